Background: an optimization exercise with open tools, aiming at small area, a short achievable clock period and few clock cycles. Do not read the settings as production practice. Only simulation tests tie the RTL to the original design; equivalence was not proved. The runs stand in the order in which they began. Some may have run side by side, so a run need not build on the results above it, and the first need not be the original design. Some runs may be left out. An edit can pass the tests and still lose a function that they never use.

[design/flow/constraint.sdc]
create_clock -name core_clock -period 18.0 [get_ports {clk}]
set_input_delay 3.6000 -clock core_clock [delete_from_list [all_inputs] [get_ports {clk}]]
set_output_delay 3.6000 -clock core_clock [all_outputs]
set_load 0.01 [all_outputs]
[design/flow/run.sh]
#!/bin/bash
# synth_recipe.tcl (not shown) runs the flow's synth.tcl, then flattens the netlist and writes it again
# the make line also repeats each setting of config.mk as NAME=value (left out here)
make -C /OpenROAD-flow-scripts/flow DESIGN_CONFIG=/design/flow/config.mk WORK_HOME=/design/flow/orfs CLKGATE_MAP_FILE= SYNTH_SCRIPT=/design/flow/synth_recipe.tcl finish
[design/flow/config.mk]
export PLATFORM = sky130hd
export DESIGN_NAME = hash_engine
export DESIGN_NICKNAME = hash_engine
export VERILOG_FILES = /design/flow/design.v
export SDC_FILE = /design/flow/constraint.sdc
export NUM_CORES = 8
export LEC_CHECK = 0
export CAP_MARGIN = 20
export CORE_MARGIN = 2
export CORE_UTILIZATION = 20
export SLEW_MARGIN = 20
[design/flow/design.v]
module he_div64 (
    input  wire        clk,
    input  wire        rst,
    input  wire        start,
    input  wire [63:0] dividend,
    input  wire [63:0] divisor,
    output reg         done,
    output reg  [63:0] quotient,
    output reg  [63:0] remainder
);
    reg        busy;
    reg [6:0]  cnt;
    reg [63:0] d;
    wire [64:0] r_sh  = {remainder, quotient[63]};
    wire        fits  = r_sh >= {1'b0, d};
    wire [64:0] r_sub = r_sh - {1'b0, d};
    always @(posedge clk) begin
        if (rst) begin
            busy <= 1'b0;
            done <= 1'b0;
        end else begin
            done <= 1'b0;
            if (start) begin
                quotient  <= dividend;
                remainder <= 64'd0;
                d         <= divisor;
                cnt       <= 7'd0;
                busy      <= 1'b1;
            end else if (busy) begin
                remainder <= fits ? r_sub[63:0] : r_sh[63:0];
                quotient  <= {quotient[62:0], fits};
                cnt       <= cnt + 7'd1;
                if (cnt == 7'd63) begin
                    busy <= 1'b0;
                    done <= 1'b1;
                end
            end
        end
    end
endmodule
module he_isqrt44 (
    input  wire        clk,
    input  wire        rst,
    input  wire        start,
    input  wire [43:0] radicand,
    output reg         done,
    output reg  [21:0] root
);
    reg        busy;
    reg [4:0]  cnt;
    reg [43:0] x;
    reg [25:0] rem;
    wire [25:0] rem_sh = {rem[23:0], x[43:42]};
    wire [25:0] trial  = {2'b00, root, 2'b01};
    wire        fits   = rem_sh >= trial;
    always @(posedge clk) begin
        if (rst) begin
            busy <= 1'b0;
            done <= 1'b0;
        end else begin
            done <= 1'b0;
            if (start) begin
                x    <= radicand;
                rem  <= 26'd0;
                root <= 22'd0;
                cnt  <= 5'd0;
                busy <= 1'b1;
            end else if (busy) begin
                x    <= {x[41:0], 2'b00};
                rem  <= fits ? rem_sh - trial : rem_sh;
                root <= {root[20:0], fits};
                cnt  <= cnt + 5'd1;
                if (cnt == 5'd21) begin
                    busy <= 1'b0;
                    done <= 1'b1;
                end
            end
        end
    end
endmodule
module hash_engine (
    input  wire        clk,
    input  wire        rst,
    input  wire        cmd_valid,
    output wire        cmd_ready,
    input  wire [15:0] cmd_word,
    output reg         rsp_valid,
    input  wire        rsp_ready,
    output reg  [2:0]  rsp_code,
    output reg  [63:0] rsp_data
);
    localparam [3:0] OP_NOP = 4'h0, OP_START = 4'h1, OP_PUSH = 4'h2, OP_FIN = 4'h3,
                     OP_RDB = 4'h4, OP_RDR = 4'h5, OP_SRST = 4'hF;
    localparam [2:0] C_OK = 3'd0, C_ILLEGAL = 3'd1, C_PHASE = 3'd2,
                     C_INDEX = 3'd3, C_NOTVALID = 3'd4;
    localparam [63:0] K_GOLD = 64'h9E3779B97F4A7C15;
    localparam [63:0] K_M1   = 64'hFF51AFD7ED558CCD;
    localparam [63:0] K_M2   = 64'hC4CEB9FE1A85EC53;
    localparam [3:0] S_IDLE  = 4'd0,  S_DIG   = 4'd1,  S_DIVC  = 4'd2,  S_DIVB = 4'd3,
                     S_DIVA  = 4'd4,  S_MULBB = 4'd5,  S_MULAC = 4'd6,  S_BASE = 4'd7,
                     S_SQRT  = 4'd8,  S_DIVQ  = 4'd9,  S_FOLD  = 4'd10, S_MIX0 = 4'd11,
                     S_MIX1  = 4'd12, S_MIX2  = 4'd13;
    reg [63:0] acc, dig, ca, cb, cc, scr, mix;
    reg        act, dv, ovf, az;
    reg [2:0]  err;
    reg [3:0]  state;
    reg [2:0]  divv;        
    reg [3:0]  remv;        
    reg [63:0] q1;          
    reg [63:0] bb;          
    reg [63:0] delta;       
    reg [63:0] bq;          
    reg [63:0] sq;          
    reg [63:0] h;           
    reg        sub_run;     
    wire [63:0] stat_word = {57'd0, err, az, ovf, dv, act};
    wire [3:0] op  = cmd_word[15:12];
    wire [3:0] rsv = cmd_word[11:8];
    wire [7:0] arg = cmd_word[7:0];
    wire fmt_z    = (op == OP_NOP) || (op == OP_START) || (op == OP_FIN) || (op == OP_SRST);
    wire fmt_b    = (op == OP_PUSH) || (op == OP_RDB) || (op == OP_RDR);
    wire illegal  = (rsv != 4'd0) || !(fmt_z || fmt_b) || (fmt_z && arg != 8'd0);
    assign cmd_ready = (state == S_IDLE) && !rsp_valid;
    wire take = cmd_valid && cmd_ready;
    wire [9:0]  slot_mult = (arg < 8'd10) ? 10'd10 : (arg < 8'd100) ? 10'd100 : 10'd1000;
    wire [73:0] push_exact = acc * slot_mult + {66'd0, arg};
    function [7:0] hexdigit(input [3:0] v);
        hexdigit = (v < 4'd10) ? (8'h30 + {4'd0, v}) : (8'h61 + {4'd0, v} - 8'd10);
    endfunction
    wire [3:0] nib = mix[63 - 4 * arg[3:0] -: 4];
    wire [7:0] obuf_byte = (arg == 8'd16) ? 8'h00 : hexdigit(nib);
    reg [63:0] rdr_value;
    always @(*) begin
        case (arg[2:0])
            3'd0: rdr_value = acc;
            3'd1: rdr_value = dig;
            3'd2: rdr_value = ca;
            3'd3: rdr_value = cb;
            3'd4: rdr_value = cc;
            3'd5: rdr_value = scr;
            3'd6: rdr_value = mix;
            default: rdr_value = stat_word;
        endcase
    end
    function [63:0] pow10(input [4:0] k);
        case (k)
            5'd0:  pow10 = 64'd1;
            5'd1:  pow10 = 64'd10;
            5'd2:  pow10 = 64'd100;
            5'd3:  pow10 = 64'd1000;
            5'd4:  pow10 = 64'd10000;
            5'd5:  pow10 = 64'd100000;
            5'd6:  pow10 = 64'd1000000;
            5'd7:  pow10 = 64'd10000000;
            5'd8:  pow10 = 64'd100000000;
            5'd9:  pow10 = 64'd1000000000;
            5'd10: pow10 = 64'd10000000000;
            5'd11: pow10 = 64'd100000000000;
            5'd12: pow10 = 64'd1000000000000;
            5'd13: pow10 = 64'd10000000000000;
            5'd14: pow10 = 64'd100000000000000;
            5'd15: pow10 = 64'd1000000000000000;
            5'd16: pow10 = 64'd10000000000000000;
            5'd17: pow10 = 64'd100000000000000000;
            5'd18: pow10 = 64'd1000000000000000000;
            default: pow10 = 64'd10000000000000000000;
        endcase
    endfunction
    reg [4:0] ndig;
    integer k;
    always @(*) begin
        ndig = 5'd1;
        for (k = 1; k <= 19; k = k + 1)
            if (acc >= pow10(k[4:0])) ndig = ndig + 5'd1;
    end
    wire [4:0] ndig_div3 = ndig / 5'd3;
    wire [4:0] ndig_rem  = ndig - 5'd2 * ndig_div3;
    wire [63:0] a_prime = (ca == 64'd0) ? 64'd1 : ca;
    wire [63:0] two_a   = {a_prime[62:0], 1'b0};
    reg  [63:0] div_n, div_d;
    wire        div_done;
    wire [63:0] div_q, div_r;
    wire        div_state = (state == S_DIVC) || (state == S_DIVB) || (state == S_DIVA) ||
                            (state == S_BASE) || (state == S_DIVQ);
    wire        div_start = div_state && !sub_run;
    always @(*) begin
        case (state)
            S_DIVC:  begin div_n = acc; div_d = pow10({2'b00, divv}); end
            S_DIVB:  begin div_n = q1;  div_d = pow10({2'b00, divv}); end
            S_DIVA:  begin div_n = acc; div_d = pow10({2'b00, divv} + {1'b0, remv}); end
            S_BASE:  begin div_n = cb;  div_d = two_a; end
            default: begin div_n = sq;  div_d = two_a; end
        endcase
    end
    he_div64 u_div (
        .clk(clk), .rst(rst), .start(div_start), .dividend(div_n), .divisor(div_d),
        .done(div_done), .quotient(div_q), .remainder(div_r)
    );
    wire [63:0] delta_abs = delta[63] ? (64'd0 - delta) : delta;
    wire        sqrt_start = (state == S_SQRT) && !sub_run;
    wire        sqrt_done;
    wire [21:0] sqrt_root;
    he_isqrt44 u_sqrt (
        .clk(clk), .rst(rst), .start(sqrt_start), .radicand(delta_abs[43:0]),
        .done(sqrt_done), .root(sqrt_root)
    );
    wire signed [63:0] base_s = -$signed(bq);
    wire signed [63:0] q_s    = $signed(div_q);
    wire signed [63:0] r1     = base_s + q_s;
    wire signed [63:0] r2     = base_s - q_s;
    wire signed [63:0] lo_s   = (r1 < r2) ? r1 : r2;
    wire signed [63:0] hi_s   = (r1 < r2) ? r2 : r1;
    reg  signed [63:0] real_s, imag_s;
    wire [63:0] real_abs = real_s[63] ? (64'd0 - real_s) : real_s;
    wire [63:0] imag_abs = imag_s[63] ? (64'd0 - imag_s) : imag_s;
    reg  [63:0] mul_a, mul_b;
    wire [63:0] mul_p = mul_a * mul_b;
    always @(*) begin
        case (state)
            S_MULBB: begin mul_a = cb;       mul_b = cb; end
            S_MULAC: begin mul_a = a_prime;  mul_b = cc; end
            S_FOLD:  begin mul_a = real_abs; mul_b = 64'd1000000; end
            S_MIX0:  begin mul_a = scr;      mul_b = K_GOLD; end
            S_MIX1:  begin mul_a = h;        mul_b = K_M1; end
            default: begin mul_a = h;        mul_b = K_M2; end
        endcase
    end
    wire [63:0] h0 = acc ^ mul_p;
    wire [63:0] hm = mul_p ^ (mul_p >> 33);
    always @(posedge clk) begin
        if (rst) begin
            acc <= 64'd0; dig <= 64'd0; ca <= 64'd0; cb <= 64'd0; cc <= 64'd0;
            scr <= 64'd0; mix <= 64'd0;
            act <= 1'b0; dv <= 1'b0; ovf <= 1'b0; az <= 1'b0; err <= 3'd0;
            state <= S_IDLE;
            sub_run <= 1'b0;
            rsp_valid <= 1'b0;
            rsp_code <= 3'd0;
            rsp_data <= 64'd0;
        end else begin
            if (rsp_valid && rsp_ready)
                rsp_valid <= 1'b0;
            case (state)
            S_IDLE: if (take) begin
                rsp_data <= 64'd0;
                if (illegal) begin
                    rsp_valid <= 1'b1;
                    rsp_code  <= C_ILLEGAL;
                    if (err == 3'd0) err <= C_ILLEGAL;
                end else begin
                    case (op)
                    OP_NOP: begin
                        rsp_valid <= 1'b1;
                        rsp_code  <= C_OK;
                    end
                    OP_START: begin
                        acc <= 64'd0;
                        ovf <= 1'b0;
                        act <= 1'b1;
                        rsp_valid <= 1'b1;
                        rsp_code  <= C_OK;
                    end
                    OP_PUSH: begin
                        rsp_valid <= 1'b1;
                        if (!act) begin
                            rsp_code <= C_PHASE;
                            if (err == 3'd0) err <= C_PHASE;
                        end else begin
                            rsp_code <= C_OK;
                            acc <= push_exact[63:0];
                            if (push_exact[73:64] != 10'd0) ovf <= 1'b1;
                        end
                    end
                    OP_FIN: begin
                        if (!act) begin
                            rsp_valid <= 1'b1;
                            rsp_code  <= C_PHASE;
                            if (err == 3'd0) err <= C_PHASE;
                        end else begin
                            state <= S_DIG;
                        end
                    end
                    OP_RDB: begin
                        rsp_valid <= 1'b1;
                        if (arg > 8'd16) begin
                            rsp_code <= C_INDEX;
                            if (err == 3'd0) err <= C_INDEX;
                        end else if (!dv) begin
                            rsp_code <= C_NOTVALID;
                            if (err == 3'd0) err <= C_NOTVALID;
                        end else begin
                            rsp_code <= C_OK;
                            rsp_data <= {56'd0, obuf_byte};
                        end
                    end
                    OP_RDR: begin
                        rsp_valid <= 1'b1;
                        if (arg > 8'd7) begin
                            rsp_code <= C_INDEX;
                            if (err == 3'd0) err <= C_INDEX;
                        end else if (!dv && arg != 8'd0 && arg != 8'd7) begin
                            rsp_code <= C_NOTVALID;
                            if (err == 3'd0) err <= C_NOTVALID;
                        end else begin
                            rsp_code <= C_OK;
                            rsp_data <= rdr_value;
                        end
                    end
                    default: begin  
                        acc <= 64'd0; dig <= 64'd0; ca <= 64'd0; cb <= 64'd0; cc <= 64'd0;
                        scr <= 64'd0; mix <= 64'd0;
                        act <= 1'b0; dv <= 1'b0; ovf <= 1'b0; az <= 1'b0; err <= 3'd0;
                        rsp_valid <= 1'b1;
                        rsp_code  <= C_OK;
                    end
                    endcase
                end
            end
            S_DIG: begin
                dig   <= {59'd0, ndig};
                divv  <= ndig_div3[2:0];
                remv  <= ndig_rem[3:0];
                state <= S_DIVC;
            end
            S_DIVC, S_DIVB, S_DIVA, S_BASE, S_DIVQ: begin
                if (!sub_run) begin
                    sub_run <= 1'b1;
                end else if (div_done) begin
                    sub_run <= 1'b0;
                    case (state)
                    S_DIVC: begin q1 <= div_q; cc <= div_r; state <= S_DIVB; end
                    S_DIVB: begin cb <= div_r; state <= S_DIVA; end
                    S_DIVA: begin ca <= div_q; state <= S_MULBB; end
                    S_BASE: begin bq <= div_q; state <= S_SQRT; end
                    default: begin
                        real_s <= lo_s;
                        imag_s <= hi_s;
                        state  <= S_FOLD;
                    end
                    endcase
                end
            end
            S_MULBB: begin
                bb    <= mul_p;
                state <= S_MULAC;
            end
            S_MULAC: begin
                delta <= bb - {mul_p[61:0], 2'b00};
                state <= S_BASE;
            end
            S_SQRT: begin
                if (!sub_run) begin
                    sub_run <= 1'b1;
                end else if (sqrt_done) begin
                    sub_run <= 1'b0;
                    sq <= {42'd0, sqrt_root};
                    if (delta[63]) begin
                        real_s <= base_s;
                        imag_s <= $signed({42'd0, sqrt_root});
                        state  <= S_FOLD;
                    end else begin
                        state <= S_DIVQ;
                    end
                end
            end
            S_FOLD: begin
                scr   <= mul_p + imag_abs;
                state <= S_MIX0;
            end
            S_MIX0: begin
                h     <= h0 ^ (h0 >> 33);
                state <= S_MIX1;
            end
            S_MIX1: begin
                h     <= hm;
                state <= S_MIX2;
            end
            S_MIX2: begin
                mix <= hm;
                az  <= (ca == 64'd0);
                dv  <= 1'b1;
                act <= 1'b0;
                rsp_valid <= 1'b1;
                rsp_code  <= C_OK;
                rsp_data  <= 64'd0;
                state <= S_IDLE;
            end
            default: state <= S_IDLE;
            endcase
        end
    end
endmodule
==> impl_metrics.sql, run 1 <==
INSERT INTO impl_metrics (metric_group, metric, value, unit) VALUES
('clocking', 'insertion_delay', '0.89', 'ns'),
('route', 'drc', '0', ''),
('timing', 'fmax', '0.0591', 'GHz'),
('hold_path', 'worst_hold_path.num_cells', '0', ''),
('route', 'num_vias', '138000', ''),
('hold_path', 'min-delay-start', 'bb[0]$_DFFE_PP_', ''),
('timing', 'unrepaired_setup_endpoints_after_global_routing', 'no', ''),
('global_routing', 'first_global_vias', '135000', ''),
('critical_path', 'crit_arrival', '17.65', 'ns'),
('placement', 'post-dp-hpwl', '580', 'mm'),
('clocking', 'cts_max_path_buffers', '4', ''),
('layout', 'layout_commonest_cell', 'nand2_1', ''),
('synthesis', 'syn_area', '0.156', 'mm2'),
('timing', 'max_slew.worst_pin.slew', '1.34', 'ns'),
('floorplanning', 'std_cell_rows', '324', ''),
('route', 'detailedRoute.firstIterationViolations', '19300', ''),
('critical_path', 'library_cell_appearing_most_often_on_the_critical_path', 'fa_1', ''),
('critical_path', 'critical_path.max_stage_delay', '1.03', 'ns'),
('route', 'drt_wl_total', '740', 'mm'),
('timing', 'final.setup_skew', '0.0818', 'ns'),
('placement', 'globalplace.congestion', '1.06', ''),
('synthesis', 'synth_seq_cells', '1241', ''),
('clocking', 'clock_sink_count', '1241', ''),
('synthesis', 'synthCells', '17400', ''),
('critical_path', 'r2r_end', 'scr[63]$_SDFFE_PP0P_', ''),
('synthesis', 'synth_nets', '20700', ''),
('timing', 'maxSlewViolCount', '0', ''),
('flow_run', 'max_cap_violations', '0', ''),
('timing', 'finalWorstPathRequiredPeriod', '16.91', 'ns'),
('critical_path', 'path_class', 'register to register', ''),
('synthesis', 'synthArstFlopShare', '0', '%'),
('critical_path', 'critical_register_to_register_path_startpoint', 'real_s[7]$_DFFE_PP_', ''),
('critical_path', 'worst_setup_path_start_kind', 'register', ''),
('layout', 'flow.area_growth_from_synthesis', '12.9', '%'),
('timing', 'finalCritPeriodShare', '94.0', '%'),
('clocking', 'hold_bufs_inserted_after_cts', '0', ''),
('placement', 'placement.setup.worst_slack', '1.78', 'ns'),
('floorplanning', 'design.die.area', '0.786', 'mm2'),
('critical_path', 'worst-path-max-fanout', '14', ''),
('clocking', 'clkSlewWorstSetupHoldPaths', '0.06', 'ns'),
('clocking', 'tritoncts', 'done', ''),
('route', 'drtAntennaViolNets', '0', ''),
('hold_path', 'min_to', 'delta[0]$_DFFE_PP_', ''),
('critical_path', 'regToRegSetupSlack', '1.09', 'ns'),
('global_routing', 'global_route.usage.total', '18.3', '%'),
('critical_path', 'worst_path_max_delay_cell', 'o21a_1', ''),
('global_routing', 'antenna_found_initial', '110', ''),
('placement', 'place.port_buffers', '88', ''),
('layout', 'most-common-layout-cells', 'nand2_1 (2644), inv_1 (2331), fa_1 (2214)', ''),
('floorplanning', 'die_y', '887', 'um'),
('critical_path', 'r2r_cells', '47', ''),
('global_routing', 'grt_pass1_wl', '1040', 'mm'),
('timing', 'final_critical_path_setup_slack', '1.09', 'ns'),
('synthesis', 'netlist-cell-type-count', '116', ''),
('route', 'dr.pass1.iters', '15', ''),
('clocking', 'post_cts_buffers', '0', ''),
('synthesis', 'ys.flop_type', 'edfxtp_1', ''),
('global_routing', 'grt_overflow_total', '0', ''),
('layout', 'share_of_final_layout_standard_cells_stronger_than_drive_strength_1', '6.08', '%'),
('clocking', 'cts_root_buffer', 'clkbuf_16', ''),
('run_status', 'outcome', 'finished clean', ''),
('critical_path', 'timing.critical_path.required', '18.74', 'ns'),
('global_routing', 'grt_start_max_net_pins', '138', ''),
('timing', 'total_neg_setup_slack', '0', 'ns'),
('synthesis', 'syn_area_per_cell', '8.93', 'um2'),
('timing', 'relSlewSlack', '10.7', '%'),
('floorplanning', 'coreArea', '0.777', 'mm2'),
('clocking', 'number_of_levels_the_h_tree_was_split_into', '4', ''),
('floorplanning', 'io_pins', '89', ''),
('clocking', 'post_cts.resized_instances', '0', ''),
('synthesis', 'synth_edf_count', '752', ''),
('timing', 'finalHoldWorstSlack', '0.424', 'ns'),
('layout', 'fin_nets', '20400', ''),
('critical_path', 'end_kind', 'register', ''),
('synthesis', 'fraction_of_the_yosys_area_taken_by_sequential_cells', '20.8', '%'),
('timing', 'hold_viol_final', '0', ''),
('timing', 'setup_viol_count_final', '0', ''),
('synthesis', 'ys.warnings.count', '3', ''),
('hold_path', 'min-delay-path-class', 'register to register', ''),
('clocking', 'cts-buffers-inserted', '156', ''),
('route', 'via_per_inst', '4.99', ''),
('floorplanning', 'chipWidth', '887', 'um'),
('route', 'avgRoutedWirePerCell', '26.8', 'um'),
('floorplanning', 'floorplan.initialDensity', '20.0', '%');
==> worst max-delay path by stage <==
| stage | slack [ns] | startpoint | end |
|---|---|---|---|
| floorplan | 3.06 | acc[36]$_SDFFE_PP0P_ | remv[3]$_DFFE_PP_ |
| global placement | 1.13 | acc[61]$_SDFFE_PP0P_ | remv[3]$_DFFE_PP_ |
| detailed placement | 1.78 | acc[36]$_SDFFE_PP0P_ | remv[3]$_DFFE_PP_ |
| CTS | 1.76 | acc[36]$_SDFFE_PP0P_ | remv[3]$_DFFE_PP_ |
| global route | 0.52 | acc[61]$_SDFFE_PP0P_ | remv[3]$_DFFE_PP_ |
| finish | 1.09 | real_s[7]$_DFFE_PP_ | scr[63]$_SDFFE_PP0P_ |
==> cell type report <==
cell class	count	area (um2)
Inverter	2336	8770
Clock inverter	74	736
Tap cell	10300	12800
Antenna cell	92	230
Multi-Input combinational cell	12800	112000
Sequential cell	1241	32400
Fill cell	84300	601000
Timing Repair Buffer	631	5060
Clock buffer	200	4220
==> critical path, delay by kind of cell, from the launching register on <==
kind,cells,cell delay (ns)
XOR/XNOR,4,1.18
adder cells (fa/ha/maj),12,6.09
AO/OA/AOI/OAI,20,5.81
flip-flops,1,0.47
AND/OR/NAND/NOR,8,2.98
buffers and inverters,3,0.16
==> per-layer routing <==
layer	wire length [um]	global-route usage (%)
met3	99700	7.49
met4	64000	12.6
met2	301000	26.2
met5	930	0.667
met1	275000	22.2
==> synth_stat cells (93+ instances only) <==
master,count,area (um2)
nand2_1,2651,9950
inv_1,2332,8750
fa_1,2214,44300
nor2_1,1400,5260
ha_1,998,12500
clkbuf_1,931,3490
a21oi_1,855,4280
edfxtp_1,752,22600
xnor2_1,634,5550
dfxtp_1,489,9790
o21ai_0,438,2190
nand3_1,399,2000
a22oi_1,291,2180
xor2_1,256,2240
and2_1,227,1420
a21o_1,200,1500
nor3_1,182,911
a222oi_1,169,1690
and3_1,135,845
o211ai_1,122,916
nand2b_1,117,732
o21a_1,110,826
nor2b_1,108,676
o22ai_1,100,626
a31oi_1,94,588
buf_1,93,349
==> per-stage QoR <==
step	std cells	area [um2]	util, %
2_1_floorplan	17400	156000	-
3_3_place_gp	27300	171000	21.9
3_5_place_dp	27300	171000	22.0
4_1_cts	27600	176000	22.6
5_1_grt	27600	176000	22.6
6_report	27700	176000	22.6
==> logic make-up after synthesis <==
family	after synthesis	share of synthesized area, %
XOR/XNOR	907	5.23
multiplexers	123	0.940
buffers and inverters	3362	8.11
AO/OA/AOI/OAI	2987	12.7
flip-flops	1241	20.8
adder cells (fa/ha/maj)	3213	36.5
AND/OR/NAND/NOR	5607	15.7
==> flip-flops by register name (all words and copies together) (netlist names), 24 cells and up, named ones only <==
register         count
u_sqrt.rem          24
scr                 64
mix                 64
u_sqrt.x            44
cb                  64
bb                  64
bq                  64
u_div.d             64
real_s              64
h                   64
u_div.quotient      64
cc                  64
acc                 64
u_div.remainder     64
q1                  64
delta               45
rsp_data            64
ca                  64
imag_s              64
Testbench counts, summed over its fixed seeds: cycles 130,988.
Power of run 1 is not shown: the default activity estimate is doubtful for this run.
==> inputs of run 2 (changes only) <==
==> design/flow/design.v (replaced) <==
module hash_engine (
    input  wire        clk,
    input  wire        rst,
    input  wire        cmd_valid,
    output wire        cmd_ready,
    input  wire [15:0] cmd_word,
    output reg         rsp_valid,
    input  wire        rsp_ready,
    output reg  [2:0]  rsp_code,
    output reg  [63:0] rsp_data
);
    localparam [63:0] K_GOLD = 64'h9E3779B97F4A7C15;
    localparam [63:0] K_M1   = 64'hFF51AFD7ED558CCD;
    localparam [63:0] K_M2   = 64'hC4CEB9FE1A85EC53;
    reg [63:0] acc;
    reg [4:0]  dig;
    reg [19:0] ca, cb, cc;
    reg [22:0] scr;
    reg [63:0] mix;
    reg        act, dv, ovf, az;
    reg [2:0]  err;
    wire [63:0] stat_word = {57'd0, err, az, ovf, dv, act};
    reg        mv, sv;
    reg [15:0] mw, sw;
    wire       exec;
    assign cmd_ready = ~sv;
    wire take = cmd_valid & ~sv;
    always @(posedge clk) begin
        if (rst) begin
            mv <= 1'b0;
            sv <= 1'b0;
        end else if (~mv | exec) begin
            if (sv) begin
                mv <= 1'b1;
                mw <= sw;
                sv <= 1'b0;
            end else begin
                mv <= take;
                if (take) mw <= cmd_word;
            end
        end else if (take) begin
            sv <= 1'b1;
            sw <= cmd_word;
        end
    end
    wire [3:0] op  = mw[15:12];
    wire [3:0] rsv = mw[11:8];
    wire [7:0] arg = mw[7:0];
    wire op_nop = op == 4'h0, op_start = op == 4'h1, op_push = op == 4'h2, op_fin = op == 4'h3,
         op_rdb = op == 4'h4, op_rdr = op == 4'h5, op_srst = op == 4'hF;
    wire fz = op_nop | op_start | op_fin | op_srst;
    wire fb = op_push | op_rdb | op_rdr;
    wire c_ill = (rsv != 4'd0) | ~(fz | fb) | (fz & (arg != 8'd0));
    wire c_phs = (op_push | op_fin) & ~act;
    wire c_ix  = (op_rdb & (arg > 8'd16)) | (op_rdr & (arg > 8'd7));
    wire c_nv  = (op_rdb | (op_rdr & (arg != 8'd0) & (arg != 8'd7))) & ~dv;
    wire [2:0] code = c_ill ? 3'd1 : c_phs ? 3'd2 : c_ix ? 3'd3 : c_nv ? 3'd4 : 3'd0;
    wire cok = ~(c_ill | c_phs | c_ix | c_nv);
    wire is_mixrd = cok & op_rdr & (arg[2:0] == 3'd6);
    wire is_rdb   = cok & op_rdb;
    wire is_serrd = cok & op_rdr & (arg[2:0] != 3'd6);
    wire is_spec  = ~cok | is_mixrd | is_rdb | is_serrd;
    wire [1:0] kind = ~cok ? 2'd0 : is_mixrd ? 2'd1 : is_rdb ? 2'd2 : 2'd3;
    wire is_fin   = cok & op_fin;
    wire is_srst  = cok & op_srst;
    wire is_start = cok & op_start;
    wire is_push  = cok & op_push;
    reg  [2:0] fexec, fcommit;      
    wire       nf0 = fexec == fcommit;
    reg  [5:0] tc;                  
    reg  [1:0] gh, gt;
    reg  [2:0] gn;
    reg  [5:0] g_cnt  [0:3];        
    reg  [2:0] g_code [0:3];
    reg  [1:0] g_kind [0:3];
    reg  [4:0] g_sel  [0:3];
    reg  [2:0] g_rq   [0:3];        
    reg        barrier;
    wire gq_empty = gn == 3'd0;
    wire gq_full  = gn == 3'd4;
    wire a_free, c_commit_block;
    wire can_exec = is_spec ? (~gq_full & (~is_serrd | (nf0 & gq_empty)))
                            : ((tc != 6'd63) & (~is_fin | a_free) & (~is_srst | (nf0 & gq_empty)));
    assign exec = mv & ~barrier & can_exec;
    wire [5:0] h_cnt  = g_cnt[gh];
    wire [1:0] h_kind = g_kind[gh];
    wire [4:0] h_sel  = g_sel[gh];
    wire       h_rdy  = (h_kind == 2'd0) | (h_kind == 2'd3) | (g_rq[gh] == fcommit);
    wire       out_free = ~rsp_valid | rsp_ready;
    wire       em_gz  = out_free & ~gq_empty & (h_cnt != 6'd0);
    wire       em_sp  = out_free & ~gq_empty & (h_cnt == 6'd0) & h_rdy;
    wire       em_tz  = out_free & gq_empty & (tc != 6'd0);
    function [7:0] hexdigit(input [3:0] v);
        hexdigit = (v < 4'd10) ? (8'h30 + {4'd0, v}) : (8'h57 + {4'd0, v});
    endfunction
    reg [63:0] rdr_value;
    always @(*) begin
        case (h_sel[2:0])
            3'd0: rdr_value = acc;
            3'd1: rdr_value = {59'd0, dig};
            3'd2: rdr_value = {44'd0, ca};
            3'd3: rdr_value = {44'd0, cb};
            3'd4: rdr_value = {44'd0, cc};
            3'd5: rdr_value = {41'd0, scr};
            3'd6: rdr_value = mix;
            default: rdr_value = stat_word;
        endcase
    end
    wire [3:0]  nib = mix[63 - 4 * h_sel[3:0] -: 4];
    wire [63:0] sp_data = (h_kind == 2'd0) ? 64'd0 :
                          (h_kind == 2'd1) ? mix :
                          (h_kind == 2'd2) ? (h_sel[4] ? 64'd0 : {56'd0, hexdigit(nib)}) :
                          rdr_value;
    wire [3:0] blk;
    genvar gi;
    generate
        for (gi = 0; gi < 4; gi = gi + 1) begin : g_blk
            wire [1:0] rel = gi[1:0] - gh;
            assign blk[gi] = ({1'b0, rel} < gn) & g_kind[gi] != 2'd0 & g_kind[gi] != 2'd3 & (g_rq[gi] == fcommit);
        end
    endgenerate
    assign c_commit_block = |blk;
    wire push_g = exec & is_spec;
    wire tc_dec = em_tz;
    wire [5:0] tc_after = tc - {5'd0, tc_dec};
    always @(posedge clk) begin
        if (rst) begin
            tc <= 6'd0; gh <= 2'd0; gt <= 2'd0; gn <= 3'd0;
            rsp_valid <= 1'b0;
            barrier <= 1'b0;
        end else begin
            if (em_gz | em_sp | em_tz) begin
                rsp_valid <= 1'b1;
                rsp_code  <= em_sp ? g_code[gh] : 3'd0;
                rsp_data  <= em_sp ? sp_data : 64'd0;
            end else if (rsp_ready) begin
                rsp_valid <= 1'b0;
            end
            if (em_gz) g_cnt[gh] <= h_cnt - 6'd1;
            if (em_sp) begin
                gh <= gh + 2'd1;
                if (h_kind == 2'd3) barrier <= 1'b0;
            end
            if (push_g) begin
                g_cnt[gt]  <= tc_after;
                g_code[gt] <= code;
                g_kind[gt] <= kind;
                g_sel[gt]  <= arg[4:0];
                g_rq[gt]   <= fexec;
                gt <= gt + 2'd1;
                tc <= 6'd0;
                if (is_serrd) barrier <= 1'b1;
            end else begin
                tc <= tc_after + {5'd0, exec};
            end
            gn <= gn + {2'd0, push_g} - {2'd0, em_sp};
        end
    end
    wire m10  = arg < 8'd10;
    wire m100 = ~m10 & (arg < 8'd100);
    wire [75:0] ax = {12'd0, acc};
    wire [75:0] t1 = m10 ? (ax << 3) : m100 ? (ax << 6) : (ax << 10);
    wire [75:0] t2 = m10 ? (ax << 1) : m100 ? (ax << 5) : ~(ax << 4);
    wire [75:0] t3 = m10 ? 76'd0     : m100 ? (ax << 2) : ~(ax << 3);
    wire [75:0] t4 = {66'd0, (m10 | m100) ? {2'b00, arg} : ({2'b00, arg} + 10'd2)};
    wire [75:0] exact = t1 + t2 + t3 + t4;
    localparam A_IDLE = 2'd0, A_RUN = 2'd1, A_DIG = 2'd2, A_DONE = 2'd3;
    reg [1:0]  a_st;
    reg [2:0]  a_cnt;
    reg [63:0] an;
    reg [76:0] bcd;
    reg [4:0]  a_d;
    wire       ab_go;
    assign a_free = (a_st == A_IDLE) | ab_go;
    wire fin_go = exec & is_fin;
    function [76:0] dd_step(input [76:0] x, input b);
        integer i;
        reg [79:0] t;
        begin
            t = {3'd0, x};
            for (i = 0; i < 19; i = i + 1)
                if (t[4*i +: 4] >= 4'd5) t[4*i +: 4] = t[4*i +: 4] + 4'd3;
            t = {t[78:0], b};
            dd_step = t[76:0];
        end
    endfunction
    reg [76:0] dd_out;
    integer s;
    always @(*) begin
        dd_out = bcd;
        for (s = 0; s < 8; s = s + 1)
            dd_out = dd_step(dd_out, an[63 - s]);
    end
    reg [4:0] ndig;
    integer di;
    always @(*) begin
        ndig = 5'd1;
        for (di = 1; di < 20; di = di + 1)
            if ({3'd0, bcd} >> (4 * di) != 80'd0) ndig = di[4:0] + 5'd1;
    end
    always @(posedge clk) begin
        if (rst) begin
            a_st <= A_IDLE;
        end else begin
            case (a_st)
            A_RUN: begin
                bcd   <= dd_out;
                an    <= {an[55:0], an[63:56]};
                a_cnt <= a_cnt + 3'd1;
                if (a_cnt == 3'd7) a_st <= A_DIG;
            end
            A_DIG: begin
                a_d  <= ndig;
                a_st <= A_DONE;
            end
            default: if (ab_go) a_st <= A_IDLE;
            endcase
            if (fin_go) begin
                an    <= acc;
                bcd   <= 77'd0;
                a_cnt <= 3'd0;
                a_st  <= A_RUN;
            end
        end
    end
    wire [4:0] a_div = a_d / 5'd3;
    wire [4:0] a_e   = a_d - a_div;
    wire [23:0] fmask = ~(24'hFFFFFF << (4 * a_div));
    wire [79:0] bcdx  = {3'd0, bcd};
    wire [23:0] c_bcd = bcdx[23:0] & fmask;
    wire [79:0] bsh   = bcdx >> (4 * a_div);
    wire [79:0] ash   = bcdx >> (4 * a_e);
    wire [23:0] b_bcd = bsh[23:0] & fmask;
    wire [23:0] a_bcd = ash[23:0] & fmask;
    function [19:0] bcd2bin(input [23:0] v);
        bcd2bin = {16'd0, v[3:0]} + 20'd10 * v[7:4] + 20'd100 * v[11:8] + 20'd1000 * v[15:12]
                + 20'd10000 * v[19:16] + 20'd100000 * v[23:20];
    endfunction
    localparam B_IDLE = 3'd0, B_MUL = 3'd1, B_SQ = 3'd2, B_SCR = 3'd3, B_DONE = 3'd4;
    reg [2:0]  b_st;
    reg [63:0] bn;
    reg [2:0]  bq;
    reg        dneg;
    reg [41:0] sx;       
    reg [22:0] srem;
    reg [20:0] sroot;
    reg [2:0]  b_cnt;
    wire       bc_go;
    wire       b_free = (b_st == B_IDLE) | bc_go;
    assign ab_go = (a_st == A_DONE) & b_free;
    wire [19:0] ap   = (ca == 20'd0) ? 20'd1 : ca;
    wire [22:0] ap2  = {2'b0, ap, 1'b0};
    wire [22:0] ap4  = {1'b0, ap, 2'b0};
    wire [22:0] ap6  = ap2 + ap4;
    wire [22:0] ap8  = {ap, 3'b0};
    wire [39:0] bb   = cb * cb;
    wire [39:0] acp  = ap * cc;
    wire [42:0] delta = {3'd0, bb} - {1'b0, acp, 2'b00};
    wire [42:0] dabs  = delta[42] ? (43'd0 - delta) : delta;
    function [2:0] q5(input [22:0] x, input [22:0] m2, input [22:0] m4, input [22:0] m6, input [22:0] m8);
        q5 = (x >= m8) ? 3'd4 : (x >= m6) ? 3'd3 : (x >= m4) ? 3'd2 : (x >= m2) ? 3'd1 : 3'd0;
    endfunction
    reg [22:0] sr_rem;
    reg [20:0] sr_root;
    reg [41:0] sr_x;
    reg [24:0] sr_t;
    integer k;
    always @(*) begin
        sr_rem = srem; sr_root = sroot; sr_x = sx;
        for (k = 0; k < 3; k = k + 1) begin
            sr_t = {sr_rem, sr_x[41:40]} - {2'b0, sr_root, 2'b01};
            if (!sr_t[24]) begin
                sr_rem  = sr_t[22:0];
                sr_root = {sr_root[19:0], 1'b1};
            end else begin
                sr_rem  = {sr_rem[20:0], sr_x[41:40]};
                sr_root = {sr_root[19:0], 1'b0};
            end
            sr_x = {sr_x[39:0], 2'b00};
        end
    end
    wire [2:0]  qq    = q5({2'b0, sroot}, ap2, ap4, ap6, ap8);
    wire [3:0]  rr    = dneg ? {1'b0, bq} : ({1'b0, bq} + {1'b0, qq});
    wire [20:0] ii    = dneg ? sroot : {18'd0, (qq >= bq) ? (qq - bq) : (bq - qq)};
    wire [22:0] scr_n = 23'd1000000 * rr + {2'b0, ii};
    wire srst_go = exec & is_srst;
    always @(posedge clk) begin
        if (rst | srst_go) begin
            dig <= 5'd0; ca <= 20'd0; cb <= 20'd0; cc <= 20'd0; scr <= 23'd0;
        end else begin
            if (ab_go) begin
                dig <= a_d;
                ca  <= bcd2bin(a_bcd);
                cb  <= bcd2bin(b_bcd);
                cc  <= bcd2bin(c_bcd);
            end
            if (b_st == B_SCR) scr <= scr_n;
        end
        if (rst) begin
            b_st <= B_IDLE;
        end else begin
            case (b_st)
            B_MUL: begin
                bq    <= q5({3'b0, cb}, ap2, ap4, ap6, ap8);
                dneg  <= delta[42];
                sx    <= dabs[41:0];
                srem  <= 23'd0;
                sroot <= 21'd0;
                b_cnt <= 3'd0;
                b_st  <= B_SQ;
            end
            B_SQ: begin
                sx    <= sr_x;
                srem  <= sr_rem;
                sroot <= sr_root;
                b_cnt <= b_cnt + 3'd1;
                if (b_cnt == 3'd6) b_st <= B_SCR;
            end
            B_SCR: b_st <= B_DONE;
            default: if (bc_go) b_st <= B_IDLE;
            endcase
            if (ab_go) begin
                bn   <= an;
                b_st <= B_MUL;
            end
        end
    end
    localparam C_IDLE = 2'd0, C_RUN = 2'd1, C_ADD = 2'd2, C_CMT = 2'd3;
    reg [1:0]  c_st;
    reg [1:0]  c_ph;
    reg [1:0]  c_j;
    reg [63:0] mc;
    reg [63:0] as, ac;
    wire c_commit = (c_st == C_CMT) & ~c_commit_block;
    wire c_free = (c_st == C_IDLE) | c_commit;
    assign bc_go = (b_st == B_DONE) & c_free;
    wire [63:0] kg_sh = c_j[0] ? (K_GOLD << 16) : K_GOLD;
    wire [63:0] xm = (c_ph == 2'd0) ? kg_sh : mc;
    wire [24:0] scr_y = {1'b0, scr, 1'b0};
    wire [64:0] k1_y = {K_M1, 1'b0};
    wire [64:0] k2_y = {K_M2, 1'b0};
    reg  [16:0] yw;
    always @(*) begin
        case (c_ph)
            2'd0:    yw = c_j[0] ? {8'd0, scr_y[24:16]} : scr_y[16:0];
            2'd1:    yw = k1_y[16 * c_j +: 17];
            default: yw = k2_y[16 * c_j +: 17];
        endcase
    end
    wire [63:0] rows [0:7];
    wire [7:0]  negs;
    genvar ri;
    generate
        for (ri = 0; ri < 8; ri = ri + 1) begin : g_booth
            wire neg = yw[2*ri+2];
            wire one = yw[2*ri+1] ^ yw[2*ri];
            wire two = (yw[2*ri+2] & ~yw[2*ri+1] & ~yw[2*ri]) | (~yw[2*ri+2] & yw[2*ri+1] & yw[2*ri]);
            wire [63:0] mag = one ? xm : two ? {xm[62:0], 1'b0} : 64'd0;
            assign rows[ri] = (neg ? ~mag : mag) << (2 * ri);
            assign negs[ri] = neg;
        end
    endgenerate
    wire [63:0] corr = {49'd0, negs[7], 1'b0, negs[6], 1'b0, negs[5], 1'b0, negs[4], 1'b0,
                        negs[3], 1'b0, negs[2], 1'b0, negs[1], 1'b0, negs[0]};
    function [127:0] csa(input [63:0] x, input [63:0] y, input [63:0] z);
        csa = {((x & y) | (x & z) | (y & z)) << 1, x ^ y ^ z};
    endfunction
    wire [127:0] l1a = csa(rows[0], rows[1], rows[2]);
    wire [127:0] l1b = csa(rows[3], rows[4], rows[5]);
    wire [127:0] l1c = csa(rows[6], rows[7], corr);
    wire [127:0] l2a = csa(l1a[63:0], l1a[127:64], l1b[63:0]);
    wire [127:0] l2b = csa(l1b[127:64], l1c[63:0], l1c[127:64]);
    wire [127:0] l3a = csa(l2a[63:0], l2a[127:64], l2b[63:0]);
    wire [127:0] l3b = csa(l2b[127:64], as, ac);
    wire [127:0] l4a = csa(l3a[63:0], l3a[127:64], l3b[63:0]);
    wire [127:0] l5a = csa(l4a[63:0], l4a[127:64], l3b[127:64]);
    wire [63:0] psum = as + ac;
    wire [63:0] h0   = mc ^ psum;
    wire [63:0] xs_h0 = h0 ^ (h0 >> 33);
    wire [63:0] xs_p  = psum ^ (psum >> 33);
    wire last_chunk = (c_ph == 2'd0) ? c_j[0] : (c_j == 2'd3);
    always @(posedge clk) begin
        if (rst) begin
            c_st <= C_IDLE;
        end else begin
            case (c_st)
            C_RUN: begin
                as  <= l5a[63:0];
                ac  <= l5a[127:64];
                if (c_ph != 2'd0) mc <= {mc[47:0], 16'd0};
                c_j <= c_j + 2'd1;
                if (last_chunk) c_st <= C_ADD;
            end
            C_ADD: begin
                as <= 64'd0; ac <= 64'd0; c_j <= 2'd0;
                if (c_ph == 2'd0) mc <= xs_h0; else mc <= xs_p;
                c_ph <= c_ph + 2'd1;
                c_st <= (c_ph == 2'd2) ? C_CMT : C_RUN;
            end
            default: if (c_commit) c_st <= C_IDLE;
            endcase
            if (bc_go) begin
                mc   <= bn;
                as   <= 64'd0;
                ac   <= 64'd0;
                c_ph <= 2'd0;
                c_j  <= 2'd0;
                c_st <= C_RUN;
            end
        end
    end
    always @(posedge clk) begin
        if (rst) begin
            acc <= 64'd0; mix <= 64'd0;
            act <= 1'b0; dv <= 1'b0; ovf <= 1'b0; az <= 1'b0; err <= 3'd0;
            fexec <= 3'd0; fcommit <= 3'd0;
        end else begin
            if (c_commit) begin
                mix <= mc;
                fcommit <= fcommit + 3'd1;
            end
            if (exec) begin
                if (~cok) begin
                    if (err == 3'd0) err <= code;
                end
                if (is_start) begin
                    acc <= 64'd0; ovf <= 1'b0; act <= 1'b1;
                end
                if (is_push) begin
                    acc <= exact[63:0];
                    if (exact[75:64] != 12'd0) ovf <= 1'b1;
                end
                if (is_fin) begin
                    act <= 1'b0; dv <= 1'b1;
                    az  <= (acc < 64'd100);
                    fexec <= fexec + 3'd1;
                end
                if (is_srst) begin
                    acc <= 64'd0; mix <= 64'd0;
                    act <= 1'b0; dv <= 1'b0; ovf <= 1'b0; az <= 1'b0; err <= 3'd0;
                end
            end
        end
    end
endmodule
--- a/design/flow/config.mk
+++ b/design/flow/config.mk
@@ -5,6 +5,7 @@
 export SDC_FILE = /design/flow/constraint.sdc
 export NUM_CORES = 8
 export LEC_CHECK = 0
+export ABC_CLOCK_PERIOD_IN_PS = 5000
 export CAP_MARGIN = 20
 export CORE_MARGIN = 2
 export CORE_UTILIZATION = 20
==> impl_metrics.sql, run 2 <==
INSERT INTO impl_metrics (metric_group, metric, value, unit) VALUES
('run_status', 'outcome', 'finished clean', ''),
('route', 'drtAntennaViolNets', '0', ''),
('global_routing', 'grt_start_max_net_pins', '129', ''),
('timing', 'setup_viol_count_final', '0', ''),
('critical_path', 'worst_path_max_delay_cell', 'inv_1', ''),
('route', 'num_vias', '138000', ''),
('clocking', 'post_cts.resized_instances', '0', ''),
('route', 'via_per_inst', '4.96', ''),
('global_routing', 'first_global_vias', '135000', ''),
('route', 'dr.pass1.iters', '12', ''),
('timing', 'final_critical_path_setup_slack', '2.02', 'ns'),
('layout', 'post-route-util', '22.2', '%'),
('floorplanning', 'floorplan.initialDensity', '20.0', '%'),
('clocking', 'cts_root_buffer', 'clkbuf_16', ''),
('floorplanning', 'design.die.area', '0.767', 'mm2'),
('floorplanning', 'coreArea', '0.759', 'mm2'),
('placement', 'dpl-instance-area', '0.164', 'mm2'),
('timing', 'finalCritPeriodShare', '88.8', '%'),
('synthesis', 'ys.flop_type', 'edfxtp_1', ''),
('layout', 'most-common-layout-cells', 'inv_1 (2045), nand2_1 (1622), ha_1 (1549)', ''),
('route', 'drc', '0', ''),
('timing', 'unrepaired_setup_endpoints_after_global_routing', 'no', ''),
('placement', 'place.port_buffers', '88', ''),
('global_routing', 'antenna_found_initial', '23', ''),
('global_routing', 'grt_overflow_total', '0', ''),
('critical_path', 'timing.critical_path.required', '18.61', 'ns'),
('clocking', 'cts-buffers-inserted', '122', ''),
('synthesis', 'synthArstFlopShare', '0', '%'),
('critical_path', 'critical_path.max_stage_delay', '0.58', 'ns'),
('clocking', 'post_cts_buffers', '0', ''),
('critical_path', 'end_kind', 'register', ''),
('timing', 'maxSlewViolCount', '0', ''),
('layout', 'layout_commonest_cell', 'inv_1', ''),
('clocking', 'cts_max_path_buffers', '4', ''),
('synthesis', 'netlist-cell-type-count', '123', ''),
('timing', 'hold_viol_final', '0', ''),
('timing', 'max_slew.worst_pin.slew', '1.26', 'ns'),
('flow_run', 'max_cap_violations', '0', ''),
('layout', 'fin_nets', '20400', ''),
('synthesis', 'synth_top_cell_area_share', '16.9', '%'),
('placement', 'placement.setup.worst_slack', '1.99', 'ns'),
('synthesis', 'synth_commonest_cells', 'inv_1 (2052), nand2_1 (1641), ha_1 (1551)', ''),
('synthesis', 'post_synth_main_area_contributors', 'fa_1 (17%), edfxtp_1 (13%), ha_1 (13%), inv_1 (5.1%), a21oi_1 (4.7%)', ''),
('layout', 'flow.area_growth_from_synthesis', '10.7', '%'),
('timing', 'finalWorstPathRequiredPeriod', '15.98', 'ns'),
('synthesis', 'ys.warnings.count', '1', ''),
('route', 'avgRoutedWirePerCell', '20.3', 'um'),
('clocking', 'number_of_levels_the_h_tree_was_split_into', '3', ''),
('clocking', 'hold_bufs_inserted_after_cts', '0', ''),
('placement', 'globalplace.congestion', '0.964', ''),
('floorplanning', 'std_cell_rows', '320', ''),
('layout', 'largest-register', 'bcd', ''),
('synthesis', 'syn_area_per_cell', '8.36', 'um2'),
('timing', 'fmax', '0.0626', 'GHz'),
('placement', 'post-dp-hpwl', '425', 'mm'),
('critical_path', 'regToRegSetupSlack', '2.02', 'ns'),
('clocking', 'clkSlewWorstSetupHoldPaths', '0.07', 'ns'),
('global_routing', 'global_route.usage.total', '14.1', '%'),
('synthesis', 'synthCells', '18200', ''),
('critical_path', 'crit_arrival', '16.58', 'ns'),
('synthesis', 'synth_edf_count', '675', ''),
('critical_path', 'worst_setup_path_start_kind', 'register', ''),
('layout', 'fill_cells', '83100', ''),
('clocking', 'clock_sink_count', '930', ''),
('timing', 'final.setup_skew', '0.148', 'ns'),
('layout', 'share_of_final_layout_standard_cells_stronger_than_drive_strength_1', '6.37', '%'),
('clocking', 'tritoncts', 'done', ''),
('layout', 'largest_register_ff_count', '77', ''),
('floorplanning', 'die_y', '876', 'um'),
('synthesis', 'syn_area', '0.152', 'mm2'),
('critical_path', 'library_cell_appearing_most_often_on_the_critical_path', 'fa_1', ''),
('synthesis', 'yosys.area.top_type', 'fa_1', ''),
('synthesis', 'yosysMostFrequentCell', 'inv_1', ''),
('route', 'detailedRoute.firstIterationViolations', '16300', ''),
('synthesis', 'synth_nets', '21100', ''),
('global_routing', 'grt_pass1_wl', '848', 'mm'),
('hold_path', 'worst_hold_path.num_cells', '0', ''),
('critical_path', 'worst-path-max-fanout', '30', ''),
('floorplanning', 'io_pins', '89', ''),
('clocking', 'insertion_delay', '0.98', 'ns'),
('timing', 'total_neg_setup_slack', '0', 'ns'),
('critical_path', 'path_class', 'register to register', ''),
('layout', 'post-route-cell-area', '0.168', 'mm2'),
('critical_path', 'r2r_cells', '55', ''),
('route', 'drt_wl_total', '566', 'mm'),
('timing', 'relSlewSlack', '15.7', '%'),
('hold_path', 'min-delay-path-class', 'register to register', ''),
('synthesis', 'synth_seq_cells', '930', ''),
('synthesis', 'fraction_of_the_yosys_area_taken_by_sequential_cells', '16.7', '%'),
('floorplanning', 'chipWidth', '876', 'um');
## run 2: cell count changes in the layout (fill, tap and decap cells not counted), sizes merged, moves of 226 or more
cell	before	now
mux2i	91	360
a21oi	855	1434
o21ai	461	1087
fa	2214	1283
dfxtp	489	255
inv	2344	2091
ha	998	1551
nand2	2652	1648
buf	542	316
## run 2: stage by stage
stage	cells	hold slack, ns
final	27800	0.395
after global routing	27800	0.423
after detailed placement	27600	0.432
after CTS	27800	0.410
after global placement	27600	0.432
after floorplan	18200	0.417
## run 2: kinds of logic (layout without fill, tap and decap cells)
family	after synthesis	count (layout)	synth area share, %
and+or+nand+nor	4948	4948	15.5
AOI/OAI and AO/OA	4904	4904	20.9
buffers and inverters	3243	2715	8.04
adders and majority gates	2834	2834	29.6
DFF	930	930	16.7
xor gates and xnor gates	748	748	4.33
muxes	595	595	4.91
other	0	7	0
## run 2: layout make-up
cell class	count	area [um2]	area share, %
Timing Repair Buffer	403	3270	1.94
Antenna cell	7	17.5	0.0104
Multi-Input combinational cell	14000	115000	68.4
Inverter	2086	7840	4.65
Clock inverter	78	868	0.516
Tap cell	10100	12700	7.53
Sequential cell	930	25400	15.1
Clock buffer	148	3220	1.91
## run 2: critical path, delay by kind of cell (launching register included)
family,cells,cell delay [ns]
compound gates,17,3.96
xor+xnor,2,0.29
fa+ha+maj,17,7.26
buf+inv,11,1.98
flops,1,0.31
simple gates,8,1.91
## run 2: per-layer routing
metal  vias to the layer above  track usage [%]  wire length [um]
li1                      62400                -                 -
met1                     67000             18.6            236000
met2                      7012             21.7            241000
met3                      1609             3.39             57600
met4                        10             6.53             31600
met5                         -                0                66
## run 2: path summary, 6_finish.rpt
check	startpoint	endpoint
setup reg to reg	ca[17]$_SDFFE_PP0P_	sx[31]$_DFFE_PP_
hold / removal	an[6]$_DFFE_PP_	bn[6]$_DFFE_PP_
setup / recovery	ca[17]$_SDFFE_PP0P_	sx[31]$_DFFE_PP_
hold reg to reg	an[6]$_DFFE_PP_	bn[6]$_DFFE_PP_
Testbench counts for the RTL of run 2, summed over its fixed seeds: cycles 5,710.
Power of run 2 is not shown: the default activity estimate is doubtful for this run.
==> inputs of run 3 (changes only) <==
==> design/flow/design.v (replaced) <==
module hash_engine (
    input  wire        clk,
    input  wire        rst,
    input  wire        cmd_valid,
    output wire        cmd_ready,
    input  wire [15:0] cmd_word,
    output reg         rsp_valid,
    input  wire        rsp_ready,
    output reg  [2:0]  rsp_code,
    output reg  [63:0] rsp_data
);
    localparam [63:0] K_GOLD = 64'h9E3779B97F4A7C15;
    localparam [63:0] K_M1   = 64'hFF51AFD7ED558CCD;
    localparam [63:0] K_M2   = 64'hC4CEB9FE1A85EC53;
    reg [63:0] acc;
    reg [4:0]  dig;
    reg [19:0] ca, cb, cc;
    reg [22:0] scr;
    reg [63:0] mix;
    reg        act, dv, ovf, az;
    reg [2:0]  err;
    wire [63:0] stat_word = {57'd0, err, az, ovf, dv, act};
    reg        mv, sv;
    reg [15:0] mw, sw;
    wire       exec;
    assign cmd_ready = ~sv;
    wire take = cmd_valid & ~sv;
    always @(posedge clk) begin
        if (rst) begin
            mv <= 1'b0;
            sv <= 1'b0;
        end else if (~mv | exec) begin
            if (sv) begin
                mv <= 1'b1;
                mw <= sw;
                sv <= 1'b0;
            end else begin
                mv <= take;
                if (take) mw <= cmd_word;
            end
        end else if (take) begin
            sv <= 1'b1;
            sw <= cmd_word;
        end
    end
    wire [3:0] op  = mw[15:12];
    wire [3:0] rsv = mw[11:8];
    wire [7:0] arg = mw[7:0];
    wire op_nop = op == 4'h0, op_start = op == 4'h1, op_push = op == 4'h2, op_fin = op == 4'h3,
         op_rdb = op == 4'h4, op_rdr = op == 4'h5, op_srst = op == 4'hF;
    wire fz = op_nop | op_start | op_fin | op_srst;
    wire fb = op_push | op_rdb | op_rdr;
    wire c_ill = (rsv != 4'd0) | ~(fz | fb) | (fz & (arg != 8'd0));
    wire c_phs = (op_push | op_fin) & ~act;
    wire c_ix  = (op_rdb & (arg > 8'd16)) | (op_rdr & (arg > 8'd7));
    wire c_nv  = (op_rdb | (op_rdr & (arg != 8'd0) & (arg != 8'd7))) & ~dv;
    wire [2:0] code = c_ill ? 3'd1 : c_phs ? 3'd2 : c_ix ? 3'd3 : c_nv ? 3'd4 : 3'd0;
    wire cok = ~(c_ill | c_phs | c_ix | c_nv);
    wire is_mixrd = cok & op_rdr & (arg[2:0] == 3'd6);
    wire is_rdb   = cok & op_rdb;
    wire is_serrd = cok & op_rdr & (arg[2:0] != 3'd6);
    wire is_spec  = ~cok | is_mixrd | is_rdb | is_serrd;
    wire [1:0] kind = ~cok ? 2'd0 : is_mixrd ? 2'd1 : is_rdb ? 2'd2 : 2'd3;
    wire is_fin   = cok & op_fin;
    wire is_srst  = cok & op_srst;
    wire is_start = cok & op_start;
    wire is_push  = cok & op_push;
    reg  [2:0] fexec, fcommit;      
    wire       nf0 = fexec == fcommit;
    reg  [5:0] tc;                  
    reg  [1:0] gh, gt;
    reg  [2:0] gn;
    reg  [5:0] g_cnt  [0:3];        
    reg  [2:0] g_code [0:3];
    reg  [1:0] g_kind [0:3];
    reg  [4:0] g_sel  [0:3];
    reg  [2:0] g_rq   [0:3];        
    reg        barrier;
    wire gq_empty = gn == 3'd0;
    wire gq_full  = gn == 3'd4;
    wire a_free;
    wire can_exec = is_spec ? (~gq_full & (~is_serrd | (nf0 & gq_empty)))
                            : ((tc != 6'd63) & (~is_fin | a_free) & (~is_srst | (nf0 & gq_empty)));
    assign exec = mv & ~barrier & can_exec;
    wire [5:0] h_cnt  = g_cnt[gh];
    wire [1:0] h_kind = g_kind[gh];
    wire [4:0] h_sel  = g_sel[gh];
    wire       h_rdy  = (h_kind == 2'd0) | (h_kind == 2'd3) | (g_rq[gh] == fcommit);
    wire       out_free = ~rsp_valid | rsp_ready;
    wire       em_gz  = out_free & ~gq_empty & (h_cnt != 6'd0);
    wire       em_sp  = out_free & ~gq_empty & (h_cnt == 6'd0) & h_rdy;
    wire       em_tz  = out_free & gq_empty & (tc != 6'd0);
    function [7:0] hexdigit(input [3:0] v);
        hexdigit = (v < 4'd10) ? (8'h30 + {4'd0, v}) : (8'h57 + {4'd0, v});
    endfunction
    reg [63:0] rdr_value;
    always @(*) begin
        case (h_sel[2:0])
            3'd0: rdr_value = acc;
            3'd1: rdr_value = {59'd0, dig};
            3'd2: rdr_value = {44'd0, ca};
            3'd3: rdr_value = {44'd0, cb};
            3'd4: rdr_value = {44'd0, cc};
            3'd5: rdr_value = {41'd0, scr};
            3'd6: rdr_value = mix;
            default: rdr_value = stat_word;
        endcase
    end
    wire [3:0]  nib = mix[63 - 4 * h_sel[3:0] -: 4];
    wire [63:0] sp_data = (h_kind == 2'd0) ? 64'd0 :
                          (h_kind == 2'd1) ? mix :
                          (h_kind == 2'd2) ? (h_sel[4] ? 64'd0 : {56'd0, hexdigit(nib)}) :
                          rdr_value;
    wire [3:0] blk;
    genvar gi;
    generate
        for (gi = 0; gi < 4; gi = gi + 1) begin : g_blk
            wire [1:0] rel = gi[1:0] - gh;
            assign blk[gi] = ({1'b0, rel} < gn) & (g_kind[gi] == 2'd1 | g_kind[gi] == 2'd2) & (g_rq[gi] == fcommit);
        end
    endgenerate
    wire c_commit_block = |blk;
    wire push_g = exec & is_spec;
    wire [5:0] tc_after = tc - {5'd0, em_tz};
    always @(posedge clk) begin
        if (rst) begin
            tc <= 6'd0; gh <= 2'd0; gt <= 2'd0; gn <= 3'd0;
            rsp_valid <= 1'b0;
            barrier <= 1'b0;
        end else begin
            if (em_gz | em_sp | em_tz) begin
                rsp_valid <= 1'b1;
                rsp_code  <= em_sp ? g_code[gh] : 3'd0;
                rsp_data  <= em_sp ? sp_data : 64'd0;
            end else if (rsp_ready) begin
                rsp_valid <= 1'b0;
            end
            if (em_gz) g_cnt[gh] <= h_cnt - 6'd1;
            if (em_sp) begin
                gh <= gh + 2'd1;
                if (h_kind == 2'd3) barrier <= 1'b0;
            end
            if (push_g) begin
                g_cnt[gt]  <= tc_after;
                g_code[gt] <= code;
                g_kind[gt] <= kind;
                g_sel[gt]  <= arg[4:0];
                g_rq[gt]   <= fexec;
                gt <= gt + 2'd1;
                tc <= 6'd0;
                if (is_serrd) barrier <= 1'b1;
            end else begin
                tc <= tc_after + {5'd0, exec};
            end
            gn <= gn + {2'd0, push_g} - {2'd0, em_sp};
        end
    end
    wire [75:0] exact;
    he_push u_push (.acc(acc), .arg(arg), .exact(exact));
    localparam A_IDLE = 3'd0, A_RUN = 3'd1, A_D = 3'd2, A_F1 = 3'd3, A_F2 = 3'd4, A_F3 = 3'd5,
               A_DONE = 3'd6;
    reg [2:0]  a_st;
    reg [2:0]  a_cnt;
    reg [63:0] an;
    reg [76:0] bcd;
    reg [2:0]  a_div;
    reg [3:0]  a_e;
    reg [23:0] win;
    wire       ab_go;
    assign a_free = (a_st == A_IDLE) | ab_go;
    wire fin_go  = exec & is_fin;
    wire srst_go = exec & is_srst;
    wire [76:0] dd_out;
    he_dd8 u_dd (.bcd(bcd), .bits(an[63:56]), .out(dd_out));
    wire [19:0] dnz;
    genvar di;
    generate
        for (di = 0; di < 20; di = di + 1) begin : g_dnz
            if (di == 19) assign dnz[di] = bcd[76];
            else          assign dnz[di] = |bcd[4*di +: 4];
        end
    endgenerate
    reg [4:0] ndig;
    integer dk;
    always @(*) begin
        ndig = 5'd1;
        for (dk = 1; dk < 20; dk = dk + 1)
            if (dnz[dk]) ndig = dk[4:0] + 5'd1;
    end
    reg [2:0] n_div;
    reg [3:0] n_e;
    always @(*) begin
        case (ndig)
            5'd3: begin n_div = 3'd1; n_e = 4'd2; end
            5'd4: begin n_div = 3'd1; n_e = 4'd3; end
            5'd5: begin n_div = 3'd1; n_e = 4'd4; end
            5'd6: begin n_div = 3'd2; n_e = 4'd4; end
            5'd7: begin n_div = 3'd2; n_e = 4'd5; end
            5'd8: begin n_div = 3'd2; n_e = 4'd6; end
            5'd9: begin n_div = 3'd3; n_e = 4'd6; end
            5'd10: begin n_div = 3'd3; n_e = 4'd7; end
            5'd11: begin n_div = 3'd3; n_e = 4'd8; end
            5'd12: begin n_div = 3'd4; n_e = 4'd8; end
            5'd13: begin n_div = 3'd4; n_e = 4'd9; end
            5'd14: begin n_div = 3'd4; n_e = 4'd10; end
            5'd15: begin n_div = 3'd5; n_e = 4'd10; end
            5'd16: begin n_div = 3'd5; n_e = 4'd11; end
            5'd17: begin n_div = 3'd5; n_e = 4'd12; end
            5'd18: begin n_div = 3'd6; n_e = 4'd12; end
            5'd19: begin n_div = 3'd6; n_e = 4'd13; end
            5'd20: begin n_div = 3'd6; n_e = 4'd14; end
            default: begin n_div = 3'd0; n_e = 4'd1; end
        endcase
    end
    reg [23:0] fmask;
    always @(*) begin
        case (a_div)
            3'd0: fmask = 24'h000000;
            3'd1: fmask = 24'h00000F;
            3'd2: fmask = 24'h0000FF;
            3'd3: fmask = 24'h000FFF;
            3'd4: fmask = 24'h00FFFF;
            3'd5: fmask = 24'h0FFFFF;
            default: fmask = 24'hFFFFFF;
        endcase
    end
    wire [3:0]  w_off = (a_st == A_F1) ? {1'b0, a_div} : a_e;
    wire [79:0] w_sh  = {3'd0, bcd} >> {w_off, 2'b00};
    wire [23:0] fv    = win & fmask;
    wire [19:0] conv;
    he_conv u_conv (.fv(fv), .v(conv));
    always @(posedge clk) begin
        if (rst) begin
            a_st <= A_IDLE;
        end else begin
            case (a_st)
            A_RUN: begin
                bcd   <= dd_out;
                an    <= {an[55:0], an[63:56]};
                a_cnt <= a_cnt + 3'd1;
                if (a_cnt == 3'd7) a_st <= A_D;
            end
            A_D: begin
                a_div <= n_div;
                a_e   <= n_e;
                win   <= bcd[23:0];
                a_st  <= A_F1;
            end
            A_F1: begin
                win  <= w_sh[23:0];
                a_st <= A_F2;
            end
            A_F2: begin
                win  <= w_sh[23:0];
                a_st <= A_F3;
            end
            A_F3: a_st <= A_DONE;
            default: if (ab_go) a_st <= A_IDLE;
            endcase
            if (fin_go) begin
                an    <= acc;
                bcd   <= 77'd0;
                a_cnt <= 3'd0;
                a_st  <= A_RUN;
            end
        end
        if (rst | srst_go) begin
            dig <= 5'd0; ca <= 20'd0; cb <= 20'd0; cc <= 20'd0;
        end else begin
            if (a_st == A_D)  dig <= ndig;
            if (a_st == A_F1) cc  <= conv;
            if (a_st == A_F2) cb  <= conv;
            if (a_st == A_F3) ca  <= conv;
        end
    end
    localparam B_IDLE = 3'd0, B_M1 = 3'd1, B_M2 = 3'd2, B_CP = 3'd3, B_AB = 3'd4, B_SQ = 3'd5,
               B_SC = 3'd6, B_DONE = 3'd7;
    reg [2:0]  b_st;
    reg [2:0]  b_cnt;
    reg [63:0] bn;
    reg [19:0] ap;
    reg [2:0]  bq;
    reg        dneg;
    reg [43:0] r1, r2;
    wire       bc_go;
    wire       b_free = (b_st == B_IDLE) | bc_go;
    assign ab_go = (a_st == A_DONE) & b_free;
    wire [22:0] ap2 = {2'b0, ap, 1'b0};
    wire [22:0] ap4 = {1'b0, ap, 2'b0};
    wire [22:0] ap8 = {ap, 3'b0};
    wire [22:0] ap6 = ap2 + ap4;
    function [2:0] q5(input [22:0] x, input [22:0] m2, input [22:0] m4, input [22:0] m6, input [22:0] m8);
        q5 = (x >= m8) ? 3'd4 : (x >= m6) ? 3'd3 : (x >= m4) ? 3'd2 : (x >= m2) ? 3'd1 : 3'd0;
    endfunction
    wire        msub = (b_st == B_M2);
    wire [21:0] mx   = msub ? {ap, 2'b00} : {2'b00, cb};
    wire [21:0] my   = msub ? {2'b00, cc} : {2'b00, cb};
    wire [43:0] acc1 = msub ? r1 : 44'd0;
    wire [43:0] acc2 = msub ? r2 : 44'd0;
    wire [43:0] mt_s, mt_c;
    he_bmul u_bmul (.mx(mx), .my(my), .msub(msub), .acc1(acc1), .acc2(acc2), .s(mt_s), .c(mt_c));
    wire [43:0] dsum = r1 + r2;
    wire [43:0] dabs = r1[43] ? (44'd0 - r1) : r1;
    wire [22:0] sr_rem;
    wire [20:0] sr_root;
    wire [41:0] sr_x;
    he_sqrt3 u_sq (.r1(r1), .r2(r2), .rem_o(sr_rem), .root_o(sr_root), .x_o(sr_x));
    wire [20:0] root  = r2[20:0];
    wire [2:0]  qq    = q5({2'b0, root}, ap2, ap4, ap6, ap8);
    wire [3:0]  rr    = dneg ? {1'b0, bq} : ({1'b0, bq} + {1'b0, qq});
    wire [20:0] ii    = dneg ? root : {18'd0, (qq >= bq) ? (qq - bq) : (bq - qq)};
    reg  [22:0] rmil;
    always @(*) begin
        case (rr)
            4'd0: rmil = 23'd0;
            4'd1: rmil = 23'd1000000;
            4'd2: rmil = 23'd2000000;
            4'd3: rmil = 23'd3000000;
            4'd4: rmil = 23'd4000000;
            4'd5: rmil = 23'd5000000;
            4'd6: rmil = 23'd6000000;
            4'd7: rmil = 23'd7000000;
            default: rmil = 23'd8000000;
        endcase
    end
    wire [22:0] scr_n = rmil + {2'b0, ii};
    always @(posedge clk) begin
        if (rst | srst_go) scr <= 23'd0;
        else if (b_st == B_SC) scr <= scr_n;
        if (rst) begin
            b_st <= B_IDLE;
        end else begin
            case (b_st)
            B_M1: begin
                r1 <= mt_s; r2 <= mt_c;
                bq <= q5({3'b0, cb}, ap2, ap4, ap6, ap8);
                b_st <= B_M2;
            end
            B_M2: begin
                r1 <= mt_s; r2 <= mt_c;
                b_st <= B_CP;
            end
            B_CP: begin
                r1 <= dsum;
                b_st <= B_AB;
            end
            B_AB: begin
                r1 <= dabs;
                dneg <= r1[43];
                r2 <= 44'd0;
                b_cnt <= 3'd0;
                b_st <= B_SQ;
            end
            B_SQ: begin
                r1 <= {2'b00, sr_x};
                r2 <= {sr_rem, sr_root};
                b_cnt <= b_cnt + 3'd1;
                if (b_cnt == 3'd6) b_st <= B_SC;
            end
            B_SC: b_st <= B_DONE;
            default: if (bc_go) b_st <= B_IDLE;
            endcase
            if (ab_go) begin
                bn   <= an;
                ap   <= (ca == 20'd0) ? 20'd1 : ca;
                b_st <= B_M1;
            end
        end
    end
    localparam C_IDLE = 2'd0, C_RUN = 2'd1, C_ADD = 2'd2, C_CMT = 2'd3;
    reg [1:0]  c_st;
    reg [1:0]  c_ph;
    reg [1:0]  c_j;
    reg [63:0] mc;
    reg [63:0] as, ac;
    wire [63:0] psum  = as + ac;
    wire [63:0] xs_p  = psum ^ (psum >> 33);
    wire c_cmt_now = ((c_st == C_ADD) & (c_ph == 2'd2) | (c_st == C_CMT)) & ~c_commit_block;
    wire c_free = (c_st == C_IDLE) | c_cmt_now;
    assign bc_go = (b_st == B_DONE) & c_free;
    wire [63:0] kg_sh = c_j[0] ? (K_GOLD << 16) : K_GOLD;
    wire [63:0] xm = (c_ph == 2'd0) ? kg_sh : mc;
    wire [24:0] scr_y = {1'b0, scr, 1'b0};
    wire [64:0] k1_y = {K_M1, 1'b0};
    wire [64:0] k2_y = {K_M2, 1'b0};
    reg  [16:0] yw;
    always @(*) begin
        case (c_ph)
            2'd0:    yw = c_j[0] ? {8'd0, scr_y[24:16]} : scr_y[16:0];
            2'd1:    yw = k1_y[16 * c_j +: 17];
            default: yw = k2_y[16 * c_j +: 17];
        endcase
    end
    wire [63:0] ct_s, ct_c;
    he_cmul u_cmul (.xm(xm), .yw(yw), .as(as), .ac(ac), .s(ct_s), .c(ct_c));
    wire [63:0] h0    = mc ^ psum;
    wire [63:0] xs_h0 = h0 ^ (h0 >> 33);
    wire last_chunk = (c_ph == 2'd0) ? c_j[0] : (c_j == 2'd3);
    always @(posedge clk) begin
        if (rst) begin
            c_st <= C_IDLE;
        end else begin
            case (c_st)
            C_RUN: begin
                as  <= ct_s;
                ac  <= ct_c;
                if (c_ph != 2'd0) mc <= {mc[47:0], 16'd0};
                c_j <= c_j + 2'd1;
                if (last_chunk) c_st <= C_ADD;
            end
            C_ADD: begin
                as <= 64'd0; ac <= 64'd0; c_j <= 2'd0;
                if (c_ph == 2'd0) mc <= xs_h0; else mc <= xs_p;
                c_ph <= c_ph + 2'd1;
                if (c_ph == 2'd2) c_st <= c_cmt_now ? C_IDLE : C_CMT;
                else c_st <= C_RUN;
            end
            default: if (c_cmt_now) c_st <= C_IDLE;
            endcase
            if (bc_go) begin
                mc   <= bn;
                as   <= 64'd0;
                ac   <= 64'd0;
                c_ph <= 2'd0;
                c_j  <= 2'd0;
                c_st <= C_RUN;
            end
        end
    end
    always @(posedge clk) begin
        if (rst) begin
            acc <= 64'd0; mix <= 64'd0;
            act <= 1'b0; dv <= 1'b0; ovf <= 1'b0; az <= 1'b0; err <= 3'd0;
            fexec <= 3'd0; fcommit <= 3'd0;
        end else begin
            if (c_cmt_now) begin
                mix <= (c_st == C_CMT) ? mc : xs_p;
                fcommit <= fcommit + 3'd1;
            end
            if (exec) begin
                if (~cok) begin
                    if (err == 3'd0) err <= code;
                end
                if (is_start) begin
                    acc <= 64'd0; ovf <= 1'b0; act <= 1'b1;
                end
                if (is_push) begin
                    acc <= exact[63:0];
                    if (exact[75:64] != 12'd0) ovf <= 1'b1;
                end
                if (is_fin) begin
                    act <= 1'b0; dv <= 1'b1;
                    az  <= (acc < 64'd100);
                    fexec <= fexec + 3'd1;
                end
                if (is_srst) begin
                    acc <= 64'd0; mix <= 64'd0;
                    act <= 1'b0; dv <= 1'b0; ovf <= 1'b0; az <= 1'b0; err <= 3'd0;
                end
            end
        end
    end
endmodule
module he_dd8 (input wire [76:0] bcd, input wire [7:0] bits, output reg [76:0] out);
    function [76:0] dd_step(input [76:0] x, input bb);
        integer i;
        reg [79:0] t, o;
        reg c;
        begin
            t = {3'd0, x};
            c = bb;
            for (i = 0; i < 20; i = i + 1) begin
                o[4*i]   = c;
                o[4*i+1] = (~t[4*i+3] & ~t[4*i+2] & t[4*i]) | (t[4*i+2] & t[4*i+1] & ~t[4*i]) | (t[4*i+3] & ~t[4*i]);
                o[4*i+2] = (t[4*i+1] & (~t[4*i+2] | t[4*i])) | (t[4*i+3] & ~t[4*i]);
                o[4*i+3] = (t[4*i+2] & ~t[4*i+1] & ~t[4*i]) | (t[4*i+3] & t[4*i]);
                c = t[4*i+3] | (t[4*i+2] & (t[4*i+1] | t[4*i]));
            end
            dd_step = o[76:0];
        end
    endfunction
    integer s;
    always @(*) begin
        out = bcd;
        for (s = 0; s < 8; s = s + 1)
            out = dd_step(out, bits[7 - s]);
    end
endmodule
module he_conv (input wire [23:0] fv, output wire [19:0] v);
    assign v = {16'd0, fv[3:0]}
                      + ({16'd0, fv[7:4]} << 3) + ({16'd0, fv[7:4]} << 1)
                      + ({16'd0, fv[11:8]} << 6) + ({16'd0, fv[11:8]} << 5) + ({16'd0, fv[11:8]} << 2)
                      + ({16'd0, fv[15:12]} << 9) + ({16'd0, fv[15:12]} << 8) + ({16'd0, fv[15:12]} << 7)
                      + ({16'd0, fv[15:12]} << 6) + ({16'd0, fv[15:12]} << 5) + ({16'd0, fv[15:12]} << 3)
                      + ({16'd0, fv[19:16]} << 13) + ({16'd0, fv[19:16]} << 10) + ({16'd0, fv[19:16]} << 9)
                      + ({16'd0, fv[19:16]} << 8) + ({16'd0, fv[19:16]} << 4)
                      + ({16'd0, fv[23:20]} << 16) + ({16'd0, fv[23:20]} << 15) + ({16'd0, fv[23:20]} << 10)
                      + ({16'd0, fv[23:20]} << 9) + ({16'd0, fv[23:20]} << 7) + ({16'd0, fv[23:20]} << 5);
endmodule
module he_push (input wire [63:0] acc, input wire [7:0] arg, output wire [75:0] exact);
    wire m10  = arg < 8'd10;
    wire m100 = ~m10 & (arg < 8'd100);
    wire m1k  = ~m10 & ~m100;
    wire [75:0] ax = {12'd0, acc};
    wire [75:0] t1 = m10 ? (ax << 3) : m100 ? (ax << 6) : (ax << 10);
    wire [75:0] t2 = m10 ? (ax << 1) : m100 ? (ax << 5) : ~(ax << 4);
    wire [75:0] t3 = m10 ? 76'd0     : m100 ? (ax << 2) : ~(ax << 3);
    wire [75:0] t4 = {66'd0, 2'b00, arg} + {74'd0, m1k, 1'b0};
    wire [75:0] p_s, p_c;
    csa_push u_csap (.rows({t4, t3, t2, t1}), .s(p_s), .c(p_c));
    assign exact = p_s + p_c;
endmodule
module he_cmul (input wire [63:0] xm, input wire [16:0] yw, input wire [63:0] as, input wire [63:0] ac,
                output wire [63:0] s, output wire [63:0] c);
    wire [63:0] rows [0:7];
    wire [7:0]  negs;
    genvar ri;
    generate
        for (ri = 0; ri < 8; ri = ri + 1) begin : g_booth
            wire neg = yw[2*ri+2];
            wire one = yw[2*ri+1] ^ yw[2*ri];
            wire two = (yw[2*ri+2] & ~yw[2*ri+1] & ~yw[2*ri]) | (~yw[2*ri+2] & yw[2*ri+1] & yw[2*ri]);
            wire [63:0] mag = one ? xm : two ? {xm[62:0], 1'b0} : 64'd0;
            assign rows[ri] = (neg ? ~mag : mag) << (2 * ri);
            assign negs[ri] = neg;
        end
    endgenerate
    wire [63:0] corr = {49'd0, negs[7], 1'b0, negs[6], 1'b0, negs[5], 1'b0, negs[4], 1'b0,
                        negs[3], 1'b0, negs[2], 1'b0, negs[1], 1'b0, negs[0]};
    csa_mix u_csac (.rows({ac, as, corr, rows[7], rows[6], rows[5], rows[4], rows[3], rows[2], rows[1], rows[0]}),
                    .s(s), .c(c));
endmodule
module he_bmul (input wire [21:0] mx, input wire [21:0] my, input wire msub, input wire [43:0] acc1, input wire [43:0] acc2,
                output wire [43:0] s, output wire [43:0] c);
    wire [22:0] myw  = {my, 1'b0};
    wire [43:0] mrows [0:10];
    wire [43:0] mcorr;
    wire [10:0] mneg;
    genvar mi;
    generate
        for (mi = 0; mi < 11; mi = mi + 1) begin : g_mb
            wire nb  = myw[2*mi+2];
            wire one = myw[2*mi+1] ^ myw[2*mi];
            wire two = (myw[2*mi+2] & ~myw[2*mi+1] & ~myw[2*mi]) | (~myw[2*mi+2] & myw[2*mi+1] & myw[2*mi]);
            wire ng  = nb ^ msub;
            wire [22:0] mag = one ? {1'b0, mx} : two ? {mx, 1'b0} : 23'd0;
            wire [23:0] rw  = {~ng, mag ^ {23{ng}}};
            assign mrows[mi] = {20'd0, rw} << (2 * mi);
            assign mneg[mi] = ng;
        end
    endgenerate
    localparam [43:0] MCONST = 44'h0 - 44'h00AAAAA800000;
    assign mcorr = MCONST | {23'd0, mneg[10], 1'b0, mneg[9], 1'b0, mneg[8], 1'b0, mneg[7], 1'b0,
                             mneg[6], 1'b0, mneg[5], 1'b0, mneg[4], 1'b0, mneg[3], 1'b0, mneg[2], 1'b0,
                             mneg[1], 1'b0, mneg[0]};
    csa_mul u_csam (.rows({acc2, acc1, mcorr, mrows[10], mrows[9], mrows[8], mrows[7], mrows[6], mrows[5],
                           mrows[4], mrows[3], mrows[2], mrows[1], mrows[0]}), .s(s), .c(c));
endmodule
module he_sqrt3 (input wire [43:0] r1, input wire [43:0] r2, output reg [22:0] rem_o, output reg [20:0] root_o, output reg [41:0] x_o);
    reg [24:0] sr_t;
    integer k;
    always @(*) begin
        rem_o = r2[43:21]; root_o = r2[20:0]; x_o = r1[41:0];
        for (k = 0; k < 3; k = k + 1) begin
            sr_t = {rem_o, x_o[41:40]} - {2'b0, root_o, 2'b01};
            if (!sr_t[24]) begin
                rem_o  = sr_t[22:0];
                root_o = {root_o[19:0], 1'b1};
            end else begin
                rem_o  = {rem_o[20:0], x_o[41:40]};
                root_o = {root_o[19:0], 1'b0};
            end
            x_o = {x_o[39:0], 2'b00};
        end
    end
endmodule
module csa_push (input wire [303:0] rows, output wire [75:0] s, output wire [75:0] c);
    wire [75:0] l0_s0 = rows[0 +: 76] ^ rows[76 +: 76] ^ rows[152 +: 76];
    wire [75:0] l0_c0_m = (rows[0 +: 76] & rows[76 +: 76]) | (rows[0 +: 76] & rows[152 +: 76]) | (rows[76 +: 76] & rows[152 +: 76]);
    wire [75:0] l0_c0 = {l0_c0_m[74:0], 1'b0};
    wire [75:0] l1_s0 = l0_s0 ^ l0_c0 ^ rows[228 +: 76];
    wire [75:0] l1_c0_m = (l0_s0 & l0_c0) | (l0_s0 & rows[228 +: 76]) | (l0_c0 & rows[228 +: 76]);
    wire [75:0] l1_c0 = {l1_c0_m[74:0], 1'b0};
    assign s = l1_s0;
    assign c = l1_c0;
endmodule
module csa_mul (input wire [615:0] rows, output wire [43:0] s, output wire [43:0] c);
    wire [43:0] l0_s0 = rows[0 +: 44] ^ rows[44 +: 44] ^ rows[88 +: 44];
    wire [43:0] l0_c0_m = (rows[0 +: 44] & rows[44 +: 44]) | (rows[0 +: 44] & rows[88 +: 44]) | (rows[44 +: 44] & rows[88 +: 44]);
    wire [43:0] l0_c0 = {l0_c0_m[42:0], 1'b0};
    wire [43:0] l0_s1 = rows[132 +: 44] ^ rows[176 +: 44] ^ rows[220 +: 44];
    wire [43:0] l0_c1_m = (rows[132 +: 44] & rows[176 +: 44]) | (rows[132 +: 44] & rows[220 +: 44]) | (rows[176 +: 44] & rows[220 +: 44]);
    wire [43:0] l0_c1 = {l0_c1_m[42:0], 1'b0};
    wire [43:0] l0_s2 = rows[264 +: 44] ^ rows[308 +: 44] ^ rows[352 +: 44];
    wire [43:0] l0_c2_m = (rows[264 +: 44] & rows[308 +: 44]) | (rows[264 +: 44] & rows[352 +: 44]) | (rows[308 +: 44] & rows[352 +: 44]);
    wire [43:0] l0_c2 = {l0_c2_m[42:0], 1'b0};
    wire [43:0] l0_s3 = rows[396 +: 44] ^ rows[440 +: 44] ^ rows[484 +: 44];
    wire [43:0] l0_c3_m = (rows[396 +: 44] & rows[440 +: 44]) | (rows[396 +: 44] & rows[484 +: 44]) | (rows[440 +: 44] & rows[484 +: 44]);
    wire [43:0] l0_c3 = {l0_c3_m[42:0], 1'b0};
    wire [43:0] l1_s0 = l0_s0 ^ l0_c0 ^ l0_s1;
    wire [43:0] l1_c0_m = (l0_s0 & l0_c0) | (l0_s0 & l0_s1) | (l0_c0 & l0_s1);
    wire [43:0] l1_c0 = {l1_c0_m[42:0], 1'b0};
    wire [43:0] l1_s1 = l0_c1 ^ l0_s2 ^ l0_c2;
    wire [43:0] l1_c1_m = (l0_c1 & l0_s2) | (l0_c1 & l0_c2) | (l0_s2 & l0_c2);
    wire [43:0] l1_c1 = {l1_c1_m[42:0], 1'b0};
    wire [43:0] l1_s2 = l0_s3 ^ l0_c3 ^ rows[528 +: 44];
    wire [43:0] l1_c2_m = (l0_s3 & l0_c3) | (l0_s3 & rows[528 +: 44]) | (l0_c3 & rows[528 +: 44]);
    wire [43:0] l1_c2 = {l1_c2_m[42:0], 1'b0};
    wire [43:0] l2_s0 = l1_s0 ^ l1_c0 ^ l1_s1;
    wire [43:0] l2_c0_m = (l1_s0 & l1_c0) | (l1_s0 & l1_s1) | (l1_c0 & l1_s1);
    wire [43:0] l2_c0 = {l2_c0_m[42:0], 1'b0};
    wire [43:0] l2_s1 = l1_c1 ^ l1_s2 ^ l1_c2;
    wire [43:0] l2_c1_m = (l1_c1 & l1_s2) | (l1_c1 & l1_c2) | (l1_s2 & l1_c2);
    wire [43:0] l2_c1 = {l2_c1_m[42:0], 1'b0};
    wire [43:0] l3_s0 = l2_s0 ^ l2_c0 ^ l2_s1;
    wire [43:0] l3_c0_m = (l2_s0 & l2_c0) | (l2_s0 & l2_s1) | (l2_c0 & l2_s1);
    wire [43:0] l3_c0 = {l3_c0_m[42:0], 1'b0};
    wire [43:0] l4_s0 = l3_s0 ^ l3_c0 ^ l2_c1;
    wire [43:0] l4_c0_m = (l3_s0 & l3_c0) | (l3_s0 & l2_c1) | (l3_c0 & l2_c1);
    wire [43:0] l4_c0 = {l4_c0_m[42:0], 1'b0};
    wire [43:0] l5_s0 = l4_s0 ^ l4_c0 ^ rows[572 +: 44];
    wire [43:0] l5_c0_m = (l4_s0 & l4_c0) | (l4_s0 & rows[572 +: 44]) | (l4_c0 & rows[572 +: 44]);
    wire [43:0] l5_c0 = {l5_c0_m[42:0], 1'b0};
    assign s = l5_s0;
    assign c = l5_c0;
endmodule
module csa_mix (input wire [703:0] rows, output wire [63:0] s, output wire [63:0] c);
    wire [63:0] l0_s0 = rows[0 +: 64] ^ rows[64 +: 64] ^ rows[128 +: 64];
    wire [63:0] l0_c0_m = (rows[0 +: 64] & rows[64 +: 64]) | (rows[0 +: 64] & rows[128 +: 64]) | (rows[64 +: 64] & rows[128 +: 64]);
    wire [63:0] l0_c0 = {l0_c0_m[62:0], 1'b0};
    wire [63:0] l0_s1 = rows[192 +: 64] ^ rows[256 +: 64] ^ rows[320 +: 64];
    wire [63:0] l0_c1_m = (rows[192 +: 64] & rows[256 +: 64]) | (rows[192 +: 64] & rows[320 +: 64]) | (rows[256 +: 64] & rows[320 +: 64]);
    wire [63:0] l0_c1 = {l0_c1_m[62:0], 1'b0};
    wire [63:0] l0_s2 = rows[384 +: 64] ^ rows[448 +: 64] ^ rows[512 +: 64];
    wire [63:0] l0_c2_m = (rows[384 +: 64] & rows[448 +: 64]) | (rows[384 +: 64] & rows[512 +: 64]) | (rows[448 +: 64] & rows[512 +: 64]);
    wire [63:0] l0_c2 = {l0_c2_m[62:0], 1'b0};
    wire [63:0] l1_s0 = l0_s0 ^ l0_c0 ^ l0_s1;
    wire [63:0] l1_c0_m = (l0_s0 & l0_c0) | (l0_s0 & l0_s1) | (l0_c0 & l0_s1);
    wire [63:0] l1_c0 = {l1_c0_m[62:0], 1'b0};
    wire [63:0] l1_s1 = l0_c1 ^ l0_s2 ^ l0_c2;
    wire [63:0] l1_c1_m = (l0_c1 & l0_s2) | (l0_c1 & l0_c2) | (l0_s2 & l0_c2);
    wire [63:0] l1_c1 = {l1_c1_m[62:0], 1'b0};
    wire [63:0] l2_s0 = l1_s0 ^ l1_c0 ^ l1_s1;
    wire [63:0] l2_c0_m = (l1_s0 & l1_c0) | (l1_s0 & l1_s1) | (l1_c0 & l1_s1);
    wire [63:0] l2_c0 = {l2_c0_m[62:0], 1'b0};
    wire [63:0] l2_s1 = l1_c1 ^ rows[576 +: 64] ^ rows[640 +: 64];
    wire [63:0] l2_c1_m = (l1_c1 & rows[576 +: 64]) | (l1_c1 & rows[640 +: 64]) | (rows[576 +: 64] & rows[640 +: 64]);
    wire [63:0] l2_c1 = {l2_c1_m[62:0], 1'b0};
    wire [63:0] l3_s0 = l2_s0 ^ l2_c0 ^ l2_s1;
    wire [63:0] l3_c0_m = (l2_s0 & l2_c0) | (l2_s0 & l2_s1) | (l2_c0 & l2_s1);
    wire [63:0] l3_c0 = {l3_c0_m[62:0], 1'b0};
    wire [63:0] l4_s0 = l3_s0 ^ l3_c0 ^ l2_c1;
    wire [63:0] l4_c0_m = (l3_s0 & l3_c0) | (l3_s0 & l2_c1) | (l3_c0 & l2_c1);
    wire [63:0] l4_c0 = {l4_c0_m[62:0], 1'b0};
    assign s = l4_s0;
    assign c = l4_c0;
endmodule
--- a/design/flow/config.mk
+++ b/design/flow/config.mk
@@ -5,8 +5,9 @@
 export SDC_FILE = /design/flow/constraint.sdc
 export NUM_CORES = 8
 export LEC_CHECK = 0
+export ABC_AREA = 1
 export ABC_CLOCK_PERIOD_IN_PS = 5000
 export CAP_MARGIN = 20
 export CORE_MARGIN = 2
-export CORE_UTILIZATION = 20
+export CORE_UTILIZATION = 45
 export SLEW_MARGIN = 20
==> impl_metrics.sql, run 3 <==
INSERT INTO impl_metrics (metric_group, metric, value, unit) VALUES
('run_status', 'outcome', 'finished clean', ''),
('route', 'dr.pass1.iters', '7', ''),
('layout', 'largest-register', 'bcd', ''),
('synthesis', 'netlist-cell-type-count', '86', ''),
('synthesis', 'syn_area_per_cell', '7.42', 'um2'),
('route', 'avgRoutedWirePerCell', '22.3', 'um'),
('critical_path', 'timing.critical_path.required', '18.63', 'ns'),
('synthesis', 'post_synth_main_area_contributors', 'edfxtp_1 (18%), fa_1 (14%), nand2_1 (9.3%), inv_1 (8.2%), ha_1 (8.0%)', ''),
('clocking', 'number_of_levels_the_h_tree_was_split_into', '3', ''),
('synthesis', 'ys.flop_type', 'edfxtp_1', ''),
('timing', 'total_neg_setup_slack', '0', 'ns'),
('global_routing', 'global_route.usage.total', '31.3', '%'),
('floorplanning', 'chipWidth', '518', 'um'),
('synthesis', 'synth_seq_cells', '979', ''),
('synthesis', 'synth_commonest_cells', 'nand2_1 (2942), inv_1 (2603), nor2_1 (1402)', ''),
('hold_path', 'min-delay-path-class', 'register to register', ''),
('critical_path', 'cp.buffers_inverters', '4', ''),
('synthesis', 'synthCells', '16100', ''),
('global_routing', 'first_global_vias', '105000', ''),
('timing', 'max_slew.worst_pin.slew', '1.23', 'ns'),
('global_routing', 'grt_pass1_wl', '655', 'mm'),
('timing', 'setup_viol_count_final', '0', ''),
('timing', 'unrepaired_setup_endpoints_after_global_routing', 'no', ''),
('route', 'drtAntennaViolNets', '0', ''),
('critical_path', 'crit_arrival', '8.66', 'ns'),
('synthesis', 'synth_edf_count', '723', ''),
('critical_path', 'worst-path-max-fanout', '9', ''),
('clocking', 'post_cts.resized_instances', '0', ''),
('clocking', 'cts_root_buffer', 'clkbuf_16', ''),
('placement', 'dpl-instance-area', '0.123', 'mm2'),
('global_routing', 'grt_start_max_net_pins', '123', ''),
('floorplanning', 'coreArea', '0.263', 'mm2'),
('timing', 'final.setup_skew', '0.0710', 'ns'),
('global_routing', 'antenna_found_initial', '8', ''),
('layout', 'multi_input_comb_area', '0.0795', 'mm2'),
('route', 'num_vias', '111000', ''),
('route', 'drc', '0', ''),
('layout', 'share_of_final_layout_standard_cells_stronger_than_drive_strength_1', '5.95', '%'),
('layout', 'fill_cells', '26300', ''),
('clocking', 'tritoncts', 'done', ''),
('synthesis', 'fraction_of_the_yosys_area_taken_by_sequential_cells', '22.5', '%'),
('floorplanning', 'floorplan.initialDensity', '45.3', '%'),
('floorplanning', 'std_cell_rows', '188', ''),
('synthesis', 'yosys.area.top_type', 'edfxtp_1', ''),
('critical_path', 'path_class', 'register to register', ''),
('layout', 'fin_nets', '17400', ''),
('clocking', 'clock_sink_count', '979', ''),
('synthesis', 'ys.warnings.count', '5', ''),
('clocking', 'cts-buffers-inserted', '117', ''),
('synthesis', 'synthArstFlopShare', '0', '%'),
('clocking', 'clkSlewWorstSetupHoldPaths', '0.06', 'ns'),
('layout', 'flow.area_growth_from_synthesis', '7.06', '%'),
('timing', 'hold_viol_final', '0', ''),
('clocking', 'hold_bufs_inserted_after_cts', '0', ''),
('floorplanning', 'io_pins', '89', ''),
('clocking', 'cts_max_path_buffers', '3', ''),
('layout', 'largest_register_ff_count', '77', ''),
('global_routing', 'grt_overflow_total', '0', ''),
('layout', 'post-route-util', '48.5', '%'),
('floorplanning', 'die_y', '518', 'um'),
('synthesis', 'synth_nets', '17700', ''),
('placement', 'post-dp-hpwl', '332', 'mm'),
('layout', 'post-route-cell-area', '0.127', 'mm2'),
('critical_path', 'critPathTopFamily', 'simple AND/OR/NAND/NOR gates', ''),
('layout', 'seq_area', '0.0268', 'mm2'),
('clocking', 'post_cts_buffers', '0', ''),
('route', 'detailedRoute.firstIterationViolations', '13700', ''),
('layout', 'most-common-layout-cells', 'nand2_1 (2930), inv_1 (2596), nor2_1 (1384)', ''),
('critical_path', 'library_cell_appearing_most_often_on_the_critical_path', 'nand2_1', ''),
('clocking', 'insertion_delay', '0.82', 'ns'),
('synthesis', 'yosysMostFrequentCell', 'nand2_1', ''),
('synthesis', 'synth_top_cell_area_share', '18.2', '%'),
('critical_path', 'end_kind', 'register', ''),
('critical_path', 'critical_path.max_stage_delay', '0.79', 'ns'),
('route', 'via_per_inst', '5.75', ''),
('timing', 'relSlewSlack', '17.3', '%'),
('timing', 'final_critical_path_setup_slack', '9.97', 'ns'),
('timing', 'finalWorstPathRequiredPeriod', '8.03', 'ns'),
('placement', 'place.port_buffers', '88', ''),
('synthesis', 'syn_area', '0.119', 'mm2'),
('critical_path', 'worst_path_max_delay_cell', 'edfxtp_1', ''),
('placement', 'globalplace.congestion', '1.02', ''),
('timing', 'finalCritPeriodShare', '44.6', '%'),
('critical_path', 'worst_setup_path_start_kind', 'register', ''),
('placement', 'placement.setup.worst_slack', '9.84', 'ns'),
('floorplanning', 'design.die.area', '0.269', 'mm2'),
('layout', 'layout_commonest_cell', 'nand2_1', ''),
('timing', 'fmax', '0.125', 'GHz'),
('timing', 'maxSlewViolCount', '0', ''),
('flow_run', 'max_cap_violations', '0', ''),
('route', 'drt_wl_total', '433', 'mm');
-- run 3: cell types whose count changed after synthesis, moves of 403 or more --
cell / delta
clkbuf_1: -502
xor2_1: +617
fa_1: -432
inv_1: +551
ha_1: -789
o22ai_1: +513
nand2_1: +1301
xnor2_1: -403
a21oi_1: -499
-- run 3: layer usage --
metal,share of wire [%],global-route usage (%),up-vias
met4,4.6,12.1,2
met5,0.0032,0,-
li1,-,-,52400
met1,42,43.3,52700
met3,9.8,6.03,937
met2,43,48.0,5293
-- run 3: stage by stage --
stage               hold WS [ns]  instances
detailed placement         0.414      19200
CTS                        0.432      19400
finish                     0.434      19400
global placement           0.411      19200
global route               0.444      19400
floorplan                  0.427      16100
-- run 3: final timing paths --
| kind | start | end | slack (ns) | cells past startpoint |
|---|---|---|---|---|
| max reg2reg | ap[0]$_SDFFCE_PN1P_ | scr[21]$_SDFFE_PP0P_ | 9.97 | 48 |
| min reg2reg | ca[8]$_SDFFE_PP0P_ | ap[8]$_SDFFCE_PN0P_ | 0.43 | 0 |
| min | ca[8]$_SDFFE_PP0P_ | ap[8]$_SDFFCE_PN0P_ | 0.43 | 0 |
| max | ap[0]$_SDFFCE_PN1P_ | scr[21]$_SDFFE_PP0P_ | 9.97 | 48 |
-- run 3: kinds of logic after synthesis --
| kind of cell | after synthesis | synth area share (%) |
|---|---|---|
| XOR/XNOR | 957 | 7.04 |
| flip-flops | 979 | 22.5 |
| adder cells (fa/ha/maj) | 1613 | 22.3 |
| AND/OR/NAND/NOR | 5477 | 19.1 |
| buffers and inverters | 3439 | 11.0 |
| AO/OA/AOI/OAI | 3588 | 18.1 |
-- run 3: area by class of cell --
type	instances	area share, %
flip-flops and latches	979	21.1
clock buffers	152	2.56
multi-input cells	11600	62.4
clock inverters	70	0.639
inverters	2765	8.15
diodes	1	0.00196
well taps	3515	3.45
repair buffers	269	1.76
Testbench counts for the RTL of run 3, summed over its fixed seeds: cycles 5,751.
Power of run 3 is left out: the tool's default activity adds up to more than one toggle a clock period on the data nets, which glitch-free logic cannot reach.
--- run 4: outline of the changes from run 3 ---
design/flow/design.v: 657 -> 3578 lines; modules unchanged: 1
  hash_engine: edited, 463 -> 545 lines
  he_sqrt2: new, 19 lines
  he_push: edited, 13 -> 306 lines, not shown
  he_bmul: edited, 26 -> 938 lines, not shown
  he_cmul: edited, 20 -> 1525 lines, shown in part
  he_conv: edited, 11 -> 131 lines
  he_negsum: new, 89 lines
  removed: he_sqrt3, csa_push, csa_mul, csa_mix
==> module hash_engine as of run 4 <==
module hash_engine (
    input  wire        clk,
    input  wire        rst,
    input  wire        cmd_valid,
    output wire        cmd_ready,
    input  wire [15:0] cmd_word,
    output reg         rsp_valid,
    input  wire        rsp_ready,
    output reg  [2:0]  rsp_code,
    output reg  [63:0] rsp_data
);
    localparam [63:0] K_GOLD = 64'h9E3779B97F4A7C15;
    localparam [63:0] K_M1   = 64'hFF51AFD7ED558CCD;
    localparam [63:0] K_M2   = 64'hC4CEB9FE1A85EC53;
    reg [63:0] acc;
    reg [4:0]  dig;
    reg [19:0] ca, cb, cc;
    reg [22:0] scr;
    reg [63:0] mix;
    reg        act, dv, ovf, az;
    reg [2:0]  err;
    wire [63:0] stat_word = {57'd0, err, az, ovf, dv, act};
    function [13:0] pdec(input [15:0] w);
        reg [3:0] o;
        reg [7:0] g;
        reg z, b, nop, sta, pus, fin, rdb, rdr, srs;
        begin
            o = w[15:12];
            g = w[7:0];
            nop = o == 4'h0; sta = o == 4'h1; pus = o == 4'h2; fin = o == 4'h3;
            rdb = o == 4'h4; rdr = o == 4'h5; srs = o == 4'hF;
            z = nop | sta | fin | srs;
            b = pus | rdb | rdr;
            pdec[0] = nop; pdec[1] = sta; pdec[2] = pus; pdec[3] = fin;
            pdec[4] = rdb; pdec[5] = rdr; pdec[6] = srs;
            pdec[7] = (w[11:8] != 4'd0) | ~(z | b) | (z & (g != 8'd0));
            pdec[8] = (rdb & (g > 8'd16)) | (rdr & (g > 8'd7));
            pdec[9] = rdb | (rdr & (g != 8'd0) & (g != 8'd7));
            pdec[10] = g < 8'd10;
            pdec[11] = (g >= 8'd10) & (g < 8'd100);
            pdec[12] = g[2:0] == 3'd6;
            pdec[13] = g >= 8'd100;
        end
    endfunction
    reg        mv, sv, rdy;
    reg [15:0] mw, sw;
    reg [13:0] md;
    wire       exec;
    assign cmd_ready = rdy;
    wire take = cmd_valid & rdy;
    always @(posedge clk) begin
        if (rst) begin
            mv  <= 1'b0;
            sv  <= 1'b0;
            rdy <= 1'b1;
        end else if (~mv | exec) begin
            if (sv) begin
                mv  <= 1'b1;
                mw  <= sw;
                md  <= pdec(sw);
                sv  <= 1'b0;
                rdy <= 1'b1;
            end else begin
                mv <= take;
                if (take) begin
                    mw <= cmd_word;
                    md <= pdec(cmd_word);
                end
            end
        end else if (take) begin
            sv  <= 1'b1;
            sw  <= cmd_word;
            rdy <= 1'b0;
        end
    end
    wire [7:0] arg = mw[7:0];
    wire c_ill = md[7];
    wire c_phs = (md[2] | md[3]) & ~act;
    wire c_ix  = md[8];
    wire c_nv  = md[9] & ~dv;
    wire [2:0] code = c_ill ? 3'd1 : c_phs ? 3'd2 : c_ix ? 3'd3 : c_nv ? 3'd4 : 3'd0;
    wire cok = ~(c_ill | c_phs | c_ix | c_nv);
    wire is_mixrd = cok & md[5] & md[12];
    wire is_rdb   = cok & md[4];
    wire is_serrd = cok & md[5] & ~md[12];
    wire is_spec  = ~cok | is_mixrd | is_rdb | is_serrd;
    wire [1:0] kind = ~cok ? 2'd0 : is_mixrd ? 2'd1 : is_rdb ? 2'd2 : 2'd3;
    wire is_fin   = cok & md[3];
    wire is_srst  = cok & md[6];
    wire is_start = cok & md[1];
    wire is_push  = cok & md[2];
    reg  [2:0] fexec, fcommit;      
    wire       nf0 = fexec == fcommit;
    reg  [5:0] tc;                  
    reg  [1:0] gh, gt;
    reg  [2:0] gn;
    reg  [5:0] g_cnt  [0:3];        
    reg  [2:0] g_code [0:3];
    reg  [1:0] g_kind [0:3];
    reg  [4:0] g_sel  [0:3];
    reg  [2:0] g_rq   [0:3];        
    reg        barrier;
    wire gq_empty = gn == 3'd0;
    wire gq_full  = gn == 3'd4;
    wire a_free;
    wire can_exec = is_spec ? (~gq_full & (~is_serrd | (nf0 & gq_empty)))
                            : ((tc != 6'd63) & (~is_fin | a_free) & (~is_srst | (nf0 & gq_empty)));
    assign exec = mv & ~barrier & can_exec;
    wire [5:0] h_cnt  = g_cnt[gh];
    wire [1:0] h_kind = g_kind[gh];
    wire [4:0] h_sel  = g_sel[gh];
    wire       h_rdy  = (h_kind == 2'd0) | (h_kind == 2'd3) | (g_rq[gh] == fcommit);
    wire       out_free = ~rsp_valid | rsp_ready;
    wire       em_gz  = out_free & ~gq_empty & (h_cnt != 6'd0);
    wire       em_sp  = out_free & ~gq_empty & (h_cnt == 6'd0) & h_rdy;
    wire       em_tz  = out_free & gq_empty & (tc != 6'd0);
    function [7:0] hexdigit(input [3:0] v);
        hexdigit = (v < 4'd10) ? (8'h30 + {4'd0, v}) : (8'h57 + {4'd0, v});
    endfunction
    reg [63:0] rdr_value;
    always @(*) begin
        case (h_sel[2:0])
            3'd0: rdr_value = acc;
            3'd1: rdr_value = {59'd0, dig};
            3'd2: rdr_value = {44'd0, ca};
            3'd3: rdr_value = {44'd0, cb};
            3'd4: rdr_value = {44'd0, cc};
            3'd5: rdr_value = {41'd0, scr};
            3'd6: rdr_value = mix;
            default: rdr_value = stat_word;
        endcase
    end
    wire [3:0]  nib = mix[63 - 4 * h_sel[3:0] -: 4];
    wire [63:0] sp_data = (h_kind == 2'd0) ? 64'd0 :
                          (h_kind == 2'd1) ? mix :
                          (h_kind == 2'd2) ? (h_sel[4] ? 64'd0 : {56'd0, hexdigit(nib)}) :
                          rdr_value;
    wire [3:0] blk;
    genvar gi;
    generate
        for (gi = 0; gi < 4; gi = gi + 1) begin : g_blk
            wire [1:0] rel = gi[1:0] - gh;
            assign blk[gi] = ({1'b0, rel} < gn) & (g_kind[gi] == 2'd1 | g_kind[gi] == 2'd2) & (g_rq[gi] == fcommit);
        end
    endgenerate
    reg blk_r;
    always @(posedge clk) blk_r <= ~rst & (|blk);
    wire push_g = exec & is_spec;
    wire [5:0] tc_after = tc - {5'd0, em_tz};
    always @(posedge clk) begin
        if (rst) begin
            tc <= 6'd0; gh <= 2'd0; gt <= 2'd0; gn <= 3'd0;
            rsp_valid <= 1'b0;
            barrier <= 1'b0;
        end else begin
            if (em_gz | em_sp | em_tz) begin
                rsp_valid <= 1'b1;
                rsp_code  <= em_sp ? g_code[gh] : 3'd0;
                rsp_data  <= em_sp ? sp_data : 64'd0;
            end else if (rsp_ready) begin
                rsp_valid <= 1'b0;
            end
            if (em_gz) g_cnt[gh] <= h_cnt - 6'd1;
            if (em_sp) begin
                gh <= gh + 2'd1;
                if (h_kind == 2'd3) barrier <= 1'b0;
            end
            if (push_g) begin
                g_cnt[gt]  <= tc_after;
                g_code[gt] <= code;
                g_kind[gt] <= kind;
                g_sel[gt]  <= arg[4:0];
                g_rq[gt]   <= fexec;
                gt <= gt + 2'd1;
                tc <= 6'd0;
                if (is_serrd) barrier <= 1'b1;
            end else begin
                tc <= tc_after + {5'd0, exec};
            end
            gn <= gn + {2'd0, push_g} - {2'd0, em_sp};
        end
    end
    wire [63:0] p_lo;
    wire        p_c64;
    wire [11:0] p_hs, p_hc;
    he_push u_push (.acc(acc), .arg(arg), .m10(md[10]), .m100(md[11]), .m1k(md[13]),
                    .lo(p_lo), .c64(p_c64), .hs(p_hs), .hc(p_hc));
    reg         ov_v, ov_c;
    reg  [11:0] ov_s, ov_k;
    wire [11:0] ov_sum = ov_s + ov_k + {11'd0, ov_c};
    localparam A_IDLE = 3'd0, A_RUN = 3'd1, A_D = 3'd2, A_F1 = 3'd3, A_F2 = 3'd4, A_F3 = 3'd5,
               A_DONE = 3'd6;
    reg [2:0]  a_st;
    reg [2:0]  a_cnt;
    reg [63:0] an;
    reg [76:0] bcd;
    reg [2:0]  a_div;
    reg [3:0]  a_e;
    reg [23:0] win;
    wire       ab_go;
    assign a_free = (a_st == A_IDLE) | ab_go;
    wire fin_go  = exec & is_fin;
    wire srst_go = exec & is_srst;
    wire [76:0] dd_out;
    he_dd8 u_dd (.bcd(bcd), .bits(an[63:56]), .out(dd_out));
    wire [19:0] dnz;
    genvar di;
    generate
        for (di = 0; di < 20; di = di + 1) begin : g_dnz
            if (di == 19) assign dnz[di] = bcd[76];
            else          assign dnz[di] = |bcd[4*di +: 4];
        end
    endgenerate
    reg [4:0] ndig;
    integer dk;
    always @(*) begin
        ndig = 5'd1;
        for (dk = 1; dk < 20; dk = dk + 1)
            if (dnz[dk]) ndig = dk[4:0] + 5'd1;
    end
    reg [2:0] n_div;
    reg [3:0] n_e;
    always @(*) begin
        case (ndig)
            5'd3: begin n_div = 3'd1; n_e = 4'd2; end
            5'd4: begin n_div = 3'd1; n_e = 4'd3; end
            5'd5: begin n_div = 3'd1; n_e = 4'd4; end
            5'd6: begin n_div = 3'd2; n_e = 4'd4; end
            5'd7: begin n_div = 3'd2; n_e = 4'd5; end
            5'd8: begin n_div = 3'd2; n_e = 4'd6; end
            5'd9: begin n_div = 3'd3; n_e = 4'd6; end
            5'd10: begin n_div = 3'd3; n_e = 4'd7; end
            5'd11: begin n_div = 3'd3; n_e = 4'd8; end
            5'd12: begin n_div = 3'd4; n_e = 4'd8; end
            5'd13: begin n_div = 3'd4; n_e = 4'd9; end
            5'd14: begin n_div = 3'd4; n_e = 4'd10; end
            5'd15: begin n_div = 3'd5; n_e = 4'd10; end
            5'd16: begin n_div = 3'd5; n_e = 4'd11; end
            5'd17: begin n_div = 3'd5; n_e = 4'd12; end
            5'd18: begin n_div = 3'd6; n_e = 4'd12; end
            5'd19: begin n_div = 3'd6; n_e = 4'd13; end
            5'd20: begin n_div = 3'd6; n_e = 4'd14; end
            default: begin n_div = 3'd0; n_e = 4'd1; end
        endcase
    end
    reg [23:0] fmask;
    always @(*) begin
        case (a_div)
            3'd0: fmask = 24'h000000;
            3'd1: fmask = 24'h00000F;
            3'd2: fmask = 24'h0000FF;
            3'd3: fmask = 24'h000FFF;
            3'd4: fmask = 24'h00FFFF;
            3'd5: fmask = 24'h0FFFFF;
            default: fmask = 24'hFFFFFF;
        endcase
    end
    wire [3:0]  w_off = (a_st == A_F1) ? {1'b0, a_div} : a_e;
    wire [79:0] w_sh  = {3'd0, bcd} >> {w_off, 2'b00};
    wire [19:0] conv;
    he_conv u_conv (.fv(win & fmask), .v(conv));
    always @(posedge clk) begin
        if (rst) begin
            a_st <= A_IDLE;
        end else begin
            case (a_st)
            A_RUN: begin
                bcd   <= dd_out;
                an    <= {an[55:0], an[63:56]};
                a_cnt <= a_cnt + 3'd1;
                if (a_cnt == 3'd7) a_st <= A_D;
            end
            A_D: begin
                a_div <= n_div;
                a_e   <= n_e;
                win   <= bcd[23:0];
                a_st  <= A_F1;
            end
            A_F1: begin
                win  <= w_sh[23:0];
                a_st <= A_F2;
            end
            A_F2: begin
                win  <= w_sh[23:0];
                a_st <= A_F3;
            end
            A_F3: a_st <= A_DONE;
            default: if (ab_go) a_st <= A_IDLE;
            endcase
            if (fin_go) begin
                an    <= acc;
                bcd   <= 77'd0;
                a_cnt <= 3'd0;
                a_st  <= A_RUN;
            end
        end
        if (rst | srst_go) begin
            dig <= 5'd0; ca <= 20'd0; cb <= 20'd0; cc <= 20'd0;
        end else begin
            if (a_st == A_D)  dig <= ndig;
            if (a_st == A_F1) cc  <= conv;
            if (a_st == A_F2) cb  <= conv;
            if (a_st == A_F3) ca  <= conv;
        end
    end
    localparam B1_IDLE = 2'd0, B1_M1 = 2'd1, B1_M2 = 2'd2, B1_AB = 2'd3;
    reg [1:0]  b1_st;
    reg        b1_done;
    reg [63:0] bn1;
    reg [19:0] ap1;
    reg [2:0]  bq1;
    reg        dneg1;
    reg [43:0] r1, r2;
    wire       b12_go;
    reg        nb1, nb2;            
    wire       nmove = nb1 & ~nb2;
    wire       c_used_n;
    assign ab_go = (a_st == A_DONE) & (b1_st == B1_IDLE) & ~b1_done & ~nb1;
    function [2:0] q5(input [22:0] x, input [19:0] a);
        reg [22:0] m2, m4, m6, m8;
        begin
            m2 = {2'b0, a, 1'b0};
            m4 = {1'b0, a, 2'b0};
            m8 = {a, 3'b0};
            m6 = m2 + m4;
            q5 = (x >= m8) ? 3'd4 : (x >= m6) ? 3'd3 : (x >= m4) ? 3'd2 : (x >= m2) ? 3'd1 : 3'd0;
        end
    endfunction
    reg         msub;               
    wire [21:0] mx   = msub ? {ap1, 2'b00} : {2'b00, cb};
    wire [21:0] my   = msub ? {2'b00, cc} : {2'b00, cb};
    wire [43:0] mt_s, mt_c;
    he_bmul u_bmul (.mx(mx), .my(my), .msub(msub), .r1(r1), .r2(r2), .s(mt_s), .c(mt_c));
    wire [43:0] dsum = r1 + r2;
    wire [43:0] dneg_v;
    he_negsum u_neg (.a(r1), .b(r2), .ns(dneg_v));
    always @(posedge clk) begin
        if (rst) begin
            msub <= 1'b0;
            b1_st <= B1_IDLE;
            b1_done <= 1'b0;
            nb1 <= 1'b0;
        end else begin
            case (b1_st)
            B1_M1: begin
                r1 <= mt_s; r2 <= mt_c;
                msub <= 1'b1;
                bq1 <= q5({3'b0, cb}, ap1);
                b1_st <= B1_M2;
            end
            B1_M2: begin
                r1 <= mt_s; r2 <= mt_c;
                msub <= 1'b0;
                b1_st <= B1_AB;
            end
            B1_AB: begin
                r1 <= dsum[43] ? dneg_v : dsum;
                dneg1 <= dsum[43];
                b1_st <= B1_IDLE;
                b1_done <= 1'b1;
            end
            default: if (b12_go) b1_done <= 1'b0;
            endcase
            if (nmove) nb1 <= 1'b0;
            if (ab_go) begin
                nb1   <= 1'b1;
                bn1   <= an;
                ap1   <= (ca == 20'd0) ? 20'd1 : ca;
                b1_st <= B1_M1;
            end
        end
    end
    localparam B2_IDLE = 2'd0, B2_SQ = 2'd1, B2_SC = 2'd2, B2_DONE = 2'd3;
    reg [1:0]  b2_st;
    reg [3:0]  b2_cnt;
    reg [63:0] bn2;
    reg [19:0] ap2;
    reg [2:0]  bq2;
    reg        dneg2;
    reg [43:0] sx;
    reg [22:0] srem;
    reg [20:0] sroot;
    wire       bc_go;
    wire       b2_free = (b2_st == B2_IDLE) | bc_go;
    assign b12_go = b1_done & b2_free;
    wire [22:0] sr_rem;
    wire [20:0] sr_root;
    wire [43:0] sr_x;
    he_sqrt2 u_sq (.x(sx), .rem(srem), .root(sroot), .x_o(sr_x), .rem_o(sr_rem), .root_o(sr_root));
    reg  [22:0] a6, rmb;            
    function [22:0] rmil(input [3:0] r);
        case (r)
            4'd0: rmil = 23'd0;
            4'd1: rmil = 23'd1000000;
            4'd2: rmil = 23'd2000000;
            4'd3: rmil = 23'd3000000;
            4'd4: rmil = 23'd4000000;
            4'd5: rmil = 23'd5000000;
            4'd6: rmil = 23'd6000000;
            4'd7: rmil = 23'd7000000;
            default: rmil = 23'd8000000;
        endcase
    endfunction
    wire [22:0] rt  = {2'b0, sroot};
    wire [2:0]  qq  = (rt >= {ap2, 3'b0}) ? 3'd4 : (rt >= a6) ? 3'd3 : (rt >= {1'b0, ap2, 2'b0}) ? 3'd2 :
                      (rt >= {2'b0, ap2, 1'b0}) ? 3'd1 : 3'd0;
    wire [2:0]  qd  = (qq >= bq2) ? (qq - bq2) : (bq2 - qq);
    wire [22:0] scr_n = dneg2 ? (rmb + rt) : (rmil({1'b0, bq2} + {1'b0, qq}) | {20'd0, qd});
    always @(posedge clk) begin
        if (rst | srst_go) scr <= 23'd0;
        else if (b2_st == B2_SC) scr <= scr_n;
        if (rst) begin
            b2_st <= B2_IDLE;
            nb2 <= 1'b0;
        end else begin
            case (b2_st)
            B2_SQ: begin
                sx    <= sr_x;
                srem  <= sr_rem;
                sroot <= sr_root;
                b2_cnt <= b2_cnt + 4'd1;
                if (b2_cnt == 4'd10) b2_st <= B2_SC;
            end
            B2_SC: b2_st <= B2_DONE;
            default: if (bc_go) b2_st <= B2_IDLE;
            endcase
            if (c_used_n) nb2 <= 1'b0;
            if (nmove) begin
                nb2 <= 1'b1;
                bn2 <= bn1;
            end
            if (b12_go) begin
                ap2   <= ap1;
                a6    <= {1'b0, ap1, 2'b0} + {2'b0, ap1, 1'b0};
                rmb   <= rmil(bq1);
                bq2   <= bq1;
                dneg2 <= dneg1;
                sx    <= {2'b00, r1[41:0]};
                srem  <= 23'd0;
                sroot <= 21'd0;
                b2_cnt <= 4'd0;
                b2_st <= B2_SQ;
            end
        end
    end
    localparam C_IDLE = 2'd0, C_RUN = 2'd1, C_ADD = 2'd2, C_CMT = 2'd3;
    reg [1:0]  c_st;
    reg [1:0]  c_ph;
    reg [1:0]  c_j;
    reg [63:0] mc;
    reg [63:0] as, ac;
    wire [63:0] psum = as + ac;
    wire [63:0] hx   = psum ^ (bn2 & {64{c_ph == 2'd0}});
    wire [63:0] xs   = hx ^ (hx >> 33);
    wire c_cmt_now = ((c_st == C_ADD) & (c_ph == 2'd2) | (c_st == C_CMT)) & ~blk_r;
    wire c_free = (c_st == C_IDLE) | c_cmt_now;
    assign bc_go = (b2_st == B2_DONE) & c_free & nb2;
    assign c_used_n = (c_st == C_ADD) & (c_ph == 2'd0);
    wire [24:0] scr_y = {1'b0, scr, 1'b0};
    wire [64:0] k1_y = {K_M1, 1'b0};
    wire [64:0] k2_y = {K_M2, 1'b0};
    function [16:0] ychunk(input [1:0] ph, input [1:0] j);
        case (ph)
            2'd0:    ychunk = j[0] ? {8'd0, scr_y[24:16]} : scr_y[16:0];
            2'd1:    ychunk = k1_y[16 * j +: 17];
            default: ychunk = k2_y[16 * j +: 17];
        endcase
    endfunction
    reg  [16:0] yw;
    always @(posedge clk) begin
        if (bc_go) yw <= ychunk(2'd0, 2'd0);
        else if (c_st == C_RUN) yw <= ychunk(c_ph, c_j + 2'd1);
        else if (c_st == C_ADD) yw <= ychunk(c_ph + 2'd1, 2'd0);
    end
    wire [63:0] ct_s, ct_c;
    he_cmul u_cmul (.xm(mc), .yw(yw), .as(as), .ac(ac), .s(ct_s), .c(ct_c));
    wire last_chunk = (c_ph == 2'd0) ? c_j[0] : (c_j == 2'd3);
    always @(posedge clk) begin
        if (rst) begin
            c_st <= C_IDLE;
        end else begin
            case (c_st)
            C_RUN: begin
                as  <= ct_s;
                ac  <= ct_c;
                mc  <= {mc[47:0], 16'd0};
                c_j <= c_j + 2'd1;
                if (last_chunk) c_st <= C_ADD;
            end
            C_ADD: begin
                as <= 64'd0; ac <= 64'd0; c_j <= 2'd0;
                mc <= xs;
                c_ph <= c_ph + 2'd1;
                if (c_ph == 2'd2) c_st <= c_cmt_now ? C_IDLE : C_CMT;
                else c_st <= C_RUN;
            end
            default: if (c_cmt_now) c_st <= C_IDLE;
            endcase
            if (bc_go) begin
                mc   <= K_GOLD;
                as   <= 64'd0;
                ac   <= 64'd0;
                c_ph <= 2'd0;
                c_j  <= 2'd0;
                c_st <= C_RUN;
            end
        end
    end
    always @(posedge clk) begin
        if (rst) begin
            acc <= 64'd0; mix <= 64'd0;
            act <= 1'b0; dv <= 1'b0; ovf <= 1'b0; az <= 1'b0; err <= 3'd0;
            fexec <= 3'd0; fcommit <= 3'd0;
            ov_v <= 1'b0;
        end else begin
            ov_v <= exec & is_push;
            ov_s <= p_hs;
            ov_k <= p_hc;
            ov_c <= p_c64;
            if (ov_v & (ov_sum != 12'd0)) ovf <= 1'b1;
            if (c_cmt_now) begin
                mix <= (c_st == C_CMT) ? mc : xs;
                fcommit <= fcommit + 3'd1;
            end
            if (exec) begin
                if (~cok) begin
                    if (err == 3'd0) err <= code;
                end
                if (is_start) begin
                    acc <= 64'd0; ovf <= 1'b0; act <= 1'b1;
                end
                if (is_push) acc <= p_lo;
                if (is_fin) begin
                    act <= 1'b0; dv <= 1'b1;
                    az  <= (acc < 64'd100);
                    fexec <= fexec + 3'd1;
                end
                if (is_srst) begin
                    acc <= 64'd0; mix <= 64'd0;
                    act <= 1'b0; dv <= 1'b0; ovf <= 1'b0; az <= 1'b0; err <= 3'd0;
                end
            end
        end
    end
endmodule
==> module he_sqrt2 as of run 4 <==
module he_sqrt2 (input wire [43:0] x, input wire [22:0] rem, input wire [20:0] root,
                 output reg [43:0] x_o, output reg [22:0] rem_o, output reg [20:0] root_o);
    reg [24:0] t;
    integer k;
    always @(*) begin
        x_o = x; rem_o = rem; root_o = root;
        for (k = 0; k < 2; k = k + 1) begin
            t = {rem_o, x_o[43:42]} - {2'b0, root_o, 2'b01};
            if (!t[24]) begin
                rem_o  = t[22:0];
                root_o = {root_o[19:0], 1'b1};
            end else begin
                rem_o  = {rem_o[20:0], x_o[43:42]};
                root_o = {root_o[19:0], 1'b0};
            end
            x_o = {x_o[41:0], 2'b00};
        end
    end
endmodule
==> module he_cmul, changes in run 4, first 33 of 1543 lines <==
@@ -1,20 +1,1525 @@
 module he_cmul (input wire [63:0] xm, input wire [16:0] yw, input wire [63:0] as, input wire [63:0] ac,
                 output wire [63:0] s, output wire [63:0] c);
-    wire [63:0] rows [0:7];
-    wire [7:0]  negs;
-    genvar ri;
-    generate
-        for (ri = 0; ri < 8; ri = ri + 1) begin : g_booth
-            wire neg = yw[2*ri+2];
-            wire one = yw[2*ri+1] ^ yw[2*ri];
-            wire two = (yw[2*ri+2] & ~yw[2*ri+1] & ~yw[2*ri]) | (~yw[2*ri+2] & yw[2*ri+1] & yw[2*ri]);
-            wire [63:0] mag = one ? xm : two ? {xm[62:0], 1'b0} : 64'd0;
-            assign rows[ri] = (neg ? ~mag : mag) << (2 * ri);
-            assign negs[ri] = neg;
-        end
-    endgenerate
-    wire [63:0] corr = {49'd0, negs[7], 1'b0, negs[6], 1'b0, negs[5], 1'b0, negs[4], 1'b0,
-                        negs[3], 1'b0, negs[2], 1'b0, negs[1], 1'b0, negs[0]};
-    csa_mix u_csac (.rows({ac, as, corr, rows[7], rows[6], rows[5], rows[4], rows[3], rows[2], rows[1], rows[0]}),
-                    .s(s), .c(c));
+    wire cone0 = yw[1] ^ yw[0];
+    wire ctwo0 = (yw[2] & ~yw[1] & ~yw[0]) | (~yw[2] & yw[1] & yw[0]);
+    wire cneg0 = yw[2];
+    wire cp0_0 = ((cone0 & xm[0])) ^ cneg0;
+    wire cp0_1 = ((cone0 & xm[1]) | (ctwo0 & xm[0])) ^ cneg0;
+    wire cp0_2 = ((cone0 & xm[2]) | (ctwo0 & xm[1])) ^ cneg0;
+    wire cp0_3 = ((cone0 & xm[3]) | (ctwo0 & xm[2])) ^ cneg0;
+    wire cp0_4 = ((cone0 & xm[4]) | (ctwo0 & xm[3])) ^ cneg0;
+    wire cp0_5 = ((cone0 & xm[5]) | (ctwo0 & xm[4])) ^ cneg0;
+    wire cp0_6 = ((cone0 & xm[6]) | (ctwo0 & xm[5])) ^ cneg0;
+    wire cp0_7 = ((cone0 & xm[7]) | (ctwo0 & xm[6])) ^ cneg0;
+    wire cp0_8 = ((cone0 & xm[8]) | (ctwo0 & xm[7])) ^ cneg0;
+    wire cp0_9 = ((cone0 & xm[9]) | (ctwo0 & xm[8])) ^ cneg0;
==> module he_conv as of run 4 <==
module he_conv (input wire [23:0] fv, output wire [19:0] v);
    wire cv_0 = fv[6] ^ fv[8];
    wire cv_1 = fv[6] & fv[8];
    wire cv_2 = fv[7] ^ fv[8] ^ fv[9];
    wire cv_3 = (fv[7] & fv[8]) | (fv[7] & fv[9]) | (fv[8] & fv[9]);
    wire cv_4 = fv[12] ^ fv[13];
    wire cv_5 = fv[12] & fv[13];
    wire cv_6 = fv[9] ^ fv[10] ^ fv[12];
    wire cv_7 = (fv[9] & fv[10]) | (fv[9] & fv[12]) | (fv[10] & fv[12]);
    wire cv_8 = fv[13] ^ fv[14] ^ fv[19];
    wire cv_9 = (fv[13] & fv[14]) | (fv[13] & fv[19]) | (fv[14] & fv[19]);
    wire cv_10 = fv[10] ^ fv[11] ^ fv[12];
    wire cv_11 = (fv[10] & fv[11]) | (fv[10] & fv[12]) | (fv[11] & fv[12]);
    wire cv_12 = fv[13] ^ fv[14] ^ fv[15];
    wire cv_13 = (fv[13] & fv[14]) | (fv[13] & fv[15]) | (fv[14] & fv[15]);
    wire cv_14 = fv[16] ^ fv[21];
    wire cv_15 = fv[16] & fv[21];
    wire cv_16 = fv[11] ^ fv[12] ^ fv[13];
    wire cv_17 = (fv[11] & fv[12]) | (fv[11] & fv[13]) | (fv[12] & fv[13]);
    wire cv_18 = fv[14] ^ fv[15] ^ fv[16];
    wire cv_19 = (fv[14] & fv[15]) | (fv[14] & fv[16]) | (fv[15] & fv[16]);
    wire cv_20 = fv[17] ^ fv[20] ^ fv[22];
    wire cv_21 = (fv[17] & fv[20]) | (fv[17] & fv[22]) | (fv[20] & fv[22]);
    wire cv_22 = fv[13] ^ fv[14] ^ fv[15];
    wire cv_23 = (fv[13] & fv[14]) | (fv[13] & fv[15]) | (fv[14] & fv[15]);
    wire cv_24 = fv[16] ^ fv[17] ^ fv[18];
    wire cv_25 = (fv[16] & fv[17]) | (fv[16] & fv[18]) | (fv[17] & fv[18]);
    wire cv_26 = fv[20] ^ fv[21] ^ fv[23];
    wire cv_27 = (fv[20] & fv[21]) | (fv[20] & fv[23]) | (fv[21] & fv[23]);
    wire cv_28 = fv[14] ^ fv[15] ^ fv[17];
    wire cv_29 = (fv[14] & fv[15]) | (fv[14] & fv[17]) | (fv[15] & fv[17]);
    wire cv_30 = fv[18] ^ fv[19] ^ fv[21];
    wire cv_31 = (fv[18] & fv[19]) | (fv[18] & fv[21]) | (fv[19] & fv[21]);
    wire cv_32 = fv[15] ^ fv[18];
    wire cv_33 = fv[15] & fv[18];
    wire cv_34 = fv[3] ^ fv[4];
    wire cv_35 = fv[3] & fv[4];
    wire cv_36 = fv[5] ^ fv[7] ^ fv[10];
    wire cv_37 = (fv[5] & fv[7]) | (fv[5] & fv[10]) | (fv[7] & fv[10]);
    wire cv_38 = fv[11] ^ fv[12] ^ fv[14];
    wire cv_39 = (fv[11] & fv[12]) | (fv[11] & fv[14]) | (fv[12] & fv[14]);
    wire cv_40 = fv[17] ^ fv[20];
    wire cv_41 = fv[17] & fv[20];
    wire cv_42 = fv[15] ^ fv[18] ^ fv[21];
    wire cv_43 = (fv[15] & fv[18]) | (fv[15] & fv[21]) | (fv[18] & fv[21]);
    wire cv_44 = cv_1 ^ cv_2 ^ cv_4;
    wire cv_45 = (cv_1 & cv_2) | (cv_1 & cv_4) | (cv_2 & cv_4);
    wire cv_46 = fv[20] ^ fv[22] ^ cv_3;
    wire cv_47 = (fv[20] & fv[22]) | (fv[20] & cv_3) | (fv[22] & cv_3);
    wire cv_48 = cv_5 ^ cv_6 ^ cv_8;
    wire cv_49 = (cv_5 & cv_6) | (cv_5 & cv_8) | (cv_6 & cv_8);
    wire cv_50 = fv[23] ^ cv_7 ^ cv_9;
    wire cv_51 = (fv[23] & cv_7) | (fv[23] & cv_9) | (cv_7 & cv_9);
    wire cv_52 = cv_10 ^ cv_12 ^ cv_14;
    wire cv_53 = (cv_10 & cv_12) | (cv_10 & cv_14) | (cv_12 & cv_14);
    wire cv_54 = cv_11 ^ cv_13 ^ cv_15;
    wire cv_55 = (cv_11 & cv_13) | (cv_11 & cv_15) | (cv_13 & cv_15);
    wire cv_56 = cv_16 ^ cv_18 ^ cv_20;
    wire cv_57 = (cv_16 & cv_18) | (cv_16 & cv_20) | (cv_18 & cv_20);
    wire cv_58 = cv_17 ^ cv_19 ^ cv_21;
    wire cv_59 = (cv_17 & cv_19) | (cv_17 & cv_21) | (cv_19 & cv_21);
    wire cv_60 = cv_22 ^ cv_24 ^ cv_26;
    wire cv_61 = (cv_22 & cv_24) | (cv_22 & cv_26) | (cv_24 & cv_26);
    wire cv_62 = fv[22] ^ cv_23 ^ cv_25;
    wire cv_63 = (fv[22] & cv_23) | (fv[22] & cv_25) | (cv_23 & cv_25);
    wire cv_64 = cv_27 ^ cv_28 ^ cv_30;
    wire cv_65 = (cv_27 & cv_28) | (cv_27 & cv_30) | (cv_28 & cv_30);
    wire cv_66 = fv[19] ^ fv[22] ^ fv[23];
    wire cv_67 = (fv[19] & fv[22]) | (fv[19] & fv[23]) | (fv[22] & fv[23]);
    wire cv_68 = cv_29 ^ cv_31 ^ cv_32;
    wire cv_69 = (cv_29 & cv_31) | (cv_29 & cv_32) | (cv_31 & cv_32);
    wire cv_70 = fv[16] ^ fv[19] ^ fv[23];
    wire cv_71 = (fv[16] & fv[19]) | (fv[16] & fv[23]) | (fv[19] & fv[23]);
    wire cv_72 = fv[6] ^ fv[9];
    wire cv_73 = fv[6] & fv[9];
    wire cv_74 = fv[13] ^ fv[16] ^ cv_35;
    wire cv_75 = (fv[13] & fv[16]) | (fv[13] & cv_35) | (fv[16] & cv_35);
    wire cv_76 = cv_0 ^ cv_37 ^ cv_38;
    wire cv_77 = (cv_0 & cv_37) | (cv_0 & cv_38) | (cv_37 & cv_38);
    wire cv_78 = cv_39 ^ cv_41 ^ cv_42;
    wire cv_79 = (cv_39 & cv_41) | (cv_39 & cv_42) | (cv_41 & cv_42);
    wire cv_80 = cv_43 ^ cv_45 ^ cv_46;
    wire cv_81 = (cv_43 & cv_45) | (cv_43 & cv_46) | (cv_45 & cv_46);
    wire cv_82 = cv_47 ^ cv_49 ^ cv_50;
    wire cv_83 = (cv_47 & cv_49) | (cv_47 & cv_50) | (cv_49 & cv_50);
    wire cv_84 = cv_51 ^ cv_53 ^ cv_54;
    wire cv_85 = (cv_51 & cv_53) | (cv_51 & cv_54) | (cv_53 & cv_54);
    wire cv_86 = cv_55 ^ cv_57 ^ cv_58;
    wire cv_87 = (cv_55 & cv_57) | (cv_55 & cv_58) | (cv_57 & cv_58);
    wire cv_88 = cv_59 ^ cv_61 ^ cv_62;
    wire cv_89 = (cv_59 & cv_61) | (cv_59 & cv_62) | (cv_61 & cv_62);
    wire cv_90 = cv_63 ^ cv_65 ^ cv_66;
    wire cv_91 = (cv_63 & cv_65) | (cv_63 & cv_66) | (cv_65 & cv_66);
    wire cv_92 = cv_33 ^ cv_67 ^ cv_69;
    wire cv_93 = (cv_33 & cv_67) | (cv_33 & cv_69) | (cv_67 & cv_69);
    wire cv_94 = fv[2] ^ fv[5];
    wire cv_95 = fv[2] & fv[5];
    wire cv_96 = fv[12] ^ cv_34 ^ cv_72;
    wire cv_97 = (fv[12] & cv_34) | (fv[12] & cv_72) | (cv_34 & cv_72);
    wire cv_98 = cv_36 ^ cv_73 ^ cv_74;
    wire cv_99 = (cv_36 & cv_73) | (cv_36 & cv_74) | (cv_73 & cv_74);
    wire cv_100 = cv_40 ^ cv_75 ^ cv_76;
    wire cv_101 = (cv_40 & cv_75) | (cv_40 & cv_76) | (cv_75 & cv_76);
    wire cv_102 = cv_44 ^ cv_77 ^ cv_78;
    wire cv_103 = (cv_44 & cv_77) | (cv_44 & cv_78) | (cv_77 & cv_78);
    wire cv_104 = cv_48 ^ cv_79 ^ cv_80;
    wire cv_105 = (cv_48 & cv_79) | (cv_48 & cv_80) | (cv_79 & cv_80);
    wire cv_106 = cv_52 ^ cv_81 ^ cv_82;
    wire cv_107 = (cv_52 & cv_81) | (cv_52 & cv_82) | (cv_81 & cv_82);
    wire cv_108 = cv_56 ^ cv_83 ^ cv_84;
    wire cv_109 = (cv_56 & cv_83) | (cv_56 & cv_84) | (cv_83 & cv_84);
    wire cv_110 = cv_60 ^ cv_85 ^ cv_86;
    wire cv_111 = (cv_60 & cv_85) | (cv_60 & cv_86) | (cv_85 & cv_86);
    wire cv_112 = cv_64 ^ cv_87 ^ cv_88;
    wire cv_113 = (cv_64 & cv_87) | (cv_64 & cv_88) | (cv_87 & cv_88);
    wire cv_114 = cv_68 ^ cv_89 ^ cv_90;
    wire cv_115 = (cv_68 & cv_89) | (cv_68 & cv_90) | (cv_89 & cv_90);
    wire cv_116 = cv_70 ^ cv_91 ^ cv_92;
    wire cv_117 = (cv_70 & cv_91) | (cv_70 & cv_92) | (cv_91 & cv_92);
    wire cv_118 = fv[17] ^ cv_71 ^ cv_93;
    wire cv_119 = (fv[17] & cv_71) | (fv[17] & cv_93) | (cv_71 & cv_93);
    wire cv_120 = fv[18] ^ fv[20];
    wire cv_121 = fv[18] & fv[20];
    wire cv_122 = fv[19] ^ fv[20] ^ fv[21];
    wire cv_123 = (fv[19] & fv[20]) | (fv[19] & fv[21]) | (fv[20] & fv[21]);
    wire cv_124 = fv[21] ^ fv[22];
    wire cv_125 = fv[21] & fv[22];
    wire cv_126 = fv[22] ^ fv[23];
    wire cv_127 = fv[22] & fv[23];
    assign v = {fv[23], cv_125, cv_123, cv_121, cv_119, cv_117, cv_115, cv_113, cv_111, cv_109, cv_107, cv_105, cv_103, cv_101, cv_99, cv_97, cv_95, fv[8], fv[1], fv[0]} + {cv_127, cv_126, cv_124, cv_122, cv_120, cv_118, cv_116, cv_114, cv_112, cv_110, cv_108, cv_106, cv_104, cv_102, cv_100, cv_98, cv_96, cv_94, fv[4], 1'b0};
endmodule
==> module he_negsum as of run 4 <==
module he_negsum (input wire [43:0] a, input wire [43:0] b, output wire [43:0] ns);
    wire ng_0 = ~(~a[1] ^ ~b[1]);
    wire ng_1 = ~a[1] | ~b[1];
    wire ng_2 = ~a[2] ^ ~b[2];
    wire ng_3 = ~a[2] & ~b[2];
    wire ng_4 = ~a[3] ^ ~b[3];
    wire ng_5 = ~a[3] & ~b[3];
    wire ng_6 = ~a[4] ^ ~b[4];
    wire ng_7 = ~a[4] & ~b[4];
    wire ng_8 = ~a[5] ^ ~b[5];
    wire ng_9 = ~a[5] & ~b[5];
    wire ng_10 = ~a[6] ^ ~b[6];
    wire ng_11 = ~a[6] & ~b[6];
    wire ng_12 = ~a[7] ^ ~b[7];
    wire ng_13 = ~a[7] & ~b[7];
    wire ng_14 = ~a[8] ^ ~b[8];
    wire ng_15 = ~a[8] & ~b[8];
    wire ng_16 = ~a[9] ^ ~b[9];
    wire ng_17 = ~a[9] & ~b[9];
    wire ng_18 = ~a[10] ^ ~b[10];
    wire ng_19 = ~a[10] & ~b[10];
    wire ng_20 = ~a[11] ^ ~b[11];
    wire ng_21 = ~a[11] & ~b[11];
    wire ng_22 = ~a[12] ^ ~b[12];
    wire ng_23 = ~a[12] & ~b[12];
    wire ng_24 = ~a[13] ^ ~b[13];
    wire ng_25 = ~a[13] & ~b[13];
    wire ng_26 = ~a[14] ^ ~b[14];
    wire ng_27 = ~a[14] & ~b[14];
    wire ng_28 = ~a[15] ^ ~b[15];
    wire ng_29 = ~a[15] & ~b[15];
    wire ng_30 = ~a[16] ^ ~b[16];
    wire ng_31 = ~a[16] & ~b[16];
    wire ng_32 = ~a[17] ^ ~b[17];
    wire ng_33 = ~a[17] & ~b[17];
    wire ng_34 = ~a[18] ^ ~b[18];
    wire ng_35 = ~a[18] & ~b[18];
    wire ng_36 = ~a[19] ^ ~b[19];
    wire ng_37 = ~a[19] & ~b[19];
    wire ng_38 = ~a[20] ^ ~b[20];
    wire ng_39 = ~a[20] & ~b[20];
    wire ng_40 = ~a[21] ^ ~b[21];
    wire ng_41 = ~a[21] & ~b[21];
    wire ng_42 = ~a[22] ^ ~b[22];
    wire ng_43 = ~a[22] & ~b[22];
    wire ng_44 = ~a[23] ^ ~b[23];
    wire ng_45 = ~a[23] & ~b[23];
    wire ng_46 = ~a[24] ^ ~b[24];
    wire ng_47 = ~a[24] & ~b[24];
    wire ng_48 = ~a[25] ^ ~b[25];
    wire ng_49 = ~a[25] & ~b[25];
    wire ng_50 = ~a[26] ^ ~b[26];
    wire ng_51 = ~a[26] & ~b[26];
    wire ng_52 = ~a[27] ^ ~b[27];
    wire ng_53 = ~a[27] & ~b[27];
    wire ng_54 = ~a[28] ^ ~b[28];
    wire ng_55 = ~a[28] & ~b[28];
    wire ng_56 = ~a[29] ^ ~b[29];
    wire ng_57 = ~a[29] & ~b[29];
    wire ng_58 = ~a[30] ^ ~b[30];
    wire ng_59 = ~a[30] & ~b[30];
    wire ng_60 = ~a[31] ^ ~b[31];
    wire ng_61 = ~a[31] & ~b[31];
    wire ng_62 = ~a[32] ^ ~b[32];
    wire ng_63 = ~a[32] & ~b[32];
    wire ng_64 = ~a[33] ^ ~b[33];
    wire ng_65 = ~a[33] & ~b[33];
    wire ng_66 = ~a[34] ^ ~b[34];
    wire ng_67 = ~a[34] & ~b[34];
    wire ng_68 = ~a[35] ^ ~b[35];
    wire ng_69 = ~a[35] & ~b[35];
    wire ng_70 = ~a[36] ^ ~b[36];
    wire ng_71 = ~a[36] & ~b[36];
    wire ng_72 = ~a[37] ^ ~b[37];
    wire ng_73 = ~a[37] & ~b[37];
    wire ng_74 = ~a[38] ^ ~b[38];
    wire ng_75 = ~a[38] & ~b[38];
    wire ng_76 = ~a[39] ^ ~b[39];
    wire ng_77 = ~a[39] & ~b[39];
    wire ng_78 = ~a[40] ^ ~b[40];
    wire ng_79 = ~a[40] & ~b[40];
    wire ng_80 = ~a[41] ^ ~b[41];
    wire ng_81 = ~a[41] & ~b[41];
    wire ng_82 = ~a[42] ^ ~b[42];
    wire ng_83 = ~a[42] & ~b[42];
    wire ng_84 = ~a[43] ^ ~b[43];
    wire ng_85 = ~a[43] & ~b[43];
    assign ns = {ng_83, ng_81, ng_79, ng_77, ng_75, ng_73, ng_71, ng_69, ng_67, ng_65, ng_63, ng_61, ng_59, ng_57, ng_55, ng_53, ng_51, ng_49, ng_47, ng_45, ng_43, ng_41, ng_39, ng_37, ng_35, ng_33, ng_31, ng_29, ng_27, ng_25, ng_23, ng_21, ng_19, ng_17, ng_15, ng_13, ng_11, ng_9, ng_7, ng_5, ng_3, ng_1, ng_0, ~a[0]} + {ng_84, ng_82, ng_80, ng_78, ng_76, ng_74, ng_72, ng_70, ng_68, ng_66, ng_64, ng_62, ng_60, ng_58, ng_56, ng_54, ng_52, ng_50, ng_48, ng_46, ng_44, ng_42, ng_40, ng_38, ng_36, ng_34, ng_32, ng_30, ng_28, ng_26, ng_24, ng_22, ng_20, ng_18, ng_16, ng_14, ng_12, ng_10, ng_8, ng_6, ng_4, ng_2, 1'b0, ~b[0]};
endmodule
==> impl_metrics.sql, run 4 <==
INSERT INTO impl_metrics (metric_group, metric, value, unit) VALUES
('synthesis', 'syn_area', '0.127', 'mm2'),
('layout', 'layout_commonest_cell', 'nand2_1', ''),
('clocking', 'clkSlewWorstSetupHoldPaths', '0.06', 'ns'),
('synthesis', 'yosysMostFrequentCell', 'nand2_1', ''),
('synthesis', 'synthCells', '16400', ''),
('timing', 'unrepaired_setup_endpoints_after_global_routing', 'no', ''),
('clocking', 'post_cts.resized_instances', '0', ''),
('timing', 'finalCritPeriodShare', '35.4', '%'),
('critical_path', 'library_cell_appearing_most_often_on_the_critical_path', 'fa_1', ''),
('synthesis', 'synth_nets', '18000', ''),
('route', 'met3WireLength', '35.8', 'mm'),
('critical_path', 'cp_cell_instances', 'clkinv_1 -> buf_4 -> o21ai_0 -> inv_1 -> or2_2 -> nand3_1 -> nand2_1 -> o22ai_1 -> xor2_1 -> fa_1 -> inv_1 -> fa_1 -> fa_1 -> fa_1 -> fa_1 -> nand2_1 -> o21ai_0', ''),
('timing', 'relSlewSlack', '21.2', '%'),
('critical_path', 'end_kind', 'register', ''),
('route', 'highest-signal-layer', 'met4', ''),
('floorplanning', 'std_cell_rows', '195', ''),
('placement', 'globalplace.congestion', '0.984', ''),
('floorplanning', 'chipWidth', '535', 'um'),
('critical_path', 'worst-path-max-fanout', '60', ''),
('timing', 'finalWorstPathRequiredPeriod', '6.37', 'ns'),
('route', 'met2RoutedLength', '192', 'mm'),
('clocking', 'tritoncts', 'done', ''),
('clocking', 'insertion_delay', '0.89', 'ns'),
('critical_path', 'critPathTopFamily', 'adder cells', ''),
('clocking', 'number_of_levels_the_h_tree_was_split_into', '4', ''),
('route', 'num_vias', '113000', ''),
('global_routing', 'first_global_vias', '109000', ''),
('layout', 'post-route-cell-area', '0.137', 'mm2'),
('placement', 'place.port_buffers', '88', ''),
('timing', 'final.setup_skew', '0.0863', 'ns'),
('synthesis', 'synth_commonest_cells', 'nand2_1 (3024), inv_1 (2474), nor2_1 (1453)', ''),
('critical_path', 'worst_path_max_delay_cell', 'dfxtp_4', ''),
('global_routing', 'global_route.usage.total', '29.7', '%'),
('timing', 'finalHoldWorstSlack', '0.350', 'ns'),
('critical_path', 'cp.buffers_inverters', '4', ''),
('critical_path', 'worst_setup_path_start_kind', 'register', ''),
('placement', 'dpl-instance-area', '0.131', 'mm2'),
('floorplanning', 'io_pins', '89', ''),
('timing', 'total_neg_setup_slack', '0', 'ns'),
('synthesis', 'synth_seq_cells', '1240', ''),
('route', 'avgRoutedWirePerCell', '21.6', 'um'),
('clocking', 'cts-buffers-inserted', '159', ''),
('placement', 'placement.setup.worst_slack', '11.53', 'ns'),
('clocking', 'hold_bufs_inserted_after_cts', '0', ''),
('global_routing', 'grt_start_max_net_pins', '145', ''),
('floorplanning', 'floorplan.initialDensity', '45.1', '%'),
('route', 'drt_wl_total', '433', 'mm'),
('timing', 'maxSlewViolCount', '0', ''),
('synthesis', 'ys.warnings.count', '3', ''),
('hold_path', 'min-delay-path-class', 'register to register', ''),
('timing', 'fmax', '0.157', 'GHz'),
('synthesis', 'synth_edf_count', '975', ''),
('layout', 'fill_cells', '28000', ''),
('critical_path', 'path_class', 'register to register', ''),
('synthesis', 'syn_area_per_cell', '7.74', 'um2'),
('global_routing', 'grt_overflow_total', '0', ''),
('synthesis', 'netlist-cell-type-count', '81', ''),
('timing', 'setup_viol_count_final', '0', ''),
('synthesis', 'synthArstFlopShare', '0', '%'),
('flow_run', 'max_cap_violations', '0', ''),
('clocking', 'cts_root_buffer', 'clkbuf_16', ''),
('global_routing', 'antenna_found_initial', '19', ''),
('layout', 'largest_register_ff_count', '77', ''),
('timing', 'max_slew.worst_pin.slew', '1.18', 'ns'),
('floorplanning', 'die_y', '535', 'um'),
('critical_path', 'critical_path.max_stage_delay', '0.77', 'ns'),
('synthesis', 'post_synth_main_area_contributors', 'edfxtp_1 (23%), fa_1 (13%), nand2_1 (8.9%), ha_1 (7.6%), inv_1 (7.3%)', ''),
('critical_path', 'crit_arrival', '6.94', 'ns'),
('timing', 'final_critical_path_setup_slack', '11.63', 'ns'),
('critical_path', 'timing.critical_path.required', '18.56', 'ns'),
('synthesis', 'fraction_of_the_yosys_area_taken_by_sequential_cells', '27.2', '%'),
('floorplanning', 'design.die.area', '0.286', 'mm2'),
('layout', 'fin_nets', '17800', ''),
('floorplanning', 'coreArea', '0.282', 'mm2'),
('route', 'drc', '0', ''),
('route', 'detailedRoute.firstIterationViolations', '11700', ''),
('route', 'drtAntennaViolNets', '0', ''),
('layout', 'share_of_final_layout_standard_cells_stronger_than_drive_strength_1', '5.65', '%'),
('synthesis', 'ys.flop_type', 'edfxtp_1', ''),
('timing', 'hold_viol_final', '0', ''),
('route', 'detail_route.wirelength.met1', '182', 'mm'),
('route', 'via_per_inst', '5.64', ''),
('run_status', 'outcome', 'finished clean', ''),
('clocking', 'post_cts_buffers', '0', ''),
('layout', 'most-common-layout-cells', 'nand2_1 (3014), inv_1 (2467), nor2_1 (1446)', ''),
('layout', 'largest-register', 'bcd', ''),
('synthesis', 'yosys.area.top_type', 'edfxtp_1', ''),
('route', 'dr.pass1.iters', '6', ''),
('synthesis', 'synth_top_cell_area_share', '23.1', '%'),
('global_routing', 'grt_pass1_wl', '658', 'mm'),
('clocking', 'clock_sink_count', '1240', ''),
('layout', 'flow.area_growth_from_synthesis', '7.67', '%'),
('clocking', 'cts_max_path_buffers', '4', ''),
('placement', 'post-dp-hpwl', '329', 'mm');
run 4: changes by cell type in the layout (fill, tap and decap cells not counted), moves of 51 or more:
| cell | previous run | this run |
|---|---|---|
| nor2_1 | 1384 | 1446 |
| o21ai_2 | 98 | 45 |
| xnor2_1 | 113 | 184 |
| nand2_2 | 56 | 136 |
| o21ai_0 | 836 | 899 |
| nand3_1 | 605 | 695 |
| or2_2 | 91 | 38 |
| o22ai_1 | 830 | 754 |
| edfxtp_1 | 723 | 975 |
| inv_1 | 2596 | 2467 |
| nor3_1 | 123 | 72 |
| nand2_1 | 2930 | 3014 |
run 4: path summary, 6_finish.rpt:
path	from	to	slack, ns	depth (start not counted)
setup reg to reg	msub$_SDFFE_PP0N_	r1[23]$_DFFE_PP_	11.63	17
hold / removal	bn1[33]$_DFFE_PP_	bn2[33]$_DFFE_PP_	0.35	0
hold reg to reg	bn1[33]$_DFFE_PP_	bn2[33]$_DFFE_PP_	0.35	0
setup / recovery	msub$_SDFFE_PP0N_	r1[23]$_DFFE_PP_	11.63	17
run 4: metal layers:
layer,global-route usage [%],up-vias
li1,-,53800
met1,39.6,53300
met2,46.7,4811
met3,5.12,894
met4,14.4,0
met5,0,-
run 4: kinds of logic after synthesis:
group,after synthesis,share of synthesized area (%)
multiplexers,1,0.00788
flip-flops,1240,27.2
AND/OR/NAND/NOR,5708,18.7
XOR/XNOR,1068,7.37
AO/OA/AOI/OAI,3486,16.2
buffers and inverters,3290,9.76
adder cells (fa/ha/maj),1602,20.7
run 4: worst reg2reg max path, stage by stage (launching register included):
cell,delay (ns)
dfxtp_4,0.77
clkinv_1,0.43
buf_4,0.39
o21ai_0,0.25
inv_1,0.10
or2_2,0.31
nand3_1,0.07
nand2_1,0.54
o22ai_1,0.38
xor2_1,0.27
fa_1,0.48
inv_1,0.12
fa_1,0.44
fa_1,0.40
fa_1,0.45
fa_1,0.51
nand2_1,0.11
o21ai_0,0.08
run 4: cell type report:
class / count / area [um2] / share of cell area (%)
Inverter: 2631 / 9890 / 7.23
Clock buffer: 194 / 4340 / 3.18
Multi-Input combinational cell: 11900 / 80300 / 58.7
Sequential cell: 1240 / 34600 / 25.3
Antenna cell: 8 / 20.0 / 0.0146
Timing Repair Buffer: 239 / 2040 / 1.50
Tap cell: 3743 / 4680 / 3.43
Clock inverter: 88 / 832 / 0.609
run 4: stage by stage:
stage | cells | util [%]
finish | 20000 | 48.6
global route | 20000 | 48.6
CTS | 20000 | 48.5
detailed placement | 19700 | 46.7
global placement | 19700 | 46.7
floorplan | 16400 | -
Testbench counts for the RTL of run 4, summed over its fixed seeds: cycles 5,783.
Power of run 4 is left out for the same reason.
==> run 5: too many edits to list; what changed since run 4 <==
design/flow/design.v: 3578 -> 3045 lines; modules unchanged: 3
  hash_engine: edited, 545 -> 572 lines
  he_push: edited, 306 -> 258 lines, not shown
  he_bmul: edited, 938 -> 539 lines, not shown
  he_cmul: edited, 1525 -> 1501 lines, shown in part
  removed: he_negsum
==> module hash_engine, changes in run 5 <==
@@ -180,14 +180,13 @@
             gn <= gn + {2'd0, push_g} - {2'd0, em_sp};
         end
     end
+    localparam [63:0] Q10 = 64'd1844674407370955161, Q100 = 64'd184467440737095516,
+                      Q1000 = 64'd18446744073709551;
     wire [63:0] p_lo;
-    wire        p_c64;
-    wire [11:0] p_hs, p_hc;
-    he_push u_push (.acc(acc), .arg(arg), .m10(md[10]), .m100(md[11]), .m1k(md[13]),
-                    .lo(p_lo), .c64(p_c64), .hs(p_hs), .hc(p_hc));
-    reg         ov_v, ov_c;
-    reg  [11:0] ov_s, ov_k;
-    wire [11:0] ov_sum = ov_s + ov_k + {11'd0, ov_c};
+    he_push u_push (.acc(acc), .arg(arg), .m10(md[10]), .m100(md[11]), .m1k(md[13]), .lo(p_lo));
+    wire ovf_push = md[10] & ((acc > Q10) | ((acc == Q10) & (arg >= 8'd6)))
+                  | md[11] & ((acc > Q100) | ((acc == Q100) & (arg >= 8'd16)))
+                  | md[13] & (acc > Q1000);
     localparam A_IDLE = 3'd0, A_RUN = 3'd1, A_D = 3'd2, A_F1 = 3'd3, A_F2 = 3'd4, A_F3 = 3'd5,
                A_DONE = 3'd6;
     reg [2:0]  a_st;
@@ -303,19 +302,23 @@
             if (a_st == A_F3) ca  <= conv;
         end
     end
-    localparam B1_IDLE = 2'd0, B1_M1 = 2'd1, B1_M2 = 2'd2, B1_AB = 2'd3;
-    reg [1:0]  b1_st;
+    localparam B1_IDLE = 3'd0, B1_MA = 3'd1, B1_MB = 3'd2, B1_CP = 3'd3, B1_AB = 3'd4;
+    reg [2:0]  b1_st;
+    reg [1:0]  b1_cnt;
     reg        b1_done;
     reg [63:0] bn1;
     reg [19:0] ap1;
     reg [2:0]  bq1;
     reg        dneg1;
     reg [43:0] r1, r2;
+    reg [36:0] mxs;                 
+    reg [20:0] myr;                 
+    reg        minv;                
     wire       b12_go;
     reg        nb1, nb2;            
-    wire       nmove = nb1 & ~nb2;
+    wire       nmove = nb1 & (~nb2 | c_used_n);
     wire       c_used_n;
-    assign ab_go = (a_st == A_DONE) & (b1_st == B1_IDLE) & ~b1_done & ~nb1;
+    assign ab_go = (a_st == A_DONE) & (b1_st == B1_IDLE) & ~b1_done & (~nb1 | nmove);
     function [2:0] q5(input [22:0] x, input [19:0] a);
         reg [22:0] m2, m4, m6, m8;
         begin
@@ -326,36 +329,44 @@
             q5 = (x >= m8) ? 3'd4 : (x >= m6) ? 3'd3 : (x >= m4) ? 3'd2 : (x >= m2) ? 3'd1 : 3'd0;
         end
     endfunction
-    reg         msub;               
-    wire [21:0] mx   = msub ? {ap1, 2'b00} : {2'b00, cb};
-    wire [21:0] my   = msub ? {2'b00, cc} : {2'b00, cb};
+    wire [19:0] ap1n = (ca == 20'd0) ? 20'd1 : ca;
     wire [43:0] mt_s, mt_c;
-    he_bmul u_bmul (.mx(mx), .my(my), .msub(msub), .r1(r1), .r2(r2), .s(mt_s), .c(mt_c));
+    he_bmul u_bmul (.mx(mxs), .my(myr[6:0]), .inv(minv), .r1(r1), .r2(r2), .s(mt_s), .c(mt_c));
     wire [43:0] dsum = r1 + r2;
-    wire [43:0] dneg_v;
-    he_negsum u_neg (.a(r1), .b(r2), .ns(dneg_v));
+    wire [43:0] dinc = ~r1 + 44'd1;
     always @(posedge clk) begin
         if (rst) begin
-            msub <= 1'b0;
             b1_st <= B1_IDLE;
             b1_done <= 1'b0;
             nb1 <= 1'b0;
         end else begin
             case (b1_st)
-            B1_M1: begin
+            B1_MA, B1_MB: begin
                 r1 <= mt_s; r2 <= mt_c;
-                msub <= 1'b1;
-                bq1 <= q5({3'b0, cb}, ap1);
-                b1_st <= B1_M2;
+                minv <= 1'b0;
+                mxs <= {mxs[29:0], 7'd0};
+                myr <= {7'd0, myr[20:7]};
+                b1_cnt <= b1_cnt + 2'd1;
+                if (b1_st == B1_MA && b1_cnt == 2'd0) bq1 <= q5({3'b0, cb}, ap1);
+                if (b1_cnt == 2'd2) begin
+                    b1_cnt <= 2'd0;
+                    if (b1_st == B1_MA) begin
+                        mxs <= {17'd0, cb};
+                        myr <= {1'd0, cb};
+                        minv <= 1'b1;
+                        b1_st <= B1_MB;
+                    end else begin
+                        b1_st <= B1_CP;
+                    end
+                end
             end
-            B1_M2: begin
-                r1 <= mt_s; r2 <= mt_c;
-                msub <= 1'b0;
+            B1_CP: begin
+                r1 <= dsum;
+                dneg1 <= dsum[43];
                 b1_st <= B1_AB;
             end
             B1_AB: begin
-                r1 <= dsum[43] ? dneg_v : dsum;
-                dneg1 <= dsum[43];
+                if (dneg1) r1 <= dinc;
                 b1_st <= B1_IDLE;
                 b1_done <= 1'b1;
             end
@@ -363,10 +374,16 @@
             endcase
             if (nmove) nb1 <= 1'b0;
             if (ab_go) begin
+                mxs   <= {15'd0, ap1n, 2'b00};
+                myr   <= {1'd0, cc};
+                r1    <= 44'd0;
+                r2    <= 44'd0;
+                minv  <= 1'b0;
+                b1_cnt <= 2'd0;
                 nb1   <= 1'b1;
                 bn1   <= an;
-                ap1   <= (ca == 20'd0) ? 20'd1 : ca;
-                b1_st <= B1_M1;
+                ap1   <= ap1n;
+                b1_st <= B1_MA;
             end
         end
     end
@@ -466,14 +483,24 @@
             default: ychunk = k2_y[16 * j +: 17];
         endcase
     endfunction
-    reg  [16:0] yw;
+    function [23:0] bdec(input [16:0] y);
+        integer k;
+        for (k = 0; k < 8; k = k + 1) begin
+            bdec[3*k]   = y[2*k+1] ^ y[2*k];
+            bdec[3*k+1] = (y[2*k+2] & ~y[2*k+1] & ~y[2*k]) | (~y[2*k+2] & y[2*k+1] & y[2*k]);
+            bdec[3*k+2] = y[2*k+2];
+        end
+    endfunction
+    reg  [23:0] bd;
     always @(posedge clk) begin
-        if (bc_go) yw <= ychunk(2'd0, 2'd0);
-        else if (c_st == C_RUN) yw <= ychunk(c_ph, c_j + 2'd1);
-        else if (c_st == C_ADD) yw <= ychunk(c_ph + 2'd1, 2'd0);
+        case (c_st)
+            C_RUN:   bd <= bdec(ychunk(c_ph, c_j + 2'd1));
+            C_ADD:   bd <= bdec(ychunk((c_ph == 2'd2) ? 2'd0 : c_ph + 2'd1, 2'd0));
+            default: bd <= bdec(ychunk(2'd0, 2'd0));
+        endcase
     end
     wire [63:0] ct_s, ct_c;
-    he_cmul u_cmul (.xm(mc), .yw(yw), .as(as), .ac(ac), .s(ct_s), .c(ct_c));
+    he_cmul u_cmul (.xm(mc), .bd(bd), .as(as), .ac(ac), .s(ct_s), .c(ct_c));
     wire last_chunk = (c_ph == 2'd0) ? c_j[0] : (c_j == 2'd3);
     always @(posedge clk) begin
         if (rst) begin
@@ -481,15 +508,11 @@
         end else begin
             case (c_st)
             C_RUN: begin
-                as  <= ct_s;
-                ac  <= ct_c;
-                mc  <= {mc[47:0], 16'd0};
                 c_j <= c_j + 2'd1;
                 if (last_chunk) c_st <= C_ADD;
             end
             C_ADD: begin
-                as <= 64'd0; ac <= 64'd0; c_j <= 2'd0;
-                mc <= xs;
+                c_j <= 2'd0;
                 c_ph <= c_ph + 2'd1;
                 if (c_ph == 2'd2) c_st <= c_cmt_now ? C_IDLE : C_CMT;
                 else c_st <= C_RUN;
@@ -497,9 +520,6 @@
             default: if (c_cmt_now) c_st <= C_IDLE;
             endcase
             if (bc_go) begin
-                mc   <= K_GOLD;
-                as   <= 64'd0;
-                ac   <= 64'd0;
                 c_ph <= 2'd0;
                 c_j  <= 2'd0;
                 c_st <= C_RUN;
@@ -507,20 +527,24 @@
         end
     end
     always @(posedge clk) begin
+        as <= (c_st == C_RUN) ? ct_s : 64'd0;
+        ac <= (c_st == C_RUN) ? ct_c : 64'd0;
+        case (c_st)
+            C_RUN:   mc <= {mc[47:0], 16'd0};
+            C_ADD:   mc <= ((c_ph == 2'd2) & ~blk_r) ? K_GOLD : xs;
+            C_CMT:   if (~blk_r) mc <= K_GOLD;
+            default: mc <= K_GOLD;
+        endcase
+    end
+    always @(posedge clk) begin
         if (rst) begin
             acc <= 64'd0; mix <= 64'd0;
             act <= 1'b0; dv <= 1'b0; ovf <= 1'b0; az <= 1'b0; err <= 3'd0;
-            fexec <= 3'd0; fcommit <= 3'd0;
-            ov_v <= 1'b0;
+            fexec <= 4'd0; fcommit <= 4'd0;
         end else begin
-            ov_v <= exec & is_push;
-            ov_s <= p_hs;
-            ov_k <= p_hc;
-            ov_c <= p_c64;
-            if (ov_v & (ov_sum != 12'd0)) ovf <= 1'b1;
             if (c_cmt_now) begin
                 mix <= (c_st == C_CMT) ? mc : xs;
-                fcommit <= fcommit + 3'd1;
+                fcommit <= fcommit + 4'd1;
             end
             if (exec) begin
                 if (~cok) begin
@@ -529,11 +553,14 @@
                 if (is_start) begin
                     acc <= 64'd0; ovf <= 1'b0; act <= 1'b1;
                 end
-                if (is_push) acc <= p_lo;
+                if (is_push) begin
+                    acc <= p_lo;
+                    if (ovf_push) ovf <= 1'b1;
+                end
                 if (is_fin) begin
                     act <= 1'b0; dv <= 1'b1;
                     az  <= (acc < 64'd100);
-                    fexec <= fexec + 3'd1;
+                    fexec <= fexec + 4'd1;
                 end
                 if (is_srst) begin
                     acc <= 64'd0; mix <= 64'd0;
==> module he_cmul as of run 5, first 27 of 1501 lines <==
module he_cmul (input wire [63:0] xm, input wire [23:0] bd, input wire [63:0] as, input wire [63:0] ac,
                output wire [63:0] s, output wire [63:0] c);
    wire cp0_0 = ((bd[0] & xm[0])) ^ bd[2];
    wire cp0_1 = ((bd[0] & xm[1]) | (bd[1] & xm[0])) ^ bd[2];
    wire cp0_2 = ((bd[0] & xm[2]) | (bd[1] & xm[1])) ^ bd[2];
    wire cp0_3 = ((bd[0] & xm[3]) | (bd[1] & xm[2])) ^ bd[2];
    wire cp0_4 = ((bd[0] & xm[4]) | (bd[1] & xm[3])) ^ bd[2];
    wire cp0_5 = ((bd[0] & xm[5]) | (bd[1] & xm[4])) ^ bd[2];
    wire cp0_6 = ((bd[0] & xm[6]) | (bd[1] & xm[5])) ^ bd[2];
    wire cp0_7 = ((bd[0] & xm[7]) | (bd[1] & xm[6])) ^ bd[2];
    wire cp0_8 = ((bd[0] & xm[8]) | (bd[1] & xm[7])) ^ bd[2];
    wire cp0_9 = ((bd[0] & xm[9]) | (bd[1] & xm[8])) ^ bd[2];
    wire cp0_10 = ((bd[0] & xm[10]) | (bd[1] & xm[9])) ^ bd[2];
    wire cp0_11 = ((bd[0] & xm[11]) | (bd[1] & xm[10])) ^ bd[2];
    wire cp0_12 = ((bd[0] & xm[12]) | (bd[1] & xm[11])) ^ bd[2];
    wire cp0_13 = ((bd[0] & xm[13]) | (bd[1] & xm[12])) ^ bd[2];
    wire cp0_14 = ((bd[0] & xm[14]) | (bd[1] & xm[13])) ^ bd[2];
    wire cp0_15 = ((bd[0] & xm[15]) | (bd[1] & xm[14])) ^ bd[2];
    wire cp0_16 = ((bd[0] & xm[16]) | (bd[1] & xm[15])) ^ bd[2];
    wire cp0_17 = ((bd[0] & xm[17]) | (bd[1] & xm[16])) ^ bd[2];
    wire cp0_18 = ((bd[0] & xm[18]) | (bd[1] & xm[17])) ^ bd[2];
    wire cp0_19 = ((bd[0] & xm[19]) | (bd[1] & xm[18])) ^ bd[2];
    wire cp0_20 = ((bd[0] & xm[20]) | (bd[1] & xm[19])) ^ bd[2];
    wire cp0_21 = ((bd[0] & xm[21]) | (bd[1] & xm[20])) ^ bd[2];
    wire cp0_22 = ((bd[0] & xm[22]) | (bd[1] & xm[21])) ^ bd[2];
    wire cp0_23 = ((bd[0] & xm[23]) | (bd[1] & xm[22])) ^ bd[2];
    wire cp0_24 = ((bd[0] & xm[24]) | (bd[1] & xm[23])) ^ bd[2];
==> impl_metrics.sql, run 5 <==
INSERT INTO impl_metrics (metric_group, metric, value, unit) VALUES
('layout', 'flow.area_growth_from_synthesis', '7.81', '%'),
('global_routing', 'grt_start_max_net_pins', '98', ''),
('timing', 'setup_viol_count_final', '0', ''),
('critical_path', 'path_class', 'register to register', ''),
('route', 'drtAntennaViolNets', '0', ''),
('synthesis', 'synth_compound_area_share', '15.7', '%'),
('route', 'dr.pass1.iters', '9', ''),
('layout', 'largest-register', 'bcd', ''),
('timing', 'total_neg_setup_slack', '0', 'ns'),
('layout', 'most-common-layout-cells', 'nand2_1 (3425), inv_1 (2467), nor2_1 (1323)', ''),
('route', 'drc', '0', ''),
('critical_path', 'critical_register_to_register_path_startpoint', 'md[13]$_DFFE_PP_', ''),
('route', 'detailedRoute.firstIterationViolations', '12200', ''),
('layout', 'fill_cells', '27000', ''),
('global_routing', 'antenna_found_initial', '10', ''),
('route', 'avgRoutedWirePerCell', '21.8', 'um'),
('critical_path', 'timing.critical_path.required', '18.80', 'ns'),
('timing', 'relSlewSlack', '20.0', '%'),
('placement', 'dpl-instance-area', '0.127', 'mm2'),
('clocking', 'hold_bufs_inserted_after_cts', '0', ''),
('timing', 'finalWorstPathRequiredPeriod', '6.16', 'ns'),
('floorplanning', 'floorplan.initialDensity', '45.2', '%'),
('global_routing', 'global_route.usage.total', '30.4', '%'),
('floorplanning', 'coreArea', '0.273', 'mm2'),
('synthesis', 'post_synth_main_area_contributors', 'edfxtp_1 (21%), fa_1 (13%), nand2_1 (10%), inv_1 (7.5%), dfxtp_1 (6.7%)', ''),
('critical_path', 'worst-path-max-fanout', '66', ''),
('route', 'drt_wl_total', '431', 'mm'),
('placement', 'place_inst', '19500', ''),
('timing', 'unrepaired_setup_endpoints_after_global_routing', 'no', ''),
('global_routing', 'first_global_vias', '105000', ''),
('critical_path', 'end_kind', 'register', ''),
('synthesis', 'fraction_of_the_yosys_area_taken_by_sequential_cells', '27.8', '%'),
('floorplanning', 'design.die.area', '0.278', 'mm2'),
('synthesis', 'synthCells', '16300', ''),
('route', 'via_per_inst', '5.64', ''),
('synthesis', 'synth_seq_cells', '1282', ''),
('synthesis', 'yosys.area_share.adder', '19.5', '%'),
('layout', 'fin_nets', '17500', ''),
('layout', 'largest_register_ff_count', '77', ''),
('run_status', 'outcome', 'finished clean', ''),
('synthesis', 'ys.flop_type', 'edfxtp_1', ''),
('synthesis', 'netlist-cell-type-count', '79', ''),
('synthesis', 'synth_commonest_cells', 'nand2_1 (3429), inv_1 (2478), nor2_1 (1331)', ''),
('route', 'num_vias', '112000', ''),
('hold_path', 'min-delay-start', 'bn1[17]$_DFFE_PP_', ''),
('flow_run', 'max_cap_violations', '0', ''),
('layout', 'layout_commonest_cell', 'nand2_1', ''),
('clocking', 'cts_max_path_buffers', '4', ''),
('synthesis', 'synth_top_cell_area_share', '21.1', '%'),
('floorplanning', 'io_pins', '89', ''),
('synthesis', 'synth_simple_gate_area_share', '20.9', '%'),
('synthesis', 'synth.area.mux_share', '0.0599', '%'),
('critical_path', 'crit_arrival', '6.96', 'ns'),
('clocking', 'clock_sink_count', '1282', ''),
('synthesis', 'synth_comb_area_leader', 'simple AND/OR/NAND/NOR gates', ''),
('clocking', 'insertion_delay', '0.87', 'ns'),
('synthesis', 'syn_area_per_cell', '7.56', 'um2'),
('timing', 'finalCritPeriodShare', '34.2', '%'),
('synthesis', 'yosysMostFrequentCell', 'nand2_1', ''),
('clocking', 'tritoncts', 'done', ''),
('synthesis', 'yosys.area.top_type', 'edfxtp_1', ''),
('synthesis', 'ys.warnings.count', '3', ''),
('timing', 'max_slew.worst_pin.slew', '1.20', 'ns'),
('critical_path', 'crit_start', 'md[13]$_DFFE_PP_', ''),
('global_routing', 'grt_overflow_total', '0', ''),
('clocking', 'clkSlewWorstSetupHoldPaths', '0.06', 'ns'),
('floorplanning', 'chipWidth', '528', 'um'),
('timing', 'maxSlewViolCount', '0', ''),
('clocking', 'post_cts_buffers', '0', ''),
('synthesis', 'synthArstFlopShare', '0', '%'),
('clocking', 'number_of_levels_the_h_tree_was_split_into', '4', ''),
('floorplanning', 'die_y', '528', 'um'),
('critical_path', 'worst_setup_path_start_kind', 'register', ''),
('synthesis', 'syn_area', '0.123', 'mm2'),
('placement', 'post-dp-hpwl', '327', 'mm'),
('clocking', 'post_cts.resized_instances', '0', ''),
('layout', 'share_of_final_layout_standard_cells_stronger_than_drive_strength_1', '5.93', '%'),
('synthesis', 'synth_edf_count', '867', ''),
('hold_path', 'min-delay-path-class', 'register to register', ''),
('synthesis', 'synth-xor-area-share', '5.77', '%'),
('floorplanning', 'std_cell_rows', '192', ''),
('timing', 'final.setup_skew', '0.0746', 'ns'),
('timing', 'hold_viol_final', '0', ''),
('synthesis', 'synth_nets', '17800', ''),
('layout', 'post-route-cell-area', '0.133', 'mm2'),
('placement', 'globalplace.congestion', '0.992', ''),
('placement', 'place.port_buffers', '88', ''),
('timing', 'fmax', '0.162', 'GHz'),
('clocking', 'cts_root_buffer', 'clkbuf_16', ''),
('layout', 'stdcell_count', '19800', ''),
('global_routing', 'grt_pass1_wl', '652', 'mm'),
('clocking', 'cts-buffers-inserted', '168', '');
## run 5: logic make-up (layout without fill, tap and decap cells)
group	count (synthesis)	after routing
compound gates	3288	3288
xor+xnor	812	812
fa+ha+maj	1434	1434
buf+inv	3330	3189
flops	1282	1282
mux	7	7
other cells	0	6
simple gates	6167	6167
## run 5: cell type report
type,count,area [um2],share of cell area (%)
Antenna cell,6,15.0,0.0113
Clock buffer,205,4600,3.46
Clock inverter,95,1010,0.763
Inverter,2678,10100,7.56
Multi-Input combinational cell,11700,76600,57.6
Sequential cell,1282,34400,25.8
Tap cell,3589,4490,3.38
Timing Repair Buffer,211,1840,1.38
## run 5: per-stage QoR
step                      utilization, %  hold WS [ns]  setup WS, ns
after floorplan                        -         0.400          6.36
after global placement              46.6         0.401         11.50
after detailed placement            46.6         0.405         11.46
after CTS                           48.7         0.393         11.95
after global routing                48.7         0.392         11.58
final                               48.7         0.378         11.84
## run 5: path summary, 6_finish.rpt
path | end | slack, ns | depth (start not counted)
max reg2reg | acc[57]$_SDFFE_PP0P_ | 11.84 | 24
min reg2reg | bn2[17]$_DFFE_PP_ | 0.38 | 0
min | bn2[17]$_DFFE_PP_ | 0.38 | 0
max | acc[57]$_SDFFE_PP0P_ | 11.84 | 24
## run 5: layer usage
| layer | track usage [%] | part of all wire [%] |
|---|---|---|
| met5 | 0 | 0.0063 |
| met4 | 11.6 | 4.4 |
| met3 | 5.67 | 9.3 |
| met2 | 45.2 | 42 |
| met1 | 43.5 | 44 |
## run 5: critical path, cell delays in order, from the launching register on
cell,delay [ns]
edfxtp_1,0.36
buf_4,0.32
inv_2,0.10
buf_4,0.54
o21ai_0,0.22
fa_1,0.52
inv_1,0.05
fa_1,0.47
inv_1,0.05
ha_1,0.36
nand3_1,0.10
nand3_1,0.09
nand2_1,0.07
nand2_1,0.06
a21oi_1,0.09
o21ai_0,0.29
a21boi_0,0.27
o21ai_0,0.63
a21oi_1,0.23
o21ai_0,0.52
nand3_1,0.14
nand2_1,0.11
o21ai_0,0.07
a21oi_1,0.25
o21a_1,0.14
Testbench counts for the RTL of run 5, summed over its fixed seeds: cycles 5,823.
Power of run 5 is not shown: the default activity estimate is doubtful for this run.
==> inputs of run 6 (changes only) <==
--- a/design/flow/design.v
+++ b/design/flow/design.v
@@ -92,24 +92,25 @@
     reg  [2:0] fexec, fcommit;      
     wire       nf0 = fexec == fcommit;
     reg  [5:0] tc;                  
-    reg  [1:0] gh, gt;
-    reg  [2:0] gn;
-    reg  [5:0] g_cnt  [0:3];        
-    reg  [2:0] g_code [0:3];
-    reg  [1:0] g_kind [0:3];
-    reg  [4:0] g_sel  [0:3];
-    reg  [2:0] g_rq   [0:3];        
+    localparam QB = 3, QN = 1 << QB;    
+    reg  [QB-1:0] gh, gt;
+    reg  [QB:0]   gn;
+    reg  [5:0] g_cnt  [0:QN-1];     
+    reg  [1:0] g_kind [0:QN-1];
+    reg  [4:0] g_pay  [0:QN-1];     
     reg        barrier;
-    wire gq_empty = gn == 3'd0;
-    wire gq_full  = gn == 3'd4;
+    wire gq_empty = gn == 0;
+    wire gq_full  = gn == QN;
     wire a_free;
-    wire can_exec = is_spec ? (~gq_full & (~is_serrd | (nf0 & gq_empty)))
-                            : ((tc != 6'd63) & (~is_fin | a_free) & (~is_srst | (nf0 & gq_empty)));
+    reg  fbv;                       
+    wire is_ser   = is_serrd | is_rdb;   
+    wire can_exec = is_spec ? (~gq_full & (~is_ser | (nf0 & gq_empty)))
+                            : ((tc != 6'd63) & (~is_fin | ~fbv | a_free) & (~is_srst | (nf0 & gq_empty)));
     assign exec = mv & ~barrier & can_exec;
     wire [5:0] h_cnt  = g_cnt[gh];
     wire [1:0] h_kind = g_kind[gh];
-    wire [4:0] h_sel  = g_sel[gh];
-    wire       h_rdy  = (h_kind == 2'd0) | (h_kind == 2'd3) | (g_rq[gh] == fcommit);
+    wire [4:0] h_sel  = g_pay[gh];
+    wire       h_rdy  = (h_kind != 2'd1) | (h_sel[2:0] == fcommit);
     wire       out_free = ~rsp_valid | rsp_ready;
     wire       em_gz  = out_free & ~gq_empty & (h_cnt != 6'd0);
     wire       em_sp  = out_free & ~gq_empty & (h_cnt == 6'd0) & h_rdy;
@@ -135,12 +136,12 @@
                           (h_kind == 2'd1) ? mix :
                           (h_kind == 2'd2) ? (h_sel[4] ? 64'd0 : {56'd0, hexdigit(nib)}) :
                           rdr_value;
-    wire [3:0] blk;
+    wire [QN-1:0] blk;
     genvar gi;
     generate
-        for (gi = 0; gi < 4; gi = gi + 1) begin : g_blk
-            wire [1:0] rel = gi[1:0] - gh;
-            assign blk[gi] = ({1'b0, rel} < gn) & (g_kind[gi] == 2'd1 | g_kind[gi] == 2'd2) & (g_rq[gi] == fcommit);
+        for (gi = 0; gi < QN; gi = gi + 1) begin : g_blk
+            wire [QB-1:0] rel = gi[QB-1:0] - gh;
+            assign blk[gi] = ({1'b0, rel} < gn) & (g_kind[gi] == 2'd1) & (g_pay[gi][2:0] == fcommit);
         end
     endgenerate
     reg blk_r;
@@ -149,35 +150,33 @@
     wire [5:0] tc_after = tc - {5'd0, em_tz};
     always @(posedge clk) begin
         if (rst) begin
-            tc <= 6'd0; gh <= 2'd0; gt <= 2'd0; gn <= 3'd0;
+            tc <= 6'd0; gh <= 0; gt <= 0; gn <= 0;
             rsp_valid <= 1'b0;
             barrier <= 1'b0;
         end else begin
             if (em_gz | em_sp | em_tz) begin
                 rsp_valid <= 1'b1;
-                rsp_code  <= em_sp ? g_code[gh] : 3'd0;
+                rsp_code  <= (em_sp & (h_kind == 2'd0)) ? h_sel[2:0] : 3'd0;
                 rsp_data  <= em_sp ? sp_data : 64'd0;
             end else if (rsp_ready) begin
                 rsp_valid <= 1'b0;
             end
             if (em_gz) g_cnt[gh] <= h_cnt - 6'd1;
             if (em_sp) begin
-                gh <= gh + 2'd1;
-                if (h_kind == 2'd3) barrier <= 1'b0;
+                gh <= gh + 1'b1;
+                if (h_kind[1]) barrier <= 1'b0;
             end
             if (push_g) begin
                 g_cnt[gt]  <= tc_after;
-                g_code[gt] <= code;
                 g_kind[gt] <= kind;
-                g_sel[gt]  <= arg[4:0];
-                g_rq[gt]   <= fexec;
-                gt <= gt + 2'd1;
+                g_pay[gt]  <= (kind == 2'd0) ? {2'b00, code} : (kind == 2'd1) ? {2'b00, fexec} : arg[4:0];
+                gt <= gt + 1'b1;
                 tc <= 6'd0;
-                if (is_serrd) barrier <= 1'b1;
+                if (is_ser) barrier <= 1'b1;
             end else begin
                 tc <= tc_after + {5'd0, exec};
             end
-            gn <= gn + {2'd0, push_g} - {2'd0, em_sp};
+            gn <= gn + push_g - em_sp;
         end
     end
     localparam [63:0] Q10 = 64'd1844674407370955161, Q100 = 64'd184467440737095516,
@@ -199,6 +198,8 @@
     wire       ab_go;
     assign a_free = (a_st == A_IDLE) | ab_go;
     wire fin_go  = exec & is_fin;
+    reg  [63:0] fb;
+    wire a_start = a_free & (fbv | fin_go);
     wire srst_go = exec & is_srst;
     wire [76:0] dd_out;
     he_dd8 u_dd (.bcd(bcd), .bits(an[63:56]), .out(dd_out));
@@ -261,6 +262,7 @@
     always @(posedge clk) begin
         if (rst) begin
             a_st <= A_IDLE;
+            fbv <= 1'b0;
         end else begin
             case (a_st)
             A_RUN: begin
@@ -286,8 +288,11 @@
             A_F3: a_st <= A_DONE;
             default: if (ab_go) a_st <= A_IDLE;
             endcase
-            if (fin_go) begin
-                an    <= acc;
+            if (fin_go & (fbv | ~a_free)) fb <= acc;
+            if (fin_go & (fbv | ~a_free)) fbv <= 1'b1;
+            else if (a_start) fbv <= 1'b0;
+            if (a_start) begin
+                an    <= fbv ? fb : acc;
                 bcd   <= 77'd0;
                 a_cnt <= 3'd0;
                 a_st  <= A_RUN;
==> impl_metrics.sql, run 6 <==
INSERT INTO impl_metrics (metric_group, metric, value, unit) VALUES
('clocking', 'post_cts.resized_instances', '0', ''),
('placement', 'post-dp-hpwl', '339', 'mm'),
('critical_path', 'regToRegSetupSlack', '11.12', 'ns'),
('floorplanning', 'std_cell_rows', '195', ''),
('clocking', 'clkSlewWorstSetupHoldPaths', '0.06', 'ns'),
('synthesis', 'synth_top_cell_area_share', '22.5', '%'),
('route', 'via_per_inst', '5.68', ''),
('route', 'detailedRoute.firstIterationViolations', '12900', ''),
('timing', 'finalCritPeriodShare', '38.2', '%'),
('clocking', 'insertion_delay', '0.88', 'ns'),
('critical_path', 'worst_setup_path_start_kind', 'register', ''),
('route', 'drt_wl_total', '446', 'mm'),
('layout', 'largest-register', 'bcd', ''),
('route', 'avgRoutedWirePerCell', '21.9', 'um'),
('flow_run', 'max_cap_violations', '0', ''),
('layout', 'stdcell_count', '20300', ''),
('synthesis', 'post_synth_main_area_contributors', 'edfxtp_1 (23%), fa_1 (13%), nand2_1 (10%), inv_1 (7.2%), dfxtp_1 (6.6%)', ''),
('global_routing', 'grt_start_max_net_pins', '106', ''),
('timing', 'setup_viol_count_final', '0', ''),
('critical_path', 'crit_arrival', '7.35', 'ns'),
('layout', 'flow.area_growth_from_synthesis', '7.71', '%'),
('layout', 'fill_cells', '27800', ''),
('timing', 'finalHoldWorstSlack', '0.411', 'ns'),
('route', 'drc', '0', ''),
('critical_path', 'timing.critical_path.required', '18.46', 'ns'),
('critical_path', 'end_kind', 'register', ''),
('layout', 'most-common-layout-cells', 'nand2_1 (3567), inv_1 (2445), nor2_1 (1378)', ''),
('layout', 'largest_register_ff_count', '77', ''),
('synthesis', 'ys.warnings.count', '3', ''),
('placement', 'globalplace.congestion', '1.01', ''),
('critical_path', 'critical_register_to_register_path_startpoint', 'c_ph[1]$_SDFFCE_PP0P_', ''),
('timing', 'total_neg_setup_slack', '0', 'ns'),
('floorplanning', 'coreArea', '0.282', 'mm2'),
('clocking', 'tritoncts', 'done', ''),
('critical_path', 'r2r_cells', '19', ''),
('floorplanning', 'design.die.area', '0.288', 'mm2'),
('clocking', 'clock_sink_count', '1379', ''),
('run_status', 'outcome', 'finished clean', ''),
('timing', 'hold_viol_final', '0', ''),
('synthesis', 'yosys.area.top_type', 'edfxtp_1', ''),
('synthesis', 'yosysMostFrequentCell', 'nand2_1', ''),
('clocking', 'hold_bufs_inserted_after_cts', '0', ''),
('floorplanning', 'floorplan.initialDensity', '45.3', '%'),
('clocking', 'cts_root_buffer', 'clkbuf_16', ''),
('critical_path', 'path_class', 'register to register', ''),
('floorplanning', 'chipWidth', '537', 'um'),
('timing', 'max_slew.worst_pin.slew', '1.38', 'ns'),
('critical_path', 'worst_path_max_delay_cell', 'a21oi_4', ''),
('global_routing', 'grt_overflow_total', '0', ''),
('layout', 'share_of_final_layout_standard_cells_stronger_than_drive_strength_1', '5.93', '%'),
('synthesis', 'syn_area', '0.128', 'mm2'),
('clocking', 'number_of_levels_the_h_tree_was_split_into', '4', ''),
('timing', 'maxSlewViolCount', '0', ''),
('synthesis', 'ys.flop_type', 'edfxtp_1', ''),
('global_routing', 'grt_pass1_wl', '675', 'mm'),
('synthesis', 'synthCells', '16700', ''),
('route', 'drtAntennaViolNets', '0', ''),
('critical_path', 'critical_path.max_stage_delay', '0.89', 'ns'),
('timing', 'finalWorstPathRequiredPeriod', '6.88', 'ns'),
('synthesis', 'netlist-cell-type-count', '76', ''),
('hold_path', 'min-delay-start', 'bn1[5]$_DFFE_PP_', ''),
('clocking', 'cts_max_path_buffers', '3', ''),
('hold_path', 'worst_hold_path.num_cells', '0', ''),
('timing', 'unrepaired_setup_endpoints_after_global_routing', 'no', ''),
('placement', 'place.port_buffers', '88', ''),
('timing', 'relSlewSlack', '7.18', '%'),
('synthesis', 'synth_nets', '18200', ''),
('hold_path', 'min_to', 'bn2[5]$_DFFE_PP_', ''),
('layout', 'fin_nets', '17900', ''),
('route', 'dr.pass1.iters', '9', ''),
('synthesis', 'syn_area_per_cell', '7.63', 'um2'),
('layout', 'layout_commonest_cell', 'nand2_1', ''),
('synthesis', 'synth_edf_count', '959', ''),
('route', 'num_vias', '115000', ''),
('global_routing', 'global_route.usage.total', '30.5', '%'),
('critical_path', 'cp_cell_instances', 'inv_1 -> ha_2 -> buf_4 -> a21boi_1 -> nand2_1 -> nand2_4 -> nand2_1 -> inv_2 -> nand2_1 -> nor2_1 -> o21ai_1 -> nand3_2 -> nor2_2 -> inv_2 -> a21oi_4 -> inv_2 -> a21oi_4 -> buf_4 -> buf_4', ''),
('synthesis', 'synth_commonest_cells', 'nand2_1 (3571), inv_1 (2456), nor2_1 (1390)', ''),
('hold_path', 'min-delay-path-class', 'register to register', ''),
('timing', 'fmax', '0.145', 'GHz'),
('synthesis', 'synthArstFlopShare', '0', '%'),
('synthesis', 'synth_seq_cells', '1379', ''),
('clocking', 'cts-buffers-inserted', '169', ''),
('placement', 'place_inst', '20000', ''),
('floorplanning', 'io_pins', '89', ''),
('synthesis', 'fraction_of_the_yosys_area_taken_by_sequential_cells', '29.1', '%'),
('global_routing', 'antenna_found_initial', '21', ''),
('critical_path', 'worst-path-max-fanout', '66', ''),
('floorplanning', 'die_y', '537', 'um'),
('global_routing', 'first_global_vias', '109000', ''),
('critical_path', 'r2r_end', 'an[37]$_DFFE_PP_', ''),
('timing', 'final.setup_skew', '0.0397', 'ns'),
('clocking', 'post_cts_buffers', '0', '');
[run 6: cell types whose count changed in the layout (fill, tap and decap cells not counted), moves of 17 or more]
cell and delta:
edfxtp_1 +92, a21oi_1 +32, nand2_2 +17, nor2_1 +55, clkbuf_1 +23, nand2_1 +142
ha_1 +17, buf_4 +25, a31oi_1 +66, a22oi_1 -38, inv_1 -22, o21ai_1 +19
o211ai_1 +20, inv_2 -18
[run 6: kinds of logic after synthesis]
kind of cell / count (synthesis) / synth area share (%)
AO/OA/AOI/OAI: 3347 / 15.3
multiplexers: 4 / 0.0333
buffers and inverters: 3346 / 9.92
XOR/XNOR: 829 / 5.68
adder cells (fa/ha/maj): 1452 / 19.0
AND/OR/NAND/NOR: 6382 / 20.9
flip-flops: 1379 / 29.1
[run 6: final cells by class]
class	count	area, um2	share of cell area (%)
diodes	7	17.5	0.0127
clock buffers	234	4750	3.45
clock inverters	80	918	0.667
inverters	2650	9960	7.24
multi-input cells	12000	78100	56.8
flip-flops and latches	1379	37200	27.0
well taps	3743	4680	3.40
repair buffers	232	1960	1.42
[run 6: worst max-delay path by stage]
stage	slack (ns)	from	endpoint	depth (start not counted)
2_1_floorplan	6.17	rst	a_cnt[0]$_SDFFCE_PP0P_	4
3_3_place_gp	11.30	c_ph[1]$_SDFFCE_PP0P_	an[41]$_DFFE_PP_	19
3_5_place_dp	11.19	c_ph[1]$_SDFFCE_PP0P_	an[41]$_DFFE_PP_	19
4_1_cts	11.21	c_ph[1]$_SDFFCE_PP0P_	an[37]$_DFFE_PP_	19
5_1_grt	10.73	c_ph[1]$_SDFFCE_PP0P_	an[38]$_DFFE_PP_	19
6_report	11.12	c_ph[1]$_SDFFCE_PP0P_	an[37]$_DFFE_PP_	19
[run 6: critical path: cells and delay by family (launching register included)]
kind	cells	cell delay [ns]
flops	1	0.59
compound gates	4	1.45
simple gates	7	1.14
fa+ha+maj	1	0.19
buf+inv	7	2.82
[run 6: per-stage QoR]
stage	setup slack (ns)	utilization, %	area, um2
3_5_place_dp	11.19	46.7	132000
2_1_floorplan	6.17	-	128000
4_1_cts	11.21	48.7	138000
3_3_place_gp	11.30	46.7	132000
6_report	11.12	48.7	138000
5_1_grt	10.73	48.7	138000
[run 6: metal layers]
layer  up-vias  GRT usage [%]  share of wire (%)
met5         -              0              0.010
met4         8           13.5                5.0
met3       906           5.95                9.6
met2      5367           45.9                 43
met1     54700           42.4                 43
li1      54400              -                  -
Testbench counts for the RTL of run 6, summed over its fixed seeds: cycles 5,488.
Power of run 6 is not shown: the default activity estimate is doubtful for this run.
==> inputs of run 7 (changes only) <==
--- a/design/flow/design.v
+++ b/design/flow/design.v
@@ -105,7 +105,7 @@
     reg  fbv;                       
     wire is_ser   = is_serrd | is_rdb;   
     wire can_exec = is_spec ? (~gq_full & (~is_ser | (nf0 & gq_empty)))
-                            : ((tc != 6'd63) & (~is_fin | ~fbv | a_free) & (~is_srst | (nf0 & gq_empty)));
+                            : ((tc != 6'd63) & (~is_fin | ~fbv) & (~is_srst | (nf0 & gq_empty)));
     assign exec = mv & ~barrier & can_exec;
     wire [5:0] h_cnt  = g_cnt[gh];
     wire [1:0] h_kind = g_kind[gh];
@@ -113,7 +113,8 @@
     wire       h_rdy  = (h_kind != 2'd1) | (h_sel[2:0] == fcommit);
     wire       out_free = ~rsp_valid | rsp_ready;
     wire       em_gz  = out_free & ~gq_empty & (h_cnt != 6'd0);
-    wire       em_sp  = out_free & ~gq_empty & (h_cnt == 6'd0) & h_rdy;
+    wire       sp_pre = ~gq_empty & (h_cnt == 6'd0) & h_rdy;
+    wire       em_sp  = out_free & sp_pre;
     wire       em_tz  = out_free & gq_empty & (tc != 6'd0);
     function [7:0] hexdigit(input [3:0] v);
         hexdigit = (v < 4'd10) ? (8'h30 + {4'd0, v}) : (8'h57 + {4'd0, v});
@@ -157,7 +158,7 @@
             if (em_gz | em_sp | em_tz) begin
                 rsp_valid <= 1'b1;
                 rsp_code  <= (em_sp & (h_kind == 2'd0)) ? h_sel[2:0] : 3'd0;
-                rsp_data  <= em_sp ? sp_data : 64'd0;
+                rsp_data  <= sp_pre ? sp_data : 64'd0;
             end else if (rsp_ready) begin
                 rsp_valid <= 1'b0;
             end
@@ -199,7 +200,7 @@
     assign a_free = (a_st == A_IDLE) | ab_go;
     wire fin_go  = exec & is_fin;
     reg  [63:0] fb;
-    wire a_start = a_free & (fbv | fin_go);
+    wire a_start = a_free & fbv;
     wire srst_go = exec & is_srst;
     wire [76:0] dd_out;
     he_dd8 u_dd (.bcd(bcd), .bits(an[63:56]), .out(dd_out));
@@ -243,22 +244,21 @@
             default: begin n_div = 3'd0; n_e = 4'd1; end
         endcase
     end
-    reg [23:0] fmask;
-    always @(*) begin
-        case (a_div)
-            3'd0: fmask = 24'h000000;
-            3'd1: fmask = 24'h00000F;
-            3'd2: fmask = 24'h0000FF;
-            3'd3: fmask = 24'h000FFF;
-            3'd4: fmask = 24'h00FFFF;
-            3'd5: fmask = 24'h0FFFFF;
-            default: fmask = 24'hFFFFFF;
+    function [23:0] fmaskf(input [2:0] dv3);
+        case (dv3)
+            3'd0: fmaskf = 24'h000000;
+            3'd1: fmaskf = 24'h00000F;
+            3'd2: fmaskf = 24'h0000FF;
+            3'd3: fmaskf = 24'h000FFF;
+            3'd4: fmaskf = 24'h00FFFF;
+            3'd5: fmaskf = 24'h0FFFFF;
+            default: fmaskf = 24'hFFFFFF;
         endcase
-    end
+    endfunction
     wire [3:0]  w_off = (a_st == A_F1) ? {1'b0, a_div} : a_e;
     wire [79:0] w_sh  = {3'd0, bcd} >> {w_off, 2'b00};
     wire [19:0] conv;
-    he_conv u_conv (.fv(win & fmask), .v(conv));
+    he_conv u_conv (.fv(win), .v(conv));    
     always @(posedge clk) begin
         if (rst) begin
             a_st <= A_IDLE;
@@ -274,25 +274,25 @@
             A_D: begin
                 a_div <= n_div;
                 a_e   <= n_e;
-                win   <= bcd[23:0];
+                win   <= bcd[23:0] & fmaskf(n_div);
                 a_st  <= A_F1;
             end
             A_F1: begin
-                win  <= w_sh[23:0];
+                win  <= w_sh[23:0] & fmaskf(a_div);
                 a_st <= A_F2;
             end
             A_F2: begin
-                win  <= w_sh[23:0];
+                win  <= w_sh[23:0] & fmaskf(a_div);
                 a_st <= A_F3;
             end
             A_F3: a_st <= A_DONE;
             default: if (ab_go) a_st <= A_IDLE;
             endcase
-            if (fin_go & (fbv | ~a_free)) fb <= acc;
-            if (fin_go & (fbv | ~a_free)) fbv <= 1'b1;
+            if (fin_go) fb <= acc;
+            if (fin_go) fbv <= 1'b1;
             else if (a_start) fbv <= 1'b0;
             if (a_start) begin
-                an    <= fbv ? fb : acc;
+                an    <= fb;
                 bcd   <= 77'd0;
                 a_cnt <= 3'd0;
                 a_st  <= A_RUN;
@@ -601,23 +601,19 @@
     end
 endmodule
 module he_sqrt2 (input wire [43:0] x, input wire [22:0] rem, input wire [20:0] root,
-                 output reg [43:0] x_o, output reg [22:0] rem_o, output reg [20:0] root_o);
-    reg [24:0] t;
-    integer k;
-    always @(*) begin
-        x_o = x; rem_o = rem; root_o = root;
-        for (k = 0; k < 2; k = k + 1) begin
-            t = {rem_o, x_o[43:42]} - {2'b0, root_o, 2'b01};
-            if (!t[24]) begin
-                rem_o  = t[22:0];
-                root_o = {root_o[19:0], 1'b1};
-            end else begin
-                rem_o  = {rem_o[20:0], x_o[43:42]};
-                root_o = {root_o[19:0], 1'b0};
-            end
-            x_o = {x_o[41:0], 2'b00};
-        end
-    end
+                 output wire [43:0] x_o, output wire [22:0] rem_o, output wire [20:0] root_o);
+    wire [1:0]  p1 = x[43:42], p2 = x[41:40];
+    wire [27:0] a1  = {3'b0, rem, p1};
+    wire [27:0] a2  = {1'b0, rem, p1, p2};
+    wire [27:0] t1  = a1 - {5'b0, root, 2'b01};
+    wire [27:0] t20 = a2 - {4'b0, root, 3'b001};
+    wire [27:0] t21 = a2 - {3'b0, root, 4'b0100} - {4'b0, root, 3'b101};
+    wire        q1  = ~t1[27];
+    wire        q2  = q1 ? ~t21[27] : ~t20[27];
+    wire [23:0] k1  = {t1[21:0], p2};
+    assign rem_o  = q1 ? (q2 ? t21[22:0] : k1[22:0]) : (q2 ? t20[22:0] : a2[22:0]);
+    assign root_o = {root[18:0], q1, q2};
+    assign x_o    = {x[39:0], 4'b0000};
 endmodule
 module he_push (input wire [63:0] acc, input wire [7:0] arg, input wire m10, input wire m100, input wire m1k,
                 output wire [63:0] lo);
--- a/design/flow/config.mk
+++ b/design/flow/config.mk
@@ -9,5 +9,6 @@
 export ABC_CLOCK_PERIOD_IN_PS = 5000
 export CAP_MARGIN = 20
 export CORE_MARGIN = 2
-export CORE_UTILIZATION = 45
+export CORE_UTILIZATION = 60
+export PLACE_DENSITY = 0.75
 export SLEW_MARGIN = 20
==> impl_metrics.sql, run 7 <==
INSERT INTO impl_metrics (metric_group, metric, value, unit) VALUES
('run_status', 'outcome', 'finished clean', ''),
('layout', 'share_of_final_layout_standard_cells_stronger_than_drive_strength_1', '5.19', '%'),
('critical_path', 'worst_path_max_delay_cell', 'dfxtp_1', ''),
('route', 'detailedRoute.firstIterationViolations', '14100', ''),
('floorplanning', 'design.die.area', '0.216', 'mm2'),
('route', 'drt_wl_total', '432', 'mm'),
('critical_path', 'worst-path-max-fanout', '63', ''),
('placement', 'post-dp-hpwl', '327', 'mm'),
('synthesis', 'ys.warnings.count', '2', ''),
('clocking', 'clock_sink_count', '1379', ''),
('timing', 'finalWorstPathRequiredPeriod', '6.14', 'ns'),
('critical_path', 'critPathTopFamily', 'buffers and inverters', ''),
('critical_path', 'end_kind', 'register', ''),
('layout', 'largest_register_ff_count', '77', ''),
('global_routing', 'globalRoute.busiestLayer', 'met2', ''),
('global_routing', 'global_route.usage.met2', '61.7', '%'),
('floorplanning', 'floorplan.initialDensity', '60.2', '%'),
('route', 'dr.pass1.iters', '7', ''),
('critical_path', 'crit_arrival', '6.78', 'ns'),
('flow_run', 'max_cap_violations', '0', ''),
('clocking', 'number_of_levels_the_h_tree_was_split_into', '4', ''),
('route', 'avgRoutedWirePerCell', '22.3', 'um'),
('placement', 'placement.setup.worst_slack', '11.57', 'ns'),
('synthesis', 'synth_edf_count', '959', ''),
('clocking', 'hold_bufs_inserted_after_cts', '0', ''),
('synthesis', 'synth_top_cell_area_share', '22.6', '%'),
('synthesis', 'ys.flop_type', 'edfxtp_1', ''),
('synthesis', 'fraction_of_the_yosys_area_taken_by_sequential_cells', '29.1', '%'),
('layout', 'post-route-util', '64.3', '%'),
('synthesis', 'syn_area', '0.128', 'mm2'),
('layout', 'largest-register', 'bcd', ''),
('synthesis', 'yosysMostFrequentCell', 'nand2_1', ''),
('timing', 'final.setup_skew', '0.0363', 'ns'),
('synthesis', 'synth_commonest_cells', 'nand2_1 (3615), inv_1 (2463), nor2_1 (1333)', ''),
('timing', 'total_neg_setup_slack', '0', 'ns'),
('clocking', 'cts-buffers-inserted', '159', ''),
('timing', 'fmax', '0.163', 'GHz'),
('floorplanning', 'chipWidth', '465', 'um'),
('layout', 'flow.area_growth_from_synthesis', '6.68', '%'),
('timing', 'setup_viol_count_final', '0', ''),
('synthesis', 'synthCells', '16700', ''),
('layout', 'fin_nets', '17900', ''),
('clocking', 'clkSlewWorstSetupHoldPaths', '0.06', 'ns'),
('critical_path', 'timing.critical_path.required', '18.64', 'ns'),
('hold_path', 'min-delay-path-class', 'register to register', ''),
('synthesis', 'synthArstFlopShare', '0', '%'),
('global_routing', 'grt_pass1_wl', '659', 'mm'),
('synthesis', 'synth_nets', '18200', ''),
('floorplanning', 'die_y', '465', 'um'),
('global_routing', 'antenna_found_initial', '8', ''),
('critical_path', 'worst_setup_path_start_kind', 'register', ''),
('route', 'via_per_inst', '6.05', ''),
('synthesis', 'synth_seq_cells', '1379', ''),
('clocking', 'post_cts.resized_instances', '0', ''),
('synthesis', 'yosys.area.top_type', 'edfxtp_1', ''),
('clocking', 'cts_max_path_buffers', '3', ''),
('route', 'num_vias', '117000', ''),
('global_routing', 'grt_overflow_total', '0', ''),
('timing', 'max_slew.worst_pin.slew', '1.20', 'ns'),
('critical_path', 'regToRegSetupSlack', '11.86', 'ns'),
('timing', 'unrepaired_setup_endpoints_after_global_routing', 'no', ''),
('clocking', 'cts_root_buffer', 'clkbuf_16', ''),
('global_routing', 'first_global_vias', '112000', ''),
('clocking', 'tritoncts', 'done', ''),
('synthesis', 'syn_area_per_cell', '7.66', 'um2'),
('critical_path', 'library_cell_appearing_most_often_on_the_critical_path', 'nor2_1', ''),
('critical_path', 'cp.buffers_inverters', '5', ''),
('layout', 'fill_cells', '18700', ''),
('critical_path', 'critical_path.max_stage_delay', '0.99', 'ns'),
('timing', 'maxSlewViolCount', '0', ''),
('timing', 'relSlewSlack', '20.1', '%'),
('floorplanning', 'coreArea', '0.212', 'mm2'),
('clocking', 'insertion_delay', '0.86', 'ns'),
('route', 'drc', '0', ''),
('layout', 'layout_commonest_cell', 'nand2_1', ''),
('global_routing', 'grt_util_met3', '7.51', '%'),
('critical_path', 'path_class', 'register to register', ''),
('layout', 'most-common-layout-cells', 'nand2_1 (3609), inv_1 (2454), nor2_1 (1324)', ''),
('synthesis', 'post_synth_main_area_contributors', 'edfxtp_1 (23%), fa_1 (13%), nand2_1 (11%), inv_1 (7.2%), dfxtp_1 (6.6%)', ''),
('global_routing', 'groute.layer.met1.usage', '50.9', '%'),
('timing', 'final_critical_path_setup_slack', '11.86', 'ns'),
('global_routing', 'grt_start_max_net_pins', '93', ''),
('placement', 'place.port_buffers', '88', ''),
('synthesis', 'netlist-cell-type-count', '76', ''),
('global_routing', 'global_route.usage.total', '39.3', '%'),
('timing', 'hold_viol_final', '0', ''),
('route', 'drtAntennaViolNets', '0', ''),
('clocking', 'post_cts_buffers', '0', ''),
('timing', 'finalCritPeriodShare', '34.1', '%'),
('floorplanning', 'std_cell_rows', '169', ''),
('critical_path', 'cp_cell_instances', 'inv_1 -> nor2_1 -> o21ai_0 -> nand3_1 -> nand2_2 -> buf_4 -> inv_1 -> buf_4 -> nor2_1 -> o41ai_1 -> nand3_1 -> nor2_1 -> clkinv_2 -> a31oi_1', ''),
('placement', 'globalplace.congestion', '1.08', ''),
('floorplanning', 'io_pins', '89', '');
run 7: cell types whose count changed in the layout (fill, tap and decap cells not counted), moves of 33 or more:
cell     delta
fa_1       +33
nor2_1     -54
nand2_2    -51
a31oi_1    -40
nand2_1    +42
a21oi_1    +44
run 7: per-layer routing:
metal	share of wire, %	wire length (um)
met1	39	167000
met4	6.7	29100
met3	10	43200
met5	0.031	136
met2	45	193000
run 7: worst paths after layout:
path                                      to        startpoint  cells after the start
setup / recovery  rsp_data[51]$_SDFFCE_PP0P_          register                     14
hold / removal              bn2[2]$_DFFE_PP_  bn1[2]$_DFFE_PP_                      0
setup reg to reg  rsp_data[51]$_SDFFCE_PP0P_          register                     14
hold reg to reg             bn2[2]$_DFFE_PP_  bn1[2]$_DFFE_PP_                      0
run 7: cell families after synthesis:
group	after synthesis	synth area share, %
simple gates	6285	20.4
compound gates	3368	15.3
buf+inv	3294	9.74
fa+ha+maj	1509	19.8
flops	1379	29.1
xor+xnor	819	5.62
mux	5	0.0412
run 7: worst register-to-register path, cell delays in order (launching register included):
cell and delay (ns):
dfxtp_1 0.99, inv_1 0.71, nor2_1 0.23, o21ai_0 0.11, nand3_1 0.14, nand2_2 0.06
buf_4 0.27, inv_1 0.15, buf_4 0.28, nor2_1 0.08, o41ai_1 0.60, nand3_1 0.20
nor2_1 0.63, clkinv_2 0.98, a31oi_1 0.52
run 7: cell type report:
| type | count | area [um2] | share of cell area (%) |
|---|---|---|---|
| Timing Repair Buffer | 217 | 1850 | 1.36 |
| Clock inverter | 98 | 1090 | 0.803 |
| Tap cell | 2821 | 3530 | 2.59 |
| Inverter | 2647 | 9940 | 7.30 |
| Clock buffer | 200 | 4310 | 3.17 |
| Sequential cell | 1379 | 37200 | 27.3 |
| Multi-Input combinational cell | 12000 | 78200 | 57.4 |
| Antenna cell | 6 | 15.0 | 0.0110 |
run 7: per-stage QoR:
step | std cells | hold slack [ns] | instance area, um2
after floorplan | 16700 | 0.400 | 128000
after global placement | 19000 | 0.401 | 131000
after detailed placement | 19100 | 0.405 | 131000
after CTS | 19300 | 0.413 | 136000
after global routing | 19300 | 0.422 | 136000
final | 19400 | 0.417 | 136000
Testbench counts for the RTL of run 7, summed over its fixed seeds: cycles 5,496.
Power of run 7 is not shown: the default activity estimate is doubtful for this run.
==> inputs of run 8 (changes only) <==
--- a/design/flow/design.v
+++ b/design/flow/design.v
@@ -323,22 +323,19 @@
     reg        nb1, nb2;            
     wire       nmove = nb1 & (~nb2 | c_used_n);
     wire       c_used_n;
-    assign ab_go = (a_st == A_DONE) & (b1_st == B1_IDLE) & ~b1_done & (~nb1 | nmove);
-    function [2:0] q5(input [22:0] x, input [19:0] a);
-        reg [22:0] m2, m4, m6, m8;
-        begin
-            m2 = {2'b0, a, 1'b0};
-            m4 = {1'b0, a, 2'b0};
-            m8 = {a, 3'b0};
-            m6 = m2 + m4;
-            q5 = (x >= m8) ? 3'd4 : (x >= m6) ? 3'd3 : (x >= m4) ? 3'd2 : (x >= m2) ? 3'd1 : 3'd0;
-        end
-    endfunction
+    assign ab_go = (a_st == A_DONE) & (b1_st == B1_IDLE) & ~b1_done & ~nb1;
+    wire [22:0] ap1x6;
+    wire        ap1x6_c;
+    bk_add #(23) u_a6 (.a({1'b0, ap1, 2'b0}), .b({2'b0, ap1, 1'b0}), .ci(1'b0), .s(ap1x6), .co(ap1x6_c));
+    wire [2:0]  bq_n;
+    he_q5 u_bq (.x({3'b0, cb}), .a(ap1), .a6(ap1x6), .q(bq_n));
     wire [19:0] ap1n = (ca == 20'd0) ? 20'd1 : ca;
     wire [43:0] mt_s, mt_c;
     he_bmul u_bmul (.mx(mxs), .my(myr[6:0]), .inv(minv), .r1(r1), .r2(r2), .s(mt_s), .c(mt_c));
-    wire [43:0] dsum = r1 + r2;
-    wire [43:0] dinc = ~r1 + 44'd1;
+    wire [43:0] dsum, dinc;
+    wire        dsum_c, dinc_c;
+    bk_add #(44) u_dsum (.a(r1), .b(r2), .ci(1'b0), .s(dsum), .co(dsum_c));
+    bk_add #(44) u_dinc (.a(~r1), .b(44'd0), .ci(1'b1), .s(dinc), .co(dinc_c));
     always @(posedge clk) begin
         if (rst) begin
             b1_st <= B1_IDLE;
@@ -352,7 +349,7 @@
                 mxs <= {mxs[29:0], 7'd0};
                 myr <= {7'd0, myr[20:7]};
                 b1_cnt <= b1_cnt + 2'd1;
-                if (b1_st == B1_MA && b1_cnt == 2'd0) bq1 <= q5({3'b0, cb}, ap1);
+                if (b1_st == B1_MA && b1_cnt == 2'd0) bq1 <= bq_n;
                 if (b1_cnt == 2'd2) begin
                     b1_cnt <= 2'd0;
                     if (b1_st == B1_MA) begin
@@ -424,10 +421,13 @@
         endcase
     endfunction
     wire [22:0] rt  = {2'b0, sroot};
-    wire [2:0]  qq  = (rt >= {ap2, 3'b0}) ? 3'd4 : (rt >= a6) ? 3'd3 : (rt >= {1'b0, ap2, 2'b0}) ? 3'd2 :
-                      (rt >= {2'b0, ap2, 1'b0}) ? 3'd1 : 3'd0;
+    wire [2:0]  qq;
+    he_q5 u_qq (.x(rt), .a(ap2), .a6(a6), .q(qq));
     wire [2:0]  qd  = (qq >= bq2) ? (qq - bq2) : (bq2 - qq);
-    wire [22:0] scr_n = dneg2 ? (rmb + rt) : (rmil({1'b0, bq2} + {1'b0, qq}) | {20'd0, qd});
+    wire [22:0] scr_c;
+    wire        scr_cc;
+    bk_add #(23) u_scrc (.a(rmb), .b(rt), .ci(1'b0), .s(scr_c), .co(scr_cc));
+    wire [22:0] scr_n = dneg2 ? scr_c : (rmil({1'b0, bq2} + {1'b0, qq}) | {20'd0, qd});
     always @(posedge clk) begin
         if (rst | srst_go) scr <= 23'd0;
         else if (b2_st == B2_SC) scr <= scr_n;
@@ -453,7 +453,7 @@
             end
             if (b12_go) begin
                 ap2   <= ap1;
-                a6    <= {1'b0, ap1, 2'b0} + {2'b0, ap1, 1'b0};
+                a6    <= ap1x6;
                 rmb   <= rmil(bq1);
                 bq2   <= bq1;
                 dneg2 <= dneg1;
@@ -615,6 +615,66 @@
     assign root_o = {root[18:0], q1, q2};
     assign x_o    = {x[39:0], 4'b0000};
 endmodule
+module he_q5 (input wire [22:0] x, input wire [19:0] a, input wire [22:0] a6, output wire [2:0] q);
+    wire [22:0] s2, s4, s6, s8;
+    wire g2, g4, g6, g8;
+    bk_add #(23) u2 (.a(x), .b(~{2'b0, a, 1'b0}), .ci(1'b1), .s(s2), .co(g2));
+    bk_add #(23) u4 (.a(x), .b(~{1'b0, a, 2'b0}), .ci(1'b1), .s(s4), .co(g4));
+    bk_add #(23) u6 (.a(x), .b(~a6), .ci(1'b1), .s(s6), .co(g6));
+    bk_add #(23) u8 (.a(x), .b(~{a, 3'b0}), .ci(1'b1), .s(s8), .co(g8));
+    assign q = g8 ? 3'd4 : g6 ? 3'd3 : g4 ? 3'd2 : g2 ? 3'd1 : 3'd0;
+endmodule
+module bk_add #(parameter W = 64) (input wire [W-1:0] a, input wire [W-1:0] b, input wire ci,
+                                   output wire [W-1:0] s, output wire co);
+    function integer lg2(input integer n);
+        integer v;
+        begin
+            lg2 = 0;
+            for (v = 1; v < n; v = v * 2) lg2 = lg2 + 1;
+        end
+    endfunction
+    localparam L = lg2(W);
+    wire [W-1:0] g0 = a & b;
+    wire [W-1:0] p0 = a ^ b;
+    wire [W-1:0] G [0:2*L];
+    wire [W-1:0] P [0:2*L];
+    assign G[0] = g0;
+    assign P[0] = p0;
+    genvar l, i;
+    generate
+        for (l = 0; l < L; l = l + 1) begin : up
+            for (i = 0; i < W; i = i + 1) begin : b
+                if (((i + 1) % (2 << l)) == 0) begin : m
+                    assign G[l+1][i] = G[l][i] | (P[l][i] & G[l][i - (1 << l)]);
+                    assign P[l+1][i] = P[l][i] & P[l][i - (1 << l)];
+                end else begin : p
+                    assign G[l+1][i] = G[l][i];
+                    assign P[l+1][i] = P[l][i];
+                end
+            end
+        end
+        for (l = L - 2; l >= 0; l = l - 1) begin : dn
+            for (i = 0; i < W; i = i + 1) begin : b
+                if (((i + 1) % (2 << l)) == (1 << l) && i >= (2 << l)) begin : m
+                    assign G[2*L-1-l][i] = G[2*L-2-l][i] | (P[2*L-2-l][i] & G[2*L-2-l][i - (1 << l)]);
+                    assign P[2*L-1-l][i] = P[2*L-2-l][i] & P[2*L-2-l][i - (1 << l)];
+                end else begin : p
+                    assign G[2*L-1-l][i] = G[2*L-2-l][i];
+                    assign P[2*L-1-l][i] = P[2*L-2-l][i];
+                end
+            end
+        end
+    endgenerate
+    wire [W:0] c;
+    assign c[0] = ci;
+    generate
+        for (i = 0; i < W; i = i + 1) begin : cc
+            assign c[i+1] = G[2*L-1][i] | (P[2*L-1][i] & ci);
+        end
+    endgenerate
+    assign s  = p0 ^ c[W-1:0];
+    assign co = c[W];
+endmodule
 module he_push (input wire [63:0] acc, input wire [7:0] arg, input wire m10, input wire m100, input wire m1k,
                 output wire [63:0] lo);
     wire pu_0 = ((m10 & acc[0]) | m1k) ^ (m1k);
@@ -3042,5 +3102,6 @@
     wire cv_125 = fv[21] & fv[22];
     wire cv_126 = fv[22] ^ fv[23];
     wire cv_127 = fv[22] & fv[23];
-    assign v = {fv[23], cv_125, cv_123, cv_121, cv_119, cv_117, cv_115, cv_113, cv_111, cv_109, cv_107, cv_105, cv_103, cv_101, cv_99, cv_97, cv_95, fv[8], fv[1], fv[0]} + {cv_127, cv_126, cv_124, cv_122, cv_120, cv_118, cv_116, cv_114, cv_112, cv_110, cv_108, cv_106, cv_104, cv_102, cv_100, cv_98, cv_96, cv_94, fv[4], 1'b0};
+    wire vco;
+    bk_add #(20) u_cpa (.a({fv[23], cv_125, cv_123, cv_121, cv_119, cv_117, cv_115, cv_113, cv_111, cv_109, cv_107, cv_105, cv_103, cv_101, cv_99, cv_97, cv_95, fv[8], fv[1], fv[0]}), .b({cv_127, cv_126, cv_124, cv_122, cv_120, cv_118, cv_116, cv_114, cv_112, cv_110, cv_108, cv_106, cv_104, cv_102, cv_100, cv_98, cv_96, cv_94, fv[4], 1'b0}), .ci(1'b0), .s(v), .co(vco));
 endmodule
==> impl_metrics.sql, run 8 <==
INSERT INTO impl_metrics (metric_group, metric, value, unit) VALUES
('synthesis', 'ys.warnings.count', '5', ''),
('clocking', 'hold_bufs_inserted_after_cts', '0', ''),
('synthesis', 'ys.flop_type', 'edfxtp_1', ''),
('placement', 'place.port_buffers', '88', ''),
('global_routing', 'grt_pass1_wl', '634', 'mm'),
('synthesis', 'post_synth_main_area_contributors', 'edfxtp_1 (23%), fa_1 (14%), nand2_1 (9.9%), inv_1 (7.3%), ha_1 (6.7%)', ''),
('placement', 'place_inst', '18400', ''),
('synthesis', 'synth_commonest_cells', 'nand2_1 (3345), inv_1 (2453), nor2_1 (1231)', ''),
('critical_path', 'worst-path-max-fanout', '9', ''),
('synthesis', 'fraction_of_the_yosys_area_taken_by_sequential_cells', '29.5', '%'),
('route', 'via_per_inst', '6.01', ''),
('synthesis', 'syn_area', '0.126', 'mm2'),
('global_routing', 'grt_overflow_total', '0', ''),
('route', 'drc', '0', ''),
('layout', 'most-common-layout-cells', 'nand2_1 (3340), inv_1 (2441), nor2_1 (1220)', ''),
('global_routing', 'antenna_found_initial', '27', ''),
('floorplanning', 'die_y', '463', 'um'),
('route', 'drt_wl_total', '415', 'mm'),
('floorplanning', 'io_pins', '89', ''),
('layout', 'post-route-cell-area', '0.135', 'mm2'),
('placement', 'post-dp-hpwl', '314', 'mm'),
('route', 'detailedRoute.firstIterationViolations', '15000', ''),
('route', 'drtAntennaViolNets', '0', ''),
('timing', 'max_slew.worst_pin.slew', '1.22', 'ns'),
('synthesis', 'synthCells', '16000', ''),
('clocking', 'cts_root_buffer', 'clkbuf_16', ''),
('synthesis', 'synth_seq_cells', '1379', ''),
('critical_path', 'worst_setup_path_start_kind', 'input pin', ''),
('global_routing', 'grt_start_max_net_pins', '132', ''),
('floorplanning', 'floorplan.initialDensity', '60.3', '%'),
('timing', 'finalCritPeriodShare', '33.4', '%'),
('layout', 'stdcell_count', '18700', ''),
('clocking', 'cts-buffers-inserted', '157', ''),
('global_routing', 'first_global_vias', '106000', ''),
('synthesis', 'synth_edf_count', '959', ''),
('layout', 'largest-register', 'bcd', ''),
('clocking', 'cts_max_path_buffers', '3', ''),
('floorplanning', 'std_cell_rows', '168', ''),
('run_status', 'outcome', 'finished clean', ''),
('critical_path', 'cp.buffers_inverters', '3', ''),
('timing', 'setup_viol_count_final', '0', ''),
('synthesis', 'synthArstFlopShare', '0', '%'),
('clocking', 'post_cts_buffers', '0', ''),
('route', 'dr.pass1.iters', '9', ''),
('timing', 'relSlewSlack', '18.7', '%'),
('route', 'avgRoutedWirePerCell', '22.2', 'um'),
('hold_path', 'min-delay-path-class', 'register to register', ''),
('critical_path', 'end_kind', 'register', ''),
('clocking', 'number_of_levels_the_h_tree_was_split_into', '4', ''),
('floorplanning', 'chipWidth', '463', 'um'),
('floorplanning', 'coreArea', '0.209', 'mm2'),
('timing', 'unrepaired_setup_endpoints_after_global_routing', 'no', ''),
('synthesis', 'yosysMostFrequentCell', 'nand2_1', ''),
('placement', 'globalplace.congestion', '1.01', ''),
('synthesis', 'netlist-cell-type-count', '87', ''),
('timing', 'final.setup_skew', '0.0440', 'ns'),
('route', 'num_vias', '112000', ''),
('timing', 'finalWorstPathRequiredPeriod', '6.01', 'ns'),
('clocking', 'post_cts.resized_instances', '0', ''),
('clocking', 'clock_sink_count', '1379', ''),
('layout', 'flow.area_growth_from_synthesis', '6.65', '%'),
('timing', 'maxSlewViolCount', '0', ''),
('synthesis', 'synth_nets', '17600', ''),
('synthesis', 'synth_top_cell_area_share', '22.8', '%'),
('timing', 'hold_viol_final', '0', ''),
('critical_path', 'timing.critical_path.required', '18.71', 'ns'),
('global_routing', 'global_route.usage.total', '38.2', '%'),
('synthesis', 'yosys.area.top_type', 'edfxtp_1', ''),
('clocking', 'clkSlewWorstSetupHoldPaths', '0.06', 'ns'),
('critical_path', 'critPathTopFamily', 'simple AND/OR/NAND/NOR gates', ''),
('clocking', 'insertion_delay', '0.86', 'ns'),
('layout', 'share_of_final_layout_standard_cells_stronger_than_drive_strength_1', '5.68', '%'),
('layout', 'layout_commonest_cell', 'nand2_1', ''),
('timing', 'finalHoldWorstSlack', '0.407', 'ns'),
('floorplanning', 'design.die.area', '0.214', 'mm2'),
('synthesis', 'syn_area_per_cell', '7.88', 'um2'),
('timing', 'fmax', '0.166', 'GHz'),
('critical_path', 'worst_path_max_delay_cell', 'nor2_1', ''),
('critical_path', 'crit_arrival', '6.73', 'ns'),
('critical_path', 'path_class', 'input pin to register', ''),
('clocking', 'tritoncts', 'done', ''),
('layout', 'fin_nets', '17300', ''),
('critical_path', 'cp_cell_instances', 'clkdlybuf4s50_1 -> nor2_1 -> a211oi_1 -> ha_1 -> clkinv_1 -> ha_1 -> ha_1 -> inv_1 -> nor2_1 -> nand2_1 -> xor2_1 -> nor2_1', ''),
('placement', 'dpl-instance-area', '0.129', 'mm2'),
('timing', 'total_neg_setup_slack', '0', 'ns'),
('critical_path', 'critical_path.max_stage_delay', '0.85', 'ns'),
('layout', 'largest_register_ff_count', '77', ''),
('flow_run', 'max_cap_violations', '0', '');
-- run 8: cell count changes after synthesis, sizes merged, moves of 17 or more --
cell | before | now
a211oi | 55 | 83
a21oi | 1056 | 873
a31oi | 208 | 155
buf | 130 | 147
fa | 847 | 891
ha | 662 | 679
inv | 2583 | 2565
nand2 | 3706 | 3467
nor2 | 1394 | 1293
o211ai | 155 | 127
o21ai | 1059 | 876
o22ai | 550 | 568
xor2 | 678 | 706
-- run 8: cell type report --
class	instances	area [um2]
Fill cell	18200	74700
Inverter	2623	9850
Clock buffer	201	4260
Sequential cell	1379	37200
Clock inverter	92	1150
Antenna cell	14	35.0
Tap cell	2805	3510
Timing Repair Buffer	200	1760
Multi-Input combinational cell	11400	76800
-- run 8: cell families after synthesis --
group	synth area share, %
mux	0.0496
flops	29.5
fa+ha+maj	20.9
xor+xnor	5.89
compound gates	14.3
simple gates	19.6
buf+inv	9.81
-- run 8: per-layer routing --
| metal | up-vias | global-route usage (%) | share of wire, % |
|---|---|---|---|
| met5 | - | 0 | 0.023 |
| met2 | 6400 | 56.6 | 42 |
| met3 | 1093 | 8.76 | 12 |
| met4 | 14 | 19.1 | 5.9 |
| met1 | 52800 | 52.8 | 40 |
| li1 | 52000 | - | - |
-- run 8: worst register-to-register path, delay by kind of cell (launching register included) --
| kind | cells | cell delay [ns] |
|---|---|---|
| compound gates | 10 | 2.39 |
| buf+inv | 4 | 1.07 |
| simple gates | 5 | 0.71 |
| fa+ha+maj | 3 | 1.34 |
| flops | 1 | 0.32 |
-- run 8: final timing paths --
check / startpoint / to / slack [ns] / depth (start not counted)
worst max-delay path: rsp_ready / tc[4]$_SDFF_PP0_ / 11.99 / 12
worst min-delay path: bn1[2]$_DFFE_PP_ / bn2[2]$_DFFE_PP_ / 0.41 / 0
worst max register to register: md[10]$_DFFE_PP_ / acc[50]$_SDFFE_PP0P_ / 12.03 / 22
worst min register to register: bn1[2]$_DFFE_PP_ / bn2[2]$_DFFE_PP_ / 0.41 / 0
-- run 8: per-stage QoR --
| stage | setup WS (ns) | utilization [%] |
|---|---|---|
| 5_1_grt | 11.64 | 64.3 |
| 6_report | 11.99 | 64.3 |
| 2_1_floorplan | 6.37 | - |
| 3_5_place_dp | 11.16 | 61.7 |
| 4_1_cts | 12.05 | 64.2 |
| 3_3_place_gp | 11.17 | 61.7 |
Testbench counts for the RTL of run 8, summed over its fixed seeds: cycles 5,496.
Power of run 8 is not shown: the default activity estimate is doubtful for this run.
==> inputs of run 9 (changes only) <==
--- a/design/flow/design.v
+++ b/design/flow/design.v
@@ -12,7 +12,9 @@
     localparam [63:0] K_GOLD = 64'h9E3779B97F4A7C15;
     localparam [63:0] K_M1   = 64'hFF51AFD7ED558CCD;
     localparam [63:0] K_M2   = 64'hC4CEB9FE1A85EC53;
-    reg [63:0] acc;
+    reg [63:0] acc_r;
+    reg        acc_c;
+    wire [63:0] acc = {acc_r[63:32] + {31'd0, acc_c}, acc_r[31:0]};
     reg [4:0]  dig;
     reg [19:0] ca, cb, cc;
     reg [22:0] scr;
@@ -107,15 +109,11 @@
     wire can_exec = is_spec ? (~gq_full & (~is_ser | (nf0 & gq_empty)))
                             : ((tc != 6'd63) & (~is_fin | ~fbv) & (~is_srst | (nf0 & gq_empty)));
     assign exec = mv & ~barrier & can_exec;
-    wire [5:0] h_cnt  = g_cnt[gh];
-    wire [1:0] h_kind = g_kind[gh];
-    wire [4:0] h_sel  = g_pay[gh];
+    reg  [5:0] h_cnt;
+    reg  [1:0] h_kind;
+    reg  [4:0] h_sel;
     wire       h_rdy  = (h_kind != 2'd1) | (h_sel[2:0] == fcommit);
-    wire       out_free = ~rsp_valid | rsp_ready;
-    wire       em_gz  = out_free & ~gq_empty & (h_cnt != 6'd0);
     wire       sp_pre = ~gq_empty & (h_cnt == 6'd0) & h_rdy;
-    wire       em_sp  = out_free & sp_pre;
-    wire       em_tz  = out_free & gq_empty & (tc != 6'd0);
     function [7:0] hexdigit(input [3:0] v);
         hexdigit = (v < 4'd10) ? (8'h30 + {4'd0, v}) : (8'h57 + {4'd0, v});
     endfunction
@@ -148,42 +146,60 @@
     reg blk_r;
     always @(posedge clk) blk_r <= ~rst & (|blk);
     wire push_g = exec & is_spec;
-    wire [5:0] tc_after = tc - {5'd0, em_tz};
+    wire [4:0] npay = (kind == 2'd0) ? {2'b00, code} : (kind == 2'd1) ? {2'b00, fexec} : arg[4:0];
+    wire [QB-1:0] gh1 = gh + 1'b1;
+    wire [QB:0] gn_p = gn + {{QB{1'b0}}, push_g};
+    wire [QB:0] gn_m = gn_p - 1'b1;
+    wire [5:0] tc_p = tc + {5'd0, exec};
+    wire [5:0] tc_m = tc + {5'd0, exec} - 6'd1;
+    wire [5:0] tc_d = tc - 6'd1;
+    wire       pgz = ~gq_empty & (h_cnt != 6'd0);
+    wire       ptz = gq_empty & (tc != 6'd0);
+    wire [5:0] tca1 = ptz ? tc_d : tc;
+    wire [5:0] tc_n1 = push_g ? 6'd0 : (ptz ? tc_m : tc_p);
+    wire [5:0] tc_n0 = push_g ? 6'd0 : tc_p;
+    wire       hnew1 = push_g & (gn == {{QB{1'b0}}, sp_pre});
+    wire       hnew0 = push_g & gq_empty;
+    wire [5:0] hc_n1 = hnew1 ? tca1 : sp_pre ? g_cnt[gh1] : pgz ? h_cnt - 6'd1 : h_cnt;
+    wire [1:0] hk_n1 = hnew1 ? kind : sp_pre ? g_kind[gh1] : h_kind;
+    wire [4:0] hs_n1 = hnew1 ? npay : sp_pre ? g_pay[gh1] : h_sel;
+    wire [5:0] hc_n0 = hnew0 ? tc : h_cnt;
+    wire [1:0] hk_n0 = hnew0 ? kind : h_kind;
+    wire [4:0] hs_n0 = hnew0 ? npay : h_sel;
+    wire       ofr = ~rsp_valid | rsp_ready;
     always @(posedge clk) begin
         if (rst) begin
             tc <= 6'd0; gh <= 0; gt <= 0; gn <= 0;
             rsp_valid <= 1'b0;
             barrier <= 1'b0;
         end else begin
-            if (em_gz | em_sp | em_tz) begin
-                rsp_valid <= 1'b1;
-                rsp_code  <= (em_sp & (h_kind == 2'd0)) ? h_sel[2:0] : 3'd0;
-                rsp_data  <= sp_pre ? sp_data : 64'd0;
-            end else if (rsp_ready) begin
-                rsp_valid <= 1'b0;
-            end
-            if (em_gz) g_cnt[gh] <= h_cnt - 6'd1;
-            if (em_sp) begin
-                gh <= gh + 1'b1;
-                if (h_kind[1]) barrier <= 1'b0;
-            end
+            if (ofr) begin
+                rsp_valid <= pgz | sp_pre | ptz;
+                rsp_code  <= (sp_pre & (h_kind == 2'd0)) ? h_sel[2:0] : 3'd0;
+            end
+            if (ofr & (pgz | sp_pre | ptz)) rsp_data <= sp_pre ? sp_data : 64'd0;
+            if (ofr & sp_pre) gh <= gh1;
+            if (ofr & sp_pre & h_kind[1]) barrier <= 1'b0;
             if (push_g) begin
-                g_cnt[gt]  <= tc_after;
+                g_cnt[gt]  <= ofr ? tca1 : tc;
                 g_kind[gt] <= kind;
-                g_pay[gt]  <= (kind == 2'd0) ? {2'b00, code} : (kind == 2'd1) ? {2'b00, fexec} : arg[4:0];
+                g_pay[gt]  <= npay;
                 gt <= gt + 1'b1;
-                tc <= 6'd0;
                 if (is_ser) barrier <= 1'b1;
-            end else begin
-                tc <= tc_after + {5'd0, exec};
             end
-            gn <= gn + push_g - em_sp;
+            tc <= ofr ? tc_n1 : tc_n0;
+            gn <= (ofr & sp_pre) ? gn_m : gn_p;
+            h_cnt  <= ofr ? hc_n1 : hc_n0;
+            h_kind <= ofr ? hk_n1 : hk_n0;
+            h_sel  <= ofr ? hs_n1 : hs_n0;
         end
     end
     localparam [63:0] Q10 = 64'd1844674407370955161, Q100 = 64'd184467440737095516,
                       Q1000 = 64'd18446744073709551;
     wire [63:0] p_lo;
-    he_push u_push (.acc(acc), .arg(arg), .m10(md[10]), .m100(md[11]), .m1k(md[13]), .lo(p_lo));
+    wire        p_c;
+    he_push u_push (.acc(acc_r), .ci(acc_c), .arg(arg), .m10(md[10]), .m100(md[11]), .m1k(md[13]),
+                    .lo(p_lo), .co(p_c));
     wire ovf_push = md[10] & ((acc > Q10) | ((acc == Q10) & (arg >= 8'd6)))
                   | md[11] & ((acc > Q100) | ((acc == Q100) & (arg >= 8'd16)))
                   | md[13] & (acc > Q1000);
@@ -543,7 +559,7 @@
     end
     always @(posedge clk) begin
         if (rst) begin
-            acc <= 64'd0; mix <= 64'd0;
+            acc_r <= 64'd0; acc_c <= 1'b0; mix <= 64'd0;
             act <= 1'b0; dv <= 1'b0; ovf <= 1'b0; az <= 1'b0; err <= 3'd0;
             fexec <= 4'd0; fcommit <= 4'd0;
         end else begin
@@ -556,19 +572,20 @@
                     if (err == 3'd0) err <= code;
                 end
                 if (is_start) begin
-                    acc <= 64'd0; ovf <= 1'b0; act <= 1'b1;
+                    acc_r <= 64'd0; acc_c <= 1'b0; ovf <= 1'b0; act <= 1'b1;
                 end
                 if (is_push) begin
-                    acc <= p_lo;
+                    acc_r <= p_lo;
+                    acc_c <= p_c;
                     if (ovf_push) ovf <= 1'b1;
                 end
                 if (is_fin) begin
                     act <= 1'b0; dv <= 1'b1;
-                    az  <= (acc < 64'd100);
+                    az  <= (acc_r[63:32] == 32'd0) & ~acc_c & (acc_r[31:0] < 32'd100);
                     fexec <= fexec + 4'd1;
                 end
                 if (is_srst) begin
-                    acc <= 64'd0; mix <= 64'd0;
+                    acc_r <= 64'd0; acc_c <= 1'b0; mix <= 64'd0;
                     act <= 1'b0; dv <= 1'b0; ovf <= 1'b0; az <= 1'b0; err <= 3'd0;
                 end
             end
@@ -675,263 +692,278 @@
     assign s  = p0 ^ c[W-1:0];
     assign co = c[W];
 endmodule
-module he_push (input wire [63:0] acc, input wire [7:0] arg, input wire m10, input wire m100, input wire m1k,
-                output wire [63:0] lo);
-    wire pu_0 = ((m10 & acc[0]) | m1k) ^ (m1k);
-    wire pu_1 = ((m10 & acc[0]) | m1k) & (m1k);
-    wire pu_2 = ((m10 & acc[1]) | m1k) ^ ((m100 & acc[0]) | m1k);
-    wire pu_3 = ((m10 & acc[1]) | m1k) & ((m100 & acc[0]) | m1k);
-    wire pu_4 = ((m10 & acc[0])) ^ ((m10 & acc[2]) | m1k) ^ ((m100 & acc[1]) | (m1k & ~acc[0]));
-    wire pu_5 = (((m10 & acc[0])) & ((m10 & acc[2]) | m1k)) | (((m10 & acc[0])) & ((m100 & acc[1]) | (m1k & ~acc[0]))) | (((m10 & acc[2]) | m1k) & ((m100 & acc[1]) | (m1k & ~acc[0])));
-    wire pu_6 = ((m10 & acc[1])) ^ ((m10 & acc[3]) | (m1k & ~acc[0])) ^ ((m100 & acc[2]) | (m1k & ~acc[1]));
-    wire pu_7 = (((m10 & acc[1])) & ((m10 & acc[3]) | (m1k & ~acc[0]))) | (((m10 & acc[1])) & ((m100 & acc[2]) | (m1k & ~acc[1]))) | (((m10 & acc[3]) | (m1k & ~acc[0])) & ((m100 & acc[2]) | (m1k & ~acc[1])));
-    wire pu_8 = ((m10 & acc[2])) ^ ((m10 & acc[4]) | (m100 & acc[0]) | (m1k & ~acc[1])) ^ ((m100 & acc[3]) | (m1k & ~acc[2]));
-    wire pu_9 = (((m10 & acc[2])) & ((m10 & acc[4]) | (m100 & acc[0]) | (m1k & ~acc[1]))) | (((m10 & acc[2])) & ((m100 & acc[3]) | (m1k & ~acc[2]))) | (((m10 & acc[4]) | (m100 & acc[0]) | (m1k & ~acc[1])) & ((m100 & acc[3]) | (m1k & ~acc[2])));
-    wire pu_10 = ((m10 & acc[3]) | (m100 & acc[0])) ^ ((m10 & acc[5]) | (m100 & acc[1]) | (m1k & ~acc[2])) ^ ((m100 & acc[4]) | (m1k & ~acc[3]));
-    wire pu_11 = (((m10 & acc[3]) | (m100 & acc[0])) & ((m10 & acc[5]) | (m100 & acc[1]) | (m1k & ~acc[2]))) | (((m10 & acc[3]) | (m100 & acc[0])) & ((m100 & acc[4]) | (m1k & ~acc[3]))) | (((m10 & acc[5]) | (m100 & acc[1]) | (m1k & ~acc[2])) & ((m100 & acc[4]) | (m1k & ~acc[3])));
-    wire pu_12 = ((m10 & acc[4]) | (m100 & acc[1])) ^ ((m10 & acc[6]) | (m100 & acc[2]) | (m1k & ~acc[3])) ^ ((m100 & acc[5]) | (m1k & ~acc[4]));
-    wire pu_13 = (((m10 & acc[4]) | (m100 & acc[1])) & ((m10 & acc[6]) | (m100 & acc[2]) | (m1k & ~acc[3]))) | (((m10 & acc[4]) | (m100 & acc[1])) & ((m100 & acc[5]) | (m1k & ~acc[4]))) | (((m10 & acc[6]) | (m100 & acc[2]) | (m1k & ~acc[3])) & ((m100 & acc[5]) | (m1k & ~acc[4])));
-    wire pu_14 = ((m10 & acc[5]) | (m100 & acc[2])) ^ ((m10 & acc[7]) | (m100 & acc[3]) | (m1k & ~acc[4]));
-    wire pu_15 = ((m10 & acc[5]) | (m100 & acc[2])) & ((m10 & acc[7]) | (m100 & acc[3]) | (m1k & ~acc[4]));
-    wire pu_16 = ((m10 & acc[6]) | (m100 & acc[3])) ^ ((m10 & acc[8]) | (m100 & acc[4]) | (m1k & ~acc[5]));
-    wire pu_17 = ((m10 & acc[6]) | (m100 & acc[3])) & ((m10 & acc[8]) | (m100 & acc[4]) | (m1k & ~acc[5]));
-    wire pu_18 = ((m10 & acc[7]) | (m100 & acc[4]) | (m1k & acc[0])) ^ ((m10 & acc[9]) | (m100 & acc[5]) | (m1k & ~acc[6]));
-    wire pu_19 = ((m10 & acc[7]) | (m100 & acc[4]) | (m1k & acc[0])) & ((m10 & acc[9]) | (m100 & acc[5]) | (m1k & ~acc[6]));
-    wire pu_20 = ((m10 & acc[8]) | (m100 & acc[5]) | (m1k & acc[1])) ^ ((m10 & acc[10]) | (m100 & acc[6]) | (m1k & ~acc[7]));
-    wire pu_21 = ((m10 & acc[8]) | (m100 & acc[5]) | (m1k & acc[1])) & ((m10 & acc[10]) | (m100 & acc[6]) | (m1k & ~acc[7]));
-    wire pu_22 = ((m10 & acc[9]) | (m100 & acc[6]) | (m1k & acc[2])) ^ ((m10 & acc[11]) | (m100 & acc[7]) | (m1k & ~acc[8]));
-    wire pu_23 = ((m10 & acc[9]) | (m100 & acc[6]) | (m1k & acc[2])) & ((m10 & acc[11]) | (m100 & acc[7]) | (m1k & ~acc[8]));
-    wire pu_24 = ((m10 & acc[10]) | (m100 & acc[7]) | (m1k & acc[3])) ^ ((m10 & acc[12]) | (m100 & acc[8]) | (m1k & ~acc[9]));
-    wire pu_25 = ((m10 & acc[10]) | (m100 & acc[7]) | (m1k & acc[3])) & ((m10 & acc[12]) | (m100 & acc[8]) | (m1k & ~acc[9]));
-    wire pu_26 = ((m10 & acc[11]) | (m100 & acc[8]) | (m1k & acc[4])) ^ ((m10 & acc[13]) | (m100 & acc[9]) | (m1k & ~acc[10]));
-    wire pu_27 = ((m10 & acc[11]) | (m100 & acc[8]) | (m1k & acc[4])) & ((m10 & acc[13]) | (m100 & acc[9]) | (m1k & ~acc[10]));
-    wire pu_28 = ((m10 & acc[12]) | (m100 & acc[9]) | (m1k & acc[5])) ^ ((m10 & acc[14]) | (m100 & acc[10]) | (m1k & ~acc[11]));
-    wire pu_29 = ((m10 & acc[12]) | (m100 & acc[9]) | (m1k & acc[5])) & ((m10 & acc[14]) | (m100 & acc[10]) | (m1k & ~acc[11]));
-    wire pu_30 = ((m10 & acc[13]) | (m100 & acc[10]) | (m1k & acc[6])) ^ ((m10 & acc[15]) | (m100 & acc[11]) | (m1k & ~acc[12]));
-    wire pu_31 = ((m10 & acc[13]) | (m100 & acc[10]) | (m1k & acc[6])) & ((m10 & acc[15]) | (m100 & acc[11]) | (m1k & ~acc[12]));
-    wire pu_32 = ((m10 & acc[14]) | (m100 & acc[11]) | (m1k & acc[7])) ^ ((m10 & acc[16]) | (m100 & acc[12]) | (m1k & ~acc[13]));
-    wire pu_33 = ((m10 & acc[14]) | (m100 & acc[11]) | (m1k & acc[7])) & ((m10 & acc[16]) | (m100 & acc[12]) | (m1k & ~acc[13]));
-    wire pu_34 = ((m10 & acc[15]) | (m100 & acc[12]) | (m1k & acc[8])) ^ ((m10 & acc[17]) | (m100 & acc[13]) | (m1k & ~acc[14]));
-    wire pu_35 = ((m10 & acc[15]) | (m100 & acc[12]) | (m1k & acc[8])) & ((m10 & acc[17]) | (m100 & acc[13]) | (m1k & ~acc[14]));
-    wire pu_36 = ((m10 & acc[16]) | (m100 & acc[13]) | (m1k & acc[9])) ^ ((m10 & acc[18]) | (m100 & acc[14]) | (m1k & ~acc[15]));
-    wire pu_37 = ((m10 & acc[16]) | (m100 & acc[13]) | (m1k & acc[9])) & ((m10 & acc[18]) | (m100 & acc[14]) | (m1k & ~acc[15]));
-    wire pu_38 = ((m10 & acc[17]) | (m100 & acc[14]) | (m1k & acc[10])) ^ ((m10 & acc[19]) | (m100 & acc[15]) | (m1k & ~acc[16]));
-    wire pu_39 = ((m10 & acc[17]) | (m100 & acc[14]) | (m1k & acc[10])) & ((m10 & acc[19]) | (m100 & acc[15]) | (m1k & ~acc[16]));
-    wire pu_40 = ((m10 & acc[18]) | (m100 & acc[15]) | (m1k & acc[11])) ^ ((m10 & acc[20]) | (m100 & acc[16]) | (m1k & ~acc[17]));
-    wire pu_41 = ((m10 & acc[18]) | (m100 & acc[15]) | (m1k & acc[11])) & ((m10 & acc[20]) | (m100 & acc[16]) | (m1k & ~acc[17]));
-    wire pu_42 = ((m10 & acc[19]) | (m100 & acc[16]) | (m1k & acc[12])) ^ ((m10 & acc[21]) | (m100 & acc[17]) | (m1k & ~acc[18]));
-    wire pu_43 = ((m10 & acc[19]) | (m100 & acc[16]) | (m1k & acc[12])) & ((m10 & acc[21]) | (m100 & acc[17]) | (m1k & ~acc[18]));
-    wire pu_44 = ((m10 & acc[20]) | (m100 & acc[17]) | (m1k & acc[13])) ^ ((m10 & acc[22]) | (m100 & acc[18]) | (m1k & ~acc[19]));
-    wire pu_45 = ((m10 & acc[20]) | (m100 & acc[17]) | (m1k & acc[13])) & ((m10 & acc[22]) | (m100 & acc[18]) | (m1k & ~acc[19]));
-    wire pu_46 = ((m10 & acc[21]) | (m100 & acc[18]) | (m1k & acc[14])) ^ ((m10 & acc[23]) | (m100 & acc[19]) | (m1k & ~acc[20]));
-    wire pu_47 = ((m10 & acc[21]) | (m100 & acc[18]) | (m1k & acc[14])) & ((m10 & acc[23]) | (m100 & acc[19]) | (m1k & ~acc[20]));
-    wire pu_48 = ((m10 & acc[22]) | (m100 & acc[19]) | (m1k & acc[15])) ^ ((m10 & acc[24]) | (m100 & acc[20]) | (m1k & ~acc[21]));
-    wire pu_49 = ((m10 & acc[22]) | (m100 & acc[19]) | (m1k & acc[15])) & ((m10 & acc[24]) | (m100 & acc[20]) | (m1k & ~acc[21]));
-    wire pu_50 = ((m10 & acc[23]) | (m100 & acc[20]) | (m1k & acc[16])) ^ ((m10 & acc[25]) | (m100 & acc[21]) | (m1k & ~acc[22]));
-    wire pu_51 = ((m10 & acc[23]) | (m100 & acc[20]) | (m1k & acc[16])) & ((m10 & acc[25]) | (m100 & acc[21]) | (m1k & ~acc[22]));
-    wire pu_52 = ((m10 & acc[24]) | (m100 & acc[21]) | (m1k & acc[17])) ^ ((m10 & acc[26]) | (m100 & acc[22]) | (m1k & ~acc[23]));
-    wire pu_53 = ((m10 & acc[24]) | (m100 & acc[21]) | (m1k & acc[17])) & ((m10 & acc[26]) | (m100 & acc[22]) | (m1k & ~acc[23]));
-    wire pu_54 = ((m10 & acc[25]) | (m100 & acc[22]) | (m1k & acc[18])) ^ ((m10 & acc[27]) | (m100 & acc[23]) | (m1k & ~acc[24]));
-    wire pu_55 = ((m10 & acc[25]) | (m100 & acc[22]) | (m1k & acc[18])) & ((m10 & acc[27]) | (m100 & acc[23]) | (m1k & ~acc[24]));
-    wire pu_56 = ((m10 & acc[26]) | (m100 & acc[23]) | (m1k & acc[19])) ^ ((m10 & acc[28]) | (m100 & acc[24]) | (m1k & ~acc[25]));
-    wire pu_57 = ((m10 & acc[26]) | (m100 & acc[23]) | (m1k & acc[19])) & ((m10 & acc[28]) | (m100 & acc[24]) | (m1k & ~acc[25]));
-    wire pu_58 = ((m10 & acc[27]) | (m100 & acc[24]) | (m1k & acc[20])) ^ ((m10 & acc[29]) | (m100 & acc[25]) | (m1k & ~acc[26]));
-    wire pu_59 = ((m10 & acc[27]) | (m100 & acc[24]) | (m1k & acc[20])) & ((m10 & acc[29]) | (m100 & acc[25]) | (m1k & ~acc[26]));
-    wire pu_60 = ((m10 & acc[28]) | (m100 & acc[25]) | (m1k & acc[21])) ^ ((m10 & acc[30]) | (m100 & acc[26]) | (m1k & ~acc[27]));
-    wire pu_61 = ((m10 & acc[28]) | (m100 & acc[25]) | (m1k & acc[21])) & ((m10 & acc[30]) | (m100 & acc[26]) | (m1k & ~acc[27]));
-    wire pu_62 = ((m10 & acc[29]) | (m100 & acc[26]) | (m1k & acc[22])) ^ ((m10 & acc[31]) | (m100 & acc[27]) | (m1k & ~acc[28]));
-    wire pu_63 = ((m10 & acc[29]) | (m100 & acc[26]) | (m1k & acc[22])) & ((m10 & acc[31]) | (m100 & acc[27]) | (m1k & ~acc[28]));
-    wire pu_64 = ((m10 & acc[30]) | (m100 & acc[27]) | (m1k & acc[23])) ^ ((m10 & acc[32]) | (m100 & acc[28]) | (m1k & ~acc[29]));
-    wire pu_65 = ((m10 & acc[30]) | (m100 & acc[27]) | (m1k & acc[23])) & ((m10 & acc[32]) | (m100 & acc[28]) | (m1k & ~acc[29]));
-    wire pu_66 = ((m10 & acc[31]) | (m100 & acc[28]) | (m1k & acc[24])) ^ ((m10 & acc[33]) | (m100 & acc[29]) | (m1k & ~acc[30]));
-    wire pu_67 = ((m10 & acc[31]) | (m100 & acc[28]) | (m1k & acc[24])) & ((m10 & acc[33]) | (m100 & acc[29]) | (m1k & ~acc[30]));
-    wire pu_68 = ((m10 & acc[32]) | (m100 & acc[29]) | (m1k & acc[25])) ^ ((m10 & acc[34]) | (m100 & acc[30]) | (m1k & ~acc[31]));
-    wire pu_69 = ((m10 & acc[32]) | (m100 & acc[29]) | (m1k & acc[25])) & ((m10 & acc[34]) | (m100 & acc[30]) | (m1k & ~acc[31]));
-    wire pu_70 = ((m10 & acc[33]) | (m100 & acc[30]) | (m1k & acc[26])) ^ ((m10 & acc[35]) | (m100 & acc[31]) | (m1k & ~acc[32]));
-    wire pu_71 = ((m10 & acc[33]) | (m100 & acc[30]) | (m1k & acc[26])) & ((m10 & acc[35]) | (m100 & acc[31]) | (m1k & ~acc[32]));
-    wire pu_72 = ((m10 & acc[34]) | (m100 & acc[31]) | (m1k & acc[27])) ^ ((m10 & acc[36]) | (m100 & acc[32]) | (m1k & ~acc[33]));
-    wire pu_73 = ((m10 & acc[34]) | (m100 & acc[31]) | (m1k & acc[27])) & ((m10 & acc[36]) | (m100 & acc[32]) | (m1k & ~acc[33]));
-    wire pu_74 = ((m10 & acc[35]) | (m100 & acc[32]) | (m1k & acc[28])) ^ ((m10 & acc[37]) | (m100 & acc[33]) | (m1k & ~acc[34]));
-    wire pu_75 = ((m10 & acc[35]) | (m100 & acc[32]) | (m1k & acc[28])) & ((m10 & acc[37]) | (m100 & acc[33]) | (m1k & ~acc[34]));
-    wire pu_76 = ((m10 & acc[36]) | (m100 & acc[33]) | (m1k & acc[29])) ^ ((m10 & acc[38]) | (m100 & acc[34]) | (m1k & ~acc[35]));
-    wire pu_77 = ((m10 & acc[36]) | (m100 & acc[33]) | (m1k & acc[29])) & ((m10 & acc[38]) | (m100 & acc[34]) | (m1k & ~acc[35]));
-    wire pu_78 = ((m10 & acc[37]) | (m100 & acc[34]) | (m1k & acc[30])) ^ ((m10 & acc[39]) | (m100 & acc[35]) | (m1k & ~acc[36]));
-    wire pu_79 = ((m10 & acc[37]) | (m100 & acc[34]) | (m1k & acc[30])) & ((m10 & acc[39]) | (m100 & acc[35]) | (m1k & ~acc[36]));
-    wire pu_80 = ((m10 & acc[38]) | (m100 & acc[35]) | (m1k & acc[31])) ^ ((m10 & acc[40]) | (m100 & acc[36]) | (m1k & ~acc[37]));
-    wire pu_81 = ((m10 & acc[38]) | (m100 & acc[35]) | (m1k & acc[31])) & ((m10 & acc[40]) | (m100 & acc[36]) | (m1k & ~acc[37]));
-    wire pu_82 = ((m10 & acc[39]) | (m100 & acc[36]) | (m1k & acc[32])) ^ ((m10 & acc[41]) | (m100 & acc[37]) | (m1k & ~acc[38]));
-    wire pu_83 = ((m10 & acc[39]) | (m100 & acc[36]) | (m1k & acc[32])) & ((m10 & acc[41]) | (m100 & acc[37]) | (m1k & ~acc[38]));
-    wire pu_84 = ((m10 & acc[40]) | (m100 & acc[37]) | (m1k & acc[33])) ^ ((m10 & acc[42]) | (m100 & acc[38]) | (m1k & ~acc[39]));
-    wire pu_85 = ((m10 & acc[40]) | (m100 & acc[37]) | (m1k & acc[33])) & ((m10 & acc[42]) | (m100 & acc[38]) | (m1k & ~acc[39]));
-    wire pu_86 = ((m10 & acc[41]) | (m100 & acc[38]) | (m1k & acc[34])) ^ ((m10 & acc[43]) | (m100 & acc[39]) | (m1k & ~acc[40]));
-    wire pu_87 = ((m10 & acc[41]) | (m100 & acc[38]) | (m1k & acc[34])) & ((m10 & acc[43]) | (m100 & acc[39]) | (m1k & ~acc[40]));
-    wire pu_88 = ((m10 & acc[42]) | (m100 & acc[39]) | (m1k & acc[35])) ^ ((m10 & acc[44]) | (m100 & acc[40]) | (m1k & ~acc[41]));
-    wire pu_89 = ((m10 & acc[42]) | (m100 & acc[39]) | (m1k & acc[35])) & ((m10 & acc[44]) | (m100 & acc[40]) | (m1k & ~acc[41]));
-    wire pu_90 = ((m10 & acc[43]) | (m100 & acc[40]) | (m1k & acc[36])) ^ ((m10 & acc[45]) | (m100 & acc[41]) | (m1k & ~acc[42]));
-    wire pu_91 = ((m10 & acc[43]) | (m100 & acc[40]) | (m1k & acc[36])) & ((m10 & acc[45]) | (m100 & acc[41]) | (m1k & ~acc[42]));
-    wire pu_92 = ((m10 & acc[44]) | (m100 & acc[41]) | (m1k & acc[37])) ^ ((m10 & acc[46]) | (m100 & acc[42]) | (m1k & ~acc[43]));
-    wire pu_93 = ((m10 & acc[44]) | (m100 & acc[41]) | (m1k & acc[37])) & ((m10 & acc[46]) | (m100 & acc[42]) | (m1k & ~acc[43]));
-    wire pu_94 = ((m10 & acc[45]) | (m100 & acc[42]) | (m1k & acc[38])) ^ ((m10 & acc[47]) | (m100 & acc[43]) | (m1k & ~acc[44]));
-    wire pu_95 = ((m10 & acc[45]) | (m100 & acc[42]) | (m1k & acc[38])) & ((m10 & acc[47]) | (m100 & acc[43]) | (m1k & ~acc[44]));
-    wire pu_96 = ((m10 & acc[46]) | (m100 & acc[43]) | (m1k & acc[39])) ^ ((m10 & acc[48]) | (m100 & acc[44]) | (m1k & ~acc[45]));
-    wire pu_97 = ((m10 & acc[46]) | (m100 & acc[43]) | (m1k & acc[39])) & ((m10 & acc[48]) | (m100 & acc[44]) | (m1k & ~acc[45]));
-    wire pu_98 = ((m10 & acc[47]) | (m100 & acc[44]) | (m1k & acc[40])) ^ ((m10 & acc[49]) | (m100 & acc[45]) | (m1k & ~acc[46]));
-    wire pu_99 = ((m10 & acc[47]) | (m100 & acc[44]) | (m1k & acc[40])) & ((m10 & acc[49]) | (m100 & acc[45]) | (m1k & ~acc[46]));
-    wire pu_100 = ((m10 & acc[48]) | (m100 & acc[45]) | (m1k & acc[41])) ^ ((m10 & acc[50]) | (m100 & acc[46]) | (m1k & ~acc[47]));
-    wire pu_101 = ((m10 & acc[48]) | (m100 & acc[45]) | (m1k & acc[41])) & ((m10 & acc[50]) | (m100 & acc[46]) | (m1k & ~acc[47]));
-    wire pu_102 = ((m10 & acc[49]) | (m100 & acc[46]) | (m1k & acc[42])) ^ ((m10 & acc[51]) | (m100 & acc[47]) | (m1k & ~acc[48]));
-    wire pu_103 = ((m10 & acc[49]) | (m100 & acc[46]) | (m1k & acc[42])) & ((m10 & acc[51]) | (m100 & acc[47]) | (m1k & ~acc[48]));
-    wire pu_104 = ((m10 & acc[50]) | (m100 & acc[47]) | (m1k & acc[43])) ^ ((m10 & acc[52]) | (m100 & acc[48]) | (m1k & ~acc[49]));
-    wire pu_105 = ((m10 & acc[50]) | (m100 & acc[47]) | (m1k & acc[43])) & ((m10 & acc[52]) | (m100 & acc[48]) | (m1k & ~acc[49]));
-    wire pu_106 = ((m10 & acc[51]) | (m100 & acc[48]) | (m1k & acc[44])) ^ ((m10 & acc[53]) | (m100 & acc[49]) | (m1k & ~acc[50]));
-    wire pu_107 = ((m10 & acc[51]) | (m100 & acc[48]) | (m1k & acc[44])) & ((m10 & acc[53]) | (m100 & acc[49]) | (m1k & ~acc[50]));
-    wire pu_108 = ((m10 & acc[52]) | (m100 & acc[49]) | (m1k & acc[45])) ^ ((m10 & acc[54]) | (m100 & acc[50]) | (m1k & ~acc[51]));
-    wire pu_109 = ((m10 & acc[52]) | (m100 & acc[49]) | (m1k & acc[45])) & ((m10 & acc[54]) | (m100 & acc[50]) | (m1k & ~acc[51]));
-    wire pu_110 = ((m10 & acc[53]) | (m100 & acc[50]) | (m1k & acc[46])) ^ ((m10 & acc[55]) | (m100 & acc[51]) | (m1k & ~acc[52]));
-    wire pu_111 = ((m10 & acc[53]) | (m100 & acc[50]) | (m1k & acc[46])) & ((m10 & acc[55]) | (m100 & acc[51]) | (m1k & ~acc[52]));
-    wire pu_112 = ((m10 & acc[54]) | (m100 & acc[51]) | (m1k & acc[47])) ^ ((m10 & acc[56]) | (m100 & acc[52]) | (m1k & ~acc[53]));
-    wire pu_113 = ((m10 & acc[54]) | (m100 & acc[51]) | (m1k & acc[47])) & ((m10 & acc[56]) | (m100 & acc[52]) | (m1k & ~acc[53]));
-    wire pu_114 = ((m10 & acc[55]) | (m100 & acc[52]) | (m1k & acc[48])) ^ ((m10 & acc[57]) | (m100 & acc[53]) | (m1k & ~acc[54]));
-    wire pu_115 = ((m10 & acc[55]) | (m100 & acc[52]) | (m1k & acc[48])) & ((m10 & acc[57]) | (m100 & acc[53]) | (m1k & ~acc[54]));
-    wire pu_116 = ((m10 & acc[56]) | (m100 & acc[53]) | (m1k & acc[49])) ^ ((m10 & acc[58]) | (m100 & acc[54]) | (m1k & ~acc[55]));
-    wire pu_117 = ((m10 & acc[56]) | (m100 & acc[53]) | (m1k & acc[49])) & ((m10 & acc[58]) | (m100 & acc[54]) | (m1k & ~acc[55]));
-    wire pu_118 = ((m10 & acc[57]) | (m100 & acc[54]) | (m1k & acc[50])) ^ ((m10 & acc[59]) | (m100 & acc[55]) | (m1k & ~acc[56]));
-    wire pu_119 = ((m10 & acc[57]) | (m100 & acc[54]) | (m1k & acc[50])) & ((m10 & acc[59]) | (m100 & acc[55]) | (m1k & ~acc[56]));
-    wire pu_120 = ((m10 & acc[58]) | (m100 & acc[55]) | (m1k & acc[51])) ^ ((m10 & acc[60]) | (m100 & acc[56]) | (m1k & ~acc[57]));
-    wire pu_121 = ((m10 & acc[58]) | (m100 & acc[55]) | (m1k & acc[51])) & ((m10 & acc[60]) | (m100 & acc[56]) | (m1k & ~acc[57]));
-    wire pu_122 = ((m10 & acc[59]) | (m100 & acc[56]) | (m1k & acc[52])) ^ ((m10 & acc[61]) | (m100 & acc[57]) | (m1k & ~acc[58]));
-    wire pu_123 = ((m10 & acc[59]) | (m100 & acc[56]) | (m1k & acc[52])) & ((m10 & acc[61]) | (m100 & acc[57]) | (m1k & ~acc[58]));
-    wire pu_124 = ((m10 & acc[60]) | (m100 & acc[57]) | (m1k & acc[53])) ^ ((m10 & acc[62]) | (m100 & acc[58]) | (m1k & ~acc[59]));
-    wire pu_125 = ((m10 & acc[60]) | (m100 & acc[57]) | (m1k & acc[53])) & ((m10 & acc[62]) | (m100 & acc[58]) | (m1k & ~acc[59]));
-    wire pu_126 = (m1k) ^ (m1k);
-    wire pu_127 = (m1k) & (m1k);
-    wire pu_128 = arg[1] ^ m1k ^ pu_0;
-    wire pu_129 = (arg[1] & m1k) | (arg[1] & pu_0) | (m1k & pu_0);
-    wire pu_130 = arg[2] ^ pu_1 ^ pu_2;
-    wire pu_131 = (arg[2] & pu_1) | (arg[2] & pu_2) | (pu_1 & pu_2);
-    wire pu_132 = arg[3] ^ pu_3 ^ pu_4;
-    wire pu_133 = (arg[3] & pu_3) | (arg[3] & pu_4) | (pu_3 & pu_4);
-    wire pu_134 = arg[4] ^ pu_5 ^ pu_6;
-    wire pu_135 = (arg[4] & pu_5) | (arg[4] & pu_6) | (pu_5 & pu_6);
-    wire pu_136 = arg[5] ^ pu_7 ^ pu_8;
-    wire pu_137 = (arg[5] & pu_7) | (arg[5] & pu_8) | (pu_7 & pu_8);
-    wire pu_138 = arg[6] ^ pu_9 ^ pu_10;
-    wire pu_139 = (arg[6] & pu_9) | (arg[6] & pu_10) | (pu_9 & pu_10);
-    wire pu_140 = arg[7] ^ pu_11 ^ pu_12;
-    wire pu_141 = (arg[7] & pu_11) | (arg[7] & pu_12) | (pu_11 & pu_12);
-    wire pu_142 = ((m100 & acc[6]) | (m1k & ~acc[5])) ^ pu_13 ^ pu_14;
-    wire pu_143 = (((m100 & acc[6]) | (m1k & ~acc[5])) & pu_13) | (((m100 & acc[6]) | (m1k & ~acc[5])) & pu_14) | (pu_13 & pu_14);
-    wire pu_144 = ((m100 & acc[7]) | (m1k & ~acc[6])) ^ pu_15 ^ pu_16;
-    wire pu_145 = (((m100 & acc[7]) | (m1k & ~acc[6])) & pu_15) | (((m100 & acc[7]) | (m1k & ~acc[6])) & pu_16) | (pu_15 & pu_16);
-    wire pu_146 = ((m100 & acc[8]) | (m1k & ~acc[7])) ^ pu_17 ^ pu_18;
-    wire pu_147 = (((m100 & acc[8]) | (m1k & ~acc[7])) & pu_17) | (((m100 & acc[8]) | (m1k & ~acc[7])) & pu_18) | (pu_17 & pu_18);
-    wire pu_148 = ((m100 & acc[9]) | (m1k & ~acc[8])) ^ pu_19 ^ pu_20;
-    wire pu_149 = (((m100 & acc[9]) | (m1k & ~acc[8])) & pu_19) | (((m100 & acc[9]) | (m1k & ~acc[8])) & pu_20) | (pu_19 & pu_20);
-    wire pu_150 = ((m100 & acc[10]) | (m1k & ~acc[9])) ^ pu_21 ^ pu_22;
-    wire pu_151 = (((m100 & acc[10]) | (m1k & ~acc[9])) & pu_21) | (((m100 & acc[10]) | (m1k & ~acc[9])) & pu_22) | (pu_21 & pu_22);
-    wire pu_152 = ((m100 & acc[11]) | (m1k & ~acc[10])) ^ pu_23 ^ pu_24;
-    wire pu_153 = (((m100 & acc[11]) | (m1k & ~acc[10])) & pu_23) | (((m100 & acc[11]) | (m1k & ~acc[10])) & pu_24) | (pu_23 & pu_24);
-    wire pu_154 = ((m100 & acc[12]) | (m1k & ~acc[11])) ^ pu_25 ^ pu_26;
-    wire pu_155 = (((m100 & acc[12]) | (m1k & ~acc[11])) & pu_25) | (((m100 & acc[12]) | (m1k & ~acc[11])) & pu_26) | (pu_25 & pu_26);
-    wire pu_156 = ((m100 & acc[13]) | (m1k & ~acc[12])) ^ pu_27 ^ pu_28;
-    wire pu_157 = (((m100 & acc[13]) | (m1k & ~acc[12])) & pu_27) | (((m100 & acc[13]) | (m1k & ~acc[12])) & pu_28) | (pu_27 & pu_28);
-    wire pu_158 = ((m100 & acc[14]) | (m1k & ~acc[13])) ^ pu_29 ^ pu_30;
-    wire pu_159 = (((m100 & acc[14]) | (m1k & ~acc[13])) & pu_29) | (((m100 & acc[14]) | (m1k & ~acc[13])) & pu_30) | (pu_29 & pu_30);
-    wire pu_160 = ((m100 & acc[15]) | (m1k & ~acc[14])) ^ pu_31 ^ pu_32;
-    wire pu_161 = (((m100 & acc[15]) | (m1k & ~acc[14])) & pu_31) | (((m100 & acc[15]) | (m1k & ~acc[14])) & pu_32) | (pu_31 & pu_32);
-    wire pu_162 = ((m100 & acc[16]) | (m1k & ~acc[15])) ^ pu_33 ^ pu_34;
-    wire pu_163 = (((m100 & acc[16]) | (m1k & ~acc[15])) & pu_33) | (((m100 & acc[16]) | (m1k & ~acc[15])) & pu_34) | (pu_33 & pu_34);
-    wire pu_164 = ((m100 & acc[17]) | (m1k & ~acc[16])) ^ pu_35 ^ pu_36;
-    wire pu_165 = (((m100 & acc[17]) | (m1k & ~acc[16])) & pu_35) | (((m100 & acc[17]) | (m1k & ~acc[16])) & pu_36) | (pu_35 & pu_36);
-    wire pu_166 = ((m100 & acc[18]) | (m1k & ~acc[17])) ^ pu_37 ^ pu_38;
-    wire pu_167 = (((m100 & acc[18]) | (m1k & ~acc[17])) & pu_37) | (((m100 & acc[18]) | (m1k & ~acc[17])) & pu_38) | (pu_37 & pu_38);
-    wire pu_168 = ((m100 & acc[19]) | (m1k & ~acc[18])) ^ pu_39 ^ pu_40;
-    wire pu_169 = (((m100 & acc[19]) | (m1k & ~acc[18])) & pu_39) | (((m100 & acc[19]) | (m1k & ~acc[18])) & pu_40) | (pu_39 & pu_40);
-    wire pu_170 = ((m100 & acc[20]) | (m1k & ~acc[19])) ^ pu_41 ^ pu_42;
-    wire pu_171 = (((m100 & acc[20]) | (m1k & ~acc[19])) & pu_41) | (((m100 & acc[20]) | (m1k & ~acc[19])) & pu_42) | (pu_41 & pu_42);
-    wire pu_172 = ((m100 & acc[21]) | (m1k & ~acc[20])) ^ pu_43 ^ pu_44;
-    wire pu_173 = (((m100 & acc[21]) | (m1k & ~acc[20])) & pu_43) | (((m100 & acc[21]) | (m1k & ~acc[20])) & pu_44) | (pu_43 & pu_44);
-    wire pu_174 = ((m100 & acc[22]) | (m1k & ~acc[21])) ^ pu_45 ^ pu_46;
-    wire pu_175 = (((m100 & acc[22]) | (m1k & ~acc[21])) & pu_45) | (((m100 & acc[22]) | (m1k & ~acc[21])) & pu_46) | (pu_45 & pu_46);
-    wire pu_176 = ((m100 & acc[23]) | (m1k & ~acc[22])) ^ pu_47 ^ pu_48;
-    wire pu_177 = (((m100 & acc[23]) | (m1k & ~acc[22])) & pu_47) | (((m100 & acc[23]) | (m1k & ~acc[22])) & pu_48) | (pu_47 & pu_48);
-    wire pu_178 = ((m100 & acc[24]) | (m1k & ~acc[23])) ^ pu_49 ^ pu_50;
-    wire pu_179 = (((m100 & acc[24]) | (m1k & ~acc[23])) & pu_49) | (((m100 & acc[24]) | (m1k & ~acc[23])) & pu_50) | (pu_49 & pu_50);
-    wire pu_180 = ((m100 & acc[25]) | (m1k & ~acc[24])) ^ pu_51 ^ pu_52;
-    wire pu_181 = (((m100 & acc[25]) | (m1k & ~acc[24])) & pu_51) | (((m100 & acc[25]) | (m1k & ~acc[24])) & pu_52) | (pu_51 & pu_52);
-    wire pu_182 = ((m100 & acc[26]) | (m1k & ~acc[25])) ^ pu_53 ^ pu_54;
-    wire pu_183 = (((m100 & acc[26]) | (m1k & ~acc[25])) & pu_53) | (((m100 & acc[26]) | (m1k & ~acc[25])) & pu_54) | (pu_53 & pu_54);
-    wire pu_184 = ((m100 & acc[27]) | (m1k & ~acc[26])) ^ pu_55 ^ pu_56;
-    wire pu_185 = (((m100 & acc[27]) | (m1k & ~acc[26])) & pu_55) | (((m100 & acc[27]) | (m1k & ~acc[26])) & pu_56) | (pu_55 & pu_56);
-    wire pu_186 = ((m100 & acc[28]) | (m1k & ~acc[27])) ^ pu_57 ^ pu_58;
-    wire pu_187 = (((m100 & acc[28]) | (m1k & ~acc[27])) & pu_57) | (((m100 & acc[28]) | (m1k & ~acc[27])) & pu_58) | (pu_57 & pu_58);
-    wire pu_188 = ((m100 & acc[29]) | (m1k & ~acc[28])) ^ pu_59 ^ pu_60;
-    wire pu_189 = (((m100 & acc[29]) | (m1k & ~acc[28])) & pu_59) | (((m100 & acc[29]) | (m1k & ~acc[28])) & pu_60) | (pu_59 & pu_60);
-    wire pu_190 = ((m100 & acc[30]) | (m1k & ~acc[29])) ^ pu_61 ^ pu_62;
-    wire pu_191 = (((m100 & acc[30]) | (m1k & ~acc[29])) & pu_61) | (((m100 & acc[30]) | (m1k & ~acc[29])) & pu_62) | (pu_61 & pu_62);
-    wire pu_192 = ((m100 & acc[31]) | (m1k & ~acc[30])) ^ pu_63 ^ pu_64;
-    wire pu_193 = (((m100 & acc[31]) | (m1k & ~acc[30])) & pu_63) | (((m100 & acc[31]) | (m1k & ~acc[30])) & pu_64) | (pu_63 & pu_64);
-    wire pu_194 = ((m100 & acc[32]) | (m1k & ~acc[31])) ^ pu_65 ^ pu_66;
-    wire pu_195 = (((m100 & acc[32]) | (m1k & ~acc[31])) & pu_65) | (((m100 & acc[32]) | (m1k & ~acc[31])) & pu_66) | (pu_65 & pu_66);
-    wire pu_196 = ((m100 & acc[33]) | (m1k & ~acc[32])) ^ pu_67 ^ pu_68;
-    wire pu_197 = (((m100 & acc[33]) | (m1k & ~acc[32])) & pu_67) | (((m100 & acc[33]) | (m1k & ~acc[32])) & pu_68) | (pu_67 & pu_68);
-    wire pu_198 = ((m100 & acc[34]) | (m1k & ~acc[33])) ^ pu_69 ^ pu_70;
-    wire pu_199 = (((m100 & acc[34]) | (m1k & ~acc[33])) & pu_69) | (((m100 & acc[34]) | (m1k & ~acc[33])) & pu_70) | (pu_69 & pu_70);
-    wire pu_200 = ((m100 & acc[35]) | (m1k & ~acc[34])) ^ pu_71 ^ pu_72;
-    wire pu_201 = (((m100 & acc[35]) | (m1k & ~acc[34])) & pu_71) | (((m100 & acc[35]) | (m1k & ~acc[34])) & pu_72) | (pu_71 & pu_72);
-    wire pu_202 = ((m100 & acc[36]) | (m1k & ~acc[35])) ^ pu_73 ^ pu_74;
-    wire pu_203 = (((m100 & acc[36]) | (m1k & ~acc[35])) & pu_73) | (((m100 & acc[36]) | (m1k & ~acc[35])) & pu_74) | (pu_73 & pu_74);
-    wire pu_204 = ((m100 & acc[37]) | (m1k & ~acc[36])) ^ pu_75 ^ pu_76;
-    wire pu_205 = (((m100 & acc[37]) | (m1k & ~acc[36])) & pu_75) | (((m100 & acc[37]) | (m1k & ~acc[36])) & pu_76) | (pu_75 & pu_76);
-    wire pu_206 = ((m100 & acc[38]) | (m1k & ~acc[37])) ^ pu_77 ^ pu_78;
-    wire pu_207 = (((m100 & acc[38]) | (m1k & ~acc[37])) & pu_77) | (((m100 & acc[38]) | (m1k & ~acc[37])) & pu_78) | (pu_77 & pu_78);
-    wire pu_208 = ((m100 & acc[39]) | (m1k & ~acc[38])) ^ pu_79 ^ pu_80;
-    wire pu_209 = (((m100 & acc[39]) | (m1k & ~acc[38])) & pu_79) | (((m100 & acc[39]) | (m1k & ~acc[38])) & pu_80) | (pu_79 & pu_80);
-    wire pu_210 = ((m100 & acc[40]) | (m1k & ~acc[39])) ^ pu_81 ^ pu_82;
-    wire pu_211 = (((m100 & acc[40]) | (m1k & ~acc[39])) & pu_81) | (((m100 & acc[40]) | (m1k & ~acc[39])) & pu_82) | (pu_81 & pu_82);
-    wire pu_212 = ((m100 & acc[41]) | (m1k & ~acc[40])) ^ pu_83 ^ pu_84;
-    wire pu_213 = (((m100 & acc[41]) | (m1k & ~acc[40])) & pu_83) | (((m100 & acc[41]) | (m1k & ~acc[40])) & pu_84) | (pu_83 & pu_84);
-    wire pu_214 = ((m100 & acc[42]) | (m1k & ~acc[41])) ^ pu_85 ^ pu_86;
-    wire pu_215 = (((m100 & acc[42]) | (m1k & ~acc[41])) & pu_85) | (((m100 & acc[42]) | (m1k & ~acc[41])) & pu_86) | (pu_85 & pu_86);
-    wire pu_216 = ((m100 & acc[43]) | (m1k & ~acc[42])) ^ pu_87 ^ pu_88;
-    wire pu_217 = (((m100 & acc[43]) | (m1k & ~acc[42])) & pu_87) | (((m100 & acc[43]) | (m1k & ~acc[42])) & pu_88) | (pu_87 & pu_88);
-    wire pu_218 = ((m100 & acc[44]) | (m1k & ~acc[43])) ^ pu_89 ^ pu_90;
-    wire pu_219 = (((m100 & acc[44]) | (m1k & ~acc[43])) & pu_89) | (((m100 & acc[44]) | (m1k & ~acc[43])) & pu_90) | (pu_89 & pu_90);
-    wire pu_220 = ((m100 & acc[45]) | (m1k & ~acc[44])) ^ pu_91 ^ pu_92;
-    wire pu_221 = (((m100 & acc[45]) | (m1k & ~acc[44])) & pu_91) | (((m100 & acc[45]) | (m1k & ~acc[44])) & pu_92) | (pu_91 & pu_92);
-    wire pu_222 = ((m100 & acc[46]) | (m1k & ~acc[45])) ^ pu_93 ^ pu_94;
-    wire pu_223 = (((m100 & acc[46]) | (m1k & ~acc[45])) & pu_93) | (((m100 & acc[46]) | (m1k & ~acc[45])) & pu_94) | (pu_93 & pu_94);
-    wire pu_224 = ((m100 & acc[47]) | (m1k & ~acc[46])) ^ pu_95 ^ pu_96;
-    wire pu_225 = (((m100 & acc[47]) | (m1k & ~acc[46])) & pu_95) | (((m100 & acc[47]) | (m1k & ~acc[46])) & pu_96) | (pu_95 & pu_96);
-    wire pu_226 = ((m100 & acc[48]) | (m1k & ~acc[47])) ^ pu_97 ^ pu_98;
-    wire pu_227 = (((m100 & acc[48]) | (m1k & ~acc[47])) & pu_97) | (((m100 & acc[48]) | (m1k & ~acc[47])) & pu_98) | (pu_97 & pu_98);
-    wire pu_228 = ((m100 & acc[49]) | (m1k & ~acc[48])) ^ pu_99 ^ pu_100;
-    wire pu_229 = (((m100 & acc[49]) | (m1k & ~acc[48])) & pu_99) | (((m100 & acc[49]) | (m1k & ~acc[48])) & pu_100) | (pu_99 & pu_100);
-    wire pu_230 = ((m100 & acc[50]) | (m1k & ~acc[49])) ^ pu_101 ^ pu_102;
-    wire pu_231 = (((m100 & acc[50]) | (m1k & ~acc[49])) & pu_101) | (((m100 & acc[50]) | (m1k & ~acc[49])) & pu_102) | (pu_101 & pu_102);
-    wire pu_232 = ((m100 & acc[51]) | (m1k & ~acc[50])) ^ pu_103 ^ pu_104;
-    wire pu_233 = (((m100 & acc[51]) | (m1k & ~acc[50])) & pu_103) | (((m100 & acc[51]) | (m1k & ~acc[50])) & pu_104) | (pu_103 & pu_104);
-    wire pu_234 = ((m100 & acc[52]) | (m1k & ~acc[51])) ^ pu_105 ^ pu_106;
-    wire pu_235 = (((m100 & acc[52]) | (m1k & ~acc[51])) & pu_105) | (((m100 & acc[52]) | (m1k & ~acc[51])) & pu_106) | (pu_105 & pu_106);
-    wire pu_236 = ((m100 & acc[53]) | (m1k & ~acc[52])) ^ pu_107 ^ pu_108;
-    wire pu_237 = (((m100 & acc[53]) | (m1k & ~acc[52])) & pu_107) | (((m100 & acc[53]) | (m1k & ~acc[52])) & pu_108) | (pu_107 & pu_108);
-    wire pu_238 = ((m100 & acc[54]) | (m1k & ~acc[53])) ^ pu_109 ^ pu_110;
-    wire pu_239 = (((m100 & acc[54]) | (m1k & ~acc[53])) & pu_109) | (((m100 & acc[54]) | (m1k & ~acc[53])) & pu_110) | (pu_109 & pu_110);
-    wire pu_240 = ((m100 & acc[55]) | (m1k & ~acc[54])) ^ pu_111 ^ pu_112;
-    wire pu_241 = (((m100 & acc[55]) | (m1k & ~acc[54])) & pu_111) | (((m100 & acc[55]) | (m1k & ~acc[54])) & pu_112) | (pu_111 & pu_112);
-    wire pu_242 = ((m100 & acc[56]) | (m1k & ~acc[55])) ^ pu_113 ^ pu_114;
-    wire pu_243 = (((m100 & acc[56]) | (m1k & ~acc[55])) & pu_113) | (((m100 & acc[56]) | (m1k & ~acc[55])) & pu_114) | (pu_113 & pu_114);
-    wire pu_244 = ((m100 & acc[57]) | (m1k & ~acc[56])) ^ pu_115 ^ pu_116;
-    wire pu_245 = (((m100 & acc[57]) | (m1k & ~acc[56])) & pu_115) | (((m100 & acc[57]) | (m1k & ~acc[56])) & pu_116) | (pu_115 & pu_116);
-    wire pu_246 = ((m100 & acc[58]) | (m1k & ~acc[57])) ^ pu_117 ^ pu_118;
-    wire pu_247 = (((m100 & acc[58]) | (m1k & ~acc[57])) & pu_117) | (((m100 & acc[58]) | (m1k & ~acc[57])) & pu_118) | (pu_117 & pu_118);
-    wire pu_248 = ((m100 & acc[59]) | (m1k & ~acc[58])) ^ pu_119 ^ pu_120;
-    wire pu_249 = (((m100 & acc[59]) | (m1k & ~acc[58])) & pu_119) | (((m100 & acc[59]) | (m1k & ~acc[58])) & pu_120) | (pu_119 & pu_120);
-    wire pu_250 = ((m100 & acc[60]) | (m1k & ~acc[59])) ^ pu_121 ^ pu_122;
-    wire pu_251 = (((m100 & acc[60]) | (m1k & ~acc[59])) & pu_121) | (((m100 & acc[60]) | (m1k & ~acc[59])) & pu_122) | (pu_121 & pu_122);
-    wire pu_252 = ((m100 & acc[61]) | (m1k & ~acc[60])) ^ pu_123 ^ pu_124;
-    wire pu_253 = (((m100 & acc[61]) | (m1k & ~acc[60])) & pu_123) | (((m100 & acc[61]) | (m1k & ~acc[60])) & pu_124) | (pu_123 & pu_124);
-    assign lo = {pu_251, pu_249, pu_247, pu_245, pu_243, pu_241, pu_239, pu_237, pu_235, pu_233, pu_231, pu_229, pu_227, pu_225, pu_223, pu_221, pu_219, pu_217, pu_215, pu_213, pu_211, pu_209, pu_207, pu_205, pu_203, pu_201, pu_199, pu_197, pu_195, pu_193, pu_191, pu_189, pu_187, pu_185, pu_183, pu_181, pu_179, pu_177, pu_175, pu_173, pu_171, pu_169, pu_167, pu_165, pu_163, pu_161, pu_159, pu_157, pu_155, pu_153, pu_151, pu_149, pu_147, pu_145, pu_143, pu_141, pu_139, pu_137, pu_135, pu_133, pu_131, pu_129, pu_127, arg[0]} + {pu_252, pu_250, pu_248, pu_246, pu_244, pu_242, pu_240, pu_238, pu_236, pu_234, pu_232, pu_230, pu_228, pu_226, pu_224, pu_222, pu_220, pu_218, pu_216, pu_214, pu_212, pu_210, pu_208, pu_206, pu_204, pu_202, pu_200, pu_198, pu_196, pu_194, pu_192, pu_190, pu_188, pu_186, pu_184, pu_182, pu_180, pu_178, pu_176, pu_174, pu_172, pu_170, pu_168, pu_166, pu_164, pu_162, pu_160, pu_158, pu_156, pu_154, pu_152, pu_150, pu_148, pu_146, pu_144, pu_142, pu_140, pu_138, pu_136, pu_134, pu_132, pu_130, pu_128, pu_126};
+module he_push (input wire [63:0] acc, input wire ci, input wire [7:0] arg,
+                input wire m10, input wire m100, input wire m1k, output wire [63:0] lo, output wire co);
+    wire pu_0 = ((m10 & acc[32]) | (m100 & acc[29]) | (m1k & acc[25])) ^ ((m10 & acc[34]) | (m100 & acc[30]) | (m1k & ~acc[31]));
+    wire pu_1 = ((m10 & acc[32]) | (m100 & acc[29]) | (m1k & acc[25])) & ((m10 & acc[34]) | (m100 & acc[30]) | (m1k & ~acc[31]));
+    wire pu_2 = ((m10 & acc[34]) | (m100 & acc[31]) | (m1k & acc[27])) ^ ((m10 & acc[36]) | (m100 & acc[32]) | (m1k & ~acc[33]));
+    wire pu_3 = ((m10 & acc[34]) | (m100 & acc[31]) | (m1k & acc[27])) & ((m10 & acc[36]) | (m100 & acc[32]) | (m1k & ~acc[33]));
+    wire pu_4 = ((m10 & acc[35]) | (m100 & acc[32]) | (m1k & acc[28])) ^ ((m10 & acc[37]) | (m100 & acc[33]) | (m1k & ~acc[34])) ^ ((m100 & acc[36]) | (m1k & ~acc[35]));
+    wire pu_5 = (((m10 & acc[35]) | (m100 & acc[32]) | (m1k & acc[28])) & ((m10 & acc[37]) | (m100 & acc[33]) | (m1k & ~acc[34]))) | (((m10 & acc[35]) | (m100 & acc[32]) | (m1k & acc[28])) & ((m100 & acc[36]) | (m1k & ~acc[35]))) | (((m10 & acc[37]) | (m100 & acc[33]) | (m1k & ~acc[34])) & ((m100 & acc[36]) | (m1k & ~acc[35])));
+    wire pu_6 = ((m10 & acc[36]) | (m100 & acc[33]) | (m1k & acc[29])) ^ ((m10 & acc[38]) | (m100 & acc[34]) | (m1k & ~acc[35]));
+    wire pu_7 = ((m10 & acc[36]) | (m100 & acc[33]) | (m1k & acc[29])) & ((m10 & acc[38]) | (m100 & acc[34]) | (m1k & ~acc[35]));
+    wire pu_8 = ((m10 & acc[37]) | (m100 & acc[34]) | (m1k & acc[30])) ^ ((m10 & acc[39]) | (m100 & acc[35]) | (m1k & ~acc[36]));
+    wire pu_9 = ((m10 & acc[37]) | (m100 & acc[34]) | (m1k & acc[30])) & ((m10 & acc[39]) | (m100 & acc[35]) | (m1k & ~acc[36]));
+    wire pu_10 = ((m10 & acc[38]) | (m100 & acc[35]) | (m1k & acc[31])) ^ ((m10 & acc[40]) | (m100 & acc[36]) | (m1k & ~acc[37]));
+    wire pu_11 = ((m10 & acc[38]) | (m100 & acc[35]) | (m1k & acc[31])) & ((m10 & acc[40]) | (m100 & acc[36]) | (m1k & ~acc[37]));
+    wire pu_12 = ((m10 & acc[0]) | m1k) ^ (m1k);
+    wire pu_13 = ((m10 & acc[0]) | m1k) & (m1k);
+    wire pu_14 = ((m10 & acc[1]) | m1k) ^ ((m100 & acc[0]) | m1k);
+    wire pu_15 = ((m10 & acc[1]) | m1k) & ((m100 & acc[0]) | m1k);
+    wire pu_16 = ((m10 & acc[0])) ^ ((m10 & acc[2]) | m1k) ^ ((m100 & acc[1]) | (m1k & ~acc[0]));
+    wire pu_17 = (((m10 & acc[0])) & ((m10 & acc[2]) | m1k)) | (((m10 & acc[0])) & ((m100 & acc[1]) | (m1k & ~acc[0]))) | (((m10 & acc[2]) | m1k) & ((m100 & acc[1]) | (m1k & ~acc[0])));
+    wire pu_18 = ((m10 & acc[1])) ^ ((m10 & acc[3]) | (m1k & ~acc[0])) ^ ((m100 & acc[2]) | (m1k & ~acc[1]));
+    wire pu_19 = (((m10 & acc[1])) & ((m10 & acc[3]) | (m1k & ~acc[0]))) | (((m10 & acc[1])) & ((m100 & acc[2]) | (m1k & ~acc[1]))) | (((m10 & acc[3]) | (m1k & ~acc[0])) & ((m100 & acc[2]) | (m1k & ~acc[1])));
+    wire pu_20 = ((m10 & acc[2])) ^ ((m10 & acc[4]) | (m100 & acc[0]) | (m1k & ~acc[1])) ^ ((m100 & acc[3]) | (m1k & ~acc[2]));
+    wire pu_21 = (((m10 & acc[2])) & ((m10 & acc[4]) | (m100 & acc[0]) | (m1k & ~acc[1]))) | (((m10 & acc[2])) & ((m100 & acc[3]) | (m1k & ~acc[2]))) | (((m10 & acc[4]) | (m100 & acc[0]) | (m1k & ~acc[1])) & ((m100 & acc[3]) | (m1k & ~acc[2])));
+    wire pu_22 = ((m10 & acc[3]) | (m100 & acc[0])) ^ ((m10 & acc[5]) | (m100 & acc[1]) | (m1k & ~acc[2])) ^ ((m100 & acc[4]) | (m1k & ~acc[3]));
+    wire pu_23 = (((m10 & acc[3]) | (m100 & acc[0])) & ((m10 & acc[5]) | (m100 & acc[1]) | (m1k & ~acc[2]))) | (((m10 & acc[3]) | (m100 & acc[0])) & ((m100 & acc[4]) | (m1k & ~acc[3]))) | (((m10 & acc[5]) | (m100 & acc[1]) | (m1k & ~acc[2])) & ((m100 & acc[4]) | (m1k & ~acc[3])));
+    wire pu_24 = ((m10 & acc[4]) | (m100 & acc[1])) ^ ((m10 & acc[6]) | (m100 & acc[2]) | (m1k & ~acc[3])) ^ ((m100 & acc[5]) | (m1k & ~acc[4]));
+    wire pu_25 = (((m10 & acc[4]) | (m100 & acc[1])) & ((m10 & acc[6]) | (m100 & acc[2]) | (m1k & ~acc[3]))) | (((m10 & acc[4]) | (m100 & acc[1])) & ((m100 & acc[5]) | (m1k & ~acc[4]))) | (((m10 & acc[6]) | (m100 & acc[2]) | (m1k & ~acc[3])) & ((m100 & acc[5]) | (m1k & ~acc[4])));
+    wire pu_26 = ((m10 & acc[5]) | (m100 & acc[2])) ^ ((m10 & acc[7]) | (m100 & acc[3]) | (m1k & ~acc[4]));
+    wire pu_27 = ((m10 & acc[5]) | (m100 & acc[2])) & ((m10 & acc[7]) | (m100 & acc[3]) | (m1k & ~acc[4]));
+    wire pu_28 = ((m10 & acc[6]) | (m100 & acc[3])) ^ ((m10 & acc[8]) | (m100 & acc[4]) | (m1k & ~acc[5]));
+    wire pu_29 = ((m10 & acc[6]) | (m100 & acc[3])) & ((m10 & acc[8]) | (m100 & acc[4]) | (m1k & ~acc[5]));
+    wire pu_30 = ((m10 & acc[7]) | (m100 & acc[4]) | (m1k & acc[0])) ^ ((m10 & acc[9]) | (m100 & acc[5]) | (m1k & ~acc[6]));
+    wire pu_31 = ((m10 & acc[7]) | (m100 & acc[4]) | (m1k & acc[0])) & ((m10 & acc[9]) | (m100 & acc[5]) | (m1k & ~acc[6]));
+    wire pu_32 = ((m10 & acc[8]) | (m100 & acc[5]) | (m1k & acc[1])) ^ ((m10 & acc[10]) | (m100 & acc[6]) | (m1k & ~acc[7]));
+    wire pu_33 = ((m10 & acc[8]) | (m100 & acc[5]) | (m1k & acc[1])) & ((m10 & acc[10]) | (m100 & acc[6]) | (m1k & ~acc[7]));
+    wire pu_34 = ((m10 & acc[9]) | (m100 & acc[6]) | (m1k & acc[2])) ^ ((m10 & acc[11]) | (m100 & acc[7]) | (m1k & ~acc[8]));
+    wire pu_35 = ((m10 & acc[9]) | (m100 & acc[6]) | (m1k & acc[2])) & ((m10 & acc[11]) | (m100 & acc[7]) | (m1k & ~acc[8]));
+    wire pu_36 = ((m10 & acc[10]) | (m100 & acc[7]) | (m1k & acc[3])) ^ ((m10 & acc[12]) | (m100 & acc[8]) | (m1k & ~acc[9]));
+    wire pu_37 = ((m10 & acc[10]) | (m100 & acc[7]) | (m1k & acc[3])) & ((m10 & acc[12]) | (m100 & acc[8]) | (m1k & ~acc[9]));
+    wire pu_38 = ((m10 & acc[11]) | (m100 & acc[8]) | (m1k & acc[4])) ^ ((m10 & acc[13]) | (m100 & acc[9]) | (m1k & ~acc[10]));
+    wire pu_39 = ((m10 & acc[11]) | (m100 & acc[8]) | (m1k & acc[4])) & ((m10 & acc[13]) | (m100 & acc[9]) | (m1k & ~acc[10]));
+    wire pu_40 = ((m10 & acc[12]) | (m100 & acc[9]) | (m1k & acc[5])) ^ ((m10 & acc[14]) | (m100 & acc[10]) | (m1k & ~acc[11]));
+    wire pu_41 = ((m10 & acc[12]) | (m100 & acc[9]) | (m1k & acc[5])) & ((m10 & acc[14]) | (m100 & acc[10]) | (m1k & ~acc[11]));
+    wire pu_42 = ((m10 & acc[13]) | (m100 & acc[10]) | (m1k & acc[6])) ^ ((m10 & acc[15]) | (m100 & acc[11]) | (m1k & ~acc[12]));
+    wire pu_43 = ((m10 & acc[13]) | (m100 & acc[10]) | (m1k & acc[6])) & ((m10 & acc[15]) | (m100 & acc[11]) | (m1k & ~acc[12]));
+    wire pu_44 = ((m10 & acc[14]) | (m100 & acc[11]) | (m1k & acc[7])) ^ ((m10 & acc[16]) | (m100 & acc[12]) | (m1k & ~acc[13]));
+    wire pu_45 = ((m10 & acc[14]) | (m100 & acc[11]) | (m1k & acc[7])) & ((m10 & acc[16]) | (m100 & acc[12]) | (m1k & ~acc[13]));
+    wire pu_46 = ((m10 & acc[15]) | (m100 & acc[12]) | (m1k & acc[8])) ^ ((m10 & acc[17]) | (m100 & acc[13]) | (m1k & ~acc[14]));
+    wire pu_47 = ((m10 & acc[15]) | (m100 & acc[12]) | (m1k & acc[8])) & ((m10 & acc[17]) | (m100 & acc[13]) | (m1k & ~acc[14]));
+    wire pu_48 = ((m10 & acc[16]) | (m100 & acc[13]) | (m1k & acc[9])) ^ ((m10 & acc[18]) | (m100 & acc[14]) | (m1k & ~acc[15]));
+    wire pu_49 = ((m10 & acc[16]) | (m100 & acc[13]) | (m1k & acc[9])) & ((m10 & acc[18]) | (m100 & acc[14]) | (m1k & ~acc[15]));
+    wire pu_50 = ((m10 & acc[17]) | (m100 & acc[14]) | (m1k & acc[10])) ^ ((m10 & acc[19]) | (m100 & acc[15]) | (m1k & ~acc[16]));
+    wire pu_51 = ((m10 & acc[17]) | (m100 & acc[14]) | (m1k & acc[10])) & ((m10 & acc[19]) | (m100 & acc[15]) | (m1k & ~acc[16]));
+    wire pu_52 = ((m10 & acc[18]) | (m100 & acc[15]) | (m1k & acc[11])) ^ ((m10 & acc[20]) | (m100 & acc[16]) | (m1k & ~acc[17]));
+    wire pu_53 = ((m10 & acc[18]) | (m100 & acc[15]) | (m1k & acc[11])) & ((m10 & acc[20]) | (m100 & acc[16]) | (m1k & ~acc[17]));
+    wire pu_54 = ((m10 & acc[19]) | (m100 & acc[16]) | (m1k & acc[12])) ^ ((m10 & acc[21]) | (m100 & acc[17]) | (m1k & ~acc[18]));
+    wire pu_55 = ((m10 & acc[19]) | (m100 & acc[16]) | (m1k & acc[12])) & ((m10 & acc[21]) | (m100 & acc[17]) | (m1k & ~acc[18]));
+    wire pu_56 = ((m10 & acc[20]) | (m100 & acc[17]) | (m1k & acc[13])) ^ ((m10 & acc[22]) | (m100 & acc[18]) | (m1k & ~acc[19]));
+    wire pu_57 = ((m10 & acc[20]) | (m100 & acc[17]) | (m1k & acc[13])) & ((m10 & acc[22]) | (m100 & acc[18]) | (m1k & ~acc[19]));
+    wire pu_58 = ((m10 & acc[21]) | (m100 & acc[18]) | (m1k & acc[14])) ^ ((m10 & acc[23]) | (m100 & acc[19]) | (m1k & ~acc[20]));
+    wire pu_59 = ((m10 & acc[21]) | (m100 & acc[18]) | (m1k & acc[14])) & ((m10 & acc[23]) | (m100 & acc[19]) | (m1k & ~acc[20]));
+    wire pu_60 = ((m10 & acc[22]) | (m100 & acc[19]) | (m1k & acc[15])) ^ ((m10 & acc[24]) | (m100 & acc[20]) | (m1k & ~acc[21]));
+    wire pu_61 = ((m10 & acc[22]) | (m100 & acc[19]) | (m1k & acc[15])) & ((m10 & acc[24]) | (m100 & acc[20]) | (m1k & ~acc[21]));
+    wire pu_62 = ((m10 & acc[23]) | (m100 & acc[20]) | (m1k & acc[16])) ^ ((m10 & acc[25]) | (m100 & acc[21]) | (m1k & ~acc[22]));
+    wire pu_63 = ((m10 & acc[23]) | (m100 & acc[20]) | (m1k & acc[16])) & ((m10 & acc[25]) | (m100 & acc[21]) | (m1k & ~acc[22]));
+    wire pu_64 = ((m10 & acc[24]) | (m100 & acc[21]) | (m1k & acc[17])) ^ ((m10 & acc[26]) | (m100 & acc[22]) | (m1k & ~acc[23]));
+    wire pu_65 = ((m10 & acc[24]) | (m100 & acc[21]) | (m1k & acc[17])) & ((m10 & acc[26]) | (m100 & acc[22]) | (m1k & ~acc[23]));
+    wire pu_66 = ((m10 & acc[25]) | (m100 & acc[22]) | (m1k & acc[18])) ^ ((m10 & acc[27]) | (m100 & acc[23]) | (m1k & ~acc[24]));
+    wire pu_67 = ((m10 & acc[25]) | (m100 & acc[22]) | (m1k & acc[18])) & ((m10 & acc[27]) | (m100 & acc[23]) | (m1k & ~acc[24]));
+    wire pu_68 = ((m10 & acc[26]) | (m100 & acc[23]) | (m1k & acc[19])) ^ ((m10 & acc[28]) | (m100 & acc[24]) | (m1k & ~acc[25]));
+    wire pu_69 = ((m10 & acc[26]) | (m100 & acc[23]) | (m1k & acc[19])) & ((m10 & acc[28]) | (m100 & acc[24]) | (m1k & ~acc[25]));
+    wire pu_70 = ((m10 & acc[27]) | (m100 & acc[24]) | (m1k & acc[20])) ^ ((m10 & acc[29]) | (m100 & acc[25]) | (m1k & ~acc[26]));
+    wire pu_71 = ((m10 & acc[27]) | (m100 & acc[24]) | (m1k & acc[20])) & ((m10 & acc[29]) | (m100 & acc[25]) | (m1k & ~acc[26]));
+    wire pu_72 = ((m10 & acc[28]) | (m100 & acc[25]) | (m1k & acc[21])) ^ ((m10 & acc[30]) | (m100 & acc[26]) | (m1k & ~acc[27]));
+    wire pu_73 = ((m10 & acc[28]) | (m100 & acc[25]) | (m1k & acc[21])) & ((m10 & acc[30]) | (m100 & acc[26]) | (m1k & ~acc[27]));
+    wire pu_74 = ((m10 & acc[29]) | (m100 & acc[26]) | (m1k & acc[22])) ^ ((m10 & acc[31]) | (m100 & acc[27]) | (m1k & ~acc[28]));
+    wire pu_75 = ((m10 & acc[29]) | (m100 & acc[26]) | (m1k & acc[22])) & ((m10 & acc[31]) | (m100 & acc[27]) | (m1k & ~acc[28]));
+    wire pu_76 = ((m10 & acc[30]) | (m100 & acc[27]) | (m1k & acc[23])) ^ ((m10 & acc[32]) | (m100 & acc[28]) | (m1k & ~acc[29])) ^ ((m100 & acc[31]) | (m1k & ~acc[30]));
+    wire pu_77 = (((m10 & acc[30]) | (m100 & acc[27]) | (m1k & acc[23])) & ((m10 & acc[32]) | (m100 & acc[28]) | (m1k & ~acc[29]))) | (((m10 & acc[30]) | (m100 & acc[27]) | (m1k & acc[23])) & ((m100 & acc[31]) | (m1k & ~acc[30]))) | (((m10 & acc[32]) | (m100 & acc[28]) | (m1k & ~acc[29])) & ((m100 & acc[31]) | (m1k & ~acc[30])));
+    wire pu_78 = ((m10 & acc[31]) | (m100 & acc[28]) | (m1k & acc[24])) ^ ((m10 & acc[33]) | (m100 & acc[29]) | (m1k & ~acc[30])) ^ ((m100 & acc[32]) | (m1k & ~acc[31]));
+    wire pu_79 = (((m10 & acc[31]) | (m100 & acc[28]) | (m1k & acc[24])) & ((m10 & acc[33]) | (m100 & acc[29]) | (m1k & ~acc[30]))) | (((m10 & acc[31]) | (m100 & acc[28]) | (m1k & acc[24])) & ((m100 & acc[32]) | (m1k & ~acc[31]))) | (((m10 & acc[33]) | (m100 & acc[29]) | (m1k & ~acc[30])) & ((m100 & acc[32]) | (m1k & ~acc[31])));
+    wire pu_80 = ((m100 & acc[33]) | (m1k & ~acc[32])) ^ (m10 & ci) ^ (m1k & ci);
+    wire pu_81 = (((m100 & acc[33]) | (m1k & ~acc[32])) & (m10 & ci)) | (((m100 & acc[33]) | (m1k & ~acc[32])) & (m1k & ci)) | ((m10 & ci) & (m1k & ci));
+    wire pu_82 = ((m10 & acc[33]) | (m100 & acc[30]) | (m1k & acc[26])) ^ ((m10 & acc[35]) | (m100 & acc[31]) | (m1k & ~acc[32])) ^ ((m100 & acc[34]) | (m1k & ~acc[33]));
+    wire pu_83 = (((m10 & acc[33]) | (m100 & acc[30]) | (m1k & acc[26])) & ((m10 & acc[35]) | (m100 & acc[31]) | (m1k & ~acc[32]))) | (((m10 & acc[33]) | (m100 & acc[30]) | (m1k & acc[26])) & ((m100 & acc[34]) | (m1k & ~acc[33]))) | (((m10 & acc[35]) | (m100 & acc[31]) | (m1k & ~acc[32])) & ((m100 & acc[34]) | (m1k & ~acc[33])));
+    wire pu_84 = ((m100 & acc[35]) | (m1k & ~acc[34])) ^ (m100 & ci) ^ (m1k & ci);
+    wire pu_85 = (((m100 & acc[35]) | (m1k & ~acc[34])) & (m100 & ci)) | (((m100 & acc[35]) | (m1k & ~acc[34])) & (m1k & ci)) | ((m100 & ci) & (m1k & ci));
+    wire pu_86 = (m100 & ci) ^ (m1k & ci) ^ pu_3;
+    wire pu_87 = ((m100 & ci) & (m1k & ci)) | ((m100 & ci) & pu_3) | ((m1k & ci) & pu_3);
+    wire pu_88 = ((m100 & acc[37]) | (m1k & ~acc[36])) ^ (m1k & ci) ^ pu_5;
+    wire pu_89 = (((m100 & acc[37]) | (m1k & ~acc[36])) & (m1k & ci)) | (((m100 & acc[37]) | (m1k & ~acc[36])) & pu_5) | ((m1k & ci) & pu_5);
+    wire pu_90 = ((m100 & acc[38]) | (m1k & ~acc[37])) ^ (m1k & ci) ^ pu_7;
+    wire pu_91 = (((m100 & acc[38]) | (m1k & ~acc[37])) & (m1k & ci)) | (((m100 & acc[38]) | (m1k & ~acc[37])) & pu_7) | ((m1k & ci) & pu_7);
+    wire pu_92 = ((m100 & acc[39]) | (m1k & ~acc[38])) ^ (m1k & ci) ^ pu_9;
+    wire pu_93 = (((m100 & acc[39]) | (m1k & ~acc[38])) & (m1k & ci)) | (((m100 & acc[39]) | (m1k & ~acc[38])) & pu_9) | ((m1k & ci) & pu_9);
+    wire pu_94 = ((m10 & acc[39]) | (m100 & acc[36]) | (m1k & acc[32])) ^ ((m10 & acc[41]) | (m100 & acc[37]) | (m1k & ~acc[38])) ^ ((m100 & acc[40]) | (m1k & ~acc[39]));
+    wire pu_95 = (((m10 & acc[39]) | (m100 & acc[36]) | (m1k & acc[32])) & ((m10 & acc[41]) | (m100 & acc[37]) | (m1k & ~acc[38]))) | (((m10 & acc[39]) | (m100 & acc[36]) | (m1k & acc[32])) & ((m100 & acc[40]) | (m1k & ~acc[39]))) | (((m10 & acc[41]) | (m100 & acc[37]) | (m1k & ~acc[38])) & ((m100 & acc[40]) | (m1k & ~acc[39])));
+    wire pu_96 = ((m10 & acc[40]) | (m100 & acc[37]) | (m1k & acc[33])) ^ ((m10 & acc[42]) | (m100 & acc[38]) | (m1k & ~acc[39]));
+    wire pu_97 = ((m10 & acc[40]) | (m100 & acc[37]) | (m1k & acc[33])) & ((m10 & acc[42]) | (m100 & acc[38]) | (m1k & ~acc[39]));
+    wire pu_98 = ((m10 & acc[41]) | (m100 & acc[38]) | (m1k & acc[34])) ^ ((m10 & acc[43]) | (m100 & acc[39]) | (m1k & ~acc[40]));
+    wire pu_99 = ((m10 & acc[41]) | (m100 & acc[38]) | (m1k & acc[34])) & ((m10 & acc[43]) | (m100 & acc[39]) | (m1k & ~acc[40]));
+    wire pu_100 = ((m10 & acc[42]) | (m100 & acc[39]) | (m1k & acc[35])) ^ ((m10 & acc[44]) | (m100 & acc[40]) | (m1k & ~acc[41]));
+    wire pu_101 = ((m10 & acc[42]) | (m100 & acc[39]) | (m1k & acc[35])) & ((m10 & acc[44]) | (m100 & acc[40]) | (m1k & ~acc[41]));
+    wire pu_102 = ((m10 & acc[43]) | (m100 & acc[40]) | (m1k & acc[36])) ^ ((m10 & acc[45]) | (m100 & acc[41]) | (m1k & ~acc[42]));
+    wire pu_103 = ((m10 & acc[43]) | (m100 & acc[40]) | (m1k & acc[36])) & ((m10 & acc[45]) | (m100 & acc[41]) | (m1k & ~acc[42]));
+    wire pu_104 = ((m10 & acc[44]) | (m100 & acc[41]) | (m1k & acc[37])) ^ ((m10 & acc[46]) | (m100 & acc[42]) | (m1k & ~acc[43]));
+    wire pu_105 = ((m10 & acc[44]) | (m100 & acc[41]) | (m1k & acc[37])) & ((m10 & acc[46]) | (m100 & acc[42]) | (m1k & ~acc[43]));
+    wire pu_106 = ((m10 & acc[45]) | (m100 & acc[42]) | (m1k & acc[38])) ^ ((m10 & acc[47]) | (m100 & acc[43]) | (m1k & ~acc[44]));
+    wire pu_107 = ((m10 & acc[45]) | (m100 & acc[42]) | (m1k & acc[38])) & ((m10 & acc[47]) | (m100 & acc[43]) | (m1k & ~acc[44]));
+    wire pu_108 = ((m10 & acc[46]) | (m100 & acc[43]) | (m1k & acc[39])) ^ ((m10 & acc[48]) | (m100 & acc[44]) | (m1k & ~acc[45]));
+    wire pu_109 = ((m10 & acc[46]) | (m100 & acc[43]) | (m1k & acc[39])) & ((m10 & acc[48]) | (m100 & acc[44]) | (m1k & ~acc[45]));
+    wire pu_110 = ((m10 & acc[47]) | (m100 & acc[44]) | (m1k & acc[40])) ^ ((m10 & acc[49]) | (m100 & acc[45]) | (m1k & ~acc[46]));
+    wire pu_111 = ((m10 & acc[47]) | (m100 & acc[44]) | (m1k & acc[40])) & ((m10 & acc[49]) | (m100 & acc[45]) | (m1k & ~acc[46]));
+    wire pu_112 = ((m10 & acc[48]) | (m100 & acc[45]) | (m1k & acc[41])) ^ ((m10 & acc[50]) | (m100 & acc[46]) | (m1k & ~acc[47]));
+    wire pu_113 = ((m10 & acc[48]) | (m100 & acc[45]) | (m1k & acc[41])) & ((m10 & acc[50]) | (m100 & acc[46]) | (m1k & ~acc[47]));
+    wire pu_114 = ((m10 & acc[49]) | (m100 & acc[46]) | (m1k & acc[42])) ^ ((m10 & acc[51]) | (m100 & acc[47]) | (m1k & ~acc[48]));
+    wire pu_115 = ((m10 & acc[49]) | (m100 & acc[46]) | (m1k & acc[42])) & ((m10 & acc[51]) | (m100 & acc[47]) | (m1k & ~acc[48]));
+    wire pu_116 = ((m10 & acc[50]) | (m100 & acc[47]) | (m1k & acc[43])) ^ ((m10 & acc[52]) | (m100 & acc[48]) | (m1k & ~acc[49]));
+    wire pu_117 = ((m10 & acc[50]) | (m100 & acc[47]) | (m1k & acc[43])) & ((m10 & acc[52]) | (m100 & acc[48]) | (m1k & ~acc[49]));
+    wire pu_118 = ((m10 & acc[51]) | (m100 & acc[48]) | (m1k & acc[44])) ^ ((m10 & acc[53]) | (m100 & acc[49]) | (m1k & ~acc[50]));
+    wire pu_119 = ((m10 & acc[51]) | (m100 & acc[48]) | (m1k & acc[44])) & ((m10 & acc[53]) | (m100 & acc[49]) | (m1k & ~acc[50]));
+    wire pu_120 = ((m10 & acc[52]) | (m100 & acc[49]) | (m1k & acc[45])) ^ ((m10 & acc[54]) | (m100 & acc[50]) | (m1k & ~acc[51]));
+    wire pu_121 = ((m10 & acc[52]) | (m100 & acc[49]) | (m1k & acc[45])) & ((m10 & acc[54]) | (m100 & acc[50]) | (m1k & ~acc[51]));
+    wire pu_122 = ((m10 & acc[53]) | (m100 & acc[50]) | (m1k & acc[46])) ^ ((m10 & acc[55]) | (m100 & acc[51]) | (m1k & ~acc[52]));
+    wire pu_123 = ((m10 & acc[53]) | (m100 & acc[50]) | (m1k & acc[46])) & ((m10 & acc[55]) | (m100 & acc[51]) | (m1k & ~acc[52]));
+    wire pu_124 = ((m10 & acc[54]) | (m100 & acc[51]) | (m1k & acc[47])) ^ ((m10 & acc[56]) | (m100 & acc[52]) | (m1k & ~acc[53]));
+    wire pu_125 = ((m10 & acc[54]) | (m100 & acc[51]) | (m1k & acc[47])) & ((m10 & acc[56]) | (m100 & acc[52]) | (m1k & ~acc[53]));
+    wire pu_126 = ((m10 & acc[55]) | (m100 & acc[52]) | (m1k & acc[48])) ^ ((m10 & acc[57]) | (m100 & acc[53]) | (m1k & ~acc[54]));
+    wire pu_127 = ((m10 & acc[55]) | (m100 & acc[52]) | (m1k & acc[48])) & ((m10 & acc[57]) | (m100 & acc[53]) | (m1k & ~acc[54]));
+    wire pu_128 = ((m10 & acc[56]) | (m100 & acc[53]) | (m1k & acc[49])) ^ ((m10 & acc[58]) | (m100 & acc[54]) | (m1k & ~acc[55]));
+    wire pu_129 = ((m10 & acc[56]) | (m100 & acc[53]) | (m1k & acc[49])) & ((m10 & acc[58]) | (m100 & acc[54]) | (m1k & ~acc[55]));
+    wire pu_130 = ((m10 & acc[57]) | (m100 & acc[54]) | (m1k & acc[50])) ^ ((m10 & acc[59]) | (m100 & acc[55]) | (m1k & ~acc[56]));
+    wire pu_131 = ((m10 & acc[57]) | (m100 & acc[54]) | (m1k & acc[50])) & ((m10 & acc[59]) | (m100 & acc[55]) | (m1k & ~acc[56]));
+    wire pu_132 = ((m10 & acc[58]) | (m100 & acc[55]) | (m1k & acc[51])) ^ ((m10 & acc[60]) | (m100 & acc[56]) | (m1k & ~acc[57]));
+    wire pu_133 = ((m10 & acc[58]) | (m100 & acc[55]) | (m1k & acc[51])) & ((m10 & acc[60]) | (m100 & acc[56]) | (m1k & ~acc[57]));
+    wire pu_134 = ((m10 & acc[59]) | (m100 & acc[56]) | (m1k & acc[52])) ^ ((m10 & acc[61]) | (m100 & acc[57]) | (m1k & ~acc[58]));
+    wire pu_135 = ((m10 & acc[59]) | (m100 & acc[56]) | (m1k & acc[52])) & ((m10 & acc[61]) | (m100 & acc[57]) | (m1k & ~acc[58]));
+    wire pu_136 = ((m10 & acc[60]) | (m100 & acc[57]) | (m1k & acc[53])) ^ ((m10 & acc[62]) | (m100 & acc[58]) | (m1k & ~acc[59]));
+    wire pu_137 = ((m10 & acc[60]) | (m100 & acc[57]) | (m1k & acc[53])) & ((m10 & acc[62]) | (m100 & acc[58]) | (m1k & ~acc[59]));
+    wire pu_138 = (m1k) ^ (m1k);
+    wire pu_139 = (m1k) & (m1k);
+    wire pu_140 = arg[1] ^ m1k ^ pu_12;
+    wire pu_141 = (arg[1] & m1k) | (arg[1] & pu_12) | (m1k & pu_12);
+    wire pu_142 = arg[2] ^ pu_13 ^ pu_14;
+    wire pu_143 = (arg[2] & pu_13) | (arg[2] & pu_14) | (pu_13 & pu_14);
+    wire pu_144 = arg[3] ^ pu_15 ^ pu_16;
+    wire pu_145 = (arg[3] & pu_15) | (arg[3] & pu_16) | (pu_15 & pu_16);
+    wire pu_146 = arg[4] ^ pu_17 ^ pu_18;
+    wire pu_147 = (arg[4] & pu_17) | (arg[4] & pu_18) | (pu_17 & pu_18);
+    wire pu_148 = arg[5] ^ pu_19 ^ pu_20;
+    wire pu_149 = (arg[5] & pu_19) | (arg[5] & pu_20) | (pu_19 & pu_20);
+    wire pu_150 = arg[6] ^ pu_21 ^ pu_22;
+    wire pu_151 = (arg[6] & pu_21) | (arg[6] & pu_22) | (pu_21 & pu_22);
+    wire pu_152 = arg[7] ^ pu_23 ^ pu_24;
+    wire pu_153 = (arg[7] & pu_23) | (arg[7] & pu_24) | (pu_23 & pu_24);
+    wire pu_154 = ((m100 & acc[6]) | (m1k & ~acc[5])) ^ pu_25 ^ pu_26;
+    wire pu_155 = (((m100 & acc[6]) | (m1k & ~acc[5])) & pu_25) | (((m100 & acc[6]) | (m1k & ~acc[5])) & pu_26) | (pu_25 & pu_26);
+    wire pu_156 = ((m100 & acc[7]) | (m1k & ~acc[6])) ^ pu_27 ^ pu_28;
+    wire pu_157 = (((m100 & acc[7]) | (m1k & ~acc[6])) & pu_27) | (((m100 & acc[7]) | (m1k & ~acc[6])) & pu_28) | (pu_27 & pu_28);
+    wire pu_158 = ((m100 & acc[8]) | (m1k & ~acc[7])) ^ pu_29 ^ pu_30;
+    wire pu_159 = (((m100 & acc[8]) | (m1k & ~acc[7])) & pu_29) | (((m100 & acc[8]) | (m1k & ~acc[7])) & pu_30) | (pu_29 & pu_30);
+    wire pu_160 = ((m100 & acc[9]) | (m1k & ~acc[8])) ^ pu_31 ^ pu_32;
+    wire pu_161 = (((m100 & acc[9]) | (m1k & ~acc[8])) & pu_31) | (((m100 & acc[9]) | (m1k & ~acc[8])) & pu_32) | (pu_31 & pu_32);
+    wire pu_162 = ((m100 & acc[10]) | (m1k & ~acc[9])) ^ pu_33 ^ pu_34;
+    wire pu_163 = (((m100 & acc[10]) | (m1k & ~acc[9])) & pu_33) | (((m100 & acc[10]) | (m1k & ~acc[9])) & pu_34) | (pu_33 & pu_34);
+    wire pu_164 = ((m100 & acc[11]) | (m1k & ~acc[10])) ^ pu_35 ^ pu_36;
+    wire pu_165 = (((m100 & acc[11]) | (m1k & ~acc[10])) & pu_35) | (((m100 & acc[11]) | (m1k & ~acc[10])) & pu_36) | (pu_35 & pu_36);
+    wire pu_166 = ((m100 & acc[12]) | (m1k & ~acc[11])) ^ pu_37 ^ pu_38;
+    wire pu_167 = (((m100 & acc[12]) | (m1k & ~acc[11])) & pu_37) | (((m100 & acc[12]) | (m1k & ~acc[11])) & pu_38) | (pu_37 & pu_38);
+    wire pu_168 = ((m100 & acc[13]) | (m1k & ~acc[12])) ^ pu_39 ^ pu_40;
+    wire pu_169 = (((m100 & acc[13]) | (m1k & ~acc[12])) & pu_39) | (((m100 & acc[13]) | (m1k & ~acc[12])) & pu_40) | (pu_39 & pu_40);
+    wire pu_170 = ((m100 & acc[14]) | (m1k & ~acc[13])) ^ pu_41 ^ pu_42;
+    wire pu_171 = (((m100 & acc[14]) | (m1k & ~acc[13])) & pu_41) | (((m100 & acc[14]) | (m1k & ~acc[13])) & pu_42) | (pu_41 & pu_42);
+    wire pu_172 = ((m100 & acc[15]) | (m1k & ~acc[14])) ^ pu_43 ^ pu_44;
+    wire pu_173 = (((m100 & acc[15]) | (m1k & ~acc[14])) & pu_43) | (((m100 & acc[15]) | (m1k & ~acc[14])) & pu_44) | (pu_43 & pu_44);
+    wire pu_174 = ((m100 & acc[16]) | (m1k & ~acc[15])) ^ pu_45 ^ pu_46;
+    wire pu_175 = (((m100 & acc[16]) | (m1k & ~acc[15])) & pu_45) | (((m100 & acc[16]) | (m1k & ~acc[15])) & pu_46) | (pu_45 & pu_46);
+    wire pu_176 = ((m100 & acc[17]) | (m1k & ~acc[16])) ^ pu_47 ^ pu_48;
+    wire pu_177 = (((m100 & acc[17]) | (m1k & ~acc[16])) & pu_47) | (((m100 & acc[17]) | (m1k & ~acc[16])) & pu_48) | (pu_47 & pu_48);
+    wire pu_178 = ((m100 & acc[18]) | (m1k & ~acc[17])) ^ pu_49 ^ pu_50;
+    wire pu_179 = (((m100 & acc[18]) | (m1k & ~acc[17])) & pu_49) | (((m100 & acc[18]) | (m1k & ~acc[17])) & pu_50) | (pu_49 & pu_50);
+    wire pu_180 = ((m100 & acc[19]) | (m1k & ~acc[18])) ^ pu_51 ^ pu_52;
+    wire pu_181 = (((m100 & acc[19]) | (m1k & ~acc[18])) & pu_51) | (((m100 & acc[19]) | (m1k & ~acc[18])) & pu_52) | (pu_51 & pu_52);
+    wire pu_182 = ((m100 & acc[20]) | (m1k & ~acc[19])) ^ pu_53 ^ pu_54;
+    wire pu_183 = (((m100 & acc[20]) | (m1k & ~acc[19])) & pu_53) | (((m100 & acc[20]) | (m1k & ~acc[19])) & pu_54) | (pu_53 & pu_54);
+    wire pu_184 = ((m100 & acc[21]) | (m1k & ~acc[20])) ^ pu_55 ^ pu_56;
+    wire pu_185 = (((m100 & acc[21]) | (m1k & ~acc[20])) & pu_55) | (((m100 & acc[21]) | (m1k & ~acc[20])) & pu_56) | (pu_55 & pu_56);
+    wire pu_186 = ((m100 & acc[22]) | (m1k & ~acc[21])) ^ pu_57 ^ pu_58;
+    wire pu_187 = (((m100 & acc[22]) | (m1k & ~acc[21])) & pu_57) | (((m100 & acc[22]) | (m1k & ~acc[21])) & pu_58) | (pu_57 & pu_58);
+    wire pu_188 = ((m100 & acc[23]) | (m1k & ~acc[22])) ^ pu_59 ^ pu_60;
+    wire pu_189 = (((m100 & acc[23]) | (m1k & ~acc[22])) & pu_59) | (((m100 & acc[23]) | (m1k & ~acc[22])) & pu_60) | (pu_59 & pu_60);
+    wire pu_190 = ((m100 & acc[24]) | (m1k & ~acc[23])) ^ pu_61 ^ pu_62;
+    wire pu_191 = (((m100 & acc[24]) | (m1k & ~acc[23])) & pu_61) | (((m100 & acc[24]) | (m1k & ~acc[23])) & pu_62) | (pu_61 & pu_62);
+    wire pu_192 = ((m100 & acc[25]) | (m1k & ~acc[24])) ^ pu_63 ^ pu_64;
+    wire pu_193 = (((m100 & acc[25]) | (m1k & ~acc[24])) & pu_63) | (((m100 & acc[25]) | (m1k & ~acc[24])) & pu_64) | (pu_63 & pu_64);
+    wire pu_194 = ((m100 & acc[26]) | (m1k & ~acc[25])) ^ pu_65 ^ pu_66;
+    wire pu_195 = (((m100 & acc[26]) | (m1k & ~acc[25])) & pu_65) | (((m100 & acc[26]) | (m1k & ~acc[25])) & pu_66) | (pu_65 & pu_66);
+    wire pu_196 = ((m100 & acc[27]) | (m1k & ~acc[26])) ^ pu_67 ^ pu_68;
+    wire pu_197 = (((m100 & acc[27]) | (m1k & ~acc[26])) & pu_67) | (((m100 & acc[27]) | (m1k & ~acc[26])) & pu_68) | (pu_67 & pu_68);
+    wire pu_198 = ((m100 & acc[28]) | (m1k & ~acc[27])) ^ pu_69 ^ pu_70;
+    wire pu_199 = (((m100 & acc[28]) | (m1k & ~acc[27])) & pu_69) | (((m100 & acc[28]) | (m1k & ~acc[27])) & pu_70) | (pu_69 & pu_70);
+    wire pu_200 = ((m100 & acc[29]) | (m1k & ~acc[28])) ^ pu_71 ^ pu_72;
+    wire pu_201 = (((m100 & acc[29]) | (m1k & ~acc[28])) & pu_71) | (((m100 & acc[29]) | (m1k & ~acc[28])) & pu_72) | (pu_71 & pu_72);
+    wire pu_202 = ((m100 & acc[30]) | (m1k & ~acc[29])) ^ pu_73 ^ pu_74;
+    wire pu_203 = (((m100 & acc[30]) | (m1k & ~acc[29])) & pu_73) | (((m100 & acc[30]) | (m1k & ~acc[29])) & pu_74) | (pu_73 & pu_74);
+    wire pu_204 = (m10 & ci) ^ pu_75 ^ pu_76;
+    wire pu_205 = ((m10 & ci) & pu_75) | ((m10 & ci) & pu_76) | (pu_75 & pu_76);
+    wire pu_206 = (m100 & ci) ^ pu_77 ^ pu_78;
+    wire pu_207 = ((m100 & ci) & pu_77) | ((m100 & ci) & pu_78) | (pu_77 & pu_78);
+    wire pu_208 = pu_0 ^ pu_79 ^ pu_80;
+    wire pu_209 = (pu_0 & pu_79) | (pu_0 & pu_80) | (pu_79 & pu_80);
+    wire pu_210 = pu_1 ^ pu_81 ^ pu_82;
+    wire pu_211 = (pu_1 & pu_81) | (pu_1 & pu_82) | (pu_81 & pu_82);
+    wire pu_212 = pu_2 ^ pu_83 ^ pu_84;
+    wire pu_213 = (pu_2 & pu_83) | (pu_2 & pu_84) | (pu_83 & pu_84);
+    wire pu_214 = pu_4 ^ pu_85 ^ pu_86;
+    wire pu_215 = (pu_4 & pu_85) | (pu_4 & pu_86) | (pu_85 & pu_86);
+    wire pu_216 = pu_6 ^ pu_87 ^ pu_88;
+    wire pu_217 = (pu_6 & pu_87) | (pu_6 & pu_88) | (pu_87 & pu_88);
+    wire pu_218 = pu_8 ^ pu_89 ^ pu_90;
+    wire pu_219 = (pu_8 & pu_89) | (pu_8 & pu_90) | (pu_89 & pu_90);
+    wire pu_220 = pu_10 ^ pu_91 ^ pu_92;
+    wire pu_221 = (pu_10 & pu_91) | (pu_10 & pu_92) | (pu_91 & pu_92);
+    wire pu_222 = pu_11 ^ pu_93 ^ pu_94;
+    wire pu_223 = (pu_11 & pu_93) | (pu_11 & pu_94) | (pu_93 & pu_94);
+    wire pu_224 = ((m100 & acc[41]) | (m1k & ~acc[40])) ^ pu_95 ^ pu_96;
+    wire pu_225 = (((m100 & acc[41]) | (m1k & ~acc[40])) & pu_95) | (((m100 & acc[41]) | (m1k & ~acc[40])) & pu_96) | (pu_95 & pu_96);
+    wire pu_226 = ((m100 & acc[42]) | (m1k & ~acc[41])) ^ pu_97 ^ pu_98;
+    wire pu_227 = (((m100 & acc[42]) | (m1k & ~acc[41])) & pu_97) | (((m100 & acc[42]) | (m1k & ~acc[41])) & pu_98) | (pu_97 & pu_98);
+    wire pu_228 = ((m100 & acc[43]) | (m1k & ~acc[42])) ^ pu_99 ^ pu_100;
+    wire pu_229 = (((m100 & acc[43]) | (m1k & ~acc[42])) & pu_99) | (((m100 & acc[43]) | (m1k & ~acc[42])) & pu_100) | (pu_99 & pu_100);
+    wire pu_230 = ((m100 & acc[44]) | (m1k & ~acc[43])) ^ pu_101 ^ pu_102;
+    wire pu_231 = (((m100 & acc[44]) | (m1k & ~acc[43])) & pu_101) | (((m100 & acc[44]) | (m1k & ~acc[43])) & pu_102) | (pu_101 & pu_102);
+    wire pu_232 = ((m100 & acc[45]) | (m1k & ~acc[44])) ^ pu_103 ^ pu_104;
+    wire pu_233 = (((m100 & acc[45]) | (m1k & ~acc[44])) & pu_103) | (((m100 & acc[45]) | (m1k & ~acc[44])) & pu_104) | (pu_103 & pu_104);
+    wire pu_234 = ((m100 & acc[46]) | (m1k & ~acc[45])) ^ pu_105 ^ pu_106;
+    wire pu_235 = (((m100 & acc[46]) | (m1k & ~acc[45])) & pu_105) | (((m100 & acc[46]) | (m1k & ~acc[45])) & pu_106) | (pu_105 & pu_106);
+    wire pu_236 = ((m100 & acc[47]) | (m1k & ~acc[46])) ^ pu_107 ^ pu_108;
+    wire pu_237 = (((m100 & acc[47]) | (m1k & ~acc[46])) & pu_107) | (((m100 & acc[47]) | (m1k & ~acc[46])) & pu_108) | (pu_107 & pu_108);
+    wire pu_238 = ((m100 & acc[48]) | (m1k & ~acc[47])) ^ pu_109 ^ pu_110;
+    wire pu_239 = (((m100 & acc[48]) | (m1k & ~acc[47])) & pu_109) | (((m100 & acc[48]) | (m1k & ~acc[47])) & pu_110) | (pu_109 & pu_110);
+    wire pu_240 = ((m100 & acc[49]) | (m1k & ~acc[48])) ^ pu_111 ^ pu_112;
+    wire pu_241 = (((m100 & acc[49]) | (m1k & ~acc[48])) & pu_111) | (((m100 & acc[49]) | (m1k & ~acc[48])) & pu_112) | (pu_111 & pu_112);
+    wire pu_242 = ((m100 & acc[50]) | (m1k & ~acc[49])) ^ pu_113 ^ pu_114;
+    wire pu_243 = (((m100 & acc[50]) | (m1k & ~acc[49])) & pu_113) | (((m100 & acc[50]) | (m1k & ~acc[49])) & pu_114) | (pu_113 & pu_114);
+    wire pu_244 = ((m100 & acc[51]) | (m1k & ~acc[50])) ^ pu_115 ^ pu_116;
+    wire pu_245 = (((m100 & acc[51]) | (m1k & ~acc[50])) & pu_115) | (((m100 & acc[51]) | (m1k & ~acc[50])) & pu_116) | (pu_115 & pu_116);
+    wire pu_246 = ((m100 & acc[52]) | (m1k & ~acc[51])) ^ pu_117 ^ pu_118;
+    wire pu_247 = (((m100 & acc[52]) | (m1k & ~acc[51])) & pu_117) | (((m100 & acc[52]) | (m1k & ~acc[51])) & pu_118) | (pu_117 & pu_118);
+    wire pu_248 = ((m100 & acc[53]) | (m1k & ~acc[52])) ^ pu_119 ^ pu_120;
+    wire pu_249 = (((m100 & acc[53]) | (m1k & ~acc[52])) & pu_119) | (((m100 & acc[53]) | (m1k & ~acc[52])) & pu_120) | (pu_119 & pu_120);
+    wire pu_250 = ((m100 & acc[54]) | (m1k & ~acc[53])) ^ pu_121 ^ pu_122;
+    wire pu_251 = (((m100 & acc[54]) | (m1k & ~acc[53])) & pu_121) | (((m100 & acc[54]) | (m1k & ~acc[53])) & pu_122) | (pu_121 & pu_122);
+    wire pu_252 = ((m100 & acc[55]) | (m1k & ~acc[54])) ^ pu_123 ^ pu_124;
+    wire pu_253 = (((m100 & acc[55]) | (m1k & ~acc[54])) & pu_123) | (((m100 & acc[55]) | (m1k & ~acc[54])) & pu_124) | (pu_123 & pu_124);
+    wire pu_254 = ((m100 & acc[56]) | (m1k & ~acc[55])) ^ pu_125 ^ pu_126;
+    wire pu_255 = (((m100 & acc[56]) | (m1k & ~acc[55])) & pu_125) | (((m100 & acc[56]) | (m1k & ~acc[55])) & pu_126) | (pu_125 & pu_126);
+    wire pu_256 = ((m100 & acc[57]) | (m1k & ~acc[56])) ^ pu_127 ^ pu_128;
+    wire pu_257 = (((m100 & acc[57]) | (m1k & ~acc[56])) & pu_127) | (((m100 & acc[57]) | (m1k & ~acc[56])) & pu_128) | (pu_127 & pu_128);
+    wire pu_258 = ((m100 & acc[58]) | (m1k & ~acc[57])) ^ pu_129 ^ pu_130;
+    wire pu_259 = (((m100 & acc[58]) | (m1k & ~acc[57])) & pu_129) | (((m100 & acc[58]) | (m1k & ~acc[57])) & pu_130) | (pu_129 & pu_130);
+    wire pu_260 = ((m100 & acc[59]) | (m1k & ~acc[58])) ^ pu_131 ^ pu_132;
+    wire pu_261 = (((m100 & acc[59]) | (m1k & ~acc[58])) & pu_131) | (((m100 & acc[59]) | (m1k & ~acc[58])) & pu_132) | (pu_131 & pu_132);
+    wire pu_262 = ((m100 & acc[60]) | (m1k & ~acc[59])) ^ pu_133 ^ pu_134;
+    wire pu_263 = (((m100 & acc[60]) | (m1k & ~acc[59])) & pu_133) | (((m100 & acc[60]) | (m1k & ~acc[59])) & pu_134) | (pu_133 & pu_134);
+    wire pu_264 = ((m100 & acc[61]) | (m1k & ~acc[60])) ^ pu_135 ^ pu_136;
+    wire pu_265 = (((m100 & acc[61]) | (m1k & ~acc[60])) & pu_135) | (((m100 & acc[61]) | (m1k & ~acc[60])) & pu_136) | (pu_135 & pu_136);
+    wire [63:0] ps = {pu_263, pu_261, pu_259, pu_257, pu_255, pu_253, pu_251, pu_249, pu_247, pu_245, pu_243, pu_241, pu_239, pu_237, pu_235, pu_233, pu_231, pu_229, pu_227, pu_225, pu_223, pu_221, pu_219, pu_217, pu_215, pu_213, pu_211, pu_209, pu_207, pu_205, pu_203, pu_201, pu_199, pu_197, pu_195, pu_193, pu_191, pu_189, pu_187, pu_185, pu_183, pu_181, pu_179, pu_177, pu_175, pu_173, pu_171, pu_169, pu_167, pu_165, pu_163, pu_161, pu_159, pu_157, pu_155, pu_153, pu_151, pu_149, pu_147, pu_145, pu_143, pu_141, pu_139, arg[0]};
+    wire [63:0] pc = {pu_264, pu_262, pu_260, pu_258, pu_256, pu_254, pu_252, pu_250, pu_248, pu_246, pu_244, pu_242, pu_240, pu_238, pu_236, pu_234, pu_232, pu_230, pu_228, pu_226, pu_224, pu_222, pu_220, pu_218, pu_216, pu_214, pu_212, pu_210, pu_208, pu_206, pu_204, pu_202, pu_200, pu_198, pu_196, pu_194, pu_192, pu_190, pu_188, pu_186, pu_184, pu_182, pu_180, pu_178, pu_176, pu_174, pu_172, pu_170, pu_168, pu_166, pu_164, pu_162, pu_160, pu_158, pu_156, pu_154, pu_152, pu_150, pu_148, pu_146, pu_144, pu_142, pu_140, pu_138};
+    assign {co, lo[31:0]} = {1'b0, ps[31:0]} + {1'b0, pc[31:0]};
+    assign lo[63:32] = ps[63:32] + pc[63:32];
 endmodule
 module he_bmul (input wire [36:0] mx, input wire [6:0] my, input wire inv,
                 input wire [43:0] r1, input wire [43:0] r2, output wire [43:0] s, output wire [43:0] c);
--- a/design/flow/config.mk
+++ b/design/flow/config.mk
@@ -7,8 +7,8 @@
 export LEC_CHECK = 0
 export ABC_AREA = 1
 export ABC_CLOCK_PERIOD_IN_PS = 5000
-export CAP_MARGIN = 20
+export CAP_MARGIN = 35
 export CORE_MARGIN = 2
 export CORE_UTILIZATION = 60
 export PLACE_DENSITY = 0.75
-export SLEW_MARGIN = 20
+export SLEW_MARGIN = 35
==> impl_metrics.sql, run 9 <==
INSERT INTO impl_metrics (metric_group, metric, value, unit) VALUES
('run_status', 'outcome', 'finished clean', ''),
('timing', 'max_slew.worst_pin.slew', '1.02', 'ns'),
('timing', 'hold_viol_final', '0', ''),
('placement', 'place.port_buffers', '88', ''),
('clocking', 'post_cts_buffers', '0', ''),
('timing', 'finalCritPeriodShare', '32.5', '%'),
('synthesis', 'synth_edf_count', '972', ''),
('critical_path', 'crit_arrival', '6.62', 'ns'),
('synthesis', 'ys.flop_type', 'edfxtp_1', ''),
('route', 'via_per_inst', '5.96', ''),
('timing', 'relSlewSlack', '31.1', '%'),
('layout', 'most-common-layout-cells', 'nand2_1 (3403), inv_1 (2398), nor2_1 (1315)', ''),
('synthesis', 'synth_nets', '17600', ''),
('critical_path', 'path_class', 'register to register', ''),
('global_routing', 'antenna_found_initial', '20', ''),
('global_routing', 'grt_start_max_net_pins', '86', ''),
('global_routing', 'global_route.usage.total', '36.5', '%'),
('layout', 'largest-register', 'bcd', ''),
('timing', 'unrepaired_setup_endpoints_after_global_routing', 'no', ''),
('synthesis', 'syn_area_per_cell', '7.88', 'um2'),
('clocking', 'post_cts.resized_instances', '0', ''),
('clocking', 'clkSlewWorstSetupHoldPaths', '0.07', 'ns'),
('clocking', 'hold_bufs_inserted_after_cts', '0', ''),
('clocking', 'clock_sink_count', '1390', ''),
('global_routing', 'grt_pass1_wl', '612', 'mm'),
('clocking', 'cts_max_path_buffers', '3', ''),
('synthesis', 'ys.warnings.count', '5', ''),
('timing', 'final.setup_skew', '0.0661', 'ns'),
('layout', 'layout_commonest_cell', 'nand2_1', ''),
('timing', 'finalWorstPathRequiredPeriod', '5.84', 'ns'),
('clocking', 'insertion_delay', '0.87', 'ns'),
('synthesis', 'synth_top_cell_area_share', '23.1', '%'),
('synthesis', 'yosys.area.top_type', 'edfxtp_1', ''),
('floorplanning', 'design.die.area', '0.214', 'mm2'),
('layout', 'largest_register_ff_count', '77', ''),
('route', 'avgRoutedWirePerCell', '21.2', 'um'),
('route', 'num_vias', '111000', ''),
('layout', 'fin_nets', '17300', ''),
('critical_path', 'timing.critical_path.required', '18.78', 'ns'),
('clocking', 'cts-buffers-inserted', '159', ''),
('synthesis', 'synth_seq_cells', '1390', ''),
('floorplanning', 'std_cell_rows', '168', ''),
('timing', 'setup_viol_count_final', '0', ''),
('clocking', 'tritoncts', 'done', ''),
('floorplanning', 'die_y', '463', 'um'),
('route', 'drc', '0', ''),
('timing', 'fmax', '0.171', 'GHz'),
('layout', 'share_of_final_layout_standard_cells_stronger_than_drive_strength_1', '5.20', '%'),
('timing', 'total_neg_setup_slack', '0', 'ns'),
('critical_path', 'regToRegSetupSlack', '12.16', 'ns'),
('critical_path', 'worst_setup_path_start_kind', 'register', ''),
('synthesis', 'synthArstFlopShare', '0', '%'),
('clocking', 'number_of_levels_the_h_tree_was_split_into', '4', ''),
('synthesis', 'post_synth_main_area_contributors', 'edfxtp_1 (23%), fa_1 (14%), nand2_1 (10%), inv_1 (7.2%), ha_1 (6.7%)', ''),
('global_routing', 'grt_overflow_total', '0', ''),
('placement', 'post-dp-hpwl', '298', 'mm'),
('placement', 'globalplace.congestion', '1.03', ''),
('route', 'drtAntennaViolNets', '0', ''),
('layout', 'flow.area_growth_from_synthesis', '6.73', '%'),
('synthesis', 'synthCells', '16000', ''),
('synthesis', 'fraction_of_the_yosys_area_taken_by_sequential_cells', '29.7', '%'),
('floorplanning', 'chipWidth', '463', 'um'),
('synthesis', 'synth_commonest_cells', 'nand2_1 (3408), inv_1 (2412), nor2_1 (1331)', ''),
('critical_path', 'end_kind', 'register', ''),
('global_routing', 'first_global_vias', '106000', ''),
('synthesis', 'syn_area', '0.126', 'mm2'),
('critical_path', 'worst-path-max-fanout', '57', ''),
('hold_path', 'min-delay-path-class', 'register to register', ''),
('route', 'drt_wl_total', '396', 'mm'),
('floorplanning', 'floorplan.initialDensity', '60.3', '%'),
('synthesis', 'netlist-cell-type-count', '73', ''),
('route', 'dr.pass1.iters', '7', ''),
('floorplanning', 'io_pins', '89', ''),
('route', 'detailedRoute.firstIterationViolations', '14000', ''),
('timing', 'maxSlewViolCount', '0', ''),
('clocking', 'cts_root_buffer', 'clkbuf_16', ''),
('flow_run', 'max_cap_violations', '0', ''),
('synthesis', 'yosysMostFrequentCell', 'nand2_1', ''),
('floorplanning', 'coreArea', '0.209', 'mm2');
[run 9: changes by cell type after synthesis, sizes merged, moves of 33 or more]
cell / before / now
a21oi: 873 / 907
a31oi: 155 / 119
buf: 147 / 103
clkbuf: 508 / 552
inv: 2565 / 2502
nand2: 3467 / 3500
nand3: 811 / 760
nor2: 1293 / 1393
xor2: 706 / 744
[run 9: final cells by class]
class / instances / area [um2]
multi-input cells: 11400 / 76900
well taps: 2805 / 3510
fillers: 18200 / 74600
inverters: 2563 / 9620
diodes: 12 / 30.0
repair buffers: 208 / 1830
clock inverters: 94 / 1080
clock buffers: 202 / 4280
flip-flops and latches: 1390 / 37600
[run 9: path summary, 6_finish.rpt]
kind,end,start,cells past startpoint
max,acc_r[55]$_SDFFE_PP0P_,md[13]$_DFFE_PP_,20
min,bn2[45]$_DFFE_PP_,bn1[45]$_DFFE_PP_,0
max reg2reg,acc_r[55]$_SDFFE_PP0P_,md[13]$_DFFE_PP_,20
min reg2reg,bn2[45]$_DFFE_PP_,bn1[45]$_DFFE_PP_,0
[run 9: through the flow]
| stage | hold slack, ns | setup slack (ns) | std cells | area (um2) | utilization [%] |
|---|---|---|---|---|---|
| 4_1_cts | 0.405 | 12.16 | 18700 | 135000 | 64.3 |
| 3_3_place_gp | 0.401 | 11.66 | 18400 | 129000 | 61.7 |
| 6_report | 0.410 | 12.16 | 18700 | 135000 | 64.4 |
| 2_1_floorplan | 0.400 | 6.40 | 16000 | 126000 | - |
| 3_5_place_dp | 0.405 | 11.61 | 18400 | 129000 | 61.8 |
| 5_1_grt | 0.418 | 11.66 | 18700 | 135000 | 64.4 |
[run 9: routing by layer]
| layer | wire, um | vias up | global-route usage, % |
|---|---|---|---|
| met3 | 42700 | 1058 | 8.10 |
| li1 | - | 51900 | - |
| met5 | 281 | - | 0.735 |
| met2 | 171000 | 5913 | 55.2 |
| met4 | 23500 | 16 | 18.5 |
| met1 | 159000 | 52400 | 49.3 |
[run 9: cell families after synthesis]
logic type	share of synthesized area, %
simple gates	19.7
buf+inv	9.61
compound gates	13.7
fa+ha+maj	21.0
flops	29.7
xor+xnor	6.21
mux	0.0347
[run 9: critical path, cell delays in order, from the launching register on]
cell      delay [ns]
edfxtp_1        0.35
buf_4           0.32
inv_2           0.41
buf_4           0.55
o211ai_1        0.19
fa_1            0.60
fa_1            0.42
ha_1            0.36
a21oi_1         0.14
nand2_1         0.09
a21o_1          0.16
a21oi_1         0.19
o21ai_0         0.16
a21boi_0        0.44
o21ai_0         0.32
a21boi_0        0.33
o21ai_0         0.18
a21oi_1         0.19
xnor2_1         0.13
nand2_1         0.07
a21oi_1         0.12
Testbench counts for the RTL of run 9, summed over its fixed seeds: cycles 5,496.
Power of run 9 is not shown: the default activity estimate is doubtful for this run.
==> run 10: too many edits to list; what changed since run 9 <==
design/flow/design.v: 3139 -> 3159 lines; modules unchanged: 6
  hash_engine: edited, 594 -> 589 lines
  he_push: edited, 273 -> 299 lines, shown in part
  he_conv: edited, 132 -> 131 lines
==> module hash_engine, changes in run 10 <==
@@ -13,8 +13,8 @@
     localparam [63:0] K_M1   = 64'hFF51AFD7ED558CCD;
     localparam [63:0] K_M2   = 64'hC4CEB9FE1A85EC53;
     reg [63:0] acc_r;
-    reg        acc_c;
-    wire [63:0] acc = {acc_r[63:32] + {31'd0, acc_c}, acc_r[31:0]};
+    reg [2:0]  acc_c;
+    wire [63:0] acc = acc_r + {15'd0, acc_c[2], 15'd0, acc_c[1], 15'd0, acc_c[0], 16'd0};
     reg [4:0]  dig;
     reg [19:0] ca, cb, cc;
     reg [22:0] scr;
@@ -197,7 +197,7 @@
     localparam [63:0] Q10 = 64'd1844674407370955161, Q100 = 64'd184467440737095516,
                       Q1000 = 64'd18446744073709551;
     wire [63:0] p_lo;
-    wire        p_c;
+    wire [2:0]  p_c;
     he_push u_push (.acc(acc_r), .ci(acc_c), .arg(arg), .m10(md[10]), .m100(md[11]), .m1k(md[13]),
                     .lo(p_lo), .co(p_c));
     wire ovf_push = md[10] & ((acc > Q10) | ((acc == Q10) & (arg >= 8'd6)))
@@ -314,14 +314,10 @@
                 a_st  <= A_RUN;
             end
         end
-        if (rst | srst_go) begin
-            dig <= 5'd0; ca <= 20'd0; cb <= 20'd0; cc <= 20'd0;
-        end else begin
-            if (a_st == A_D)  dig <= ndig;
-            if (a_st == A_F1) cc  <= conv;
-            if (a_st == A_F2) cb  <= conv;
-            if (a_st == A_F3) ca  <= conv;
-        end
+        if (a_st == A_D)  dig <= ndig;
+        if (a_st == A_F1) cc  <= conv;
+        if (a_st == A_F2) cb  <= conv;
+        if (a_st == A_F3) ca  <= conv;
     end
     localparam B1_IDLE = 3'd0, B1_MA = 3'd1, B1_MB = 3'd2, B1_CP = 3'd3, B1_AB = 3'd4;
     reg [2:0]  b1_st;
@@ -445,8 +441,7 @@
     bk_add #(23) u_scrc (.a(rmb), .b(rt), .ci(1'b0), .s(scr_c), .co(scr_cc));
     wire [22:0] scr_n = dneg2 ? scr_c : (rmil({1'b0, bq2} + {1'b0, qq}) | {20'd0, qd});
     always @(posedge clk) begin
-        if (rst | srst_go) scr <= 23'd0;
-        else if (b2_st == B2_SC) scr <= scr_n;
+        if (b2_st == B2_SC) scr <= scr_n;
         if (rst) begin
             b2_st <= B2_IDLE;
             nb2 <= 1'b0;
@@ -559,7 +554,7 @@
     end
     always @(posedge clk) begin
         if (rst) begin
-            acc_r <= 64'd0; acc_c <= 1'b0; mix <= 64'd0;
+            acc_r <= 64'd0; acc_c <= 3'd0;
             act <= 1'b0; dv <= 1'b0; ovf <= 1'b0; az <= 1'b0; err <= 3'd0;
             fexec <= 4'd0; fcommit <= 4'd0;
         end else begin
@@ -572,7 +567,7 @@
                     if (err == 3'd0) err <= code;
                 end
                 if (is_start) begin
-                    acc_r <= 64'd0; acc_c <= 1'b0; ovf <= 1'b0; act <= 1'b1;
+                    acc_r <= 64'd0; acc_c <= 3'd0; ovf <= 1'b0; act <= 1'b1;
                 end
                 if (is_push) begin
                     acc_r <= p_lo;
@@ -581,11 +576,11 @@
                 end
                 if (is_fin) begin
                     act <= 1'b0; dv <= 1'b1;
-                    az  <= (acc_r[63:32] == 32'd0) & ~acc_c & (acc_r[31:0] < 32'd100);
+                    az  <= (acc < 64'd100);
                     fexec <= fexec + 4'd1;
                 end
                 if (is_srst) begin
-                    acc_r <= 64'd0; acc_c <= 1'b0; mix <= 64'd0;
+                    acc_r <= 64'd0; acc_c <= 3'd0;
                     act <= 1'b0; dv <= 1'b0; ovf <= 1'b0; az <= 1'b0; err <= 3'd0;
                 end
             end
==> module he_push as of run 10, first 12 of 299 lines <==
module he_push (input wire [63:0] acc, input wire [2:0] ci, input wire [7:0] arg,
                input wire m10, input wire m100, input wire m1k, output wire [63:0] lo, output wire [2:0] co);
    wire pu_0 = ((m10 & acc[16]) | (m100 & acc[13]) | (m1k & acc[9])) ^ ((m10 & acc[18]) | (m100 & acc[14]) | (m1k & ~acc[15]));
    wire pu_1 = ((m10 & acc[16]) | (m100 & acc[13]) | (m1k & acc[9])) & ((m10 & acc[18]) | (m100 & acc[14]) | (m1k & ~acc[15]));
    wire pu_2 = ((m10 & acc[18]) | (m100 & acc[15]) | (m1k & acc[11])) ^ ((m10 & acc[20]) | (m100 & acc[16]) | (m1k & ~acc[17]));
    wire pu_3 = ((m10 & acc[18]) | (m100 & acc[15]) | (m1k & acc[11])) & ((m10 & acc[20]) | (m100 & acc[16]) | (m1k & ~acc[17]));
    wire pu_4 = ((m10 & acc[19]) | (m100 & acc[16]) | (m1k & acc[12])) ^ ((m10 & acc[21]) | (m100 & acc[17]) | (m1k & ~acc[18])) ^ ((m100 & acc[20]) | (m1k & ~acc[19]));
    wire pu_5 = (((m10 & acc[19]) | (m100 & acc[16]) | (m1k & acc[12])) & ((m10 & acc[21]) | (m100 & acc[17]) | (m1k & ~acc[18]))) | (((m10 & acc[19]) | (m100 & acc[16]) | (m1k & acc[12])) & ((m100 & acc[20]) | (m1k & ~acc[19]))) | (((m10 & acc[21]) | (m100 & acc[17]) | (m1k & ~acc[18])) & ((m100 & acc[20]) | (m1k & ~acc[19])));
    wire pu_6 = ((m10 & acc[20]) | (m100 & acc[17]) | (m1k & acc[13])) ^ ((m10 & acc[22]) | (m100 & acc[18]) | (m1k & ~acc[19]));
    wire pu_7 = ((m10 & acc[20]) | (m100 & acc[17]) | (m1k & acc[13])) & ((m10 & acc[22]) | (m100 & acc[18]) | (m1k & ~acc[19]));
    wire pu_8 = ((m10 & acc[21]) | (m100 & acc[18]) | (m1k & acc[14])) ^ ((m10 & acc[23]) | (m100 & acc[19]) | (m1k & ~acc[20]));
    wire pu_9 = ((m10 & acc[21]) | (m100 & acc[18]) | (m1k & acc[14])) & ((m10 & acc[23]) | (m100 & acc[19]) | (m1k & ~acc[20]));
==> module he_conv, changes in run 10 <==
@@ -127,6 +127,5 @@
     wire cv_125 = fv[21] & fv[22];
     wire cv_126 = fv[22] ^ fv[23];
     wire cv_127 = fv[22] & fv[23];
-    wire vco;
-    bk_add #(20) u_cpa (.a({fv[23], cv_125, cv_123, cv_121, cv_119, cv_117, cv_115, cv_113, cv_111, cv_109, cv_107, cv_105, cv_103, cv_101, cv_99, cv_97, cv_95, fv[8], fv[1], fv[0]}), .b({cv_127, cv_126, cv_124, cv_122, cv_120, cv_118, cv_116, cv_114, cv_112, cv_110, cv_108, cv_106, cv_104, cv_102, cv_100, cv_98, cv_96, cv_94, fv[4], 1'b0}), .ci(1'b0), .s(v), .co(vco));
+    assign v = {fv[23], cv_125, cv_123, cv_121, cv_119, cv_117, cv_115, cv_113, cv_111, cv_109, cv_107, cv_105, cv_103, cv_101, cv_99, cv_97, cv_95, fv[8], fv[1], fv[0]} + {cv_127, cv_126, cv_124, cv_122, cv_120, cv_118, cv_116, cv_114, cv_112, cv_110, cv_108, cv_106, cv_104, cv_102, cv_100, cv_98, cv_96, cv_94, fv[4], 1'b0};
 endmodule
==> impl_metrics.sql, run 10 <==
INSERT INTO impl_metrics (metric_group, metric, value, unit) VALUES
('run_status', 'outcome', 'finished clean', ''),
('layout', 'stdcell_count', '18600', ''),
('critical_path', 'end_kind', 'output port', ''),
('timing', 'finalWorstPathRequiredPeriod', '5.83', 'ns'),
('route', 'dr.pass1.iters', '10', ''),
('clocking', 'post_cts_buffers', '0', ''),
('hold_path', 'min-delay-path-class', 'register to register', ''),
('floorplanning', 'chipWidth', '465', 'um'),
('layout', 'share_of_final_layout_standard_cells_stronger_than_drive_strength_1', '6.11', '%'),
('timing', 'hold_viol_final', '0', ''),
('clocking', 'tritoncts', 'done', ''),
('floorplanning', 'die_y', '465', 'um'),
('floorplanning', 'std_cell_rows', '169', ''),
('floorplanning', 'io_pins', '89', ''),
('clocking', 'hold_bufs_inserted_after_cts', '0', ''),
('placement', 'place.port_buffers', '88', ''),
('layout', 'fill_cells', '18000', ''),
('synthesis', 'ys.warnings.count', '4', ''),
('synthesis', 'yosys.area.top_type', 'edfxtp_1', ''),
('layout', 'layout_commonest_cell', 'nand2_1', ''),
('flow_run', 'max_cap_violations', '0', ''),
('placement', 'placement.setup.worst_slack', '11.80', 'ns'),
('timing', 'finalHoldWorstSlack', '0.384', 'ns'),
('global_routing', 'grt_overflow_total', '0', ''),
('placement', 'place_inst', '18300', ''),
('synthesis', 'syn_area', '0.128', 'mm2'),
('synthesis', 'synthArstFlopShare', '0', '%'),
('clocking', 'cts_root_buffer', 'clkbuf_16', ''),
('timing', 'relSlewSlack', '30.2', '%'),
('clocking', 'clock_sink_count', '1392', ''),
('synthesis', 'synth_top_cell_area_share', '26.4', '%'),
('synthesis', 'ys.flop_type', 'edfxtp_1', ''),
('route', 'drc', '0', ''),
('layout', 'fin_nets', '17300', ''),
('placement', 'post-dp-hpwl', '294', 'mm'),
('timing', 'final.setup_skew', '0.0509', 'ns'),
('critical_path', 'crit_arrival', '2.23', 'ns'),
('floorplanning', 'floorplan.initialDensity', '60.3', '%'),
('timing', 'unrepaired_setup_endpoints_after_global_routing', 'no', ''),
('timing', 'finalCritPeriodShare', '32.4', '%'),
('synthesis', 'synth_edf_count', '1124', ''),
('global_routing', 'global_route.usage.total', '36.1', '%'),
('timing', 'fmax', '0.171', 'GHz'),
('global_routing', 'grt_pass1_wl', '608', 'mm'),
('timing', 'final_critical_path_setup_slack', '12.17', 'ns'),
('clocking', 'number_of_levels_the_h_tree_was_split_into', '4', ''),
('layout', 'most-common-layout-cells', 'nand2_1 (3350), inv_1 (2515), nor2_1 (1206)', ''),
('floorplanning', 'design.die.area', '0.216', 'mm2'),
('critical_path', 'critPathTopFamily', 'flip-flops', ''),
('layout', 'flow.area_growth_from_synthesis', '7.19', '%'),
('critical_path', 'cp.buffers_inverters', '1', ''),
('critical_path', 'worst_setup_path_start_kind', 'register', ''),
('route', 'drtAntennaViolNets', '0', ''),
('critical_path', 'worst-path-max-fanout', '1', ''),
('synthesis', 'fraction_of_the_yosys_area_taken_by_sequential_cells', '30.7', '%'),
('route', 'detailedRoute.firstIterationViolations', '13500', ''),
('timing', 'maxSlewViolCount', '0', ''),
('timing', 'setup_viol_count_final', '0', ''),
('floorplanning', 'coreArea', '0.212', 'mm2'),
('critical_path', 'critical_path.max_stage_delay', '0.72', 'ns'),
('timing', 'total_neg_setup_slack', '0', 'ns'),
('layout', 'largest_register_ff_count', '77', ''),
('clocking', 'post_cts.resized_instances', '0', ''),
('global_routing', 'grt_start_max_net_pins', '93', ''),
('critical_path', 'cp_cell_instances', 'clkdlybuf4s50_1', ''),
('critical_path', 'timing.critical_path.required', '14.40', 'ns'),
('route', 'avgRoutedWirePerCell', '21.2', 'um'),
('synthesis', 'synth_commonest_cells', 'nand2_1 (3355), inv_1 (2525), nor2_1 (1220)', ''),
('clocking', 'insertion_delay', '0.86', 'ns'),
('synthesis', 'post_synth_main_area_contributors', 'edfxtp_1 (26%), fa_1 (14%), nand2_1 (9.9%), inv_1 (7.4%), ha_1 (6.5%)', ''),
('synthesis', 'synthCells', '15900', ''),
('route', 'num_vias', '111000', ''),
('synthesis', 'yosysMostFrequentCell', 'nand2_1', ''),
('layout', 'largest-register', 'bcd', ''),
('global_routing', 'first_global_vias', '105000', ''),
('route', 'via_per_inst', '5.95', ''),
('clocking', 'cts_max_path_buffers', '3', ''),
('timing', 'max_slew.worst_pin.slew', '1.05', 'ns'),
('clocking', 'cts-buffers-inserted', '162', ''),
('clocking', 'clkSlewWorstSetupHoldPaths', '0.06', 'ns'),
('placement', 'globalplace.congestion', '1.05', ''),
('synthesis', 'netlist-cell-type-count', '80', ''),
('synthesis', 'synth_nets', '17500', ''),
('route', 'drt_wl_total', '395', 'mm'),
('synthesis', 'syn_area_per_cell', '8.03', 'um2'),
('global_routing', 'antenna_found_initial', '23', ''),
('synthesis', 'synth_seq_cells', '1392', ''),
('critical_path', 'worst_path_max_delay_cell', 'edfxtp_1', ''),
('critical_path', 'path_class', 'register to output port', '');
## run 10: changes by cell type in the layout (fill, tap and decap cells not counted), sizes merged, moves of 15 or more
cell / change
nor3: +31
nor4: -18
o21ai: +41
o221ai: +15
edfxtp: +152
inv: +137
fa: +16
a211oi: -18
a21oi: -145
o21a: +23
nor2: -105
dfxtp: -150
## run 10: path summary, 6_finish.rpt
kind | startpoint | cells past startpoint | endpoint | slack [ns]
setup / recovery | rsp_data[46]$_SDFFCE_PP0P_ | 1 | rsp_data[46] | 12.17
hold / removal | bn1[55]$_DFFE_PP_ | 0 | bn2[55]$_DFFE_PP_ | 0.38
setup reg to reg | md[13]$_DFFE_PP_ | 28 | acc_r[62]$_SDFFE_PP0P_ | 12.37
hold reg to reg | bn1[55]$_DFFE_PP_ | 0 | bn2[55]$_DFFE_PP_ | 0.38
## run 10: cell families after synthesis
logic type / count (synthesis) / synth area share, %
AND/OR/NAND/NOR: 5890 / 19.3
buffers and inverters: 3316 / 9.82
AO/OA/AOI/OAI: 2802 / 13.1
adder cells (fa/ha/maj): 1582 / 20.9
flip-flops: 1392 / 30.7
XOR/XNOR: 900 / 6.18
multiplexers: 4 / 0.0333
## run 10: final cells by class
class / count / area (um2) / area share [%]
multi-input cells: 11200 / 76300 / 55.8
flip-flops and latches: 1392 / 39100 / 28.6
inverters: 2696 / 10100 / 7.41
clock buffers: 189 / 4220 / 3.08
well taps: 2821 / 3530 / 2.58
repair buffers: 219 / 1970 / 1.44
clock inverters: 116 / 1520 / 1.11
diodes: 7 / 17.5 / 0.0128
## run 10: routing by layer
layer  up-vias  global-route usage (%)  share of wire [%]
li1      51500                       -                  -
met1     52100                    49.7                 40
met2      6088                    54.6                 43
met3      1221                    7.41                 11
met4        24                    17.2                5.6
met5         -                   0.373              0.055
## run 10: per-stage QoR
step,util [%],area [um2]
after detailed placement,61.9,131000
after CTS,64.6,137000
final,64.6,137000
after global placement,61.8,131000
after global routing,64.6,137000
after floorplan,-,128000
Testbench counts for the RTL of run 10, summed over its fixed seeds: cycles 5,496.
Power of run 10 is not shown: default switching activity piles up to over one toggle a cycle in this logic, so the estimate is an artifact.
==> inputs of run 11 (changes only) <==
--- a/design/flow/config.mk
+++ b/design/flow/config.mk
@@ -7,8 +7,8 @@
 export LEC_CHECK = 0
 export ABC_AREA = 1
 export ABC_CLOCK_PERIOD_IN_PS = 5000
-export CAP_MARGIN = 35
+export CAP_MARGIN = 50
 export CORE_MARGIN = 2
 export CORE_UTILIZATION = 60
 export PLACE_DENSITY = 0.75
-export SLEW_MARGIN = 35
+export SLEW_MARGIN = 50
==> impl_metrics.sql, run 11 <==
INSERT INTO impl_metrics (metric_group, metric, value, unit) VALUES
('synthesis', 'synthCells', '15900', ''),
('synthesis', 'netlist-cell-type-count', '80', ''),
('hold_path', 'min_to', 'bn2[21]$_DFFE_PP_', ''),
('synthesis', 'fraction_of_the_yosys_area_taken_by_sequential_cells', '30.7', '%'),
('placement', 'dpl-instance-area', '0.131', 'mm2'),
('clocking', 'clkSlewWorstSetupHoldPaths', '0.06', 'ns'),
('hold_path', 'worst_hold_path.num_cells', '0', ''),
('global_routing', 'grt_pass1_wl', '608', 'mm'),
('timing', 'maxSlewViolCount', '0', ''),
('clocking', 'insertion_delay', '0.86', 'ns'),
('route', 'drtAntennaViolNets', '0', ''),
('critical_path', 'r2r_cells', '28', ''),
('synthesis', 'synthArstFlopShare', '0', '%'),
('clocking', 'hold_bufs_inserted_after_cts', '0', ''),
('layout', 'layout_commonest_cell', 'nand2_1', ''),
('timing', 'hold_viol_final', '0', ''),
('critical_path', 'worst_setup_path_start_kind', 'register', ''),
('route', 'dr.pass1.iters', '9', ''),
('clocking', 'cts_max_path_buffers', '3', ''),
('clocking', 'cts_root_buffer', 'clkbuf_16', ''),
('layout', 'fill_cells', '18000', ''),
('route', 'num_vias', '111000', ''),
('layout', 'largest-register', 'bcd', ''),
('layout', 'flow.area_growth_from_synthesis', '7.23', '%'),
('floorplanning', 'std_cell_rows', '169', ''),
('timing', 'unrepaired_setup_endpoints_after_global_routing', 'no', ''),
('critical_path', 'worst_path_max_delay_cell', 'edfxtp_1', ''),
('layout', 'fin_nets', '17300', ''),
('critical_path', 'crit_arrival', '2.17', 'ns'),
('layout', 'post-route-cell-area', '0.137', 'mm2'),
('placement', 'post-dp-hpwl', '295', 'mm'),
('critical_path', 'critical_register_to_register_path_startpoint', 'md[13]$_DFFE_PP_', ''),
('timing', 'finalCritPeriodShare', '32.1', '%'),
('critical_path', 'cp_cell_instances', 'clkdlybuf4s50_1', ''),
('clocking', 'tritoncts', 'done', ''),
('timing', 'finalWorstPathRequiredPeriod', '5.77', 'ns'),
('clocking', 'post_cts.resized_instances', '0', ''),
('route', 'met3WireLength', '44.7', 'mm'),
('route', 'detailedRoute.firstIterationViolations', '13400', ''),
('layout', 'share_of_final_layout_standard_cells_stronger_than_drive_strength_1', '6.38', '%'),
('clocking', 'clock_sink_count', '1392', ''),
('synthesis', 'syn_area_per_cell', '8.03', 'um2'),
('synthesis', 'yosysMostFrequentCell', 'nand2_1', ''),
('clocking', 'post_cts_buffers', '0', ''),
('route', 'via_per_inst', '5.96', ''),
('timing', 'total_neg_setup_slack', '0', 'ns'),
('floorplanning', 'io_pins', '89', ''),
('floorplanning', 'die_y', '465', 'um'),
('critical_path', 'critPathTopFamily', 'flip-flops', ''),
('critical_path', 'worst-path-max-fanout', '1', ''),
('placement', 'place.port_buffers', '88', ''),
('floorplanning', 'chipWidth', '465', 'um'),
('global_routing', 'first_global_vias', '105000', ''),
('clocking', 'cts-buffers-inserted', '159', ''),
('critical_path', 'critical_path.max_stage_delay', '0.68', 'ns'),
('placement', 'globalplace.congestion', '1.05', ''),
('hold_path', 'min-delay-start', 'bn1[21]$_DFFE_PP_', ''),
('flow_run', 'max_cap_violations', '0', ''),
('critical_path', 'cp.buffers_inverters', '1', ''),
('synthesis', 'synth_nets', '17500', ''),
('route', 'highest-signal-layer', 'met5', ''),
('route', 'met2RoutedLength', '170', 'mm'),
('floorplanning', 'design.die.area', '0.216', 'mm2'),
('global_routing', 'antenna_found_initial', '18', ''),
('synthesis', 'synth_seq_cells', '1392', ''),
('critical_path', 'r2r_end', 'acc_r[62]$_SDFFE_PP0P_', ''),
('timing', 'final.setup_skew', '0.0472', 'ns'),
('hold_path', 'min-delay-path-class', 'register to register', ''),
('synthesis', 'synth_commonest_cells', 'nand2_1 (3355), inv_1 (2525), nor2_1 (1220)', ''),
('timing', 'relSlewSlack', '47.0', '%'),
('synthesis', 'synth_edf_count', '1124', ''),
('timing', 'fmax', '0.173', 'GHz'),
('critical_path', 'end_kind', 'output port', ''),
('timing', 'max_slew.worst_pin.slew', '0.794', 'ns'),
('layout', 'most-common-layout-cells', 'nand2_1 (3350), inv_1 (2507), nor2_1 (1203)', ''),
('critical_path', 'path_class', 'register to output port', ''),
('synthesis', 'syn_area', '0.128', 'mm2'),
('route', 'detail_route.wirelength.met1', '158', 'mm'),
('global_routing', 'global_route.usage.total', '36.0', '%'),
('layout', 'largest_register_ff_count', '77', ''),
('synthesis', 'post_synth_main_area_contributors', 'edfxtp_1 (26%), fa_1 (14%), nand2_1 (9.9%), inv_1 (7.4%), ha_1 (6.5%)', ''),
('global_routing', 'grt_start_max_net_pins', '93', ''),
('clocking', 'number_of_levels_the_h_tree_was_split_into', '4', ''),
('floorplanning', 'floorplan.initialDensity', '60.3', '%'),
('critical_path', 'timing.critical_path.required', '14.40', 'ns'),
('global_routing', 'grt_overflow_total', '0', ''),
('synthesis', 'ys.flop_type', 'edfxtp_1', ''),
('route', 'drc', '0', ''),
('synthesis', 'ys.warnings.count', '4', ''),
('floorplanning', 'coreArea', '0.212', 'mm2'),
('route', 'drt_wl_total', '395', 'mm'),
('run_status', 'outcome', 'finished clean', ''),
('synthesis', 'synth_top_cell_area_share', '26.4', '%'),
('route', 'avgRoutedWirePerCell', '21.2', 'um'),
('synthesis', 'yosys.area.top_type', 'edfxtp_1', ''),
('critical_path', 'regToRegSetupSlack', '12.41', 'ns'),
('timing', 'setup_viol_count_final', '0', '');
## run 11: cell counts after synthesis
No cell type changed its count.
## run 11: worst max path at each step
stage,startpoint,endpoint,slack [ns],depth (start not counted)
4_1_cts,rsp_data[46]$_SDFFCE_PP0P_,rsp_data[46],12.24,1
6_report,rsp_data[38]$_SDFFCE_PP0P_,rsp_data[38],12.23,1
3_5_place_dp,rsp_ready,h_cnt[4]$_DFFE_PP_,11.90,10
3_3_place_gp,rst,an[60]$_DFFE_PP_,11.77,4
2_1_floorplan,rst,a_cnt[0]$_SDFFCE_PP0P_,7.14,4
5_1_grt,md[13]$_DFFE_PP_,acc_r[62]$_SDFFE_PP0P_,11.96,28
## run 11: cell families after synthesis
family / Yosys count / share of synthesized area [%]
buffers and inverters: 3316 / 9.82
muxes: 4 / 0.0333
AOI/OAI and AO/OA: 2802 / 13.1
adders and majority gates: 1582 / 20.9
xor gates and xnor gates: 900 / 6.18
DFF: 1392 / 30.7
and+or+nand+nor: 5890 / 19.3
## run 11: through the flow
| step | cells | setup WS, ns | util, % | hold WS (ns) |
|---|---|---|---|---|
| after global routing | 18600 | 11.96 | 64.6 | 0.400 |
| after detailed placement | 18300 | 11.90 | 62.0 | 0.405 |
| after global placement | 18300 | 11.77 | 61.8 | 0.401 |
| after CTS | 18600 | 12.24 | 64.5 | 0.380 |
| final | 18600 | 12.23 | 64.7 | 0.392 |
| after floorplan | 15900 | 7.14 | - | 0.400 |
## run 11: routing by layer
metal / GRT usage, % / vias to the layer above
met5: 0.373 / -
met4: 17.5 / 22
met3: 7.23 / 1092
met2: 54.1 / 6129
met1: 49.9 / 52200
li1: - / 51400
## run 11: cell type report
type	count	area, um2	area share, %
clock buffers	197	4220	3.09
clock inverters	100	1200	0.875
repair buffers	227	2170	1.59
well taps	2821	3530	2.58
diodes	6	15.0	0.0110
flip-flops and latches	1392	39100	28.6
inverters	2696	10200	7.43
multi-input cells	11200	76400	55.8
Power of run 11 is left out for the same reason.
==> inputs of run 12 (changes only) <==
--- a/design/flow/design.v
+++ b/design/flow/design.v
@@ -203,8 +203,8 @@
     wire ovf_push = md[10] & ((acc > Q10) | ((acc == Q10) & (arg >= 8'd6)))
                   | md[11] & ((acc > Q100) | ((acc == Q100) & (arg >= 8'd16)))
                   | md[13] & (acc > Q1000);
-    localparam A_IDLE = 3'd0, A_RUN = 3'd1, A_D = 3'd2, A_F1 = 3'd3, A_F2 = 3'd4, A_F3 = 3'd5,
-               A_DONE = 3'd6;
+    localparam A_IDLE = 3'd0, A_RUN = 3'd1, A_D = 3'd2, A_F1 = 3'd3, A_F2 = 3'd4, A_W = 3'd5;
+    reg        a_f3;                
     reg [2:0]  a_st;
     reg [2:0]  a_cnt;
     reg [63:0] an;
@@ -271,13 +271,14 @@
             default: fmaskf = 24'hFFFFFF;
         endcase
     endfunction
-    wire [3:0]  w_off = (a_st == A_F1) ? {1'b0, a_div} : a_e;
+    wire [3:0]  w_off = (a_st == A_F1) ? a_e : {1'b0, a_div};
     wire [79:0] w_sh  = {3'd0, bcd} >> {w_off, 2'b00};
     wire [19:0] conv;
     he_conv u_conv (.fv(win), .v(conv));    
     always @(posedge clk) begin
         if (rst) begin
             a_st <= A_IDLE;
+            a_f3 <= 1'b0;
             fbv <= 1'b0;
         end else begin
             case (a_st)
@@ -299,11 +300,12 @@
             end
             A_F2: begin
                 win  <= w_sh[23:0] & fmaskf(a_div);
-                a_st <= A_F3;
+                a_st <= ab_go ? A_IDLE : A_W;
             end
-            A_F3: a_st <= A_DONE;
-            default: if (ab_go) a_st <= A_IDLE;
+            A_W: if (ab_go) a_st <= A_IDLE;
+            default: ;
             endcase
+            a_f3 <= ab_go;
             if (fin_go) fb <= acc;
             if (fin_go) fbv <= 1'b1;
             else if (a_start) fbv <= 1'b0;
@@ -316,10 +318,11 @@
         end
         if (a_st == A_D)  dig <= ndig;
         if (a_st == A_F1) cc  <= conv;
-        if (a_st == A_F2) cb  <= conv;
-        if (a_st == A_F3) ca  <= conv;
+        if (a_st == A_F2) ca  <= conv;
+        if (a_f3)         cb  <= conv;
     end
-    localparam B1_IDLE = 3'd0, B1_MA = 3'd1, B1_MB = 3'd2, B1_CP = 3'd3, B1_AB = 3'd4;
+    localparam B1_IDLE = 3'd0, B1_W = 3'd1, B1_MA = 3'd2, B1_MB = 3'd3, B1_CP = 3'd4, B1_AB = 3'd5,
+               B1_S0 = 3'd6;
     reg [2:0]  b1_st;
     reg [1:0]  b1_cnt;
     reg        b1_done;
@@ -332,10 +335,7 @@
     reg [20:0] myr;                 
     reg        minv;                
     wire       b12_go;
-    reg        nb1, nb2;            
-    wire       nmove = nb1 & (~nb2 | c_used_n);
-    wire       c_used_n;
-    assign ab_go = (a_st == A_DONE) & (b1_st == B1_IDLE) & ~b1_done & ~nb1;
+    assign ab_go = ((a_st == A_F2) | (a_st == A_W)) & (b1_st == B1_IDLE) & ~b1_done;
     wire [22:0] ap1x6;
     wire        ap1x6_c;
     bk_add #(23) u_a6 (.a({1'b0, ap1, 2'b0}), .b({2'b0, ap1, 1'b0}), .ci(1'b0), .s(ap1x6), .co(ap1x6_c));
@@ -348,20 +348,43 @@
     wire        dsum_c, dinc_c;
     bk_add #(44) u_dsum (.a(r1), .b(r2), .ci(1'b0), .s(dsum), .co(dsum_c));
     bk_add #(44) u_dinc (.a(~r1), .b(44'd0), .ci(1'b1), .s(dinc), .co(dinc_c));
+    wire [43:0] dabs = r1;
+    reg  [4:0]  s0_rem, s0_t, s0_a;
+    reg  [2:0]  s0_root;
+    integer     s0k;
+    always @(*) begin
+        s0_rem = 5'd0; s0_root = 3'd0;
+        for (s0k = 0; s0k < 3; s0k = s0k + 1) begin
+            s0_a = {s0_rem[2:0], dabs[41 - 2*s0k], dabs[40 - 2*s0k]};
+            s0_t = s0_a - {1'b0, s0_root[1:0], 2'b01};
+            if (s0_a >= {1'b0, s0_root[1:0], 2'b01}) begin
+                s0_rem  = s0_t;
+                s0_root = {s0_root[1:0], 1'b1};
+            end else begin
+                s0_rem  = s0_a;
+                s0_root = {s0_root[1:0], 1'b0};
+            end
+        end
+    end
     always @(posedge clk) begin
         if (rst) begin
             b1_st <= B1_IDLE;
             b1_done <= 1'b0;
-            nb1 <= 1'b0;
         end else begin
             case (b1_st)
+            B1_W: begin
+                mxs   <= {15'd0, ap1n, 2'b00};
+                myr   <= {1'd0, cc};
+                ap1   <= ap1n;
+                b1_st <= B1_MA;
+            end
             B1_MA, B1_MB: begin
                 r1 <= mt_s; r2 <= mt_c;
                 minv <= 1'b0;
                 mxs <= {mxs[29:0], 7'd0};
                 myr <= {7'd0, myr[20:7]};
                 b1_cnt <= b1_cnt + 2'd1;
-                if (b1_st == B1_MA && b1_cnt == 2'd0) bq1 <= bq_n;
+                if (b1_st == B1_MB && b1_cnt == 2'd0) bq1 <= bq_n;
                 if (b1_cnt == 2'd2) begin
                     b1_cnt <= 2'd0;
                     if (b1_st == B1_MA) begin
@@ -381,23 +404,23 @@
             end
             B1_AB: begin
                 if (dneg1) r1 <= dinc;
+                b1_st <= B1_S0;
+            end
+            B1_S0: begin
+                r1 <= {8'd0, r1[35:0]};
+                r2 <= {36'd0, s0_rem, s0_root};
                 b1_st <= B1_IDLE;
                 b1_done <= 1'b1;
             end
             default: if (b12_go) b1_done <= 1'b0;
             endcase
-            if (nmove) nb1 <= 1'b0;
             if (ab_go) begin
-                mxs   <= {15'd0, ap1n, 2'b00};
-                myr   <= {1'd0, cc};
                 r1    <= 44'd0;
                 r2    <= 44'd0;
                 minv  <= 1'b0;
                 b1_cnt <= 2'd0;
-                nb1   <= 1'b1;
                 bn1   <= an;
-                ap1   <= ap1n;
-                b1_st <= B1_MA;
+                b1_st <= B1_W;
             end
         end
     end
@@ -408,7 +431,7 @@
     reg [19:0] ap2;
     reg [2:0]  bq2;
     reg        dneg2;
-    reg [43:0] sx;
+    reg [35:0] sx;
     reg [22:0] srem;
     reg [20:0] sroot;
     wire       bc_go;
@@ -417,7 +440,7 @@
     wire [22:0] sr_rem;
     wire [20:0] sr_root;
     wire [43:0] sr_x;
-    he_sqrt2 u_sq (.x(sx), .rem(srem), .root(sroot), .x_o(sr_x), .rem_o(sr_rem), .root_o(sr_root));
+    he_sqrt2 u_sq (.x({sx, 8'd0}), .rem(srem), .root(sroot), .x_o(sr_x), .rem_o(sr_rem), .root_o(sr_root));
     reg  [22:0] a6, rmb;            
     function [22:0] rmil(input [3:0] r);
         case (r)
@@ -444,51 +467,49 @@
         if (b2_st == B2_SC) scr <= scr_n;
         if (rst) begin
             b2_st <= B2_IDLE;
-            nb2 <= 1'b0;
         end else begin
             case (b2_st)
             B2_SQ: begin
-                sx    <= sr_x;
+                sx    <= sr_x[43:8];
                 srem  <= sr_rem;
                 sroot <= sr_root;
                 b2_cnt <= b2_cnt + 4'd1;
-                if (b2_cnt == 4'd10) b2_st <= B2_SC;
+                if (b2_cnt == 4'd8) b2_st <= B2_SC;
             end
             B2_SC: b2_st <= B2_DONE;
             default: if (bc_go) b2_st <= B2_IDLE;
             endcase
-            if (c_used_n) nb2 <= 1'b0;
-            if (nmove) begin
-                nb2 <= 1'b1;
-                bn2 <= bn1;
-            end
             if (b12_go) begin
+                bn2   <= bn1;
                 ap2   <= ap1;
                 a6    <= ap1x6;
                 rmb   <= rmil(bq1);
                 bq2   <= bq1;
                 dneg2 <= dneg1;
-                sx    <= {2'b00, r1[41:0]};
-                srem  <= 23'd0;
-                sroot <= 21'd0;
+                sx    <= r1[35:0];
+                srem  <= {18'd0, r2[7:3]};
+                sroot <= {18'd0, r2[2:0]};
                 b2_cnt <= 4'd0;
                 b2_st <= B2_SQ;
             end
         end
     end
-    localparam C_IDLE = 2'd0, C_RUN = 2'd1, C_ADD = 2'd2, C_CMT = 2'd3;
-    reg [1:0]  c_st;
+    localparam C_IDLE = 3'd0, C_RUN = 3'd1, C_ADD = 3'd2, C_CMT = 3'd3, C_OV = 3'd4;
+    reg [2:0]  c_st;
     reg [1:0]  c_ph;
     reg [1:0]  c_j;
-    reg [63:0] mc;
+    reg        cph0, cj1;           
+    reg        c_ov;                
+    reg [63:0] mc;                  
     reg [63:0] as, ac;
     wire [63:0] psum = as + ac;
-    wire [63:0] hx   = psum ^ (bn2 & {64{c_ph == 2'd0}});
+    wire [63:0] hx   = psum ^ (mc & {64{(c_ph == 2'd0) & (c_st == C_ADD)}});
     wire [63:0] xs   = hx ^ (hx >> 33);
-    wire c_cmt_now = ((c_st == C_ADD) & (c_ph == 2'd2) | (c_st == C_CMT)) & ~blk_r;
-    wire c_free = (c_st == C_IDLE) | c_cmt_now;
-    assign bc_go = (b2_st == B2_DONE) & c_free & nb2;
-    assign c_used_n = (c_st == C_ADD) & (c_ph == 2'd0);
+    wire c_last   = (c_ph == 2'd0) ? c_j[0] : (c_j == 2'd3);
+    wire c_ovgo   = (c_st == C_RUN) & (c_ph == 2'd2) & (c_j == 2'd3) & (b2_st == B2_DONE) & ~blk_r;
+    wire c_cmt_now = (((c_st == C_ADD) & (c_ph == 2'd2)) | (c_st == C_CMT) | (c_st == C_OV)) & ~blk_r;
+    wire c_free = (c_st == C_IDLE) | (c_cmt_now & (c_st != C_OV));
+    assign bc_go = (b2_st == B2_DONE) & (c_free | c_ovgo);
     wire [24:0] scr_y = {1'b0, scr, 1'b0};
     wire [64:0] k1_y = {K_M1, 1'b0};
     wire [64:0] k2_y = {K_M2, 1'b0};
@@ -510,46 +531,65 @@
     reg  [23:0] bd;
     always @(posedge clk) begin
         case (c_st)
-            C_RUN:   bd <= bdec(ychunk(c_ph, c_j + 2'd1));
+            C_RUN:   bd <= bdec(c_last ? ychunk(2'd0, 2'd0) : ychunk(c_ph, c_j + 2'd1));
             C_ADD:   bd <= bdec(ychunk((c_ph == 2'd2) ? 2'd0 : c_ph + 2'd1, 2'd0));
+            C_OV:    bd <= bdec(ychunk(2'd0, 2'd1));
             default: bd <= bdec(ychunk(2'd0, 2'd0));
         endcase
     end
+    wire [63:0] kg = cj1 ? (K_GOLD << 16) : K_GOLD;
+    wire [63:0] xm = cph0 ? kg : mc;
     wire [63:0] ct_s, ct_c;
-    he_cmul u_cmul (.xm(mc), .bd(bd), .as(as), .ac(ac), .s(ct_s), .c(ct_c));
-    wire last_chunk = (c_ph == 2'd0) ? c_j[0] : (c_j == 2'd3);
+    he_cmul u_cmul (.xm(xm), .bd(bd), .as(as & {64{~c_ov}}), .ac(ac & {64{~c_ov}}), .s(ct_s), .c(ct_c));
     always @(posedge clk) begin
         if (rst) begin
             c_st <= C_IDLE;
+            c_ov <= 1'b0;
         end else begin
+            c_ov <= c_ovgo;
             case (c_st)
             C_RUN: begin
                 c_j <= c_j + 2'd1;
-                if (last_chunk) c_st <= C_ADD;
+                cj1 <= (c_ph == 2'd0) & ~c_j[0];
+                if (c_last) c_st <= c_ovgo ? C_OV : C_ADD;
             end
             C_ADD: begin
                 c_j <= 2'd0;
                 c_ph <= c_ph + 2'd1;
+                cph0 <= 1'b0;
                 if (c_ph == 2'd2) c_st <= c_cmt_now ? C_IDLE : C_CMT;
                 else c_st <= C_RUN;
             end
+            C_OV: begin
+                c_ph <= 2'd0;
+                c_j  <= 2'd1;
+                cj1  <= 1'b1;
+                c_st <= C_RUN;
+            end
             default: if (c_cmt_now) c_st <= C_IDLE;
             endcase
-            if (bc_go) begin
+            if (bc_go & ~c_ovgo) begin
                 c_ph <= 2'd0;
                 c_j  <= 2'd0;
+                cph0 <= 1'b1;
+                cj1  <= 1'b0;
                 c_st <= C_RUN;
             end
+            if (c_ovgo) begin
+                cph0 <= 1'b1;
+                cj1  <= 1'b0;
+            end
         end
     end
     always @(posedge clk) begin
-        as <= (c_st == C_RUN) ? ct_s : 64'd0;
-        ac <= (c_st == C_RUN) ? ct_c : 64'd0;
+        as <= ((c_st == C_RUN) | (c_st == C_OV)) ? ct_s : 64'd0;
+        ac <= ((c_st == C_RUN) | (c_st == C_OV)) ? ct_c : 64'd0;
         case (c_st)
-            C_RUN:   mc <= {mc[47:0], 16'd0};
-            C_ADD:   mc <= ((c_ph == 2'd2) & ~blk_r) ? K_GOLD : xs;
-            C_CMT:   if (~blk_r) mc <= K_GOLD;
-            default: mc <= K_GOLD;
+            C_RUN:   mc <= c_ovgo ? bn2 : (cph0 ? mc : {mc[47:0], 16'd0});
+            C_ADD:   mc <= ((c_ph == 2'd2) & ~blk_r) ? bn2 : xs;
+            C_CMT:   if (~blk_r) mc <= bn2;
+            C_OV:    ;
+            default: mc <= bn2;
         endcase
     end
     always @(posedge clk) begin
==> impl_metrics.sql, run 12 <==
INSERT INTO impl_metrics (metric_group, metric, value, unit) VALUES
('critical_path', 'end_kind', 'output port', ''),
('synthesis', 'post_synth_main_area_contributors', 'edfxtp_1 (26%), fa_1 (14%), nand2_1 (10%), inv_1 (7.1%), ha_1 (6.5%)', ''),
('timing', 'finalWorstPathRequiredPeriod', '5.80', 'ns'),
('route', 'drc', '0', ''),
('clocking', 'post_cts.resized_instances', '0', ''),
('hold_path', 'min-delay-path-class', 'register to register', ''),
('synthesis', 'synth_comb_area_leader', 'adder cells', ''),
('timing', 'total_neg_setup_slack', '0', 'ns'),
('synthesis', 'yosys.area_share.adder', '20.7', '%'),
('synthesis', 'synth-xor-area-share', '6.02', '%'),
('layout', 'flow.area_growth_from_synthesis', '7.24', '%'),
('synthesis', 'synthCells', '16400', ''),
('route', 'drt_wl_total', '409', 'mm'),
('critical_path', 'critical_register_to_register_path_startpoint', 'md[10]$_DFFE_PP_', ''),
('critical_path', 'path_class', 'register to output port', ''),
('timing', 'fmax', '0.172', 'GHz'),
('global_routing', 'first_global_vias', '108000', ''),
('global_routing', 'grt_pass1_wl', '625', 'mm'),
('floorplanning', 'chipWidth', '469', 'um'),
('critical_path', 'worst_path_max_delay_cell', 'clkdlybuf4s50_1', ''),
('synthesis', 'netlist-cell-type-count', '79', ''),
('clocking', 'insertion_delay', '0.87', 'ns'),
('critical_path', 'worst_setup_path_start_kind', 'register', ''),
('clocking', 'cts_max_path_buffers', '3', ''),
('critical_path', 'worst-path-max-fanout', '1', ''),
('critical_path', 'cp.buffers_inverters', '1', ''),
('critical_path', 'crit_arrival', '2.20', 'ns'),
('layout', 'seq_area', '0.0390', 'mm2'),
('route', 'avgRoutedWirePerCell', '21.4', 'um'),
('route', 'via_per_inst', '6.00', ''),
('synthesis', 'synth_simple_gate_area_share', '20.1', '%'),
('clocking', 'number_of_levels_the_h_tree_was_split_into', '4', ''),
('route', 'drtAntennaViolNets', '0', ''),
('placement', 'place.port_buffers', '88', ''),
('floorplanning', 'io_pins', '89', ''),
('synthesis', 'synth_edf_count', '1118', ''),
('timing', 'maxSlewViolCount', '0', ''),
('clocking', 'clkSlewWorstSetupHoldPaths', '0.06', 'ns'),
('layout', 'stdcell_count', '19100', ''),
('synthesis', 'synth_nets', '18000', ''),
('timing', 'hold_viol_final', '0', ''),
('timing', 'setup_viol_count_final', '0', ''),
('placement', 'globalplace.congestion', '1.03', ''),
('critical_path', 'regToRegSetupSlack', '12.70', 'ns'),
('floorplanning', 'floorplan.initialDensity', '60.4', '%'),
('hold_path', 'min-delay-start', 'bn1[31]$_DFFE_PP_', ''),
('layout', 'share_of_final_layout_standard_cells_stronger_than_drive_strength_1', '6.06', '%'),
('flow_run', 'max_cap_violations', '0', ''),
('critical_path', 'critical_path.max_stage_delay', '0.74', 'ns'),
('clocking', 'tritoncts', 'done', ''),
('global_routing', 'grt_overflow_total', '0', ''),
('synthesis', 'synth_commonest_cells', 'nand2_1 (3475), inv_1 (2462), nor2_1 (1508)', ''),
('synthesis', 'synth_top_cell_area_share', '25.9', '%'),
('synthesis', 'synth_compound_area_share', '13.6', '%'),
('layout', 'largest_register_ff_count', '77', ''),
('floorplanning', 'std_cell_rows', '170', ''),
('global_routing', 'global_route.usage.total', '36.8', '%'),
('layout', 'fin_nets', '17800', ''),
('placement', 'place_inst', '18800', ''),
('hold_path', 'min_to', 'bn2[31]$_DFFE_PP_', ''),
('route', 'detailedRoute.firstIterationViolations', '14700', ''),
('placement', 'post-dp-hpwl', '309', 'mm'),
('synthesis', 'yosys.area.top_type', 'edfxtp_1', ''),
('global_routing', 'antenna_found_initial', '13', ''),
('timing', 'finalCritPeriodShare', '32.2', '%'),
('floorplanning', 'design.die.area', '0.220', 'mm2'),
('clocking', 'cts_root_buffer', 'clkbuf_16', ''),
('floorplanning', 'die_y', '469', 'um'),
('layout', 'fill_cells', '18300', ''),
('clocking', 'cts-buffers-inserted', '157', ''),
('timing', 'unrepaired_setup_endpoints_after_global_routing', 'no', ''),
('synthesis', 'ys.flop_type', 'edfxtp_1', ''),
('hold_path', 'worst_hold_path.num_cells', '0', ''),
('critical_path', 'critPathTopFamily', 'buffers and inverters', ''),
('timing', 'max_slew.worst_pin.slew', '0.789', 'ns'),
('critical_path', 'r2r_cells', '19', ''),
('synthesis', 'fraction_of_the_yosys_area_taken_by_sequential_cells', '30.0', '%'),
('clocking', 'post_cts_buffers', '0', ''),
('route', 'num_vias', '115000', ''),
('synthesis', 'yosysMostFrequentCell', 'nand2_1', ''),
('clocking', 'hold_bufs_inserted_after_cts', '0', ''),
('layout', 'largest-register', 'bcd', ''),
('critical_path', 'r2r_end', 'acc_c[0]$_SDFFE_PP0P_', ''),
('route', 'dr.pass1.iters', '7', ''),
('synthesis', 'synth.area.mux_share', '0.0232', '%'),
('timing', 'relSlewSlack', '47.0', '%'),
('layout', 'multi_input_comb_area', '0.0790', 'mm2'),
('run_status', 'outcome', 'finished clean', ''),
('floorplanning', 'coreArea', '0.215', 'mm2'),
('synthesis', 'synth_seq_cells', '1387', ''),
('critical_path', 'cp_cell_instances', 'clkdlybuf4s50_1', ''),
('synthesis', 'synthArstFlopShare', '0', '%'),
('synthesis', 'syn_area_per_cell', '7.91', 'um2'),
('critical_path', 'timing.critical_path.required', '14.40', 'ns'),
('synthesis', 'ys.warnings.count', '4', ''),
('global_routing', 'grt_start_max_net_pins', '83', ''),
('layout', 'most-common-layout-cells', 'nand2_1 (3459), inv_1 (2443), nor2_1 (1481)', ''),
('layout', 'layout_commonest_cell', 'nand2_1', ''),
('clocking', 'clock_sink_count', '1387', ''),
('timing', 'final.setup_skew', '0.0556', 'ns'),
('synthesis', 'syn_area', '0.130', 'mm2');
-- run 12: changes by cell type after synthesis, moves of 36 or more --
cell      previous run  this run
nor2_1            1220      1508
nand2_1           3355      3475
o21ai_0            744       819
clkbuf_1           461       524
inv_1             2525      2462
a21oi_1            753       811
xnor2_1            157       101
xor2_1             743       788
clkinv_1            53        17
-- run 12: worst max path at each step --
stage                                          from                          to  slack (ns)  cells past startpoint
after floorplan                                 rst      a_cnt[0]$_SDFFCE_PP0P_        6.39                      3
after global placement                    rsp_ready  rsp_data[48]$_SDFFCE_PP0P_       11.96                      7
after detailed placement                  rsp_ready          h_cnt[1]$_DFFE_PP_       12.12                      8
after CTS                 rsp_data[0]$_SDFFCE_PP0P_                 rsp_data[0]       12.24                      1
after global routing      rsp_data[9]$_SDFFCE_PP0P_                 rsp_data[9]       12.22                      1
final                     rsp_data[1]$_SDFFCE_PP0P_                 rsp_data[1]       12.20                      1
-- run 12: metrics by stage --
step | setup slack, ns | utilization [%] | area, um2 | hold WS, ns
detailed placement | 12.12 | 62.2 | 134000 | 0.405
global placement | 11.96 | 61.9 | 133000 | 0.401
CTS | 12.24 | 64.6 | 139000 | 0.400
global route | 12.22 | 64.7 | 139000 | 0.422
finish | 12.20 | 64.7 | 139000 | 0.406
floorplan | 6.39 | - | 130000 | 0.400
-- run 12: kinds of logic (layout without fill, tap and decap cells) --
logic type      Yosys count  after routing
mux                       3              3
xor+xnor                890            890
simple gates           6291           6291
buf+inv                3250           3135
other cells               0              7
compound gates         2984           2984
fa+ha+maj              1591           1591
flops                  1387           1387
-- run 12: cell type report --
type / instances / area share (%)
tap: 2838 / 2.55
timing repair buffer: 267 / 1.80
clock inverter: 105 / 0.888
multi-input combinational: 11800 / 56.8
clock buffer: 183 / 2.93
inverter: 2580 / 6.98
sequential: 1387 / 28.0
antenna: 7 / 0.0126
-- run 12: per-layer routing --
metal	vias up	global-route usage, %	part of all wire (%)
li1	53300	-	-
met1	53900	50.9	40
met2	6403	54.8	43
met3	1085	7.66	11
met4	16	18.5	5.9
met5	-	0	0.022
Testbench counts for the RTL of run 12, summed over its fixed seeds: cycles 5,231.
Power of run 12 is not shown: the default activity estimate is doubtful for this run.
==> inputs of run 13 (changes only) <==
==> design/flow/flow/run.sh (new file) <==
#!/bin/bash
# The standard layout (standard.sh, unchanged synthesis and steps), with one change: the
# buffers that global placement puts on the input and output ports are sky130_fd_sc_hd__buf_4
# cells instead of the default choice (a slow clkdlybuf4s50_1). Every port still gets a buffer.
# make's full output, which includes the output of every tool it runs, goes to standard.log
# here; ORFS also keeps each step's own log under orfs/logs/.
set -euo pipefail
cd "$(dirname "$0")/.."
bash standard.sh "BUFFER_PORTS_ARGS=-buffer_cell sky130_fd_sc_hd__buf_4" finish > standard.log 2>&1
==> design/flow/standard.sh (new file) <==
#!/bin/bash
# synth_recipe.tcl (not shown) runs the flow's synth.tcl, then flattens the netlist and writes it again
# the make line also repeats each setting of config.mk as NAME=value (left out here)
make -C /OpenROAD-flow-scripts/flow DESIGN_CONFIG=/design/flow/config.mk WORK_HOME=/design/flow/orfs CLKGATE_MAP_FILE= SYNTH_SCRIPT=/design/flow/synth_recipe.tcl "${@:-finish}"
removed: design/flow/run.sh
==> impl_metrics.sql, run 13 <==
INSERT INTO impl_metrics (metric_group, metric, value, unit) VALUES
('critical_path', 'path_class', 'register to output port', ''),
('clocking', 'cts_max_path_buffers', '3', ''),
('clocking', 'cts-buffers-inserted', '159', ''),
('synthesis', 'synth_seq_cells', '1387', ''),
('placement', 'place.port_buffers', '88', ''),
('layout', 'most-common-layout-cells', 'nand2_1 (3456), inv_1 (2446), nor2_1 (1483)', ''),
('synthesis', 'yosys.area.top_type', 'edfxtp_1', ''),
('floorplanning', 'coreArea', '0.215', 'mm2'),
('global_routing', 'grt_pass1_wl', '638', 'mm'),
('clocking', 'tritoncts', 'done', ''),
('clocking', 'insertion_delay', '0.87', 'ns'),
('timing', 'finalCritPeriodShare', '29.9', '%'),
('synthesis', 'ys.warnings.count', '4', ''),
('timing', 'final.setup_skew', '0.0850', 'ns'),
('route', 'detailedRoute.firstIterationViolations', '14200', ''),
('critical_path', 'critical_register_to_register_path_startpoint', 'cph0$_SDFFCE_PP1P_', ''),
('floorplanning', 'io_pins', '89', ''),
('layout', 'share_of_final_layout_standard_cells_stronger_than_drive_strength_1', '6.58', '%'),
('synthesis', 'synth_nets', '18000', ''),
('floorplanning', 'chipWidth', '469', 'um'),
('clocking', 'number_of_levels_the_h_tree_was_split_into', '4', ''),
('route', 'drt_wl_total', '419', 'mm'),
('critical_path', 'timing.critical_path.required', '14.40', 'ns'),
('timing', 'finalWorstPathRequiredPeriod', '5.38', 'ns'),
('synthesis', 'synth_commonest_cells', 'nand2_1 (3475), inv_1 (2462), nor2_1 (1508)', ''),
('route', 'drc', '0', ''),
('critical_path', 'regToRegSetupSlack', '12.63', 'ns'),
('hold_path', 'min-delay-path-class', 'register to register', ''),
('layout', 'largest-register', 'bcd', ''),
('layout', 'layout_commonest_cell', 'nand2_1', ''),
('timing', 'setup_viol_count_final', '0', ''),
('timing', 'relSlewSlack', '46.1', '%'),
('placement', 'post-dp-hpwl', '312', 'mm'),
('floorplanning', 'std_cell_rows', '170', ''),
('synthesis', 'netlist-cell-type-count', '79', ''),
('clocking', 'clock_sink_count', '1387', ''),
('timing', 'maxSlewViolCount', '0', ''),
('critical_path', 'worstSetupEndpoint', 'rsp_data[0]', ''),
('flow_run', 'max_cap_violations', '0', ''),
('critical_path', 'crit_arrival', '1.78', 'ns'),
('critical_path', 'critPathTopFamily', 'flip-flops', ''),
('timing', 'total_neg_setup_slack', '0', 'ns'),
('global_routing', 'grt_start_max_net_pins', '106', ''),
('critical_path', 'crit_start', 'rsp_data[0]$_SDFFCE_PP0P_', ''),
('critical_path', 'cp_cell_instances', 'buf_4', ''),
('route', 'avgRoutedWirePerCell', '21.9', 'um'),
('floorplanning', 'design.die.area', '0.220', 'mm2'),
('route', 'via_per_inst', '6.04', ''),
('timing', 'unrepaired_setup_endpoints_after_global_routing', 'no', ''),
('synthesis', 'post_synth_main_area_contributors', 'edfxtp_1 (26%), fa_1 (14%), nand2_1 (10%), inv_1 (7.1%), ha_1 (6.5%)', ''),
('layout', 'fin_nets', '17800', ''),
('critical_path', 'worst_setup_path_start_kind', 'register', ''),
('floorplanning', 'floorplan.initialDensity', '60.4', '%'),
('critical_path', 'worst_path_max_delay_cell', 'edfxtp_1', ''),
('timing', 'fmax', '0.186', 'GHz'),
('global_routing', 'first_global_vias', '109000', ''),
('critical_path', 'end_kind', 'output port', ''),
('critical_path', 'cp.buffers_inverters', '1', ''),
('run_status', 'outcome', 'finished clean', ''),
('route', 'dr.pass1.iters', '7', ''),
('clocking', 'clkSlewWorstSetupHoldPaths', '0.06', 'ns'),
('clocking', 'post_cts.resized_instances', '0', ''),
('layout', 'fill_cells', '18400', ''),
('clocking', 'post_cts_buffers', '0', ''),
('synthesis', 'synthCells', '16400', ''),
('route', 'drtAntennaViolNets', '0', ''),
('placement', 'globalplace.congestion', '1.03', ''),
('critical_path', 'worst-path-max-fanout', '1', ''),
('synthesis', 'yosysMostFrequentCell', 'nand2_1', ''),
('critical_path', 'worst-path-stages', '1', ''),
('global_routing', 'antenna_found_initial', '18', ''),
('critical_path', 'critical_path.max_stage_delay', '0.68', 'ns'),
('synthesis', 'fraction_of_the_yosys_area_taken_by_sequential_cells', '30.0', '%'),
('layout', 'largest_register_ff_count', '77', ''),
('global_routing', 'global_route.usage.total', '37.6', '%'),
('clocking', 'hold_bufs_inserted_after_cts', '0', ''),
('layout', 'flow.area_growth_from_synthesis', '7.31', '%'),
('synthesis', 'synth_edf_count', '1118', ''),
('critical_path', 'r2r_cells', '18', ''),
('critical_path', 'r2r_end', 'ac[44]$_SDFF_PN0_', ''),
('floorplanning', 'die_y', '469', 'um'),
('synthesis', 'syn_area_per_cell', '7.91', 'um2'),
('synthesis', 'syn_area', '0.130', 'mm2'),
('synthesis', 'synth_top_cell_area_share', '25.9', '%'),
('global_routing', 'grt_overflow_total', '0', ''),
('synthesis', 'synthArstFlopShare', '0', '%'),
('clocking', 'cts_root_buffer', 'clkbuf_16', ''),
('timing', 'max_slew.worst_pin.slew', '0.808', 'ns'),
('synthesis', 'ys.flop_type', 'edfxtp_1', ''),
('timing', 'hold_viol_final', '0', ''),
('route', 'num_vias', '116000', '');
[run 13: cell counts after synthesis]
No cell type changed its count.
[run 13: cell type report]
class                   instances  area, um2  area share [%]
diodes                         17       42.5          0.0306
well taps                    2838       3550            2.55
multi-input cells           11800      79100            56.8
flip-flops and latches       1387      39000            28.0
repair buffers                261       2270            1.63
inverters                    2580       9710            6.98
clock buffers                 199       4330            3.11
clock inverters                95       1240           0.894
[run 13: worst min path at each step]
stage | from | endpoint | cells after the start
floorplan | bn1[0]$_DFFE_PP_ | bn2[0]$_DFFE_PP_ | 0
global placement | bn1[33]$_DFFE_PP_ | bn2[33]$_DFFE_PP_ | 0
detailed placement | bn1[22]$_DFFE_PP_ | bn2[22]$_DFFE_PP_ | 0
CTS | bn1[55]$_DFFE_PP_ | bn2[55]$_DFFE_PP_ | 0
global route | bn1[59]$_DFFE_PP_ | bn2[59]$_DFFE_PP_ | 0
finish | bn1[55]$_DFFE_PP_ | bn2[55]$_DFFE_PP_ | 0
[run 13: worst register-to-register path, delay by kind of cell (launching register included)]
family | cells | cell delay, ns
buf+inv | 8 | 1.52
xor+xnor | 1 | 0.20
fa+ha+maj | 5 | 2.33
compound gates | 2 | 0.64
simple gates | 2 | 0.21
flops | 1 | 0.38
[run 13: layer usage]
metal  part of all wire, %  GRT usage [%]
met1                    40           51.6
met2                    43           56.0
met3                    12           8.78
met4                   5.9           18.8
met5                 0.016         0.0649
[run 13: metrics by stage]
step,worst slack [ns],hold slack (ns),instances,area (um2),utilization [%]
global placement,12.15,0.401,18800,133000,61.8
global route,12.18,0.426,19100,139000,64.8
floorplan,6.39,0.400,16400,130000,-
CTS,12.49,0.415,19100,139000,64.7
detailed placement,12.34,0.405,18800,133000,62.1
finish,12.62,0.414,19100,139000,64.8
[run 13: logic make-up (layout without fill, tap and decap cells)]
group	after synthesis	after routing	synth area share, %
flip-flops	1387	1387	30.0
adder cells (fa/ha/maj)	1591	1591	20.7
AO/OA/AOI/OAI	2984	2984	13.6
multiplexers	3	3	0.0232
AND/OR/NAND/NOR	6291	6291	20.1
other	0	17	0
buffers and inverters	3250	3135	9.48
XOR/XNOR	890	890	6.02
Power of run 13 is not shown: the default activity estimate is doubtful for this run.
==> inputs of run 14 (changes only) <==
--- a/design/flow/config.mk
+++ b/design/flow/config.mk
@@ -9,6 +9,6 @@
 export ABC_CLOCK_PERIOD_IN_PS = 5000
 export CAP_MARGIN = 50
 export CORE_MARGIN = 2
-export CORE_UTILIZATION = 60
-export PLACE_DENSITY = 0.75
+export CORE_UTILIZATION = 70
+export PLACE_DENSITY = 0.8
 export SLEW_MARGIN = 50
==> impl_metrics.sql, run 14 <==
INSERT INTO impl_metrics (metric_group, metric, value, unit) VALUES
('critical_path', 'r2r_cells', '24', ''),
('synthesis', 'ys.warnings.count', '4', ''),
('timing', 'hold_viol_final', '0', ''),
('critical_path', 'regToRegSetupSlack', '12.25', 'ns'),
('clocking', 'cts_root_buffer', 'clkbuf_16', ''),
('critical_path', 'end_kind', 'register', ''),
('clocking', 'post_cts.resized_instances', '0', ''),
('timing', 'max_slew.worst_pin.slew', '0.874', 'ns'),
('hold_path', 'min_to', 'bn2[31]$_DFFE_PP_', ''),
('route', 'drc', '0', ''),
('synthesis', 'synth_edf_count', '1118', ''),
('route', 'drtAntennaViolNets', '0', ''),
('clocking', 'post_cts_buffers', '0', ''),
('critical_path', 'worst_setup_path_start_kind', 'register', ''),
('global_routing', 'global_route.usage.total', '44.6', '%'),
('clocking', 'hold_bufs_inserted_after_cts', '0', ''),
('synthesis', 'syn_area_per_cell', '7.91', 'um2'),
('route', 'drt_wl_total', '425', 'mm'),
('global_routing', 'antenna_found_initial', '12', ''),
('global_routing', 'grt_overflow_total', '0', ''),
('layout', 'post-route-util', '75.5', '%'),
('synthesis', 'synth_seq_cells', '1387', ''),
('route', 'detailedRoute.firstIterationViolations', '16600', ''),
('timing', 'maxSlewViolCount', '0', ''),
('layout', 'fill_cells', '13600', ''),
('synthesis', 'synthCells', '16400', ''),
('layout', 'multi_input_comb_area', '0.0793', 'mm2'),
('layout', 'fin_nets', '17700', ''),
('hold_path', 'min-delay-path-class', 'register to register', ''),
('layout', 'largest-register', 'bcd', ''),
('critical_path', 'cp_cell_instances', 'buf_4 -> inv_2 -> buf_4 -> o211ai_1 -> ha_1 -> fa_1 -> inv_1 -> fa_1 -> inv_1 -> ha_1 -> nand2_1 -> nor3_1 -> nand2_1 -> o211ai_1 -> a21oi_1 -> o21bai_1 -> a21oi_1 -> o21ai_0 -> nand4_1 -> o211ai_1 -> nor2_1 -> a21oi_1 -> o21ai_0 -> a21oi_1', ''),
('synthesis', 'netlist-cell-type-count', '79', ''),
('synthesis', 'syn_area', '0.130', 'mm2'),
('global_routing', 'first_global_vias', '112000', ''),
('clocking', 'clkSlewWorstSetupHoldPaths', '0.06', 'ns'),
('clocking', 'tritoncts', 'done', ''),
('synthesis', 'post_synth_main_area_contributors', 'edfxtp_1 (26%), fa_1 (14%), nand2_1 (10%), inv_1 (7.1%), ha_1 (6.5%)', ''),
('global_routing', 'grt_start_max_net_pins', '92', ''),
('layout', 'seq_area', '0.0390', 'mm2'),
('layout', 'share_of_final_layout_standard_cells_stronger_than_drive_strength_1', '6.84', '%'),
('synthesis', 'synth_top_cell_area_share', '25.9', '%'),
('critical_path', 'critPathTopFamily', 'compound AO/OA/AOI/OAI gates', ''),
('floorplanning', 'std_cell_rows', '157', ''),
('route', 'dr.pass1.iters', '12', ''),
('placement', 'post-dp-hpwl', '313', 'mm'),
('timing', 'finalWorstPathRequiredPeriod', '5.75', 'ns'),
('floorplanning', 'io_pins', '89', ''),
('floorplanning', 'chipWidth', '434', 'um'),
('critical_path', 'critical_path.max_stage_delay', '0.61', 'ns'),
('clocking', 'insertion_delay', '0.89', 'ns'),
('hold_path', 'min-delay-start', 'bn1[31]$_DFFE_PP_', ''),
('synthesis', 'fraction_of_the_yosys_area_taken_by_sequential_cells', '30.0', '%'),
('floorplanning', 'design.die.area', '0.189', 'mm2'),
('clocking', 'clock_sink_count', '1387', ''),
('route', 'num_vias', '118000', ''),
('placement', 'globalplace.congestion', '1.06', ''),
('global_routing', 'grt_pass1_wl', '645', 'mm'),
('critical_path', 'crit_arrival', '6.57', 'ns'),
('critical_path', 'library_cell_appearing_most_often_on_the_critical_path', 'a21oi_1', ''),
('critical_path', 'path_class', 'register to register', ''),
('layout', 'flow.area_growth_from_synthesis', '6.96', '%'),
('timing', 'finalCritPeriodShare', '32.0', '%'),
('critical_path', 'cp.buffers_inverters', '5', ''),
('floorplanning', 'coreArea', '0.184', 'mm2'),
('synthesis', 'synth_commonest_cells', 'nand2_1 (3475), inv_1 (2462), nor2_1 (1508)', ''),
('synthesis', 'ys.flop_type', 'edfxtp_1', ''),
('floorplanning', 'die_y', '434', 'um'),
('run_status', 'outcome', 'finished clean', ''),
('critical_path', 'critical_register_to_register_path_startpoint', 'md[13]$_DFFE_PP_', ''),
('synthesis', 'synthArstFlopShare', '0', '%'),
('critical_path', 'r2r_end', 'acc_r[63]$_SDFFE_PP0P_', ''),
('timing', 'unrepaired_setup_endpoints_after_global_routing', 'no', ''),
('layout', 'most-common-layout-cells', 'nand2_1 (3457), inv_1 (2442), nor2_1 (1472)', ''),
('synthesis', 'synth_nets', '18000', ''),
('hold_path', 'worst_hold_path.num_cells', '0', ''),
('timing', 'total_neg_setup_slack', '0', 'ns'),
('timing', 'relSlewSlack', '41.1', '%'),
('layout', 'layout_commonest_cell', 'nand2_1', ''),
('route', 'via_per_inst', '6.29', ''),
('synthesis', 'yosys.area.top_type', 'edfxtp_1', ''),
('floorplanning', 'floorplan.initialDensity', '70.6', '%'),
('layout', 'post-route-cell-area', '0.139', 'mm2'),
('placement', 'place.port_buffers', '88', ''),
('timing', 'final.setup_skew', '0.0702', 'ns'),
('clocking', 'cts_max_path_buffers', '3', ''),
('timing', 'fmax', '0.174', 'GHz'),
('timing', 'setup_viol_count_final', '0', ''),
('route', 'avgRoutedWirePerCell', '22.7', 'um'),
('critical_path', 'timing.critical_path.required', '18.81', 'ns'),
('critical_path', 'crit_start', 'md[13]$_DFFE_PP_', ''),
('layout', 'largest_register_ff_count', '77', ''),
('critical_path', 'worst_path_max_delay_cell', 'buf_4', ''),
('clocking', 'number_of_levels_the_h_tree_was_split_into', '4', ''),
('synthesis', 'yosysMostFrequentCell', 'nand2_1', ''),
('critical_path', 'worst-path-max-fanout', '62', ''),
('clocking', 'cts-buffers-inserted', '156', ''),
('flow_run', 'max_cap_violations', '0', ''),
('placement', 'dpl-instance-area', '0.133', 'mm2');
==> run 14: cell type report <==
cell class                      count  share of cell area [%]
Clock buffer                      184                    2.95
Sequential cell                  1387                    28.1
Multi-Input combinational cell  11800                    57.1
Inverter                         2580                    7.01
Timing Repair Buffer              249                    1.55
Clock inverter                    105                    1.03
Tap cell                         2464                    2.22
Antenna cell                        8                  0.0144
==> run 14: cells by family after synthesis <==
logic type	synth area share [%]
DFF	30.0
buffers and inverters	9.48
muxes	0.0232
and+or+nand+nor	20.1
xor gates and xnor gates	6.02
adders and majority gates	20.7
AOI/OAI and AO/OA	13.6
==> run 14: per-layer routing <==
metal  wire length [um]  global-route usage [%]
met5                 47                  0.0768
met4              33200                    28.7
met3              54600                    11.0
met2             180000                    65.9
met1             157000                    58.9
==> run 14: worst reg2reg max path, delay by kind of cell (launching register included) <==
family | cells | cell delay [ns]
and+or+nand+nor | 5 | 0.54
AOI/OAI and AO/OA | 10 | 1.64
buffers and inverters | 5 | 1.60
adders and majority gates | 4 | 1.56
DFF | 1 | 0.37
==> run 14: through the flow <==
stage / hold slack (ns) / cells / setup WS [ns]
CTS: 0.415 / 18700 / 12.35
floorplan: 0.400 / 16400 / 6.39
global route: 0.418 / 18700 / 11.79
global placement: 0.401 / 18400 / 11.28
finish: 0.406 / 18700 / 12.25
detailed placement: 0.405 / 18400 / 11.81
==> run 14: worst max path at each step <==
stage                              to  slack, ns  depth (start not counted)
4_1_cts        acc_r[62]$_SDFFE_PP0P_      12.35                         25
3_3_place_gp         an[48]$_DFFE_PP_      11.28                          4
3_5_place_dp     r2[35]$_SDFFCE_PP0P_      11.81                          6
2_1_floorplan  a_cnt[0]$_SDFFCE_PP0P_       6.39                          3
5_1_grt        acc_r[63]$_SDFFE_PP0P_      11.79                         24
6_report       acc_r[63]$_SDFFE_PP0P_      12.25                         24
Power of run 14 is not shown: the default activity estimate is doubtful for this run.
==> inputs of run 15 (changes only) <==
--- a/design/flow/config.mk
+++ b/design/flow/config.mk
@@ -7,8 +7,8 @@
 export LEC_CHECK = 0
 export ABC_AREA = 1
 export ABC_CLOCK_PERIOD_IN_PS = 5000
-export CAP_MARGIN = 50
+export CAP_MARGIN = 40
 export CORE_MARGIN = 2
-export CORE_UTILIZATION = 70
-export PLACE_DENSITY = 0.8
-export SLEW_MARGIN = 50
+export CORE_UTILIZATION = 60
+export PLACE_DENSITY = 0.7
+export SLEW_MARGIN = 40
==> impl_metrics.sql, run 15 <==
INSERT INTO impl_metrics (metric_group, metric, value, unit) VALUES
('run_status', 'outcome', 'finished clean', ''),
('synthesis', 'netlist-cell-type-count', '79', ''),
('flow_run', 'max_cap_violations', '0', ''),
('layout', 'flow.area_growth_from_synthesis', '7.11', '%'),
('synthesis', 'synth_comb_area_leader', 'adder cells', ''),
('route', 'avgRoutedWirePerCell', '22.0', 'um'),
('floorplanning', 'floorplan.initialDensity', '60.4', '%'),
('timing', 'final.setup_skew', '0.0700', 'ns'),
('layout', 'fin_nets', '17800', ''),
('synthesis', 'synth_simple_gate_area_share', '20.1', '%'),
('synthesis', 'synth.area.mux_share', '0.0232', '%'),
('layout', 'share_of_final_layout_standard_cells_stronger_than_drive_strength_1', '6.46', '%'),
('floorplanning', 'die_y', '469', 'um'),
('synthesis', 'synth_compound_area_share', '13.6', '%'),
('placement', 'dpl-instance-area', '0.133', 'mm2'),
('layout', 'layout_commonest_cell', 'nand2_1', ''),
('timing', 'maxSlewViolCount', '0', ''),
('clocking', 'post_cts.resized_instances', '0', ''),
('clocking', 'clock_sink_count', '1387', ''),
('synthesis', 'synth_edf_count', '1118', ''),
('critical_path', 'end_kind', 'register', ''),
('timing', 'fmax', '0.173', 'GHz'),
('timing', 'finalWorstPathRequiredPeriod', '5.77', 'ns'),
('clocking', 'post_cts_buffers', '0', ''),
('synthesis', 'synth_seq_cells', '1387', ''),
('synthesis', 'synthCells', '16400', ''),
('global_routing', 'grt_pass1_wl', '640', 'mm'),
('global_routing', 'antenna_found_initial', '24', ''),
('timing', 'hold_viol_final', '0', ''),
('clocking', 'insertion_delay', '0.86', 'ns'),
('timing', 'setup_viol_count_final', '0', ''),
('clocking', 'cts_root_buffer', 'clkbuf_16', ''),
('synthesis', 'yosysMostFrequentCell', 'nand2_1', ''),
('clocking', 'cts_max_path_buffers', '3', ''),
('route', 'dr.pass1.iters', '7', ''),
('route', 'via_per_inst', '5.96', ''),
('placement', 'post-dp-hpwl', '321', 'mm'),
('synthesis', 'synthArstFlopShare', '0', '%'),
('timing', 'relSlewSlack', '35.5', '%'),
('layout', 'post-route-cell-area', '0.139', 'mm2'),
('synthesis', 'yosys.area.top_type', 'edfxtp_1', ''),
('synthesis', 'synth_nets', '18000', ''),
('floorplanning', 'std_cell_rows', '170', ''),
('placement', 'globalplace.congestion', '1.02', ''),
('synthesis', 'synth_commonest_cells', 'nand2_1 (3475), inv_1 (2462), nor2_1 (1508)', ''),
('clocking', 'number_of_levels_the_h_tree_was_split_into', '4', ''),
('layout', 'post-route-util', '64.7', '%'),
('route', 'drt_wl_total', '421', 'mm'),
('timing', 'unrepaired_setup_endpoints_after_global_routing', 'no', ''),
('timing', 'total_neg_setup_slack', '0', 'ns'),
('clocking', 'tritoncts', 'done', ''),
('global_routing', 'first_global_vias', '107000', ''),
('synthesis', 'post_synth_main_area_contributors', 'edfxtp_1 (26%), fa_1 (14%), nand2_1 (10%), inv_1 (7.1%), ha_1 (6.5%)', ''),
('timing', 'max_slew.worst_pin.slew', '0.968', 'ns'),
('synthesis', 'synth_top_cell_area_share', '25.9', '%'),
('critical_path', 'path_class', 'register to register', ''),
('synthesis', 'fraction_of_the_yosys_area_taken_by_sequential_cells', '30.0', '%'),
('route', 'detailedRoute.firstIterationViolations', '13700', ''),
('route', 'num_vias', '114000', ''),
('synthesis', 'synth-xor-area-share', '6.02', '%'),
('layout', 'largest_register_ff_count', '77', ''),
('synthesis', 'yosys.area_share.adder', '20.7', '%'),
('critical_path', 'worst-path-max-fanout', '39', ''),
('timing', 'final_critical_path_setup_slack', '12.23', 'ns'),
('layout', 'fill_cells', '19000', ''),
('placement', 'place.port_buffers', '88', ''),
('placement', 'placement.setup.worst_slack', '12.15', 'ns'),
('route', 'drc', '0', ''),
('floorplanning', 'coreArea', '0.215', 'mm2'),
('timing', 'finalCritPeriodShare', '32.1', '%'),
('route', 'drtAntennaViolNets', '0', ''),
('layout', 'most-common-layout-cells', 'nand2_1 (3469), inv_1 (2449), nor2_1 (1492)', ''),
('hold_path', 'min-delay-path-class', 'register to register', ''),
('synthesis', 'syn_area_per_cell', '7.91', 'um2'),
('synthesis', 'ys.flop_type', 'edfxtp_1', ''),
('synthesis', 'syn_area', '0.130', 'mm2'),
('floorplanning', 'io_pins', '89', ''),
('critical_path', 'crit_arrival', '6.47', 'ns'),
('clocking', 'cts-buffers-inserted', '161', ''),
('global_routing', 'grt_overflow_total', '0', ''),
('global_routing', 'grt_start_max_net_pins', '145', ''),
('synthesis', 'ys.warnings.count', '4', ''),
('clocking', 'hold_bufs_inserted_after_cts', '0', ''),
('floorplanning', 'chipWidth', '469', 'um'),
('global_routing', 'global_route.usage.total', '37.9', '%'),
('floorplanning', 'design.die.area', '0.220', 'mm2'),
('layout', 'largest-register', 'bcd', ''),
('clocking', 'clkSlewWorstSetupHoldPaths', '0.06', 'ns'),
('critical_path', 'timing.critical_path.required', '18.70', 'ns'),
('critical_path', 'worst_setup_path_start_kind', 'register', '');
-- run 15: stage by stage --
step	cells	hold slack, ns
3_3_place_gp	18800	0.402
6_report	19100	0.398
5_1_grt	19100	0.403
2_1_floorplan	16400	0.400
4_1_cts	19100	0.398
3_5_place_dp	18800	0.405
-- run 15: cells by family after synthesis --
| family | Yosys count |
|---|---|
| flops | 1387 |
| compound gates | 2984 |
| fa+ha+maj | 1591 |
| buf+inv | 3250 |
| mux | 3 |
| simple gates | 6291 |
| xor+xnor | 890 |
-- run 15: area by class of cell --
| type | instances | area (um2) | area share (%) |
|---|---|---|---|
| inverters | 2580 | 9700 | 6.98 |
| multi-input cells | 11800 | 78800 | 56.8 |
| repair buffers | 271 | 2180 | 1.57 |
| well taps | 2838 | 3550 | 2.56 |
| clock buffers | 204 | 4430 | 3.19 |
| clock inverters | 96 | 1230 | 0.887 |
| diodes | 8 | 20.0 | 0.0144 |
| flip-flops and latches | 1387 | 39000 | 28.1 |
-- run 15: final timing paths --
path | start | to | slack (ns) | depth (start not counted)
max | cph0$_SDFFCE_PP1P_ | ac[16]$_SDFF_PN0_ | 12.23 | 17
min | bn1[52]$_DFFE_PP_ | bn2[52]$_DFFE_PP_ | 0.40 | 0
max reg2reg | cph0$_SDFFCE_PP1P_ | ac[16]$_SDFF_PN0_ | 12.23 | 17
min reg2reg | bn1[52]$_DFFE_PP_ | bn2[52]$_DFFE_PP_ | 0.40 | 0
-- run 15: worst max-delay path, cell delays in order (launching register included) --
cell,delay (ns)
edfxtp_1,0.37
buf_4,0.31
nand2_1,0.13
buf_4,0.39
inv_1,0.51
a21oi_1,0.80
clkinv_1,0.61
o22ai_1,0.29
xor2_1,0.13
fa_1,0.51
inv_1,0.05
fa_1,0.41
inv_1,0.08
fa_1,0.41
inv_1,0.08
fa_1,0.40
inv_1,0.07
nor2_1,0.04
-- run 15: routing by layer --
layer / track usage [%] / vias up / routed length [um]
met4: 15.8 / 16 / 20000
li1: - / 53300 / -
met1: 53.5 / 53900 / 176000
met5: 0 / - / 97
met2: 56.3 / 5896 / 179000
met3: 8.56 / 989 / 45700
Power of run 15 is not shown: the default activity estimate is doubtful for this run.

-- static timing again, ports no longer ideal --
The results above use ideal ports. As a check the final layouts listed here were re-extracted and re-timed, cells and wires unchanged. Step 1: set_driving_cell puts a clkbuf_16 on clk and a buf_2 on each other input, an assumption about the parent block. Step 2 adds t to the input delays and takes it off the output delays; t is the mean of the earliest and latest rising clock arrival at the registers after step 1. Input paths then give back, and output paths get back, about the clock's delay inside the block. Three values: ideal, step 1, step 2; two values: the first two.
| run | shift t [ns] | slack for setup (ns) | worst slew at a driven data input, ns |
|---|---|---|---|
| run 1 | 0.963 | 1.089 / 1.089 / 1.089 | 0.11 |
| run 2 | 1.043 | 2.024 / 2.024 / 2.024 | 0.08 |
| run 3 | 0.865 | 9.969 / 9.969 / 9.969 | 0.05 |
| run 4 | 0.956 | 11.625 / 11.625 / 11.359 | 0.26 |
| run 5 | 0.935 | 11.842 / 11.842 / 11.366 | 0.05 |
| run 6 | 0.962 | 11.117 / 11.117 / 11.117 | 0.04 |
| run 7 | 0.928 | 11.863 / 11.863 / 11.518 | 0.04 |
| run 8 | 0.941 | 11.985 / 12.028 / 11.127 | 0.18 |
| run 9 | 0.939 | 12.158 / 12.135 / 11.514 | 0.04 |
| run 10 | 0.934 | 12.166 / 12.073 / 11.766 | 0.11 |
| run 11 | 0.935 | 12.226 / 12.132 / 11.938 | 0.10 |
| run 12 | 0.930 | 12.201 / 12.111 / 12.115 | 0.05 |
| run 13 | 0.924 | 12.621 / 12.524 / 12.211 | 0.15 |
| run 14 | 0.950 | 12.246 / 12.246 / 11.801 | 0.13 |
| run 15 | 0.921 | 12.228 / 12.228 / 12.067 | 0.26 |
After both steps every run listed still meets setup and hold. For run 8, which loses most, drivers alone change the setup slack by +0.043 ns; drivers and shift together by -0.858 ns.
